What follows belongs to an exercise in optimizing a design on an open flow for small area, a short achievable clock period and few clock cycles per item; a production flow would make more cautious choices.
In this exercise RTL edits were held to simulation tests only and were not proved equivalent to the original.
Order is by start time. A run may have started before the one above it ended, and the first run may already hold edits.
Some runs may be left out. An edit can pass the tests and still lose a function that they never use.
No activity file was given, so power comes from the tool's default toggle rates.

### design/flow/run.sh
#!/bin/bash
# synth_recipe.tcl (not shown) runs the flow's synth.tcl, then flattens the netlist and writes it again
# the make line also repeats each setting of config.mk as NAME=value (left out here)
make -C /OpenROAD-flow-scripts/flow DESIGN_CONFIG=/design/flow/config.mk WORK_HOME=/design/flow/orfs CLKGATE_MAP_FILE= SYNTH_SCRIPT=/design/flow/synth_recipe.tcl finish
### design/flow/config.mk
export PLATFORM = sky130hd
export DESIGN_NAME = sa2_biquad
export DESIGN_NICKNAME = sa2_biquad
export VERILOG_FILES = /design/flow/design.v
export SDC_FILE = /design/flow/constraint.sdc
export NUM_CORES = 4
export LEC_CHECK = 0
export ABC_CLOCK_PERIOD_IN_PS = 5000
export CAP_MARGIN = 20
export CORE_MARGIN = 2
export CORE_UTILIZATION = 40
export SETUP_SLACK_MARGIN = 0.5
export SLEW_MARGIN = 20
### design/flow/constraint.sdc
create_clock -name core_clock -period 25.0 [get_ports {clk}]
set_input_delay 5.0000 -clock core_clock [delete_from_list [all_inputs] [get_ports {clk}]]
set_output_delay 5.0000 -clock core_clock [all_outputs]
set_load 0.01 [all_outputs]
### design/flow/design.v
module bq_mul_tree (
    input  wire [52:0]  a,
    input  wire [52:0]  b,
    output wire [105:0] s,
    output wire [105:0] c
);
    wire one0 = b[0] ^ 1'b0;
    wire two0 = (b[1] & ~b[0] & ~1'b0) | (~b[1] & b[0] & 1'b0);
    wire neg0 = b[1] & ~(b[0] & 1'b0);
    wire [54:0] pp0;
    assign pp0 = (({55{one0}} & {2'b00, a}) | ({55{two0}} & {1'b0, a, 1'b0})) ^ {55{neg0}};
    wire one1 = b[2] ^ b[1];
    wire two1 = (b[3] & ~b[2] & ~b[1]) | (~b[3] & b[2] & b[1]);
    wire neg1 = b[3] & ~(b[2] & b[1]);
    wire [54:0] pp1;
    assign pp1 = (({55{one1}} & {2'b00, a}) | ({55{two1}} & {1'b0, a, 1'b0})) ^ {55{neg1}};
    wire one2 = b[4] ^ b[3];
    wire two2 = (b[5] & ~b[4] & ~b[3]) | (~b[5] & b[4] & b[3]);
    wire neg2 = b[5] & ~(b[4] & b[3]);
    wire [54:0] pp2;
    assign pp2 = (({55{one2}} & {2'b00, a}) | ({55{two2}} & {1'b0, a, 1'b0})) ^ {55{neg2}};
    wire one3 = b[6] ^ b[5];
    wire two3 = (b[7] & ~b[6] & ~b[5]) | (~b[7] & b[6] & b[5]);
    wire neg3 = b[7] & ~(b[6] & b[5]);
    wire [54:0] pp3;
    assign pp3 = (({55{one3}} & {2'b00, a}) | ({55{two3}} & {1'b0, a, 1'b0})) ^ {55{neg3}};
    wire one4 = b[8] ^ b[7];
    wire two4 = (b[9] & ~b[8] & ~b[7]) | (~b[9] & b[8] & b[7]);
    wire neg4 = b[9] & ~(b[8] & b[7]);
    wire [54:0] pp4;
    assign pp4 = (({55{one4}} & {2'b00, a}) | ({55{two4}} & {1'b0, a, 1'b0})) ^ {55{neg4}};
    wire one5 = b[10] ^ b[9];
    wire two5 = (b[11] & ~b[10] & ~b[9]) | (~b[11] & b[10] & b[9]);
    wire neg5 = b[11] & ~(b[10] & b[9]);
    wire [54:0] pp5;
    assign pp5 = (({55{one5}} & {2'b00, a}) | ({55{two5}} & {1'b0, a, 1'b0})) ^ {55{neg5}};
    wire one6 = b[12] ^ b[11];
    wire two6 = (b[13] & ~b[12] & ~b[11]) | (~b[13] & b[12] & b[11]);
    wire neg6 = b[13] & ~(b[12] & b[11]);
    wire [54:0] pp6;
    assign pp6 = (({55{one6}} & {2'b00, a}) | ({55{two6}} & {1'b0, a, 1'b0})) ^ {55{neg6}};
    wire one7 = b[14] ^ b[13];
    wire two7 = (b[15] & ~b[14] & ~b[13]) | (~b[15] & b[14] & b[13]);
    wire neg7 = b[15] & ~(b[14] & b[13]);
    wire [54:0] pp7;
    assign pp7 = (({55{one7}} & {2'b00, a}) | ({55{two7}} & {1'b0, a, 1'b0})) ^ {55{neg7}};
    wire one8 = b[16] ^ b[15];
    wire two8 = (b[17] & ~b[16] & ~b[15]) | (~b[17] & b[16] & b[15]);
    wire neg8 = b[17] & ~(b[16] & b[15]);
    wire [54:0] pp8;
    assign pp8 = (({55{one8}} & {2'b00, a}) | ({55{two8}} & {1'b0, a, 1'b0})) ^ {55{neg8}};
    wire one9 = b[18] ^ b[17];
    wire two9 = (b[19] & ~b[18] & ~b[17]) | (~b[19] & b[18] & b[17]);
    wire neg9 = b[19] & ~(b[18] & b[17]);
    wire [54:0] pp9;
    assign pp9 = (({55{one9}} & {2'b00, a}) | ({55{two9}} & {1'b0, a, 1'b0})) ^ {55{neg9}};
    wire one10 = b[20] ^ b[19];
    wire two10 = (b[21] & ~b[20] & ~b[19]) | (~b[21] & b[20] & b[19]);
    wire neg10 = b[21] & ~(b[20] & b[19]);
    wire [54:0] pp10;
    assign pp10 = (({55{one10}} & {2'b00, a}) | ({55{two10}} & {1'b0, a, 1'b0})) ^ {55{neg10}};
    wire one11 = b[22] ^ b[21];
    wire two11 = (b[23] & ~b[22] & ~b[21]) | (~b[23] & b[22] & b[21]);
    wire neg11 = b[23] & ~(b[22] & b[21]);
    wire [54:0] pp11;
    assign pp11 = (({55{one11}} & {2'b00, a}) | ({55{two11}} & {1'b0, a, 1'b0})) ^ {55{neg11}};
    wire one12 = b[24] ^ b[23];
    wire two12 = (b[25] & ~b[24] & ~b[23]) | (~b[25] & b[24] & b[23]);
    wire neg12 = b[25] & ~(b[24] & b[23]);
    wire [54:0] pp12;
    assign pp12 = (({55{one12}} & {2'b00, a}) | ({55{two12}} & {1'b0, a, 1'b0})) ^ {55{neg12}};
    wire one13 = b[26] ^ b[25];
    wire two13 = (b[27] & ~b[26] & ~b[25]) | (~b[27] & b[26] & b[25]);
    wire neg13 = b[27] & ~(b[26] & b[25]);
    wire [54:0] pp13;
    assign pp13 = (({55{one13}} & {2'b00, a}) | ({55{two13}} & {1'b0, a, 1'b0})) ^ {55{neg13}};
    wire one14 = b[28] ^ b[27];
    wire two14 = (b[29] & ~b[28] & ~b[27]) | (~b[29] & b[28] & b[27]);
    wire neg14 = b[29] & ~(b[28] & b[27]);
    wire [54:0] pp14;
    assign pp14 = (({55{one14}} & {2'b00, a}) | ({55{two14}} & {1'b0, a, 1'b0})) ^ {55{neg14}};
    wire one15 = b[30] ^ b[29];
    wire two15 = (b[31] & ~b[30] & ~b[29]) | (~b[31] & b[30] & b[29]);
    wire neg15 = b[31] & ~(b[30] & b[29]);
    wire [54:0] pp15;
    assign pp15 = (({55{one15}} & {2'b00, a}) | ({55{two15}} & {1'b0, a, 1'b0})) ^ {55{neg15}};
    wire one16 = b[32] ^ b[31];
    wire two16 = (b[33] & ~b[32] & ~b[31]) | (~b[33] & b[32] & b[31]);
    wire neg16 = b[33] & ~(b[32] & b[31]);
    wire [54:0] pp16;
    assign pp16 = (({55{one16}} & {2'b00, a}) | ({55{two16}} & {1'b0, a, 1'b0})) ^ {55{neg16}};
    wire one17 = b[34] ^ b[33];
    wire two17 = (b[35] & ~b[34] & ~b[33]) | (~b[35] & b[34] & b[33]);
    wire neg17 = b[35] & ~(b[34] & b[33]);
    wire [54:0] pp17;
    assign pp17 = (({55{one17}} & {2'b00, a}) | ({55{two17}} & {1'b0, a, 1'b0})) ^ {55{neg17}};
    wire one18 = b[36] ^ b[35];
    wire two18 = (b[37] & ~b[36] & ~b[35]) | (~b[37] & b[36] & b[35]);
    wire neg18 = b[37] & ~(b[36] & b[35]);
    wire [54:0] pp18;
    assign pp18 = (({55{one18}} & {2'b00, a}) | ({55{two18}} & {1'b0, a, 1'b0})) ^ {55{neg18}};
    wire one19 = b[38] ^ b[37];
    wire two19 = (b[39] & ~b[38] & ~b[37]) | (~b[39] & b[38] & b[37]);
    wire neg19 = b[39] & ~(b[38] & b[37]);
    wire [54:0] pp19;
    assign pp19 = (({55{one19}} & {2'b00, a}) | ({55{two19}} & {1'b0, a, 1'b0})) ^ {55{neg19}};
    wire one20 = b[40] ^ b[39];
    wire two20 = (b[41] & ~b[40] & ~b[39]) | (~b[41] & b[40] & b[39]);
    wire neg20 = b[41] & ~(b[40] & b[39]);
    wire [54:0] pp20;
    assign pp20 = (({55{one20}} & {2'b00, a}) | ({55{two20}} & {1'b0, a, 1'b0})) ^ {55{neg20}};
    wire one21 = b[42] ^ b[41];
    wire two21 = (b[43] & ~b[42] & ~b[41]) | (~b[43] & b[42] & b[41]);
    wire neg21 = b[43] & ~(b[42] & b[41]);
    wire [54:0] pp21;
    assign pp21 = (({55{one21}} & {2'b00, a}) | ({55{two21}} & {1'b0, a, 1'b0})) ^ {55{neg21}};
    wire one22 = b[44] ^ b[43];
    wire two22 = (b[45] & ~b[44] & ~b[43]) | (~b[45] & b[44] & b[43]);
    wire neg22 = b[45] & ~(b[44] & b[43]);
    wire [54:0] pp22;
    assign pp22 = (({55{one22}} & {2'b00, a}) | ({55{two22}} & {1'b0, a, 1'b0})) ^ {55{neg22}};
    wire one23 = b[46] ^ b[45];
    wire two23 = (b[47] & ~b[46] & ~b[45]) | (~b[47] & b[46] & b[45]);
    wire neg23 = b[47] & ~(b[46] & b[45]);
    wire [54:0] pp23;
    assign pp23 = (({55{one23}} & {2'b00, a}) | ({55{two23}} & {1'b0, a, 1'b0})) ^ {55{neg23}};
    wire one24 = b[48] ^ b[47];
    wire two24 = (b[49] & ~b[48] & ~b[47]) | (~b[49] & b[48] & b[47]);
    wire neg24 = b[49] & ~(b[48] & b[47]);
    wire [54:0] pp24;
    assign pp24 = (({55{one24}} & {2'b00, a}) | ({55{two24}} & {1'b0, a, 1'b0})) ^ {55{neg24}};
    wire one25 = b[50] ^ b[49];
    wire two25 = (b[51] & ~b[50] & ~b[49]) | (~b[51] & b[50] & b[49]);
    wire neg25 = b[51] & ~(b[50] & b[49]);
    wire [54:0] pp25;
    assign pp25 = (({55{one25}} & {2'b00, a}) | ({55{two25}} & {1'b0, a, 1'b0})) ^ {55{neg25}};
    wire one26 = b[52] ^ b[51];
    wire two26 = (1'b0 & ~b[52] & ~b[51]) | (~1'b0 & b[52] & b[51]);
    wire neg26 = 1'b0 & ~(b[52] & b[51]);
    wire [54:0] pp26;
    assign pp26 = (({55{one26}} & {2'b00, a}) | ({55{two26}} & {1'b0, a, 1'b0})) ^ {55{neg26}};
    wire w1, w2, w3, w4, w5, w6, w7, w8, w9, w10, w11, w12, w13, w14, w15, w16;
    wire w17, w18, w19, w20, w21, w22, w23, w24, w25, w26, w27, w28, w29, w30, w31, w32;
    wire w33, w34, w35, w36, w37, w38, w39, w40, w41, w42, w43, w44, w45, w46, w47, w48;
    wire w49, w50, w51, w52, w53, w54, w55, w56, w57, w58, w59, w60, w61, w62, w63, w64;
    wire w65, w66, w67, w68, w69, w70, w71, w72, w73, w74, w75, w76, w77, w78, w79, w80;
    wire w81, w82, w83, w84, w85, w86, w87, w88, w89, w90, w91, w92, w93, w94, w95, w96;
    wire w97, w98, w99, w100, w101, w102, w103, w104, w105, w106, w107, w108, w109, w110, w111, w112;
    wire w113, w114, w115, w116, w117, w118, w119, w120, w121, w122, w123, w124, w125, w126, w127, w128;
    wire w129, w130, w131, w132, w133, w134, w135, w136, w137, w138, w139, w140, w141, w142, w143, w144;
    wire w145, w146, w147, w148, w149, w150, w151, w152, w153, w154, w155, w156, w157, w158, w159, w160;
    wire w161, w162, w163, w164, w165, w166, w167, w168, w169, w170, w171, w172, w173, w174, w175, w176;
    wire w177, w178, w179, w180, w181, w182, w183, w184, w185, w186, w187, w188, w189, w190, w191, w192;
    wire w193, w194, w195, w196, w197, w198, w199, w200, w201, w202, w203, w204, w205, w206, w207, w208;
    wire w209, w210, w211, w212, w213, w214, w215, w216, w217, w218, w219, w220, w221, w222, w223, w224;
    wire w225, w226, w227, w228, w229, w230, w231, w232, w233, w234, w235, w236, w237, w238, w239, w240;
    wire w241, w242, w243, w244, w245, w246, w247, w248, w249, w250, w251, w252, w253, w254, w255, w256;
    wire w257, w258, w259, w260, w261, w262, w263, w264, w265, w266, w267, w268, w269, w270, w271, w272;
    wire w273, w274, w275, w276, w277, w278, w279, w280, w281, w282, w283, w284, w285, w286, w287, w288;
    wire w289, w290, w291, w292, w293, w294, w295, w296, w297, w298, w299, w300, w301, w302, w303, w304;
    wire w305, w306, w307, w308, w309, w310, w311, w312, w313, w314, w315, w316, w317, w318, w319, w320;
    wire w321, w322, w323, w324, w325, w326, w327, w328, w329, w330, w331, w332, w333, w334, w335, w336;
    wire w337, w338, w339, w340, w341, w342, w343, w344, w345, w346, w347, w348, w349, w350, w351, w352;
    wire w353, w354, w355, w356, w357, w358, w359, w360, w361, w362, w363, w364, w365, w366, w367, w368;
    wire w369, w370, w371, w372, w373, w374, w375, w376, w377, w378, w379, w380, w381, w382, w383, w384;
    wire w385, w386, w387, w388, w389, w390, w391, w392, w393, w394, w395, w396, w397, w398, w399, w400;
    wire w401, w402, w403, w404, w405, w406, w407, w408, w409, w410, w411, w412, w413, w414, w415, w416;
    wire w417, w418, w419, w420, w421, w422, w423, w424, w425, w426, w427, w428, w429, w430, w431, w432;
    wire w433, w434, w435, w436, w437, w438, w439, w440, w441, w442, w443, w444, w445, w446, w447, w448;
    wire w449, w450, w451, w452, w453, w454, w455, w456, w457, w458, w459, w460, w461, w462, w463, w464;
    wire w465, w466, w467, w468, w469, w470, w471, w472, w473, w474, w475, w476, w477, w478, w479, w480;
    wire w481, w482, w483, w484, w485, w486, w487, w488, w489, w490, w491, w492, w493, w494, w495, w496;
    wire w497, w498, w499, w500, w501, w502, w503, w504, w505, w506, w507, w508, w509, w510, w511, w512;
    wire w513, w514, w515, w516, w517, w518, w519, w520, w521, w522, w523, w524, w525, w526, w527, w528;
    wire w529, w530, w531, w532, w533, w534, w535, w536, w537, w538, w539, w540, w541, w542, w543, w544;
    wire w545, w546, w547, w548, w549, w550, w551, w552, w553, w554, w555, w556, w557, w558, w559, w560;
    wire w561, w562, w563, w564, w565, w566, w567, w568, w569, w570, w571, w572, w573, w574, w575, w576;
    wire w577, w578, w579, w580, w581, w582, w583, w584, w585, w586, w587, w588, w589, w590, w591, w592;
    wire w593, w594, w595, w596, w597, w598, w599, w600, w601, w602, w603, w604, w605, w606, w607, w608;
    wire w609, w610, w611, w612, w613, w614, w615, w616, w617, w618, w619, w620, w621, w622, w623, w624;
    wire w625, w626, w627, w628, w629, w630, w631, w632, w633, w634, w635, w636, w637, w638, w639, w640;
    wire w641, w642, w643, w644, w645, w646, w647, w648, w649, w650, w651, w652, w653, w654, w655, w656;
    wire w657, w658, w659, w660, w661, w662, w663, w664, w665, w666, w667, w668, w669, w670, w671, w672;
    wire w673, w674, w675, w676, w677, w678, w679, w680, w681, w682, w683, w684, w685, w686, w687, w688;
    wire w689, w690, w691, w692, w693, w694, w695, w696, w697, w698, w699, w700, w701, w702, w703, w704;
    wire w705, w706, w707, w708, w709, w710, w711, w712, w713, w714, w715, w716, w717, w718, w719, w720;
    wire w721, w722, w723, w724, w725, w726, w727, w728, w729, w730, w731, w732, w733, w734, w735, w736;
    wire w737, w738, w739, w740, w741, w742, w743, w744, w745, w746, w747, w748, w749, w750, w751, w752;
    wire w753, w754, w755, w756, w757, w758, w759, w760, w761, w762, w763, w764, w765, w766, w767, w768;
    wire w769, w770, w771, w772, w773, w774, w775, w776, w777, w778, w779, w780, w781, w782, w783, w784;
    wire w785, w786, w787, w788, w789, w790, w791, w792, w793, w794, w795, w796, w797, w798, w799, w800;
    wire w801, w802, w803, w804, w805, w806, w807, w808, w809, w810, w811, w812, w813, w814, w815, w816;
    wire w817, w818, w819, w820, w821, w822, w823, w824, w825, w826, w827, w828, w829, w830, w831, w832;
    wire w833, w834, w835, w836, w837, w838, w839, w840, w841, w842, w843, w844, w845, w846, w847, w848;
    wire w849, w850, w851, w852, w853, w854, w855, w856, w857, w858, w859, w860, w861, w862, w863, w864;
    wire w865, w866, w867, w868, w869, w870, w871, w872, w873, w874, w875, w876, w877, w878, w879, w880;
    wire w881, w882, w883, w884, w885, w886, w887, w888, w889, w890, w891, w892, w893, w894, w895, w896;
    wire w897, w898, w899, w900, w901, w902, w903, w904, w905, w906, w907, w908, w909, w910, w911, w912;
    wire w913, w914, w915, w916, w917, w918, w919, w920, w921, w922, w923, w924, w925, w926, w927, w928;
    wire w929, w930, w931, w932, w933, w934, w935, w936, w937, w938, w939, w940, w941, w942, w943, w944;
    wire w945, w946, w947, w948, w949, w950, w951, w952, w953, w954, w955, w956, w957, w958, w959, w960;
    wire w961, w962, w963, w964, w965, w966, w967, w968, w969, w970, w971, w972, w973, w974, w975, w976;
    wire w977, w978, w979, w980, w981, w982, w983, w984, w985, w986, w987, w988, w989, w990, w991, w992;
    wire w993, w994, w995, w996, w997, w998, w999, w1000, w1001, w1002, w1003, w1004, w1005, w1006, w1007, w1008;
    wire w1009, w1010, w1011, w1012, w1013, w1014, w1015, w1016, w1017, w1018, w1019, w1020, w1021, w1022, w1023, w1024;
    wire w1025, w1026, w1027, w1028, w1029, w1030, w1031, w1032, w1033, w1034, w1035, w1036, w1037, w1038, w1039, w1040;
    wire w1041, w1042, w1043, w1044, w1045, w1046, w1047, w1048, w1049, w1050, w1051, w1052, w1053, w1054, w1055, w1056;
    wire w1057, w1058, w1059, w1060, w1061, w1062, w1063, w1064, w1065, w1066, w1067, w1068, w1069, w1070, w1071, w1072;
    wire w1073, w1074, w1075, w1076, w1077, w1078, w1079, w1080, w1081, w1082, w1083, w1084, w1085, w1086, w1087, w1088;
    wire w1089, w1090, w1091, w1092, w1093, w1094, w1095, w1096, w1097, w1098, w1099, w1100, w1101, w1102, w1103, w1104;
    wire w1105, w1106, w1107, w1108, w1109, w1110, w1111, w1112, w1113, w1114, w1115, w1116, w1117, w1118, w1119, w1120;
    wire w1121, w1122, w1123, w1124, w1125, w1126, w1127, w1128, w1129, w1130, w1131, w1132, w1133, w1134, w1135, w1136;
    wire w1137, w1138, w1139, w1140, w1141, w1142, w1143, w1144, w1145, w1146, w1147, w1148, w1149, w1150, w1151, w1152;
    wire w1153, w1154, w1155, w1156, w1157, w1158, w1159, w1160, w1161, w1162, w1163, w1164, w1165, w1166, w1167, w1168;
    wire w1169, w1170, w1171, w1172, w1173, w1174, w1175, w1176, w1177, w1178, w1179, w1180, w1181, w1182, w1183, w1184;
    wire w1185, w1186, w1187, w1188, w1189, w1190, w1191, w1192, w1193, w1194, w1195, w1196, w1197, w1198, w1199, w1200;
    wire w1201, w1202, w1203, w1204, w1205, w1206, w1207, w1208, w1209, w1210, w1211, w1212, w1213, w1214, w1215, w1216;
    wire w1217, w1218, w1219, w1220, w1221, w1222, w1223, w1224, w1225, w1226, w1227, w1228, w1229, w1230, w1231, w1232;
    wire w1233, w1234, w1235, w1236, w1237, w1238, w1239, w1240, w1241, w1242, w1243, w1244, w1245, w1246, w1247, w1248;
    wire w1249, w1250, w1251, w1252, w1253, w1254, w1255, w1256, w1257, w1258, w1259, w1260, w1261, w1262, w1263, w1264;
    wire w1265, w1266, w1267, w1268, w1269, w1270, w1271, w1272, w1273, w1274, w1275, w1276, w1277, w1278, w1279, w1280;
    wire w1281, w1282, w1283, w1284, w1285, w1286, w1287, w1288, w1289, w1290, w1291, w1292, w1293, w1294, w1295, w1296;
    wire w1297, w1298, w1299, w1300, w1301, w1302, w1303, w1304, w1305, w1306, w1307, w1308, w1309, w1310, w1311, w1312;
    wire w1313, w1314, w1315, w1316, w1317, w1318, w1319, w1320, w1321, w1322, w1323, w1324, w1325, w1326, w1327, w1328;
    wire w1329, w1330, w1331, w1332, w1333, w1334, w1335, w1336, w1337, w1338, w1339, w1340, w1341, w1342, w1343, w1344;
    wire w1345, w1346, w1347, w1348, w1349, w1350, w1351, w1352, w1353, w1354, w1355, w1356, w1357, w1358, w1359, w1360;
    wire w1361, w1362, w1363, w1364, w1365, w1366, w1367, w1368, w1369, w1370, w1371, w1372, w1373, w1374, w1375, w1376;
    wire w1377, w1378, w1379, w1380, w1381, w1382, w1383, w1384, w1385, w1386, w1387, w1388, w1389, w1390, w1391, w1392;
    wire w1393, w1394, w1395, w1396, w1397, w1398, w1399, w1400, w1401, w1402, w1403, w1404, w1405, w1406, w1407, w1408;
    wire w1409, w1410, w1411, w1412, w1413, w1414, w1415, w1416, w1417, w1418, w1419, w1420, w1421, w1422, w1423, w1424;
    wire w1425, w1426, w1427, w1428, w1429, w1430, w1431, w1432, w1433, w1434, w1435, w1436, w1437, w1438, w1439, w1440;
    wire w1441, w1442, w1443, w1444, w1445, w1446, w1447, w1448, w1449, w1450, w1451, w1452, w1453, w1454, w1455, w1456;
    wire w1457, w1458, w1459, w1460, w1461, w1462, w1463, w1464, w1465, w1466, w1467, w1468, w1469, w1470, w1471, w1472;
    wire w1473, w1474, w1475, w1476, w1477, w1478, w1479, w1480, w1481, w1482, w1483, w1484, w1485, w1486, w1487, w1488;
    wire w1489, w1490, w1491, w1492, w1493, w1494, w1495, w1496, w1497, w1498, w1499, w1500, w1501, w1502, w1503, w1504;
    wire w1505, w1506, w1507, w1508, w1509, w1510, w1511, w1512, w1513, w1514, w1515, w1516, w1517, w1518, w1519, w1520;
    wire w1521, w1522, w1523, w1524, w1525, w1526, w1527, w1528, w1529, w1530, w1531, w1532, w1533, w1534, w1535, w1536;
    wire w1537, w1538, w1539, w1540, w1541, w1542, w1543, w1544, w1545, w1546, w1547, w1548, w1549, w1550, w1551, w1552;
    wire w1553, w1554, w1555, w1556, w1557, w1558, w1559, w1560, w1561, w1562, w1563, w1564, w1565, w1566, w1567, w1568;
    wire w1569, w1570, w1571, w1572, w1573, w1574, w1575, w1576, w1577, w1578, w1579, w1580, w1581, w1582, w1583, w1584;
    wire w1585, w1586, w1587, w1588, w1589, w1590, w1591, w1592, w1593, w1594, w1595, w1596, w1597, w1598, w1599, w1600;
    wire w1601, w1602, w1603, w1604, w1605, w1606, w1607, w1608, w1609, w1610, w1611, w1612, w1613, w1614, w1615, w1616;
    wire w1617, w1618, w1619, w1620, w1621, w1622, w1623, w1624, w1625, w1626, w1627, w1628, w1629, w1630, w1631, w1632;
    wire w1633, w1634, w1635, w1636, w1637, w1638, w1639, w1640, w1641, w1642, w1643, w1644, w1645, w1646, w1647, w1648;
    wire w1649, w1650, w1651, w1652, w1653, w1654, w1655, w1656, w1657, w1658, w1659, w1660, w1661, w1662, w1663, w1664;
    wire w1665, w1666, w1667, w1668, w1669, w1670, w1671, w1672, w1673, w1674, w1675, w1676, w1677, w1678, w1679, w1680;
    wire w1681, w1682, w1683, w1684, w1685, w1686, w1687, w1688, w1689, w1690, w1691, w1692, w1693, w1694, w1695, w1696;
    wire w1697, w1698, w1699, w1700, w1701, w1702, w1703, w1704, w1705, w1706, w1707, w1708, w1709, w1710, w1711, w1712;
    wire w1713, w1714, w1715, w1716, w1717, w1718, w1719, w1720, w1721, w1722, w1723, w1724, w1725, w1726, w1727, w1728;
    wire w1729, w1730, w1731, w1732, w1733, w1734, w1735, w1736, w1737, w1738, w1739, w1740, w1741, w1742, w1743, w1744;
    wire w1745, w1746, w1747, w1748, w1749, w1750, w1751, w1752, w1753, w1754, w1755, w1756, w1757, w1758, w1759, w1760;
    wire w1761, w1762, w1763, w1764, w1765, w1766, w1767, w1768, w1769, w1770, w1771, w1772, w1773, w1774, w1775, w1776;
    wire w1777, w1778, w1779, w1780, w1781, w1782, w1783, w1784, w1785, w1786, w1787, w1788, w1789, w1790, w1791, w1792;
    wire w1793, w1794, w1795, w1796, w1797, w1798, w1799, w1800, w1801, w1802, w1803, w1804, w1805, w1806, w1807, w1808;
    wire w1809, w1810, w1811, w1812, w1813, w1814, w1815, w1816, w1817, w1818, w1819, w1820, w1821, w1822, w1823, w1824;
    wire w1825, w1826, w1827, w1828, w1829, w1830, w1831, w1832, w1833, w1834, w1835, w1836, w1837, w1838, w1839, w1840;
    wire w1841, w1842, w1843, w1844, w1845, w1846, w1847, w1848, w1849, w1850, w1851, w1852, w1853, w1854, w1855, w1856;
    wire w1857, w1858, w1859, w1860, w1861, w1862, w1863, w1864, w1865, w1866, w1867, w1868, w1869, w1870, w1871, w1872;
    wire w1873, w1874, w1875, w1876, w1877, w1878, w1879, w1880, w1881, w1882, w1883, w1884, w1885, w1886, w1887, w1888;
    wire w1889, w1890, w1891, w1892, w1893, w1894, w1895, w1896, w1897, w1898, w1899, w1900, w1901, w1902, w1903, w1904;
    wire w1905, w1906, w1907, w1908, w1909, w1910, w1911, w1912, w1913, w1914, w1915, w1916, w1917, w1918, w1919, w1920;
    wire w1921, w1922, w1923, w1924, w1925, w1926, w1927, w1928, w1929, w1930, w1931, w1932, w1933, w1934, w1935, w1936;
    wire w1937, w1938, w1939, w1940, w1941, w1942, w1943, w1944, w1945, w1946, w1947, w1948, w1949, w1950, w1951, w1952;
    wire w1953, w1954, w1955, w1956, w1957, w1958, w1959, w1960, w1961, w1962, w1963, w1964, w1965, w1966, w1967, w1968;
    wire w1969, w1970, w1971, w1972, w1973, w1974, w1975, w1976, w1977, w1978, w1979, w1980, w1981, w1982, w1983, w1984;
    wire w1985, w1986, w1987, w1988, w1989, w1990, w1991, w1992, w1993, w1994, w1995, w1996, w1997, w1998, w1999, w2000;
    wire w2001, w2002, w2003, w2004, w2005, w2006, w2007, w2008, w2009, w2010, w2011, w2012, w2013, w2014, w2015, w2016;
    wire w2017, w2018, w2019, w2020, w2021, w2022, w2023, w2024, w2025, w2026, w2027, w2028, w2029, w2030, w2031, w2032;
    wire w2033, w2034, w2035, w2036, w2037, w2038, w2039, w2040, w2041, w2042, w2043, w2044, w2045, w2046, w2047, w2048;
    wire w2049, w2050, w2051, w2052, w2053, w2054, w2055, w2056, w2057, w2058, w2059, w2060, w2061, w2062, w2063, w2064;
    wire w2065, w2066, w2067, w2068, w2069, w2070, w2071, w2072, w2073, w2074, w2075, w2076, w2077, w2078, w2079, w2080;
    wire w2081, w2082, w2083, w2084, w2085, w2086, w2087, w2088, w2089, w2090, w2091, w2092, w2093, w2094, w2095, w2096;
    wire w2097, w2098, w2099, w2100, w2101, w2102, w2103, w2104, w2105, w2106, w2107, w2108, w2109, w2110, w2111, w2112;
    wire w2113, w2114, w2115, w2116, w2117, w2118, w2119, w2120, w2121, w2122, w2123, w2124, w2125, w2126, w2127, w2128;
    wire w2129, w2130, w2131, w2132, w2133, w2134, w2135, w2136, w2137, w2138, w2139, w2140, w2141, w2142, w2143, w2144;
    wire w2145, w2146, w2147, w2148, w2149, w2150, w2151, w2152, w2153, w2154, w2155, w2156, w2157, w2158, w2159, w2160;
    wire w2161, w2162, w2163, w2164, w2165, w2166, w2167, w2168, w2169, w2170, w2171, w2172, w2173, w2174, w2175, w2176;
    wire w2177, w2178, w2179, w2180, w2181, w2182, w2183, w2184, w2185, w2186, w2187, w2188, w2189, w2190, w2191, w2192;
    wire w2193, w2194, w2195, w2196, w2197, w2198, w2199, w2200, w2201, w2202, w2203, w2204, w2205, w2206, w2207, w2208;
    wire w2209, w2210, w2211, w2212, w2213, w2214, w2215, w2216, w2217, w2218, w2219, w2220, w2221, w2222, w2223, w2224;
    wire w2225, w2226, w2227, w2228, w2229, w2230, w2231, w2232, w2233, w2234, w2235, w2236, w2237, w2238, w2239, w2240;
    wire w2241, w2242, w2243, w2244, w2245, w2246, w2247, w2248, w2249, w2250, w2251, w2252, w2253, w2254, w2255, w2256;
    wire w2257, w2258, w2259, w2260, w2261, w2262, w2263, w2264, w2265, w2266, w2267, w2268, w2269, w2270, w2271, w2272;
    wire w2273, w2274, w2275, w2276, w2277, w2278, w2279, w2280, w2281, w2282, w2283, w2284, w2285, w2286, w2287, w2288;
    wire w2289, w2290, w2291, w2292, w2293, w2294, w2295, w2296, w2297, w2298, w2299, w2300, w2301, w2302, w2303, w2304;
    wire w2305, w2306, w2307, w2308, w2309, w2310, w2311, w2312, w2313, w2314, w2315, w2316, w2317, w2318, w2319, w2320;
    wire w2321, w2322, w2323, w2324, w2325, w2326, w2327, w2328, w2329, w2330, w2331, w2332, w2333, w2334, w2335, w2336;
    wire w2337, w2338, w2339, w2340, w2341, w2342, w2343, w2344, w2345, w2346, w2347, w2348, w2349, w2350, w2351, w2352;
    wire w2353, w2354, w2355, w2356, w2357, w2358, w2359, w2360, w2361, w2362, w2363, w2364, w2365, w2366, w2367, w2368;
    wire w2369, w2370, w2371, w2372, w2373, w2374, w2375, w2376, w2377, w2378, w2379, w2380, w2381, w2382, w2383, w2384;
    wire w2385, w2386, w2387, w2388, w2389, w2390, w2391, w2392, w2393, w2394, w2395, w2396, w2397, w2398, w2399, w2400;
    wire w2401, w2402, w2403, w2404, w2405, w2406, w2407, w2408, w2409, w2410, w2411, w2412, w2413, w2414, w2415, w2416;
    wire w2417, w2418, w2419, w2420, w2421, w2422, w2423, w2424, w2425, w2426, w2427, w2428, w2429, w2430, w2431, w2432;
    wire w2433, w2434, w2435, w2436, w2437, w2438, w2439, w2440, w2441, w2442, w2443, w2444, w2445, w2446, w2447, w2448;
    wire w2449, w2450, w2451, w2452, w2453, w2454, w2455, w2456, w2457, w2458, w2459, w2460, w2461, w2462, w2463, w2464;
    wire w2465, w2466, w2467, w2468, w2469, w2470, w2471, w2472, w2473, w2474, w2475, w2476, w2477, w2478, w2479, w2480;
    wire w2481, w2482, w2483, w2484, w2485, w2486, w2487, w2488, w2489, w2490, w2491, w2492, w2493, w2494, w2495, w2496;
    wire w2497, w2498, w2499, w2500, w2501, w2502, w2503, w2504, w2505, w2506, w2507, w2508, w2509, w2510, w2511, w2512;
    wire w2513, w2514, w2515, w2516, w2517, w2518, w2519, w2520, w2521, w2522, w2523, w2524, w2525, w2526, w2527, w2528;
    wire w2529, w2530, w2531, w2532, w2533, w2534, w2535, w2536, w2537, w2538, w2539, w2540, w2541, w2542, w2543, w2544;
    wire w2545, w2546, w2547, w2548, w2549, w2550, w2551, w2552, w2553, w2554, w2555, w2556, w2557, w2558, w2559, w2560;
    wire w2561, w2562, w2563, w2564, w2565, w2566, w2567, w2568, w2569, w2570, w2571, w2572, w2573, w2574, w2575, w2576;
    wire w2577, w2578, w2579, w2580, w2581, w2582, w2583, w2584, w2585, w2586, w2587, w2588, w2589, w2590, w2591, w2592;
    wire w2593, w2594, w2595, w2596, w2597, w2598, w2599, w2600, w2601, w2602, w2603, w2604, w2605, w2606, w2607, w2608;
    wire w2609, w2610, w2611, w2612, w2613, w2614, w2615, w2616, w2617, w2618, w2619, w2620, w2621, w2622, w2623, w2624;
    wire w2625, w2626, w2627, w2628, w2629, w2630, w2631, w2632, w2633, w2634, w2635, w2636, w2637, w2638, w2639, w2640;
    wire w2641, w2642, w2643, w2644, w2645, w2646, w2647, w2648, w2649, w2650, w2651, w2652, w2653, w2654, w2655, w2656;
    wire w2657, w2658, w2659, w2660, w2661, w2662, w2663, w2664, w2665, w2666, w2667, w2668, w2669, w2670, w2671, w2672;
    wire w2673, w2674, w2675, w2676, w2677, w2678, w2679, w2680, w2681, w2682, w2683, w2684, w2685, w2686, w2687, w2688;
    wire w2689, w2690, w2691, w2692, w2693, w2694, w2695, w2696, w2697, w2698, w2699, w2700, w2701, w2702, w2703, w2704;
    wire w2705, w2706, w2707, w2708, w2709, w2710, w2711, w2712, w2713, w2714, w2715, w2716, w2717, w2718, w2719, w2720;
    wire w2721, w2722, w2723, w2724, w2725, w2726, w2727, w2728, w2729, w2730, w2731, w2732, w2733, w2734, w2735, w2736;
    wire w2737, w2738, w2739, w2740, w2741, w2742, w2743, w2744, w2745, w2746, w2747, w2748, w2749, w2750, w2751, w2752;
    wire w2753, w2754, w2755, w2756, w2757, w2758, w2759, w2760, w2761, w2762, w2763, w2764, w2765, w2766, w2767, w2768;
    wire w2769, w2770, w2771, w2772, w2773, w2774, w2775, w2776, w2777, w2778, w2779, w2780, w2781, w2782, w2783, w2784;
    wire w2785, w2786, w2787, w2788, w2789, w2790, w2791, w2792, w2793, w2794, w2795, w2796, w2797, w2798, w2799, w2800;
    wire w2801, w2802, w2803, w2804, w2805, w2806, w2807, w2808;
    assign w1 = pp0[36] ^ pp1[34];
    assign w2 = pp0[36] & pp1[34];
    assign w3 = pp0[37] ^ pp1[35];
    assign w4 = pp0[37] & pp1[35];
    assign w5 = pp0[38] ^ pp1[36] ^ pp2[34];
    assign w6 = (pp0[38] & pp1[36]) | (pp0[38] & pp2[34]) | (pp1[36] & pp2[34]);
    assign w7 = pp3[32] ^ pp4[30];
    assign w8 = pp3[32] & pp4[30];
    assign w9 = pp0[39] ^ pp1[37] ^ pp2[35];
    assign w10 = (pp0[39] & pp1[37]) | (pp0[39] & pp2[35]) | (pp1[37] & pp2[35]);
    assign w11 = pp3[33] ^ pp4[31];
    assign w12 = pp3[33] & pp4[31];
    assign w13 = pp0[40] ^ pp1[38] ^ pp2[36];
    assign w14 = (pp0[40] & pp1[38]) | (pp0[40] & pp2[36]) | (pp1[38] & pp2[36]);
    assign w15 = pp3[34] ^ pp4[32] ^ pp5[30];
    assign w16 = (pp3[34] & pp4[32]) | (pp3[34] & pp5[30]) | (pp4[32] & pp5[30]);
    assign w17 = pp6[28] ^ pp7[26];
    assign w18 = pp6[28] & pp7[26];
    assign w19 = pp0[41] ^ pp1[39] ^ pp2[37];
    assign w20 = (pp0[41] & pp1[39]) | (pp0[41] & pp2[37]) | (pp1[39] & pp2[37]);
    assign w21 = pp3[35] ^ pp4[33] ^ pp5[31];
    assign w22 = (pp3[35] & pp4[33]) | (pp3[35] & pp5[31]) | (pp4[33] & pp5[31]);
    assign w23 = pp6[29] ^ pp7[27];
    assign w24 = pp6[29] & pp7[27];
    assign w25 = pp0[42] ^ pp1[40] ^ pp2[38];
    assign w26 = (pp0[42] & pp1[40]) | (pp0[42] & pp2[38]) | (pp1[40] & pp2[38]);
    assign w27 = pp3[36] ^ pp4[34] ^ pp5[32];
    assign w28 = (pp3[36] & pp4[34]) | (pp3[36] & pp5[32]) | (pp4[34] & pp5[32]);
    assign w29 = pp6[30] ^ pp7[28] ^ pp8[26];
    assign w30 = (pp6[30] & pp7[28]) | (pp6[30] & pp8[26]) | (pp7[28] & pp8[26]);
    assign w31 = pp9[24] ^ pp10[22];
    assign w32 = pp9[24] & pp10[22];
    assign w33 = pp0[43] ^ pp1[41] ^ pp2[39];
    assign w34 = (pp0[43] & pp1[41]) | (pp0[43] & pp2[39]) | (pp1[41] & pp2[39]);
    assign w35 = pp3[37] ^ pp4[35] ^ pp5[33];
    assign w36 = (pp3[37] & pp4[35]) | (pp3[37] & pp5[33]) | (pp4[35] & pp5[33]);
    assign w37 = pp6[31] ^ pp7[29] ^ pp8[27];
    assign w38 = (pp6[31] & pp7[29]) | (pp6[31] & pp8[27]) | (pp7[29] & pp8[27]);
    assign w39 = pp9[25] ^ pp10[23];
    assign w40 = pp9[25] & pp10[23];
    assign w41 = pp0[44] ^ pp1[42] ^ pp2[40];
    assign w42 = (pp0[44] & pp1[42]) | (pp0[44] & pp2[40]) | (pp1[42] & pp2[40]);
    assign w43 = pp3[38] ^ pp4[36] ^ pp5[34];
    assign w44 = (pp3[38] & pp4[36]) | (pp3[38] & pp5[34]) | (pp4[36] & pp5[34]);
    assign w45 = pp6[32] ^ pp7[30] ^ pp8[28];
    assign w46 = (pp6[32] & pp7[30]) | (pp6[32] & pp8[28]) | (pp7[30] & pp8[28]);
    assign w47 = pp9[26] ^ pp10[24] ^ pp11[22];
    assign w48 = (pp9[26] & pp10[24]) | (pp9[26] & pp11[22]) | (pp10[24] & pp11[22]);
    assign w49 = pp12[20] ^ pp13[18];
    assign w50 = pp12[20] & pp13[18];
    assign w51 = pp0[45] ^ pp1[43] ^ pp2[41];
    assign w52 = (pp0[45] & pp1[43]) | (pp0[45] & pp2[41]) | (pp1[43] & pp2[41]);
    assign w53 = pp3[39] ^ pp4[37] ^ pp5[35];
    assign w54 = (pp3[39] & pp4[37]) | (pp3[39] & pp5[35]) | (pp4[37] & pp5[35]);
    assign w55 = pp6[33] ^ pp7[31] ^ pp8[29];
    assign w56 = (pp6[33] & pp7[31]) | (pp6[33] & pp8[29]) | (pp7[31] & pp8[29]);
    assign w57 = pp9[27] ^ pp10[25] ^ pp11[23];
    assign w58 = (pp9[27] & pp10[25]) | (pp9[27] & pp11[23]) | (pp10[25] & pp11[23]);
    assign w59 = pp12[21] ^ pp13[19];
    assign w60 = pp12[21] & pp13[19];
    assign w61 = pp0[46] ^ pp1[44] ^ pp2[42];
    assign w62 = (pp0[46] & pp1[44]) | (pp0[46] & pp2[42]) | (pp1[44] & pp2[42]);
    assign w63 = pp3[40] ^ pp4[38] ^ pp5[36];
    assign w64 = (pp3[40] & pp4[38]) | (pp3[40] & pp5[36]) | (pp4[38] & pp5[36]);
    assign w65 = pp6[34] ^ pp7[32] ^ pp8[30];
    assign w66 = (pp6[34] & pp7[32]) | (pp6[34] & pp8[30]) | (pp7[32] & pp8[30]);
    assign w67 = pp9[28] ^ pp10[26] ^ pp11[24];
    assign w68 = (pp9[28] & pp10[26]) | (pp9[28] & pp11[24]) | (pp10[26] & pp11[24]);
    assign w69 = pp12[22] ^ pp13[20] ^ pp14[18];
    assign w70 = (pp12[22] & pp13[20]) | (pp12[22] & pp14[18]) | (pp13[20] & pp14[18]);
    assign w71 = pp15[16] ^ pp16[14];
    assign w72 = pp15[16] & pp16[14];
    assign w73 = pp0[47] ^ pp1[45] ^ pp2[43];
    assign w74 = (pp0[47] & pp1[45]) | (pp0[47] & pp2[43]) | (pp1[45] & pp2[43]);
    assign w75 = pp3[41] ^ pp4[39] ^ pp5[37];
    assign w76 = (pp3[41] & pp4[39]) | (pp3[41] & pp5[37]) | (pp4[39] & pp5[37]);
    assign w77 = pp6[35] ^ pp7[33] ^ pp8[31];
    assign w78 = (pp6[35] & pp7[33]) | (pp6[35] & pp8[31]) | (pp7[33] & pp8[31]);
    assign w79 = pp9[29] ^ pp10[27] ^ pp11[25];
    assign w80 = (pp9[29] & pp10[27]) | (pp9[29] & pp11[25]) | (pp10[27] & pp11[25]);
    assign w81 = pp12[23] ^ pp13[21] ^ pp14[19];
    assign w82 = (pp12[23] & pp13[21]) | (pp12[23] & pp14[19]) | (pp13[21] & pp14[19]);
    assign w83 = pp15[17] ^ pp16[15];
    assign w84 = pp15[17] & pp16[15];
    assign w85 = pp0[48] ^ pp1[46] ^ pp2[44];
    assign w86 = (pp0[48] & pp1[46]) | (pp0[48] & pp2[44]) | (pp1[46] & pp2[44]);
    assign w87 = pp3[42] ^ pp4[40] ^ pp5[38];
    assign w88 = (pp3[42] & pp4[40]) | (pp3[42] & pp5[38]) | (pp4[40] & pp5[38]);
    assign w89 = pp6[36] ^ pp7[34] ^ pp8[32];
    assign w90 = (pp6[36] & pp7[34]) | (pp6[36] & pp8[32]) | (pp7[34] & pp8[32]);
    assign w91 = pp9[30] ^ pp10[28] ^ pp11[26];
    assign w92 = (pp9[30] & pp10[28]) | (pp9[30] & pp11[26]) | (pp10[28] & pp11[26]);
    assign w93 = pp12[24] ^ pp13[22] ^ pp14[20];
    assign w94 = (pp12[24] & pp13[22]) | (pp12[24] & pp14[20]) | (pp13[22] & pp14[20]);
    assign w95 = pp15[18] ^ pp16[16] ^ pp17[14];
    assign w96 = (pp15[18] & pp16[16]) | (pp15[18] & pp17[14]) | (pp16[16] & pp17[14]);
    assign w97 = pp18[12] ^ pp19[10];
    assign w98 = pp18[12] & pp19[10];
    assign w99 = pp0[49] ^ pp1[47] ^ pp2[45];
    assign w100 = (pp0[49] & pp1[47]) | (pp0[49] & pp2[45]) | (pp1[47] & pp2[45]);
    assign w101 = pp3[43] ^ pp4[41] ^ pp5[39];
    assign w102 = (pp3[43] & pp4[41]) | (pp3[43] & pp5[39]) | (pp4[41] & pp5[39]);
    assign w103 = pp6[37] ^ pp7[35] ^ pp8[33];
    assign w104 = (pp6[37] & pp7[35]) | (pp6[37] & pp8[33]) | (pp7[35] & pp8[33]);
    assign w105 = pp9[31] ^ pp10[29] ^ pp11[27];
    assign w106 = (pp9[31] & pp10[29]) | (pp9[31] & pp11[27]) | (pp10[29] & pp11[27]);
    assign w107 = pp12[25] ^ pp13[23] ^ pp14[21];
    assign w108 = (pp12[25] & pp13[23]) | (pp12[25] & pp14[21]) | (pp13[23] & pp14[21]);
    assign w109 = pp15[19] ^ pp16[17] ^ pp17[15];
    assign w110 = (pp15[19] & pp16[17]) | (pp15[19] & pp17[15]) | (pp16[17] & pp17[15]);
    assign w111 = pp18[13] ^ pp19[11];
    assign w112 = pp18[13] & pp19[11];
    assign w113 = pp0[50] ^ pp1[48] ^ pp2[46];
    assign w114 = (pp0[50] & pp1[48]) | (pp0[50] & pp2[46]) | (pp1[48] & pp2[46]);
    assign w115 = pp3[44] ^ pp4[42] ^ pp5[40];
    assign w116 = (pp3[44] & pp4[42]) | (pp3[44] & pp5[40]) | (pp4[42] & pp5[40]);
    assign w117 = pp6[38] ^ pp7[36] ^ pp8[34];
    assign w118 = (pp6[38] & pp7[36]) | (pp6[38] & pp8[34]) | (pp7[36] & pp8[34]);
    assign w119 = pp9[32] ^ pp10[30] ^ pp11[28];
    assign w120 = (pp9[32] & pp10[30]) | (pp9[32] & pp11[28]) | (pp10[30] & pp11[28]);
    assign w121 = pp12[26] ^ pp13[24] ^ pp14[22];
    assign w122 = (pp12[26] & pp13[24]) | (pp12[26] & pp14[22]) | (pp13[24] & pp14[22]);
    assign w123 = pp15[20] ^ pp16[18] ^ pp17[16];
    assign w124 = (pp15[20] & pp16[18]) | (pp15[20] & pp17[16]) | (pp16[18] & pp17[16]);
    assign w125 = pp18[14] ^ pp19[12] ^ pp20[10];
    assign w126 = (pp18[14] & pp19[12]) | (pp18[14] & pp20[10]) | (pp19[12] & pp20[10]);
    assign w127 = pp21[8] ^ pp22[6];
    assign w128 = pp21[8] & pp22[6];
    assign w129 = pp0[51] ^ pp1[49] ^ pp2[47];
    assign w130 = (pp0[51] & pp1[49]) | (pp0[51] & pp2[47]) | (pp1[49] & pp2[47]);
    assign w131 = pp3[45] ^ pp4[43] ^ pp5[41];
    assign w132 = (pp3[45] & pp4[43]) | (pp3[45] & pp5[41]) | (pp4[43] & pp5[41]);
    assign w133 = pp6[39] ^ pp7[37] ^ pp8[35];
    assign w134 = (pp6[39] & pp7[37]) | (pp6[39] & pp8[35]) | (pp7[37] & pp8[35]);
    assign w135 = pp9[33] ^ pp10[31] ^ pp11[29];
    assign w136 = (pp9[33] & pp10[31]) | (pp9[33] & pp11[29]) | (pp10[31] & pp11[29]);
    assign w137 = pp12[27] ^ pp13[25] ^ pp14[23];
    assign w138 = (pp12[27] & pp13[25]) | (pp12[27] & pp14[23]) | (pp13[25] & pp14[23]);
    assign w139 = pp15[21] ^ pp16[19] ^ pp17[17];
    assign w140 = (pp15[21] & pp16[19]) | (pp15[21] & pp17[17]) | (pp16[19] & pp17[17]);
    assign w141 = pp18[15] ^ pp19[13] ^ pp20[11];
    assign w142 = (pp18[15] & pp19[13]) | (pp18[15] & pp20[11]) | (pp19[13] & pp20[11]);
    assign w143 = pp21[9] ^ pp22[7];
    assign w144 = pp21[9] & pp22[7];
    assign w145 = pp0[52] ^ pp1[50] ^ pp2[48];
    assign w146 = (pp0[52] & pp1[50]) | (pp0[52] & pp2[48]) | (pp1[50] & pp2[48]);
    assign w147 = pp3[46] ^ pp4[44] ^ pp5[42];
    assign w148 = (pp3[46] & pp4[44]) | (pp3[46] & pp5[42]) | (pp4[44] & pp5[42]);
    assign w149 = pp6[40] ^ pp7[38] ^ pp8[36];
    assign w150 = (pp6[40] & pp7[38]) | (pp6[40] & pp8[36]) | (pp7[38] & pp8[36]);
    assign w151 = pp9[34] ^ pp10[32] ^ pp11[30];
    assign w152 = (pp9[34] & pp10[32]) | (pp9[34] & pp11[30]) | (pp10[32] & pp11[30]);
    assign w153 = pp12[28] ^ pp13[26] ^ pp14[24];
    assign w154 = (pp12[28] & pp13[26]) | (pp12[28] & pp14[24]) | (pp13[26] & pp14[24]);
    assign w155 = pp15[22] ^ pp16[20] ^ pp17[18];
    assign w156 = (pp15[22] & pp16[20]) | (pp15[22] & pp17[18]) | (pp16[20] & pp17[18]);
    assign w157 = pp18[16] ^ pp19[14] ^ pp20[12];
    assign w158 = (pp18[16] & pp19[14]) | (pp18[16] & pp20[12]) | (pp19[14] & pp20[12]);
    assign w159 = pp21[10] ^ pp22[8] ^ pp23[6];
    assign w160 = (pp21[10] & pp22[8]) | (pp21[10] & pp23[6]) | (pp22[8] & pp23[6]);
    assign w161 = pp24[4] ^ pp25[2];
    assign w162 = pp24[4] & pp25[2];
    assign w163 = pp0[53] ^ pp1[51] ^ pp2[49];
    assign w164 = (pp0[53] & pp1[51]) | (pp0[53] & pp2[49]) | (pp1[51] & pp2[49]);
    assign w165 = pp3[47] ^ pp4[45] ^ pp5[43];
    assign w166 = (pp3[47] & pp4[45]) | (pp3[47] & pp5[43]) | (pp4[45] & pp5[43]);
    assign w167 = pp6[41] ^ pp7[39] ^ pp8[37];
    assign w168 = (pp6[41] & pp7[39]) | (pp6[41] & pp8[37]) | (pp7[39] & pp8[37]);
    assign w169 = pp9[35] ^ pp10[33] ^ pp11[31];
    assign w170 = (pp9[35] & pp10[33]) | (pp9[35] & pp11[31]) | (pp10[33] & pp11[31]);
    assign w171 = pp12[29] ^ pp13[27] ^ pp14[25];
    assign w172 = (pp12[29] & pp13[27]) | (pp12[29] & pp14[25]) | (pp13[27] & pp14[25]);
    assign w173 = pp15[23] ^ pp16[21] ^ pp17[19];
    assign w174 = (pp15[23] & pp16[21]) | (pp15[23] & pp17[19]) | (pp16[21] & pp17[19]);
    assign w175 = pp18[17] ^ pp19[15] ^ pp20[13];
    assign w176 = (pp18[17] & pp19[15]) | (pp18[17] & pp20[13]) | (pp19[15] & pp20[13]);
    assign w177 = pp21[11] ^ pp22[9] ^ pp23[7];
    assign w178 = (pp21[11] & pp22[9]) | (pp21[11] & pp23[7]) | (pp22[9] & pp23[7]);
    assign w179 = pp24[5] ^ pp25[3];
    assign w180 = pp24[5] & pp25[3];
    assign w181 = ~pp0[54] ^ pp1[52] ^ pp2[50];
    assign w182 = (~pp0[54] & pp1[52]) | (~pp0[54] & pp2[50]) | (pp1[52] & pp2[50]);
    assign w183 = pp3[48] ^ pp4[46] ^ pp5[44];
    assign w184 = (pp3[48] & pp4[46]) | (pp3[48] & pp5[44]) | (pp4[46] & pp5[44]);
    assign w185 = pp6[42] ^ pp7[40] ^ pp8[38];
    assign w186 = (pp6[42] & pp7[40]) | (pp6[42] & pp8[38]) | (pp7[40] & pp8[38]);
    assign w187 = pp9[36] ^ pp10[34] ^ pp11[32];
    assign w188 = (pp9[36] & pp10[34]) | (pp9[36] & pp11[32]) | (pp10[34] & pp11[32]);
    assign w189 = pp12[30] ^ pp13[28] ^ pp14[26];
    assign w190 = (pp12[30] & pp13[28]) | (pp12[30] & pp14[26]) | (pp13[28] & pp14[26]);
    assign w191 = pp15[24] ^ pp16[22] ^ pp17[20];
    assign w192 = (pp15[24] & pp16[22]) | (pp15[24] & pp17[20]) | (pp16[22] & pp17[20]);
    assign w193 = pp18[18] ^ pp19[16] ^ pp20[14];
    assign w194 = (pp18[18] & pp19[16]) | (pp18[18] & pp20[14]) | (pp19[16] & pp20[14]);
    assign w195 = pp21[12] ^ pp22[10] ^ pp23[8];
    assign w196 = (pp21[12] & pp22[10]) | (pp21[12] & pp23[8]) | (pp22[10] & pp23[8]);
    assign w197 = pp24[6] ^ pp25[4] ^ pp26[2];
    assign w198 = (pp24[6] & pp25[4]) | (pp24[6] & pp26[2]) | (pp25[4] & pp26[2]);
    assign w199 = pp1[53] ^ pp2[51] ^ pp3[49];
    assign w200 = (pp1[53] & pp2[51]) | (pp1[53] & pp3[49]) | (pp2[51] & pp3[49]);
    assign w201 = pp4[47] ^ pp5[45] ^ pp6[43];
    assign w202 = (pp4[47] & pp5[45]) | (pp4[47] & pp6[43]) | (pp5[45] & pp6[43]);
    assign w203 = pp7[41] ^ pp8[39] ^ pp9[37];
    assign w204 = (pp7[41] & pp8[39]) | (pp7[41] & pp9[37]) | (pp8[39] & pp9[37]);
    assign w205 = pp10[35] ^ pp11[33] ^ pp12[31];
    assign w206 = (pp10[35] & pp11[33]) | (pp10[35] & pp12[31]) | (pp11[33] & pp12[31]);
    assign w207 = pp13[29] ^ pp14[27] ^ pp15[25];
    assign w208 = (pp13[29] & pp14[27]) | (pp13[29] & pp15[25]) | (pp14[27] & pp15[25]);
    assign w209 = pp16[23] ^ pp17[21] ^ pp18[19];
    assign w210 = (pp16[23] & pp17[21]) | (pp16[23] & pp18[19]) | (pp17[21] & pp18[19]);
    assign w211 = pp19[17] ^ pp20[15] ^ pp21[13];
    assign w212 = (pp19[17] & pp20[15]) | (pp19[17] & pp21[13]) | (pp20[15] & pp21[13]);
    assign w213 = pp22[11] ^ pp23[9] ^ pp24[7];
    assign w214 = (pp22[11] & pp23[9]) | (pp22[11] & pp24[7]) | (pp23[9] & pp24[7]);
    assign w215 = pp25[5] ^ pp26[3];
    assign w216 = pp25[5] & pp26[3];
    assign w217 = ~pp1[54] ^ pp2[52] ^ pp3[50];
    assign w218 = (~pp1[54] & pp2[52]) | (~pp1[54] & pp3[50]) | (pp2[52] & pp3[50]);
    assign w219 = pp4[48] ^ pp5[46] ^ pp6[44];
    assign w220 = (pp4[48] & pp5[46]) | (pp4[48] & pp6[44]) | (pp5[46] & pp6[44]);
    assign w221 = pp7[42] ^ pp8[40] ^ pp9[38];
    assign w222 = (pp7[42] & pp8[40]) | (pp7[42] & pp9[38]) | (pp8[40] & pp9[38]);
    assign w223 = pp10[36] ^ pp11[34] ^ pp12[32];
    assign w224 = (pp10[36] & pp11[34]) | (pp10[36] & pp12[32]) | (pp11[34] & pp12[32]);
    assign w225 = pp13[30] ^ pp14[28] ^ pp15[26];
    assign w226 = (pp13[30] & pp14[28]) | (pp13[30] & pp15[26]) | (pp14[28] & pp15[26]);
    assign w227 = pp16[24] ^ pp17[22] ^ pp18[20];
    assign w228 = (pp16[24] & pp17[22]) | (pp16[24] & pp18[20]) | (pp17[22] & pp18[20]);
    assign w229 = pp19[18] ^ pp20[16] ^ pp21[14];
    assign w230 = (pp19[18] & pp20[16]) | (pp19[18] & pp21[14]) | (pp20[16] & pp21[14]);
    assign w231 = pp22[12] ^ pp23[10] ^ pp24[8];
    assign w232 = (pp22[12] & pp23[10]) | (pp22[12] & pp24[8]) | (pp23[10] & pp24[8]);
    assign w233 = pp2[53] ^ pp3[51] ^ pp4[49];
    assign w234 = (pp2[53] & pp3[51]) | (pp2[53] & pp4[49]) | (pp3[51] & pp4[49]);
    assign w235 = pp5[47] ^ pp6[45] ^ pp7[43];
    assign w236 = (pp5[47] & pp6[45]) | (pp5[47] & pp7[43]) | (pp6[45] & pp7[43]);
    assign w237 = pp8[41] ^ pp9[39] ^ pp10[37];
    assign w238 = (pp8[41] & pp9[39]) | (pp8[41] & pp10[37]) | (pp9[39] & pp10[37]);
    assign w239 = pp11[35] ^ pp12[33] ^ pp13[31];
    assign w240 = (pp11[35] & pp12[33]) | (pp11[35] & pp13[31]) | (pp12[33] & pp13[31]);
    assign w241 = pp14[29] ^ pp15[27] ^ pp16[25];
    assign w242 = (pp14[29] & pp15[27]) | (pp14[29] & pp16[25]) | (pp15[27] & pp16[25]);
    assign w243 = pp17[23] ^ pp18[21] ^ pp19[19];
    assign w244 = (pp17[23] & pp18[21]) | (pp17[23] & pp19[19]) | (pp18[21] & pp19[19]);
    assign w245 = pp20[17] ^ pp21[15] ^ pp22[13];
    assign w246 = (pp20[17] & pp21[15]) | (pp20[17] & pp22[13]) | (pp21[15] & pp22[13]);
    assign w247 = pp23[11] ^ pp24[9];
    assign w248 = pp23[11] & pp24[9];
    assign w249 = ~pp2[54] ^ pp3[52] ^ pp4[50];
    assign w250 = (~pp2[54] & pp3[52]) | (~pp2[54] & pp4[50]) | (pp3[52] & pp4[50]);
    assign w251 = pp5[48] ^ pp6[46] ^ pp7[44];
    assign w252 = (pp5[48] & pp6[46]) | (pp5[48] & pp7[44]) | (pp6[46] & pp7[44]);
    assign w253 = pp8[42] ^ pp9[40] ^ pp10[38];
    assign w254 = (pp8[42] & pp9[40]) | (pp8[42] & pp10[38]) | (pp9[40] & pp10[38]);
    assign w255 = pp11[36] ^ pp12[34] ^ pp13[32];
    assign w256 = (pp11[36] & pp12[34]) | (pp11[36] & pp13[32]) | (pp12[34] & pp13[32]);
    assign w257 = pp14[30] ^ pp15[28] ^ pp16[26];
    assign w258 = (pp14[30] & pp15[28]) | (pp14[30] & pp16[26]) | (pp15[28] & pp16[26]);
    assign w259 = pp17[24] ^ pp18[22] ^ pp19[20];
    assign w260 = (pp17[24] & pp18[22]) | (pp17[24] & pp19[20]) | (pp18[22] & pp19[20]);
    assign w261 = pp20[18] ^ pp21[16] ^ pp22[14];
    assign w262 = (pp20[18] & pp21[16]) | (pp20[18] & pp22[14]) | (pp21[16] & pp22[14]);
    assign w263 = pp3[53] ^ pp4[51] ^ pp5[49];
    assign w264 = (pp3[53] & pp4[51]) | (pp3[53] & pp5[49]) | (pp4[51] & pp5[49]);
    assign w265 = pp6[47] ^ pp7[45] ^ pp8[43];
    assign w266 = (pp6[47] & pp7[45]) | (pp6[47] & pp8[43]) | (pp7[45] & pp8[43]);
    assign w267 = pp9[41] ^ pp10[39] ^ pp11[37];
    assign w268 = (pp9[41] & pp10[39]) | (pp9[41] & pp11[37]) | (pp10[39] & pp11[37]);
    assign w269 = pp12[35] ^ pp13[33] ^ pp14[31];
    assign w270 = (pp12[35] & pp13[33]) | (pp12[35] & pp14[31]) | (pp13[33] & pp14[31]);
    assign w271 = pp15[29] ^ pp16[27] ^ pp17[25];
    assign w272 = (pp15[29] & pp16[27]) | (pp15[29] & pp17[25]) | (pp16[27] & pp17[25]);
    assign w273 = pp18[23] ^ pp19[21] ^ pp20[19];
    assign w274 = (pp18[23] & pp19[21]) | (pp18[23] & pp20[19]) | (pp19[21] & pp20[19]);
    assign w275 = pp21[17] ^ pp22[15];
    assign w276 = pp21[17] & pp22[15];
    assign w277 = ~pp3[54] ^ pp4[52] ^ pp5[50];
    assign w278 = (~pp3[54] & pp4[52]) | (~pp3[54] & pp5[50]) | (pp4[52] & pp5[50]);
    assign w279 = pp6[48] ^ pp7[46] ^ pp8[44];
    assign w280 = (pp6[48] & pp7[46]) | (pp6[48] & pp8[44]) | (pp7[46] & pp8[44]);
    assign w281 = pp9[42] ^ pp10[40] ^ pp11[38];
    assign w282 = (pp9[42] & pp10[40]) | (pp9[42] & pp11[38]) | (pp10[40] & pp11[38]);
    assign w283 = pp12[36] ^ pp13[34] ^ pp14[32];
    assign w284 = (pp12[36] & pp13[34]) | (pp12[36] & pp14[32]) | (pp13[34] & pp14[32]);
    assign w285 = pp15[30] ^ pp16[28] ^ pp17[26];
    assign w286 = (pp15[30] & pp16[28]) | (pp15[30] & pp17[26]) | (pp16[28] & pp17[26]);
    assign w287 = pp18[24] ^ pp19[22] ^ pp20[20];
    assign w288 = (pp18[24] & pp19[22]) | (pp18[24] & pp20[20]) | (pp19[22] & pp20[20]);
    assign w289 = pp4[53] ^ pp5[51] ^ pp6[49];
    assign w290 = (pp4[53] & pp5[51]) | (pp4[53] & pp6[49]) | (pp5[51] & pp6[49]);
    assign w291 = pp7[47] ^ pp8[45] ^ pp9[43];
    assign w292 = (pp7[47] & pp8[45]) | (pp7[47] & pp9[43]) | (pp8[45] & pp9[43]);
    assign w293 = pp10[41] ^ pp11[39] ^ pp12[37];
    assign w294 = (pp10[41] & pp11[39]) | (pp10[41] & pp12[37]) | (pp11[39] & pp12[37]);
    assign w295 = pp13[35] ^ pp14[33] ^ pp15[31];
    assign w296 = (pp13[35] & pp14[33]) | (pp13[35] & pp15[31]) | (pp14[33] & pp15[31]);
    assign w297 = pp16[29] ^ pp17[27] ^ pp18[25];
    assign w298 = (pp16[29] & pp17[27]) | (pp16[29] & pp18[25]) | (pp17[27] & pp18[25]);
    assign w299 = pp19[23] ^ pp20[21];
    assign w300 = pp19[23] & pp20[21];
    assign w301 = ~pp4[54] ^ pp5[52] ^ pp6[50];
    assign w302 = (~pp4[54] & pp5[52]) | (~pp4[54] & pp6[50]) | (pp5[52] & pp6[50]);
    assign w303 = pp7[48] ^ pp8[46] ^ pp9[44];
    assign w304 = (pp7[48] & pp8[46]) | (pp7[48] & pp9[44]) | (pp8[46] & pp9[44]);
    assign w305 = pp10[42] ^ pp11[40] ^ pp12[38];
    assign w306 = (pp10[42] & pp11[40]) | (pp10[42] & pp12[38]) | (pp11[40] & pp12[38]);
    assign w307 = pp13[36] ^ pp14[34] ^ pp15[32];
    assign w308 = (pp13[36] & pp14[34]) | (pp13[36] & pp15[32]) | (pp14[34] & pp15[32]);
    assign w309 = pp16[30] ^ pp17[28] ^ pp18[26];
    assign w310 = (pp16[30] & pp17[28]) | (pp16[30] & pp18[26]) | (pp17[28] & pp18[26]);
    assign w311 = pp5[53] ^ pp6[51] ^ pp7[49];
    assign w312 = (pp5[53] & pp6[51]) | (pp5[53] & pp7[49]) | (pp6[51] & pp7[49]);
    assign w313 = pp8[47] ^ pp9[45] ^ pp10[43];
    assign w314 = (pp8[47] & pp9[45]) | (pp8[47] & pp10[43]) | (pp9[45] & pp10[43]);
    assign w315 = pp11[41] ^ pp12[39] ^ pp13[37];
    assign w316 = (pp11[41] & pp12[39]) | (pp11[41] & pp13[37]) | (pp12[39] & pp13[37]);
    assign w317 = pp14[35] ^ pp15[33] ^ pp16[31];
    assign w318 = (pp14[35] & pp15[33]) | (pp14[35] & pp16[31]) | (pp15[33] & pp16[31]);
    assign w319 = pp17[29] ^ pp18[27];
    assign w320 = pp17[29] & pp18[27];
    assign w321 = ~pp5[54] ^ pp6[52] ^ pp7[50];
    assign w322 = (~pp5[54] & pp6[52]) | (~pp5[54] & pp7[50]) | (pp6[52] & pp7[50]);
    assign w323 = pp8[48] ^ pp9[46] ^ pp10[44];
    assign w324 = (pp8[48] & pp9[46]) | (pp8[48] & pp10[44]) | (pp9[46] & pp10[44]);
    assign w325 = pp11[42] ^ pp12[40] ^ pp13[38];
    assign w326 = (pp11[42] & pp12[40]) | (pp11[42] & pp13[38]) | (pp12[40] & pp13[38]);
    assign w327 = pp14[36] ^ pp15[34] ^ pp16[32];
    assign w328 = (pp14[36] & pp15[34]) | (pp14[36] & pp16[32]) | (pp15[34] & pp16[32]);
    assign w329 = pp6[53] ^ pp7[51] ^ pp8[49];
    assign w330 = (pp6[53] & pp7[51]) | (pp6[53] & pp8[49]) | (pp7[51] & pp8[49]);
    assign w331 = pp9[47] ^ pp10[45] ^ pp11[43];
    assign w332 = (pp9[47] & pp10[45]) | (pp9[47] & pp11[43]) | (pp10[45] & pp11[43]);
    assign w333 = pp12[41] ^ pp13[39] ^ pp14[37];
    assign w334 = (pp12[41] & pp13[39]) | (pp12[41] & pp14[37]) | (pp13[39] & pp14[37]);
    assign w335 = pp15[35] ^ pp16[33];
    assign w336 = pp15[35] & pp16[33];
    assign w337 = ~pp6[54] ^ pp7[52] ^ pp8[50];
    assign w338 = (~pp6[54] & pp7[52]) | (~pp6[54] & pp8[50]) | (pp7[52] & pp8[50]);
    assign w339 = pp9[48] ^ pp10[46] ^ pp11[44];
    assign w340 = (pp9[48] & pp10[46]) | (pp9[48] & pp11[44]) | (pp10[46] & pp11[44]);
    assign w341 = pp12[42] ^ pp13[40] ^ pp14[38];
    assign w342 = (pp12[42] & pp13[40]) | (pp12[42] & pp14[38]) | (pp13[40] & pp14[38]);
    assign w343 = pp7[53] ^ pp8[51] ^ pp9[49];
    assign w344 = (pp7[53] & pp8[51]) | (pp7[53] & pp9[49]) | (pp8[51] & pp9[49]);
    assign w345 = pp10[47] ^ pp11[45] ^ pp12[43];
    assign w346 = (pp10[47] & pp11[45]) | (pp10[47] & pp12[43]) | (pp11[45] & pp12[43]);
    assign w347 = pp13[41] ^ pp14[39];
    assign w348 = pp13[41] & pp14[39];
    assign w349 = ~pp7[54] ^ pp8[52] ^ pp9[50];
    assign w350 = (~pp7[54] & pp8[52]) | (~pp7[54] & pp9[50]) | (pp8[52] & pp9[50]);
    assign w351 = pp10[48] ^ pp11[46] ^ pp12[44];
    assign w352 = (pp10[48] & pp11[46]) | (pp10[48] & pp12[44]) | (pp11[46] & pp12[44]);
    assign w353 = pp8[53] ^ pp9[51] ^ pp10[49];
    assign w354 = (pp8[53] & pp9[51]) | (pp8[53] & pp10[49]) | (pp9[51] & pp10[49]);
    assign w355 = pp11[47] ^ pp12[45];
    assign w356 = pp11[47] & pp12[45];
    assign w357 = ~pp8[54] ^ pp9[52] ^ pp10[50];
    assign w358 = (~pp8[54] & pp9[52]) | (~pp8[54] & pp10[50]) | (pp9[52] & pp10[50]);
    assign w359 = pp9[53] ^ pp10[51];
    assign w360 = pp9[53] & pp10[51];
    assign w361 = pp0[24] ^ pp1[22];
    assign w362 = pp0[24] & pp1[22];
    assign w363 = pp0[25] ^ pp1[23];
    assign w364 = pp0[25] & pp1[23];
    assign w365 = pp0[26] ^ pp1[24] ^ pp2[22];
    assign w366 = (pp0[26] & pp1[24]) | (pp0[26] & pp2[22]) | (pp1[24] & pp2[22]);
    assign w367 = pp3[20] ^ pp4[18];
    assign w368 = pp3[20] & pp4[18];
    assign w369 = pp0[27] ^ pp1[25] ^ pp2[23];
    assign w370 = (pp0[27] & pp1[25]) | (pp0[27] & pp2[23]) | (pp1[25] & pp2[23]);
    assign w371 = pp3[21] ^ pp4[19];
    assign w372 = pp3[21] & pp4[19];
    assign w373 = pp0[28] ^ pp1[26] ^ pp2[24];
    assign w374 = (pp0[28] & pp1[26]) | (pp0[28] & pp2[24]) | (pp1[26] & pp2[24]);
    assign w375 = pp3[22] ^ pp4[20] ^ pp5[18];
    assign w376 = (pp3[22] & pp4[20]) | (pp3[22] & pp5[18]) | (pp4[20] & pp5[18]);
    assign w377 = pp6[16] ^ pp7[14];
    assign w378 = pp6[16] & pp7[14];
    assign w379 = pp0[29] ^ pp1[27] ^ pp2[25];
    assign w380 = (pp0[29] & pp1[27]) | (pp0[29] & pp2[25]) | (pp1[27] & pp2[25]);
    assign w381 = pp3[23] ^ pp4[21] ^ pp5[19];
    assign w382 = (pp3[23] & pp4[21]) | (pp3[23] & pp5[19]) | (pp4[21] & pp5[19]);
    assign w383 = pp6[17] ^ pp7[15];
    assign w384 = pp6[17] & pp7[15];
    assign w385 = pp0[30] ^ pp1[28] ^ pp2[26];
    assign w386 = (pp0[30] & pp1[28]) | (pp0[30] & pp2[26]) | (pp1[28] & pp2[26]);
    assign w387 = pp3[24] ^ pp4[22] ^ pp5[20];
    assign w388 = (pp3[24] & pp4[22]) | (pp3[24] & pp5[20]) | (pp4[22] & pp5[20]);
    assign w389 = pp6[18] ^ pp7[16] ^ pp8[14];
    assign w390 = (pp6[18] & pp7[16]) | (pp6[18] & pp8[14]) | (pp7[16] & pp8[14]);
    assign w391 = pp9[12] ^ pp10[10];
    assign w392 = pp9[12] & pp10[10];
    assign w393 = pp0[31] ^ pp1[29] ^ pp2[27];
    assign w394 = (pp0[31] & pp1[29]) | (pp0[31] & pp2[27]) | (pp1[29] & pp2[27]);
    assign w395 = pp3[25] ^ pp4[23] ^ pp5[21];
    assign w396 = (pp3[25] & pp4[23]) | (pp3[25] & pp5[21]) | (pp4[23] & pp5[21]);
    assign w397 = pp6[19] ^ pp7[17] ^ pp8[15];
    assign w398 = (pp6[19] & pp7[17]) | (pp6[19] & pp8[15]) | (pp7[17] & pp8[15]);
    assign w399 = pp9[13] ^ pp10[11];
    assign w400 = pp9[13] & pp10[11];
    assign w401 = pp0[32] ^ pp1[30] ^ pp2[28];
    assign w402 = (pp0[32] & pp1[30]) | (pp0[32] & pp2[28]) | (pp1[30] & pp2[28]);
    assign w403 = pp3[26] ^ pp4[24] ^ pp5[22];
    assign w404 = (pp3[26] & pp4[24]) | (pp3[26] & pp5[22]) | (pp4[24] & pp5[22]);
    assign w405 = pp6[20] ^ pp7[18] ^ pp8[16];
    assign w406 = (pp6[20] & pp7[18]) | (pp6[20] & pp8[16]) | (pp7[18] & pp8[16]);
    assign w407 = pp9[14] ^ pp10[12] ^ pp11[10];
    assign w408 = (pp9[14] & pp10[12]) | (pp9[14] & pp11[10]) | (pp10[12] & pp11[10]);
    assign w409 = pp12[8] ^ pp13[6];
    assign w410 = pp12[8] & pp13[6];
    assign w411 = pp0[33] ^ pp1[31] ^ pp2[29];
    assign w412 = (pp0[33] & pp1[31]) | (pp0[33] & pp2[29]) | (pp1[31] & pp2[29]);
    assign w413 = pp3[27] ^ pp4[25] ^ pp5[23];
    assign w414 = (pp3[27] & pp4[25]) | (pp3[27] & pp5[23]) | (pp4[25] & pp5[23]);
    assign w415 = pp6[21] ^ pp7[19] ^ pp8[17];
    assign w416 = (pp6[21] & pp7[19]) | (pp6[21] & pp8[17]) | (pp7[19] & pp8[17]);
    assign w417 = pp9[15] ^ pp10[13] ^ pp11[11];
    assign w418 = (pp9[15] & pp10[13]) | (pp9[15] & pp11[11]) | (pp10[13] & pp11[11]);
    assign w419 = pp12[9] ^ pp13[7];
    assign w420 = pp12[9] & pp13[7];
    assign w421 = pp0[34] ^ pp1[32] ^ pp2[30];
    assign w422 = (pp0[34] & pp1[32]) | (pp0[34] & pp2[30]) | (pp1[32] & pp2[30]);
    assign w423 = pp3[28] ^ pp4[26] ^ pp5[24];
    assign w424 = (pp3[28] & pp4[26]) | (pp3[28] & pp5[24]) | (pp4[26] & pp5[24]);
    assign w425 = pp6[22] ^ pp7[20] ^ pp8[18];
    assign w426 = (pp6[22] & pp7[20]) | (pp6[22] & pp8[18]) | (pp7[20] & pp8[18]);
    assign w427 = pp9[16] ^ pp10[14] ^ pp11[12];
    assign w428 = (pp9[16] & pp10[14]) | (pp9[16] & pp11[12]) | (pp10[14] & pp11[12]);
    assign w429 = pp12[10] ^ pp13[8] ^ pp14[6];
    assign w430 = (pp12[10] & pp13[8]) | (pp12[10] & pp14[6]) | (pp13[8] & pp14[6]);
    assign w431 = pp15[4] ^ pp16[2];
    assign w432 = pp15[4] & pp16[2];
    assign w433 = pp0[35] ^ pp1[33] ^ pp2[31];
    assign w434 = (pp0[35] & pp1[33]) | (pp0[35] & pp2[31]) | (pp1[33] & pp2[31]);
    assign w435 = pp3[29] ^ pp4[27] ^ pp5[25];
    assign w436 = (pp3[29] & pp4[27]) | (pp3[29] & pp5[25]) | (pp4[27] & pp5[25]);
    assign w437 = pp6[23] ^ pp7[21] ^ pp8[19];
    assign w438 = (pp6[23] & pp7[21]) | (pp6[23] & pp8[19]) | (pp7[21] & pp8[19]);
    assign w439 = pp9[17] ^ pp10[15] ^ pp11[13];
    assign w440 = (pp9[17] & pp10[15]) | (pp9[17] & pp11[13]) | (pp10[15] & pp11[13]);
    assign w441 = pp12[11] ^ pp13[9] ^ pp14[7];
    assign w442 = (pp12[11] & pp13[9]) | (pp12[11] & pp14[7]) | (pp13[9] & pp14[7]);
    assign w443 = pp15[5] ^ pp16[3];
    assign w444 = pp15[5] & pp16[3];
    assign w445 = w1 ^ pp2[32] ^ pp3[30];
    assign w446 = (w1 & pp2[32]) | (w1 & pp3[30]) | (pp2[32] & pp3[30]);
    assign w447 = pp4[28] ^ pp5[26] ^ pp6[24];
    assign w448 = (pp4[28] & pp5[26]) | (pp4[28] & pp6[24]) | (pp5[26] & pp6[24]);
    assign w449 = pp7[22] ^ pp8[20] ^ pp9[18];
    assign w450 = (pp7[22] & pp8[20]) | (pp7[22] & pp9[18]) | (pp8[20] & pp9[18]);
    assign w451 = pp10[16] ^ pp11[14] ^ pp12[12];
    assign w452 = (pp10[16] & pp11[14]) | (pp10[16] & pp12[12]) | (pp11[14] & pp12[12]);
    assign w453 = pp13[10] ^ pp14[8] ^ pp15[6];
    assign w454 = (pp13[10] & pp14[8]) | (pp13[10] & pp15[6]) | (pp14[8] & pp15[6]);
    assign w455 = pp16[4] ^ pp17[2] ^ pp18[0];
    assign w456 = (pp16[4] & pp17[2]) | (pp16[4] & pp18[0]) | (pp17[2] & pp18[0]);
    assign w457 = w3 ^ pp2[33] ^ pp3[31];
    assign w458 = (w3 & pp2[33]) | (w3 & pp3[31]) | (pp2[33] & pp3[31]);
    assign w459 = pp4[29] ^ pp5[27] ^ pp6[25];
    assign w460 = (pp4[29] & pp5[27]) | (pp4[29] & pp6[25]) | (pp5[27] & pp6[25]);
    assign w461 = pp7[23] ^ pp8[21] ^ pp9[19];
    assign w462 = (pp7[23] & pp8[21]) | (pp7[23] & pp9[19]) | (pp8[21] & pp9[19]);
    assign w463 = pp10[17] ^ pp11[15] ^ pp12[13];
    assign w464 = (pp10[17] & pp11[15]) | (pp10[17] & pp12[13]) | (pp11[15] & pp12[13]);
    assign w465 = pp13[11] ^ pp14[9] ^ pp15[7];
    assign w466 = (pp13[11] & pp14[9]) | (pp13[11] & pp15[7]) | (pp14[9] & pp15[7]);
    assign w467 = pp16[5] ^ pp17[3] ^ pp18[1];
    assign w468 = (pp16[5] & pp17[3]) | (pp16[5] & pp18[1]) | (pp17[3] & pp18[1]);
    assign w469 = w5 ^ w7 ^ pp5[28];
    assign w470 = (w5 & w7) | (w5 & pp5[28]) | (w7 & pp5[28]);
    assign w471 = pp6[26] ^ pp7[24] ^ pp8[22];
    assign w472 = (pp6[26] & pp7[24]) | (pp6[26] & pp8[22]) | (pp7[24] & pp8[22]);
    assign w473 = pp9[20] ^ pp10[18] ^ pp11[16];
    assign w474 = (pp9[20] & pp10[18]) | (pp9[20] & pp11[16]) | (pp10[18] & pp11[16]);
    assign w475 = pp12[14] ^ pp13[12] ^ pp14[10];
    assign w476 = (pp12[14] & pp13[12]) | (pp12[14] & pp14[10]) | (pp13[12] & pp14[10]);
    assign w477 = pp15[8] ^ pp16[6] ^ pp17[4];
    assign w478 = (pp15[8] & pp16[6]) | (pp15[8] & pp17[4]) | (pp16[6] & pp17[4]);
    assign w479 = pp18[2] ^ pp19[0] ^ neg19;
    assign w480 = (pp18[2] & pp19[0]) | (pp18[2] & neg19) | (pp19[0] & neg19);
    assign w481 = w9 ^ w11 ^ pp5[29];
    assign w482 = (w9 & w11) | (w9 & pp5[29]) | (w11 & pp5[29]);
    assign w483 = pp6[27] ^ pp7[25] ^ pp8[23];
    assign w484 = (pp6[27] & pp7[25]) | (pp6[27] & pp8[23]) | (pp7[25] & pp8[23]);
    assign w485 = pp9[21] ^ pp10[19] ^ pp11[17];
    assign w486 = (pp9[21] & pp10[19]) | (pp9[21] & pp11[17]) | (pp10[19] & pp11[17]);
    assign w487 = pp12[15] ^ pp13[13] ^ pp14[11];
    assign w488 = (pp12[15] & pp13[13]) | (pp12[15] & pp14[11]) | (pp13[13] & pp14[11]);
    assign w489 = pp15[9] ^ pp16[7] ^ pp17[5];
    assign w490 = (pp15[9] & pp16[7]) | (pp15[9] & pp17[5]) | (pp16[7] & pp17[5]);
    assign w491 = pp18[3] ^ pp19[1] ^ w6;
    assign w492 = (pp18[3] & pp19[1]) | (pp18[3] & w6) | (pp19[1] & w6);
    assign w493 = w13 ^ w15 ^ w17;
    assign w494 = (w13 & w15) | (w13 & w17) | (w15 & w17);
    assign w495 = pp8[24] ^ pp9[22] ^ pp10[20];
    assign w496 = (pp8[24] & pp9[22]) | (pp8[24] & pp10[20]) | (pp9[22] & pp10[20]);
    assign w497 = pp11[18] ^ pp12[16] ^ pp13[14];
    assign w498 = (pp11[18] & pp12[16]) | (pp11[18] & pp13[14]) | (pp12[16] & pp13[14]);
    assign w499 = pp14[12] ^ pp15[10] ^ pp16[8];
    assign w500 = (pp14[12] & pp15[10]) | (pp14[12] & pp16[8]) | (pp15[10] & pp16[8]);
    assign w501 = pp17[6] ^ pp18[4] ^ pp19[2];
    assign w502 = (pp17[6] & pp18[4]) | (pp17[6] & pp19[2]) | (pp18[4] & pp19[2]);
    assign w503 = pp20[0] ^ neg20 ^ w10;
    assign w504 = (pp20[0] & neg20) | (pp20[0] & w10) | (neg20 & w10);
    assign w505 = w19 ^ w21 ^ w23;
    assign w506 = (w19 & w21) | (w19 & w23) | (w21 & w23);
    assign w507 = pp8[25] ^ pp9[23] ^ pp10[21];
    assign w508 = (pp8[25] & pp9[23]) | (pp8[25] & pp10[21]) | (pp9[23] & pp10[21]);
    assign w509 = pp11[19] ^ pp12[17] ^ pp13[15];
    assign w510 = (pp11[19] & pp12[17]) | (pp11[19] & pp13[15]) | (pp12[17] & pp13[15]);
    assign w511 = pp14[13] ^ pp15[11] ^ pp16[9];
    assign w512 = (pp14[13] & pp15[11]) | (pp14[13] & pp16[9]) | (pp15[11] & pp16[9]);
    assign w513 = pp17[7] ^ pp18[5] ^ pp19[3];
    assign w514 = (pp17[7] & pp18[5]) | (pp17[7] & pp19[3]) | (pp18[5] & pp19[3]);
    assign w515 = pp20[1] ^ w14 ^ w16;
    assign w516 = (pp20[1] & w14) | (pp20[1] & w16) | (w14 & w16);
    assign w517 = w25 ^ w27 ^ w29;
    assign w518 = (w25 & w27) | (w25 & w29) | (w27 & w29);
    assign w519 = w31 ^ pp11[20] ^ pp12[18];
    assign w520 = (w31 & pp11[20]) | (w31 & pp12[18]) | (pp11[20] & pp12[18]);
    assign w521 = pp13[16] ^ pp14[14] ^ pp15[12];
    assign w522 = (pp13[16] & pp14[14]) | (pp13[16] & pp15[12]) | (pp14[14] & pp15[12]);
    assign w523 = pp16[10] ^ pp17[8] ^ pp18[6];
    assign w524 = (pp16[10] & pp17[8]) | (pp16[10] & pp18[6]) | (pp17[8] & pp18[6]);
    assign w525 = pp19[4] ^ pp20[2] ^ pp21[0];
    assign w526 = (pp19[4] & pp20[2]) | (pp19[4] & pp21[0]) | (pp20[2] & pp21[0]);
    assign w527 = neg21 ^ w20 ^ w22;
    assign w528 = (neg21 & w20) | (neg21 & w22) | (w20 & w22);
    assign w529 = w33 ^ w35 ^ w37;
    assign w530 = (w33 & w35) | (w33 & w37) | (w35 & w37);
    assign w531 = w39 ^ pp11[21] ^ pp12[19];
    assign w532 = (w39 & pp11[21]) | (w39 & pp12[19]) | (pp11[21] & pp12[19]);
    assign w533 = pp13[17] ^ pp14[15] ^ pp15[13];
    assign w534 = (pp13[17] & pp14[15]) | (pp13[17] & pp15[13]) | (pp14[15] & pp15[13]);
    assign w535 = pp16[11] ^ pp17[9] ^ pp18[7];
    assign w536 = (pp16[11] & pp17[9]) | (pp16[11] & pp18[7]) | (pp17[9] & pp18[7]);
    assign w537 = pp19[5] ^ pp20[3] ^ pp21[1];
    assign w538 = (pp19[5] & pp20[3]) | (pp19[5] & pp21[1]) | (pp20[3] & pp21[1]);
    assign w539 = w26 ^ w28 ^ w30;
    assign w540 = (w26 & w28) | (w26 & w30) | (w28 & w30);
    assign w541 = w41 ^ w43 ^ w45;
    assign w542 = (w41 & w43) | (w41 & w45) | (w43 & w45);
    assign w543 = w47 ^ w49 ^ pp14[16];
    assign w544 = (w47 & w49) | (w47 & pp14[16]) | (w49 & pp14[16]);
    assign w545 = pp15[14] ^ pp16[12] ^ pp17[10];
    assign w546 = (pp15[14] & pp16[12]) | (pp15[14] & pp17[10]) | (pp16[12] & pp17[10]);
    assign w547 = pp18[8] ^ pp19[6] ^ pp20[4];
    assign w548 = (pp18[8] & pp19[6]) | (pp18[8] & pp20[4]) | (pp19[6] & pp20[4]);
    assign w549 = pp21[2] ^ pp22[0] ^ neg22;
    assign w550 = (pp21[2] & pp22[0]) | (pp21[2] & neg22) | (pp22[0] & neg22);
    assign w551 = w34 ^ w36 ^ w38;
    assign w552 = (w34 & w36) | (w34 & w38) | (w36 & w38);
    assign w553 = w51 ^ w53 ^ w55;
    assign w554 = (w51 & w53) | (w51 & w55) | (w53 & w55);
    assign w555 = w57 ^ w59 ^ pp14[17];
    assign w556 = (w57 & w59) | (w57 & pp14[17]) | (w59 & pp14[17]);
    assign w557 = pp15[15] ^ pp16[13] ^ pp17[11];
    assign w558 = (pp15[15] & pp16[13]) | (pp15[15] & pp17[11]) | (pp16[13] & pp17[11]);
    assign w559 = pp18[9] ^ pp19[7] ^ pp20[5];
    assign w560 = (pp18[9] & pp19[7]) | (pp18[9] & pp20[5]) | (pp19[7] & pp20[5]);
    assign w561 = pp21[3] ^ pp22[1] ^ w42;
    assign w562 = (pp21[3] & pp22[1]) | (pp21[3] & w42) | (pp22[1] & w42);
    assign w563 = w44 ^ w46 ^ w48;
    assign w564 = (w44 & w46) | (w44 & w48) | (w46 & w48);
    assign w565 = w61 ^ w63 ^ w65;
    assign w566 = (w61 & w63) | (w61 & w65) | (w63 & w65);
    assign w567 = w67 ^ w69 ^ w71;
    assign w568 = (w67 & w69) | (w67 & w71) | (w69 & w71);
    assign w569 = pp17[12] ^ pp18[10] ^ pp19[8];
    assign w570 = (pp17[12] & pp18[10]) | (pp17[12] & pp19[8]) | (pp18[10] & pp19[8]);
    assign w571 = pp20[6] ^ pp21[4] ^ pp22[2];
    assign w572 = (pp20[6] & pp21[4]) | (pp20[6] & pp22[2]) | (pp21[4] & pp22[2]);
    assign w573 = pp23[0] ^ neg23 ^ w52;
    assign w574 = (pp23[0] & neg23) | (pp23[0] & w52) | (neg23 & w52);
    assign w575 = w54 ^ w56 ^ w58;
    assign w576 = (w54 & w56) | (w54 & w58) | (w56 & w58);
    assign w577 = w73 ^ w75 ^ w77;
    assign w578 = (w73 & w75) | (w73 & w77) | (w75 & w77);
    assign w579 = w79 ^ w81 ^ w83;
    assign w580 = (w79 & w81) | (w79 & w83) | (w81 & w83);
    assign w581 = pp17[13] ^ pp18[11] ^ pp19[9];
    assign w582 = (pp17[13] & pp18[11]) | (pp17[13] & pp19[9]) | (pp18[11] & pp19[9]);
    assign w583 = pp20[7] ^ pp21[5] ^ pp22[3];
    assign w584 = (pp20[7] & pp21[5]) | (pp20[7] & pp22[3]) | (pp21[5] & pp22[3]);
    assign w585 = pp23[1] ^ w62 ^ w64;
    assign w586 = (pp23[1] & w62) | (pp23[1] & w64) | (w62 & w64);
    assign w587 = w66 ^ w68 ^ w70;
    assign w588 = (w66 & w68) | (w66 & w70) | (w68 & w70);
    assign w589 = w85 ^ w87 ^ w89;
    assign w590 = (w85 & w87) | (w85 & w89) | (w87 & w89);
    assign w591 = w91 ^ w93 ^ w95;
    assign w592 = (w91 & w93) | (w91 & w95) | (w93 & w95);
    assign w593 = w97 ^ pp20[8] ^ pp21[6];
    assign w594 = (w97 & pp20[8]) | (w97 & pp21[6]) | (pp20[8] & pp21[6]);
    assign w595 = pp22[4] ^ pp23[2] ^ pp24[0];
    assign w596 = (pp22[4] & pp23[2]) | (pp22[4] & pp24[0]) | (pp23[2] & pp24[0]);
    assign w597 = neg24 ^ w74 ^ w76;
    assign w598 = (neg24 & w74) | (neg24 & w76) | (w74 & w76);
    assign w599 = w78 ^ w80 ^ w82;
    assign w600 = (w78 & w80) | (w78 & w82) | (w80 & w82);
    assign w601 = w99 ^ w101 ^ w103;
    assign w602 = (w99 & w101) | (w99 & w103) | (w101 & w103);
    assign w603 = w105 ^ w107 ^ w109;
    assign w604 = (w105 & w107) | (w105 & w109) | (w107 & w109);
    assign w605 = w111 ^ pp20[9] ^ pp21[7];
    assign w606 = (w111 & pp20[9]) | (w111 & pp21[7]) | (pp20[9] & pp21[7]);
    assign w607 = pp22[5] ^ pp23[3] ^ pp24[1];
    assign w608 = (pp22[5] & pp23[3]) | (pp22[5] & pp24[1]) | (pp23[3] & pp24[1]);
    assign w609 = w86 ^ w88 ^ w90;
    assign w610 = (w86 & w88) | (w86 & w90) | (w88 & w90);
    assign w611 = w92 ^ w94 ^ w96;
    assign w612 = (w92 & w94) | (w92 & w96) | (w94 & w96);
    assign w613 = w113 ^ w115 ^ w117;
    assign w614 = (w113 & w115) | (w113 & w117) | (w115 & w117);
    assign w615 = w119 ^ w121 ^ w123;
    assign w616 = (w119 & w121) | (w119 & w123) | (w121 & w123);
    assign w617 = w125 ^ w127 ^ pp23[4];
    assign w618 = (w125 & w127) | (w125 & pp23[4]) | (w127 & pp23[4]);
    assign w619 = pp24[2] ^ pp25[0] ^ neg25;
    assign w620 = (pp24[2] & pp25[0]) | (pp24[2] & neg25) | (pp25[0] & neg25);
    assign w621 = w100 ^ w102 ^ w104;
    assign w622 = (w100 & w102) | (w100 & w104) | (w102 & w104);
    assign w623 = w106 ^ w108 ^ w110;
    assign w624 = (w106 & w108) | (w106 & w110) | (w108 & w110);
    assign w625 = w129 ^ w131 ^ w133;
    assign w626 = (w129 & w131) | (w129 & w133) | (w131 & w133);
    assign w627 = w135 ^ w137 ^ w139;
    assign w628 = (w135 & w137) | (w135 & w139) | (w137 & w139);
    assign w629 = w141 ^ w143 ^ pp23[5];
    assign w630 = (w141 & w143) | (w141 & pp23[5]) | (w143 & pp23[5]);
    assign w631 = pp24[3] ^ pp25[1] ^ w114;
    assign w632 = (pp24[3] & pp25[1]) | (pp24[3] & w114) | (pp25[1] & w114);
    assign w633 = w116 ^ w118 ^ w120;
    assign w634 = (w116 & w118) | (w116 & w120) | (w118 & w120);
    assign w635 = w122 ^ w124 ^ w126;
    assign w636 = (w122 & w124) | (w122 & w126) | (w124 & w126);
    assign w637 = w145 ^ w147 ^ w149;
    assign w638 = (w145 & w147) | (w145 & w149) | (w147 & w149);
    assign w639 = w151 ^ w153 ^ w155;
    assign w640 = (w151 & w153) | (w151 & w155) | (w153 & w155);
    assign w641 = w157 ^ w159 ^ w161;
    assign w642 = (w157 & w159) | (w157 & w161) | (w159 & w161);
    assign w643 = pp26[0] ^ neg26 ^ w130;
    assign w644 = (pp26[0] & neg26) | (pp26[0] & w130) | (neg26 & w130);
    assign w645 = w132 ^ w134 ^ w136;
    assign w646 = (w132 & w134) | (w132 & w136) | (w134 & w136);
    assign w647 = w138 ^ w140 ^ w142;
    assign w648 = (w138 & w140) | (w138 & w142) | (w140 & w142);
    assign w649 = w163 ^ w165 ^ w167;
    assign w650 = (w163 & w165) | (w163 & w167) | (w165 & w167);
    assign w651 = w169 ^ w171 ^ w173;
    assign w652 = (w169 & w171) | (w169 & w173) | (w171 & w173);
    assign w653 = w175 ^ w177 ^ w179;
    assign w654 = (w175 & w177) | (w175 & w179) | (w177 & w179);
    assign w655 = pp26[1] ^ w146 ^ w148;
    assign w656 = (pp26[1] & w146) | (pp26[1] & w148) | (w146 & w148);
    assign w657 = w150 ^ w152 ^ w154;
    assign w658 = (w150 & w152) | (w150 & w154) | (w152 & w154);
    assign w659 = w156 ^ w158 ^ w160;
    assign w660 = (w156 & w158) | (w156 & w160) | (w158 & w160);
    assign w661 = w181 ^ w183 ^ w185;
    assign w662 = (w181 & w183) | (w181 & w185) | (w183 & w185);
    assign w663 = w187 ^ w189 ^ w191;
    assign w664 = (w187 & w189) | (w187 & w191) | (w189 & w191);
    assign w665 = w193 ^ w195 ^ w197;
    assign w666 = (w193 & w195) | (w193 & w197) | (w195 & w197);
    assign w667 = 1'b1 ^ w164 ^ w166;
    assign w668 = (1'b1 & w164) | (1'b1 & w166) | (w164 & w166);
    assign w669 = w168 ^ w170 ^ w172;
    assign w670 = (w168 & w170) | (w168 & w172) | (w170 & w172);
    assign w671 = w174 ^ w176 ^ w178;
    assign w672 = (w174 & w176) | (w174 & w178) | (w176 & w178);
    assign w673 = w199 ^ w201 ^ w203;
    assign w674 = (w199 & w201) | (w199 & w203) | (w201 & w203);
    assign w675 = w205 ^ w207 ^ w209;
    assign w676 = (w205 & w207) | (w205 & w209) | (w207 & w209);
    assign w677 = w211 ^ w213 ^ w215;
    assign w678 = (w211 & w213) | (w211 & w215) | (w213 & w215);
    assign w679 = 1'b1 ^ w182 ^ w184;
    assign w680 = (1'b1 & w182) | (1'b1 & w184) | (w182 & w184);
    assign w681 = w186 ^ w188 ^ w190;
    assign w682 = (w186 & w188) | (w186 & w190) | (w188 & w190);
    assign w683 = w192 ^ w194 ^ w196;
    assign w684 = (w192 & w194) | (w192 & w196) | (w194 & w196);
    assign w685 = w217 ^ w219 ^ w221;
    assign w686 = (w217 & w219) | (w217 & w221) | (w219 & w221);
    assign w687 = w223 ^ w225 ^ w227;
    assign w688 = (w223 & w225) | (w223 & w227) | (w225 & w227);
    assign w689 = w229 ^ w231 ^ pp25[6];
    assign w690 = (w229 & w231) | (w229 & pp25[6]) | (w231 & pp25[6]);
    assign w691 = pp26[4] ^ w200 ^ w202;
    assign w692 = (pp26[4] & w200) | (pp26[4] & w202) | (w200 & w202);
    assign w693 = w204 ^ w206 ^ w208;
    assign w694 = (w204 & w206) | (w204 & w208) | (w206 & w208);
    assign w695 = w210 ^ w212 ^ w214;
    assign w696 = (w210 & w212) | (w210 & w214) | (w212 & w214);
    assign w697 = w233 ^ w235 ^ w237;
    assign w698 = (w233 & w235) | (w233 & w237) | (w235 & w237);
    assign w699 = w239 ^ w241 ^ w243;
    assign w700 = (w239 & w241) | (w239 & w243) | (w241 & w243);
    assign w701 = w245 ^ w247 ^ pp25[7];
    assign w702 = (w245 & w247) | (w245 & pp25[7]) | (w247 & pp25[7]);
    assign w703 = pp26[5] ^ 1'b1 ^ w218;
    assign w704 = (pp26[5] & 1'b1) | (pp26[5] & w218) | (1'b1 & w218);
    assign w705 = w220 ^ w222 ^ w224;
    assign w706 = (w220 & w222) | (w220 & w224) | (w222 & w224);
    assign w707 = w226 ^ w228 ^ w230;
    assign w708 = (w226 & w228) | (w226 & w230) | (w228 & w230);
    assign w709 = w249 ^ w251 ^ w253;
    assign w710 = (w249 & w251) | (w249 & w253) | (w251 & w253);
    assign w711 = w255 ^ w257 ^ w259;
    assign w712 = (w255 & w257) | (w255 & w259) | (w257 & w259);
    assign w713 = w261 ^ pp23[12] ^ pp24[10];
    assign w714 = (w261 & pp23[12]) | (w261 & pp24[10]) | (pp23[12] & pp24[10]);
    assign w715 = pp25[8] ^ pp26[6] ^ w234;
    assign w716 = (pp25[8] & pp26[6]) | (pp25[8] & w234) | (pp26[6] & w234);
    assign w717 = w236 ^ w238 ^ w240;
    assign w718 = (w236 & w238) | (w236 & w240) | (w238 & w240);
    assign w719 = w242 ^ w244 ^ w246;
    assign w720 = (w242 & w244) | (w242 & w246) | (w244 & w246);
    assign w721 = w263 ^ w265 ^ w267;
    assign w722 = (w263 & w265) | (w263 & w267) | (w265 & w267);
    assign w723 = w269 ^ w271 ^ w273;
    assign w724 = (w269 & w271) | (w269 & w273) | (w271 & w273);
    assign w725 = w275 ^ pp23[13] ^ pp24[11];
    assign w726 = (w275 & pp23[13]) | (w275 & pp24[11]) | (pp23[13] & pp24[11]);
    assign w727 = pp25[9] ^ pp26[7] ^ 1'b1;
    assign w728 = (pp25[9] & pp26[7]) | (pp25[9] & 1'b1) | (pp26[7] & 1'b1);
    assign w729 = w250 ^ w252 ^ w254;
    assign w730 = (w250 & w252) | (w250 & w254) | (w252 & w254);
    assign w731 = w256 ^ w258 ^ w260;
    assign w732 = (w256 & w258) | (w256 & w260) | (w258 & w260);
    assign w733 = w277 ^ w279 ^ w281;
    assign w734 = (w277 & w279) | (w277 & w281) | (w279 & w281);
    assign w735 = w283 ^ w285 ^ w287;
    assign w736 = (w283 & w285) | (w283 & w287) | (w285 & w287);
    assign w737 = pp21[18] ^ pp22[16] ^ pp23[14];
    assign w738 = (pp21[18] & pp22[16]) | (pp21[18] & pp23[14]) | (pp22[16] & pp23[14]);
    assign w739 = pp24[12] ^ pp25[10] ^ pp26[8];
    assign w740 = (pp24[12] & pp25[10]) | (pp24[12] & pp26[8]) | (pp25[10] & pp26[8]);
    assign w741 = w264 ^ w266 ^ w268;
    assign w742 = (w264 & w266) | (w264 & w268) | (w266 & w268);
    assign w743 = w270 ^ w272 ^ w274;
    assign w744 = (w270 & w272) | (w270 & w274) | (w272 & w274);
    assign w745 = w289 ^ w291 ^ w293;
    assign w746 = (w289 & w291) | (w289 & w293) | (w291 & w293);
    assign w747 = w295 ^ w297 ^ w299;
    assign w748 = (w295 & w297) | (w295 & w299) | (w297 & w299);
    assign w749 = pp21[19] ^ pp22[17] ^ pp23[15];
    assign w750 = (pp21[19] & pp22[17]) | (pp21[19] & pp23[15]) | (pp22[17] & pp23[15]);
    assign w751 = pp24[13] ^ pp25[11] ^ pp26[9];
    assign w752 = (pp24[13] & pp25[11]) | (pp24[13] & pp26[9]) | (pp25[11] & pp26[9]);
    assign w753 = 1'b1 ^ w278 ^ w280;
    assign w754 = (1'b1 & w278) | (1'b1 & w280) | (w278 & w280);
    assign w755 = w282 ^ w284 ^ w286;
    assign w756 = (w282 & w284) | (w282 & w286) | (w284 & w286);
    assign w757 = w301 ^ w303 ^ w305;
    assign w758 = (w301 & w303) | (w301 & w305) | (w303 & w305);
    assign w759 = w307 ^ w309 ^ pp19[24];
    assign w760 = (w307 & w309) | (w307 & pp19[24]) | (w309 & pp19[24]);
    assign w761 = pp20[22] ^ pp21[20] ^ pp22[18];
    assign w762 = (pp20[22] & pp21[20]) | (pp20[22] & pp22[18]) | (pp21[20] & pp22[18]);
    assign w763 = pp23[16] ^ pp24[14] ^ pp25[12];
    assign w764 = (pp23[16] & pp24[14]) | (pp23[16] & pp25[12]) | (pp24[14] & pp25[12]);
    assign w765 = pp26[10] ^ w290 ^ w292;
    assign w766 = (pp26[10] & w290) | (pp26[10] & w292) | (w290 & w292);
    assign w767 = w294 ^ w296 ^ w298;
    assign w768 = (w294 & w296) | (w294 & w298) | (w296 & w298);
    assign w769 = w311 ^ w313 ^ w315;
    assign w770 = (w311 & w313) | (w311 & w315) | (w313 & w315);
    assign w771 = w317 ^ w319 ^ pp19[25];
    assign w772 = (w317 & w319) | (w317 & pp19[25]) | (w319 & pp19[25]);
    assign w773 = pp20[23] ^ pp21[21] ^ pp22[19];
    assign w774 = (pp20[23] & pp21[21]) | (pp20[23] & pp22[19]) | (pp21[21] & pp22[19]);
    assign w775 = pp23[17] ^ pp24[15] ^ pp25[13];
    assign w776 = (pp23[17] & pp24[15]) | (pp23[17] & pp25[13]) | (pp24[15] & pp25[13]);
    assign w777 = pp26[11] ^ 1'b1 ^ w302;
    assign w778 = (pp26[11] & 1'b1) | (pp26[11] & w302) | (1'b1 & w302);
    assign w779 = w304 ^ w306 ^ w308;
    assign w780 = (w304 & w306) | (w304 & w308) | (w306 & w308);
    assign w781 = w321 ^ w323 ^ w325;
    assign w782 = (w321 & w323) | (w321 & w325) | (w323 & w325);
    assign w783 = w327 ^ pp17[30] ^ pp18[28];
    assign w784 = (w327 & pp17[30]) | (w327 & pp18[28]) | (pp17[30] & pp18[28]);
    assign w785 = pp19[26] ^ pp20[24] ^ pp21[22];
    assign w786 = (pp19[26] & pp20[24]) | (pp19[26] & pp21[22]) | (pp20[24] & pp21[22]);
    assign w787 = pp22[20] ^ pp23[18] ^ pp24[16];
    assign w788 = (pp22[20] & pp23[18]) | (pp22[20] & pp24[16]) | (pp23[18] & pp24[16]);
    assign w789 = pp25[14] ^ pp26[12] ^ w312;
    assign w790 = (pp25[14] & pp26[12]) | (pp25[14] & w312) | (pp26[12] & w312);
    assign w791 = w314 ^ w316 ^ w318;
    assign w792 = (w314 & w316) | (w314 & w318) | (w316 & w318);
    assign w793 = w329 ^ w331 ^ w333;
    assign w794 = (w329 & w331) | (w329 & w333) | (w331 & w333);
    assign w795 = w335 ^ pp17[31] ^ pp18[29];
    assign w796 = (w335 & pp17[31]) | (w335 & pp18[29]) | (pp17[31] & pp18[29]);
    assign w797 = pp19[27] ^ pp20[25] ^ pp21[23];
    assign w798 = (pp19[27] & pp20[25]) | (pp19[27] & pp21[23]) | (pp20[25] & pp21[23]);
    assign w799 = pp22[21] ^ pp23[19] ^ pp24[17];
    assign w800 = (pp22[21] & pp23[19]) | (pp22[21] & pp24[17]) | (pp23[19] & pp24[17]);
    assign w801 = pp25[15] ^ pp26[13] ^ 1'b1;
    assign w802 = (pp25[15] & pp26[13]) | (pp25[15] & 1'b1) | (pp26[13] & 1'b1);
    assign w803 = w322 ^ w324 ^ w326;
    assign w804 = (w322 & w324) | (w322 & w326) | (w324 & w326);
    assign w805 = w337 ^ w339 ^ w341;
    assign w806 = (w337 & w339) | (w337 & w341) | (w339 & w341);
    assign w807 = pp15[36] ^ pp16[34] ^ pp17[32];
    assign w808 = (pp15[36] & pp16[34]) | (pp15[36] & pp17[32]) | (pp16[34] & pp17[32]);
    assign w809 = pp18[30] ^ pp19[28] ^ pp20[26];
    assign w810 = (pp18[30] & pp19[28]) | (pp18[30] & pp20[26]) | (pp19[28] & pp20[26]);
    assign w811 = pp21[24] ^ pp22[22] ^ pp23[20];
    assign w812 = (pp21[24] & pp22[22]) | (pp21[24] & pp23[20]) | (pp22[22] & pp23[20]);
    assign w813 = pp24[18] ^ pp25[16] ^ pp26[14];
    assign w814 = (pp24[18] & pp25[16]) | (pp24[18] & pp26[14]) | (pp25[16] & pp26[14]);
    assign w815 = w330 ^ w332 ^ w334;
    assign w816 = (w330 & w332) | (w330 & w334) | (w332 & w334);
    assign w817 = w343 ^ w345 ^ w347;
    assign w818 = (w343 & w345) | (w343 & w347) | (w345 & w347);
    assign w819 = pp15[37] ^ pp16[35] ^ pp17[33];
    assign w820 = (pp15[37] & pp16[35]) | (pp15[37] & pp17[33]) | (pp16[35] & pp17[33]);
    assign w821 = pp18[31] ^ pp19[29] ^ pp20[27];
    assign w822 = (pp18[31] & pp19[29]) | (pp18[31] & pp20[27]) | (pp19[29] & pp20[27]);
    assign w823 = pp21[25] ^ pp22[23] ^ pp23[21];
    assign w824 = (pp21[25] & pp22[23]) | (pp21[25] & pp23[21]) | (pp22[23] & pp23[21]);
    assign w825 = pp24[19] ^ pp25[17] ^ pp26[15];
    assign w826 = (pp24[19] & pp25[17]) | (pp24[19] & pp26[15]) | (pp25[17] & pp26[15]);
    assign w827 = 1'b1 ^ w338 ^ w340;
    assign w828 = (1'b1 & w338) | (1'b1 & w340) | (w338 & w340);
    assign w829 = w349 ^ w351 ^ pp13[42];
    assign w830 = (w349 & w351) | (w349 & pp13[42]) | (w351 & pp13[42]);
    assign w831 = pp14[40] ^ pp15[38] ^ pp16[36];
    assign w832 = (pp14[40] & pp15[38]) | (pp14[40] & pp16[36]) | (pp15[38] & pp16[36]);
    assign w833 = pp17[34] ^ pp18[32] ^ pp19[30];
    assign w834 = (pp17[34] & pp18[32]) | (pp17[34] & pp19[30]) | (pp18[32] & pp19[30]);
    assign w835 = pp20[28] ^ pp21[26] ^ pp22[24];
    assign w836 = (pp20[28] & pp21[26]) | (pp20[28] & pp22[24]) | (pp21[26] & pp22[24]);
    assign w837 = pp23[22] ^ pp24[20] ^ pp25[18];
    assign w838 = (pp23[22] & pp24[20]) | (pp23[22] & pp25[18]) | (pp24[20] & pp25[18]);
    assign w839 = pp26[16] ^ w344 ^ w346;
    assign w840 = (pp26[16] & w344) | (pp26[16] & w346) | (w344 & w346);
    assign w841 = w353 ^ w355 ^ pp13[43];
    assign w842 = (w353 & w355) | (w353 & pp13[43]) | (w355 & pp13[43]);
    assign w843 = pp14[41] ^ pp15[39] ^ pp16[37];
    assign w844 = (pp14[41] & pp15[39]) | (pp14[41] & pp16[37]) | (pp15[39] & pp16[37]);
    assign w845 = pp17[35] ^ pp18[33] ^ pp19[31];
    assign w846 = (pp17[35] & pp18[33]) | (pp17[35] & pp19[31]) | (pp18[33] & pp19[31]);
    assign w847 = pp20[29] ^ pp21[27] ^ pp22[25];
    assign w848 = (pp20[29] & pp21[27]) | (pp20[29] & pp22[25]) | (pp21[27] & pp22[25]);
    assign w849 = pp23[23] ^ pp24[21] ^ pp25[19];
    assign w850 = (pp23[23] & pp24[21]) | (pp23[23] & pp25[19]) | (pp24[21] & pp25[19]);
    assign w851 = pp26[17] ^ 1'b1 ^ w350;
    assign w852 = (pp26[17] & 1'b1) | (pp26[17] & w350) | (1'b1 & w350);
    assign w853 = w357 ^ pp11[48] ^ pp12[46];
    assign w854 = (w357 & pp11[48]) | (w357 & pp12[46]) | (pp11[48] & pp12[46]);
    assign w855 = pp13[44] ^ pp14[42] ^ pp15[40];
    assign w856 = (pp13[44] & pp14[42]) | (pp13[44] & pp15[40]) | (pp14[42] & pp15[40]);
    assign w857 = pp16[38] ^ pp17[36] ^ pp18[34];
    assign w858 = (pp16[38] & pp17[36]) | (pp16[38] & pp18[34]) | (pp17[36] & pp18[34]);
    assign w859 = pp19[32] ^ pp20[30] ^ pp21[28];
    assign w860 = (pp19[32] & pp20[30]) | (pp19[32] & pp21[28]) | (pp20[30] & pp21[28]);
    assign w861 = pp22[26] ^ pp23[24] ^ pp24[22];
    assign w862 = (pp22[26] & pp23[24]) | (pp22[26] & pp24[22]) | (pp23[24] & pp24[22]);
    assign w863 = pp25[20] ^ pp26[18] ^ w354;
    assign w864 = (pp25[20] & pp26[18]) | (pp25[20] & w354) | (pp26[18] & w354);
    assign w865 = w359 ^ pp11[49] ^ pp12[47];
    assign w866 = (w359 & pp11[49]) | (w359 & pp12[47]) | (pp11[49] & pp12[47]);
    assign w867 = pp13[45] ^ pp14[43] ^ pp15[41];
    assign w868 = (pp13[45] & pp14[43]) | (pp13[45] & pp15[41]) | (pp14[43] & pp15[41]);
    assign w869 = pp16[39] ^ pp17[37] ^ pp18[35];
    assign w870 = (pp16[39] & pp17[37]) | (pp16[39] & pp18[35]) | (pp17[37] & pp18[35]);
    assign w871 = pp19[33] ^ pp20[31] ^ pp21[29];
    assign w872 = (pp19[33] & pp20[31]) | (pp19[33] & pp21[29]) | (pp20[31] & pp21[29]);
    assign w873 = pp22[27] ^ pp23[25] ^ pp24[23];
    assign w874 = (pp22[27] & pp23[25]) | (pp22[27] & pp24[23]) | (pp23[25] & pp24[23]);
    assign w875 = pp25[21] ^ pp26[19] ^ 1'b1;
    assign w876 = (pp25[21] & pp26[19]) | (pp25[21] & 1'b1) | (pp26[19] & 1'b1);
    assign w877 = ~pp9[54] ^ pp10[52] ^ pp11[50];
    assign w878 = (~pp9[54] & pp10[52]) | (~pp9[54] & pp11[50]) | (pp10[52] & pp11[50]);
    assign w879 = pp12[48] ^ pp13[46] ^ pp14[44];
    assign w880 = (pp12[48] & pp13[46]) | (pp12[48] & pp14[44]) | (pp13[46] & pp14[44]);
    assign w881 = pp15[42] ^ pp16[40] ^ pp17[38];
    assign w882 = (pp15[42] & pp16[40]) | (pp15[42] & pp17[38]) | (pp16[40] & pp17[38]);
    assign w883 = pp18[36] ^ pp19[34] ^ pp20[32];
    assign w884 = (pp18[36] & pp19[34]) | (pp18[36] & pp20[32]) | (pp19[34] & pp20[32]);
    assign w885 = pp21[30] ^ pp22[28] ^ pp23[26];
    assign w886 = (pp21[30] & pp22[28]) | (pp21[30] & pp23[26]) | (pp22[28] & pp23[26]);
    assign w887 = pp24[24] ^ pp25[22] ^ pp26[20];
    assign w888 = (pp24[24] & pp25[22]) | (pp24[24] & pp26[20]) | (pp25[22] & pp26[20]);
    assign w889 = pp10[53] ^ pp11[51] ^ pp12[49];
    assign w890 = (pp10[53] & pp11[51]) | (pp10[53] & pp12[49]) | (pp11[51] & pp12[49]);
    assign w891 = pp13[47] ^ pp14[45] ^ pp15[43];
    assign w892 = (pp13[47] & pp14[45]) | (pp13[47] & pp15[43]) | (pp14[45] & pp15[43]);
    assign w893 = pp16[41] ^ pp17[39] ^ pp18[37];
    assign w894 = (pp16[41] & pp17[39]) | (pp16[41] & pp18[37]) | (pp17[39] & pp18[37]);
    assign w895 = pp19[35] ^ pp20[33] ^ pp21[31];
    assign w896 = (pp19[35] & pp20[33]) | (pp19[35] & pp21[31]) | (pp20[33] & pp21[31]);
    assign w897 = pp22[29] ^ pp23[27] ^ pp24[25];
    assign w898 = (pp22[29] & pp23[27]) | (pp22[29] & pp24[25]) | (pp23[27] & pp24[25]);
    assign w899 = pp25[23] ^ pp26[21];
    assign w900 = pp25[23] & pp26[21];
    assign w901 = ~pp10[54] ^ pp11[52] ^ pp12[50];
    assign w902 = (~pp10[54] & pp11[52]) | (~pp10[54] & pp12[50]) | (pp11[52] & pp12[50]);
    assign w903 = pp13[48] ^ pp14[46] ^ pp15[44];
    assign w904 = (pp13[48] & pp14[46]) | (pp13[48] & pp15[44]) | (pp14[46] & pp15[44]);
    assign w905 = pp16[42] ^ pp17[40] ^ pp18[38];
    assign w906 = (pp16[42] & pp17[40]) | (pp16[42] & pp18[38]) | (pp17[40] & pp18[38]);
    assign w907 = pp19[36] ^ pp20[34] ^ pp21[32];
    assign w908 = (pp19[36] & pp20[34]) | (pp19[36] & pp21[32]) | (pp20[34] & pp21[32]);
    assign w909 = pp22[30] ^ pp23[28] ^ pp24[26];
    assign w910 = (pp22[30] & pp23[28]) | (pp22[30] & pp24[26]) | (pp23[28] & pp24[26]);
    assign w911 = pp11[53] ^ pp12[51] ^ pp13[49];
    assign w912 = (pp11[53] & pp12[51]) | (pp11[53] & pp13[49]) | (pp12[51] & pp13[49]);
    assign w913 = pp14[47] ^ pp15[45] ^ pp16[43];
    assign w914 = (pp14[47] & pp15[45]) | (pp14[47] & pp16[43]) | (pp15[45] & pp16[43]);
    assign w915 = pp17[41] ^ pp18[39] ^ pp19[37];
    assign w916 = (pp17[41] & pp18[39]) | (pp17[41] & pp19[37]) | (pp18[39] & pp19[37]);
    assign w917 = pp20[35] ^ pp21[33] ^ pp22[31];
    assign w918 = (pp20[35] & pp21[33]) | (pp20[35] & pp22[31]) | (pp21[33] & pp22[31]);
    assign w919 = pp23[29] ^ pp24[27];
    assign w920 = pp23[29] & pp24[27];
    assign w921 = ~pp11[54] ^ pp12[52] ^ pp13[50];
    assign w922 = (~pp11[54] & pp12[52]) | (~pp11[54] & pp13[50]) | (pp12[52] & pp13[50]);
    assign w923 = pp14[48] ^ pp15[46] ^ pp16[44];
    assign w924 = (pp14[48] & pp15[46]) | (pp14[48] & pp16[44]) | (pp15[46] & pp16[44]);
    assign w925 = pp17[42] ^ pp18[40] ^ pp19[38];
    assign w926 = (pp17[42] & pp18[40]) | (pp17[42] & pp19[38]) | (pp18[40] & pp19[38]);
    assign w927 = pp20[36] ^ pp21[34] ^ pp22[32];
    assign w928 = (pp20[36] & pp21[34]) | (pp20[36] & pp22[32]) | (pp21[34] & pp22[32]);
    assign w929 = pp12[53] ^ pp13[51] ^ pp14[49];
    assign w930 = (pp12[53] & pp13[51]) | (pp12[53] & pp14[49]) | (pp13[51] & pp14[49]);
    assign w931 = pp15[47] ^ pp16[45] ^ pp17[43];
    assign w932 = (pp15[47] & pp16[45]) | (pp15[47] & pp17[43]) | (pp16[45] & pp17[43]);
    assign w933 = pp18[41] ^ pp19[39] ^ pp20[37];
    assign w934 = (pp18[41] & pp19[39]) | (pp18[41] & pp20[37]) | (pp19[39] & pp20[37]);
    assign w935 = pp21[35] ^ pp22[33];
    assign w936 = pp21[35] & pp22[33];
    assign w937 = ~pp12[54] ^ pp13[52] ^ pp14[50];
    assign w938 = (~pp12[54] & pp13[52]) | (~pp12[54] & pp14[50]) | (pp13[52] & pp14[50]);
    assign w939 = pp15[48] ^ pp16[46] ^ pp17[44];
    assign w940 = (pp15[48] & pp16[46]) | (pp15[48] & pp17[44]) | (pp16[46] & pp17[44]);
    assign w941 = pp18[42] ^ pp19[40] ^ pp20[38];
    assign w942 = (pp18[42] & pp19[40]) | (pp18[42] & pp20[38]) | (pp19[40] & pp20[38]);
    assign w943 = pp13[53] ^ pp14[51] ^ pp15[49];
    assign w944 = (pp13[53] & pp14[51]) | (pp13[53] & pp15[49]) | (pp14[51] & pp15[49]);
    assign w945 = pp16[47] ^ pp17[45] ^ pp18[43];
    assign w946 = (pp16[47] & pp17[45]) | (pp16[47] & pp18[43]) | (pp17[45] & pp18[43]);
    assign w947 = pp19[41] ^ pp20[39];
    assign w948 = pp19[41] & pp20[39];
    assign w949 = ~pp13[54] ^ pp14[52] ^ pp15[50];
    assign w950 = (~pp13[54] & pp14[52]) | (~pp13[54] & pp15[50]) | (pp14[52] & pp15[50]);
    assign w951 = pp16[48] ^ pp17[46] ^ pp18[44];
    assign w952 = (pp16[48] & pp17[46]) | (pp16[48] & pp18[44]) | (pp17[46] & pp18[44]);
    assign w953 = pp14[53] ^ pp15[51] ^ pp16[49];
    assign w954 = (pp14[53] & pp15[51]) | (pp14[53] & pp16[49]) | (pp15[51] & pp16[49]);
    assign w955 = pp17[47] ^ pp18[45];
    assign w956 = pp17[47] & pp18[45];
    assign w957 = ~pp14[54] ^ pp15[52] ^ pp16[50];
    assign w958 = (~pp14[54] & pp15[52]) | (~pp14[54] & pp16[50]) | (pp15[52] & pp16[50]);
    assign w959 = pp15[53] ^ pp16[51];
    assign w960 = pp15[53] & pp16[51];
    assign w961 = pp0[16] ^ pp1[14];
    assign w962 = pp0[16] & pp1[14];
    assign w963 = pp0[17] ^ pp1[15];
    assign w964 = pp0[17] & pp1[15];
    assign w965 = pp0[18] ^ pp1[16] ^ pp2[14];
    assign w966 = (pp0[18] & pp1[16]) | (pp0[18] & pp2[14]) | (pp1[16] & pp2[14]);
    assign w967 = pp3[12] ^ pp4[10];
    assign w968 = pp3[12] & pp4[10];
    assign w969 = pp0[19] ^ pp1[17] ^ pp2[15];
    assign w970 = (pp0[19] & pp1[17]) | (pp0[19] & pp2[15]) | (pp1[17] & pp2[15]);
    assign w971 = pp3[13] ^ pp4[11];
    assign w972 = pp3[13] & pp4[11];
    assign w973 = pp0[20] ^ pp1[18] ^ pp2[16];
    assign w974 = (pp0[20] & pp1[18]) | (pp0[20] & pp2[16]) | (pp1[18] & pp2[16]);
    assign w975 = pp3[14] ^ pp4[12] ^ pp5[10];
    assign w976 = (pp3[14] & pp4[12]) | (pp3[14] & pp5[10]) | (pp4[12] & pp5[10]);
    assign w977 = pp6[8] ^ pp7[6];
    assign w978 = pp6[8] & pp7[6];
    assign w979 = pp0[21] ^ pp1[19] ^ pp2[17];
    assign w980 = (pp0[21] & pp1[19]) | (pp0[21] & pp2[17]) | (pp1[19] & pp2[17]);
    assign w981 = pp3[15] ^ pp4[13] ^ pp5[11];
    assign w982 = (pp3[15] & pp4[13]) | (pp3[15] & pp5[11]) | (pp4[13] & pp5[11]);
    assign w983 = pp6[9] ^ pp7[7];
    assign w984 = pp6[9] & pp7[7];
    assign w985 = pp0[22] ^ pp1[20] ^ pp2[18];
    assign w986 = (pp0[22] & pp1[20]) | (pp0[22] & pp2[18]) | (pp1[20] & pp2[18]);
    assign w987 = pp3[16] ^ pp4[14] ^ pp5[12];
    assign w988 = (pp3[16] & pp4[14]) | (pp3[16] & pp5[12]) | (pp4[14] & pp5[12]);
    assign w989 = pp6[10] ^ pp7[8] ^ pp8[6];
    assign w990 = (pp6[10] & pp7[8]) | (pp6[10] & pp8[6]) | (pp7[8] & pp8[6]);
    assign w991 = pp9[4] ^ pp10[2];
    assign w992 = pp9[4] & pp10[2];
    assign w993 = pp0[23] ^ pp1[21] ^ pp2[19];
    assign w994 = (pp0[23] & pp1[21]) | (pp0[23] & pp2[19]) | (pp1[21] & pp2[19]);
    assign w995 = pp3[17] ^ pp4[15] ^ pp5[13];
    assign w996 = (pp3[17] & pp4[15]) | (pp3[17] & pp5[13]) | (pp4[15] & pp5[13]);
    assign w997 = pp6[11] ^ pp7[9] ^ pp8[7];
    assign w998 = (pp6[11] & pp7[9]) | (pp6[11] & pp8[7]) | (pp7[9] & pp8[7]);
    assign w999 = pp9[5] ^ pp10[3];
    assign w1000 = pp9[5] & pp10[3];
    assign w1001 = w361 ^ pp2[20] ^ pp3[18];
    assign w1002 = (w361 & pp2[20]) | (w361 & pp3[18]) | (pp2[20] & pp3[18]);
    assign w1003 = pp4[16] ^ pp5[14] ^ pp6[12];
    assign w1004 = (pp4[16] & pp5[14]) | (pp4[16] & pp6[12]) | (pp5[14] & pp6[12]);
    assign w1005 = pp7[10] ^ pp8[8] ^ pp9[6];
    assign w1006 = (pp7[10] & pp8[8]) | (pp7[10] & pp9[6]) | (pp8[8] & pp9[6]);
    assign w1007 = pp10[4] ^ pp11[2] ^ pp12[0];
    assign w1008 = (pp10[4] & pp11[2]) | (pp10[4] & pp12[0]) | (pp11[2] & pp12[0]);
    assign w1009 = w363 ^ pp2[21] ^ pp3[19];
    assign w1010 = (w363 & pp2[21]) | (w363 & pp3[19]) | (pp2[21] & pp3[19]);
    assign w1011 = pp4[17] ^ pp5[15] ^ pp6[13];
    assign w1012 = (pp4[17] & pp5[15]) | (pp4[17] & pp6[13]) | (pp5[15] & pp6[13]);
    assign w1013 = pp7[11] ^ pp8[9] ^ pp9[7];
    assign w1014 = (pp7[11] & pp8[9]) | (pp7[11] & pp9[7]) | (pp8[9] & pp9[7]);
    assign w1015 = pp10[5] ^ pp11[3] ^ pp12[1];
    assign w1016 = (pp10[5] & pp11[3]) | (pp10[5] & pp12[1]) | (pp11[3] & pp12[1]);
    assign w1017 = w365 ^ w367 ^ pp5[16];
    assign w1018 = (w365 & w367) | (w365 & pp5[16]) | (w367 & pp5[16]);
    assign w1019 = pp6[14] ^ pp7[12] ^ pp8[10];
    assign w1020 = (pp6[14] & pp7[12]) | (pp6[14] & pp8[10]) | (pp7[12] & pp8[10]);
    assign w1021 = pp9[8] ^ pp10[6] ^ pp11[4];
    assign w1022 = (pp9[8] & pp10[6]) | (pp9[8] & pp11[4]) | (pp10[6] & pp11[4]);
    assign w1023 = pp12[2] ^ pp13[0] ^ neg13;
    assign w1024 = (pp12[2] & pp13[0]) | (pp12[2] & neg13) | (pp13[0] & neg13);
    assign w1025 = w369 ^ w371 ^ pp5[17];
    assign w1026 = (w369 & w371) | (w369 & pp5[17]) | (w371 & pp5[17]);
    assign w1027 = pp6[15] ^ pp7[13] ^ pp8[11];
    assign w1028 = (pp6[15] & pp7[13]) | (pp6[15] & pp8[11]) | (pp7[13] & pp8[11]);
    assign w1029 = pp9[9] ^ pp10[7] ^ pp11[5];
    assign w1030 = (pp9[9] & pp10[7]) | (pp9[9] & pp11[5]) | (pp10[7] & pp11[5]);
    assign w1031 = pp12[3] ^ pp13[1] ^ w366;
    assign w1032 = (pp12[3] & pp13[1]) | (pp12[3] & w366) | (pp13[1] & w366);
    assign w1033 = w373 ^ w375 ^ w377;
    assign w1034 = (w373 & w375) | (w373 & w377) | (w375 & w377);
    assign w1035 = pp8[12] ^ pp9[10] ^ pp10[8];
    assign w1036 = (pp8[12] & pp9[10]) | (pp8[12] & pp10[8]) | (pp9[10] & pp10[8]);
    assign w1037 = pp11[6] ^ pp12[4] ^ pp13[2];
    assign w1038 = (pp11[6] & pp12[4]) | (pp11[6] & pp13[2]) | (pp12[4] & pp13[2]);
    assign w1039 = pp14[0] ^ neg14 ^ w370;
    assign w1040 = (pp14[0] & neg14) | (pp14[0] & w370) | (neg14 & w370);
    assign w1041 = w379 ^ w381 ^ w383;
    assign w1042 = (w379 & w381) | (w379 & w383) | (w381 & w383);
    assign w1043 = pp8[13] ^ pp9[11] ^ pp10[9];
    assign w1044 = (pp8[13] & pp9[11]) | (pp8[13] & pp10[9]) | (pp9[11] & pp10[9]);
    assign w1045 = pp11[7] ^ pp12[5] ^ pp13[3];
    assign w1046 = (pp11[7] & pp12[5]) | (pp11[7] & pp13[3]) | (pp12[5] & pp13[3]);
    assign w1047 = pp14[1] ^ w374 ^ w376;
    assign w1048 = (pp14[1] & w374) | (pp14[1] & w376) | (w374 & w376);
    assign w1049 = w385 ^ w387 ^ w389;
    assign w1050 = (w385 & w387) | (w385 & w389) | (w387 & w389);
    assign w1051 = w391 ^ pp11[8] ^ pp12[6];
    assign w1052 = (w391 & pp11[8]) | (w391 & pp12[6]) | (pp11[8] & pp12[6]);
    assign w1053 = pp13[4] ^ pp14[2] ^ pp15[0];
    assign w1054 = (pp13[4] & pp14[2]) | (pp13[4] & pp15[0]) | (pp14[2] & pp15[0]);
    assign w1055 = neg15 ^ w380 ^ w382;
    assign w1056 = (neg15 & w380) | (neg15 & w382) | (w380 & w382);
    assign w1057 = w393 ^ w395 ^ w397;
    assign w1058 = (w393 & w395) | (w393 & w397) | (w395 & w397);
    assign w1059 = w399 ^ pp11[9] ^ pp12[7];
    assign w1060 = (w399 & pp11[9]) | (w399 & pp12[7]) | (pp11[9] & pp12[7]);
    assign w1061 = pp13[5] ^ pp14[3] ^ pp15[1];
    assign w1062 = (pp13[5] & pp14[3]) | (pp13[5] & pp15[1]) | (pp14[3] & pp15[1]);
    assign w1063 = w386 ^ w388 ^ w390;
    assign w1064 = (w386 & w388) | (w386 & w390) | (w388 & w390);
    assign w1065 = w401 ^ w403 ^ w405;
    assign w1066 = (w401 & w403) | (w401 & w405) | (w403 & w405);
    assign w1067 = w407 ^ w409 ^ pp14[4];
    assign w1068 = (w407 & w409) | (w407 & pp14[4]) | (w409 & pp14[4]);
    assign w1069 = pp15[2] ^ pp16[0] ^ neg16;
    assign w1070 = (pp15[2] & pp16[0]) | (pp15[2] & neg16) | (pp16[0] & neg16);
    assign w1071 = w394 ^ w396 ^ w398;
    assign w1072 = (w394 & w396) | (w394 & w398) | (w396 & w398);
    assign w1073 = w411 ^ w413 ^ w415;
    assign w1074 = (w411 & w413) | (w411 & w415) | (w413 & w415);
    assign w1075 = w417 ^ w419 ^ pp14[5];
    assign w1076 = (w417 & w419) | (w417 & pp14[5]) | (w419 & pp14[5]);
    assign w1077 = pp15[3] ^ pp16[1] ^ w402;
    assign w1078 = (pp15[3] & pp16[1]) | (pp15[3] & w402) | (pp16[1] & w402);
    assign w1079 = w404 ^ w406 ^ w408;
    assign w1080 = (w404 & w406) | (w404 & w408) | (w406 & w408);
    assign w1081 = w421 ^ w423 ^ w425;
    assign w1082 = (w421 & w423) | (w421 & w425) | (w423 & w425);
    assign w1083 = w427 ^ w429 ^ w431;
    assign w1084 = (w427 & w429) | (w427 & w431) | (w429 & w431);
    assign w1085 = pp17[0] ^ neg17 ^ w412;
    assign w1086 = (pp17[0] & neg17) | (pp17[0] & w412) | (neg17 & w412);
    assign w1087 = w414 ^ w416 ^ w418;
    assign w1088 = (w414 & w416) | (w414 & w418) | (w416 & w418);
    assign w1089 = w433 ^ w435 ^ w437;
    assign w1090 = (w433 & w435) | (w433 & w437) | (w435 & w437);
    assign w1091 = w439 ^ w441 ^ w443;
    assign w1092 = (w439 & w441) | (w439 & w443) | (w441 & w443);
    assign w1093 = pp17[1] ^ w422 ^ w424;
    assign w1094 = (pp17[1] & w422) | (pp17[1] & w424) | (w422 & w424);
    assign w1095 = w426 ^ w428 ^ w430;
    assign w1096 = (w426 & w428) | (w426 & w430) | (w428 & w430);
    assign w1097 = w445 ^ w447 ^ w449;
    assign w1098 = (w445 & w447) | (w445 & w449) | (w447 & w449);
    assign w1099 = w451 ^ w453 ^ w455;
    assign w1100 = (w451 & w453) | (w451 & w455) | (w453 & w455);
    assign w1101 = neg18 ^ w434 ^ w436;
    assign w1102 = (neg18 & w434) | (neg18 & w436) | (w434 & w436);
    assign w1103 = w438 ^ w440 ^ w442;
    assign w1104 = (w438 & w440) | (w438 & w442) | (w440 & w442);
    assign w1105 = w457 ^ w459 ^ w461;
    assign w1106 = (w457 & w459) | (w457 & w461) | (w459 & w461);
    assign w1107 = w463 ^ w465 ^ w467;
    assign w1108 = (w463 & w465) | (w463 & w467) | (w465 & w467);
    assign w1109 = w2 ^ w446 ^ w448;
    assign w1110 = (w2 & w446) | (w2 & w448) | (w446 & w448);
    assign w1111 = w450 ^ w452 ^ w454;
    assign w1112 = (w450 & w452) | (w450 & w454) | (w452 & w454);
    assign w1113 = w469 ^ w471 ^ w473;
    assign w1114 = (w469 & w471) | (w469 & w473) | (w471 & w473);
    assign w1115 = w475 ^ w477 ^ w479;
    assign w1116 = (w475 & w477) | (w475 & w479) | (w477 & w479);
    assign w1117 = w4 ^ w458 ^ w460;
    assign w1118 = (w4 & w458) | (w4 & w460) | (w458 & w460);
    assign w1119 = w462 ^ w464 ^ w466;
    assign w1120 = (w462 & w464) | (w462 & w466) | (w464 & w466);
    assign w1121 = w481 ^ w483 ^ w485;
    assign w1122 = (w481 & w483) | (w481 & w485) | (w483 & w485);
    assign w1123 = w487 ^ w489 ^ w491;
    assign w1124 = (w487 & w489) | (w487 & w491) | (w489 & w491);
    assign w1125 = w8 ^ w470 ^ w472;
    assign w1126 = (w8 & w470) | (w8 & w472) | (w470 & w472);
    assign w1127 = w474 ^ w476 ^ w478;
    assign w1128 = (w474 & w476) | (w474 & w478) | (w476 & w478);
    assign w1129 = w493 ^ w495 ^ w497;
    assign w1130 = (w493 & w495) | (w493 & w497) | (w495 & w497);
    assign w1131 = w499 ^ w501 ^ w503;
    assign w1132 = (w499 & w501) | (w499 & w503) | (w501 & w503);
    assign w1133 = w12 ^ w482 ^ w484;
    assign w1134 = (w12 & w482) | (w12 & w484) | (w482 & w484);
    assign w1135 = w486 ^ w488 ^ w490;
    assign w1136 = (w486 & w488) | (w486 & w490) | (w488 & w490);
    assign w1137 = w505 ^ w507 ^ w509;
    assign w1138 = (w505 & w507) | (w505 & w509) | (w507 & w509);
    assign w1139 = w511 ^ w513 ^ w515;
    assign w1140 = (w511 & w513) | (w511 & w515) | (w513 & w515);
    assign w1141 = w18 ^ w494 ^ w496;
    assign w1142 = (w18 & w494) | (w18 & w496) | (w494 & w496);
    assign w1143 = w498 ^ w500 ^ w502;
    assign w1144 = (w498 & w500) | (w498 & w502) | (w500 & w502);
    assign w1145 = w517 ^ w519 ^ w521;
    assign w1146 = (w517 & w519) | (w517 & w521) | (w519 & w521);
    assign w1147 = w523 ^ w525 ^ w527;
    assign w1148 = (w523 & w525) | (w523 & w527) | (w525 & w527);
    assign w1149 = w24 ^ w506 ^ w508;
    assign w1150 = (w24 & w506) | (w24 & w508) | (w506 & w508);
    assign w1151 = w510 ^ w512 ^ w514;
    assign w1152 = (w510 & w512) | (w510 & w514) | (w512 & w514);
    assign w1153 = w529 ^ w531 ^ w533;
    assign w1154 = (w529 & w531) | (w529 & w533) | (w531 & w533);
    assign w1155 = w535 ^ w537 ^ w539;
    assign w1156 = (w535 & w537) | (w535 & w539) | (w537 & w539);
    assign w1157 = w32 ^ w518 ^ w520;
    assign w1158 = (w32 & w518) | (w32 & w520) | (w518 & w520);
    assign w1159 = w522 ^ w524 ^ w526;
    assign w1160 = (w522 & w524) | (w522 & w526) | (w524 & w526);
    assign w1161 = w541 ^ w543 ^ w545;
    assign w1162 = (w541 & w543) | (w541 & w545) | (w543 & w545);
    assign w1163 = w547 ^ w549 ^ w551;
    assign w1164 = (w547 & w549) | (w547 & w551) | (w549 & w551);
    assign w1165 = w40 ^ w530 ^ w532;
    assign w1166 = (w40 & w530) | (w40 & w532) | (w530 & w532);
    assign w1167 = w534 ^ w536 ^ w538;
    assign w1168 = (w534 & w536) | (w534 & w538) | (w536 & w538);
    assign w1169 = w553 ^ w555 ^ w557;
    assign w1170 = (w553 & w555) | (w553 & w557) | (w555 & w557);
    assign w1171 = w559 ^ w561 ^ w563;
    assign w1172 = (w559 & w561) | (w559 & w563) | (w561 & w563);
    assign w1173 = w50 ^ w542 ^ w544;
    assign w1174 = (w50 & w542) | (w50 & w544) | (w542 & w544);
    assign w1175 = w546 ^ w548 ^ w550;
    assign w1176 = (w546 & w548) | (w546 & w550) | (w548 & w550);
    assign w1177 = w565 ^ w567 ^ w569;
    assign w1178 = (w565 & w567) | (w565 & w569) | (w567 & w569);
    assign w1179 = w571 ^ w573 ^ w575;
    assign w1180 = (w571 & w573) | (w571 & w575) | (w573 & w575);
    assign w1181 = w60 ^ w554 ^ w556;
    assign w1182 = (w60 & w554) | (w60 & w556) | (w554 & w556);
    assign w1183 = w558 ^ w560 ^ w562;
    assign w1184 = (w558 & w560) | (w558 & w562) | (w560 & w562);
    assign w1185 = w577 ^ w579 ^ w581;
    assign w1186 = (w577 & w579) | (w577 & w581) | (w579 & w581);
    assign w1187 = w583 ^ w585 ^ w587;
    assign w1188 = (w583 & w585) | (w583 & w587) | (w585 & w587);
    assign w1189 = w72 ^ w566 ^ w568;
    assign w1190 = (w72 & w566) | (w72 & w568) | (w566 & w568);
    assign w1191 = w570 ^ w572 ^ w574;
    assign w1192 = (w570 & w572) | (w570 & w574) | (w572 & w574);
    assign w1193 = w589 ^ w591 ^ w593;
    assign w1194 = (w589 & w591) | (w589 & w593) | (w591 & w593);
    assign w1195 = w595 ^ w597 ^ w599;
    assign w1196 = (w595 & w597) | (w595 & w599) | (w597 & w599);
    assign w1197 = w84 ^ w578 ^ w580;
    assign w1198 = (w84 & w578) | (w84 & w580) | (w578 & w580);
    assign w1199 = w582 ^ w584 ^ w586;
    assign w1200 = (w582 & w584) | (w582 & w586) | (w584 & w586);
    assign w1201 = w601 ^ w603 ^ w605;
    assign w1202 = (w601 & w603) | (w601 & w605) | (w603 & w605);
    assign w1203 = w607 ^ w609 ^ w611;
    assign w1204 = (w607 & w609) | (w607 & w611) | (w609 & w611);
    assign w1205 = w98 ^ w590 ^ w592;
    assign w1206 = (w98 & w590) | (w98 & w592) | (w590 & w592);
    assign w1207 = w594 ^ w596 ^ w598;
    assign w1208 = (w594 & w596) | (w594 & w598) | (w596 & w598);
    assign w1209 = w613 ^ w615 ^ w617;
    assign w1210 = (w613 & w615) | (w613 & w617) | (w615 & w617);
    assign w1211 = w619 ^ w621 ^ w623;
    assign w1212 = (w619 & w621) | (w619 & w623) | (w621 & w623);
    assign w1213 = w112 ^ w602 ^ w604;
    assign w1214 = (w112 & w602) | (w112 & w604) | (w602 & w604);
    assign w1215 = w606 ^ w608 ^ w610;
    assign w1216 = (w606 & w608) | (w606 & w610) | (w608 & w610);
    assign w1217 = w625 ^ w627 ^ w629;
    assign w1218 = (w625 & w627) | (w625 & w629) | (w627 & w629);
    assign w1219 = w631 ^ w633 ^ w635;
    assign w1220 = (w631 & w633) | (w631 & w635) | (w633 & w635);
    assign w1221 = w128 ^ w614 ^ w616;
    assign w1222 = (w128 & w614) | (w128 & w616) | (w614 & w616);
    assign w1223 = w618 ^ w620 ^ w622;
    assign w1224 = (w618 & w620) | (w618 & w622) | (w620 & w622);
    assign w1225 = w637 ^ w639 ^ w641;
    assign w1226 = (w637 & w639) | (w637 & w641) | (w639 & w641);
    assign w1227 = w643 ^ w645 ^ w647;
    assign w1228 = (w643 & w645) | (w643 & w647) | (w645 & w647);
    assign w1229 = w144 ^ w626 ^ w628;
    assign w1230 = (w144 & w626) | (w144 & w628) | (w626 & w628);
    assign w1231 = w630 ^ w632 ^ w634;
    assign w1232 = (w630 & w632) | (w630 & w634) | (w632 & w634);
    assign w1233 = w649 ^ w651 ^ w653;
    assign w1234 = (w649 & w651) | (w649 & w653) | (w651 & w653);
    assign w1235 = w655 ^ w657 ^ w659;
    assign w1236 = (w655 & w657) | (w655 & w659) | (w657 & w659);
    assign w1237 = w162 ^ w638 ^ w640;
    assign w1238 = (w162 & w638) | (w162 & w640) | (w638 & w640);
    assign w1239 = w642 ^ w644 ^ w646;
    assign w1240 = (w642 & w644) | (w642 & w646) | (w644 & w646);
    assign w1241 = w661 ^ w663 ^ w665;
    assign w1242 = (w661 & w663) | (w661 & w665) | (w663 & w665);
    assign w1243 = w667 ^ w669 ^ w671;
    assign w1244 = (w667 & w669) | (w667 & w671) | (w669 & w671);
    assign w1245 = w180 ^ w650 ^ w652;
    assign w1246 = (w180 & w650) | (w180 & w652) | (w650 & w652);
    assign w1247 = w654 ^ w656 ^ w658;
    assign w1248 = (w654 & w656) | (w654 & w658) | (w656 & w658);
    assign w1249 = w673 ^ w675 ^ w677;
    assign w1250 = (w673 & w675) | (w673 & w677) | (w675 & w677);
    assign w1251 = w679 ^ w681 ^ w683;
    assign w1252 = (w679 & w681) | (w679 & w683) | (w681 & w683);
    assign w1253 = w198 ^ w662 ^ w664;
    assign w1254 = (w198 & w662) | (w198 & w664) | (w662 & w664);
    assign w1255 = w666 ^ w668 ^ w670;
    assign w1256 = (w666 & w668) | (w666 & w670) | (w668 & w670);
    assign w1257 = w685 ^ w687 ^ w689;
    assign w1258 = (w685 & w687) | (w685 & w689) | (w687 & w689);
    assign w1259 = w691 ^ w693 ^ w695;
    assign w1260 = (w691 & w693) | (w691 & w695) | (w693 & w695);
    assign w1261 = w216 ^ w674 ^ w676;
    assign w1262 = (w216 & w674) | (w216 & w676) | (w674 & w676);
    assign w1263 = w678 ^ w680 ^ w682;
    assign w1264 = (w678 & w680) | (w678 & w682) | (w680 & w682);
    assign w1265 = w697 ^ w699 ^ w701;
    assign w1266 = (w697 & w699) | (w697 & w701) | (w699 & w701);
    assign w1267 = w703 ^ w705 ^ w707;
    assign w1268 = (w703 & w705) | (w703 & w707) | (w705 & w707);
    assign w1269 = w232 ^ w686 ^ w688;
    assign w1270 = (w232 & w686) | (w232 & w688) | (w686 & w688);
    assign w1271 = w690 ^ w692 ^ w694;
    assign w1272 = (w690 & w692) | (w690 & w694) | (w692 & w694);
    assign w1273 = w709 ^ w711 ^ w713;
    assign w1274 = (w709 & w711) | (w709 & w713) | (w711 & w713);
    assign w1275 = w715 ^ w717 ^ w719;
    assign w1276 = (w715 & w717) | (w715 & w719) | (w717 & w719);
    assign w1277 = w248 ^ w698 ^ w700;
    assign w1278 = (w248 & w698) | (w248 & w700) | (w698 & w700);
    assign w1279 = w702 ^ w704 ^ w706;
    assign w1280 = (w702 & w704) | (w702 & w706) | (w704 & w706);
    assign w1281 = w721 ^ w723 ^ w725;
    assign w1282 = (w721 & w723) | (w721 & w725) | (w723 & w725);
    assign w1283 = w727 ^ w729 ^ w731;
    assign w1284 = (w727 & w729) | (w727 & w731) | (w729 & w731);
    assign w1285 = w262 ^ w710 ^ w712;
    assign w1286 = (w262 & w710) | (w262 & w712) | (w710 & w712);
    assign w1287 = w714 ^ w716 ^ w718;
    assign w1288 = (w714 & w716) | (w714 & w718) | (w716 & w718);
    assign w1289 = w733 ^ w735 ^ w737;
    assign w1290 = (w733 & w735) | (w733 & w737) | (w735 & w737);
    assign w1291 = w739 ^ w741 ^ w743;
    assign w1292 = (w739 & w741) | (w739 & w743) | (w741 & w743);
    assign w1293 = w276 ^ w722 ^ w724;
    assign w1294 = (w276 & w722) | (w276 & w724) | (w722 & w724);
    assign w1295 = w726 ^ w728 ^ w730;
    assign w1296 = (w726 & w728) | (w726 & w730) | (w728 & w730);
    assign w1297 = w745 ^ w747 ^ w749;
    assign w1298 = (w745 & w747) | (w745 & w749) | (w747 & w749);
    assign w1299 = w751 ^ w753 ^ w755;
    assign w1300 = (w751 & w753) | (w751 & w755) | (w753 & w755);
    assign w1301 = w288 ^ w734 ^ w736;
    assign w1302 = (w288 & w734) | (w288 & w736) | (w734 & w736);
    assign w1303 = w738 ^ w740 ^ w742;
    assign w1304 = (w738 & w740) | (w738 & w742) | (w740 & w742);
    assign w1305 = w757 ^ w759 ^ w761;
    assign w1306 = (w757 & w759) | (w757 & w761) | (w759 & w761);
    assign w1307 = w763 ^ w765 ^ w767;
    assign w1308 = (w763 & w765) | (w763 & w767) | (w765 & w767);
    assign w1309 = w300 ^ w746 ^ w748;
    assign w1310 = (w300 & w746) | (w300 & w748) | (w746 & w748);
    assign w1311 = w750 ^ w752 ^ w754;
    assign w1312 = (w750 & w752) | (w750 & w754) | (w752 & w754);
    assign w1313 = w769 ^ w771 ^ w773;
    assign w1314 = (w769 & w771) | (w769 & w773) | (w771 & w773);
    assign w1315 = w775 ^ w777 ^ w779;
    assign w1316 = (w775 & w777) | (w775 & w779) | (w777 & w779);
    assign w1317 = w310 ^ w758 ^ w760;
    assign w1318 = (w310 & w758) | (w310 & w760) | (w758 & w760);
    assign w1319 = w762 ^ w764 ^ w766;
    assign w1320 = (w762 & w764) | (w762 & w766) | (w764 & w766);
    assign w1321 = w781 ^ w783 ^ w785;
    assign w1322 = (w781 & w783) | (w781 & w785) | (w783 & w785);
    assign w1323 = w787 ^ w789 ^ w791;
    assign w1324 = (w787 & w789) | (w787 & w791) | (w789 & w791);
    assign w1325 = w320 ^ w770 ^ w772;
    assign w1326 = (w320 & w770) | (w320 & w772) | (w770 & w772);
    assign w1327 = w774 ^ w776 ^ w778;
    assign w1328 = (w774 & w776) | (w774 & w778) | (w776 & w778);
    assign w1329 = w793 ^ w795 ^ w797;
    assign w1330 = (w793 & w795) | (w793 & w797) | (w795 & w797);
    assign w1331 = w799 ^ w801 ^ w803;
    assign w1332 = (w799 & w801) | (w799 & w803) | (w801 & w803);
    assign w1333 = w328 ^ w782 ^ w784;
    assign w1334 = (w328 & w782) | (w328 & w784) | (w782 & w784);
    assign w1335 = w786 ^ w788 ^ w790;
    assign w1336 = (w786 & w788) | (w786 & w790) | (w788 & w790);
    assign w1337 = w805 ^ w807 ^ w809;
    assign w1338 = (w805 & w807) | (w805 & w809) | (w807 & w809);
    assign w1339 = w811 ^ w813 ^ w815;
    assign w1340 = (w811 & w813) | (w811 & w815) | (w813 & w815);
    assign w1341 = w336 ^ w794 ^ w796;
    assign w1342 = (w336 & w794) | (w336 & w796) | (w794 & w796);
    assign w1343 = w798 ^ w800 ^ w802;
    assign w1344 = (w798 & w800) | (w798 & w802) | (w800 & w802);
    assign w1345 = w817 ^ w819 ^ w821;
    assign w1346 = (w817 & w819) | (w817 & w821) | (w819 & w821);
    assign w1347 = w823 ^ w825 ^ w827;
    assign w1348 = (w823 & w825) | (w823 & w827) | (w825 & w827);
    assign w1349 = w342 ^ w806 ^ w808;
    assign w1350 = (w342 & w806) | (w342 & w808) | (w806 & w808);
    assign w1351 = w810 ^ w812 ^ w814;
    assign w1352 = (w810 & w812) | (w810 & w814) | (w812 & w814);
    assign w1353 = w829 ^ w831 ^ w833;
    assign w1354 = (w829 & w831) | (w829 & w833) | (w831 & w833);
    assign w1355 = w835 ^ w837 ^ w839;
    assign w1356 = (w835 & w837) | (w835 & w839) | (w837 & w839);
    assign w1357 = w348 ^ w818 ^ w820;
    assign w1358 = (w348 & w818) | (w348 & w820) | (w818 & w820);
    assign w1359 = w822 ^ w824 ^ w826;
    assign w1360 = (w822 & w824) | (w822 & w826) | (w824 & w826);
    assign w1361 = w841 ^ w843 ^ w845;
    assign w1362 = (w841 & w843) | (w841 & w845) | (w843 & w845);
    assign w1363 = w847 ^ w849 ^ w851;
    assign w1364 = (w847 & w849) | (w847 & w851) | (w849 & w851);
    assign w1365 = w352 ^ w830 ^ w832;
    assign w1366 = (w352 & w830) | (w352 & w832) | (w830 & w832);
    assign w1367 = w834 ^ w836 ^ w838;
    assign w1368 = (w834 & w836) | (w834 & w838) | (w836 & w838);
    assign w1369 = w853 ^ w855 ^ w857;
    assign w1370 = (w853 & w855) | (w853 & w857) | (w855 & w857);
    assign w1371 = w859 ^ w861 ^ w863;
    assign w1372 = (w859 & w861) | (w859 & w863) | (w861 & w863);
    assign w1373 = w356 ^ w842 ^ w844;
    assign w1374 = (w356 & w842) | (w356 & w844) | (w842 & w844);
    assign w1375 = w846 ^ w848 ^ w850;
    assign w1376 = (w846 & w848) | (w846 & w850) | (w848 & w850);
    assign w1377 = w865 ^ w867 ^ w869;
    assign w1378 = (w865 & w867) | (w865 & w869) | (w867 & w869);
    assign w1379 = w871 ^ w873 ^ w875;
    assign w1380 = (w871 & w873) | (w871 & w875) | (w873 & w875);
    assign w1381 = w358 ^ w854 ^ w856;
    assign w1382 = (w358 & w854) | (w358 & w856) | (w854 & w856);
    assign w1383 = w858 ^ w860 ^ w862;
    assign w1384 = (w858 & w860) | (w858 & w862) | (w860 & w862);
    assign w1385 = w877 ^ w879 ^ w881;
    assign w1386 = (w877 & w879) | (w877 & w881) | (w879 & w881);
    assign w1387 = w883 ^ w885 ^ w887;
    assign w1388 = (w883 & w885) | (w883 & w887) | (w885 & w887);
    assign w1389 = w360 ^ w866 ^ w868;
    assign w1390 = (w360 & w866) | (w360 & w868) | (w866 & w868);
    assign w1391 = w870 ^ w872 ^ w874;
    assign w1392 = (w870 & w872) | (w870 & w874) | (w872 & w874);
    assign w1393 = w889 ^ w891 ^ w893;
    assign w1394 = (w889 & w891) | (w889 & w893) | (w891 & w893);
    assign w1395 = w895 ^ w897 ^ w899;
    assign w1396 = (w895 & w897) | (w895 & w899) | (w897 & w899);
    assign w1397 = 1'b1 ^ w878 ^ w880;
    assign w1398 = (1'b1 & w878) | (1'b1 & w880) | (w878 & w880);
    assign w1399 = w882 ^ w884 ^ w886;
    assign w1400 = (w882 & w884) | (w882 & w886) | (w884 & w886);
    assign w1401 = w901 ^ w903 ^ w905;
    assign w1402 = (w901 & w903) | (w901 & w905) | (w903 & w905);
    assign w1403 = w907 ^ w909 ^ pp25[24];
    assign w1404 = (w907 & w909) | (w907 & pp25[24]) | (w909 & pp25[24]);
    assign w1405 = pp26[22] ^ w890 ^ w892;
    assign w1406 = (pp26[22] & w890) | (pp26[22] & w892) | (w890 & w892);
    assign w1407 = w894 ^ w896 ^ w898;
    assign w1408 = (w894 & w896) | (w894 & w898) | (w896 & w898);
    assign w1409 = w911 ^ w913 ^ w915;
    assign w1410 = (w911 & w913) | (w911 & w915) | (w913 & w915);
    assign w1411 = w917 ^ w919 ^ pp25[25];
    assign w1412 = (w917 & w919) | (w917 & pp25[25]) | (w919 & pp25[25]);
    assign w1413 = pp26[23] ^ 1'b1 ^ w902;
    assign w1414 = (pp26[23] & 1'b1) | (pp26[23] & w902) | (1'b1 & w902);
    assign w1415 = w904 ^ w906 ^ w908;
    assign w1416 = (w904 & w906) | (w904 & w908) | (w906 & w908);
    assign w1417 = w921 ^ w923 ^ w925;
    assign w1418 = (w921 & w923) | (w921 & w925) | (w923 & w925);
    assign w1419 = w927 ^ pp23[30] ^ pp24[28];
    assign w1420 = (w927 & pp23[30]) | (w927 & pp24[28]) | (pp23[30] & pp24[28]);
    assign w1421 = pp25[26] ^ pp26[24] ^ w912;
    assign w1422 = (pp25[26] & pp26[24]) | (pp25[26] & w912) | (pp26[24] & w912);
    assign w1423 = w914 ^ w916 ^ w918;
    assign w1424 = (w914 & w916) | (w914 & w918) | (w916 & w918);
    assign w1425 = w929 ^ w931 ^ w933;
    assign w1426 = (w929 & w931) | (w929 & w933) | (w931 & w933);
    assign w1427 = w935 ^ pp23[31] ^ pp24[29];
    assign w1428 = (w935 & pp23[31]) | (w935 & pp24[29]) | (pp23[31] & pp24[29]);
    assign w1429 = pp25[27] ^ pp26[25] ^ 1'b1;
    assign w1430 = (pp25[27] & pp26[25]) | (pp25[27] & 1'b1) | (pp26[25] & 1'b1);
    assign w1431 = w922 ^ w924 ^ w926;
    assign w1432 = (w922 & w924) | (w922 & w926) | (w924 & w926);
    assign w1433 = w937 ^ w939 ^ w941;
    assign w1434 = (w937 & w939) | (w937 & w941) | (w939 & w941);
    assign w1435 = pp21[36] ^ pp22[34] ^ pp23[32];
    assign w1436 = (pp21[36] & pp22[34]) | (pp21[36] & pp23[32]) | (pp22[34] & pp23[32]);
    assign w1437 = pp24[30] ^ pp25[28] ^ pp26[26];
    assign w1438 = (pp24[30] & pp25[28]) | (pp24[30] & pp26[26]) | (pp25[28] & pp26[26]);
    assign w1439 = w930 ^ w932 ^ w934;
    assign w1440 = (w930 & w932) | (w930 & w934) | (w932 & w934);
    assign w1441 = w943 ^ w945 ^ w947;
    assign w1442 = (w943 & w945) | (w943 & w947) | (w945 & w947);
    assign w1443 = pp21[37] ^ pp22[35] ^ pp23[33];
    assign w1444 = (pp21[37] & pp22[35]) | (pp21[37] & pp23[33]) | (pp22[35] & pp23[33]);
    assign w1445 = pp24[31] ^ pp25[29] ^ pp26[27];
    assign w1446 = (pp24[31] & pp25[29]) | (pp24[31] & pp26[27]) | (pp25[29] & pp26[27]);
    assign w1447 = 1'b1 ^ w938 ^ w940;
    assign w1448 = (1'b1 & w938) | (1'b1 & w940) | (w938 & w940);
    assign w1449 = w949 ^ w951 ^ pp19[42];
    assign w1450 = (w949 & w951) | (w949 & pp19[42]) | (w951 & pp19[42]);
    assign w1451 = pp20[40] ^ pp21[38] ^ pp22[36];
    assign w1452 = (pp20[40] & pp21[38]) | (pp20[40] & pp22[36]) | (pp21[38] & pp22[36]);
    assign w1453 = pp23[34] ^ pp24[32] ^ pp25[30];
    assign w1454 = (pp23[34] & pp24[32]) | (pp23[34] & pp25[30]) | (pp24[32] & pp25[30]);
    assign w1455 = pp26[28] ^ w944 ^ w946;
    assign w1456 = (pp26[28] & w944) | (pp26[28] & w946) | (w944 & w946);
    assign w1457 = w953 ^ w955 ^ pp19[43];
    assign w1458 = (w953 & w955) | (w953 & pp19[43]) | (w955 & pp19[43]);
    assign w1459 = pp20[41] ^ pp21[39] ^ pp22[37];
    assign w1460 = (pp20[41] & pp21[39]) | (pp20[41] & pp22[37]) | (pp21[39] & pp22[37]);
    assign w1461 = pp23[35] ^ pp24[33] ^ pp25[31];
    assign w1462 = (pp23[35] & pp24[33]) | (pp23[35] & pp25[31]) | (pp24[33] & pp25[31]);
    assign w1463 = pp26[29] ^ 1'b1 ^ w950;
    assign w1464 = (pp26[29] & 1'b1) | (pp26[29] & w950) | (1'b1 & w950);
    assign w1465 = w957 ^ pp17[48] ^ pp18[46];
    assign w1466 = (w957 & pp17[48]) | (w957 & pp18[46]) | (pp17[48] & pp18[46]);
    assign w1467 = pp19[44] ^ pp20[42] ^ pp21[40];
    assign w1468 = (pp19[44] & pp20[42]) | (pp19[44] & pp21[40]) | (pp20[42] & pp21[40]);
    assign w1469 = pp22[38] ^ pp23[36] ^ pp24[34];
    assign w1470 = (pp22[38] & pp23[36]) | (pp22[38] & pp24[34]) | (pp23[36] & pp24[34]);
    assign w1471 = pp25[32] ^ pp26[30] ^ w954;
    assign w1472 = (pp25[32] & pp26[30]) | (pp25[32] & w954) | (pp26[30] & w954);
    assign w1473 = w959 ^ pp17[49] ^ pp18[47];
    assign w1474 = (w959 & pp17[49]) | (w959 & pp18[47]) | (pp17[49] & pp18[47]);
    assign w1475 = pp19[45] ^ pp20[43] ^ pp21[41];
    assign w1476 = (pp19[45] & pp20[43]) | (pp19[45] & pp21[41]) | (pp20[43] & pp21[41]);
    assign w1477 = pp22[39] ^ pp23[37] ^ pp24[35];
    assign w1478 = (pp22[39] & pp23[37]) | (pp22[39] & pp24[35]) | (pp23[37] & pp24[35]);
    assign w1479 = pp25[33] ^ pp26[31] ^ 1'b1;
    assign w1480 = (pp25[33] & pp26[31]) | (pp25[33] & 1'b1) | (pp26[31] & 1'b1);
    assign w1481 = ~pp15[54] ^ pp16[52] ^ pp17[50];
    assign w1482 = (~pp15[54] & pp16[52]) | (~pp15[54] & pp17[50]) | (pp16[52] & pp17[50]);
    assign w1483 = pp18[48] ^ pp19[46] ^ pp20[44];
    assign w1484 = (pp18[48] & pp19[46]) | (pp18[48] & pp20[44]) | (pp19[46] & pp20[44]);
    assign w1485 = pp21[42] ^ pp22[40] ^ pp23[38];
    assign w1486 = (pp21[42] & pp22[40]) | (pp21[42] & pp23[38]) | (pp22[40] & pp23[38]);
    assign w1487 = pp24[36] ^ pp25[34] ^ pp26[32];
    assign w1488 = (pp24[36] & pp25[34]) | (pp24[36] & pp26[32]) | (pp25[34] & pp26[32]);
    assign w1489 = pp16[53] ^ pp17[51] ^ pp18[49];
    assign w1490 = (pp16[53] & pp17[51]) | (pp16[53] & pp18[49]) | (pp17[51] & pp18[49]);
    assign w1491 = pp19[47] ^ pp20[45] ^ pp21[43];
    assign w1492 = (pp19[47] & pp20[45]) | (pp19[47] & pp21[43]) | (pp20[45] & pp21[43]);
    assign w1493 = pp22[41] ^ pp23[39] ^ pp24[37];
    assign w1494 = (pp22[41] & pp23[39]) | (pp22[41] & pp24[37]) | (pp23[39] & pp24[37]);
    assign w1495 = pp25[35] ^ pp26[33];
    assign w1496 = pp25[35] & pp26[33];
    assign w1497 = ~pp16[54] ^ pp17[52] ^ pp18[50];
    assign w1498 = (~pp16[54] & pp17[52]) | (~pp16[54] & pp18[50]) | (pp17[52] & pp18[50]);
    assign w1499 = pp19[48] ^ pp20[46] ^ pp21[44];
    assign w1500 = (pp19[48] & pp20[46]) | (pp19[48] & pp21[44]) | (pp20[46] & pp21[44]);
    assign w1501 = pp22[42] ^ pp23[40] ^ pp24[38];
    assign w1502 = (pp22[42] & pp23[40]) | (pp22[42] & pp24[38]) | (pp23[40] & pp24[38]);
    assign w1503 = pp17[53] ^ pp18[51] ^ pp19[49];
    assign w1504 = (pp17[53] & pp18[51]) | (pp17[53] & pp19[49]) | (pp18[51] & pp19[49]);
    assign w1505 = pp20[47] ^ pp21[45] ^ pp22[43];
    assign w1506 = (pp20[47] & pp21[45]) | (pp20[47] & pp22[43]) | (pp21[45] & pp22[43]);
    assign w1507 = pp23[41] ^ pp24[39];
    assign w1508 = pp23[41] & pp24[39];
    assign w1509 = ~pp17[54] ^ pp18[52] ^ pp19[50];
    assign w1510 = (~pp17[54] & pp18[52]) | (~pp17[54] & pp19[50]) | (pp18[52] & pp19[50]);
    assign w1511 = pp20[48] ^ pp21[46] ^ pp22[44];
    assign w1512 = (pp20[48] & pp21[46]) | (pp20[48] & pp22[44]) | (pp21[46] & pp22[44]);
    assign w1513 = pp18[53] ^ pp19[51] ^ pp20[49];
    assign w1514 = (pp18[53] & pp19[51]) | (pp18[53] & pp20[49]) | (pp19[51] & pp20[49]);
    assign w1515 = pp21[47] ^ pp22[45];
    assign w1516 = pp21[47] & pp22[45];
    assign w1517 = ~pp18[54] ^ pp19[52] ^ pp20[50];
    assign w1518 = (~pp18[54] & pp19[52]) | (~pp18[54] & pp20[50]) | (pp19[52] & pp20[50]);
    assign w1519 = pp19[53] ^ pp20[51];
    assign w1520 = pp19[53] & pp20[51];
    assign w1521 = pp0[10] ^ pp1[8];
    assign w1522 = pp0[10] & pp1[8];
    assign w1523 = pp0[11] ^ pp1[9];
    assign w1524 = pp0[11] & pp1[9];
    assign w1525 = pp0[12] ^ pp1[10] ^ pp2[8];
    assign w1526 = (pp0[12] & pp1[10]) | (pp0[12] & pp2[8]) | (pp1[10] & pp2[8]);
    assign w1527 = pp3[6] ^ pp4[4];
    assign w1528 = pp3[6] & pp4[4];
    assign w1529 = pp0[13] ^ pp1[11] ^ pp2[9];
    assign w1530 = (pp0[13] & pp1[11]) | (pp0[13] & pp2[9]) | (pp1[11] & pp2[9]);
    assign w1531 = pp3[7] ^ pp4[5];
    assign w1532 = pp3[7] & pp4[5];
    assign w1533 = pp0[14] ^ pp1[12] ^ pp2[10];
    assign w1534 = (pp0[14] & pp1[12]) | (pp0[14] & pp2[10]) | (pp1[12] & pp2[10]);
    assign w1535 = pp3[8] ^ pp4[6] ^ pp5[4];
    assign w1536 = (pp3[8] & pp4[6]) | (pp3[8] & pp5[4]) | (pp4[6] & pp5[4]);
    assign w1537 = pp6[2] ^ pp7[0];
    assign w1538 = pp6[2] & pp7[0];
    assign w1539 = pp0[15] ^ pp1[13] ^ pp2[11];
    assign w1540 = (pp0[15] & pp1[13]) | (pp0[15] & pp2[11]) | (pp1[13] & pp2[11]);
    assign w1541 = pp3[9] ^ pp4[7] ^ pp5[5];
    assign w1542 = (pp3[9] & pp4[7]) | (pp3[9] & pp5[5]) | (pp4[7] & pp5[5]);
    assign w1543 = pp6[3] ^ pp7[1];
    assign w1544 = pp6[3] & pp7[1];
    assign w1545 = w961 ^ pp2[12] ^ pp3[10];
    assign w1546 = (w961 & pp2[12]) | (w961 & pp3[10]) | (pp2[12] & pp3[10]);
    assign w1547 = pp4[8] ^ pp5[6] ^ pp6[4];
    assign w1548 = (pp4[8] & pp5[6]) | (pp4[8] & pp6[4]) | (pp5[6] & pp6[4]);
    assign w1549 = pp7[2] ^ pp8[0] ^ neg8;
    assign w1550 = (pp7[2] & pp8[0]) | (pp7[2] & neg8) | (pp8[0] & neg8);
    assign w1551 = w963 ^ pp2[13] ^ pp3[11];
    assign w1552 = (w963 & pp2[13]) | (w963 & pp3[11]) | (pp2[13] & pp3[11]);
    assign w1553 = pp4[9] ^ pp5[7] ^ pp6[5];
    assign w1554 = (pp4[9] & pp5[7]) | (pp4[9] & pp6[5]) | (pp5[7] & pp6[5]);
    assign w1555 = pp7[3] ^ pp8[1] ^ w962;
    assign w1556 = (pp7[3] & pp8[1]) | (pp7[3] & w962) | (pp8[1] & w962);
    assign w1557 = w965 ^ w967 ^ pp5[8];
    assign w1558 = (w965 & w967) | (w965 & pp5[8]) | (w967 & pp5[8]);
    assign w1559 = pp6[6] ^ pp7[4] ^ pp8[2];
    assign w1560 = (pp6[6] & pp7[4]) | (pp6[6] & pp8[2]) | (pp7[4] & pp8[2]);
    assign w1561 = pp9[0] ^ neg9 ^ w964;
    assign w1562 = (pp9[0] & neg9) | (pp9[0] & w964) | (neg9 & w964);
    assign w1563 = w969 ^ w971 ^ pp5[9];
    assign w1564 = (w969 & w971) | (w969 & pp5[9]) | (w971 & pp5[9]);
    assign w1565 = pp6[7] ^ pp7[5] ^ pp8[3];
    assign w1566 = (pp6[7] & pp7[5]) | (pp6[7] & pp8[3]) | (pp7[5] & pp8[3]);
    assign w1567 = pp9[1] ^ w966 ^ w968;
    assign w1568 = (pp9[1] & w966) | (pp9[1] & w968) | (w966 & w968);
    assign w1569 = w973 ^ w975 ^ w977;
    assign w1570 = (w973 & w975) | (w973 & w977) | (w975 & w977);
    assign w1571 = pp8[4] ^ pp9[2] ^ pp10[0];
    assign w1572 = (pp8[4] & pp9[2]) | (pp8[4] & pp10[0]) | (pp9[2] & pp10[0]);
    assign w1573 = neg10 ^ w970 ^ w972;
    assign w1574 = (neg10 & w970) | (neg10 & w972) | (w970 & w972);
    assign w1575 = w979 ^ w981 ^ w983;
    assign w1576 = (w979 & w981) | (w979 & w983) | (w981 & w983);
    assign w1577 = pp8[5] ^ pp9[3] ^ pp10[1];
    assign w1578 = (pp8[5] & pp9[3]) | (pp8[5] & pp10[1]) | (pp9[3] & pp10[1]);
    assign w1579 = w974 ^ w976 ^ w978;
    assign w1580 = (w974 & w976) | (w974 & w978) | (w976 & w978);
    assign w1581 = w985 ^ w987 ^ w989;
    assign w1582 = (w985 & w987) | (w985 & w989) | (w987 & w989);
    assign w1583 = w991 ^ pp11[0] ^ neg11;
    assign w1584 = (w991 & pp11[0]) | (w991 & neg11) | (pp11[0] & neg11);
    assign w1585 = w980 ^ w982 ^ w984;
    assign w1586 = (w980 & w982) | (w980 & w984) | (w982 & w984);
    assign w1587 = w993 ^ w995 ^ w997;
    assign w1588 = (w993 & w995) | (w993 & w997) | (w995 & w997);
    assign w1589 = w999 ^ pp11[1] ^ w986;
    assign w1590 = (w999 & pp11[1]) | (w999 & w986) | (pp11[1] & w986);
    assign w1591 = w988 ^ w990 ^ w992;
    assign w1592 = (w988 & w990) | (w988 & w992) | (w990 & w992);
    assign w1593 = w1001 ^ w1003 ^ w1005;
    assign w1594 = (w1001 & w1003) | (w1001 & w1005) | (w1003 & w1005);
    assign w1595 = w1007 ^ neg12 ^ w994;
    assign w1596 = (w1007 & neg12) | (w1007 & w994) | (neg12 & w994);
    assign w1597 = w996 ^ w998 ^ w1000;
    assign w1598 = (w996 & w998) | (w996 & w1000) | (w998 & w1000);
    assign w1599 = w1009 ^ w1011 ^ w1013;
    assign w1600 = (w1009 & w1011) | (w1009 & w1013) | (w1011 & w1013);
    assign w1601 = w1015 ^ w362 ^ w1002;
    assign w1602 = (w1015 & w362) | (w1015 & w1002) | (w362 & w1002);
    assign w1603 = w1004 ^ w1006 ^ w1008;
    assign w1604 = (w1004 & w1006) | (w1004 & w1008) | (w1006 & w1008);
    assign w1605 = w1017 ^ w1019 ^ w1021;
    assign w1606 = (w1017 & w1019) | (w1017 & w1021) | (w1019 & w1021);
    assign w1607 = w1023 ^ w364 ^ w1010;
    assign w1608 = (w1023 & w364) | (w1023 & w1010) | (w364 & w1010);
    assign w1609 = w1012 ^ w1014 ^ w1016;
    assign w1610 = (w1012 & w1014) | (w1012 & w1016) | (w1014 & w1016);
    assign w1611 = w1025 ^ w1027 ^ w1029;
    assign w1612 = (w1025 & w1027) | (w1025 & w1029) | (w1027 & w1029);
    assign w1613 = w1031 ^ w368 ^ w1018;
    assign w1614 = (w1031 & w368) | (w1031 & w1018) | (w368 & w1018);
    assign w1615 = w1020 ^ w1022 ^ w1024;
    assign w1616 = (w1020 & w1022) | (w1020 & w1024) | (w1022 & w1024);
    assign w1617 = w1033 ^ w1035 ^ w1037;
    assign w1618 = (w1033 & w1035) | (w1033 & w1037) | (w1035 & w1037);
    assign w1619 = w1039 ^ w372 ^ w1026;
    assign w1620 = (w1039 & w372) | (w1039 & w1026) | (w372 & w1026);
    assign w1621 = w1028 ^ w1030 ^ w1032;
    assign w1622 = (w1028 & w1030) | (w1028 & w1032) | (w1030 & w1032);
    assign w1623 = w1041 ^ w1043 ^ w1045;
    assign w1624 = (w1041 & w1043) | (w1041 & w1045) | (w1043 & w1045);
    assign w1625 = w1047 ^ w378 ^ w1034;
    assign w1626 = (w1047 & w378) | (w1047 & w1034) | (w378 & w1034);
    assign w1627 = w1036 ^ w1038 ^ w1040;
    assign w1628 = (w1036 & w1038) | (w1036 & w1040) | (w1038 & w1040);
    assign w1629 = w1049 ^ w1051 ^ w1053;
    assign w1630 = (w1049 & w1051) | (w1049 & w1053) | (w1051 & w1053);
    assign w1631 = w1055 ^ w384 ^ w1042;
    assign w1632 = (w1055 & w384) | (w1055 & w1042) | (w384 & w1042);
    assign w1633 = w1044 ^ w1046 ^ w1048;
    assign w1634 = (w1044 & w1046) | (w1044 & w1048) | (w1046 & w1048);
    assign w1635 = w1057 ^ w1059 ^ w1061;
    assign w1636 = (w1057 & w1059) | (w1057 & w1061) | (w1059 & w1061);
    assign w1637 = w1063 ^ w392 ^ w1050;
    assign w1638 = (w1063 & w392) | (w1063 & w1050) | (w392 & w1050);
    assign w1639 = w1052 ^ w1054 ^ w1056;
    assign w1640 = (w1052 & w1054) | (w1052 & w1056) | (w1054 & w1056);
    assign w1641 = w1065 ^ w1067 ^ w1069;
    assign w1642 = (w1065 & w1067) | (w1065 & w1069) | (w1067 & w1069);
    assign w1643 = w1071 ^ w400 ^ w1058;
    assign w1644 = (w1071 & w400) | (w1071 & w1058) | (w400 & w1058);
    assign w1645 = w1060 ^ w1062 ^ w1064;
    assign w1646 = (w1060 & w1062) | (w1060 & w1064) | (w1062 & w1064);
    assign w1647 = w1073 ^ w1075 ^ w1077;
    assign w1648 = (w1073 & w1075) | (w1073 & w1077) | (w1075 & w1077);
    assign w1649 = w1079 ^ w410 ^ w1066;
    assign w1650 = (w1079 & w410) | (w1079 & w1066) | (w410 & w1066);
    assign w1651 = w1068 ^ w1070 ^ w1072;
    assign w1652 = (w1068 & w1070) | (w1068 & w1072) | (w1070 & w1072);
    assign w1653 = w1081 ^ w1083 ^ w1085;
    assign w1654 = (w1081 & w1083) | (w1081 & w1085) | (w1083 & w1085);
    assign w1655 = w1087 ^ w420 ^ w1074;
    assign w1656 = (w1087 & w420) | (w1087 & w1074) | (w420 & w1074);
    assign w1657 = w1076 ^ w1078 ^ w1080;
    assign w1658 = (w1076 & w1078) | (w1076 & w1080) | (w1078 & w1080);
    assign w1659 = w1089 ^ w1091 ^ w1093;
    assign w1660 = (w1089 & w1091) | (w1089 & w1093) | (w1091 & w1093);
    assign w1661 = w1095 ^ w432 ^ w1082;
    assign w1662 = (w1095 & w432) | (w1095 & w1082) | (w432 & w1082);
    assign w1663 = w1084 ^ w1086 ^ w1088;
    assign w1664 = (w1084 & w1086) | (w1084 & w1088) | (w1086 & w1088);
    assign w1665 = w1097 ^ w1099 ^ w1101;
    assign w1666 = (w1097 & w1099) | (w1097 & w1101) | (w1099 & w1101);
    assign w1667 = w1103 ^ w444 ^ w1090;
    assign w1668 = (w1103 & w444) | (w1103 & w1090) | (w444 & w1090);
    assign w1669 = w1092 ^ w1094 ^ w1096;
    assign w1670 = (w1092 & w1094) | (w1092 & w1096) | (w1094 & w1096);
    assign w1671 = w1105 ^ w1107 ^ w1109;
    assign w1672 = (w1105 & w1107) | (w1105 & w1109) | (w1107 & w1109);
    assign w1673 = w1111 ^ w456 ^ w1098;
    assign w1674 = (w1111 & w456) | (w1111 & w1098) | (w456 & w1098);
    assign w1675 = w1100 ^ w1102 ^ w1104;
    assign w1676 = (w1100 & w1102) | (w1100 & w1104) | (w1102 & w1104);
    assign w1677 = w1113 ^ w1115 ^ w1117;
    assign w1678 = (w1113 & w1115) | (w1113 & w1117) | (w1115 & w1117);
    assign w1679 = w1119 ^ w468 ^ w1106;
    assign w1680 = (w1119 & w468) | (w1119 & w1106) | (w468 & w1106);
    assign w1681 = w1108 ^ w1110 ^ w1112;
    assign w1682 = (w1108 & w1110) | (w1108 & w1112) | (w1110 & w1112);
    assign w1683 = w1121 ^ w1123 ^ w1125;
    assign w1684 = (w1121 & w1123) | (w1121 & w1125) | (w1123 & w1125);
    assign w1685 = w1127 ^ w480 ^ w1114;
    assign w1686 = (w1127 & w480) | (w1127 & w1114) | (w480 & w1114);
    assign w1687 = w1116 ^ w1118 ^ w1120;
    assign w1688 = (w1116 & w1118) | (w1116 & w1120) | (w1118 & w1120);
    assign w1689 = w1129 ^ w1131 ^ w1133;
    assign w1690 = (w1129 & w1131) | (w1129 & w1133) | (w1131 & w1133);
    assign w1691 = w1135 ^ w492 ^ w1122;
    assign w1692 = (w1135 & w492) | (w1135 & w1122) | (w492 & w1122);
    assign w1693 = w1124 ^ w1126 ^ w1128;
    assign w1694 = (w1124 & w1126) | (w1124 & w1128) | (w1126 & w1128);
    assign w1695 = w1137 ^ w1139 ^ w1141;
    assign w1696 = (w1137 & w1139) | (w1137 & w1141) | (w1139 & w1141);
    assign w1697 = w1143 ^ w504 ^ w1130;
    assign w1698 = (w1143 & w504) | (w1143 & w1130) | (w504 & w1130);
    assign w1699 = w1132 ^ w1134 ^ w1136;
    assign w1700 = (w1132 & w1134) | (w1132 & w1136) | (w1134 & w1136);
    assign w1701 = w1145 ^ w1147 ^ w1149;
    assign w1702 = (w1145 & w1147) | (w1145 & w1149) | (w1147 & w1149);
    assign w1703 = w1151 ^ w516 ^ w1138;
    assign w1704 = (w1151 & w516) | (w1151 & w1138) | (w516 & w1138);
    assign w1705 = w1140 ^ w1142 ^ w1144;
    assign w1706 = (w1140 & w1142) | (w1140 & w1144) | (w1142 & w1144);
    assign w1707 = w1153 ^ w1155 ^ w1157;
    assign w1708 = (w1153 & w1155) | (w1153 & w1157) | (w1155 & w1157);
    assign w1709 = w1159 ^ w528 ^ w1146;
    assign w1710 = (w1159 & w528) | (w1159 & w1146) | (w528 & w1146);
    assign w1711 = w1148 ^ w1150 ^ w1152;
    assign w1712 = (w1148 & w1150) | (w1148 & w1152) | (w1150 & w1152);
    assign w1713 = w1161 ^ w1163 ^ w1165;
    assign w1714 = (w1161 & w1163) | (w1161 & w1165) | (w1163 & w1165);
    assign w1715 = w1167 ^ w540 ^ w1154;
    assign w1716 = (w1167 & w540) | (w1167 & w1154) | (w540 & w1154);
    assign w1717 = w1156 ^ w1158 ^ w1160;
    assign w1718 = (w1156 & w1158) | (w1156 & w1160) | (w1158 & w1160);
    assign w1719 = w1169 ^ w1171 ^ w1173;
    assign w1720 = (w1169 & w1171) | (w1169 & w1173) | (w1171 & w1173);
    assign w1721 = w1175 ^ w552 ^ w1162;
    assign w1722 = (w1175 & w552) | (w1175 & w1162) | (w552 & w1162);
    assign w1723 = w1164 ^ w1166 ^ w1168;
    assign w1724 = (w1164 & w1166) | (w1164 & w1168) | (w1166 & w1168);
    assign w1725 = w1177 ^ w1179 ^ w1181;
    assign w1726 = (w1177 & w1179) | (w1177 & w1181) | (w1179 & w1181);
    assign w1727 = w1183 ^ w564 ^ w1170;
    assign w1728 = (w1183 & w564) | (w1183 & w1170) | (w564 & w1170);
    assign w1729 = w1172 ^ w1174 ^ w1176;
    assign w1730 = (w1172 & w1174) | (w1172 & w1176) | (w1174 & w1176);
    assign w1731 = w1185 ^ w1187 ^ w1189;
    assign w1732 = (w1185 & w1187) | (w1185 & w1189) | (w1187 & w1189);
    assign w1733 = w1191 ^ w576 ^ w1178;
    assign w1734 = (w1191 & w576) | (w1191 & w1178) | (w576 & w1178);
    assign w1735 = w1180 ^ w1182 ^ w1184;
    assign w1736 = (w1180 & w1182) | (w1180 & w1184) | (w1182 & w1184);
    assign w1737 = w1193 ^ w1195 ^ w1197;
    assign w1738 = (w1193 & w1195) | (w1193 & w1197) | (w1195 & w1197);
    assign w1739 = w1199 ^ w588 ^ w1186;
    assign w1740 = (w1199 & w588) | (w1199 & w1186) | (w588 & w1186);
    assign w1741 = w1188 ^ w1190 ^ w1192;
    assign w1742 = (w1188 & w1190) | (w1188 & w1192) | (w1190 & w1192);
    assign w1743 = w1201 ^ w1203 ^ w1205;
    assign w1744 = (w1201 & w1203) | (w1201 & w1205) | (w1203 & w1205);
    assign w1745 = w1207 ^ w600 ^ w1194;
    assign w1746 = (w1207 & w600) | (w1207 & w1194) | (w600 & w1194);
    assign w1747 = w1196 ^ w1198 ^ w1200;
    assign w1748 = (w1196 & w1198) | (w1196 & w1200) | (w1198 & w1200);
    assign w1749 = w1209 ^ w1211 ^ w1213;
    assign w1750 = (w1209 & w1211) | (w1209 & w1213) | (w1211 & w1213);
    assign w1751 = w1215 ^ w612 ^ w1202;
    assign w1752 = (w1215 & w612) | (w1215 & w1202) | (w612 & w1202);
    assign w1753 = w1204 ^ w1206 ^ w1208;
    assign w1754 = (w1204 & w1206) | (w1204 & w1208) | (w1206 & w1208);
    assign w1755 = w1217 ^ w1219 ^ w1221;
    assign w1756 = (w1217 & w1219) | (w1217 & w1221) | (w1219 & w1221);
    assign w1757 = w1223 ^ w624 ^ w1210;
    assign w1758 = (w1223 & w624) | (w1223 & w1210) | (w624 & w1210);
    assign w1759 = w1212 ^ w1214 ^ w1216;
    assign w1760 = (w1212 & w1214) | (w1212 & w1216) | (w1214 & w1216);
    assign w1761 = w1225 ^ w1227 ^ w1229;
    assign w1762 = (w1225 & w1227) | (w1225 & w1229) | (w1227 & w1229);
    assign w1763 = w1231 ^ w636 ^ w1218;
    assign w1764 = (w1231 & w636) | (w1231 & w1218) | (w636 & w1218);
    assign w1765 = w1220 ^ w1222 ^ w1224;
    assign w1766 = (w1220 & w1222) | (w1220 & w1224) | (w1222 & w1224);
    assign w1767 = w1233 ^ w1235 ^ w1237;
    assign w1768 = (w1233 & w1235) | (w1233 & w1237) | (w1235 & w1237);
    assign w1769 = w1239 ^ w648 ^ w1226;
    assign w1770 = (w1239 & w648) | (w1239 & w1226) | (w648 & w1226);
    assign w1771 = w1228 ^ w1230 ^ w1232;
    assign w1772 = (w1228 & w1230) | (w1228 & w1232) | (w1230 & w1232);
    assign w1773 = w1241 ^ w1243 ^ w1245;
    assign w1774 = (w1241 & w1243) | (w1241 & w1245) | (w1243 & w1245);
    assign w1775 = w1247 ^ w660 ^ w1234;
    assign w1776 = (w1247 & w660) | (w1247 & w1234) | (w660 & w1234);
    assign w1777 = w1236 ^ w1238 ^ w1240;
    assign w1778 = (w1236 & w1238) | (w1236 & w1240) | (w1238 & w1240);
    assign w1779 = w1249 ^ w1251 ^ w1253;
    assign w1780 = (w1249 & w1251) | (w1249 & w1253) | (w1251 & w1253);
    assign w1781 = w1255 ^ w672 ^ w1242;
    assign w1782 = (w1255 & w672) | (w1255 & w1242) | (w672 & w1242);
    assign w1783 = w1244 ^ w1246 ^ w1248;
    assign w1784 = (w1244 & w1246) | (w1244 & w1248) | (w1246 & w1248);
    assign w1785 = w1257 ^ w1259 ^ w1261;
    assign w1786 = (w1257 & w1259) | (w1257 & w1261) | (w1259 & w1261);
    assign w1787 = w1263 ^ w684 ^ w1250;
    assign w1788 = (w1263 & w684) | (w1263 & w1250) | (w684 & w1250);
    assign w1789 = w1252 ^ w1254 ^ w1256;
    assign w1790 = (w1252 & w1254) | (w1252 & w1256) | (w1254 & w1256);
    assign w1791 = w1265 ^ w1267 ^ w1269;
    assign w1792 = (w1265 & w1267) | (w1265 & w1269) | (w1267 & w1269);
    assign w1793 = w1271 ^ w696 ^ w1258;
    assign w1794 = (w1271 & w696) | (w1271 & w1258) | (w696 & w1258);
    assign w1795 = w1260 ^ w1262 ^ w1264;
    assign w1796 = (w1260 & w1262) | (w1260 & w1264) | (w1262 & w1264);
    assign w1797 = w1273 ^ w1275 ^ w1277;
    assign w1798 = (w1273 & w1275) | (w1273 & w1277) | (w1275 & w1277);
    assign w1799 = w1279 ^ w708 ^ w1266;
    assign w1800 = (w1279 & w708) | (w1279 & w1266) | (w708 & w1266);
    assign w1801 = w1268 ^ w1270 ^ w1272;
    assign w1802 = (w1268 & w1270) | (w1268 & w1272) | (w1270 & w1272);
    assign w1803 = w1281 ^ w1283 ^ w1285;
    assign w1804 = (w1281 & w1283) | (w1281 & w1285) | (w1283 & w1285);
    assign w1805 = w1287 ^ w720 ^ w1274;
    assign w1806 = (w1287 & w720) | (w1287 & w1274) | (w720 & w1274);
    assign w1807 = w1276 ^ w1278 ^ w1280;
    assign w1808 = (w1276 & w1278) | (w1276 & w1280) | (w1278 & w1280);
    assign w1809 = w1289 ^ w1291 ^ w1293;
    assign w1810 = (w1289 & w1291) | (w1289 & w1293) | (w1291 & w1293);
    assign w1811 = w1295 ^ w732 ^ w1282;
    assign w1812 = (w1295 & w732) | (w1295 & w1282) | (w732 & w1282);
    assign w1813 = w1284 ^ w1286 ^ w1288;
    assign w1814 = (w1284 & w1286) | (w1284 & w1288) | (w1286 & w1288);
    assign w1815 = w1297 ^ w1299 ^ w1301;
    assign w1816 = (w1297 & w1299) | (w1297 & w1301) | (w1299 & w1301);
    assign w1817 = w1303 ^ w744 ^ w1290;
    assign w1818 = (w1303 & w744) | (w1303 & w1290) | (w744 & w1290);
    assign w1819 = w1292 ^ w1294 ^ w1296;
    assign w1820 = (w1292 & w1294) | (w1292 & w1296) | (w1294 & w1296);
    assign w1821 = w1305 ^ w1307 ^ w1309;
    assign w1822 = (w1305 & w1307) | (w1305 & w1309) | (w1307 & w1309);
    assign w1823 = w1311 ^ w756 ^ w1298;
    assign w1824 = (w1311 & w756) | (w1311 & w1298) | (w756 & w1298);
    assign w1825 = w1300 ^ w1302 ^ w1304;
    assign w1826 = (w1300 & w1302) | (w1300 & w1304) | (w1302 & w1304);
    assign w1827 = w1313 ^ w1315 ^ w1317;
    assign w1828 = (w1313 & w1315) | (w1313 & w1317) | (w1315 & w1317);
    assign w1829 = w1319 ^ w768 ^ w1306;
    assign w1830 = (w1319 & w768) | (w1319 & w1306) | (w768 & w1306);
    assign w1831 = w1308 ^ w1310 ^ w1312;
    assign w1832 = (w1308 & w1310) | (w1308 & w1312) | (w1310 & w1312);
    assign w1833 = w1321 ^ w1323 ^ w1325;
    assign w1834 = (w1321 & w1323) | (w1321 & w1325) | (w1323 & w1325);
    assign w1835 = w1327 ^ w780 ^ w1314;
    assign w1836 = (w1327 & w780) | (w1327 & w1314) | (w780 & w1314);
    assign w1837 = w1316 ^ w1318 ^ w1320;
    assign w1838 = (w1316 & w1318) | (w1316 & w1320) | (w1318 & w1320);
    assign w1839 = w1329 ^ w1331 ^ w1333;
    assign w1840 = (w1329 & w1331) | (w1329 & w1333) | (w1331 & w1333);
    assign w1841 = w1335 ^ w792 ^ w1322;
    assign w1842 = (w1335 & w792) | (w1335 & w1322) | (w792 & w1322);
    assign w1843 = w1324 ^ w1326 ^ w1328;
    assign w1844 = (w1324 & w1326) | (w1324 & w1328) | (w1326 & w1328);
    assign w1845 = w1337 ^ w1339 ^ w1341;
    assign w1846 = (w1337 & w1339) | (w1337 & w1341) | (w1339 & w1341);
    assign w1847 = w1343 ^ w804 ^ w1330;
    assign w1848 = (w1343 & w804) | (w1343 & w1330) | (w804 & w1330);
    assign w1849 = w1332 ^ w1334 ^ w1336;
    assign w1850 = (w1332 & w1334) | (w1332 & w1336) | (w1334 & w1336);
    assign w1851 = w1345 ^ w1347 ^ w1349;
    assign w1852 = (w1345 & w1347) | (w1345 & w1349) | (w1347 & w1349);
    assign w1853 = w1351 ^ w816 ^ w1338;
    assign w1854 = (w1351 & w816) | (w1351 & w1338) | (w816 & w1338);
    assign w1855 = w1340 ^ w1342 ^ w1344;
    assign w1856 = (w1340 & w1342) | (w1340 & w1344) | (w1342 & w1344);
    assign w1857 = w1353 ^ w1355 ^ w1357;
    assign w1858 = (w1353 & w1355) | (w1353 & w1357) | (w1355 & w1357);
    assign w1859 = w1359 ^ w828 ^ w1346;
    assign w1860 = (w1359 & w828) | (w1359 & w1346) | (w828 & w1346);
    assign w1861 = w1348 ^ w1350 ^ w1352;
    assign w1862 = (w1348 & w1350) | (w1348 & w1352) | (w1350 & w1352);
    assign w1863 = w1361 ^ w1363 ^ w1365;
    assign w1864 = (w1361 & w1363) | (w1361 & w1365) | (w1363 & w1365);
    assign w1865 = w1367 ^ w840 ^ w1354;
    assign w1866 = (w1367 & w840) | (w1367 & w1354) | (w840 & w1354);
    assign w1867 = w1356 ^ w1358 ^ w1360;
    assign w1868 = (w1356 & w1358) | (w1356 & w1360) | (w1358 & w1360);
    assign w1869 = w1369 ^ w1371 ^ w1373;
    assign w1870 = (w1369 & w1371) | (w1369 & w1373) | (w1371 & w1373);
    assign w1871 = w1375 ^ w852 ^ w1362;
    assign w1872 = (w1375 & w852) | (w1375 & w1362) | (w852 & w1362);
    assign w1873 = w1364 ^ w1366 ^ w1368;
    assign w1874 = (w1364 & w1366) | (w1364 & w1368) | (w1366 & w1368);
    assign w1875 = w1377 ^ w1379 ^ w1381;
    assign w1876 = (w1377 & w1379) | (w1377 & w1381) | (w1379 & w1381);
    assign w1877 = w1383 ^ w864 ^ w1370;
    assign w1878 = (w1383 & w864) | (w1383 & w1370) | (w864 & w1370);
    assign w1879 = w1372 ^ w1374 ^ w1376;
    assign w1880 = (w1372 & w1374) | (w1372 & w1376) | (w1374 & w1376);
    assign w1881 = w1385 ^ w1387 ^ w1389;
    assign w1882 = (w1385 & w1387) | (w1385 & w1389) | (w1387 & w1389);
    assign w1883 = w1391 ^ w876 ^ w1378;
    assign w1884 = (w1391 & w876) | (w1391 & w1378) | (w876 & w1378);
    assign w1885 = w1380 ^ w1382 ^ w1384;
    assign w1886 = (w1380 & w1382) | (w1380 & w1384) | (w1382 & w1384);
    assign w1887 = w1393 ^ w1395 ^ w1397;
    assign w1888 = (w1393 & w1395) | (w1393 & w1397) | (w1395 & w1397);
    assign w1889 = w1399 ^ w888 ^ w1386;
    assign w1890 = (w1399 & w888) | (w1399 & w1386) | (w888 & w1386);
    assign w1891 = w1388 ^ w1390 ^ w1392;
    assign w1892 = (w1388 & w1390) | (w1388 & w1392) | (w1390 & w1392);
    assign w1893 = w1401 ^ w1403 ^ w1405;
    assign w1894 = (w1401 & w1403) | (w1401 & w1405) | (w1403 & w1405);
    assign w1895 = w1407 ^ w900 ^ w1394;
    assign w1896 = (w1407 & w900) | (w1407 & w1394) | (w900 & w1394);
    assign w1897 = w1396 ^ w1398 ^ w1400;
    assign w1898 = (w1396 & w1398) | (w1396 & w1400) | (w1398 & w1400);
    assign w1899 = w1409 ^ w1411 ^ w1413;
    assign w1900 = (w1409 & w1411) | (w1409 & w1413) | (w1411 & w1413);
    assign w1901 = w1415 ^ w910 ^ w1402;
    assign w1902 = (w1415 & w910) | (w1415 & w1402) | (w910 & w1402);
    assign w1903 = w1404 ^ w1406 ^ w1408;
    assign w1904 = (w1404 & w1406) | (w1404 & w1408) | (w1406 & w1408);
    assign w1905 = w1417 ^ w1419 ^ w1421;
    assign w1906 = (w1417 & w1419) | (w1417 & w1421) | (w1419 & w1421);
    assign w1907 = w1423 ^ w920 ^ w1410;
    assign w1908 = (w1423 & w920) | (w1423 & w1410) | (w920 & w1410);
    assign w1909 = w1412 ^ w1414 ^ w1416;
    assign w1910 = (w1412 & w1414) | (w1412 & w1416) | (w1414 & w1416);
    assign w1911 = w1425 ^ w1427 ^ w1429;
    assign w1912 = (w1425 & w1427) | (w1425 & w1429) | (w1427 & w1429);
    assign w1913 = w1431 ^ w928 ^ w1418;
    assign w1914 = (w1431 & w928) | (w1431 & w1418) | (w928 & w1418);
    assign w1915 = w1420 ^ w1422 ^ w1424;
    assign w1916 = (w1420 & w1422) | (w1420 & w1424) | (w1422 & w1424);
    assign w1917 = w1433 ^ w1435 ^ w1437;
    assign w1918 = (w1433 & w1435) | (w1433 & w1437) | (w1435 & w1437);
    assign w1919 = w1439 ^ w936 ^ w1426;
    assign w1920 = (w1439 & w936) | (w1439 & w1426) | (w936 & w1426);
    assign w1921 = w1428 ^ w1430 ^ w1432;
    assign w1922 = (w1428 & w1430) | (w1428 & w1432) | (w1430 & w1432);
    assign w1923 = w1441 ^ w1443 ^ w1445;
    assign w1924 = (w1441 & w1443) | (w1441 & w1445) | (w1443 & w1445);
    assign w1925 = w1447 ^ w942 ^ w1434;
    assign w1926 = (w1447 & w942) | (w1447 & w1434) | (w942 & w1434);
    assign w1927 = w1436 ^ w1438 ^ w1440;
    assign w1928 = (w1436 & w1438) | (w1436 & w1440) | (w1438 & w1440);
    assign w1929 = w1449 ^ w1451 ^ w1453;
    assign w1930 = (w1449 & w1451) | (w1449 & w1453) | (w1451 & w1453);
    assign w1931 = w1455 ^ w948 ^ w1442;
    assign w1932 = (w1455 & w948) | (w1455 & w1442) | (w948 & w1442);
    assign w1933 = w1444 ^ w1446 ^ w1448;
    assign w1934 = (w1444 & w1446) | (w1444 & w1448) | (w1446 & w1448);
    assign w1935 = w1457 ^ w1459 ^ w1461;
    assign w1936 = (w1457 & w1459) | (w1457 & w1461) | (w1459 & w1461);
    assign w1937 = w1463 ^ w952 ^ w1450;
    assign w1938 = (w1463 & w952) | (w1463 & w1450) | (w952 & w1450);
    assign w1939 = w1452 ^ w1454 ^ w1456;
    assign w1940 = (w1452 & w1454) | (w1452 & w1456) | (w1454 & w1456);
    assign w1941 = w1465 ^ w1467 ^ w1469;
    assign w1942 = (w1465 & w1467) | (w1465 & w1469) | (w1467 & w1469);
    assign w1943 = w1471 ^ w956 ^ w1458;
    assign w1944 = (w1471 & w956) | (w1471 & w1458) | (w956 & w1458);
    assign w1945 = w1460 ^ w1462 ^ w1464;
    assign w1946 = (w1460 & w1462) | (w1460 & w1464) | (w1462 & w1464);
    assign w1947 = w1473 ^ w1475 ^ w1477;
    assign w1948 = (w1473 & w1475) | (w1473 & w1477) | (w1475 & w1477);
    assign w1949 = w1479 ^ w958 ^ w1466;
    assign w1950 = (w1479 & w958) | (w1479 & w1466) | (w958 & w1466);
    assign w1951 = w1468 ^ w1470 ^ w1472;
    assign w1952 = (w1468 & w1470) | (w1468 & w1472) | (w1470 & w1472);
    assign w1953 = w1481 ^ w1483 ^ w1485;
    assign w1954 = (w1481 & w1483) | (w1481 & w1485) | (w1483 & w1485);
    assign w1955 = w1487 ^ w960 ^ w1474;
    assign w1956 = (w1487 & w960) | (w1487 & w1474) | (w960 & w1474);
    assign w1957 = w1476 ^ w1478 ^ w1480;
    assign w1958 = (w1476 & w1478) | (w1476 & w1480) | (w1478 & w1480);
    assign w1959 = w1489 ^ w1491 ^ w1493;
    assign w1960 = (w1489 & w1491) | (w1489 & w1493) | (w1491 & w1493);
    assign w1961 = w1495 ^ 1'b1 ^ w1482;
    assign w1962 = (w1495 & 1'b1) | (w1495 & w1482) | (1'b1 & w1482);
    assign w1963 = w1484 ^ w1486 ^ w1488;
    assign w1964 = (w1484 & w1486) | (w1484 & w1488) | (w1486 & w1488);
    assign w1965 = w1497 ^ w1499 ^ w1501;
    assign w1966 = (w1497 & w1499) | (w1497 & w1501) | (w1499 & w1501);
    assign w1967 = pp25[36] ^ pp26[34] ^ w1490;
    assign w1968 = (pp25[36] & pp26[34]) | (pp25[36] & w1490) | (pp26[34] & w1490);
    assign w1969 = w1492 ^ w1494 ^ w1496;
    assign w1970 = (w1492 & w1494) | (w1492 & w1496) | (w1494 & w1496);
    assign w1971 = w1503 ^ w1505 ^ w1507;
    assign w1972 = (w1503 & w1505) | (w1503 & w1507) | (w1505 & w1507);
    assign w1973 = pp25[37] ^ pp26[35] ^ 1'b1;
    assign w1974 = (pp25[37] & pp26[35]) | (pp25[37] & 1'b1) | (pp26[35] & 1'b1);
    assign w1975 = w1498 ^ w1500 ^ w1502;
    assign w1976 = (w1498 & w1500) | (w1498 & w1502) | (w1500 & w1502);
    assign w1977 = w1509 ^ w1511 ^ pp23[42];
    assign w1978 = (w1509 & w1511) | (w1509 & pp23[42]) | (w1511 & pp23[42]);
    assign w1979 = pp24[40] ^ pp25[38] ^ pp26[36];
    assign w1980 = (pp24[40] & pp25[38]) | (pp24[40] & pp26[36]) | (pp25[38] & pp26[36]);
    assign w1981 = w1504 ^ w1506 ^ w1508;
    assign w1982 = (w1504 & w1506) | (w1504 & w1508) | (w1506 & w1508);
    assign w1983 = w1513 ^ w1515 ^ pp23[43];
    assign w1984 = (w1513 & w1515) | (w1513 & pp23[43]) | (w1515 & pp23[43]);
    assign w1985 = pp24[41] ^ pp25[39] ^ pp26[37];
    assign w1986 = (pp24[41] & pp25[39]) | (pp24[41] & pp26[37]) | (pp25[39] & pp26[37]);
    assign w1987 = 1'b1 ^ w1510 ^ w1512;
    assign w1988 = (1'b1 & w1510) | (1'b1 & w1512) | (w1510 & w1512);
    assign w1989 = w1517 ^ pp21[48] ^ pp22[46];
    assign w1990 = (w1517 & pp21[48]) | (w1517 & pp22[46]) | (pp21[48] & pp22[46]);
    assign w1991 = pp23[44] ^ pp24[42] ^ pp25[40];
    assign w1992 = (pp23[44] & pp24[42]) | (pp23[44] & pp25[40]) | (pp24[42] & pp25[40]);
    assign w1993 = pp26[38] ^ w1514 ^ w1516;
    assign w1994 = (pp26[38] & w1514) | (pp26[38] & w1516) | (w1514 & w1516);
    assign w1995 = w1519 ^ pp21[49] ^ pp22[47];
    assign w1996 = (w1519 & pp21[49]) | (w1519 & pp22[47]) | (pp21[49] & pp22[47]);
    assign w1997 = pp23[45] ^ pp24[43] ^ pp25[41];
    assign w1998 = (pp23[45] & pp24[43]) | (pp23[45] & pp25[41]) | (pp24[43] & pp25[41]);
    assign w1999 = pp26[39] ^ 1'b1 ^ w1518;
    assign w2000 = (pp26[39] & 1'b1) | (pp26[39] & w1518) | (1'b1 & w1518);
    assign w2001 = ~pp19[54] ^ pp20[52] ^ pp21[50];
    assign w2002 = (~pp19[54] & pp20[52]) | (~pp19[54] & pp21[50]) | (pp20[52] & pp21[50]);
    assign w2003 = pp22[48] ^ pp23[46] ^ pp24[44];
    assign w2004 = (pp22[48] & pp23[46]) | (pp22[48] & pp24[44]) | (pp23[46] & pp24[44]);
    assign w2005 = pp25[42] ^ pp26[40] ^ w1520;
    assign w2006 = (pp25[42] & pp26[40]) | (pp25[42] & w1520) | (pp26[40] & w1520);
    assign w2007 = pp20[53] ^ pp21[51] ^ pp22[49];
    assign w2008 = (pp20[53] & pp21[51]) | (pp20[53] & pp22[49]) | (pp21[51] & pp22[49]);
    assign w2009 = pp23[47] ^ pp24[45] ^ pp25[43];
    assign w2010 = (pp23[47] & pp24[45]) | (pp23[47] & pp25[43]) | (pp24[45] & pp25[43]);
    assign w2011 = pp26[41] ^ 1'b1;
    assign w2012 = pp26[41] & 1'b1;
    assign w2013 = ~pp20[54] ^ pp21[52] ^ pp22[50];
    assign w2014 = (~pp20[54] & pp21[52]) | (~pp20[54] & pp22[50]) | (pp21[52] & pp22[50]);
    assign w2015 = pp23[48] ^ pp24[46] ^ pp25[44];
    assign w2016 = (pp23[48] & pp24[46]) | (pp23[48] & pp25[44]) | (pp24[46] & pp25[44]);
    assign w2017 = pp21[53] ^ pp22[51] ^ pp23[49];
    assign w2018 = (pp21[53] & pp22[51]) | (pp21[53] & pp23[49]) | (pp22[51] & pp23[49]);
    assign w2019 = pp24[47] ^ pp25[45];
    assign w2020 = pp24[47] & pp25[45];
    assign w2021 = ~pp21[54] ^ pp22[52] ^ pp23[50];
    assign w2022 = (~pp21[54] & pp22[52]) | (~pp21[54] & pp23[50]) | (pp22[52] & pp23[50]);
    assign w2023 = pp22[53] ^ pp23[51];
    assign w2024 = pp22[53] & pp23[51];
    assign w2025 = pp0[6] ^ pp1[4];
    assign w2026 = pp0[6] & pp1[4];
    assign w2027 = pp0[7] ^ pp1[5];
    assign w2028 = pp0[7] & pp1[5];
    assign w2029 = pp0[8] ^ pp1[6] ^ pp2[4];
    assign w2030 = (pp0[8] & pp1[6]) | (pp0[8] & pp2[4]) | (pp1[6] & pp2[4]);
    assign w2031 = pp3[2] ^ pp4[0];
    assign w2032 = pp3[2] & pp4[0];
    assign w2033 = pp0[9] ^ pp1[7] ^ pp2[5];
    assign w2034 = (pp0[9] & pp1[7]) | (pp0[9] & pp2[5]) | (pp1[7] & pp2[5]);
    assign w2035 = pp3[3] ^ pp4[1];
    assign w2036 = pp3[3] & pp4[1];
    assign w2037 = w1521 ^ pp2[6] ^ pp3[4];
    assign w2038 = (w1521 & pp2[6]) | (w1521 & pp3[4]) | (pp2[6] & pp3[4]);
    assign w2039 = pp4[2] ^ pp5[0] ^ neg5;
    assign w2040 = (pp4[2] & pp5[0]) | (pp4[2] & neg5) | (pp5[0] & neg5);
    assign w2041 = w1523 ^ pp2[7] ^ pp3[5];
    assign w2042 = (w1523 & pp2[7]) | (w1523 & pp3[5]) | (pp2[7] & pp3[5]);
    assign w2043 = pp4[3] ^ pp5[1] ^ w1522;
    assign w2044 = (pp4[3] & pp5[1]) | (pp4[3] & w1522) | (pp5[1] & w1522);
    assign w2045 = w1525 ^ w1527 ^ pp5[2];
    assign w2046 = (w1525 & w1527) | (w1525 & pp5[2]) | (w1527 & pp5[2]);
    assign w2047 = pp6[0] ^ neg6 ^ w1524;
    assign w2048 = (pp6[0] & neg6) | (pp6[0] & w1524) | (neg6 & w1524);
    assign w2049 = w1529 ^ w1531 ^ pp5[3];
    assign w2050 = (w1529 & w1531) | (w1529 & pp5[3]) | (w1531 & pp5[3]);
    assign w2051 = pp6[1] ^ w1526 ^ w1528;
    assign w2052 = (pp6[1] & w1526) | (pp6[1] & w1528) | (w1526 & w1528);
    assign w2053 = w1533 ^ w1535 ^ w1537;
    assign w2054 = (w1533 & w1535) | (w1533 & w1537) | (w1535 & w1537);
    assign w2055 = neg7 ^ w1530 ^ w1532;
    assign w2056 = (neg7 & w1530) | (neg7 & w1532) | (w1530 & w1532);
    assign w2057 = w1539 ^ w1541 ^ w1543;
    assign w2058 = (w1539 & w1541) | (w1539 & w1543) | (w1541 & w1543);
    assign w2059 = w1534 ^ w1536 ^ w1538;
    assign w2060 = (w1534 & w1536) | (w1534 & w1538) | (w1536 & w1538);
    assign w2061 = w1545 ^ w1547 ^ w1549;
    assign w2062 = (w1545 & w1547) | (w1545 & w1549) | (w1547 & w1549);
    assign w2063 = w1540 ^ w1542 ^ w1544;
    assign w2064 = (w1540 & w1542) | (w1540 & w1544) | (w1542 & w1544);
    assign w2065 = w1551 ^ w1553 ^ w1555;
    assign w2066 = (w1551 & w1553) | (w1551 & w1555) | (w1553 & w1555);
    assign w2067 = w1546 ^ w1548 ^ w1550;
    assign w2068 = (w1546 & w1548) | (w1546 & w1550) | (w1548 & w1550);
    assign w2069 = w1557 ^ w1559 ^ w1561;
    assign w2070 = (w1557 & w1559) | (w1557 & w1561) | (w1559 & w1561);
    assign w2071 = w1552 ^ w1554 ^ w1556;
    assign w2072 = (w1552 & w1554) | (w1552 & w1556) | (w1554 & w1556);
    assign w2073 = w1563 ^ w1565 ^ w1567;
    assign w2074 = (w1563 & w1565) | (w1563 & w1567) | (w1565 & w1567);
    assign w2075 = w1558 ^ w1560 ^ w1562;
    assign w2076 = (w1558 & w1560) | (w1558 & w1562) | (w1560 & w1562);
    assign w2077 = w1569 ^ w1571 ^ w1573;
    assign w2078 = (w1569 & w1571) | (w1569 & w1573) | (w1571 & w1573);
    assign w2079 = w1564 ^ w1566 ^ w1568;
    assign w2080 = (w1564 & w1566) | (w1564 & w1568) | (w1566 & w1568);
    assign w2081 = w1575 ^ w1577 ^ w1579;
    assign w2082 = (w1575 & w1577) | (w1575 & w1579) | (w1577 & w1579);
    assign w2083 = w1570 ^ w1572 ^ w1574;
    assign w2084 = (w1570 & w1572) | (w1570 & w1574) | (w1572 & w1574);
    assign w2085 = w1581 ^ w1583 ^ w1585;
    assign w2086 = (w1581 & w1583) | (w1581 & w1585) | (w1583 & w1585);
    assign w2087 = w1576 ^ w1578 ^ w1580;
    assign w2088 = (w1576 & w1578) | (w1576 & w1580) | (w1578 & w1580);
    assign w2089 = w1587 ^ w1589 ^ w1591;
    assign w2090 = (w1587 & w1589) | (w1587 & w1591) | (w1589 & w1591);
    assign w2091 = w1582 ^ w1584 ^ w1586;
    assign w2092 = (w1582 & w1584) | (w1582 & w1586) | (w1584 & w1586);
    assign w2093 = w1593 ^ w1595 ^ w1597;
    assign w2094 = (w1593 & w1595) | (w1593 & w1597) | (w1595 & w1597);
    assign w2095 = w1588 ^ w1590 ^ w1592;
    assign w2096 = (w1588 & w1590) | (w1588 & w1592) | (w1590 & w1592);
    assign w2097 = w1599 ^ w1601 ^ w1603;
    assign w2098 = (w1599 & w1601) | (w1599 & w1603) | (w1601 & w1603);
    assign w2099 = w1594 ^ w1596 ^ w1598;
    assign w2100 = (w1594 & w1596) | (w1594 & w1598) | (w1596 & w1598);
    assign w2101 = w1605 ^ w1607 ^ w1609;
    assign w2102 = (w1605 & w1607) | (w1605 & w1609) | (w1607 & w1609);
    assign w2103 = w1600 ^ w1602 ^ w1604;
    assign w2104 = (w1600 & w1602) | (w1600 & w1604) | (w1602 & w1604);
    assign w2105 = w1611 ^ w1613 ^ w1615;
    assign w2106 = (w1611 & w1613) | (w1611 & w1615) | (w1613 & w1615);
    assign w2107 = w1606 ^ w1608 ^ w1610;
    assign w2108 = (w1606 & w1608) | (w1606 & w1610) | (w1608 & w1610);
    assign w2109 = w1617 ^ w1619 ^ w1621;
    assign w2110 = (w1617 & w1619) | (w1617 & w1621) | (w1619 & w1621);
    assign w2111 = w1612 ^ w1614 ^ w1616;
    assign w2112 = (w1612 & w1614) | (w1612 & w1616) | (w1614 & w1616);
    assign w2113 = w1623 ^ w1625 ^ w1627;
    assign w2114 = (w1623 & w1625) | (w1623 & w1627) | (w1625 & w1627);
    assign w2115 = w1618 ^ w1620 ^ w1622;
    assign w2116 = (w1618 & w1620) | (w1618 & w1622) | (w1620 & w1622);
    assign w2117 = w1629 ^ w1631 ^ w1633;
    assign w2118 = (w1629 & w1631) | (w1629 & w1633) | (w1631 & w1633);
    assign w2119 = w1624 ^ w1626 ^ w1628;
    assign w2120 = (w1624 & w1626) | (w1624 & w1628) | (w1626 & w1628);
    assign w2121 = w1635 ^ w1637 ^ w1639;
    assign w2122 = (w1635 & w1637) | (w1635 & w1639) | (w1637 & w1639);
    assign w2123 = w1630 ^ w1632 ^ w1634;
    assign w2124 = (w1630 & w1632) | (w1630 & w1634) | (w1632 & w1634);
    assign w2125 = w1641 ^ w1643 ^ w1645;
    assign w2126 = (w1641 & w1643) | (w1641 & w1645) | (w1643 & w1645);
    assign w2127 = w1636 ^ w1638 ^ w1640;
    assign w2128 = (w1636 & w1638) | (w1636 & w1640) | (w1638 & w1640);
    assign w2129 = w1647 ^ w1649 ^ w1651;
    assign w2130 = (w1647 & w1649) | (w1647 & w1651) | (w1649 & w1651);
    assign w2131 = w1642 ^ w1644 ^ w1646;
    assign w2132 = (w1642 & w1644) | (w1642 & w1646) | (w1644 & w1646);
    assign w2133 = w1653 ^ w1655 ^ w1657;
    assign w2134 = (w1653 & w1655) | (w1653 & w1657) | (w1655 & w1657);
    assign w2135 = w1648 ^ w1650 ^ w1652;
    assign w2136 = (w1648 & w1650) | (w1648 & w1652) | (w1650 & w1652);
    assign w2137 = w1659 ^ w1661 ^ w1663;
    assign w2138 = (w1659 & w1661) | (w1659 & w1663) | (w1661 & w1663);
    assign w2139 = w1654 ^ w1656 ^ w1658;
    assign w2140 = (w1654 & w1656) | (w1654 & w1658) | (w1656 & w1658);
    assign w2141 = w1665 ^ w1667 ^ w1669;
    assign w2142 = (w1665 & w1667) | (w1665 & w1669) | (w1667 & w1669);
    assign w2143 = w1660 ^ w1662 ^ w1664;
    assign w2144 = (w1660 & w1662) | (w1660 & w1664) | (w1662 & w1664);
    assign w2145 = w1671 ^ w1673 ^ w1675;
    assign w2146 = (w1671 & w1673) | (w1671 & w1675) | (w1673 & w1675);
    assign w2147 = w1666 ^ w1668 ^ w1670;
    assign w2148 = (w1666 & w1668) | (w1666 & w1670) | (w1668 & w1670);
    assign w2149 = w1677 ^ w1679 ^ w1681;
    assign w2150 = (w1677 & w1679) | (w1677 & w1681) | (w1679 & w1681);
    assign w2151 = w1672 ^ w1674 ^ w1676;
    assign w2152 = (w1672 & w1674) | (w1672 & w1676) | (w1674 & w1676);
    assign w2153 = w1683 ^ w1685 ^ w1687;
    assign w2154 = (w1683 & w1685) | (w1683 & w1687) | (w1685 & w1687);
    assign w2155 = w1678 ^ w1680 ^ w1682;
    assign w2156 = (w1678 & w1680) | (w1678 & w1682) | (w1680 & w1682);
    assign w2157 = w1689 ^ w1691 ^ w1693;
    assign w2158 = (w1689 & w1691) | (w1689 & w1693) | (w1691 & w1693);
    assign w2159 = w1684 ^ w1686 ^ w1688;
    assign w2160 = (w1684 & w1686) | (w1684 & w1688) | (w1686 & w1688);
    assign w2161 = w1695 ^ w1697 ^ w1699;
    assign w2162 = (w1695 & w1697) | (w1695 & w1699) | (w1697 & w1699);
    assign w2163 = w1690 ^ w1692 ^ w1694;
    assign w2164 = (w1690 & w1692) | (w1690 & w1694) | (w1692 & w1694);
    assign w2165 = w1701 ^ w1703 ^ w1705;
    assign w2166 = (w1701 & w1703) | (w1701 & w1705) | (w1703 & w1705);
    assign w2167 = w1696 ^ w1698 ^ w1700;
    assign w2168 = (w1696 & w1698) | (w1696 & w1700) | (w1698 & w1700);
    assign w2169 = w1707 ^ w1709 ^ w1711;
    assign w2170 = (w1707 & w1709) | (w1707 & w1711) | (w1709 & w1711);
    assign w2171 = w1702 ^ w1704 ^ w1706;
    assign w2172 = (w1702 & w1704) | (w1702 & w1706) | (w1704 & w1706);
    assign w2173 = w1713 ^ w1715 ^ w1717;
    assign w2174 = (w1713 & w1715) | (w1713 & w1717) | (w1715 & w1717);
    assign w2175 = w1708 ^ w1710 ^ w1712;
    assign w2176 = (w1708 & w1710) | (w1708 & w1712) | (w1710 & w1712);
    assign w2177 = w1719 ^ w1721 ^ w1723;
    assign w2178 = (w1719 & w1721) | (w1719 & w1723) | (w1721 & w1723);
    assign w2179 = w1714 ^ w1716 ^ w1718;
    assign w2180 = (w1714 & w1716) | (w1714 & w1718) | (w1716 & w1718);
    assign w2181 = w1725 ^ w1727 ^ w1729;
    assign w2182 = (w1725 & w1727) | (w1725 & w1729) | (w1727 & w1729);
    assign w2183 = w1720 ^ w1722 ^ w1724;
    assign w2184 = (w1720 & w1722) | (w1720 & w1724) | (w1722 & w1724);
    assign w2185 = w1731 ^ w1733 ^ w1735;
    assign w2186 = (w1731 & w1733) | (w1731 & w1735) | (w1733 & w1735);
    assign w2187 = w1726 ^ w1728 ^ w1730;
    assign w2188 = (w1726 & w1728) | (w1726 & w1730) | (w1728 & w1730);
    assign w2189 = w1737 ^ w1739 ^ w1741;
    assign w2190 = (w1737 & w1739) | (w1737 & w1741) | (w1739 & w1741);
    assign w2191 = w1732 ^ w1734 ^ w1736;
    assign w2192 = (w1732 & w1734) | (w1732 & w1736) | (w1734 & w1736);
    assign w2193 = w1743 ^ w1745 ^ w1747;
    assign w2194 = (w1743 & w1745) | (w1743 & w1747) | (w1745 & w1747);
    assign w2195 = w1738 ^ w1740 ^ w1742;
    assign w2196 = (w1738 & w1740) | (w1738 & w1742) | (w1740 & w1742);
    assign w2197 = w1749 ^ w1751 ^ w1753;
    assign w2198 = (w1749 & w1751) | (w1749 & w1753) | (w1751 & w1753);
    assign w2199 = w1744 ^ w1746 ^ w1748;
    assign w2200 = (w1744 & w1746) | (w1744 & w1748) | (w1746 & w1748);
    assign w2201 = w1755 ^ w1757 ^ w1759;
    assign w2202 = (w1755 & w1757) | (w1755 & w1759) | (w1757 & w1759);
    assign w2203 = w1750 ^ w1752 ^ w1754;
    assign w2204 = (w1750 & w1752) | (w1750 & w1754) | (w1752 & w1754);
    assign w2205 = w1761 ^ w1763 ^ w1765;
    assign w2206 = (w1761 & w1763) | (w1761 & w1765) | (w1763 & w1765);
    assign w2207 = w1756 ^ w1758 ^ w1760;
    assign w2208 = (w1756 & w1758) | (w1756 & w1760) | (w1758 & w1760);
    assign w2209 = w1767 ^ w1769 ^ w1771;
    assign w2210 = (w1767 & w1769) | (w1767 & w1771) | (w1769 & w1771);
    assign w2211 = w1762 ^ w1764 ^ w1766;
    assign w2212 = (w1762 & w1764) | (w1762 & w1766) | (w1764 & w1766);
    assign w2213 = w1773 ^ w1775 ^ w1777;
    assign w2214 = (w1773 & w1775) | (w1773 & w1777) | (w1775 & w1777);
    assign w2215 = w1768 ^ w1770 ^ w1772;
    assign w2216 = (w1768 & w1770) | (w1768 & w1772) | (w1770 & w1772);
    assign w2217 = w1779 ^ w1781 ^ w1783;
    assign w2218 = (w1779 & w1781) | (w1779 & w1783) | (w1781 & w1783);
    assign w2219 = w1774 ^ w1776 ^ w1778;
    assign w2220 = (w1774 & w1776) | (w1774 & w1778) | (w1776 & w1778);
    assign w2221 = w1785 ^ w1787 ^ w1789;
    assign w2222 = (w1785 & w1787) | (w1785 & w1789) | (w1787 & w1789);
    assign w2223 = w1780 ^ w1782 ^ w1784;
    assign w2224 = (w1780 & w1782) | (w1780 & w1784) | (w1782 & w1784);
    assign w2225 = w1791 ^ w1793 ^ w1795;
    assign w2226 = (w1791 & w1793) | (w1791 & w1795) | (w1793 & w1795);
    assign w2227 = w1786 ^ w1788 ^ w1790;
    assign w2228 = (w1786 & w1788) | (w1786 & w1790) | (w1788 & w1790);
    assign w2229 = w1797 ^ w1799 ^ w1801;
    assign w2230 = (w1797 & w1799) | (w1797 & w1801) | (w1799 & w1801);
    assign w2231 = w1792 ^ w1794 ^ w1796;
    assign w2232 = (w1792 & w1794) | (w1792 & w1796) | (w1794 & w1796);
    assign w2233 = w1803 ^ w1805 ^ w1807;
    assign w2234 = (w1803 & w1805) | (w1803 & w1807) | (w1805 & w1807);
    assign w2235 = w1798 ^ w1800 ^ w1802;
    assign w2236 = (w1798 & w1800) | (w1798 & w1802) | (w1800 & w1802);
    assign w2237 = w1809 ^ w1811 ^ w1813;
    assign w2238 = (w1809 & w1811) | (w1809 & w1813) | (w1811 & w1813);
    assign w2239 = w1804 ^ w1806 ^ w1808;
    assign w2240 = (w1804 & w1806) | (w1804 & w1808) | (w1806 & w1808);
    assign w2241 = w1815 ^ w1817 ^ w1819;
    assign w2242 = (w1815 & w1817) | (w1815 & w1819) | (w1817 & w1819);
    assign w2243 = w1810 ^ w1812 ^ w1814;
    assign w2244 = (w1810 & w1812) | (w1810 & w1814) | (w1812 & w1814);
    assign w2245 = w1821 ^ w1823 ^ w1825;
    assign w2246 = (w1821 & w1823) | (w1821 & w1825) | (w1823 & w1825);
    assign w2247 = w1816 ^ w1818 ^ w1820;
    assign w2248 = (w1816 & w1818) | (w1816 & w1820) | (w1818 & w1820);
    assign w2249 = w1827 ^ w1829 ^ w1831;
    assign w2250 = (w1827 & w1829) | (w1827 & w1831) | (w1829 & w1831);
    assign w2251 = w1822 ^ w1824 ^ w1826;
    assign w2252 = (w1822 & w1824) | (w1822 & w1826) | (w1824 & w1826);
    assign w2253 = w1833 ^ w1835 ^ w1837;
    assign w2254 = (w1833 & w1835) | (w1833 & w1837) | (w1835 & w1837);
    assign w2255 = w1828 ^ w1830 ^ w1832;
    assign w2256 = (w1828 & w1830) | (w1828 & w1832) | (w1830 & w1832);
    assign w2257 = w1839 ^ w1841 ^ w1843;
    assign w2258 = (w1839 & w1841) | (w1839 & w1843) | (w1841 & w1843);
    assign w2259 = w1834 ^ w1836 ^ w1838;
    assign w2260 = (w1834 & w1836) | (w1834 & w1838) | (w1836 & w1838);
    assign w2261 = w1845 ^ w1847 ^ w1849;
    assign w2262 = (w1845 & w1847) | (w1845 & w1849) | (w1847 & w1849);
    assign w2263 = w1840 ^ w1842 ^ w1844;
    assign w2264 = (w1840 & w1842) | (w1840 & w1844) | (w1842 & w1844);
    assign w2265 = w1851 ^ w1853 ^ w1855;
    assign w2266 = (w1851 & w1853) | (w1851 & w1855) | (w1853 & w1855);
    assign w2267 = w1846 ^ w1848 ^ w1850;
    assign w2268 = (w1846 & w1848) | (w1846 & w1850) | (w1848 & w1850);
    assign w2269 = w1857 ^ w1859 ^ w1861;
    assign w2270 = (w1857 & w1859) | (w1857 & w1861) | (w1859 & w1861);
    assign w2271 = w1852 ^ w1854 ^ w1856;
    assign w2272 = (w1852 & w1854) | (w1852 & w1856) | (w1854 & w1856);
    assign w2273 = w1863 ^ w1865 ^ w1867;
    assign w2274 = (w1863 & w1865) | (w1863 & w1867) | (w1865 & w1867);
    assign w2275 = w1858 ^ w1860 ^ w1862;
    assign w2276 = (w1858 & w1860) | (w1858 & w1862) | (w1860 & w1862);
    assign w2277 = w1869 ^ w1871 ^ w1873;
    assign w2278 = (w1869 & w1871) | (w1869 & w1873) | (w1871 & w1873);
    assign w2279 = w1864 ^ w1866 ^ w1868;
    assign w2280 = (w1864 & w1866) | (w1864 & w1868) | (w1866 & w1868);
    assign w2281 = w1875 ^ w1877 ^ w1879;
    assign w2282 = (w1875 & w1877) | (w1875 & w1879) | (w1877 & w1879);
    assign w2283 = w1870 ^ w1872 ^ w1874;
    assign w2284 = (w1870 & w1872) | (w1870 & w1874) | (w1872 & w1874);
    assign w2285 = w1881 ^ w1883 ^ w1885;
    assign w2286 = (w1881 & w1883) | (w1881 & w1885) | (w1883 & w1885);
    assign w2287 = w1876 ^ w1878 ^ w1880;
    assign w2288 = (w1876 & w1878) | (w1876 & w1880) | (w1878 & w1880);
    assign w2289 = w1887 ^ w1889 ^ w1891;
    assign w2290 = (w1887 & w1889) | (w1887 & w1891) | (w1889 & w1891);
    assign w2291 = w1882 ^ w1884 ^ w1886;
    assign w2292 = (w1882 & w1884) | (w1882 & w1886) | (w1884 & w1886);
    assign w2293 = w1893 ^ w1895 ^ w1897;
    assign w2294 = (w1893 & w1895) | (w1893 & w1897) | (w1895 & w1897);
    assign w2295 = w1888 ^ w1890 ^ w1892;
    assign w2296 = (w1888 & w1890) | (w1888 & w1892) | (w1890 & w1892);
    assign w2297 = w1899 ^ w1901 ^ w1903;
    assign w2298 = (w1899 & w1901) | (w1899 & w1903) | (w1901 & w1903);
    assign w2299 = w1894 ^ w1896 ^ w1898;
    assign w2300 = (w1894 & w1896) | (w1894 & w1898) | (w1896 & w1898);
    assign w2301 = w1905 ^ w1907 ^ w1909;
    assign w2302 = (w1905 & w1907) | (w1905 & w1909) | (w1907 & w1909);
    assign w2303 = w1900 ^ w1902 ^ w1904;
    assign w2304 = (w1900 & w1902) | (w1900 & w1904) | (w1902 & w1904);
    assign w2305 = w1911 ^ w1913 ^ w1915;
    assign w2306 = (w1911 & w1913) | (w1911 & w1915) | (w1913 & w1915);
    assign w2307 = w1906 ^ w1908 ^ w1910;
    assign w2308 = (w1906 & w1908) | (w1906 & w1910) | (w1908 & w1910);
    assign w2309 = w1917 ^ w1919 ^ w1921;
    assign w2310 = (w1917 & w1919) | (w1917 & w1921) | (w1919 & w1921);
    assign w2311 = w1912 ^ w1914 ^ w1916;
    assign w2312 = (w1912 & w1914) | (w1912 & w1916) | (w1914 & w1916);
    assign w2313 = w1923 ^ w1925 ^ w1927;
    assign w2314 = (w1923 & w1925) | (w1923 & w1927) | (w1925 & w1927);
    assign w2315 = w1918 ^ w1920 ^ w1922;
    assign w2316 = (w1918 & w1920) | (w1918 & w1922) | (w1920 & w1922);
    assign w2317 = w1929 ^ w1931 ^ w1933;
    assign w2318 = (w1929 & w1931) | (w1929 & w1933) | (w1931 & w1933);
    assign w2319 = w1924 ^ w1926 ^ w1928;
    assign w2320 = (w1924 & w1926) | (w1924 & w1928) | (w1926 & w1928);
    assign w2321 = w1935 ^ w1937 ^ w1939;
    assign w2322 = (w1935 & w1937) | (w1935 & w1939) | (w1937 & w1939);
    assign w2323 = w1930 ^ w1932 ^ w1934;
    assign w2324 = (w1930 & w1932) | (w1930 & w1934) | (w1932 & w1934);
    assign w2325 = w1941 ^ w1943 ^ w1945;
    assign w2326 = (w1941 & w1943) | (w1941 & w1945) | (w1943 & w1945);
    assign w2327 = w1936 ^ w1938 ^ w1940;
    assign w2328 = (w1936 & w1938) | (w1936 & w1940) | (w1938 & w1940);
    assign w2329 = w1947 ^ w1949 ^ w1951;
    assign w2330 = (w1947 & w1949) | (w1947 & w1951) | (w1949 & w1951);
    assign w2331 = w1942 ^ w1944 ^ w1946;
    assign w2332 = (w1942 & w1944) | (w1942 & w1946) | (w1944 & w1946);
    assign w2333 = w1953 ^ w1955 ^ w1957;
    assign w2334 = (w1953 & w1955) | (w1953 & w1957) | (w1955 & w1957);
    assign w2335 = w1948 ^ w1950 ^ w1952;
    assign w2336 = (w1948 & w1950) | (w1948 & w1952) | (w1950 & w1952);
    assign w2337 = w1959 ^ w1961 ^ w1963;
    assign w2338 = (w1959 & w1961) | (w1959 & w1963) | (w1961 & w1963);
    assign w2339 = w1954 ^ w1956 ^ w1958;
    assign w2340 = (w1954 & w1956) | (w1954 & w1958) | (w1956 & w1958);
    assign w2341 = w1965 ^ w1967 ^ w1969;
    assign w2342 = (w1965 & w1967) | (w1965 & w1969) | (w1967 & w1969);
    assign w2343 = w1960 ^ w1962 ^ w1964;
    assign w2344 = (w1960 & w1962) | (w1960 & w1964) | (w1962 & w1964);
    assign w2345 = w1971 ^ w1973 ^ w1975;
    assign w2346 = (w1971 & w1973) | (w1971 & w1975) | (w1973 & w1975);
    assign w2347 = w1966 ^ w1968 ^ w1970;
    assign w2348 = (w1966 & w1968) | (w1966 & w1970) | (w1968 & w1970);
    assign w2349 = w1977 ^ w1979 ^ w1981;
    assign w2350 = (w1977 & w1979) | (w1977 & w1981) | (w1979 & w1981);
    assign w2351 = w1972 ^ w1974 ^ w1976;
    assign w2352 = (w1972 & w1974) | (w1972 & w1976) | (w1974 & w1976);
    assign w2353 = w1983 ^ w1985 ^ w1987;
    assign w2354 = (w1983 & w1985) | (w1983 & w1987) | (w1985 & w1987);
    assign w2355 = w1978 ^ w1980 ^ w1982;
    assign w2356 = (w1978 & w1980) | (w1978 & w1982) | (w1980 & w1982);
    assign w2357 = w1989 ^ w1991 ^ w1993;
    assign w2358 = (w1989 & w1991) | (w1989 & w1993) | (w1991 & w1993);
    assign w2359 = w1984 ^ w1986 ^ w1988;
    assign w2360 = (w1984 & w1986) | (w1984 & w1988) | (w1986 & w1988);
    assign w2361 = w1995 ^ w1997 ^ w1999;
    assign w2362 = (w1995 & w1997) | (w1995 & w1999) | (w1997 & w1999);
    assign w2363 = w1990 ^ w1992 ^ w1994;
    assign w2364 = (w1990 & w1992) | (w1990 & w1994) | (w1992 & w1994);
    assign w2365 = w2001 ^ w2003 ^ w2005;
    assign w2366 = (w2001 & w2003) | (w2001 & w2005) | (w2003 & w2005);
    assign w2367 = w1996 ^ w1998 ^ w2000;
    assign w2368 = (w1996 & w1998) | (w1996 & w2000) | (w1998 & w2000);
    assign w2369 = w2007 ^ w2009 ^ w2011;
    assign w2370 = (w2007 & w2009) | (w2007 & w2011) | (w2009 & w2011);
    assign w2371 = w2002 ^ w2004 ^ w2006;
    assign w2372 = (w2002 & w2004) | (w2002 & w2006) | (w2004 & w2006);
    assign w2373 = w2013 ^ w2015 ^ pp26[42];
    assign w2374 = (w2013 & w2015) | (w2013 & pp26[42]) | (w2015 & pp26[42]);
    assign w2375 = w2008 ^ w2010 ^ w2012;
    assign w2376 = (w2008 & w2010) | (w2008 & w2012) | (w2010 & w2012);
    assign w2377 = w2017 ^ w2019 ^ pp26[43];
    assign w2378 = (w2017 & w2019) | (w2017 & pp26[43]) | (w2019 & pp26[43]);
    assign w2379 = 1'b1 ^ w2014 ^ w2016;
    assign w2380 = (1'b1 & w2014) | (1'b1 & w2016) | (w2014 & w2016);
    assign w2381 = w2021 ^ pp24[48] ^ pp25[46];
    assign w2382 = (w2021 & pp24[48]) | (w2021 & pp25[46]) | (pp24[48] & pp25[46]);
    assign w2383 = pp26[44] ^ w2018 ^ w2020;
    assign w2384 = (pp26[44] & w2018) | (pp26[44] & w2020) | (w2018 & w2020);
    assign w2385 = w2023 ^ pp24[49] ^ pp25[47];
    assign w2386 = (w2023 & pp24[49]) | (w2023 & pp25[47]) | (pp24[49] & pp25[47]);
    assign w2387 = pp26[45] ^ 1'b1 ^ w2022;
    assign w2388 = (pp26[45] & 1'b1) | (pp26[45] & w2022) | (1'b1 & w2022);
    assign w2389 = ~pp22[54] ^ pp23[52] ^ pp24[50];
    assign w2390 = (~pp22[54] & pp23[52]) | (~pp22[54] & pp24[50]) | (pp23[52] & pp24[50]);
    assign w2391 = pp25[48] ^ pp26[46] ^ w2024;
    assign w2392 = (pp25[48] & pp26[46]) | (pp25[48] & w2024) | (pp26[46] & w2024);
    assign w2393 = pp23[53] ^ pp24[51] ^ pp25[49];
    assign w2394 = (pp23[53] & pp24[51]) | (pp23[53] & pp25[49]) | (pp24[51] & pp25[49]);
    assign w2395 = pp26[47] ^ 1'b1;
    assign w2396 = pp26[47] & 1'b1;
    assign w2397 = ~pp23[54] ^ pp24[52] ^ pp25[50];
    assign w2398 = (~pp23[54] & pp24[52]) | (~pp23[54] & pp25[50]) | (pp24[52] & pp25[50]);
    assign w2399 = pp24[53] ^ pp25[51];
    assign w2400 = pp24[53] & pp25[51];
    assign w2401 = pp0[4] ^ pp1[2];
    assign w2402 = pp0[4] & pp1[2];
    assign w2403 = pp0[5] ^ pp1[3];
    assign w2404 = pp0[5] & pp1[3];
    assign w2405 = w2025 ^ pp2[2] ^ pp3[0];
    assign w2406 = (w2025 & pp2[2]) | (w2025 & pp3[0]) | (pp2[2] & pp3[0]);
    assign w2407 = w2027 ^ pp2[3] ^ pp3[1];
    assign w2408 = (w2027 & pp2[3]) | (w2027 & pp3[1]) | (pp2[3] & pp3[1]);
    assign w2409 = w2029 ^ w2031 ^ neg4;
    assign w2410 = (w2029 & w2031) | (w2029 & neg4) | (w2031 & neg4);
    assign w2411 = w2033 ^ w2035 ^ w2030;
    assign w2412 = (w2033 & w2035) | (w2033 & w2030) | (w2035 & w2030);
    assign w2413 = w2037 ^ w2039 ^ w2034;
    assign w2414 = (w2037 & w2039) | (w2037 & w2034) | (w2039 & w2034);
    assign w2415 = w2041 ^ w2043 ^ w2038;
    assign w2416 = (w2041 & w2043) | (w2041 & w2038) | (w2043 & w2038);
    assign w2417 = w2045 ^ w2047 ^ w2042;
    assign w2418 = (w2045 & w2047) | (w2045 & w2042) | (w2047 & w2042);
    assign w2419 = w2049 ^ w2051 ^ w2046;
    assign w2420 = (w2049 & w2051) | (w2049 & w2046) | (w2051 & w2046);
    assign w2421 = w2053 ^ w2055 ^ w2050;
    assign w2422 = (w2053 & w2055) | (w2053 & w2050) | (w2055 & w2050);
    assign w2423 = w2057 ^ w2059 ^ w2054;
    assign w2424 = (w2057 & w2059) | (w2057 & w2054) | (w2059 & w2054);
    assign w2425 = w2061 ^ w2063 ^ w2058;
    assign w2426 = (w2061 & w2063) | (w2061 & w2058) | (w2063 & w2058);
    assign w2427 = w2065 ^ w2067 ^ w2062;
    assign w2428 = (w2065 & w2067) | (w2065 & w2062) | (w2067 & w2062);
    assign w2429 = w2069 ^ w2071 ^ w2066;
    assign w2430 = (w2069 & w2071) | (w2069 & w2066) | (w2071 & w2066);
    assign w2431 = w2073 ^ w2075 ^ w2070;
    assign w2432 = (w2073 & w2075) | (w2073 & w2070) | (w2075 & w2070);
    assign w2433 = w2077 ^ w2079 ^ w2074;
    assign w2434 = (w2077 & w2079) | (w2077 & w2074) | (w2079 & w2074);
    assign w2435 = w2081 ^ w2083 ^ w2078;
    assign w2436 = (w2081 & w2083) | (w2081 & w2078) | (w2083 & w2078);
    assign w2437 = w2085 ^ w2087 ^ w2082;
    assign w2438 = (w2085 & w2087) | (w2085 & w2082) | (w2087 & w2082);
    assign w2439 = w2089 ^ w2091 ^ w2086;
    assign w2440 = (w2089 & w2091) | (w2089 & w2086) | (w2091 & w2086);
    assign w2441 = w2093 ^ w2095 ^ w2090;
    assign w2442 = (w2093 & w2095) | (w2093 & w2090) | (w2095 & w2090);
    assign w2443 = w2097 ^ w2099 ^ w2094;
    assign w2444 = (w2097 & w2099) | (w2097 & w2094) | (w2099 & w2094);
    assign w2445 = w2101 ^ w2103 ^ w2098;
    assign w2446 = (w2101 & w2103) | (w2101 & w2098) | (w2103 & w2098);
    assign w2447 = w2105 ^ w2107 ^ w2102;
    assign w2448 = (w2105 & w2107) | (w2105 & w2102) | (w2107 & w2102);
    assign w2449 = w2109 ^ w2111 ^ w2106;
    assign w2450 = (w2109 & w2111) | (w2109 & w2106) | (w2111 & w2106);
    assign w2451 = w2113 ^ w2115 ^ w2110;
    assign w2452 = (w2113 & w2115) | (w2113 & w2110) | (w2115 & w2110);
    assign w2453 = w2117 ^ w2119 ^ w2114;
    assign w2454 = (w2117 & w2119) | (w2117 & w2114) | (w2119 & w2114);
    assign w2455 = w2121 ^ w2123 ^ w2118;
    assign w2456 = (w2121 & w2123) | (w2121 & w2118) | (w2123 & w2118);
    assign w2457 = w2125 ^ w2127 ^ w2122;
    assign w2458 = (w2125 & w2127) | (w2125 & w2122) | (w2127 & w2122);
    assign w2459 = w2129 ^ w2131 ^ w2126;
    assign w2460 = (w2129 & w2131) | (w2129 & w2126) | (w2131 & w2126);
    assign w2461 = w2133 ^ w2135 ^ w2130;
    assign w2462 = (w2133 & w2135) | (w2133 & w2130) | (w2135 & w2130);
    assign w2463 = w2137 ^ w2139 ^ w2134;
    assign w2464 = (w2137 & w2139) | (w2137 & w2134) | (w2139 & w2134);
    assign w2465 = w2141 ^ w2143 ^ w2138;
    assign w2466 = (w2141 & w2143) | (w2141 & w2138) | (w2143 & w2138);
    assign w2467 = w2145 ^ w2147 ^ w2142;
    assign w2468 = (w2145 & w2147) | (w2145 & w2142) | (w2147 & w2142);
    assign w2469 = w2149 ^ w2151 ^ w2146;
    assign w2470 = (w2149 & w2151) | (w2149 & w2146) | (w2151 & w2146);
    assign w2471 = w2153 ^ w2155 ^ w2150;
    assign w2472 = (w2153 & w2155) | (w2153 & w2150) | (w2155 & w2150);
    assign w2473 = w2157 ^ w2159 ^ w2154;
    assign w2474 = (w2157 & w2159) | (w2157 & w2154) | (w2159 & w2154);
    assign w2475 = w2161 ^ w2163 ^ w2158;
    assign w2476 = (w2161 & w2163) | (w2161 & w2158) | (w2163 & w2158);
    assign w2477 = w2165 ^ w2167 ^ w2162;
    assign w2478 = (w2165 & w2167) | (w2165 & w2162) | (w2167 & w2162);
    assign w2479 = w2169 ^ w2171 ^ w2166;
    assign w2480 = (w2169 & w2171) | (w2169 & w2166) | (w2171 & w2166);
    assign w2481 = w2173 ^ w2175 ^ w2170;
    assign w2482 = (w2173 & w2175) | (w2173 & w2170) | (w2175 & w2170);
    assign w2483 = w2177 ^ w2179 ^ w2174;
    assign w2484 = (w2177 & w2179) | (w2177 & w2174) | (w2179 & w2174);
    assign w2485 = w2181 ^ w2183 ^ w2178;
    assign w2486 = (w2181 & w2183) | (w2181 & w2178) | (w2183 & w2178);
    assign w2487 = w2185 ^ w2187 ^ w2182;
    assign w2488 = (w2185 & w2187) | (w2185 & w2182) | (w2187 & w2182);
    assign w2489 = w2189 ^ w2191 ^ w2186;
    assign w2490 = (w2189 & w2191) | (w2189 & w2186) | (w2191 & w2186);
    assign w2491 = w2193 ^ w2195 ^ w2190;
    assign w2492 = (w2193 & w2195) | (w2193 & w2190) | (w2195 & w2190);
    assign w2493 = w2197 ^ w2199 ^ w2194;
    assign w2494 = (w2197 & w2199) | (w2197 & w2194) | (w2199 & w2194);
    assign w2495 = w2201 ^ w2203 ^ w2198;
    assign w2496 = (w2201 & w2203) | (w2201 & w2198) | (w2203 & w2198);
    assign w2497 = w2205 ^ w2207 ^ w2202;
    assign w2498 = (w2205 & w2207) | (w2205 & w2202) | (w2207 & w2202);
    assign w2499 = w2209 ^ w2211 ^ w2206;
    assign w2500 = (w2209 & w2211) | (w2209 & w2206) | (w2211 & w2206);
    assign w2501 = w2213 ^ w2215 ^ w2210;
    assign w2502 = (w2213 & w2215) | (w2213 & w2210) | (w2215 & w2210);
    assign w2503 = w2217 ^ w2219 ^ w2214;
    assign w2504 = (w2217 & w2219) | (w2217 & w2214) | (w2219 & w2214);
    assign w2505 = w2221 ^ w2223 ^ w2218;
    assign w2506 = (w2221 & w2223) | (w2221 & w2218) | (w2223 & w2218);
    assign w2507 = w2225 ^ w2227 ^ w2222;
    assign w2508 = (w2225 & w2227) | (w2225 & w2222) | (w2227 & w2222);
    assign w2509 = w2229 ^ w2231 ^ w2226;
    assign w2510 = (w2229 & w2231) | (w2229 & w2226) | (w2231 & w2226);
    assign w2511 = w2233 ^ w2235 ^ w2230;
    assign w2512 = (w2233 & w2235) | (w2233 & w2230) | (w2235 & w2230);
    assign w2513 = w2237 ^ w2239 ^ w2234;
    assign w2514 = (w2237 & w2239) | (w2237 & w2234) | (w2239 & w2234);
    assign w2515 = w2241 ^ w2243 ^ w2238;
    assign w2516 = (w2241 & w2243) | (w2241 & w2238) | (w2243 & w2238);
    assign w2517 = w2245 ^ w2247 ^ w2242;
    assign w2518 = (w2245 & w2247) | (w2245 & w2242) | (w2247 & w2242);
    assign w2519 = w2249 ^ w2251 ^ w2246;
    assign w2520 = (w2249 & w2251) | (w2249 & w2246) | (w2251 & w2246);
    assign w2521 = w2253 ^ w2255 ^ w2250;
    assign w2522 = (w2253 & w2255) | (w2253 & w2250) | (w2255 & w2250);
    assign w2523 = w2257 ^ w2259 ^ w2254;
    assign w2524 = (w2257 & w2259) | (w2257 & w2254) | (w2259 & w2254);
    assign w2525 = w2261 ^ w2263 ^ w2258;
    assign w2526 = (w2261 & w2263) | (w2261 & w2258) | (w2263 & w2258);
    assign w2527 = w2265 ^ w2267 ^ w2262;
    assign w2528 = (w2265 & w2267) | (w2265 & w2262) | (w2267 & w2262);
    assign w2529 = w2269 ^ w2271 ^ w2266;
    assign w2530 = (w2269 & w2271) | (w2269 & w2266) | (w2271 & w2266);
    assign w2531 = w2273 ^ w2275 ^ w2270;
    assign w2532 = (w2273 & w2275) | (w2273 & w2270) | (w2275 & w2270);
    assign w2533 = w2277 ^ w2279 ^ w2274;
    assign w2534 = (w2277 & w2279) | (w2277 & w2274) | (w2279 & w2274);
    assign w2535 = w2281 ^ w2283 ^ w2278;
    assign w2536 = (w2281 & w2283) | (w2281 & w2278) | (w2283 & w2278);
    assign w2537 = w2285 ^ w2287 ^ w2282;
    assign w2538 = (w2285 & w2287) | (w2285 & w2282) | (w2287 & w2282);
    assign w2539 = w2289 ^ w2291 ^ w2286;
    assign w2540 = (w2289 & w2291) | (w2289 & w2286) | (w2291 & w2286);
    assign w2541 = w2293 ^ w2295 ^ w2290;
    assign w2542 = (w2293 & w2295) | (w2293 & w2290) | (w2295 & w2290);
    assign w2543 = w2297 ^ w2299 ^ w2294;
    assign w2544 = (w2297 & w2299) | (w2297 & w2294) | (w2299 & w2294);
    assign w2545 = w2301 ^ w2303 ^ w2298;
    assign w2546 = (w2301 & w2303) | (w2301 & w2298) | (w2303 & w2298);
    assign w2547 = w2305 ^ w2307 ^ w2302;
    assign w2548 = (w2305 & w2307) | (w2305 & w2302) | (w2307 & w2302);
    assign w2549 = w2309 ^ w2311 ^ w2306;
    assign w2550 = (w2309 & w2311) | (w2309 & w2306) | (w2311 & w2306);
    assign w2551 = w2313 ^ w2315 ^ w2310;
    assign w2552 = (w2313 & w2315) | (w2313 & w2310) | (w2315 & w2310);
    assign w2553 = w2317 ^ w2319 ^ w2314;
    assign w2554 = (w2317 & w2319) | (w2317 & w2314) | (w2319 & w2314);
    assign w2555 = w2321 ^ w2323 ^ w2318;
    assign w2556 = (w2321 & w2323) | (w2321 & w2318) | (w2323 & w2318);
    assign w2557 = w2325 ^ w2327 ^ w2322;
    assign w2558 = (w2325 & w2327) | (w2325 & w2322) | (w2327 & w2322);
    assign w2559 = w2329 ^ w2331 ^ w2326;
    assign w2560 = (w2329 & w2331) | (w2329 & w2326) | (w2331 & w2326);
    assign w2561 = w2333 ^ w2335 ^ w2330;
    assign w2562 = (w2333 & w2335) | (w2333 & w2330) | (w2335 & w2330);
    assign w2563 = w2337 ^ w2339 ^ w2334;
    assign w2564 = (w2337 & w2339) | (w2337 & w2334) | (w2339 & w2334);
    assign w2565 = w2341 ^ w2343 ^ w2338;
    assign w2566 = (w2341 & w2343) | (w2341 & w2338) | (w2343 & w2338);
    assign w2567 = w2345 ^ w2347 ^ w2342;
    assign w2568 = (w2345 & w2347) | (w2345 & w2342) | (w2347 & w2342);
    assign w2569 = w2349 ^ w2351 ^ w2346;
    assign w2570 = (w2349 & w2351) | (w2349 & w2346) | (w2351 & w2346);
    assign w2571 = w2353 ^ w2355 ^ w2350;
    assign w2572 = (w2353 & w2355) | (w2353 & w2350) | (w2355 & w2350);
    assign w2573 = w2357 ^ w2359 ^ w2354;
    assign w2574 = (w2357 & w2359) | (w2357 & w2354) | (w2359 & w2354);
    assign w2575 = w2361 ^ w2363 ^ w2358;
    assign w2576 = (w2361 & w2363) | (w2361 & w2358) | (w2363 & w2358);
    assign w2577 = w2365 ^ w2367 ^ w2362;
    assign w2578 = (w2365 & w2367) | (w2365 & w2362) | (w2367 & w2362);
    assign w2579 = w2369 ^ w2371 ^ w2366;
    assign w2580 = (w2369 & w2371) | (w2369 & w2366) | (w2371 & w2366);
    assign w2581 = w2373 ^ w2375 ^ w2370;
    assign w2582 = (w2373 & w2375) | (w2373 & w2370) | (w2375 & w2370);
    assign w2583 = w2377 ^ w2379 ^ w2374;
    assign w2584 = (w2377 & w2379) | (w2377 & w2374) | (w2379 & w2374);
    assign w2585 = w2381 ^ w2383 ^ w2378;
    assign w2586 = (w2381 & w2383) | (w2381 & w2378) | (w2383 & w2378);
    assign w2587 = w2385 ^ w2387 ^ w2382;
    assign w2588 = (w2385 & w2387) | (w2385 & w2382) | (w2387 & w2382);
    assign w2589 = w2389 ^ w2391 ^ w2386;
    assign w2590 = (w2389 & w2391) | (w2389 & w2386) | (w2391 & w2386);
    assign w2591 = w2393 ^ w2395 ^ w2390;
    assign w2592 = (w2393 & w2395) | (w2393 & w2390) | (w2395 & w2390);
    assign w2593 = w2397 ^ pp26[48] ^ w2394;
    assign w2594 = (w2397 & pp26[48]) | (w2397 & w2394) | (pp26[48] & w2394);
    assign w2595 = w2399 ^ pp26[49] ^ 1'b1;
    assign w2596 = (w2399 & pp26[49]) | (w2399 & 1'b1) | (pp26[49] & 1'b1);
    assign w2597 = ~pp24[54] ^ pp25[52] ^ pp26[50];
    assign w2598 = (~pp24[54] & pp25[52]) | (~pp24[54] & pp26[50]) | (pp25[52] & pp26[50]);
    assign w2599 = pp25[53] ^ pp26[51];
    assign w2600 = pp25[53] & pp26[51];
    assign w2601 = pp0[2] ^ pp1[0];
    assign w2602 = pp0[2] & pp1[0];
    assign w2603 = pp0[3] ^ pp1[1];
    assign w2604 = pp0[3] & pp1[1];
    assign w2605 = w2401 ^ pp2[0] ^ neg2;
    assign w2606 = (w2401 & pp2[0]) | (w2401 & neg2) | (pp2[0] & neg2);
    assign w2607 = w2403 ^ pp2[1] ^ w2402;
    assign w2608 = (w2403 & pp2[1]) | (w2403 & w2402) | (pp2[1] & w2402);
    assign w2609 = w2405 ^ neg3 ^ w2404;
    assign w2610 = (w2405 & neg3) | (w2405 & w2404) | (neg3 & w2404);
    assign w2611 = w2407 ^ w2026 ^ w2406;
    assign w2612 = (w2407 & w2026) | (w2407 & w2406) | (w2026 & w2406);
    assign w2613 = w2409 ^ w2028 ^ w2408;
    assign w2614 = (w2409 & w2028) | (w2409 & w2408) | (w2028 & w2408);
    assign w2615 = w2411 ^ w2032 ^ w2410;
    assign w2616 = (w2411 & w2032) | (w2411 & w2410) | (w2032 & w2410);
    assign w2617 = w2413 ^ w2036 ^ w2412;
    assign w2618 = (w2413 & w2036) | (w2413 & w2412) | (w2036 & w2412);
    assign w2619 = w2415 ^ w2040 ^ w2414;
    assign w2620 = (w2415 & w2040) | (w2415 & w2414) | (w2040 & w2414);
    assign w2621 = w2417 ^ w2044 ^ w2416;
    assign w2622 = (w2417 & w2044) | (w2417 & w2416) | (w2044 & w2416);
    assign w2623 = w2419 ^ w2048 ^ w2418;
    assign w2624 = (w2419 & w2048) | (w2419 & w2418) | (w2048 & w2418);
    assign w2625 = w2421 ^ w2052 ^ w2420;
    assign w2626 = (w2421 & w2052) | (w2421 & w2420) | (w2052 & w2420);
    assign w2627 = w2423 ^ w2056 ^ w2422;
    assign w2628 = (w2423 & w2056) | (w2423 & w2422) | (w2056 & w2422);
    assign w2629 = w2425 ^ w2060 ^ w2424;
    assign w2630 = (w2425 & w2060) | (w2425 & w2424) | (w2060 & w2424);
    assign w2631 = w2427 ^ w2064 ^ w2426;
    assign w2632 = (w2427 & w2064) | (w2427 & w2426) | (w2064 & w2426);
    assign w2633 = w2429 ^ w2068 ^ w2428;
    assign w2634 = (w2429 & w2068) | (w2429 & w2428) | (w2068 & w2428);
    assign w2635 = w2431 ^ w2072 ^ w2430;
    assign w2636 = (w2431 & w2072) | (w2431 & w2430) | (w2072 & w2430);
    assign w2637 = w2433 ^ w2076 ^ w2432;
    assign w2638 = (w2433 & w2076) | (w2433 & w2432) | (w2076 & w2432);
    assign w2639 = w2435 ^ w2080 ^ w2434;
    assign w2640 = (w2435 & w2080) | (w2435 & w2434) | (w2080 & w2434);
    assign w2641 = w2437 ^ w2084 ^ w2436;
    assign w2642 = (w2437 & w2084) | (w2437 & w2436) | (w2084 & w2436);
    assign w2643 = w2439 ^ w2088 ^ w2438;
    assign w2644 = (w2439 & w2088) | (w2439 & w2438) | (w2088 & w2438);
    assign w2645 = w2441 ^ w2092 ^ w2440;
    assign w2646 = (w2441 & w2092) | (w2441 & w2440) | (w2092 & w2440);
    assign w2647 = w2443 ^ w2096 ^ w2442;
    assign w2648 = (w2443 & w2096) | (w2443 & w2442) | (w2096 & w2442);
    assign w2649 = w2445 ^ w2100 ^ w2444;
    assign w2650 = (w2445 & w2100) | (w2445 & w2444) | (w2100 & w2444);
    assign w2651 = w2447 ^ w2104 ^ w2446;
    assign w2652 = (w2447 & w2104) | (w2447 & w2446) | (w2104 & w2446);
    assign w2653 = w2449 ^ w2108 ^ w2448;
    assign w2654 = (w2449 & w2108) | (w2449 & w2448) | (w2108 & w2448);
    assign w2655 = w2451 ^ w2112 ^ w2450;
    assign w2656 = (w2451 & w2112) | (w2451 & w2450) | (w2112 & w2450);
    assign w2657 = w2453 ^ w2116 ^ w2452;
    assign w2658 = (w2453 & w2116) | (w2453 & w2452) | (w2116 & w2452);
    assign w2659 = w2455 ^ w2120 ^ w2454;
    assign w2660 = (w2455 & w2120) | (w2455 & w2454) | (w2120 & w2454);
    assign w2661 = w2457 ^ w2124 ^ w2456;
    assign w2662 = (w2457 & w2124) | (w2457 & w2456) | (w2124 & w2456);
    assign w2663 = w2459 ^ w2128 ^ w2458;
    assign w2664 = (w2459 & w2128) | (w2459 & w2458) | (w2128 & w2458);
    assign w2665 = w2461 ^ w2132 ^ w2460;
    assign w2666 = (w2461 & w2132) | (w2461 & w2460) | (w2132 & w2460);
    assign w2667 = w2463 ^ w2136 ^ w2462;
    assign w2668 = (w2463 & w2136) | (w2463 & w2462) | (w2136 & w2462);
    assign w2669 = w2465 ^ w2140 ^ w2464;
    assign w2670 = (w2465 & w2140) | (w2465 & w2464) | (w2140 & w2464);
    assign w2671 = w2467 ^ w2144 ^ w2466;
    assign w2672 = (w2467 & w2144) | (w2467 & w2466) | (w2144 & w2466);
    assign w2673 = w2469 ^ w2148 ^ w2468;
    assign w2674 = (w2469 & w2148) | (w2469 & w2468) | (w2148 & w2468);
    assign w2675 = w2471 ^ w2152 ^ w2470;
    assign w2676 = (w2471 & w2152) | (w2471 & w2470) | (w2152 & w2470);
    assign w2677 = w2473 ^ w2156 ^ w2472;
    assign w2678 = (w2473 & w2156) | (w2473 & w2472) | (w2156 & w2472);
    assign w2679 = w2475 ^ w2160 ^ w2474;
    assign w2680 = (w2475 & w2160) | (w2475 & w2474) | (w2160 & w2474);
    assign w2681 = w2477 ^ w2164 ^ w2476;
    assign w2682 = (w2477 & w2164) | (w2477 & w2476) | (w2164 & w2476);
    assign w2683 = w2479 ^ w2168 ^ w2478;
    assign w2684 = (w2479 & w2168) | (w2479 & w2478) | (w2168 & w2478);
    assign w2685 = w2481 ^ w2172 ^ w2480;
    assign w2686 = (w2481 & w2172) | (w2481 & w2480) | (w2172 & w2480);
    assign w2687 = w2483 ^ w2176 ^ w2482;
    assign w2688 = (w2483 & w2176) | (w2483 & w2482) | (w2176 & w2482);
    assign w2689 = w2485 ^ w2180 ^ w2484;
    assign w2690 = (w2485 & w2180) | (w2485 & w2484) | (w2180 & w2484);
    assign w2691 = w2487 ^ w2184 ^ w2486;
    assign w2692 = (w2487 & w2184) | (w2487 & w2486) | (w2184 & w2486);
    assign w2693 = w2489 ^ w2188 ^ w2488;
    assign w2694 = (w2489 & w2188) | (w2489 & w2488) | (w2188 & w2488);
    assign w2695 = w2491 ^ w2192 ^ w2490;
    assign w2696 = (w2491 & w2192) | (w2491 & w2490) | (w2192 & w2490);
    assign w2697 = w2493 ^ w2196 ^ w2492;
    assign w2698 = (w2493 & w2196) | (w2493 & w2492) | (w2196 & w2492);
    assign w2699 = w2495 ^ w2200 ^ w2494;
    assign w2700 = (w2495 & w2200) | (w2495 & w2494) | (w2200 & w2494);
    assign w2701 = w2497 ^ w2204 ^ w2496;
    assign w2702 = (w2497 & w2204) | (w2497 & w2496) | (w2204 & w2496);
    assign w2703 = w2499 ^ w2208 ^ w2498;
    assign w2704 = (w2499 & w2208) | (w2499 & w2498) | (w2208 & w2498);
    assign w2705 = w2501 ^ w2212 ^ w2500;
    assign w2706 = (w2501 & w2212) | (w2501 & w2500) | (w2212 & w2500);
    assign w2707 = w2503 ^ w2216 ^ w2502;
    assign w2708 = (w2503 & w2216) | (w2503 & w2502) | (w2216 & w2502);
    assign w2709 = w2505 ^ w2220 ^ w2504;
    assign w2710 = (w2505 & w2220) | (w2505 & w2504) | (w2220 & w2504);
    assign w2711 = w2507 ^ w2224 ^ w2506;
    assign w2712 = (w2507 & w2224) | (w2507 & w2506) | (w2224 & w2506);
    assign w2713 = w2509 ^ w2228 ^ w2508;
    assign w2714 = (w2509 & w2228) | (w2509 & w2508) | (w2228 & w2508);
    assign w2715 = w2511 ^ w2232 ^ w2510;
    assign w2716 = (w2511 & w2232) | (w2511 & w2510) | (w2232 & w2510);
    assign w2717 = w2513 ^ w2236 ^ w2512;
    assign w2718 = (w2513 & w2236) | (w2513 & w2512) | (w2236 & w2512);
    assign w2719 = w2515 ^ w2240 ^ w2514;
    assign w2720 = (w2515 & w2240) | (w2515 & w2514) | (w2240 & w2514);
    assign w2721 = w2517 ^ w2244 ^ w2516;
    assign w2722 = (w2517 & w2244) | (w2517 & w2516) | (w2244 & w2516);
    assign w2723 = w2519 ^ w2248 ^ w2518;
    assign w2724 = (w2519 & w2248) | (w2519 & w2518) | (w2248 & w2518);
    assign w2725 = w2521 ^ w2252 ^ w2520;
    assign w2726 = (w2521 & w2252) | (w2521 & w2520) | (w2252 & w2520);
    assign w2727 = w2523 ^ w2256 ^ w2522;
    assign w2728 = (w2523 & w2256) | (w2523 & w2522) | (w2256 & w2522);
    assign w2729 = w2525 ^ w2260 ^ w2524;
    assign w2730 = (w2525 & w2260) | (w2525 & w2524) | (w2260 & w2524);
    assign w2731 = w2527 ^ w2264 ^ w2526;
    assign w2732 = (w2527 & w2264) | (w2527 & w2526) | (w2264 & w2526);
    assign w2733 = w2529 ^ w2268 ^ w2528;
    assign w2734 = (w2529 & w2268) | (w2529 & w2528) | (w2268 & w2528);
    assign w2735 = w2531 ^ w2272 ^ w2530;
    assign w2736 = (w2531 & w2272) | (w2531 & w2530) | (w2272 & w2530);
    assign w2737 = w2533 ^ w2276 ^ w2532;
    assign w2738 = (w2533 & w2276) | (w2533 & w2532) | (w2276 & w2532);
    assign w2739 = w2535 ^ w2280 ^ w2534;
    assign w2740 = (w2535 & w2280) | (w2535 & w2534) | (w2280 & w2534);
    assign w2741 = w2537 ^ w2284 ^ w2536;
    assign w2742 = (w2537 & w2284) | (w2537 & w2536) | (w2284 & w2536);
    assign w2743 = w2539 ^ w2288 ^ w2538;
    assign w2744 = (w2539 & w2288) | (w2539 & w2538) | (w2288 & w2538);
    assign w2745 = w2541 ^ w2292 ^ w2540;
    assign w2746 = (w2541 & w2292) | (w2541 & w2540) | (w2292 & w2540);
    assign w2747 = w2543 ^ w2296 ^ w2542;
    assign w2748 = (w2543 & w2296) | (w2543 & w2542) | (w2296 & w2542);
    assign w2749 = w2545 ^ w2300 ^ w2544;
    assign w2750 = (w2545 & w2300) | (w2545 & w2544) | (w2300 & w2544);
    assign w2751 = w2547 ^ w2304 ^ w2546;
    assign w2752 = (w2547 & w2304) | (w2547 & w2546) | (w2304 & w2546);
    assign w2753 = w2549 ^ w2308 ^ w2548;
    assign w2754 = (w2549 & w2308) | (w2549 & w2548) | (w2308 & w2548);
    assign w2755 = w2551 ^ w2312 ^ w2550;
    assign w2756 = (w2551 & w2312) | (w2551 & w2550) | (w2312 & w2550);
    assign w2757 = w2553 ^ w2316 ^ w2552;
    assign w2758 = (w2553 & w2316) | (w2553 & w2552) | (w2316 & w2552);
    assign w2759 = w2555 ^ w2320 ^ w2554;
    assign w2760 = (w2555 & w2320) | (w2555 & w2554) | (w2320 & w2554);
    assign w2761 = w2557 ^ w2324 ^ w2556;
    assign w2762 = (w2557 & w2324) | (w2557 & w2556) | (w2324 & w2556);
    assign w2763 = w2559 ^ w2328 ^ w2558;
    assign w2764 = (w2559 & w2328) | (w2559 & w2558) | (w2328 & w2558);
    assign w2765 = w2561 ^ w2332 ^ w2560;
    assign w2766 = (w2561 & w2332) | (w2561 & w2560) | (w2332 & w2560);
    assign w2767 = w2563 ^ w2336 ^ w2562;
    assign w2768 = (w2563 & w2336) | (w2563 & w2562) | (w2336 & w2562);
    assign w2769 = w2565 ^ w2340 ^ w2564;
    assign w2770 = (w2565 & w2340) | (w2565 & w2564) | (w2340 & w2564);
    assign w2771 = w2567 ^ w2344 ^ w2566;
    assign w2772 = (w2567 & w2344) | (w2567 & w2566) | (w2344 & w2566);
    assign w2773 = w2569 ^ w2348 ^ w2568;
    assign w2774 = (w2569 & w2348) | (w2569 & w2568) | (w2348 & w2568);
    assign w2775 = w2571 ^ w2352 ^ w2570;
    assign w2776 = (w2571 & w2352) | (w2571 & w2570) | (w2352 & w2570);
    assign w2777 = w2573 ^ w2356 ^ w2572;
    assign w2778 = (w2573 & w2356) | (w2573 & w2572) | (w2356 & w2572);
    assign w2779 = w2575 ^ w2360 ^ w2574;
    assign w2780 = (w2575 & w2360) | (w2575 & w2574) | (w2360 & w2574);
    assign w2781 = w2577 ^ w2364 ^ w2576;
    assign w2782 = (w2577 & w2364) | (w2577 & w2576) | (w2364 & w2576);
    assign w2783 = w2579 ^ w2368 ^ w2578;
    assign w2784 = (w2579 & w2368) | (w2579 & w2578) | (w2368 & w2578);
    assign w2785 = w2581 ^ w2372 ^ w2580;
    assign w2786 = (w2581 & w2372) | (w2581 & w2580) | (w2372 & w2580);
    assign w2787 = w2583 ^ w2376 ^ w2582;
    assign w2788 = (w2583 & w2376) | (w2583 & w2582) | (w2376 & w2582);
    assign w2789 = w2585 ^ w2380 ^ w2584;
    assign w2790 = (w2585 & w2380) | (w2585 & w2584) | (w2380 & w2584);
    assign w2791 = w2587 ^ w2384 ^ w2586;
    assign w2792 = (w2587 & w2384) | (w2587 & w2586) | (w2384 & w2586);
    assign w2793 = w2589 ^ w2388 ^ w2588;
    assign w2794 = (w2589 & w2388) | (w2589 & w2588) | (w2388 & w2588);
    assign w2795 = w2591 ^ w2392 ^ w2590;
    assign w2796 = (w2591 & w2392) | (w2591 & w2590) | (w2392 & w2590);
    assign w2797 = w2593 ^ w2396 ^ w2592;
    assign w2798 = (w2593 & w2396) | (w2593 & w2592) | (w2396 & w2592);
    assign w2799 = w2595 ^ w2398 ^ w2594;
    assign w2800 = (w2595 & w2398) | (w2595 & w2594) | (w2398 & w2594);
    assign w2801 = w2597 ^ w2400 ^ w2596;
    assign w2802 = (w2597 & w2400) | (w2597 & w2596) | (w2400 & w2596);
    assign w2803 = w2599 ^ 1'b1 ^ w2598;
    assign w2804 = (w2599 & 1'b1) | (w2599 & w2598) | (1'b1 & w2598);
    assign w2805 = ~pp25[54] ^ pp26[52] ^ w2600;
    assign w2806 = (~pp25[54] & pp26[52]) | (~pp25[54] & w2600) | (pp26[52] & w2600);
    assign w2807 = pp26[53] ^ 1'b1;
    assign w2808 = pp26[53] & 1'b1;
    assign s[0] = pp0[0];
    assign c[0] = neg0;
    assign s[1] = pp0[1];
    assign c[1] = 1'b0;
    assign s[2] = w2601;
    assign c[2] = neg1;
    assign s[3] = w2603;
    assign c[3] = w2602;
    assign s[4] = w2605;
    assign c[4] = w2604;
    assign s[5] = w2607;
    assign c[5] = w2606;
    assign s[6] = w2609;
    assign c[6] = w2608;
    assign s[7] = w2611;
    assign c[7] = w2610;
    assign s[8] = w2613;
    assign c[8] = w2612;
    assign s[9] = w2615;
    assign c[9] = w2614;
    assign s[10] = w2617;
    assign c[10] = w2616;
    assign s[11] = w2619;
    assign c[11] = w2618;
    assign s[12] = w2621;
    assign c[12] = w2620;
    assign s[13] = w2623;
    assign c[13] = w2622;
    assign s[14] = w2625;
    assign c[14] = w2624;
    assign s[15] = w2627;
    assign c[15] = w2626;
    assign s[16] = w2629;
    assign c[16] = w2628;
    assign s[17] = w2631;
    assign c[17] = w2630;
    assign s[18] = w2633;
    assign c[18] = w2632;
    assign s[19] = w2635;
    assign c[19] = w2634;
    assign s[20] = w2637;
    assign c[20] = w2636;
    assign s[21] = w2639;
    assign c[21] = w2638;
    assign s[22] = w2641;
    assign c[22] = w2640;
    assign s[23] = w2643;
    assign c[23] = w2642;
    assign s[24] = w2645;
    assign c[24] = w2644;
    assign s[25] = w2647;
    assign c[25] = w2646;
    assign s[26] = w2649;
    assign c[26] = w2648;
    assign s[27] = w2651;
    assign c[27] = w2650;
    assign s[28] = w2653;
    assign c[28] = w2652;
    assign s[29] = w2655;
    assign c[29] = w2654;
    assign s[30] = w2657;
    assign c[30] = w2656;
    assign s[31] = w2659;
    assign c[31] = w2658;
    assign s[32] = w2661;
    assign c[32] = w2660;
    assign s[33] = w2663;
    assign c[33] = w2662;
    assign s[34] = w2665;
    assign c[34] = w2664;
    assign s[35] = w2667;
    assign c[35] = w2666;
    assign s[36] = w2669;
    assign c[36] = w2668;
    assign s[37] = w2671;
    assign c[37] = w2670;
    assign s[38] = w2673;
    assign c[38] = w2672;
    assign s[39] = w2675;
    assign c[39] = w2674;
    assign s[40] = w2677;
    assign c[40] = w2676;
    assign s[41] = w2679;
    assign c[41] = w2678;
    assign s[42] = w2681;
    assign c[42] = w2680;
    assign s[43] = w2683;
    assign c[43] = w2682;
    assign s[44] = w2685;
    assign c[44] = w2684;
    assign s[45] = w2687;
    assign c[45] = w2686;
    assign s[46] = w2689;
    assign c[46] = w2688;
    assign s[47] = w2691;
    assign c[47] = w2690;
    assign s[48] = w2693;
    assign c[48] = w2692;
    assign s[49] = w2695;
    assign c[49] = w2694;
    assign s[50] = w2697;
    assign c[50] = w2696;
    assign s[51] = w2699;
    assign c[51] = w2698;
    assign s[52] = w2701;
    assign c[52] = w2700;
    assign s[53] = w2703;
    assign c[53] = w2702;
    assign s[54] = w2705;
    assign c[54] = w2704;
    assign s[55] = w2707;
    assign c[55] = w2706;
    assign s[56] = w2709;
    assign c[56] = w2708;
    assign s[57] = w2711;
    assign c[57] = w2710;
    assign s[58] = w2713;
    assign c[58] = w2712;
    assign s[59] = w2715;
    assign c[59] = w2714;
    assign s[60] = w2717;
    assign c[60] = w2716;
    assign s[61] = w2719;
    assign c[61] = w2718;
    assign s[62] = w2721;
    assign c[62] = w2720;
    assign s[63] = w2723;
    assign c[63] = w2722;
    assign s[64] = w2725;
    assign c[64] = w2724;
    assign s[65] = w2727;
    assign c[65] = w2726;
    assign s[66] = w2729;
    assign c[66] = w2728;
    assign s[67] = w2731;
    assign c[67] = w2730;
    assign s[68] = w2733;
    assign c[68] = w2732;
    assign s[69] = w2735;
    assign c[69] = w2734;
    assign s[70] = w2737;
    assign c[70] = w2736;
    assign s[71] = w2739;
    assign c[71] = w2738;
    assign s[72] = w2741;
    assign c[72] = w2740;
    assign s[73] = w2743;
    assign c[73] = w2742;
    assign s[74] = w2745;
    assign c[74] = w2744;
    assign s[75] = w2747;
    assign c[75] = w2746;
    assign s[76] = w2749;
    assign c[76] = w2748;
    assign s[77] = w2751;
    assign c[77] = w2750;
    assign s[78] = w2753;
    assign c[78] = w2752;
    assign s[79] = w2755;
    assign c[79] = w2754;
    assign s[80] = w2757;
    assign c[80] = w2756;
    assign s[81] = w2759;
    assign c[81] = w2758;
    assign s[82] = w2761;
    assign c[82] = w2760;
    assign s[83] = w2763;
    assign c[83] = w2762;
    assign s[84] = w2765;
    assign c[84] = w2764;
    assign s[85] = w2767;
    assign c[85] = w2766;
    assign s[86] = w2769;
    assign c[86] = w2768;
    assign s[87] = w2771;
    assign c[87] = w2770;
    assign s[88] = w2773;
    assign c[88] = w2772;
    assign s[89] = w2775;
    assign c[89] = w2774;
    assign s[90] = w2777;
    assign c[90] = w2776;
    assign s[91] = w2779;
    assign c[91] = w2778;
    assign s[92] = w2781;
    assign c[92] = w2780;
    assign s[93] = w2783;
    assign c[93] = w2782;
    assign s[94] = w2785;
    assign c[94] = w2784;
    assign s[95] = w2787;
    assign c[95] = w2786;
    assign s[96] = w2789;
    assign c[96] = w2788;
    assign s[97] = w2791;
    assign c[97] = w2790;
    assign s[98] = w2793;
    assign c[98] = w2792;
    assign s[99] = w2795;
    assign c[99] = w2794;
    assign s[100] = w2797;
    assign c[100] = w2796;
    assign s[101] = w2799;
    assign c[101] = w2798;
    assign s[102] = w2801;
    assign c[102] = w2800;
    assign s[103] = w2803;
    assign c[103] = w2802;
    assign s[104] = w2805;
    assign c[104] = w2804;
    assign s[105] = w2807;
    assign c[105] = w2806;
endmodule
module bq_mul (
    input  wire        clk,
    input  wire [63:0] a,
    input  wire [63:0] b,
    output reg  [63:0] y
);
    wire        sa = a[63], sb = b[63];
    wire [10:0] ea = a[62:52], eb = b[62:52];
    wire [51:0] fa = a[51:0],  fb = b[51:0];
    wire a_e0 = (ea == 11'd0), b_e0 = (eb == 11'd0);
    wire a_e1 = (ea == 11'h7ff), b_e1 = (eb == 11'h7ff);
    wire a_f0 = (fa == 52'd0), b_f0 = (fb == 52'd0);
    wire a_nan = a_e1 & ~a_f0, b_nan = b_e1 & ~b_f0;
    wire a_inf = a_e1 & a_f0,  b_inf = b_e1 & b_f0;
    wire a_zero = a_e0 & a_f0, b_zero = b_e0 & b_f0;
    wire s0_nan  = a_nan | b_nan | (a_inf & b_zero) | (b_inf & a_zero);
    wire s0_inf  = a_inf | b_inf;
    wire s0_zero = a_zero | b_zero | (a_e0 & b_e0);
    wire        n_is_a = a_e0;
    wire [51:0] fn = n_is_a ? fa : fb;
    wire        n_e0 = n_is_a ? a_e0 : b_e0;
    wire [51:0] fo = n_is_a ? fb : fa;
    wire        o_e0 = n_is_a ? b_e0 : a_e0;
    reg [5:0] lz;
    integer i;
    always @(*) begin
        lz = 6'd52;
        for (i = 0; i < 52; i = i + 1)
            if (fn[i]) lz = 6'd51 - i[5:0];
    end
    wire [5:0]  nsh = n_e0 ? (lz + 6'd1) : 6'd0;
    wire [52:0] mn  = {~n_e0, fn} << nsh;
    wire [52:0] mo  = {~o_e0, fo};
    wire [11:0] ex  = {1'b0, ea | {10'd0, a_e0}} + {1'b0, eb | {10'd0, b_e0}};
    reg [52:0] r1_ma, r1_mb;
    reg [11:0] r1_ex;
    reg [5:0]  r1_nsh;
    reg        r1_s, r1_nan, r1_inf, r1_zero;
    always @(posedge clk) begin
        r1_ma <= mn;
        r1_mb <= mo;
        r1_ex <= ex;
        r1_nsh <= nsh;
        r1_s  <= sa ^ sb;
        r1_nan <= s0_nan; r1_inf <= s0_inf; r1_zero <= s0_zero;
    end
    wire [105:0] t_s, t_c;
    bq_mul_tree u_tree (.a(r1_ma), .b(r1_mb), .s(t_s), .c(t_c));
    wire [13:0] e1     = {2'b00, r1_ex} - {8'd0, r1_nsh};
    wire        e_neg  = e1[13];
    wire [13:0] r_raw  = 14'd1023 - e1;
    wire        e_le   = e_neg | (e1[12:0] <= 13'd1023);
    wire [5:0]  r_sh   = (!e_le) ? 6'd0 : ((r_raw > 14'd63) ? 6'd63 : r_raw[5:0]);
    wire [13:0] e_hi   = e1 - 14'd1022;
    wire [13:0] e_lo   = e1 - 14'd1023;
    reg [105:0] r2_s, r2_c;
    reg [13:0]  r2_ehi, r2_elo;
    reg [5:0]   r2_r;
    reg         r2_hi, r2_s0, r2_nan, r2_inf, r2_zero;
    always @(posedge clk) begin
        r2_s <= t_s;
        r2_c <= t_c;
        r2_ehi <= e_hi;
        r2_elo <= e_lo;
        r2_r <= r_sh;
        r2_hi <= e_le;
        r2_s0 <= r1_s; r2_nan <= r1_nan; r2_inf <= r1_inf; r2_zero <= r1_zero;
    end
    wire [105:0] p = r2_s + r2_c;
    wire [105:0] q = p >> r2_r;
    reg [105:0] msk;
    integer j;
    always @(*) begin
        for (j = 0; j < 106; j = j + 1)
            msk[j] = (j < 51 + r2_r);
    end
    wire        st     = |(p & msk);
    wire        top    = q[105];
    wire        use_hi = top | r2_hi;
    wire [51:0] frac   = use_hi ? q[104:53] : q[103:52];
    wire        guard  = use_hi ? q[52] : q[51];
    wire        sticky = use_hi ? (q[51] | st) : st;
    wire [13:0] e_f    = use_hi ? (top ? r2_ehi : 14'd0) : r2_elo;
    wire        ovf    = !e_f[13] && (e_f[12:0] >= 13'd2047);
    reg [51:0] r3_frac;
    reg [10:0] r3_e;
    reg        r3_g, r3_st, r3_ovf, r3_s0, r3_nan, r3_inf, r3_zero;
    always @(posedge clk) begin
        r3_frac <= frac;
        r3_e    <= e_f[10:0];
        r3_g    <= guard;
        r3_st   <= sticky;
        r3_ovf  <= ovf;
        r3_s0 <= r2_s0; r3_nan <= r2_nan; r3_inf <= r2_inf; r3_zero <= r2_zero;
    end
    wire        rnd = r3_g & (r3_st | r3_frac[0]);
    wire [62:0] pk  = {r3_e, r3_frac} + {62'd0, rnd};
    always @(posedge clk) begin
        y <= r3_nan  ? 64'h7ff8000000000000 :
             r3_inf  ? {r3_s0, 11'h7ff, 52'd0} :
             r3_zero ? {r3_s0, 63'd0} :
             r3_ovf  ? {r3_s0, 11'h7ff, 52'd0} :
                       {r3_s0, pk};
    end
endmodule
module bq_add (
    input  wire        clk,
    input  wire [63:0] a,
    input  wire [63:0] b,
    input  wire        sub,
    output reg  [63:0] y
);
    wire        sa = a[63], sb = b[63] ^ sub;
    wire [10:0] ea = a[62:52], eb = b[62:52];
    wire [51:0] fa = a[51:0],  fb = b[51:0];
    wire a_n = (ea != 11'd0), b_n = (eb != 11'd0);
    wire a_e1 = (ea == 11'h7ff), b_e1 = (eb == 11'h7ff);
    wire a_nan = a_e1 & (fa != 52'd0), b_nan = b_e1 & (fb != 52'd0);
    wire a_inf = a_e1 & (fa == 52'd0), b_inf = b_e1 & (fb == 52'd0);
    wire [10:0] xa = ea | {10'd0, ~a_n};
    wire [10:0] xb = eb | {10'd0, ~b_n};
    wire [11:0] dab = {1'b0, xa} - {1'b0, xb};
    wire [11:0] dba = {1'b0, xb} - {1'b0, xa};
    wire        a_ge = ~dab[11];
    wire [11:0] d    = a_ge ? dab : dba;
    wire [5:0]  dsh  = (d[10:6] != 5'd0) ? 6'd63 : d[5:0];
    wire        eq   = (xa == xb);
    wire        m_lt = {a_n, fa} < {b_n, fb};
    wire [52:0] m_big = a_ge ? {a_n, fa} : {b_n, fb};
    wire [52:0] m_sml = a_ge ? {b_n, fb} : {a_n, fa};
    wire [55:0] m_sm0 = {m_sml, 3'b000};
    wire [55:0] m_sh  = m_sm0 >> dsh;
    reg  [55:0] msk;
    integer j;
    always @(*) begin
        for (j = 0; j < 56; j = j + 1)
            msk[j] = (j < dsh);
    end
    wire        st0 = |(m_sm0 & msk);
    wire        eff_sub = sa ^ sb;
    wire        rev = eff_sub & eq & m_lt;
    reg [52:0] r1_mb;
    reg [55:0] r1_ms;
    reg [10:0] r1_e;
    reg        r1_sgn, r1_sub, r1_rev, r1_nan, r1_inf, r1_isgn, r1_zs;
    always @(posedge clk) begin
        r1_mb  <= m_big;
        r1_ms  <= {m_sh[55:1], m_sh[0] | st0};
        r1_e   <= a_ge ? xa : xb;
        r1_sgn <= rev ? sb : (a_ge ? sa : sb);
        r1_sub <= eff_sub;
        r1_rev <= rev;
        r1_nan <= a_nan | b_nan | (a_inf & b_inf & (sa != sb));
        r1_inf <= a_inf | b_inf;
        r1_isgn <= a_inf ? sa : sb;
        r1_zs  <= sa & sb;
    end
    wire [56:0] xv = {1'b0, r1_mb, 3'b000};
    wire [56:0] yv = {1'b0, r1_ms};
    wire [56:0] pv = r1_rev ? yv : xv;
    wire [56:0] qv = r1_rev ? xv : yv;
    wire [56:0] sum = r1_sub ? (pv - qv) : (pv + qv);
    wire [10:0] emax = r1_e - 11'd1;
    wire [55:0] mark = (emax > 11'd55) ? 56'd0 : (56'h80000000000000 >> emax[5:0]);
    wire [55:0] lzv  = sum[55:0] | mark;
    reg [5:0] lz;
    integer i;
    always @(*) begin
        lz = 6'd56;
        for (i = 0; i < 56; i = i + 1)
            if (lzv[i]) lz = 6'd55 - i[5:0];
    end
    reg [56:0] r2_sum;
    reg [5:0]  r2_lz;
    reg [10:0] r2_e;
    reg        r2_sgn, r2_nan, r2_inf, r2_isgn, r2_zs;
    always @(posedge clk) begin
        r2_sum <= sum;
        r2_lz  <= lz;
        r2_e   <= r1_e;
        r2_sgn <= r1_sgn; r2_nan <= r1_nan; r2_inf <= r1_inf; r2_isgn <= r1_isgn; r2_zs <= r1_zs;
    end
    wire        cy    = r2_sum[56];
    wire        zero  = (r2_sum == 57'd0);
    wire [55:0] nrm   = r2_sum[55:0] << r2_lz;
    wire [51:0] frac  = cy ? r2_sum[55:4] : nrm[54:3];
    wire        guard = cy ? r2_sum[3] : nrm[2];
    wire        stk   = cy ? (|r2_sum[2:0]) : (|nrm[1:0]);
    wire [11:0] e_n   = cy ? ({1'b0, r2_e} + 12'd1) : (nrm[55] ? ({1'b0, r2_e} - {6'd0, r2_lz}) : 12'd0);
    wire        ovf   = (e_n >= 12'd2047);
    wire        rnd   = guard & (stk | frac[0]);
    wire [62:0] pk    = {e_n[10:0], frac} + {62'd0, rnd};
    always @(posedge clk)
        y <= r2_nan ? 64'h7ff8000000000000 :
             r2_inf ? {r2_isgn, 11'h7ff, 52'd0} :
             zero   ? {r2_zs, 63'd0} :
             ovf    ? {r2_sgn, 11'h7ff, 52'd0} :
                      {r2_sgn, pk};
endmodule
module sa2_biquad (
    input  wire        clk,
    input  wire        rst,         
    input  wire        cfg_we,
    input  wire [2:0]  cfg_sel,
    input  wire [63:0] cfg_data,
    input  wire        in_valid,
    output reg         in_ready,
    input  wire        in_ch,
    input  wire [63:0] in_x,
    output reg         out_valid,
    output reg         out_ch,
    output wire [63:0] out_y
);
    reg [4:0] ph;
    wire ph0 = ph[0], ph1 = ph[1], ph2 = ph[2], ph3 = ph[3], ph4 = ph[4];
    reg rv0, rv1, rv2, rv3;
    reg rc0, rc1, rc2, rc3;
    reg [63:0] x_q;
    reg        ch_q;
    reg [63:0] cd_q;
    reg [2:0]  cs_q;
    reg        pend;       
    reg        wpend;      
    reg [2:0]  cnt;        
    wire acc_s = in_valid & in_ready;
    wire acc_w = cfg_we & in_ready & ~in_valid;
    wire start = ph0 & pend & ~(rv0 & (rc0 == ch_q));
    wire wapply = wpend & (cnt == 3'd0);
    wire       pend_next  = acc_s | (pend & ~start);
    wire       wpend_next = acc_w | (wpend & ~wapply);
    wire [2:0] cnt_next   = start ? 3'd7 : ((cnt != 3'd0) ? cnt - 3'd1 : 3'd0);
    wire       rv0_next   = ph0 ? start : rv0;
    wire       xbusy_next = rv0_next & (ph0 | ph1 | ph2);
    wire       ready_next = ~pend_next & ~xbusy_next & ~(wpend_next & (cnt_next != 3'd0));
    reg [63:0] ring0, ring1, ring2, ring3, ring4;
    reg [4:0]  rf;
    reg [4:0]  wpos;
    always @(*) begin
        case (cs_q)
            3'd0: wpos = 5'b00001;
            3'd1: wpos = 5'b00010;
            3'd2: wpos = 5'b10000;
            3'd3: wpos = 5'b00100;
            3'd4: wpos = 5'b01000;
            default: wpos = 5'b00000;
        endcase
    end
    wire [4:0] phn = {ph[3:0], ph[4]};
    reg  [4:0] wslot;
    integer k, m;
    always @(*) begin
        wslot = 5'd0;
        for (k = 0; k < 5; k = k + 1)
            for (m = 0; m < 5; m = m + 1)
                if (wpos[k] & phn[m]) wslot[(k - m + 5) % 5] = 1'b1;
    end
    wire [4:0] wsel = {5{wapply}} & wslot;
    reg [63:0] x1_0, x1_1, x2_0, x2_1, y1_0, y1_1, y2_0, y2_1;
    reg        fx1_0, fx1_1, fx2_0, fx2_1, fy1_0, fy1_1, fy2_0, fy2_1;
    reg s_x, s_x10, s_x11, s_x20, s_x21, s_y10, s_y11, s_y20, s_y21, s_byp;
    reg xen0, xen1, hen, a_h, b_h, a_sub;
    wire [63:0] sum;
    wire [63:0] coef = ring0 & {64{rf[0]}};
    wire [63:0] mdat = ({64{s_x}}   & x_q)  |
                       ({64{s_x10}} & x1_0) | ({64{s_x11}} & x1_1) |
                       ({64{s_x20}} & x2_0) | ({64{s_x21}} & x2_1) |
                       ({64{s_y10}} & y1_0) | ({64{s_y11}} & y1_1) |
                       ({64{s_y20}} & y2_0) | ({64{s_y21}} & y2_1) |
                       ({64{s_byp}} & sum);
    wire [63:0] prod;
    bq_mul u_mul (.clk(clk), .a(coef), .b(mdat), .y(prod));
    reg [63:0] hold;
    wire [63:0] add_a = a_h ? hold : sum;
    wire [63:0] add_b = b_h ? hold : prod;
    bq_add u_add (.clk(clk), .a(add_a), .b(add_b), .sub(a_sub), .y(sum));
    assign out_y = sum;
    wire yen0 = out_valid & ~out_ch, yen1 = out_valid & out_ch;
    always @(posedge clk) begin
        if (in_ready) begin
            x_q  <= in_x;
            ch_q <= in_ch;
            cd_q <= cfg_data;
            cs_q <= cfg_sel;
        end
        ring0 <= wsel[0] ? cd_q : ring1;
        ring1 <= wsel[1] ? cd_q : ring2;
        ring2 <= wsel[2] ? cd_q : ring3;
        ring3 <= wsel[3] ? cd_q : ring4;
        ring4 <= wsel[4] ? cd_q : ring0;
        if (hen) hold <= prod;
        if (xen0) begin x2_0 <= x1_0; x1_0 <= x_q; end
        if (xen1) begin x2_1 <= x1_1; x1_1 <= x_q; end
        if (yen0) begin y2_0 <= y1_0; y1_0 <= sum; end
        if (yen1) begin y2_1 <= y1_1; y1_1 <= sum; end
        if (ph0) begin rc0 <= ch_q; rc1 <= rc0; rc2 <= rc1; rc3 <= rc2; end
        out_ch <= rc3;
        s_x   <= ph4;
        s_x10 <= ph0 & ~ch_q & fx1_0;
        s_x11 <= ph0 &  ch_q & fx1_1;
        s_x20 <= ph3 & ~rc0 & fx2_0;
        s_x21 <= ph3 &  rc0 & fx2_1;
        s_byp <= ph1 & rv3 & (rc3 == rc1);
        s_y10 <= ph1 & ~rc1 & fy1_0 & ~(rv3 & ~rc3);
        s_y11 <= ph1 &  rc1 & fy1_1 & ~(rv3 &  rc3);
        s_y20 <= ph2 & ~rc1 & (yen0 ? fy1_0 : fy2_0);
        s_y21 <= ph2 &  rc1 & (yen1 ? fy1_1 : fy2_1);
        hen   <= ph3 | ph1;
        a_h   <= ph4;
        b_h   <= ph3;
        a_sub <= ph0 | ph3;
        xen0  <= ph3 & rv0 & ~rc0;
        xen1  <= ph3 & rv0 &  rc0;
        if (rst) begin
            ph       <= 5'b00001;
            pend     <= 1'b0;
            wpend    <= 1'b0;
            cnt      <= 3'd0;
            in_ready <= 1'b1;
            rf       <= 5'd0;
            rv0 <= 1'b0; rv1 <= 1'b0; rv2 <= 1'b0; rv3 <= 1'b0;
            fx1_0 <= 1'b0; fx1_1 <= 1'b0; fx2_0 <= 1'b0; fx2_1 <= 1'b0;
            fy1_0 <= 1'b0; fy1_1 <= 1'b0; fy2_0 <= 1'b0; fy2_1 <= 1'b0;
            out_valid <= 1'b0;
            xen0 <= 1'b0; xen1 <= 1'b0;
        end else begin
            ph       <= phn;
            pend     <= pend_next;
            wpend    <= wpend_next;
            cnt      <= cnt_next;
            in_ready <= ready_next;
            rf <= {wsel[4] | rf[0], wsel[3] | rf[4], wsel[2] | rf[3], wsel[1] | rf[2], wsel[0] | rf[1]};
            if (ph0) begin rv0 <= start; rv1 <= rv0; rv2 <= rv1; rv3 <= rv2; end
            if (xen0) begin fx2_0 <= fx1_0; fx1_0 <= 1'b1; end
            if (xen1) begin fx2_1 <= fx1_1; fx1_1 <= 1'b1; end
            if (yen0) begin fy2_0 <= fy1_0; fy1_0 <= 1'b1; end
            if (yen1) begin fy2_1 <= fy1_1; fy1_1 <= 1'b1; end
            out_valid <= ph1 & rv3;
        end
    end
endmodule
==> load_flow_metrics.sql, run 1 <==
INSERT INTO impl_metrics (metric_group, metric, value, unit) VALUES
('synthesis', 'ys_types', '113', ''),
('cts', 'cts-root-to-sink-buffers', '4', ''),
('status', 'outcome', 'finished clean', ''),
('critical_path', 'cpMaxStageDelayCell', 'sky130_fd_sc_hd__a211oi_1', ''),
('flow_run', 'max_cap_violations', '0', ''),
('cells_and_area', 'top_regs', 'u_mul.r2_s x106, u_mul.r2_c x105', ''),
('synthesis', 'synth_top_cells_by_count', '1551 x sky130_fd_sc_hd__a22oi_1, 1291 x sky130_fd_sc_hd__fa_1, 1272 x sky130_fd_sc_hd__inv_1', ''),
('placed_design', 'dp_hpwl', '446', 'mm'),
('sta', 'worst_clock_skew', '0.105', 'ns'),
('critical_path', 'most_frequent_cell_on_critical_path', 'sky130_fd_sc_hd__buf_4', ''),
('cts', 'clockRootBuffer', 'sky130_fd_sc_hd__clkbuf_16', ''),
('synthesis', 'synth_top_area_cell', 'sky130_fd_sc_hd__fa_1', ''),
('synthesis', 'syn_area', '156000', 'sq um'),
('cells_and_area', 'fin_cells', '20953', ''),
('drt', 'wl_met1', '253', 'mm'),
('critical_path', 'critical_path.max_fanout', '57', ''),
('cells_and_area', 'top_register', 'u_mul.r2_s', ''),
('global_routing', 'antenna_found_initial', '73', ''),
('cells_and_area', 'synthToLayoutAreaGrowth', '8.91', '%'),
('cts', 'clk_pin_slew', '0.06', 'ns'),
('synthesis', 'cell_types_with_the_largest_area_share_after_synthesis', 'sky130_fd_sc_hd__fa_1 17%, sky130_fd_sc_hd__dfxtp_1 15%, sky130_fd_sc_hd__edfxtp_1 14%', ''),
('sta', 'slew_violations', '0', ''),
('floorplan', 'start_util', '40.2', '%'),
('critical_path', 'path_delay_family', 'compound AO/OA/AOI/OAI gates', ''),
('power', 'pwr_density_cell', '104', 'nW/um^2'),
('cts', 'numCtsBuffers', '201', ''),
('sta', 'tns', '0', 'ns'),
('drt', 'routed-wl-met2', '276', 'mm'),
('synthesis', 'synthesized_netlist_net_count', '17930', ''),
('critical_path', 'required', '25.81', 'ns'),
('placed_design', 'dpl.cell_count', '20532', ''),
('placed_design', 'place.port_buffers', '202', ''),
('critical_path', 'max_stage_delay', '0.88', 'ns'),
('floorplan', 'fp.dieArea', '395000', 'sq um'),
('critical_path', 'arrival', '9.74', 'ns'),
('synthesis', 'yosys_synthesis_warning_count', '3', ''),
('synthesis', 'syn_avg_cell_area', '9.69', 'sq um'),
('sta', 'period_utilization_post_route', '35.7', '%'),
('placed_design', 'finalWeightedCongestion', '1.00', ''),
('global_routing', 'grt_first_pass_wirelength', '956', 'mm'),
('floorplan', 'die_x', '629', 'microns'),
('critical_path', 'cp-start-kind', 'flop', ''),
('drt', 'drc_errors', '0', ''),
('critical_path', 'critical_path.n_buffers_inverters', '6', ''),
('cells_and_area', 'largest_register_ffs', '106', ''),
('sta', 'rsz0062_at_grt', 'no', ''),
('cells_and_area', 'multi_input_comb_area', '102000', 'sq um'),
('synthesis', 'synth_edf_count', '712', ''),
('sta', 'highest_clock_rate', '112', 'MHz'),
('synthesis', 'share_of_the_synthesized_area_in_the_top_cell_type', '16.6', '%'),
('sta', 'tightest_slew', '1.32', 'ns'),
('drt', 'first_pass_iteration_count_of_the_detailed_router', '10', ''),
('critical_path', 'timing.setup.critical_path_class', 'reg2reg', ''),
('floorplan', 'num_rows', '229', ''),
('global_routing', 'grt_remaining_overflow', '0', ''),
('synthesis', 'ys_seq_area_share', '28.4', '%'),
('power', 'vdd_drop_max', '0.000252', 'V'),
('critical_path', 'endpoint_class_of_the_critical_path', 'flop', ''),
('placed_design', 'placed_cell_area', '163000', 'sq um'),
('drt', 'count_of_nets_left_with_antenna_violations_after_detail_routing', '0', ''),
('cts', 'cts-hold-fix-buffers', '0', ''),
('drt', 'routed_length_on_met3', '87.1', 'mm'),
('cells_and_area', 'drive_above_1_share', '10.5', '%'),
('power', 'power.total', '17.7', 'mW'),
('cts', 'ctsResizeCount', '0', ''),
('synthesis', 'async_flop_share', '0', '%'),
('cts', 'clock_tree.htree_level_count', '4', ''),
('drt', 'detail_route.wirelength', '667', 'mm'),
('cts', 'cts_post_setup_buffers_inserted', '0', ''),
('cts', 'clock_insertion_delay_worst_skew', '0.97', 'ns'),
('sta', 'setup_viol', '0', '');
==> power breakdown <==
part | switching [mW] | internal, mW
Clock | 1.34 | 1.73
Sequential | 0.682 | 3.76
Combinational | 6.73 | 3.48
Total | 8.76 | 8.97
==> per-stage QoR <==
step | utilization, % | hold slack, ns
after floorplan | - | 0.310
after global placement | 41.9 | 0.311
after detailed placement | 41.9 | 0.312
after CTS | 43.7 | 0.329
after global routing | 43.7 | 0.331
final | 43.7 | 0.327
==> final timing paths <==
path | startpoint | slack (ns) | cells after the start | endpoint
worst max-delay path | s_x10$_DFF_P_ | 16.07 | 24 | u_mul.r1_ma[51]$_DFF_P_
worst min-delay path | u_add.r1_inf$_DFF_P_ | 0.33 | 0 | u_add.r2_inf$_DFF_P_
worst max register to register | s_x10$_DFF_P_ | 16.07 | 24 | u_mul.r1_ma[51]$_DFF_P_
worst min register to register | u_add.r1_inf$_DFF_P_ | 0.33 | 0 | u_add.r2_inf$_DFF_P_
==> final cells by class <==
class,instances,share of cell area (%)
sequential,1859,26.2
antenna,45,0.0662
clock buffer,279,3.40
multi-input combinational,11599,60.2
clock inverter,96,0.581
timing repair buffer,590,2.93
tap,5197,3.82
inverter,1288,2.85
==> cell families (layout without fill, tap and decap cells) <==
logic type	count (synthesis)	in the layout	share of synthesized area (%)
AOI/OAI and AO/OA	4077	4077	18.3
and+or+nand+nor	3086	3086	9.69
buffers and inverters	2647	2253	6.53
DFF	1859	1859	28.4
xor gates and xnor gates	1747	1747	9.80
adders and majority gates	1690	1690	19.8
muxes	999	999	7.53
other	0	45	0
==> layout by cell type, fill, tap and decap left out, drive strengths merged, types with 45 or more instances in the layout <==
cell type,instances
a22oi,1551
inv,1301
fa,1291
xor2,1198
dfxtp,1147
nor2,904
nand2,767
edfxtp,712
a21oi,699
xnor2,549
mux2,544
o21ai,477
ha,398
buf,389
mux2i,369
clkbuf,279
nand3,203
nor3,203
clkdlybuf4s50,201
nand4,153
a21o,145
nand2b,136
a211oi,135
nor4,111
and3,107
a221oi,106
a31oi,104
a22o,103
o211ai,103
mux4,86
and2,86
nor2b,81
or3,80
o21a,77
clkinv,70
nor3b,64
o22ai,55
nand3b,51
a211o,51
diode,45
==> worst register-to-register path, cell delays in order (launching register included) <==
cell and delay (ns):
sky130_fd_sc_hd__dfxtp_2 0.69, sky130_fd_sc_hd__buf_4 0.71, sky130_fd_sc_hd__a22o_1 0.31, sky130_fd_sc_hd__a221oi_1 0.05, sky130_fd_sc_hd__and3_1 0.29, sky130_fd_sc_hd__a211oi_1 0.88, sky130_fd_sc_hd__a31oi_1 0.18, sky130_fd_sc_hd__o31a_1 0.17
sky130_fd_sc_hd__o31a_1 0.35, sky130_fd_sc_hd__a311oi_4 0.55, sky130_fd_sc_hd__nand2_2 0.56, sky130_fd_sc_hd__inv_2 0.71, sky130_fd_sc_hd__ha_1 0.37, sky130_fd_sc_hd__buf_4 0.25, sky130_fd_sc_hd__nand2_1 0.10, sky130_fd_sc_hd__buf_4 0.34
sky130_fd_sc_hd__inv_1 0.07, sky130_fd_sc_hd__buf_4 0.32, sky130_fd_sc_hd__o21ai_0 0.43, sky130_fd_sc_hd__mux2i_1 0.20, sky130_fd_sc_hd__a211oi_1 0.58, sky130_fd_sc_hd__mux2i_1 0.21, sky130_fd_sc_hd__nor2_1 0.16, sky130_fd_sc_hd__nor2_1 0.08
sky130_fd_sc_hd__a211oi_1 0.25
==> routing by layer <==
metal / global-route usage (%) / vias to the layer above
met5: 0.278 / -
met4: 20.5 / 38
met3: 10.9 / 2859
met2: 47.1 / 10278
met1: 41.9 / 66664
li1: - / 55909
Testbench counts, summed over its fixed seeds: cycles 41,696, items 8,192.
==> inputs of run 2 (changes only) <==
--- a/design/flow/design.v
+++ b/design/flow/design.v
@@ -3355,27 +3355,17 @@
     wire s0_inf  = a_inf | b_inf;
     wire s0_zero = a_zero | b_zero | (a_e0 & b_e0);
-    wire        n_is_a = a_e0;
-    wire [51:0] fn = n_is_a ? fa : fb;
-    wire        n_e0 = n_is_a ? a_e0 : b_e0;
-    wire [51:0] fo = n_is_a ? fb : fa;
-    wire        o_e0 = n_is_a ? b_e0 : a_e0;
-    reg [5:0] lz;
-    integer i;
-    always @(*) begin
-        lz = 6'd52;
-        for (i = 0; i < 52; i = i + 1)
-            if (fn[i]) lz = 6'd51 - i[5:0];
-    end
-    wire [5:0]  nsh = n_e0 ? (lz + 6'd1) : 6'd0;
-    wire [52:0] mn  = {~n_e0, fn} << nsh;
-    wire [52:0] mo  = {~o_e0, fo};
+    wire [5:0]  lza, lzb;
+    wire [52:0] mna, mnb;
+    bq_norm u_na (.f(fa), .e0(a_e0), .lz(lza), .m(mna));
+    bq_norm u_nb (.f(fb), .e0(b_e0), .lz(lzb), .m(mnb));
+    wire [6:0]  nsh = {1'b0, lza} + {1'b0, lzb};
     wire [11:0] ex  = {1'b0, ea | {10'd0, a_e0}} + {1'b0, eb | {10'd0, b_e0}};
     reg [52:0] r1_ma, r1_mb;
     reg [11:0] r1_ex;
-    reg [5:0]  r1_nsh;
+    reg [6:0]  r1_nsh;
     reg        r1_s, r1_nan, r1_inf, r1_zero;
     always @(posedge clk) begin
-        r1_ma <= mn;
-        r1_mb <= mo;
+        r1_ma <= mna;
+        r1_mb <= mnb;
         r1_ex <= ex;
         r1_nsh <= nsh;
@@ -3385,5 +3375,5 @@
     wire [105:0] t_s, t_c;
     bq_mul_tree u_tree (.a(r1_ma), .b(r1_mb), .s(t_s), .c(t_c));
-    wire [13:0] e1     = {2'b00, r1_ex} - {8'd0, r1_nsh};
+    wire [13:0] e1     = {2'b00, r1_ex} - {7'd0, r1_nsh};
     wire        e_neg  = e1[13];
     wire [13:0] r_raw  = 14'd1023 - e1;
@@ -3442,4 +3432,21 @@
     end
 endmodule
+module bq_norm (
+    input  wire [51:0] f,
+    input  wire        e0,
+    output wire [5:0]  lz,
+    output wire [52:0] m
+);
+    reg [5:0] z;
+    integer i;
+    always @(*) begin
+        z = 6'd52;
+        for (i = 0; i < 52; i = i + 1)
+            if (f[i]) z = 6'd51 - i[5:0];
+    end
+    wire [52:0] sh = {f, 1'b0} << z;
+    assign m  = e0 ? sh : {1'b1, f};
+    assign lz = e0 ? z + 6'd1 : 6'd0;
+endmodule
 module bq_add (
     input  wire        clk,
@@ -3461,19 +3468,24 @@
     wire [11:0] dba = {1'b0, xb} - {1'b0, xa};
     wire        a_ge = ~dab[11];
-    wire [11:0] d    = a_ge ? dab : dba;
-    wire [5:0]  dsh  = (d[10:6] != 5'd0) ? 6'd63 : d[5:0];
     wire        eq   = (xa == xb);
     wire        m_lt = {a_n, fa} < {b_n, fb};
-    wire [52:0] m_big = a_ge ? {a_n, fa} : {b_n, fb};
-    wire [52:0] m_sml = a_ge ? {b_n, fb} : {a_n, fa};
-    wire [55:0] m_sm0 = {m_sml, 3'b000};
-    wire [55:0] m_sh  = m_sm0 >> dsh;
-    reg  [55:0] msk;
+    wire [5:0]  dab_s = (dab[11:6] != 6'd0) ? 6'd63 : dab[5:0];
+    wire [5:0]  dba_s = (dba[11:6] != 6'd0) ? 6'd63 : dba[5:0];
+    wire [55:0] ma0 = {a_n, fa, 3'b000};
+    wire [55:0] mb0 = {b_n, fb, 3'b000};
+    wire [55:0] ma_sh = ma0 >> dba_s;
+    wire [55:0] mb_sh = mb0 >> dab_s;
+    reg  [55:0] mska, mskb;
     integer j;
     always @(*) begin
-        for (j = 0; j < 56; j = j + 1)
-            msk[j] = (j < dsh);
+        for (j = 0; j < 56; j = j + 1) begin
+            mska[j] = (j < dba_s);
+            mskb[j] = (j < dab_s);
+        end
     end
-    wire        st0 = |(m_sm0 & msk);
+    wire        sta = |(ma0 & mska);
+    wire        stb = |(mb0 & mskb);
+    wire [52:0] m_big = a_ge ? {a_n, fa} : {b_n, fb};
+    wire [55:0] m_sh  = a_ge ? {mb_sh[55:1], mb_sh[0] | stb} : {ma_sh[55:1], ma_sh[0] | sta};
     wire        eff_sub = sa ^ sb;
     wire        rev = eff_sub & eq & m_lt;
@@ -3484,5 +3496,5 @@
     always @(posedge clk) begin
         r1_mb  <= m_big;
-        r1_ms  <= {m_sh[55:1], m_sh[0] | st0};
+        r1_ms  <= m_sh;
         r1_e   <= a_ge ? xa : xb;
         r1_sgn <= rev ? sb : (a_ge ? sa : sb);
@@ -3548,5 +3560,5 @@
     output reg         out_valid,
     output reg         out_ch,
-    output wire [63:0] out_y
+    output reg  [63:0] out_y
 );
     reg [4:0] ph;
@@ -3556,5 +3568,4 @@
     reg [63:0] x_q;
     reg        ch_q;
-    reg [63:0] cd_q;
     reg [2:0]  cs_q;
     reg        pend;       
@@ -3564,34 +3575,30 @@
     wire acc_w = cfg_we & in_ready & ~in_valid;
     wire start = ph0 & pend & ~(rv0 & (rc0 == ch_q));
-    wire wapply = wpend & (cnt == 3'd0);
     wire       pend_next  = acc_s | (pend & ~start);
-    wire       wpend_next = acc_w | (wpend & ~wapply);
     wire [2:0] cnt_next   = start ? 3'd7 : ((cnt != 3'd0) ? cnt - 3'd1 : 3'd0);
     wire       rv0_next   = ph0 ? start : rv0;
     wire       xbusy_next = rv0_next & (ph0 | ph1 | ph2);
-    wire       ready_next = ~pend_next & ~xbusy_next & ~(wpend_next & (cnt_next != 3'd0));
     reg [63:0] ring0, ring1, ring2, ring3, ring4;
     reg [4:0]  rf;
-    reg [4:0]  wpos;
-    always @(*) begin
-        case (cs_q)
-            3'd0: wpos = 5'b00001;
-            3'd1: wpos = 5'b00010;
-            3'd2: wpos = 5'b10000;
-            3'd3: wpos = 5'b00100;
-            3'd4: wpos = 5'b01000;
-            default: wpos = 5'b00000;
-        endcase
-    end
     wire [4:0] phn = {ph[3:0], ph[4]};
-    reg  [4:0] wslot;
-    integer k, m;
-    always @(*) begin
-        wslot = 5'd0;
-        for (k = 0; k < 5; k = k + 1)
-            for (m = 0; m < 5; m = m + 1)
-                if (wpos[k] & phn[m]) wslot[(k - m + 5) % 5] = 1'b1;
-    end
-    wire [4:0] wsel = {5{wapply}} & wslot;
+    function [5:0] wpos;       
+        input [2:0] sel;
+        case (sel)
+            3'd0: wpos = 6'b000001;
+            3'd1: wpos = 6'b000010;
+            3'd2: wpos = 6'b010000;
+            3'd3: wpos = 6'b000100;
+            3'd4: wpos = 6'b001000;
+            default: wpos = 6'b100000;
+        endcase
+    endfunction
+    wire [5:0] wp      = wpos(cs_q);
+    wire       wapply  = wpend & (cnt == 3'd0) & (wp[5] | (|(wp[4:0] & ph)));
+    wire       wdo     = wapply & ~wp[5];
+    wire       wpend_next = acc_w | (wpend & ~wapply);
+    wire [2:0] cs_next = in_ready ? cfg_sel : cs_q;
+    wire [5:0] wp_next = wpos(cs_next);
+    wire       wapply_next = (cnt_next == 3'd0) & (wp_next[5] | (|(wp_next[4:0] & phn)));
+    wire       ready_next = ~pend_next & ~xbusy_next & ~(wpend_next & ~wapply_next);
     reg [63:0] x1_0, x1_1, x2_0, x2_1, y1_0, y1_1, y2_0, y2_1;
     reg        fx1_0, fx1_1, fx2_0, fx2_1, fy1_0, fy1_1, fy2_0, fy2_1;
@@ -3612,18 +3619,17 @@
     wire [63:0] add_b = b_h ? hold : prod;
     bq_add u_add (.clk(clk), .a(add_a), .b(add_b), .sub(a_sub), .y(sum));
-    assign out_y = sum;
-    wire yen0 = out_valid & ~out_ch, yen1 = out_valid & out_ch;
+    reg res_v, res_ch;
+    wire yen0 = res_v & ~res_ch, yen1 = res_v & res_ch;
     always @(posedge clk) begin
         if (in_ready) begin
-            x_q  <= in_x;
+            x_q  <= in_valid ? in_x : cfg_data;
             ch_q <= in_ch;
-            cd_q <= cfg_data;
             cs_q <= cfg_sel;
         end
-        ring0 <= wsel[0] ? cd_q : ring1;
-        ring1 <= wsel[1] ? cd_q : ring2;
-        ring2 <= wsel[2] ? cd_q : ring3;
-        ring3 <= wsel[3] ? cd_q : ring4;
-        ring4 <= wsel[4] ? cd_q : ring0;
+        ring0 <= ring1;
+        ring1 <= ring2;
+        ring2 <= ring3;
+        ring3 <= ring4;
+        ring4 <= wdo ? x_q : ring0;
         if (hen) hold <= prod;
         if (xen0) begin x2_0 <= x1_0; x1_0 <= x_q; end
@@ -3632,5 +3638,7 @@
         if (yen1) begin y2_1 <= y1_1; y1_1 <= sum; end
         if (ph0) begin rc0 <= ch_q; rc1 <= rc0; rc2 <= rc1; rc3 <= rc2; end
-        out_ch <= rc3;
+        res_ch <= rc3;
+        out_ch <= res_ch;
+        out_y  <= sum;
         s_x   <= ph4;
         s_x10 <= ph0 & ~ch_q & fx1_0;
@@ -3659,4 +3667,5 @@
             fx1_0 <= 1'b0; fx1_1 <= 1'b0; fx2_0 <= 1'b0; fx2_1 <= 1'b0;
             fy1_0 <= 1'b0; fy1_1 <= 1'b0; fy2_0 <= 1'b0; fy2_1 <= 1'b0;
+            res_v <= 1'b0;
             out_valid <= 1'b0;
             xen0 <= 1'b0; xen1 <= 1'b0;
@@ -3667,5 +3676,5 @@
             cnt      <= cnt_next;
             in_ready <= ready_next;
-            rf <= {wsel[4] | rf[0], wsel[3] | rf[4], wsel[2] | rf[3], wsel[1] | rf[2], wsel[0] | rf[1]};
+            rf <= {wdo | rf[0], rf[4:1]};
             if (ph0) begin rv0 <= start; rv1 <= rv0; rv2 <= rv1; rv3 <= rv2; end
             if (xen0) begin fx2_0 <= fx1_0; fx1_0 <= 1'b1; end
@@ -3673,5 +3682,6 @@
             if (yen0) begin fy2_0 <= fy1_0; fy1_0 <= 1'b1; end
             if (yen1) begin fy2_1 <= fy1_1; fy1_1 <= 1'b1; end
-            out_valid <= ph1 & rv3;
+            res_v <= ph1 & rv3;
+            out_valid <= res_v;
         end
     end
==> design/flow/flow/run.sh (new file) <==
#!/bin/bash
set -euo pipefail
MARGIN=${BQ_SETUP_MARGIN:-18}
bash standard.sh synth > synth.log 2>&1
bash standard.sh SETUP_SLACK_MARGIN=$MARGIN SKIP_GATE_CLONING=1 finish > layout.log 2>&1
==> design/flow/standard.sh (new file) <==
#!/bin/bash
# synth_recipe.tcl (not shown) runs the flow's synth.tcl, then flattens the netlist and writes it again
# the make line also repeats each setting of config.mk as NAME=value (left out here)
make -C /OpenROAD-flow-scripts/flow DESIGN_CONFIG=/design/flow/config.mk WORK_HOME=/design/flow/orfs CLKGATE_MAP_FILE= SYNTH_SCRIPT=/design/flow/synth_recipe.tcl "${@:-finish}"
--- a/design/flow/config.mk
+++ b/design/flow/config.mk
@@ -10,4 +10,3 @@
 export CORE_MARGIN = 2
 export CORE_UTILIZATION = 40
-export SETUP_SLACK_MARGIN = 0.5
 export SLEW_MARGIN = 20
removed: design/flow/run.sh
==> load_flow_metrics.sql, run 2 <==
INSERT INTO impl_metrics (metric_group, metric, value, unit) VALUES
('drt', 'wire_per_inst', '36.4', 'microns'),
('drt', 'drt-initial-drc-count', '21136', ''),
('sta', 'slew_headroom', '11.0', '%'),
('worst_hold_path', 'hold_path_depth', '0', ''),
('global_routing', 'antenna_found_initial', '76', ''),
('cts', 'clk_pin_slew', '0.06', 'ns'),
('cells_and_area', 'layout_commonest_cell', 'sky130_fd_sc_hd__a22oi_1', ''),
('critical_path', 'most_frequent_cell_on_critical_path', 'sky130_fd_sc_hd__ha_1', ''),
('worst_hold_path', 'hold_path.class', 'reg2reg', ''),
('global_routing', 'grt_remaining_overflow', '0', ''),
('floorplan', 'start_util', '40.2', '%'),
('critical_path', 'cp-start-kind', 'flop', ''),
('cts', 'clockRootBuffer', 'sky130_fd_sc_hd__clkbuf_16', ''),
('synthesis', 'postSynthCellCount', '16868', ''),
('floorplan', 'die_height', '638', 'microns'),
('sta', 'period_needed', '7.18', 'ns'),
('synthesis', 'syn_avg_cell_area', '9.54', 'sq um'),
('synthesis', 'share_of_the_synthesized_area_in_the_top_cell_type', '16.1', '%'),
('cells_and_area', 'top_register', 'u_mul.r2_s', ''),
('placed_design', 'finalWeightedCongestion', '1.11', ''),
('cells_and_area', 'synthToLayoutAreaGrowth', '9.79', '%'),
('sta', 'worst_clock_skew', '0.127', 'ns'),
('critical_path', 'worstPathCellList', 'ha_1 -> ha_1 -> a211oi_2 -> o21ai_1 -> a21oi_2 -> o21ai_2 -> or3_1 -> o21ai_0 -> xor2_2 -> a21oi_1 -> nor4_1 -> o2111a_1 -> nand4_1 -> nor3_2 -> a41o_1 -> o2111ai_1', ''),
('cells_and_area', 'drive_above_1_share', '11.0', '%'),
('sta', 'highest_clock_rate', '139', 'MHz'),
('placed_design', 'place.port_buffers', '202', ''),
('drt', 'detail_route.wirelength', '797', 'mm'),
('flow_run', 'max_cap_violations', '0', ''),
('sta', 'period_utilization_post_route', '28.7', '%'),
('global_routing', 'grt.total_usage', '37.9', '%'),
('drt', 'first_pass_iteration_count_of_the_detailed_router', '8', ''),
('critical_path', 'max_stage_delay', '0.97', 'ns'),
('synthesis', 'synth-seq-cells', '1862', ''),
('synthesis', 'synth_top_cells_by_count', '1590 x sky130_fd_sc_hd__a22oi_1, 1318 x sky130_fd_sc_hd__inv_1, 1292 x sky130_fd_sc_hd__fa_1', ''),
('synthesis', 'ys_types', '130', ''),
('critical_path', 'timing.setup.critical_path_class', 'reg2reg', ''),
('sta', 'setup_viol', '0', ''),
('global_routing', 'grt_max_degree', '96', ''),
('drt', 'dr_total_vias', '146696', ''),
('placed_design', 'dp_hpwl', '550', 'mm'),
('sta', 'slew_violations', '0', ''),
('synthesis', 'synth_top_area_cell', 'sky130_fd_sc_hd__fa_1', ''),
('global_routing', 'first_global_vias', '144043', ''),
('synthesis', 'yosys_synthesis_warning_count', '4', ''),
('critical_path', 'arrival', '7.88', 'ns'),
('synthesis', 'synth_edf_count', '645', ''),
('critical_path', 'critical_path.n_buffers_inverters', '0', ''),
('cts', 'cts-root-to-sink-buffers', '4', ''),
('critical_path', 'endpoint_class_of_the_critical_path', 'flop', ''),
('sta', 'tightest_slew', '1.34', 'ns'),
('critical_path', 'path_depth', '16', ''),
('synthesis', 'synth_most_common_cell', 'sky130_fd_sc_hd__a22oi_1', ''),
('cells_and_area', 'largest_register_ffs', '106', ''),
('global_routing', 'grt_first_pass_wirelength', '1110', 'mm'),
('cts', 'clock_tree.htree_level_count', '4', ''),
('critical_path', 'worst-r2r-cell-count', '16', ''),
('status', 'outcome', 'finished clean', ''),
('floorplan', 'die_x', '638', 'microns'),
('synthesis', 'syn_area', '161000', 'sq um'),
('floorplan', 'num_rows', '232', ''),
('critical_path', 'critical_path.max_fanout', '6', ''),
('synthesis', 'async_flop_share', '0', '%'),
('floorplan', 'floorplan.core_area', '400000', 'sq um'),
('cells_and_area', 'net_total_in_the_final_layout', '18218', ''),
('cells_and_area', 'most-common-layout-cells', '1590 x sky130_fd_sc_hd__a22oi_1, 1315 x sky130_fd_sc_hd__inv_1, 1292 x sky130_fd_sc_hd__fa_1', ''),
('sta', 'tns', '0', 'ns'),
('synthesis', 'cell_types_with_the_largest_area_share_after_synthesis', 'sky130_fd_sc_hd__fa_1 16%, sky130_fd_sc_hd__dfxtp_1 15%, sky130_fd_sc_hd__edfxtp_1 12%', ''),
('sta', 'fin_hold_viols', '0', ''),
('cts', 'clock_sink_count', '1862', ''),
('floorplan', 'fp.dieArea', '408000', 'sq um'),
('cts', 'numCtsBuffers', '208', ''),
('critical_path', 'cpMaxStageDelayCell', 'sky130_fd_sc_hd__o21ai_0', ''),
('cts', 'clock_insertion_delay_worst_skew', '1.00', 'ns'),
('drt', 'viasPerCell', '6.70', ''),
('cts', 'tritoncts', 'built', ''),
('critical_path', 'path_delay_family', 'compound AO/OA/AOI/OAI gates', ''),
('synthesis', 'yosys_most_used_dff', 'sky130_fd_sc_hd__dfxtp_1', ''),
('drt', 'drc_errors', '0', ''),
('critical_path', 'required', '25.70', 'ns'),
('cells_and_area', 'filler_cell_count', '38520', ''),
('sta', 'rsz0062_at_grt', 'yes', ''),
('drt', 'count_of_nets_left_with_antenna_violations_after_detail_routing', '0', ''),
('cells_and_area', 'top_regs', 'u_mul.r2_s x106, u_mul.r2_c x105', ''),
('floorplan', 'pin_count', '203', ''),
('synthesis', 'ys_seq_area_share', '27.2', '%'),
('synthesis', 'synthesized_netlist_net_count', '18703', '');
-- run 2: cell count changes after synthesis, sizes merged, moves of 45 or more --
cell / delta
mux2i: +252
nand3: +152
mux2: -137
nand2: +96
nor2: -75
o21ai: +74
dfxtp: +70
edfxtp: -67
o22ai: +59
inv: +45
-- run 2: logic make-up (layout without fill, tap and decap cells) --
logic type / Yosys count / in the layout / synth area share [%]
buf+inv: 2742 / 2431 / 6.60
xor+xnor: 1760 / 1760 / 9.58
compound gates: 4390 / 4390 / 19.1
other cells: 0 / 68 / 0
flops: 1862 / 1862 / 27.2
fa+ha+maj: 1704 / 1704 / 19.3
simple gates: 3264 / 3264 / 9.92
mux: 1146 / 1146 / 8.40
-- run 2: final cells by class --
type	count	area, sq um	area share (%)
multi-input cells	12264	108000	61.1
clock inverters	105	1230	0.695
diodes	68	170	0.0963
inverters	1332	5010	2.83
flip-flops and latches	1862	43900	24.8
repair buffers	715	6030	3.41
well taps	5265	6590	3.73
clock buffers	279	5860	3.32
-- run 2: final timing paths --
path                               from                   to  slack (ns)
setup reg to reg  u_mul.r2_c[0]$_DFF_P_  u_mul.r3_st$_DFF_P_       17.82
hold reg to reg       ring4[44]$_DFF_P_    ring3[44]$_DFF_P_        0.27
setup / recovery  u_mul.r2_c[0]$_DFF_P_  u_mul.r3_st$_DFF_P_       17.82
hold / removal        ring4[44]$_DFF_P_    ring3[44]$_DFF_P_        0.27
-- run 2: per-layer routing --
metal | track usage, % | part of all wire, % | vias to the layer above
met3 | 13.3 | 13 | 3523
met1 | 45.9 | 36 | 72447
met4 | 27.8 | 9.0 | 44
met2 | 55.6 | 42 | 11393
met5 | 0.520 | 0.063 | -
li1 | - | - | 59289
-- run 2: what timing repair did --
action                                  CTS  global route
pin swaps                                 0             2
endpoints found under the setup margin   65           125
hold buffers                              0             0
setup buffers                             4            10
resized for setup                        18            64
hold endpoints to repair                  0             0
-- run 2: through the flow --
step	hold slack [ns]	utilization, %	setup WS, ns	cells	cell area [sq um]
floorplan	0.310	-	18.00	16868	161000
finish	0.272	44.2	17.82	21890	177000
detailed placement	0.312	42.2	17.60	21421	169000
global route	0.309	44.2	17.97	21843	177000
CTS	0.279	44.0	18.00	21809	176000
global placement	0.310	42.2	17.59	21421	169000
Testbench counts for the RTL of run 2, summed over its fixed seeds: cycles 42,024, items 8,192.
Power of run 2 is not shown: the default activity estimate is doubtful for this run.
==> inputs of run 3 (changes only) <==
--- a/design/flow/design.v
+++ b/design/flow/design.v
@@ -3355,17 +3355,27 @@
     wire s0_inf  = a_inf | b_inf;
     wire s0_zero = a_zero | b_zero | (a_e0 & b_e0);
-    wire [5:0]  lza, lzb;
-    wire [52:0] mna, mnb;
-    bq_norm u_na (.f(fa), .e0(a_e0), .lz(lza), .m(mna));
-    bq_norm u_nb (.f(fb), .e0(b_e0), .lz(lzb), .m(mnb));
-    wire [6:0]  nsh = {1'b0, lza} + {1'b0, lzb};
+    wire        n_is_a = a_e0;
+    wire [51:0] fn = n_is_a ? fa : fb;
+    wire        n_e0 = n_is_a ? a_e0 : b_e0;
+    wire [51:0] fo = n_is_a ? fb : fa;
+    wire        o_e0 = n_is_a ? b_e0 : a_e0;
+    reg [5:0] lz;
+    integer i;
+    always @(*) begin
+        lz = 6'd52;
+        for (i = 0; i < 52; i = i + 1)
+            if (fn[i]) lz = 6'd51 - i[5:0];
+    end
+    wire [5:0]  nsh = n_e0 ? (lz + 6'd1) : 6'd0;
+    wire [52:0] mn  = {~n_e0, fn} << nsh;
+    wire [52:0] mo  = {~o_e0, fo};
     wire [11:0] ex  = {1'b0, ea | {10'd0, a_e0}} + {1'b0, eb | {10'd0, b_e0}};
     reg [52:0] r1_ma, r1_mb;
     reg [11:0] r1_ex;
-    reg [6:0]  r1_nsh;
+    reg [5:0]  r1_nsh;
     reg        r1_s, r1_nan, r1_inf, r1_zero;
     always @(posedge clk) begin
-        r1_ma <= mna;
-        r1_mb <= mnb;
+        r1_ma <= mn;
+        r1_mb <= mo;
         r1_ex <= ex;
         r1_nsh <= nsh;
@@ -3375,5 +3385,5 @@
     wire [105:0] t_s, t_c;
     bq_mul_tree u_tree (.a(r1_ma), .b(r1_mb), .s(t_s), .c(t_c));
-    wire [13:0] e1     = {2'b00, r1_ex} - {7'd0, r1_nsh};
+    wire [13:0] e1     = {2'b00, r1_ex} - {8'd0, r1_nsh};
     wire        e_neg  = e1[13];
     wire [13:0] r_raw  = 14'd1023 - e1;
@@ -3432,21 +3442,4 @@
     end
 endmodule
-module bq_norm (
-    input  wire [51:0] f,
-    input  wire        e0,
-    output wire [5:0]  lz,
-    output wire [52:0] m
-);
-    reg [5:0] z;
-    integer i;
-    always @(*) begin
-        z = 6'd52;
-        for (i = 0; i < 52; i = i + 1)
-            if (f[i]) z = 6'd51 - i[5:0];
-    end
-    wire [52:0] sh = {f, 1'b0} << z;
-    assign m  = e0 ? sh : {1'b1, f};
-    assign lz = e0 ? z + 6'd1 : 6'd0;
-endmodule
 module bq_add (
     input  wire        clk,
@@ -3468,24 +3461,19 @@
     wire [11:0] dba = {1'b0, xb} - {1'b0, xa};
     wire        a_ge = ~dab[11];
+    wire [11:0] d    = a_ge ? dab : dba;
+    wire [5:0]  dsh  = (d[10:6] != 5'd0) ? 6'd63 : d[5:0];
     wire        eq   = (xa == xb);
     wire        m_lt = {a_n, fa} < {b_n, fb};
-    wire [5:0]  dab_s = (dab[11:6] != 6'd0) ? 6'd63 : dab[5:0];
-    wire [5:0]  dba_s = (dba[11:6] != 6'd0) ? 6'd63 : dba[5:0];
-    wire [55:0] ma0 = {a_n, fa, 3'b000};
-    wire [55:0] mb0 = {b_n, fb, 3'b000};
-    wire [55:0] ma_sh = ma0 >> dba_s;
-    wire [55:0] mb_sh = mb0 >> dab_s;
-    reg  [55:0] mska, mskb;
+    wire [52:0] m_big = a_ge ? {a_n, fa} : {b_n, fb};
+    wire [52:0] m_sml = a_ge ? {b_n, fb} : {a_n, fa};
+    wire [55:0] m_sm0 = {m_sml, 3'b000};
+    wire [55:0] m_sh  = m_sm0 >> dsh;
+    reg  [55:0] msk;
     integer j;
     always @(*) begin
-        for (j = 0; j < 56; j = j + 1) begin
-            mska[j] = (j < dba_s);
-            mskb[j] = (j < dab_s);
-        end
+        for (j = 0; j < 56; j = j + 1)
+            msk[j] = (j < dsh);
     end
-    wire        sta = |(ma0 & mska);
-    wire        stb = |(mb0 & mskb);
-    wire [52:0] m_big = a_ge ? {a_n, fa} : {b_n, fb};
-    wire [55:0] m_sh  = a_ge ? {mb_sh[55:1], mb_sh[0] | stb} : {ma_sh[55:1], ma_sh[0] | sta};
+    wire        st0 = |(m_sm0 & msk);
     wire        eff_sub = sa ^ sb;
     wire        rev = eff_sub & eq & m_lt;
@@ -3496,5 +3484,5 @@
     always @(posedge clk) begin
         r1_mb  <= m_big;
-        r1_ms  <= m_sh;
+        r1_ms  <= {m_sh[55:1], m_sh[0] | st0};
         r1_e   <= a_ge ? xa : xb;
         r1_sgn <= rev ? sb : (a_ge ? sa : sb);
==> design/flow/flow/run.sh (replaced) <==
#!/bin/bash
# Standard layout, with two changes to how it is made: the port buffers are
# buf_4 cells (buffer_ports -buffer_cell) and the timing repair steps (CTS,
# global route) aim for a larger setup slack. The SDC (25 ns clock, I/O
# delays, output load) is the design's, unchanged.
set -euo pipefail
MARGIN=${BQ_SETUP_MARGIN:-18.4}
bash standard.sh synth > synth.log 2>&1
bash standard.sh SETUP_SLACK_MARGIN=$MARGIN SKIP_GATE_CLONING=1 \
    "BUFFER_PORTS_ARGS=-buffer_cell sky130_fd_sc_hd__buf_4" finish > layout.log 2>&1
--- a/design/flow/config.mk
+++ b/design/flow/config.mk
@@ -9,4 +9,4 @@
 export CAP_MARGIN = 20
 export CORE_MARGIN = 2
-export CORE_UTILIZATION = 40
+export CORE_UTILIZATION = 30
 export SLEW_MARGIN = 20
==> load_flow_metrics.sql, run 3 <==
INSERT INTO impl_metrics (metric_group, metric, value, unit) VALUES
('status', 'outcome', 'finished clean', ''),
('worst_hold_path', 'hold_path.class', 'reg2reg', ''),
('placed_design', 'dp_hpwl', '480', 'mm'),
('critical_path', 'required', '25.82', 'ns'),
('synthesis', 'ys_types', '114', ''),
('sta', 'period_needed', '6.90', 'ns'),
('cts', 'clockRootBuffer', 'sky130_fd_sc_hd__clkbuf_16', ''),
('synthesis', 'synth_most_common_cell', 'sky130_fd_sc_hd__a22oi_1', ''),
('flow_run', 'max_cap_violations', '0', ''),
('synthesis', 'synth-seq-cells', '1861', ''),
('sta', 'highest_clock_rate', '145', 'MHz'),
('global_routing', 'first_global_vias', '134314', ''),
('sta', 'tns', '0', 'ns'),
('drt', 'viasPerCell', '6.13', ''),
('sta', 'hold_ws', '0.237', 'ns'),
('critical_path', 'setup.worst_path.end', 'u_mul.r3_frac[15]$_DFF_P_', ''),
('sta', 'period_utilization_post_route', '27.6', '%'),
('cells_and_area', 'net_total_in_the_final_layout', '17376', ''),
('sta', 'tightest_slew', '1.37', 'ns'),
('critical_path', 'critical_path.n_buffers_inverters', '2', ''),
('critical_path', 'endpoint_class_of_the_critical_path', 'flop', ''),
('sta', 'worst_clock_skew', '0.114', 'ns'),
('synthesis', 'simple_gate_share_of_the_synthesized_area', '9.96', '%'),
('critical_path', 'cp-start-kind', 'flop', ''),
('power', 'pwr_density_cell', '93.6', 'nW/um^2'),
('drt', 'wire_per_inst', '31.8', 'microns'),
('critical_path', 'regToRegStartpoint', 'u_mul.r2_s[34]$_DFF_P_', ''),
('drt', 'count_of_nets_left_with_antenna_violations_after_detail_routing', '0', ''),
('synthesis', 'synth-adder-area-share', '20.1', '%'),
('critical_path', 'timing.setup.critical_path_class', 'reg2reg', ''),
('worst_hold_path', 'hold_path_depth', '0', ''),
('placed_design', 'place.port_buffers', '202', ''),
('cells_and_area', 'layout_commonest_cell', 'sky130_fd_sc_hd__a22oi_1', ''),
('cells_and_area', 'drive_above_1_share', '12.0', '%'),
('cts', 'clk_pin_slew', '0.07', 'ns'),
('global_routing', 'grt_max_degree', '95', ''),
('synthesis', 'synth_comb_area_leader', 'adder cells', ''),
('global_routing', 'antenna_found_initial', '82', ''),
('synthesis', 'synth_mux_area_share', '6.41', '%'),
('cts', 'clock_tree.htree_level_count', '4', ''),
('floorplan', 'start_util', '30.0', '%'),
('floorplan', 'floorplan.core_area', '512000', 'sq um'),
('power', 'power.total', '16.1', 'mW'),
('synthesis', 'synth_edf_count', '645', ''),
('cells_and_area', 'multi_input_comb_area', '102000', 'sq um'),
('critical_path', 'arrival', '7.72', 'ns'),
('critical_path', 'r2r_end', 'u_mul.r3_frac[15]$_DFF_P_', ''),
('floorplan', 'fp.dieArea', '519000', 'sq um'),
('synthesis', 'share_of_the_synthesized_area_in_the_top_cell_type', '16.8', '%'),
('synthesis', 'synthXorXnorAreaFrac', '10.0', '%'),
('drt', 'drt-initial-drc-count', '21704', ''),
('global_routing', 'grt_remaining_overflow', '0', ''),
('cts', 'clock_insertion_delay_worst_skew', '1.02', 'ns'),
('cts', 'cts-hold-fix-buffers', '0', ''),
('synthesis', 'synth_top_cells_by_count', '1563 x sky130_fd_sc_hd__a22oi_1, 1291 x sky130_fd_sc_hd__fa_1, 1289 x sky130_fd_sc_hd__inv_1', ''),
('cts', 'clock_sink_count', '1861', ''),
('critical_path', 'worst_reg2reg_setup_slack', '18.10', 'ns'),
('placed_design', 'finalWeightedCongestion', '1.07', ''),
('sta', 'setup_viol', '0', ''),
('critical_path', 'path_delay_family', 'compound AO/OA/AOI/OAI gates', ''),
('drt', 'dr_total_vias', '138177', ''),
('synthesis', 'async_flop_share', '0', '%'),
('sta', 'slew_headroom', '8.65', '%'),
('critical_path', 'worst-r2r-cell-count', '18', ''),
('global_routing', 'grt.total_usage', '26.5', '%'),
('floorplan', 'pin_count', '203', ''),
('cells_and_area', 'top_regs', 'u_mul.r2_s x106, u_mul.r2_c x105', ''),
('cells_and_area', 'most-common-layout-cells', '1562 x sky130_fd_sc_hd__a22oi_1, 1291 x sky130_fd_sc_hd__fa_1, 1287 x sky130_fd_sc_hd__inv_1', ''),
('drt', 'drc_errors', '0', ''),
('synthesis', 'syn_area', '154000', 'sq um'),
('drt', 'first_pass_iteration_count_of_the_detailed_router', '13', ''),
('sta', 'fin_hold_viols', '0', ''),
('cells_and_area', 'largest_register_ffs', '106', ''),
('power', 'leakage', '64.2', 'nW'),
('synthesis', 'postSynthCellCount', '16023', ''),
('cells_and_area', 'layout.area.seq', '43900', 'sq um'),
('synthesis', 'cell_types_with_the_largest_area_share_after_synthesis', 'sky130_fd_sc_hd__fa_1 17%, sky130_fd_sc_hd__dfxtp_1 16%, sky130_fd_sc_hd__edfxtp_1 13%', ''),
('power', 'vdd_drop_max', '0.0000979', 'V'),
('sta', 'rsz0062_at_grt', 'yes', ''),
('critical_path', 'worstPathCellList', 'ha_1 -> and4_1 -> nand4_1 -> nor3_1 -> a2111oi_2 -> buf_4 -> nor4_4 -> o21a_1 -> nor3_1 -> nor3_1 -> buf_4 -> nor2_1 -> a2111oi_1 -> mux2i_1 -> a221o_1 -> nor2_1 -> a21oi_1 -> o211ai_1', ''),
('synthesis', 'yosys_synthesis_warning_count', '3', ''),
('critical_path', 'path_depth', '18', ''),
('critical_path', 'most_frequent_cell_on_critical_path', 'sky130_fd_sc_hd__nor3_1', ''),
('floorplan', 'die_x', '720', 'microns'),
('floorplan', 'num_rows', '263', ''),
('cells_and_area', 'filler_cell_count', '52040', ''),
('synthesis', 'ys_seq_area_share', '28.4', '%'),
('floorplan', 'die_height', '720', 'microns'),
('drt', 'detail_route.wirelength', '716', 'mm'),
('critical_path', 'critical_path.max_fanout', '11', ''),
('cts', 'tritoncts', 'built', ''),
('cells_and_area', 'synthToLayoutAreaGrowth', '11.7', '%'),
('critical_path', 'crit_path_start', 'u_mul.r2_s[34]$_DFF_P_', ''),
('cts', 'numCtsBuffers', '197', ''),
('critical_path', 'max_stage_delay', '1.01', 'ns'),
('synthesis', 'synthesized_netlist_net_count', '17848', ''),
('global_routing', 'grt_first_pass_wirelength', '1000', 'mm'),
('critical_path', 'cpMaxStageDelayCell', 'sky130_fd_sc_hd__nor4_4', ''),
('cells_and_area', 'top_register', 'u_mul.r2_s', ''),
('synthesis', 'syn_avg_cell_area', '9.60', 'sq um'),
('sta', 'slew_violations', '0', ''),
('synthesis', 'compound_cell_area_share_of_the_yosys_netlist', '18.5', '%'),
('synthesis', 'synth_top_area_cell', 'sky130_fd_sc_hd__fa_1', ''),
('synthesis', 'yosys_most_used_dff', 'sky130_fd_sc_hd__dfxtp_1', ''),
('cts', 'cts-root-to-sink-buffers', '4', '');
-- run 3: power by group --
part	switching [mW]	internal, mW	leakage [nW]
clock network	1.39	1.82	3.39
registers	0.708	3.72	16.0
logic	5.57	2.87	44.9
total	7.67	8.41	64.2
-- run 3: worst min-delay path by stage --
| stage | to | startpoint |
|---|---|---|
| finish | ring0[35]$_DFF_P_ | ring1[35]$_DFF_P_ |
| CTS | ring0[35]$_DFF_P_ | ring1[35]$_DFF_P_ |
| floorplan | ring0[0]$_DFF_P_ | ring1[0]$_DFF_P_ |
| global route | ring0[35]$_DFF_P_ | ring1[35]$_DFF_P_ |
| global placement | ring2[55]$_DFF_P_ | ring3[55]$_DFF_P_ |
| detailed placement | ring0[2]$_DFF_P_ | ring1[2]$_DFF_P_ |
-- run 3: through the flow --
step | area, sq um | setup WS (ns) | std cells | util (%)
global route | 172000 | 18.34 | 22507 | 33.5
finish | 172000 | 18.10 | 22542 | 33.6
floorplan | 154000 | 18.10 | 16023 | -
detailed placement | 162000 | 16.44 | 22040 | 31.7
global placement | 162000 | 16.37 | 22040 | 31.7
CTS | 170000 | 18.27 | 22438 | 33.3
-- run 3: what timing repair did --
item | 4_1_cts | 5_1_grt
setup buffers | 33 | 33
resized for setup | 147 | 201
pin swaps | 12 | 25
setup endpoints to repair | 257 | 203
endpoints found under the hold margin | 0 | 0
-- run 3: worst register-to-register path: cells and delay by family, from the launching register on --
| family | cells | cell delay [ns] |
|---|---|---|
| compound gates | 6 | 2.89 |
| simple gates | 8 | 2.33 |
| fa+ha+maj | 1 | 0.50 |
| buf+inv | 2 | 0.39 |
| flops | 1 | 0.34 |
| mux | 1 | 0.30 |
-- run 3: layout make-up --
type / count / area share (%)
diodes: 68 / 0.0990
clock buffers: 261 / 3.28
clock inverters: 104 / 0.779
inverters: 1308 / 2.86
multi-input cells: 11523 / 59.2
flip-flops and latches: 1861 / 25.6
well taps: 6757 / 4.92
repair buffers: 660 / 3.28
-- run 3: layer usage --
layer  global-route usage [%]  part of all wire (%)
met5                     1.77                  0.18
met4                     16.4                   8.0
met3                     11.0                    14
met2                     38.0                    41
met1                     32.6                    37
-- run 3: kinds of logic after synthesis --
group                      count (synthesis)
AOI/OAI and AO/OA                       4064
xor gates and xnor gates                1760
and+or+nand+nor                         3181
buffers and inverters                   2639
adders and majority gates               1693
DFF                                     1861
muxes                                    825
Testbench counts for the RTL of run 3, summed over its fixed seeds: cycles 42,024, items 8,192.

re-timing with driven ports:
The flow's constraints put no driver on any port. The routed layouts listed below were extracted and timed again, unchanged, in two steps.
Step 1: set_driving_cell puts a clkbuf_16 on clk and a buf_2 on each other input, an assumption about the parent block.
Step 2 also shifts input and output timing later by t, the mid clock arrival at the registers, as if the neighbouring blocks saw the same clock.
Three values: ideal ports, drivers, drivers and shift; two values: the first two.
run | t, ns | setup slack, ns | worst slew at a driven data input, ns
run 1 | 1.014 | 16.068 / 16.068 / 16.068 | 0.18
run 2 | 1.050 | 17.820 / 17.820 / 17.820 | 0.05
run 3 | 1.101 | 18.103 / 18.103 / 17.723 | 0.15
After both steps every run listed still meets setup and hold. For run 3, which loses most, drivers alone change the setup slack by 0.000 ns; drivers and shift together by -0.380 ns.
